Source: an optimization exercise on an open RTL-to-GDS flow (aim: small area, a short achievable clock period and few clock cycles). Production flows keep margins and buffers that such runs may drop. At most, simulation tests tie the RTL to the original design; equivalence was not proved. Runs are listed by start time; runs that overlapped did not see each other's results, and the first one shown may already differ from the original design. The series may have gaps, and a smaller design here may also do less where the tests do not look. No functional check of the RTL was part of runs 3 to 22, 31, 32, 34 to 39 and 41. In runs 24 to 26 and 30 to 49 the design's own scripts or RTL, not TritonCTS, make the clock network. No driver is modelled on the clock port, so clock power and skew are understated where the tree is cut down; a real chip needs a root buffer or a tree. Power figures rest on the tool's default switching activity, not on a simulated workload.

==> flow/design.v <==
module daly_rx (
    input  wire        clk,
    input  wire        rst,
    input  wire        start_valid,
    output wire        start_ready,
    input  wire [7:0]  start_cmd,
    input  wire [7:0]  start_n,
    input  wire        start_w2,
    input  wire [7:0]  start_count,
    input  wire        rx_valid,
    output wire        rx_ready,
    input  wire [7:0]  rx_data,
    input  wire        rx_last,
    input  wire        rx_ctl,
    output wire        item_valid,
    input  wire        item_ready,
    output wire [15:0] item_data,
    output wire        log_valid,
    output wire        log_kind,
    output wire [7:0]  log_a,
    output wire [7:0]  log_b,
    output wire        done,
    output wire [7:0]  done_frames,
    output wire [7:0]  done_items,
    output wire [2:0]  done_detail
);
    localparam S_IDLE  = 3'd0;
    localparam S_RECV  = 3'd1;
    localparam S_CHECK = 3'd2;
    localparam S_EMIT  = 3'd3;
    localparam S_DONE  = 3'd4;
    localparam D_NONE      = 3'd0;
    localparam D_READ_ERR  = 3'd1;
    localparam D_NO_DATA   = 3'd2;
    localparam D_SHORT     = 3'd3;
    localparam D_CHECKSUM  = 3'd4;
    localparam D_COMMAND   = 3'd5;
    localparam LOG_SHORT_READ = 1'b0;
    localparam LOG_PAGE_INDEX = 1'b1;
    reg [2:0]  state;
    reg [7:0]  x_cmd;
    reg [7:0]  x_n;
    reg        x_w2;
    reg [7:0]  x_count;
    reg [7:0]  slot;           
    reg [7:0]  fbuf [0:12];    
    reg [3:0]  flen;           
    reg [7:0]  reply_count;    
    reg [7:0]  series_len;     
    reg [7:0]  exp_idx;        
    reg [2:0]  last_detail;
    reg [2:0]  item_j;         
    reg        log_v;
    reg        log_k;
    reg [7:0]  log_a_r;
    reg [7:0]  log_b_r;
    wire [7:0] sum = fbuf[0] + fbuf[1] + fbuf[2]  + fbuf[3]
                   + fbuf[4] + fbuf[5] + fbuf[6]  + fbuf[7]
                   + fbuf[8] + fbuf[9] + fbuf[10] + fbuf[11];
    wire       sum_ok = (sum == fbuf[12]);
    wire       cmd_ok = (fbuf[2] == x_cmd);
    wire [2:0] items_per_page = x_w2 ? 3'd3 : 3'd7;
    wire [3:0] w1_pos = 4'd5 + {1'b0, item_j};
    wire [3:0] w2_pos = 4'd5 + {item_j[2:0], 1'b0};
    wire [15:0] cur_item = x_w2 ? {fbuf[w2_pos], fbuf[w2_pos + 4'd1]}
                                : {{8{fbuf[w1_pos][7]}}, fbuf[w1_pos]};
    wire last_item = (series_len + 8'd1 == x_count) ||
                     (item_j == items_per_page - 3'd1);
    wire last_slot = (slot + 8'd1 == x_n);
    assign start_ready = (state == S_IDLE);
    assign rx_ready    = (state == S_RECV);
    assign item_valid  = (state == S_EMIT);
    assign item_data   = cur_item;
    assign log_valid   = log_v;
    assign log_kind    = log_k;
    assign log_a       = log_a_r;
    assign log_b       = log_b_r;
    assign done        = (state == S_DONE);
    assign done_frames = reply_count;
    assign done_items  = series_len;
    assign done_detail = last_detail;
    always @(posedge clk) begin
        if (rst) begin
            state <= S_IDLE;
            log_v <= 1'b0;
        end else begin
            log_v <= 1'b0;
            case (state)
                S_IDLE: begin
                    if (start_valid) begin
                        x_cmd       <= start_cmd;
                        x_n         <= start_n;
                        x_w2        <= start_w2;
                        x_count     <= start_count;
                        slot        <= 8'd0;
                        flen        <= 4'd0;
                        reply_count <= 8'd0;
                        series_len  <= 8'd0;
                        exp_idx     <= 8'd1;
                        last_detail <= D_NONE;
                        state       <= (start_n == 8'd0) ? S_DONE : S_RECV;
                    end
                end
                S_RECV: begin
                    if (rx_valid) begin
                        if (rx_ctl) begin
                            last_detail <= rx_data[0] ? D_READ_ERR : D_NO_DATA;
                            state       <= S_DONE;
                        end else begin
                            if (flen < 4'd13)
                                fbuf[flen] <= rx_data;
                            if (flen != 4'd15)
                                flen <= flen + 4'd1;
                            if (rx_last) begin
                                if (flen + 4'd1 < 4'd13) begin
                                    last_detail <= D_SHORT;
                                    log_v       <= 1'b1;
                                    log_k       <= LOG_SHORT_READ;
                                    log_a_r     <= {4'd0, flen + 4'd1};
                                    log_b_r     <= 8'd0;
                                    state       <= S_DONE;
                                end else begin
                                    state <= S_CHECK;
                                end
                            end
                        end
                    end
                end
                S_CHECK: begin
                    if (!sum_ok || !cmd_ok) begin
                        last_detail <= sum_ok ? D_COMMAND : D_CHECKSUM;
                        slot        <= slot + 8'd1;
                        flen        <= 4'd0;
                        state       <= last_slot ? S_DONE : S_RECV;
                    end else begin
                        reply_count <= reply_count + 8'd1;
                        if (series_len != x_count) begin
                            if (fbuf[4] != exp_idx) begin
                                log_v   <= 1'b1;
                                log_k   <= LOG_PAGE_INDEX;
                                log_a_r <= exp_idx;
                                log_b_r <= fbuf[4];
                            end
                            exp_idx <= exp_idx + 8'd1;
                            item_j  <= 3'd0;
                            state   <= S_EMIT;
                        end else begin
                            slot  <= slot + 8'd1;
                            flen  <= 4'd0;
                            state <= last_slot ? S_DONE : S_RECV;
                        end
                    end
                end
                S_EMIT: begin
                    if (item_ready) begin
                        series_len <= series_len + 8'd1;
                        item_j     <= item_j + 3'd1;
                        if (last_item) begin
                            slot  <= slot + 8'd1;
                            flen  <= 4'd0;
                            state <= last_slot ? S_DONE : S_RECV;
                        end
                    end
                end
                S_DONE: begin
                    state <= S_IDLE;
                end
                default: state <= S_IDLE;
            endcase
        end
    end
endmodule
==> flow/run.sh <==
#!/bin/bash
# synth_recipe.tcl (not shown) runs the flow's synth.tcl, then flattens the netlist and writes it again
# the make line also repeats each setting of config.mk as NAME=value (left out here)
make -C /OpenROAD-flow-scripts/flow DESIGN_CONFIG=/design/flow/config.mk WORK_HOME=/design/flow/orfs CLKGATE_MAP_FILE= SYNTH_SCRIPT=/design/flow/synth_recipe.tcl finish
==> flow/config.mk <==
export PLATFORM = sky130hd
export DESIGN_NAME = daly_rx
export DESIGN_NICKNAME = daly_rx
export VERILOG_FILES = /design/flow/design.v
export SDC_FILE = /design/flow/constraint.sdc
export NUM_CORES = 4
export LEC_CHECK = 0
export CAP_MARGIN = 20
export CORE_MARGIN = 2
export CORE_UTILIZATION = 40
export PLACE_DENSITY = 0.6
export SLEW_MARGIN = 20
==> flow/constraint.sdc <==
create_clock -name core_clock -period 6.5 [get_ports {clk}]
set_input_delay 1.3000 -clock core_clock [delete_from_list [all_inputs] [get_ports {clk}]]
set_output_delay 1.3000 -clock core_clock [all_outputs]
set_load 0.01 [all_outputs]
==> results_tabular.tex, run 1 <==
\begin{tabular}{lr}
\hline
Metric & Value \\
\hline
\multicolumn{2}{l}{\textbf{Setup path}} \\
\quad Data required time of the worst path & 6.70 ns \\
\quad Endpoint type of the worst setup path & register \\
\quad Class of the most critical setup path & register to register \\
\quad Maximum single-stage delay on the critical path & around 0.55 ns \\
\quad Reg-to-reg setup timing slack & around 0.67 ns \\
\quad Cells traversed along the worst timing path & fa\_1 -> inv\_1 -> fa\_1 -> fa\_1 -> fa\_1 -> inv\_1 -> fa\_1 -> ha\_1 -> inv\_1 -> fa\_1 -> xnor2\_1 -> nor4\_1 -> nand3\_1 -> nor2\_1 -> nand3\_1 -> o32ai\_2 -> buf\_4 \\
\quad Library cell appearing most often on the critical path & fa\_1 \\
\quad Family of cells with the greatest summed delay on the critical path & adder cells \\
\quad Critical path launch point & fbuf[11][2]\$\_DFFE\_PP\_ \\
\quad Reg-to-reg critical path startpoint & fbuf[11][2]\$\_DFFE\_PP\_ \\
\quad WP depth & 17 \\
\quad Largest fanout of any net on the critical path & 17 \\
\quad Type of element launching the critical path & register \\
\quad Buffers and inverters on the worst path & 4 \\
\quad FF-to-FF path depth & 17 \\
\quad RR Endpoint & log\_b\_r[6]\$\_SDFFCE\_PN0P\_ \\
\quad Critical path's slowest cell & fa\_1 \\
\quad End of the critical path & log\_b\_r[6]\$\_SDFFCE\_PN0P\_ \\
\quad Crit path DAT & about 6.0 ns \\
\multicolumn{2}{l}{\textbf{Die}} \\
\quad Die area & around 33,000 um2 \\
\quad Die Ht & approximately 180 um \\
\quad Core ar. & about 31,000 um2 \\
\quad Initial cell density of the core & 40.8\% \\
\quad X dimension of the die & about 180 um \\
\quad Number of top-level design ports & between 90 and 100 \\
\quad Core Rows & between 60 and 70 \\
\multicolumn{2}{l}{\textbf{Place}} \\
\quad Instance area after placement & 14,000 um2 \\
\quad HPWL after detailed placement & 22,800 um \\
\quad Total of buffers placed on input and output ports & between 90 and 100 \\
\quad Weighted congestion at the end of routability-driven global placement & between 0.8 and 0.9 \\
\multicolumn{2}{l}{\textbf{Clock network}} \\
\quad Clk slew on worst S/H paths & approximately 0.060 ns \\
\quad Inserted Clock Buffers & 25 \\
\quad Number of clock sinks & 216 \\
\quad Post-CTS Resized & 0 \\
\quad Post-CTS Setup Repair Bufs & 0 \\
\quad Clock tree from TritonCTS & done \\
\quad Count of hold buffers inserted by post-cts repair & 0 \\
\quad H-Tree Level Count & 1 \\
\quad Max Root-Sink Buffers & 3 \\
\quad CTS root buf & clkbuf\_16 \\
\quad Insertion delay to the later sink of the worst-skew pair & 0.52 ns \\
\multicolumn{2}{l}{\textbf{Detailed routing}} \\
\quad Final Routed Wirelength & between 30,000 and 40,000 um \\
\quad Via count normalized by instance count & 5.45 \\
\quad Routed length per placed instance & 22.4 um \\
\quad Post-DRT Antenna Nets & 0 \\
\quad Routed via count & $\sim$7,500 \\
\quad Post-route DRC & 0 \\
\quad Drt pass-1 iters & 4 \\
\quad Drt first-iter violations & about 610 \\
\multicolumn{2}{l}{\textbf{Outcome}} \\
\quad Status & timing/DRC/antenna clean \\
\multicolumn{2}{l}{\textbf{Timing}} \\
\quad Final hold violation count & 0 \\
\quad Max-Slew Margin vs Limit & around a quarter \\
\quad Highest attainable clock frequency & approximately 170 MHz \\
\quad Transition time at the pin with the least slew margin & about 1.1 ns \\
\quad Total setup violations reported at the end of the flow & 0 \\
\quad Slew Viols, Final & 0 \\
\quad RSZ-0062 raised after global routing & false \\
\quad Largest clock skew in the final design & approximately 0.020 ns \\
\quad Period minus WS final & approximately 5.8 ns \\
\quad Final period utilization & approximately nine tenths \\
\quad Summed negative setup slack over all endpoints & 0 ns \\
\multicolumn{2}{l}{\textbf{Logic synthesis}} \\
\quad Cell count after synthesis & 850 \\
\quad Sequential share of the synthesized area & approximately half \\
\quad Leading cell types by total area after synthesis & edfxtp\_1 51\%, mux4\_2 12\%, fa\_1 10\% \\
\quad Largest area contributor in the synthesized netlist & edfxtp\_1 \\
\quad Post-synthesis net count & approximately 1,000 \\
\quad Share of the synthesized area in the top cell type & between 50\% and 60\% \\
\quad Library cell with the highest instance count after synthesis & edfxtp\_1 \\
\quad Cell Area, Synth & 12,500 um2 \\
\quad Most common flop cell mapped by yosys & edfxtp\_1 \\
\quad Number of enable flip-flop cells after synthesis & 212 \\
\quad Most instantiated cells after synthesis & 212 x edfxtp\_1, 72 x inv\_1, 67 x mux4\_2 \\
\quad Synthesized area per cell & about 15 um2 \\
\quad Fraction of registers with async set/reset & 0\% \\
\quad Synth Warn \# & 1 \\
\quad Number of synthesized register bits & 216 \\
\quad Number of distinct library cells after synthesis & 58 \\
\multicolumn{2}{l}{\textbf{Power}} \\
\quad Post-layout power & $\sim$3.5 mW \\
\quad Worst ir drop on vdd & about 0.17 mV \\
\quad Power per cell area & 236 nW/um2 \\
\quad Lkg Pwr & between 5 and 6 nW \\
\multicolumn{2}{l}{\textbf{Min path}} \\
\quad Kind of path behind the tightest hold check & register to register \\
\multicolumn{2}{l}{\textbf{Final layout}} \\
\quad Layout cell share with drive strength beyond 1 & between 10 and 15\% \\
\quad Number of nets in the layout & approximately 1,100 \\
\quad Antenna diode instance count & 0 \\
\quad Layout filler cell count & between 2,000 and 3,000 \\
\quad Area delta synth->final & 17.9\% \\
\quad Summed area of non-filler cells in the final layout & 14,800 um2 \\
\multicolumn{2}{l}{\textbf{Global route}} \\
\quad Number of antenna violations at the first check in global routing & 0 \\
\quad First-pass GRT wire length & 47,200 um \\
\quad Fraction of met1 tracks used by global routing & a little over a quarter \\
\quad GR Util met3 & 2.54\% \\
\quad Met2 usage in global routing & 32.0\% \\
\quad GR Util All Layers & about a fifth \\
\quad Routing layer with the top usage in global route & met2 \\
\quad Sum of overflow across all layers after global routing & 0 \\
\quad Pin count of the biggest net entering global routing & $\sim$60 \\
\quad Vias in the first global route & 7,789 \\
\multicolumn{2}{l}{\textbf{Run}} \\
\quad Max-capacitance violation count & 0 \\
\hline
\end{tabular}
[metal layers]
layer  routed length, um  share of wire, %
met5                   0                 0
met4                 641               2.1
met3                1370               4.5
met2               15100                49
met1               13600                44
[area by class of cell]
cell class	count	area [um2]	area share, %
multi-input cells	528	5700	38.6
clock inverters	14	82.6	0.559
inverters	72	270	1.83
well taps	396	495	3.36
repair buffers	118	1130	7.65
clock buffers	29	641	4.34
flip-flops and latches	216	6450	43.7
[metrics by stage]
step / util, % / std cells / worst slack [ns] / hold WS, ns
after CTS: 48.1 / 1373 / 0.608 / 0.641
final: 48.1 / 1373 / 0.668 / 0.642
after global placement: 45.7 / 1329 / 0.738 / 0.613
after detailed placement: 45.7 / 1330 / 0.635 / 0.630
after global routing: 48.1 / 1373 / 0.330 / 0.673
after floorplan: - / 850 / 0.543 / 0.595
[tightest hold or removal path: stages (launching register included)]
cell,delay [ns]
edfxtp_1,0.37
xor2_1,0.08
nor2_1,0.08
[report_power, final]
group          switching (mW)  internal [mW]  leakage [nW]
registers              0.0782           1.61          1.98
logic                   0.280          0.241          2.94
clock network           0.541          0.734         0.354
total                   0.899           2.59          5.28
[state kept, by name, indices dropped and copies added, names as in the netlist]
signal,cells
log_b_r,8
series_len,8
exp_idx,8
log_v,1
flen,4
log_a_r,8
state,3
fbuf,128
x_cmd,8
slot,8
x_w2,1
last_detail,3
x_count,8
log_k,1
item_j,3
x_n,8
reply_count,8
[cells by family (layout without fill, tap and decap cells)]
logic type               after synthesis  in the layout  synth area share, %
flip-flops                           216            216                 51.5
AND/OR/NAND/NOR                      185            185                 7.20
buffers and inverters                106            233                 3.29
XOR/XNOR                              97             97                 7.51
multiplexers                          90             90                 14.6
adder cells (fa/ha/maj)               86             86                 12.4
AO/OA/AOI/OAI                         70             70                 3.59
[how the worst min path moves through the flow]
stage	from	end	slack (ns)	cells after the start
final	reply_count[7]$_SDFFCE_PN0P_	reply_count[7]$_SDFFCE_PN0P_	0.64	2
after global routing	state[1]$_SDFFE_PP0P_	state[1]$_SDFFE_PP0P_	0.67	1
after CTS	state[1]$_SDFFE_PP0P_	state[1]$_SDFFE_PP0P_	0.64	1
after detailed placement	state[1]$_SDFFE_PP0P_	state[1]$_SDFFE_PP0P_	0.63	1
after global placement	reply_count[7]$_SDFFCE_PN0P_	reply_count[7]$_SDFFCE_PN0P_	0.61	2
after floorplan	slot[5]$_SDFFCE_PN0P_	slot[5]$_SDFFCE_PN0P_	0.60	2
[layout by cell type (no fill, tap or decap), drive strengths merged, types with 10 or more instances in the layout]
| master | count |
|---|---|
| edfxtp | 212 |
| clkdlybuf4s50 | 96 |
| inv | 72 |
| mux4 | 72 |
| nor2 | 64 |
| fa | 63 |
| xnor2 | 61 |
| nand2 | 32 |
| xor2 | 31 |
| clkbuf | 29 |
| and3 | 28 |
| a21oi | 26 |
| ha | 23 |
| buf | 22 |
| nand3 | 19 |
| o21ai | 18 |
| mux2i | 17 |
| clkinv | 13 |
| nand4 | 10 |
Testbench counts, summed over its fixed seeds: cycles 65,973.
==> run 2: changes to the inputs <==
==> flow/design.v (replaced) <==
module daly_rx (
    input  wire        clk,
    input  wire        rst,
    input  wire        start_valid,
    output wire        start_ready,
    input  wire [7:0]  start_cmd,
    input  wire [7:0]  start_n,
    input  wire        start_w2,
    input  wire [7:0]  start_count,
    input  wire        rx_valid,
    output wire        rx_ready,
    input  wire [7:0]  rx_data,
    input  wire        rx_last,
    input  wire        rx_ctl,
    output wire        item_valid,
    input  wire        item_ready,
    output wire [15:0] item_data,
    output wire        log_valid,
    output wire        log_kind,
    output wire [7:0]  log_a,
    output wire [7:0]  log_b,
    output wire        done,
    output wire [7:0]  done_frames,
    output wire [7:0]  done_items,
    output wire [2:0]  done_detail
);
    localparam D_NONE      = 3'd0;
    localparam D_READ_ERR  = 3'd1;
    localparam D_NO_DATA   = 3'd2;
    localparam D_SHORT     = 3'd3;
    localparam D_CHECKSUM  = 3'd4;
    localparam D_COMMAND   = 3'd5;
    reg        busy;           
    reg        rx_on;          
    reg        done_r;
    reg        emit;           
    reg [2:0]  ij;             
    reg        inc_e;          
    reg [7:0]  x_cmd;
    reg        x_w2;
    reg [7:0]  x_count;
    reg [7:0]  nleft;          
    reg [3:0]  bc;             
    reg [7:0]  sum;            
    reg        cmd_ok;
    reg [7:0]  idx;            
    reg [7:0]  pb [0:6];       
    reg [7:0]  frames;
    reg [7:0]  series;
    reg [7:0]  eidx;
    reg [2:0]  detail;
    reg        log_v;
    reg        log_k;
    wire [2:0] ij2 = {ij[1:0], 1'b0};
    wire [15:0] cur_item = x_w2 ? {pb[ij2], pb[ij2 + 3'd1]}
                                : {{8{pb[ij][7]}}, pb[ij]};
    wire       last_item = (series + 8'd1 == x_count) ||
                           (ij == (x_w2 ? 3'd2 : 3'd6));
    wire [3:0] freed = x_w2 ? {ij, 1'b0} : {1'b0, ij};
    wire       stall = emit && (bc >= freed + 4'd5);
    assign start_ready = !busy;
    assign rx_ready    = rx_on && !stall;
    assign item_valid  = emit;
    assign item_data   = cur_item;
    assign log_valid   = log_v;
    assign log_kind    = log_k;
    assign log_a       = log_k ? eidx : {4'd0, bc};
    assign log_b       = log_k ? idx : 8'd0;
    assign done        = done_r;
    assign done_frames = frames;
    assign done_items  = series;
    assign done_detail = detail;
    wire take    = rx_valid && rx_ready;
    wire sum_ok  = (sum == rx_data);
    wire looked  = (series != x_count);
    reg  rx_on_n, emit_n;
    always @(*) begin
        rx_on_n = rx_on;
        emit_n  = emit;
        if (emit && item_ready && last_item)
            emit_n = 1'b0;
        if (take) begin
            if (rx_ctl)
                rx_on_n = 1'b0;
            else if (bc == 4'd12) begin
                if (nleft == 8'd1)
                    rx_on_n = 1'b0;
                if (sum_ok && cmd_ok && looked)
                    emit_n = 1'b1;
            end else if (rx_last)
                rx_on_n = 1'b0;
        end
    end
    always @(posedge clk) begin
        if (take && !rx_ctl) begin
            sum <= (bc == 4'd0 ? 8'd0 : sum) + rx_data;
            if (bc == 4'd2)
                cmd_ok <= (rx_data == x_cmd);
            if (bc == 4'd4)
                idx <= rx_data;
            if (bc >= 4'd5 && bc <= 4'd11)
                pb[bc - 4'd5] <= rx_data;
        end
        if (inc_e)
            eidx <= eidx + 8'd1;
        if (emit && item_ready) begin
            series <= series + 8'd1;
            ij     <= ij + 3'd1;
        end
        if (take) begin
            if (rx_ctl) begin
                detail <= rx_data[0] ? D_READ_ERR : D_NO_DATA;
            end else if (bc == 4'd12) begin
                bc    <= 4'd0;
                nleft <= nleft - 8'd1;
                if (!sum_ok)
                    detail <= D_CHECKSUM;
                else if (!cmd_ok)
                    detail <= D_COMMAND;
                else begin
                    frames <= frames + 8'd1;
                    if (looked) begin
                        log_k <= 1'b1;
                        ij    <= 3'd0;
                    end
                end
            end else begin
                bc <= bc + 4'd1;
                if (rx_last) begin
                    detail <= D_SHORT;
                    log_k  <= 1'b0;
                end
            end
        end
        if (start_valid && !busy) begin
            x_cmd   <= start_cmd;
            x_w2    <= start_w2;
            x_count <= start_count;
            nleft   <= start_n;
            bc      <= 4'd0;
            frames  <= 8'd0;
            series  <= 8'd0;
            eidx    <= 8'd1;
            detail  <= D_NONE;
        end
    end
    always @(posedge clk) begin
        if (rst) begin
            busy   <= 1'b0;
            rx_on  <= 1'b0;
            emit   <= 1'b0;
            done_r <= 1'b0;
            log_v  <= 1'b0;
            inc_e  <= 1'b0;
        end else begin
            log_v <= take && !rx_ctl &&
                     (bc == 4'd12 ? (sum_ok && cmd_ok && looked && idx != eidx)
                                  : rx_last);
            inc_e <= take && !rx_ctl && bc == 4'd12 && sum_ok && cmd_ok && looked;
            if (start_valid && !busy) begin
                busy   <= (start_n != 8'd0);
                rx_on  <= (start_n != 8'd0);
                emit   <= 1'b0;
                done_r <= (start_n == 8'd0);
            end else begin
                rx_on  <= rx_on_n;
                emit   <= emit_n;
                done_r <= busy && !rx_on_n && !emit_n;
                if (busy && !rx_on_n && !emit_n)
                    busy <= 1'b0;
            end
        end
    end
endmodule
==> run 2 against run 1 <==
Wire length down 43%. Critical path depth down 7. Design area down 38%. Die area down 41%. Fmax up 22%. Count of clock-buffer cells in the layout down 12. Critical path type is now register to primary output. Highest routed layer unchanged. Register-to-register slack better by 1.6 ns.
==> results_tabular.tex, run 2 <==
\begin{tabular}{lr}
\hline
Metric & Value \\
\hline
\multicolumn{2}{l}{\textbf{Detailed routing}} \\
\quad Drt first-iter violations & 460 \\
\quad Met2 wirelength from detailed routing & about 8400 um \\
\quad Drt pass-1 iters & 5 \\
\quad Via count normalized by instance count & 5.39 \\
\quad Final Routed Wirelength & approximately 17,000 um \\
\quad Routed length per placed instance & approximately 18 um \\
\quad Met3 WL post-DR & 904 um \\
\quad Post-DRT Antenna Nets & 0 \\
\quad Post-route DRC & 0 \\
\quad Met1 WL & around 7700 um \\
\quad Highest metal used & met4 \\
\quad Routed via count & approximately 5,200 \\
\multicolumn{2}{l}{\textbf{Logic synthesis}} \\
\quad Most common flop cell mapped by yosys & edfxtp\_1 \\
\quad Synthesized-area fraction occupied by ao, oa, aoi and oai cells & 9.93\% \\
\quad Most instantiated cells after synthesis & 99 x edfxtp\_1, 49 x nor2\_1, 47 x xnor2\_1 \\
\quad Adder-cell share of the synthesized area & under 10\% \\
\quad Fraction of registers with async set/reset & 0\% \\
\quad Leading cell types by total area after synthesis & edfxtp\_1 41\%, dfxtp\_1 11\%, xnor2\_1 5.6\% \\
\quad Share of the synthesized area in the top cell type & 40.7\% \\
\quad Cell count after synthesis & between 600 and 700 \\
\quad Number of enable flip-flop cells after synthesis & roughly 100 \\
\quad Synthesized area per cell & between 10 and 15 um2 \\
\quad Number of synthesized register bits & approximately 140 \\
\quad Combinational family with the most area after synthesis & simple AND/OR/NAND/NOR gates \\
\quad Number of distinct library cells after synthesis & 59 \\
\quad Post-synthesis net count & a little under 700 \\
\quad Multiplexer area fraction after synthesis & 8.18\% \\
\quad Library cell with the highest instance count after synthesis & edfxtp\_1 \\
\quad Cell Area, Synth & between 7000 and 8000 um2 \\
\quad Post-synthesis share of cell area spent on and, or, nand and nor gates & 14.1\% \\
\quad Largest area contributor in the synthesized netlist & edfxtp\_1 \\
\quad Synth Warn \# & 1 \\
\quad Share of the synthesized netlist area taken by xor and xnor gates & under 10\% \\
\quad Sequential share of the synthesized area & around half \\
\multicolumn{2}{l}{\textbf{Timing}} \\
\quad Slew Viols, Final & 0 \\
\quad Summed negative setup slack over all endpoints & 0 ns \\
\quad Highest attainable clock frequency & 209 MHz \\
\quad Largest clock skew in the final design & about 0.0065 ns \\
\quad Final hold violation count & 0 \\
\quad Final period utilization & between 70\% and 80\% \\
\quad Period minus WS final & between 4 and 5 ns \\
\quad Total setup violations reported at the end of the flow & 0 \\
\quad Max-Slew Margin vs Limit & between 30\% and 40\% \\
\quad Transition time at the pin with the least slew margin & 0.972 ns \\
\quad Final worst hold slack & 0.497 ns \\
\quad RSZ-0062 raised after global routing & false \\
\multicolumn{2}{l}{\textbf{Place}} \\
\quad Weighted congestion at the end of routability-driven global placement & a little under 0.9 \\
\quad HPWL after detailed placement & $\sim$13,000 um \\
\quad Total of buffers placed on input and output ports & between 90 and 100 \\
\multicolumn{2}{l}{\textbf{Die}} \\
\quad Die area & $\sim$19,000 um2 \\
\quad Die Ht & 139 um \\
\quad Number of top-level design ports & 97 \\
\quad X dimension of the die & approximately 140 um \\
\quad Core Rows & just under 50 \\
\quad Initial cell density of the core & 40.7\% \\
\quad Core ar. & 18,000 um2 \\
\multicolumn{2}{l}{\textbf{Power}} \\
\quad Lkg Pwr & roughly 3.3 nW \\
\quad Worst ir drop on vdd & around 0.21 mV \\
\quad Post-layout power & approximately 2.2 mW \\
\quad Power per cell area & 241 nW/um2 \\
\multicolumn{2}{l}{\textbf{Clock network}} \\
\quad Post-CTS Resized & 0 \\
\quad Number of clock sinks & approximately 140 \\
\quad Clock tree from TritonCTS & done \\
\quad Count of hold buffers inserted by post-cts repair & 0 \\
\quad Max Root-Sink Buffers & 2 \\
\quad H-Tree Level Count & 4 \\
\quad Clk slew on worst S/H paths & 0.06 ns \\
\quad CTS root buf & clkbuf\_16 \\
\quad Insertion delay to the later sink of the worst-skew pair & approximately 0.42 ns \\
\quad Post-CTS Setup Repair Bufs & 0 \\
\quad Inserted Clock Buffers & 17 \\
\multicolumn{2}{l}{\textbf{Setup path}} \\
\quad Endpoint type of the worst setup path & primary output \\
\quad Class of the most critical setup path & register to primary output \\
\quad Type of element launching the critical path & register \\
\quad Largest fanout of any net on the critical path & 19 \\
\quad Data required time of the worst path & between 5 and 6 ns \\
\quad Crit path DAT & 3.48 ns \\
\multicolumn{2}{l}{\textbf{Global route}} \\
\quad First-pass GRT wire length & 27,700 um \\
\quad Vias in the first global route & 5,144 \\
\quad Number of antenna violations at the first check in global routing & 0 \\
\quad Sum of overflow across all layers after global routing & 0 \\
\quad Pin count of the biggest net entering global routing & 63 \\
\quad GR Util All Layers & between 10\% and 20\% \\
\multicolumn{2}{l}{\textbf{Final layout}} \\
\quad Number of nets in the layout & roughly 800 \\
\quad Biggest register & pb \\
\quad Layout filler cell count & 1,591 \\
\quad Max reg flops & 56 \\
\quad Most frequent cells in the layout & 99 x edfxtp\_1, 96 x clkdlybuf4s50\_1, 49 x nor2\_1 \\
\quad Leading cell type in the layout, fill and taps excluded & edfxtp\_1 \\
\quad Antenna diode instance count & 0 \\
\quad Area delta synth->final & 25.1\% \\
\quad Layout cell share with drive strength beyond 1 & a little under an eighth \\
\multicolumn{2}{l}{\textbf{Outcome}} \\
\quad Status & timing/DRC/antenna clean \\
\multicolumn{2}{l}{\textbf{Min path}} \\
\quad Kind of path behind the tightest hold check & register to register \\
\multicolumn{2}{l}{\textbf{Run}} \\
\quad Max-capacitance violation count & 0 \\
\hline
\end{tabular}
==> run 2: cell type report <==
cell class              count  area, um2  share of cell area (%)
inverters                  23       87.6                   0.958
flip-flops and latches    139       3770                    41.3
repair buffers            103       1010                    11.1
multi-input cells         438       3340                    36.5
clock buffers              17        425                    4.65
clock inverters            15        221                    2.42
well taps                 229        287                    3.13
==> run 2: metal layers <==
metal  vias to the layer above  global-route usage [%]
li1                       2483                       -
met5                         -                       0
met1                      2524                    24.0
met2                       164                    29.7
met4                         0                    7.02
met3                        27                    4.14
==> run 2: worst paths after layout <==
kind                                             start                     end  slack, ns  depth (start not counted)
worst min-delay path            frames[6]$_SDFFE_PP0P_  frames[6]$_SDFFE_PP0P_       0.50                          2
worst min register to register  frames[6]$_SDFFE_PP0P_  frames[6]$_SDFFE_PP0P_       0.50                          2
worst max-delay path                     ij[0]$_DFF_P_                rx_ready       1.72                         10
worst max register to register           ij[0]$_DFF_P_      pb[0][2]$_DFFE_PP_       2.27                         11
==> run 2: power by group <==
| part | internal (mW) | switching [mW] | total, mW |
|---|---|---|---|
| sequential | 0.970 | 0.0122 | 0.982 |
| clock | 0.680 | 0.375 | 1.06 |
| combinational | 0.0763 | 0.0872 | 0.164 |
==> run 2: critical path: stages, from the launching register on <==
cell,delay (ns)
dfxtp_1,0.85
inv_1,0.20
nor2_1,0.19
ha_1,0.25
inv_1,0.06
ha_1,0.25
a211oi_4,0.30
nor2_1,0.08
o21ai_0,0.16
and2_1,0.18
clkdlybuf4s50_1,0.54
==> run 2: cells by family after synthesis <==
kind of cell | after synthesis
XOR/XNOR | 72
flip-flops | 139
adder cells (fa/ha/maj) | 25
AND/OR/NAND/NOR | 193
multiplexers | 38
AO/OA/AOI/OAI | 110
buffers and inverters | 51
==> run 2: stage by stage <==
| step | instance area [um2] | util (%) | worst slack (ns) | cells |
|---|---|---|---|---|
| 6_report | 9140 | 50.9 | 1.72 | 964 |
| 3_5_place_dp | 8470 | 47.2 | 1.90 | 931 |
| 5_1_grt | 9140 | 50.9 | 1.49 | 964 |
| 4_1_cts | 9120 | 50.8 | 1.51 | 963 |
| 3_3_place_gp | 8470 | 47.2 | 2.03 | 931 |
| 2_1_floorplan | 7310 | - | 2.42 | 628 |
Testbench counts for the RTL of run 2, summed over its fixed seeds: cycles 55,288.
==> run 3: changes to the inputs <==
==> flow/design.v (replaced) <==
module daly_rx (
    input  wire        clk,
    input  wire        rst,
    input  wire        start_valid,
    output wire        start_ready,
    input  wire [7:0]  start_cmd,
    input  wire [7:0]  start_n,
    input  wire        start_w2,
    input  wire [7:0]  start_count,
    input  wire        rx_valid,
    output wire        rx_ready,
    input  wire [7:0]  rx_data,
    input  wire        rx_last,
    input  wire        rx_ctl,
    output wire        item_valid,
    input  wire        item_ready,
    output wire [15:0] item_data,
    output wire        log_valid,
    output wire        log_kind,
    output wire [7:0]  log_a,
    output wire [7:0]  log_b,
    output wire        done,
    output wire [7:0]  done_frames,
    output wire [7:0]  done_items,
    output wire [2:0]  done_detail
);
    localparam D_NONE      = 3'd0;
    localparam D_READ_ERR  = 3'd1;
    localparam D_NO_DATA   = 3'd2;
    localparam D_SHORT     = 3'd3;
    localparam D_CHECKSUM  = 3'd4;
    localparam D_COMMAND   = 3'd5;
    reg        sr;             
    reg        rdy;            
    reg        rx_on;          
    reg        done_r;
    reg        emit;           
    reg [2:0]  ij;             
    reg        inc_e;          
    reg [7:0]  x_cmd;
    reg        x_w2;
    reg [7:0]  rem;            
    reg [7:0]  nleft;          
    reg [3:0]  bc;             
    reg [7:0]  sum;            
    reg        cmd_ok;
    reg [7:0]  idx;            
    reg [7:0]  pb [0:6];       
    reg [15:0] itm;            
    reg [7:0]  frames;
    reg [7:0]  series;
    reg [7:0]  eidx;           
    reg [2:0]  detail;
    reg        log_v;
    reg        log_k;
    assign start_ready = sr;
    assign rx_ready    = rdy;
    assign item_valid  = emit;
    assign item_data   = itm;
    assign log_valid   = log_v;
    assign log_kind    = log_k;
    assign log_a       = eidx;
    assign log_b       = idx;
    assign done        = done_r;
    assign done_frames = frames;
    assign done_items  = series;
    assign done_detail = detail;
    wire start_take = start_valid && sr;
    wire take  = rx_valid && rdy;
    wire dbeat = take && !rx_ctl;
    wire cbeat = take && rx_ctl;
    wire b12   = (bc == 4'd12);
    wire fin_slot = dbeat && b12;
    wire short = dbeat && !b12 && rx_last;
    wire eq    = (rx_data == sum);
    wire more  = (rem != 8'd0);
    wire okf   = fin_slot && eq && cmd_ok;
    wire lk    = okf && more;
    wire mm    = (idx != eidx);
    wire emit_take = emit && item_ready;
    wire last_item = (rem == 8'd1) || (ij == (x_w2 ? 3'd2 : 3'd6));
    wire emit_n    = lk || (emit && !(item_ready && last_item));
    wire rx_on_n   = rx_on && !(cbeat || short || (fin_slot && nleft == 8'd1));
    wire fin_n     = !rx_on_n && !emit_n;
    wire [3:0] freed = x_w2 ? {ij, 1'b1} : {1'b0, ij};
    wire [3:0] bc1   = bc + 4'd1;
    wire stall_t = emit && !b12 && (bc1 >= 4'd5) && (bc1 - 4'd5 > freed);
    wire stall_h = emit && (bc >= 4'd5) && (bc - 4'd5 > freed);
    wire stall_n = dbeat ? stall_t : stall_h;
    wire [2:0] sel = emit ? ij + 3'd1 : 3'd0;
    wire [2:0] sel2 = {sel[1:0], 1'b0};
    wire [15:0] item_sel = x_w2 ? {pb[sel2], pb[sel2 + 3'd1]}
                                : {{8{pb[sel][7]}}, pb[sel]};
    always @(posedge clk) begin
        if (dbeat) begin
            sum <= (bc == 4'd0 ? 8'd0 : sum) + rx_data;
            if (bc == 4'd2)
                cmd_ok <= (rx_data == x_cmd);
            if (bc == 4'd4)
                idx <= rx_data;
            if (bc >= 4'd5 && bc <= 4'd11)
                pb[bc - 4'd5] <= rx_data;
            bc <= b12 ? 4'd0 : bc1;
        end
        if (!emit || item_ready)
            itm <= item_sel;
        if (inc_e)
            eidx <= eidx + 8'd1;
        if (emit_take) begin
            series <= series + 8'd1;
            rem    <= rem - 8'd1;
            ij     <= ij + 3'd1;
        end
        if (lk)
            ij <= 3'd0;
        if (cbeat)
            detail <= rx_data[0] ? D_READ_ERR : D_NO_DATA;
        if (fin_slot) begin
            nleft <= nleft - 8'd1;
            log_k <= 1'b1;
            if (!eq)
                detail <= D_CHECKSUM;
            else if (!cmd_ok)
                detail <= D_COMMAND;
            else
                frames <= frames + 8'd1;
        end
        if (short) begin
            detail <= D_SHORT;
            log_k  <= 1'b0;
            eidx   <= {4'd0, bc1};
            idx    <= 8'd0;
        end
        if (start_take) begin
            x_cmd  <= start_cmd;
            x_w2   <= start_w2;
            rem    <= start_count;
            nleft  <= start_n;
            bc     <= 4'd0;
            frames <= 8'd0;
            series <= 8'd0;
            eidx   <= 8'd1;
            detail <= D_NONE;
        end
    end
    always @(posedge clk) begin
        if (rst) begin
            sr     <= 1'b1;
            rdy    <= 1'b0;
            rx_on  <= 1'b0;
            emit   <= 1'b0;
            done_r <= 1'b0;
            log_v  <= 1'b0;
            inc_e  <= 1'b0;
        end else begin
            log_v <= short || (lk && mm);
            inc_e <= lk;
            if (start_take) begin
                sr     <= (start_n == 8'd0);
                rdy    <= (start_n != 8'd0);
                rx_on  <= (start_n != 8'd0);
                emit   <= 1'b0;
                done_r <= (start_n == 8'd0);
            end else if (!sr) begin
                rx_on  <= rx_on_n;
                rdy    <= rx_on_n && !stall_n;
                emit   <= emit_n;
                done_r <= fin_n;
                sr     <= fin_n;
            end else begin
                done_r <= 1'b0;
            end
        end
    end
endmodule
--- a/flow/config.mk
+++ b/flow/config.mk
@@ -9,4 +9,5 @@
 export CORE_MARGIN = 2
 export CORE_UTILIZATION = 40
 export PLACE_DENSITY = 0.6
+export SETUP_SLACK_MARGIN = 3.8
 export SLEW_MARGIN = 20
==> run 3 against run 2 <==
Still clean on timing, DRC and antenna. Count of clock-buffer cells in the layout unchanged. Synthesized cell count rose by 22%. Sequential share of layout area increased by 0.61 points. Setup slack improved by 2.1 ns. Via count is 16% higher. Critical path depth shrank 1. Critical path type is now input pin to register. Largest cell class unchanged.
==> results_tabular.tex, run 3 <==
\begin{tabular}{lr}
\hline
Metric & Value \\
\hline
\multicolumn{2}{l}{\textbf{Outcome}} \\
\quad Status & timing/DRC/antenna clean \\
\multicolumn{2}{l}{\textbf{Die}} \\
\quad Initial cell density of the core & 40.8\% \\
\quad Core ar. & around 19,000 um2 \\
\quad Die Ht & roughly 140 um \\
\quad X dimension of the die & 145 um \\
\quad Die area & 21,000 um2 \\
\multicolumn{2}{l}{\textbf{Detailed routing}} \\
\quad Routed via count & between 6,000 and 7,000 \\
\quad Drt first-iter violations & slightly above 400 \\
\quad Drt pass-1 iters & 5 \\
\quad Routed length per placed instance & approximately 16 um \\
\quad Via count normalized by instance count & $\sim$5.2 \\
\quad Post-DRT Antenna Nets & 0 \\
\multicolumn{2}{l}{\textbf{Global route}} \\
\quad Pin count of the biggest net entering global routing & 43 \\
\quad GR Util All Layers & between 10\% and 20\% \\
\quad Number of antenna violations at the first check in global routing & 0 \\
\quad Sum of overflow across all layers after global routing & 0 \\
\multicolumn{2}{l}{\textbf{Logic synthesis}} \\
\quad Synth Warn \# & 1 \\
\quad Most common flop cell mapped by yosys & edfxtp\_1 \\
\quad Cell count after synthesis & between 700 and 800 \\
\quad Number of distinct library cells after synthesis & $\sim$60 \\
\quad Leading cell types by total area after synthesis & edfxtp\_1 40\%, dfxtp\_1 13\%, nand2\_1 5.3\% \\
\quad Number of enable flip-flop cells after synthesis & around 110 \\
\quad Library cell with the highest instance count after synthesis & nand2\_1 \\
\quad Fraction of registers with async set/reset & 0\% \\
\quad Cell Area, Synth & approximately 8000 um2 \\
\quad Largest area contributor in the synthesized netlist & edfxtp\_1 \\
\quad Share of the synthesized area in the top cell type & around two fifths \\
\quad Synthesized area per cell & 10.4 um2 \\
\quad Most instantiated cells after synthesis & 113 x nand2\_1, 106 x edfxtp\_1, 73 x nor2\_1 \\
\multicolumn{2}{l}{\textbf{Setup path}} \\
\quad RR Endpoint & sum[6]\$\_DFFE\_PP\_ \\
\quad Endpoint type of the worst setup path & register \\
\quad Largest fanout of any net on the critical path & 13 \\
\quad FF-to-FF path depth & 12 \\
\quad Reg-to-reg critical path startpoint & bc[0]\$\_SDFFE\_PP0P\_ \\
\quad Crit path DAT & $\sim$2.9 ns \\
\quad Data required time of the worst path & 6.67 ns \\
\quad Class of the most critical setup path & input pin to register \\
\quad Type of element launching the critical path & input pin \\
\multicolumn{2}{l}{\textbf{Final layout}} \\
\quad Max reg flops & 56 \\
\quad Most frequent cells in the layout & 111 x nand2\_1, 106 x edfxtp\_1, 69 x nor2\_1 \\
\quad Top flop regs & pb: 56 flops, itm: 16 flops \\
\quad Area delta synth->final & 26.9\% \\
\quad Number of nets in the layout & approximately 940 \\
\quad Antenna diode instance count & 0 \\
\quad Layout cell share with drive strength beyond 1 & around 15\% \\
\quad Biggest register & pb \\
\multicolumn{2}{l}{\textbf{Clock network}} \\
\quad Number of clock sinks & 156 \\
\quad CTS root buf & clkbuf\_16 \\
\quad H-Tree Level Count & 4 \\
\quad Insertion delay to the later sink of the worst-skew pair & 0.43 ns \\
\quad Clock tree from TritonCTS & done \\
\quad Inserted Clock Buffers & 17 \\
\multicolumn{2}{l}{\textbf{Timing}} \\
\quad Total setup violations reported at the end of the flow & 0 \\
\quad Highest attainable clock frequency & $\sim$370 MHz \\
\quad Period minus WS final & roughly 2.7 ns \\
\quad Largest clock skew in the final design & roughly 0.0081 ns \\
\quad Summed negative setup slack over all endpoints & 0 ns \\
\quad Slew Viols, Final & 0 \\
\quad Final hold violation count & 0 \\
\quad Max-Slew Margin vs Limit & between 20\% and 30\% \\
\quad Final worst slack & approximately 3.8 ns \\
\quad Transition time at the pin with the least slew margin & 1.07 ns \\
\multicolumn{2}{l}{\textbf{Min path}} \\
\quad Startpoint of the worst hold path & series[1]\$\_SDFFE\_PP0P\_ \\
\quad Worst hold path depth & 2 \\
\quad Kind of path behind the tightest hold check & register to register \\
\multicolumn{2}{l}{\textbf{Place}} \\
\quad Total of buffers placed on input and output ports & 96 \\
\quad Post-placement worst setup slack & 2.49 ns \\
\quad HPWL after detailed placement & 12,700 um \\
\multicolumn{2}{l}{\textbf{Power}} \\
\quad Worst ir drop on vdd & roughly 0.19 mV \\
\quad Lkg Pwr & between 3 and 4 nW \\
\multicolumn{2}{l}{\textbf{Run}} \\
\quad Max-capacitance violation count & 0 \\
\hline
\end{tabular}
[run 3: worst max-delay path by stage]
| stage | from | endpoint | slack, ns |
|---|---|---|---|
| after floorplan | rx_ctl | frames[4]$_SDFFE_PP0P_ | 3.70 |
| final | rx_data[0] | sum[6]$_DFFE_PP_ | 3.79 |
| after global placement | start_valid | frames[7]$_SDFFE_PP0P_ | 2.59 |
| after CTS | start_valid | frames[7]$_SDFFE_PP0P_ | 3.72 |
| after detailed placement | start_valid | frames[7]$_SDFFE_PP0P_ | 2.49 |
| after global routing | bc[0]$_SDFFE_PP0P_ | sum[6]$_DFFE_PP_ | 3.70 |
[run 3: worst max-delay path: stages]
cell and delay [ns]:
buf_4 0.20, ha_1 0.20, inv_1 0.05, fa_1 0.39, nor2b_1 0.13, o21ai_0 0.11, a21boi_1 0.26, or4_1 0.15
nand3_1 0.08
[run 3: logic make-up (layout without fill, tap and decap cells)]
logic type | after synthesis | count (layout) | synth area share (%)
adders and majority gates | 31 | 31 | 4.98
DFF | 156 | 156 | 52.7
and+or+nand+nor | 288 | 288 | 17.0
buffers and inverters | 62 | 178 | 3.07
muxes | 29 | 29 | 4.14
xor gates and xnor gates | 64 | 64 | 7.06
AOI/OAI and AO/OA | 137 | 137 | 11.1
[run 3: layout make-up]
cell class	count	area [um2]	area share (%)
Sequential cell	156	4220	41.9
Multi-Input combinational cell	549	3650	36.2
Timing Repair Buffer	122	1170	11.6
Clock buffer	17	425	4.22
Tap cell	265	332	3.29
Clock inverter	15	163	1.61
Inverter	24	115	1.14
[run 3: repair_timing]
item / 4_1_cts / 5_1_grt
setup endpoints to repair: 183 / 53
setup buffers: 15 / 5
cloned: 0 / 0
endpoints found under the hold margin: 0 / 0
pin swaps: 6 / 6
gates resized for setup: 95 / 35
[run 3: per-stage QoR]
stage	std cells	instance area [um2]	total power, mW	util, %
after floorplan	767	7950	1.24	-
after global placement	1096	9150	1.32	47.0
after detailed placement	1096	9150	1.32	47.0
after CTS	1143	9940	2.31	51.1
after global routing	1148	10100	2.39	51.8
final	1148	10100	2.30	51.8
[run 3: layer usage]
metal,GRT usage [%],routed length (um)
met1,26.5,9060
met2,28.7,8670
met3,3.72,964
met4,5.47,221
met5,0,0
[run 3: power breakdown]
group / switching [mW] / leakage [nW] / total (mW) / internal [mW]
clock: 0.423 / 0.282 / 0.994 / 0.571
sequential: 0.0260 / 1.41 / 1.12 / 1.09
combinational: 0.0998 / 2.17 / 0.189 / 0.0895
==> run 4: changes to the inputs <==
--- a/flow/config.mk
+++ b/flow/config.mk
@@ -9,5 +9,4 @@
 export CORE_MARGIN = 2
 export CORE_UTILIZATION = 40
 export PLACE_DENSITY = 0.6
-export SETUP_SLACK_MARGIN = 3.8
 export SLEW_MARGIN = 20
==> run 4 against run 3 <==
Sequential power about the same. Utilization down 1.8 points. Sequential cell count unchanged. Power down 2.8%. Design area down 3.4%. Die area unchanged. Clock power down 5.8%. Count of clock-buffer cells in the layout up 5. First-iteration DRC count up 10%. Setup slack worse by 0.87 ns. Synthesized cell count unchanged. Clock skew about the same. Largest cell class unchanged.
==> results_tabular.tex, run 4 <==
\begin{tabular}{lr}
\hline
Metric & Value \\
\hline
\multicolumn{2}{l}{\textbf{Final layout}} \\
\quad Sequential cell area & 4180 um2 \\
\quad Summed area of non-filler cells in the final layout & about 9700 um2 \\
\quad Most frequent cells in the layout & 113 x nand2\_1, 106 x edfxtp\_1, 96 x clkdlybuf4s50\_1 \\
\quad Area delta synth->final & 22.6\% \\
\quad Layout filler cell count & 1,801 \\
\quad Biggest register & pb \\
\quad Number of nets in the layout & about 920 \\
\quad Max reg flops & 56 \\
\quad Top flop regs & pb: 56 flops, itm: 16 flops \\
\quad Area of the multi-input gates & between 3000 and 4000 um2 \\
\quad Layout cell share with drive strength beyond 1 & around 7.3\% \\
\quad Leading cell type in the layout, fill and taps excluded & nand2\_1 \\
\quad Final standard cell utilization of the core & approximately 50\% \\
\multicolumn{2}{l}{\textbf{Global route}} \\
\quad Vias in the first global route & 5,740 \\
\quad Sum of overflow across all layers after global routing & 0 \\
\quad Pin count of the biggest net entering global routing & 43 \\
\quad GR Util All Layers & roughly a fifth \\
\quad Number of antenna violations at the first check in global routing & 0 \\
\quad First-pass GRT wire length & roughly 32,000 um \\
\multicolumn{2}{l}{\textbf{Timing}} \\
\quad Final hold violation count & 0 \\
\quad RSZ-0062 raised after global routing & false \\
\quad Highest attainable clock frequency & around 280 MHz \\
\quad Summed negative setup slack over all endpoints & 0 ns \\
\quad Total setup violations reported at the end of the flow & 0 \\
\quad Final period utilization & 55.1\% \\
\quad Slew Viols, Final & 0 \\
\multicolumn{2}{l}{\textbf{Power}} \\
\quad Relative contribution of the clock network to total power & a little over two fifths \\
\quad Net switching power & 0.509 mW \\
\quad Switching share of power & 22.8\% \\
\quad Lkg Pwr & 3.43 nW \\
\quad Combinational fraction of design power & just over 8\% \\
\quad Power per cell area & around 230 nW/um2 \\
\quad Part of the total power dissipated in sequential elements & 49.9\% \\
\quad Worst ir drop on vdd & 0.188 mV \\
\multicolumn{2}{l}{\textbf{Setup path}} \\
\quad Endpoint type of the worst setup path & register \\
\quad Class of the most critical setup path & input pin to register \\
\quad Crit path DAT & about 3.8 ns \\
\quad Data required time of the worst path & about 6.7 ns \\
\quad Largest fanout of any net on the critical path & 13 \\
\multicolumn{2}{l}{\textbf{Place}} \\
\quad Instance area after placement & roughly 9000 um2 \\
\quad Total of buffers placed on input and output ports & between 90 and 100 \\
\quad Post-placement worst setup slack & around 2.6 ns \\
\quad HPWL after detailed placement & 14,300 um \\
\multicolumn{2}{l}{\textbf{Detailed routing}} \\
\quad Post-DRT Antenna Nets & 0 \\
\quad Drt pass-1 iters & 5 \\
\quad Routed length per placed instance & approximately 18 um \\
\quad Drt first-iter violations & approximately 450 \\
\quad Post-route DRC & 0 \\
\quad Via count normalized by instance count & approximately 5.2 \\
\multicolumn{2}{l}{\textbf{Clock network}} \\
\quad Post-CTS Setup Repair Bufs & 0 \\
\quad Clk slew on worst S/H paths & 0.06 ns \\
\quad Insertion delay to the later sink of the worst-skew pair & 0.43 ns \\
\quad Clock tree from TritonCTS & done \\
\quad Max Root-Sink Buffers & 2 \\
\quad H-Tree Level Count & 4 \\
\multicolumn{2}{l}{\textbf{Die}} \\
\quad Die Ht & approximately 140 um \\
\quad X dimension of the die & approximately 140 um \\
\quad Number of top-level design ports & 97 \\
\quad Core ar. & roughly 19,000 um2 \\
\multicolumn{2}{l}{\textbf{Run}} \\
\quad Max-capacitance violation count & 0 \\
\multicolumn{2}{l}{\textbf{Min path}} \\
\quad Kind of path behind the tightest hold check & register to register \\
\multicolumn{2}{l}{\textbf{Logic synthesis}} \\
\quad Sequential share of the synthesized area & 52.7\% \\
\quad Library cell with the highest instance count after synthesis & nand2\_1 \\
\quad Post-synthesis net count & roughly 840 \\
\quad Synth Warn \# & 1 \\
\quad Most common flop cell mapped by yosys & edfxtp\_1 \\
\quad Number of distinct library cells after synthesis & 61 \\
\quad Most instantiated cells after synthesis & 113 x nand2\_1, 106 x edfxtp\_1, 73 x nor2\_1 \\
\quad Share of the synthesized area in the top cell type & 40.1\% \\
\quad Leading cell types by total area after synthesis & edfxtp\_1 40\%, dfxtp\_1 13\%, nand2\_1 5.3\% \\
\multicolumn{2}{l}{\textbf{Outcome}} \\
\quad Status & timing/DRC/antenna clean \\
\hline
\end{tabular}
-- run 4: changes by cell type in the layout (fill, tap and decap cells not counted), sizes merged --
cell           before  now
buf                28    9
clkinvlp            5    1
bufinv              2    1
inv                25   23
clkdlybuf4s50      63   96
clkbuf             23   22
dlygate4sd2        10    0
dlymetal6s2s       15    0
clkinv              7    9
-- run 4: worst max-delay path, stage by stage --
cell and delay [ns]:
clkdlybuf4s50_1 0.88, ha_1 0.28, inv_1 0.06, fa_1 0.41, nor2b_1 0.12, o21ai_0 0.11, a21boi_0 0.36, or4_1 0.17
nand3_1 0.07
-- run 4: cell type report --
type	count	area share [%]
clock inverters	10	0.951
repair buffers	105	10.6
flip-flops and latches	156	43.0
clock buffers	22	4.78
well taps	265	3.41
multi-input cells	549	36.3
inverters	24	0.977
-- run 4: path summary, 6_finish.rpt --
| path | from | end | slack [ns] | depth (start not counted) |
|---|---|---|---|---|
| setup / recovery | rx_data[0] | sum[6]$_DFFE_PP_ | 2.92 | 9 |
| hold / removal | series[7]$_SDFFE_PP0P_ | series[7]$_SDFFE_PP0P_ | 0.49 | 2 |
| setup reg to reg | bc[0]$_SDFFE_PP0P_ | sum[6]$_DFFE_PP_ | 3.21 | 12 |
| hold reg to reg | series[7]$_SDFFE_PP0P_ | series[7]$_SDFFE_PP0P_ | 0.49 | 2 |
-- run 4: stage by stage --
step / hold WS [ns] / instances / total power, mW
CTS: 0.496 / 1130 / 2.26
global route: 0.524 / 1131 / 2.32
detailed placement: 0.488 / 1098 / 1.32
finish: 0.488 / 1131 / 2.24
global placement: 0.480 / 1098 / 1.32
floorplan: 0.502 / 767 / 1.24
-- run 4: power by group through the flow --
stage	clock network [mW]	registers, mW	logic (mW)
global placement	0	1.14	0.184
floorplan	0	1.13	0.104
detailed placement	0	1.14	0.185
finish	0.936	1.12	0.185
CTS	0.958	1.12	0.186
global route	0.995	1.12	0.206
-- run 4: cells by family (layout without fill, tap and decap cells) --
logic type / after synthesis / in the layout / synth area share, %
simple gates: 288 / 288 / 17.0
flops: 156 / 156 / 52.7
compound gates: 137 / 137 / 11.1
xor+xnor: 64 / 64 / 7.06
buf+inv: 62 / 161 / 3.07
fa+ha+maj: 31 / 31 / 4.98
mux: 29 / 29 / 4.14
-- run 4: per-layer routing --
metal	vias up	global-route usage, %	share of wire (%)
met5	-	0	0
met4	0	6.23	1.5
met3	19	4.77	5.5
met2	140	32.0	46
met1	2824	27.8	47
li1	2927	-	-
==> run 5: changes to the inputs <==
--- a/flow/config.mk
+++ b/flow/config.mk
@@ -5,8 +5,10 @@
 export SDC_FILE = /design/flow/constraint.sdc
 export NUM_CORES = 4
 export LEC_CHECK = 0
+export ABC_CLOCK_PERIOD_IN_PS = 2000
 export CAP_MARGIN = 20
 export CORE_MARGIN = 2
 export CORE_UTILIZATION = 40
 export PLACE_DENSITY = 0.6
+export SETUP_SLACK_MARGIN = 4.3
 export SLEW_MARGIN = 20
==> run 5 against run 4 <==
Sequential share of layout area shrank 6.6 points. Synthesized cell count unchanged. Sequential cell count stayed put. First-iteration DRC count decreased by 10%. Wire length increased by 13%. Design area is 22% higher. Setup slack improved by 1.1 ns. Via count up 12%. Final cell count increased by 11%. Global-route usage grew 1.3 points. Critical path depth shrank 2. Hold slack improved by 0.018 ns. Critical path type unchanged. Critical endpoint is now frames[4]$_SDFFE_PP0P_.
==> results_tabular.tex, run 5 <==
\begin{tabular}{lr}
\hline
Metric & Value \\
\hline
\multicolumn{2}{l}{\textbf{Power}} \\
\quad Worst ir drop on vdd & about 0.18 mV \\
\quad Power per cell area & 201 nW/um2 \\
\quad Lkg Pwr & 4.52 nW \\
\multicolumn{2}{l}{\textbf{Setup path}} \\
\quad Data required time of the worst path & about 6.9 ns \\
\quad Class of the most critical setup path & input pin to register \\
\quad Endpoint type of the worst setup path & register \\
\quad Crit path DAT & 2.81 ns \\
\quad Type of element launching the critical path & input pin \\
\quad Largest fanout of any net on the critical path & 7 \\
\multicolumn{2}{l}{\textbf{Logic synthesis}} \\
\quad Most common flop cell mapped by yosys & edfxtp\_1 \\
\quad Synth Warn \# & 1 \\
\quad Number of synthesized register bits & around 160 \\
\quad Largest area contributor in the synthesized netlist & edfxtp\_1 \\
\quad Number of distinct library cells after synthesis & 61 \\
\quad Most instantiated cells after synthesis & 113 x nand2\_1, 106 x edfxtp\_1, 73 x nor2\_1 \\
\quad Leading cell types by total area after synthesis & edfxtp\_1 40\%, dfxtp\_1 13\%, nand2\_1 5.3\% \\
\quad Synthesized area per cell & between 10 and 15 um2 \\
\quad Share of the synthesized area in the top cell type & between 40\% and 50\% \\
\quad Library cell with the highest instance count after synthesis & nand2\_1 \\
\quad Number of enable flip-flop cells after synthesis & 106 \\
\quad Cell Area, Synth & between 7000 and 8000 um2 \\
\quad Cell count after synthesis & 767 \\
\quad Post-synthesis net count & around 840 \\
\quad Sequential share of the synthesized area & between 50\% and 60\% \\
\quad Fraction of registers with async set/reset & 0\% \\
\multicolumn{2}{l}{\textbf{Final layout}} \\
\quad Most frequent cells in the layout & 106 x edfxtp\_1, 103 x nand2\_1, 102 x buf\_4 \\
\quad Top flop regs & pb: 56 flops, itm: 16 flops \\
\quad Biggest register & pb \\
\quad Number of nets in the layout & 1,053 \\
\quad Summed area of non-filler cells in the final layout & 11,800 um2 \\
\quad Area of the multi-input gates & around 4200 um2 \\
\quad Layout filler cell count & 1,523 \\
\quad Leading cell type in the layout, fill and taps excluded & edfxtp\_1 \\
\quad Layout cell share with drive strength beyond 1 & 39.4\% \\
\quad Area delta synth->final & 49.1\% \\
\quad Sequential cell area & between 4000 and 5000 um2 \\
\quad Max reg flops & 56 \\
\quad Antenna diode instance count & 0 \\
\multicolumn{2}{l}{\textbf{Global route}} \\
\quad Number of antenna violations at the first check in global routing & 0 \\
\quad First-pass GRT wire length & about 34,000 um \\
\quad Pin count of the biggest net entering global routing & 43 \\
\quad GR Util All Layers & approximately 22\% \\
\quad Sum of overflow across all layers after global routing & 0 \\
\quad Vias in the first global route & around 6,600 \\
\multicolumn{2}{l}{\textbf{Timing}} \\
\quad Period minus WS final & around 2.5 ns \\
\quad Final period utilization & a little under two fifths \\
\quad Largest clock skew in the final design & between 0.009 and 0.01 ns \\
\quad Slew Viols, Final & 0 \\
\quad RSZ-0062 raised after global routing & true \\
\quad Total setup violations reported at the end of the flow & 0 \\
\quad Highest attainable clock frequency & 408 MHz \\
\quad Max-Slew Margin vs Limit & roughly two thirds \\
\quad Final worst hold slack & 0.506 ns \\
\quad Final hold violation count & 0 \\
\quad Summed negative setup slack over all endpoints & 0 ns \\
\quad Transition time at the pin with the least slew margin & $\sim$0.50 ns \\
\multicolumn{2}{l}{\textbf{Clock network}} \\
\quad CTS root buf & clkbuf\_16 \\
\quad Clock tree from TritonCTS & done \\
\quad Insertion delay to the later sink of the worst-skew pair & $\sim$0.43 ns \\
\quad Clk slew on worst S/H paths & around 0.070 ns \\
\quad Count of hold buffers inserted by post-cts repair & 0 \\
\quad Max Root-Sink Buffers & 2 \\
\quad H-Tree Level Count & 4 \\
\quad Number of clock sinks & 156 \\
\quad Inserted Clock Buffers & 17 \\
\multicolumn{2}{l}{\textbf{Die}} \\
\quad Die area & roughly 21,000 um2 \\
\quad Core ar. & slightly below 20,000 um2 \\
\quad Die Ht & 145 um \\
\quad Core Rows & 51 \\
\quad Number of top-level design ports & 97 \\
\quad X dimension of the die & between 100 and 150 um \\
\quad Initial cell density of the core & approximately two fifths \\
\multicolumn{2}{l}{\textbf{Place}} \\
\quad Instance area after placement & around 9300 um2 \\
\quad Weighted congestion at the end of routability-driven global placement & between 0.8 and 0.9 \\
\quad HPWL after detailed placement & between 10,000 and 15,000 um \\
\quad Total of buffers placed on input and output ports & 96 \\
\multicolumn{2}{l}{\textbf{Detailed routing}} \\
\quad Drt pass-1 iters & 5 \\
\quad Post-DRT Antenna Nets & 0 \\
\quad Routed length per placed instance & 18.2 um \\
\quad Final Routed Wirelength & about 23,000 um \\
\quad Via count normalized by instance count & between 5 and 6 \\
\quad Routed via count & 6,648 \\
\quad Drt first-iter violations & 408 \\
\quad Post-route DRC & 0 \\
\multicolumn{2}{l}{\textbf{Outcome}} \\
\quad Status & timing/DRC/antenna clean \\
\multicolumn{2}{l}{\textbf{Run}} \\
\quad Max-capacitance violation count & 0 \\
\multicolumn{2}{l}{\textbf{Min path}} \\
\quad Kind of path behind the tightest hold check & register to register \\
\hline
\end{tabular}
run 5: metal layers:
metal	up-vias	part of all wire, %	global-route usage, %
li1	3189	-	-
met1	3224	42	26.7
met2	191	52	37.9
met3	44	4.0	3.46
met4	0	2.4	8.64
met5	-	0	0
run 5: critical path, cell delays in order:
cell and delay [ns]:
buf_12 0.11, xnor2_4 0.12, nand4_1 0.13, buf_6 0.15, or3_4 0.42, or4_4 0.43, a21oi_2 0.14
run 5: cell families after synthesis:
kind of cell    Yosys count  share of synthesized area, %
mux                      29                          4.14
buf+inv                  62                          3.07
xor+xnor                 64                          7.06
fa+ha+maj                31                          4.98
compound gates          137                          11.1
simple gates            288                          17.0
flops                   156                          52.7
run 5: final timing paths:
kind	from	endpoint	slack, ns	depth (start not counted)
worst max-delay path	rx_data[1]	frames[4]$_SDFFE_PP0P_	4.05	7
worst min-delay path	log_k$_SDFFE_PP0P_	log_k$_SDFFE_PP0P_	0.51	2
worst max register to register	bc[0]$_SDFFE_PP0P_	sum[7]$_DFFE_PP_	4.21	11
worst min register to register	log_k$_SDFFE_PP0P_	log_k$_SDFFE_PP0P_	0.51	2
run 5: timing repair:
action / 4_1_cts / 5_1_grt
setup endpoints to repair: 246 / 163
pin swaps: 34 / 43
resized for setup: 491 / 77
cloned: 1 / 2
setup buffers: 95 / 36
run 5: power by group:
group | switching, mW | leakage, nW | internal, mW
clock | 0.470 | 0.293 | 0.518
sequential | 0.0206 | 1.43 | 1.08
combinational | 0.139 | 2.80 | 0.143
total | 0.629 | 4.52 | 1.74
run 5: per-stage QoR:
stage                     cells  total power [mW]  util (%)  setup slack (ns)
after global routing       1260              2.46      60.8              3.99
after detailed placement   1094              1.33      47.7              2.58
final                      1260              2.37      60.8              4.05
after global placement     1094              1.32      47.7              2.66
after CTS                  1222              2.34      57.4              4.07
after floorplan             767              1.25         -              3.72
run 5: final cells by class:
| cell class | count | area share, % |
|---|---|---|
| sequential | 156 | 36.4 |
| multi-input combinational | 551 | 35.8 |
| timing repair buffer | 232 | 19.1 |
| tap | 265 | 2.80 |
| inverter | 24 | 0.983 |
| clock buffer | 17 | 3.59 |
| clock inverter | 15 | 1.40 |
==> run 6: changes to the inputs <==
--- a/flow/config.mk
+++ b/flow/config.mk
@@ -5,7 +5,6 @@
 export SDC_FILE = /design/flow/constraint.sdc
 export NUM_CORES = 4
 export LEC_CHECK = 0
-export ABC_CLOCK_PERIOD_IN_PS = 2000
 export CAP_MARGIN = 20
 export CORE_MARGIN = 2
 export CORE_UTILIZATION = 40
==> run 6 against run 5 <==
Sequential share of layout area did not move. Design area stayed put. Combinational power about the same. Fmax is the same. Power did not move. Die area unchanged. Non-clock buffer count stayed put. Clock power about the same. Final cell count is the same. Via count did not move. Wire length stayed put. Hold slack unchanged. Critical path type unchanged. Critical endpoint unchanged. Largest cell class unchanged.
==> results_tabular.tex, run 6 <==
\begin{tabular}{lr}
\hline
Metric & Value \\
\hline
\multicolumn{2}{l}{\textbf{Power}} \\
\quad Power per cell area & between 200 and 250 nW/um2 \\
\quad Lkg Pwr & 4.52 nW \\
\quad Worst ir drop on vdd & 0.184 mV \\
\quad Post-layout power & about 2.4 mW \\
\multicolumn{2}{l}{\textbf{Clock network}} \\
\quad Clk slew on worst S/H paths & 0.07 ns \\
\quad CTS root buf & clkbuf\_16 \\
\quad Count of hold buffers inserted by post-cts repair & 0 \\
\quad Number of clock sinks & roughly 160 \\
\quad Max Root-Sink Buffers & 2 \\
\quad H-Tree Level Count & 4 \\
\multicolumn{2}{l}{\textbf{Logic synthesis}} \\
\quad Sequential share of the synthesized area & between 50\% and 60\% \\
\quad Synth Warn \# & 1 \\
\quad Synthesized area per cell & $\sim$10 um2 \\
\quad Most common flop cell mapped by yosys & edfxtp\_1 \\
\quad Post-synthesis net count & approximately 840 \\
\quad Leading cell types by total area after synthesis & edfxtp\_1 40\%, dfxtp\_1 13\%, nand2\_1 5.3\% \\
\quad Number of synthesized register bits & 156 \\
\quad Number of enable flip-flop cells after synthesis & between 100 and 150 \\
\quad Number of distinct library cells after synthesis & 61 \\
\quad Largest area contributor in the synthesized netlist & edfxtp\_1 \\
\multicolumn{2}{l}{\textbf{Global route}} \\
\quad GR Util All Layers & between 20\% and 30\% \\
\quad Number of antenna violations at the first check in global routing & 0 \\
\quad Pin count of the biggest net entering global routing & 43 \\
\quad Sum of overflow across all layers after global routing & 0 \\
\multicolumn{2}{l}{\textbf{Setup path}} \\
\quad Largest fanout of any net on the critical path & 7 \\
\quad Cells traversed along the worst timing path & buf\_12 -> xnor2\_4 -> nand4\_1 -> buf\_6 -> or3\_4 -> or4\_4 -> a21oi\_2 \\
\quad Type of element launching the critical path & input pin \\
\quad Reg-to-reg critical path startpoint & bc[0]\$\_SDFFE\_PP0P\_ \\
\quad Crit path DAT & between 2 and 3 ns \\
\quad Critical path's slowest cell & or4\_4 \\
\quad Maximum single-stage delay on the critical path & between 0.4 and 0.5 ns \\
\quad Family of cells with the greatest summed delay on the critical path & simple AND/OR/NAND/NOR gates \\
\quad RR Endpoint & sum[7]\$\_DFFE\_PP\_ \\
\quad Class of the most critical setup path & input pin to register \\
\quad Endpoint type of the worst setup path & register \\
\quad Buffers and inverters on the worst path & 2 \\
\multicolumn{2}{l}{\textbf{Place}} \\
\quad Weighted congestion at the end of routability-driven global placement & 0.826 \\
\quad Total of buffers placed on input and output ports & 96 \\
\quad Post-placement worst setup slack & approximately 2.6 ns \\
\quad Instance area after placement & about 9000 um2 \\
\multicolumn{2}{l}{\textbf{Die}} \\
\quad Die area & 21,000 um2 \\
\quad Core Rows & a little over 50 \\
\quad X dimension of the die & about 140 um \\
\quad Initial cell density of the core & between 40 and 50\% \\
\quad Number of top-level design ports & just under 100 \\
\quad Core ar. & around 19,000 um2 \\
\multicolumn{2}{l}{\textbf{Detailed routing}} \\
\quad Drt pass-1 iters & 5 \\
\quad Routed via count & between 6,000 and 7,000 \\
\quad Post-DRT Antenna Nets & 0 \\
\quad Via count normalized by instance count & 5.28 \\
\quad Final Routed Wirelength & 22,900 um \\
\quad Drt first-iter violations & between 400 and 500 \\
\quad Routed length per placed instance & about 18 um \\
\multicolumn{2}{l}{\textbf{Timing}} \\
\quad Final period utilization & a little under two fifths \\
\quad RSZ-0062 raised after global routing & true \\
\quad Summed negative setup slack over all endpoints & 0 ns \\
\quad Final hold violation count & 0 \\
\quad Largest clock skew in the final design & 0.00978 ns \\
\quad Slew Viols, Final & 0 \\
\quad Transition time at the pin with the least slew margin & 0.496 ns \\
\quad Final worst slack & 4.05 ns \\
\multicolumn{2}{l}{\textbf{Run}} \\
\quad Max-capacitance violation count & 0 \\
\multicolumn{2}{l}{\textbf{Min path}} \\
\quad Kind of path behind the tightest hold check & register to register \\
\multicolumn{2}{l}{\textbf{Final layout}} \\
\quad Max reg flops & 56 \\
\quad Most frequent cells in the layout & 106 x edfxtp\_1, 103 x nand2\_1, 102 x buf\_4 \\
\quad Antenna diode instance count & 0 \\
\quad Area delta synth->final & 49.1\% \\
\quad Layout cell share with drive strength beyond 1 & 39.4\% \\
\quad Summed area of non-filler cells in the final layout & 11,800 um2 \\
\quad Top flop regs & pb: 56 flops, itm: 16 flops \\
\multicolumn{2}{l}{\textbf{Outcome}} \\
\quad Status & timing/DRC/antenna clean \\
\hline
\end{tabular}
run 6: repair_timing:
item | 4_1_cts | 5_1_grt
pin swaps | 34 | 43
setup buffers | 95 | 36
setup endpoints to repair | 246 | 163
cloned | 1 | 2
gates resized for setup | 491 | 77
endpoints found under the hold margin | 0 | 0
run 6: area by class of cell:
| type | count | area, um2 |
|---|---|---|
| inverters | 24 | 116 |
| multi-input cells | 551 | 4240 |
| clock buffers | 17 | 425 |
| fillers | 1523 | 7630 |
| well taps | 265 | 332 |
| flip-flops and latches | 156 | 4300 |
| repair buffers | 232 | 2260 |
| clock inverters | 15 | 165 |
run 6: power by group:
group	internal, mW	switching [mW]	total, mW
logic	0.143	0.139	0.282
registers	1.08	0.0206	1.10
clock network	0.518	0.470	0.988
total	1.74	0.629	2.37
run 6: worst reg2reg max path, delay by kind of cell, from the launching register on:
family	cells	cell delay, ns
flip-flops	1	0.37
buffers and inverters	2	0.21
adder cells (fa/ha/maj)	2	0.39
AND/OR/NAND/NOR	3	0.27
AO/OA/AOI/OAI	3	0.68
XOR/XNOR	1	0.11
run 6: kinds of logic (layout without fill, tap and decap cells):
family	after synthesis	after routing	share of synthesized area, %
AO/OA/AOI/OAI	137	138	11.1
XOR/XNOR	64	64	7.06
adder cells (fa/ha/maj)	31	31	4.98
buffers and inverters	62	288	3.07
flip-flops	156	156	52.7
multiplexers	29	29	4.14
AND/OR/NAND/NOR	288	289	17.0
run 6: layer usage:
| metal | wire length, um | global-route usage, % |
|---|---|---|
| met1 | 9620 | 26.7 |
| met2 | 11800 | 37.9 |
| met3 | 925 | 3.46 |
| met4 | 559 | 8.64 |
| met5 | 0 | 0 |
run 6: worst max path at each step:
stage	from	to	slack, ns	depth (start not counted)
6_report	rx_data[1]	frames[4]$_SDFFE_PP0P_	4.05	7
5_1_grt	rx_data[1]	sum[7]$_DFFE_PP_	3.99	8
4_1_cts	rx_data[5]	frames[5]$_SDFFE_PP0P_	4.07	7
3_5_place_dp	rx_data[0]	sr$_SDFF_PP1_	2.58	6
3_3_place_gp	rx_data[0]	frames[5]$_SDFFE_PP0P_	2.66	6
2_1_floorplan	rx_ctl	frames[5]$_SDFFE_PP0P_	3.72	7
==> run 7: changes to the inputs <==
--- a/flow/design.v
+++ b/flow/design.v
@@ -42,10 +42,15 @@
     reg [7:0]  rem;            
     reg [7:0]  nleft;          
     reg [3:0]  bc;             
-    reg [7:0]  sum;            
     reg        cmd_ok;
     reg [7:0]  idx;            
     reg [7:0]  pb [0:6];       
+    reg [7:0]  d_r;
+    reg        v_r;            
+    reg        e_r;            
+    reg        s_r;            
+    reg        k_r;            
+    reg [7:0]  sum;            
     reg [15:0] itm;            
     reg [7:0]  frames;
     reg [7:0]  series;
@@ -72,16 +77,16 @@
     wire b12   = (bc == 4'd12);
     wire fin_slot = dbeat && b12;
     wire short = dbeat && !b12 && rx_last;
-    wire eq    = (rx_data == sum);
+    wire eq    = (d_r == sum);
     wire more  = (rem != 8'd0);
-    wire okf   = fin_slot && eq && cmd_ok;
+    wire okf   = e_r && eq && cmd_ok;
     wire lk    = okf && more;
     wire mm    = (idx != eidx);
     wire emit_take = emit && item_ready;
     wire last_item = (rem == 8'd1) || (ij == (x_w2 ? 3'd2 : 3'd6));
     wire emit_n    = lk || (emit && !(item_ready && last_item));
     wire rx_on_n   = rx_on && !(cbeat || short || (fin_slot && nleft == 8'd1));
-    wire fin_n     = !rx_on_n && !emit_n;
+    wire fin_n     = !rx_on_n && !emit_n && !take;
     wire [3:0] freed = x_w2 ? {ij, 1'b1} : {1'b0, ij};
     wire [3:0] bc1   = bc + 4'd1;
     wire stall_t = emit && !b12 && (bc1 >= 4'd5) && (bc1 - 4'd5 > freed);
@@ -93,7 +98,6 @@
                                 : {{8{pb[sel][7]}}, pb[sel]};
     always @(posedge clk) begin
         if (dbeat) begin
-            sum <= (bc == 4'd0 ? 8'd0 : sum) + rx_data;
             if (bc == 4'd2)
                 cmd_ok <= (rx_data == x_cmd);
             if (bc == 4'd4)
@@ -102,21 +106,20 @@
                 pb[bc - 4'd5] <= rx_data;
             bc <= b12 ? 4'd0 : bc1;
         end
-        if (!emit || item_ready)
-            itm <= item_sel;
-        if (inc_e)
-            eidx <= eidx + 8'd1;
-        if (emit_take) begin
-            series <= series + 8'd1;
-            rem    <= rem - 8'd1;
-            ij     <= ij + 3'd1;
-        end
-        if (lk)
-            ij <= 3'd0;
-        if (cbeat)
-            detail <= rx_data[0] ? D_READ_ERR : D_NO_DATA;
-        if (fin_slot) begin
+        if (fin_slot)
             nleft <= nleft - 8'd1;
+        d_r <= rx_data;
+        v_r <= dbeat;
+        e_r <= fin_slot;
+        s_r <= short;
+        k_r <= cbeat;
+        if (e_r)
+            sum <= 8'd0;
+        else if (v_r)
+            sum <= sum + d_r;
+        if (k_r)
+            detail <= d_r[0] ? D_READ_ERR : D_NO_DATA;
+        if (e_r) begin
             log_k <= 1'b1;
             if (!eq)
                 detail <= D_CHECKSUM;
@@ -125,18 +128,30 @@
             else
                 frames <= frames + 8'd1;
         end
-        if (short) begin
+        if (inc_e)
+            eidx <= eidx + 8'd1;
+        if (s_r) begin
             detail <= D_SHORT;
             log_k  <= 1'b0;
-            eidx   <= {4'd0, bc1};
+            eidx   <= {4'd0, bc};
             idx    <= 8'd0;
         end
+        if (!emit || item_ready)
+            itm <= item_sel;
+        if (emit_take) begin
+            series <= series + 8'd1;
+            rem    <= rem - 8'd1;
+            ij     <= ij + 3'd1;
+        end
+        if (lk)
+            ij <= 3'd0;
         if (start_take) begin
             x_cmd  <= start_cmd;
             x_w2   <= start_w2;
             rem    <= start_count;
             nleft  <= start_n;
             bc     <= 4'd0;
+            sum    <= 8'd0;
             frames <= 8'd0;
             series <= 8'd0;
             eidx   <= 8'd1;
@@ -153,7 +168,7 @@
             log_v  <= 1'b0;
             inc_e  <= 1'b0;
         end else begin
-            log_v <= short || (lk && mm);
+            log_v <= s_r || (lk && mm);
             inc_e <= lk;
             if (start_take) begin
                 sr     <= (start_n == 8'd0);
--- a/flow/config.mk
+++ b/flow/config.mk
@@ -9,5 +9,5 @@
 export CORE_MARGIN = 2
 export CORE_UTILIZATION = 40
 export PLACE_DENSITY = 0.6
-export SETUP_SLACK_MARGIN = 4.3
+export SETUP_SLACK_MARGIN = 3.8
 export SLEW_MARGIN = 20
==> run 7 against run 6 <==
Clock power decreased by 2%. First-iteration DRC count decreased by 13%. Via count decreased by 6.9%. Combinational power increased by 100%. Synthesized cell count increased by 2.6%. Global-route usage decreased by 3.4 points. Clock skew decreased by 0.0018 ns. Die area increased by 2.7%. Design area decreased by 13%. Final cell count decreased by 7.5%. Critical path type is now register to primary output. Largest cell class unchanged.
==> results_tabular.tex, run 7 <==
\begin{tabular}{lr}
\hline
Metric & Value \\
\hline
\multicolumn{2}{l}{\textbf{Global route}} \\
\quad Number of antenna violations at the first check in global routing & 0 \\
\quad Pin count of the biggest net entering global routing & 36 \\
\quad Sum of overflow across all layers after global routing & 0 \\
\quad First-pass GRT wire length & roughly 31,000 um \\
\multicolumn{2}{l}{\textbf{Final layout}} \\
\quad Max reg flops & 56 \\
\quad Biggest register & pb \\
\quad Number of nets in the layout & 953 \\
\quad Layout cell share with drive strength beyond 1 & 12.1\% \\
\quad Area delta synth->final & 25.7\% \\
\quad Top flop regs & pb: 56 flops, itm: 16 flops \\
\quad Leading cell type in the layout, fill and taps excluded & nand2\_1 \\
\quad Antenna diode instance count & 0 \\
\multicolumn{2}{l}{\textbf{Setup path}} \\
\quad Endpoint type of the worst setup path & primary output \\
\quad Type of element launching the critical path & register \\
\quad WP depth & 1 \\
\quad Largest fanout of any net on the critical path & 7 \\
\quad Reg-to-reg setup timing slack & between 3 and 4 ns \\
\quad Reg-to-reg critical path startpoint & x\_w2\$\_DFFE\_PP\_ \\
\quad Data required time of the worst path & roughly 5.2 ns \\
\quad Crit path DAT & 1.36 ns \\
\quad Family of cells with the greatest summed delay on the critical path & buffers and inverters \\
\quad FF-to-FF path depth & 7 \\
\quad Critical path's slowest cell & clkdlybuf4s50\_1 \\
\multicolumn{2}{l}{\textbf{Timing}} \\
\quad Largest clock skew in the final design & 0.00800 ns \\
\quad Period minus WS final & about 2.7 ns \\
\quad Slew Viols, Final & 0 \\
\quad Total setup violations reported at the end of the flow & 0 \\
\quad Summed negative setup slack over all endpoints & 0 ns \\
\quad Final period utilization & a little over 40\% \\
\quad Transition time at the pin with the least slew margin & $\sim$1.0 ns \\
\quad Max-Slew Margin vs Limit & 30.2\% \\
\quad Final hold violation count & 0 \\
\quad RSZ-0062 raised after global routing & true \\
\multicolumn{2}{l}{\textbf{Power}} \\
\quad Lkg Pwr & around 4 nW \\
\quad Switching share of power & roughly 28\% \\
\quad Part of the total power dissipated in sequential elements & between 40 and 50\% \\
\quad Relative contribution of the clock network to total power & between 30\% and 40\% \\
\quad Post-layout power & 2.78 mW \\
\quad Combinational fraction of design power & about a fifth \\
\quad Internal cell power & between 2 and 2.5 mW \\
\quad Worst ir drop on vdd & about 0.23 mV \\
\quad Net switching power & approximately 0.77 mW \\
\multicolumn{2}{l}{\textbf{Logic synthesis}} \\
\quad Sequential share of the synthesized area & a little over half \\
\quad Most instantiated cells after synthesis & 113 x nand2\_1, 98 x edfxtp\_1, 70 x dfxtp\_1 \\
\quad Number of enable flip-flop cells after synthesis & 98 \\
\quad Fraction of registers with async set/reset & 0\% \\
\quad Number of synthesized register bits & approximately 170 \\
\quad Largest area contributor in the synthesized netlist & edfxtp\_1 \\
\quad Share of the synthesized area in the top cell type & 36.1\% \\
\quad Library cell with the highest instance count after synthesis & nand2\_1 \\
\quad Post-synthesis net count & 857 \\
\quad Leading cell types by total area after synthesis & edfxtp\_1 36\%, dfxtp\_1 17\%, nand2\_1 5.2\% \\
\quad Cell count after synthesis & $\sim$790 \\
\quad Most common flop cell mapped by yosys & edfxtp\_1 \\
\multicolumn{2}{l}{\textbf{Outcome}} \\
\quad Status & timing/DRC/antenna clean \\
\multicolumn{2}{l}{\textbf{Clock network}} \\
\quad Count of hold buffers inserted by post-cts repair & 0 \\
\quad H-Tree Level Count & 4 \\
\quad Max Root-Sink Buffers & 2 \\
\quad Insertion delay to the later sink of the worst-skew pair & between 0.4 and 0.5 ns \\
\quad Clk slew on worst S/H paths & $\sim$0.060 ns \\
\quad CTS root buf & clkbuf\_16 \\
\multicolumn{2}{l}{\textbf{Detailed routing}} \\
\quad Routed via count & between 6,000 and 7,000 \\
\quad Drt first-iter violations & roughly 360 \\
\quad Final Routed Wirelength & 19,700 um \\
\quad Post-route DRC & 0 \\
\quad Drt pass-1 iters & 5 \\
\multicolumn{2}{l}{\textbf{Min path}} \\
\quad Worst hold path depth & 2 \\
\quad Kind of path behind the tightest hold check & register to register \\
\multicolumn{2}{l}{\textbf{Die}} \\
\quad Initial cell density of the core & about two fifths \\
\multicolumn{2}{l}{\textbf{Place}} \\
\quad HPWL after detailed placement & between 10,000 and 15,000 um \\
\quad Weighted congestion at the end of routability-driven global placement & approximately 0.8 \\
\hline
\end{tabular}
==> run 7: changes by cell type in the layout (fill, tap and decap cells not counted), sizes merged, moves of 8 or more <==
| cell | before | now |
|---|---|---|
| mux2i | 25 | 17 |
| a211oi | 9 | 17 |
| dfxtp | 50 | 70 |
| nor4 | 2 | 10 |
| a31oi | 9 | 18 |
| nand2b | 7 | 15 |
| dlymetal6s2s | 0 | 17 |
| xor2 | 20 | 29 |
| xnor2 | 44 | 27 |
| edfxtp | 106 | 98 |
| clkdlybuf4s50 | 19 | 73 |
| buf | 201 | 18 |
==> run 7: cell type report <==
type / instances / area (um2) / area share (%)
repair buffers: 114 / 1190 / 11.6
repair inverters: 1 / 6.26 / 0.0610
inverters: 21 / 86.3 / 0.842
well taps: 270 / 338 / 3.29
clock inverters: 8 / 60.1 / 0.586
clock buffers: 24 / 513 / 5.00
multi-input cells: 560 / 3680 / 35.9
flip-flops and latches: 168 / 4380 / 42.7
==> run 7: kinds of logic after synthesis <==
kind of cell / Yosys count / share of synthesized area (%)
AND/OR/NAND/NOR: 301 / 17.7
adder cells (fa/ha/maj): 30 / 4.69
multiplexers: 25 / 3.33
AO/OA/AOI/OAI: 146 / 11.5
flip-flops: 168 / 53.2
XOR/XNOR: 56 / 6.01
buffers and inverters: 61 / 3.57
==> run 7: metrics by stage <==
stage	utilization, %	instance area (um2)	instances	setup WS [ns]	hold slack, ns
final	51.0	10300	1166	3.84	0.479
after global routing	51.0	10300	1166	3.80	0.502
after CTS	50.6	10200	1165	3.73	0.481
after detailed placement	46.5	9350	1118	2.71	0.467
after global placement	46.5	9350	1118	2.80	0.461
after floorplan	-	8230	787	3.76	0.444
==> run 7: worst paths after layout <==
kind | endpoint
worst max-delay path | log_a[2]
worst min-delay path | sum[4]$_SDFFE_PP0P_
worst max register to register | rdy$_SDFFE_PP0P_
worst min register to register | sum[4]$_SDFFE_PP0P_
==> run 7: layer usage <==
layer  global-route usage (%)  vias up  wire (um)
li1                         -     3027          -
met3                     3.73       29        804
met1                     23.8     2974       8960
met2                     30.6      159       9520
met5                        0        -          0
met4                     5.78        0        365
==> run 7: power by group through the flow <==
| stage | clock [mW] | combinational [mW] | sequential, mW |
|---|---|---|---|
| 3_3_place_gp | 0 | 0.513 | 1.27 |
| 5_1_grt | 1.03 | 0.620 | 1.26 |
| 4_1_cts | 0.988 | 0.546 | 1.25 |
| 2_1_floorplan | 0 | 0.337 | 1.27 |
| 6_report | 0.968 | 0.564 | 1.25 |
| 3_5_place_dp | 0 | 0.518 | 1.27 |
==> run 7: timing repair <==
item	in CTS	in global routing
setup buffers	13	0
pin swaps	5	1
cloned	2	1
setup endpoints to repair	153	68
hold endpoints to repair	0	0
resized for setup	40	27
==> run 8: changes to the inputs <==
--- a/flow/config.mk
+++ b/flow/config.mk
@@ -9,5 +9,5 @@
 export CORE_MARGIN = 2
 export CORE_UTILIZATION = 40
 export PLACE_DENSITY = 0.6
-export SETUP_SLACK_MARGIN = 3.8
+export SETUP_SLACK_MARGIN = 4.2
 export SLEW_MARGIN = 20
==> run 8 against run 7 <==
Area after synthesis stayed put. Sequential cell count unchanged. Non-clock buffer count is 40 higher. Critical path depth up 6. Count of clock-buffer cells in the layout shrank 4. Sequential share of layout area is 0.23 points lower. Sequential power about the same. Global-route usage up 1.5 points. Power up 3.2%. Clock power rose by 11%. Via count is 2.1% higher. Critical path type is now input pin to register.
==> results_tabular.tex, run 8 <==
\begin{tabular}{lr}
\hline
Metric & Value \\
\hline
\multicolumn{2}{l}{\textbf{Logic synthesis}} \\
\quad Share of the synthesized area in the top cell type & 36.1\% \\
\quad Most instantiated cells after synthesis & 113 x nand2\_1, 98 x edfxtp\_1, 70 x dfxtp\_1 \\
\quad Cell count after synthesis & $\sim$790 \\
\quad Library cell with the highest instance count after synthesis & nand2\_1 \\
\quad Leading cell types by total area after synthesis & edfxtp\_1 36\%, dfxtp\_1 17\%, nand2\_1 5.2\% \\
\quad Post-synthesis net count & 857 \\
\quad Number of enable flip-flop cells after synthesis & roughly 100 \\
\quad Fraction of registers with async set/reset & 0\% \\
\quad Sequential share of the synthesized area & about 53\% \\
\quad Number of synthesized register bits & 168 \\
\quad Largest area contributor in the synthesized netlist & edfxtp\_1 \\
\quad Synthesized area per cell & a little over 10 um2 \\
\multicolumn{2}{l}{\textbf{Place}} \\
\quad HPWL after detailed placement & between 10,000 and 15,000 um \\
\quad Total of buffers placed on input and output ports & 96 \\
\quad Post-placement worst setup slack & between 2 and 3 ns \\
\quad Weighted congestion at the end of routability-driven global placement & about 0.80 \\
\multicolumn{2}{l}{\textbf{Clock network}} \\
\quad Clock tree from TritonCTS & done \\
\quad H-Tree Level Count & 4 \\
\quad Number of clock sinks & between 150 and 200 \\
\quad Clk slew on worst S/H paths & approximately 0.06 ns \\
\quad Inserted Clock Buffers & 17 \\
\quad Count of hold buffers inserted by post-cts repair & 0 \\
\quad Max Root-Sink Buffers & 2 \\
\multicolumn{2}{l}{\textbf{Global route}} \\
\quad Vias in the first global route & 6,083 \\
\quad First-pass GRT wire length & $\sim$33,000 um \\
\quad Number of antenna violations at the first check in global routing & 0 \\
\quad GR Util All Layers & 19.8\% \\
\multicolumn{2}{l}{\textbf{Die}} \\
\quad Initial cell density of the core & between 40\% and 50\% \\
\quad Number of top-level design ports & between 90 and 100 \\
\quad Die area & $\sim$22,000 um2 \\
\quad Core ar. & just over 20,000 um2 \\
\multicolumn{2}{l}{\textbf{Detailed routing}} \\
\quad Routed via count & around 6,300 \\
\quad Post-route DRC & 0 \\
\quad Drt first-iter violations & between 400 and 500 \\
\quad Routed length per placed instance & $\sim$17 um \\
\quad Final Routed Wirelength & a little over 20,000 um \\
\quad Drt pass-1 iters & 5 \\
\quad Via count normalized by instance count & 5.24 \\
\multicolumn{2}{l}{\textbf{Run}} \\
\quad Max-capacitance violation count & 0 \\
\multicolumn{2}{l}{\textbf{Final layout}} \\
\quad Max reg flops & 56 \\
\quad Leading cell type in the layout, fill and taps excluded & nand2\_1 \\
\quad Number of nets in the layout & $\sim$990 \\
\quad Biggest register & pb \\
\quad Antenna diode instance count & 0 \\
\quad Most frequent cells in the layout & 111 x nand2\_1, 98 x edfxtp\_1, 67 x nor2\_1 \\
\quad Area delta synth->final & 28.3\% \\
\quad Layout filler cell count & 1,804 \\
\quad Top flop regs & pb: 56 flops, itm: 16 flops \\
\multicolumn{2}{l}{\textbf{Timing}} \\
\quad Summed negative setup slack over all endpoints & 0 ns \\
\quad Period minus WS final & approximately 2.4 ns \\
\quad Max-Slew Margin vs Limit & 46.6\% \\
\quad Final period utilization & 36.7\% \\
\quad Total setup violations reported at the end of the flow & 0 \\
\quad Final worst slack & roughly 4.1 ns \\
\quad Slew Viols, Final & 0 \\
\quad Largest clock skew in the final design & around 0.011 ns \\
\quad RSZ-0062 raised after global routing & true \\
\quad Highest attainable clock frequency & around 420 MHz \\
\quad Final worst hold slack & about 0.47 ns \\
\multicolumn{2}{l}{\textbf{Setup path}} \\
\quad Crit path DAT & 2.53 ns \\
\quad Class of the most critical setup path & input pin to register \\
\quad Endpoint type of the worst setup path & register \\
\quad Largest fanout of any net on the critical path & 8 \\
\quad Type of element launching the critical path & input pin \\
\quad Reg-to-reg setup timing slack & about 4.2 ns \\
\multicolumn{2}{l}{\textbf{Power}} \\
\quad Power per cell area & between 200 and 300 nW/um2 \\
\quad Worst ir drop on vdd & roughly 0.21 mV \\
\multicolumn{2}{l}{\textbf{Outcome}} \\
\quad Status & timing/DRC/antenna clean \\
\multicolumn{2}{l}{\textbf{Min path}} \\
\quad Startpoint of the worst hold path & sum[4]\$\_SDFFE\_PP0P\_ \\
\quad Kind of path behind the tightest hold check & register to register \\
\quad Worst hold path depth & 2 \\
\hline
\end{tabular}
-- run 8: cell counts after synthesis --
Identical to the previous run, type by type.
-- run 8: power breakdown --
group          leakage, nW  total, mW  internal (mW)  switching (mW)
Clock                0.302       1.07          0.633           0.434
Sequential            1.52       1.25           1.20          0.0531
Combinational         2.26      0.551          0.246           0.305
Total                 4.08       2.87           2.08           0.792
-- run 8: how the worst max path moves through the flow --
stage | from | end | depth (start not counted) | slack [ns]
detailed placement | rx_ctl | pb[1][5]$_DFFE_PP_ | 4 | 2.86
finish | rx_ctl | pb[4][5]$_DFFE_PP_ | 7 | 4.11
CTS | rx_ctl | pb[4][5]$_DFFE_PP_ | 7 | 4.05
floorplan | rx_ctl | pb[0][0]$_DFFE_PP_ | 4 | 3.74
global placement | start_valid | x_cmd[3]$_DFFE_PP_ | 4 | 2.92
global route | rx_ctl | pb[1][0]$_DFFE_PP_ | 7 | 4.08
-- run 8: through the flow --
step | cells | util [%] | cell area, um2
floorplan | 787 | - | 8270
global placement | 1117 | 46.6 | 9360
detailed placement | 1117 | 46.6 | 9360
CTS | 1202 | 52.0 | 10400
global route | 1206 | 52.1 | 10500
finish | 1206 | 52.1 | 10500
-- run 8: kinds of logic (layout without fill, tap and decap cells) --
family                     Yosys count  count (layout)  share of synthesized area, %
adders and majority gates           30              30                          4.69
xor gates and xnor gates            56              56                          6.01
buffers and inverters               61             208                          3.57
DFF                                168             168                          53.2
muxes                               25              25                          3.33
and+or+nand+nor                    301             303                          17.7
AOI/OAI and AO/OA                  146             146                          11.5
-- run 8: metal layers --
layer	wire length [um]	part of all wire, %	track usage, %	vias up
li1	-	-	-	3116
met1	9310	45	26.8	2967
met2	9430	46	31.4	211
met3	1600	7.7	5.03	26
met4	298	1.4	5.73	0
met5	0	0	0	-
-- run 8: layout make-up --
type	instances	area, um2	share of cell area, %
flip-flops and latches	168	4450	42.5
clock inverters	12	163	1.55
inverters	21	96.3	0.920
multi-input cells	560	3740	35.7
clock buffers	20	458	4.37
repair inverters	1	8.76	0.0836
repair buffers	154	1230	11.7
well taps	270	338	3.23
-- run 8: critical path, stage by stage --
cell	delay, ns
buf_6	0.09
nand3b_1	0.16
buf_6	0.14
a2111o_1	0.40
buf_6	0.18
nor2_4	0.10
buf_12	0.14
-- run 8: repair_timing --
item | CTS | global route
gates cloned | 3 | 0
endpoints found under the setup margin | 235 | 90
pin swaps | 13 | 13
resized for setup | 325 | 20
setup buffers | 50 | 4
==> run 9: changes to the inputs <==
--- a/flow/design.v
+++ b/flow/design.v
@@ -75,7 +75,7 @@
     wire dbeat = take && !rx_ctl;
     wire cbeat = take && rx_ctl;
     wire b12   = (bc == 4'd12);
-    wire fin_slot = dbeat && b12;
+    wire fin_slot = take && b12;
     wire short = dbeat && !b12 && rx_last;
     wire eq    = (d_r == sum);
     wire more  = (rem != 8'd0);
@@ -91,19 +91,24 @@
     wire [3:0] bc1   = bc + 4'd1;
     wire stall_t = emit && !b12 && (bc1 >= 4'd5) && (bc1 - 4'd5 > freed);
     wire stall_h = emit && (bc >= 4'd5) && (bc - 4'd5 > freed);
-    wire stall_n = dbeat ? stall_t : stall_h;
+    wire stall_n = take ? stall_t : stall_h;
     wire [2:0] sel = emit ? ij + 3'd1 : 3'd0;
     wire [2:0] sel2 = {sel[1:0], 1'b0};
     wire [15:0] item_sel = x_w2 ? {pb[sel2], pb[sel2 + 3'd1]}
                                 : {{8{pb[sel][7]}}, pb[sel]};
     always @(posedge clk) begin
-        if (dbeat) begin
+        if (take) begin
             if (bc == 4'd2)
                 cmd_ok <= (rx_data == x_cmd);
             if (bc == 4'd4)
                 idx <= rx_data;
-            if (bc >= 4'd5 && bc <= 4'd11)
-                pb[bc - 4'd5] <= rx_data;
+            if (bc == 4'd5)  pb[0] <= rx_data;
+            if (bc == 4'd6)  pb[1] <= rx_data;
+            if (bc == 4'd7)  pb[2] <= rx_data;
+            if (bc == 4'd8)  pb[3] <= rx_data;
+            if (bc == 4'd9)  pb[4] <= rx_data;
+            if (bc == 4'd10) pb[5] <= rx_data;
+            if (bc == 4'd11) pb[6] <= rx_data;
             bc <= b12 ? 4'd0 : bc1;
         end
         if (fin_slot)
==> run 9 against run 8 <==
Count of clock-buffer cells in the layout unchanged. Die area is essentially flat. Sequential cell count is the same. Critical path type is now register to primary output. Still clean on timing, DRC and antenna. Design area fell by 1.1%. Setup slack improved by 0.12 ns. Critical path depth is 6 lower. Largest power group unchanged.
==> results_tabular.tex, run 9 <==
\begin{tabular}{lr}
\hline
Metric & Value \\
\hline
\multicolumn{2}{l}{\textbf{Place}} \\
\quad Post-placement worst setup slack & roughly 2.7 ns \\
\quad HPWL after detailed placement & $\sim$14,000 um \\
\multicolumn{2}{l}{\textbf{Die}} \\
\quad X dimension of the die & around 150 um \\
\quad Core ar. & just over 20,000 um2 \\
\quad Initial cell density of the core & between 40 and 50\% \\
\quad Number of top-level design ports & 97 \\
\quad Die area & $\sim$22,000 um2 \\
\quad Core Rows & 52 \\
\multicolumn{2}{l}{\textbf{Logic synthesis}} \\
\quad Fraction of registers with async set/reset & 0\% \\
\quad Leading cell types by total area after synthesis & edfxtp\_1 36\%, dfxtp\_1 17\%, ha\_1 5.4\% \\
\quad Synthesized-area fraction occupied by ao, oa, aoi and oai cells & 13.7\% \\
\quad Post-synthesis share of cell area spent on and, or, nand and nor gates & between 10\% and 20\% \\
\quad Largest area contributor in the synthesized netlist & edfxtp\_1 \\
\quad Most common flop cell mapped by yosys & edfxtp\_1 \\
\quad Share of the synthesized netlist area taken by xor and xnor gates & between 6 and 7\% \\
\quad Cell Area, Synth & just over 8000 um2 \\
\quad Synth Warn \# & 2 \\
\quad Multiplexer area fraction after synthesis & $\sim$3.7\% \\
\quad Number of enable flip-flop cells after synthesis & 98 \\
\quad Cell count after synthesis & 765 \\
\quad Library cell with the highest instance count after synthesis & edfxtp\_1 \\
\multicolumn{2}{l}{\textbf{Timing}} \\
\quad Slew Viols, Final & 0 \\
\quad Transition time at the pin with the least slew margin & approximately 0.8 ns \\
\quad Total setup violations reported at the end of the flow & 0 \\
\quad Max-Slew Margin vs Limit & between 40\% and 50\% \\
\quad Final worst slack & about 4.2 ns \\
\quad Summed negative setup slack over all endpoints & 0 ns \\
\quad Period minus WS final & approximately 2.3 ns \\
\quad Final hold violation count & 0 \\
\multicolumn{2}{l}{\textbf{Global route}} \\
\quad Number of antenna violations at the first check in global routing & 0 \\
\quad Sum of overflow across all layers after global routing & 0 \\
\quad Pin count of the biggest net entering global routing & 52 \\
\quad First-pass GRT wire length & between 30,000 and 40,000 um \\
\quad GR Util All Layers & 20.1\% \\
\multicolumn{2}{l}{\textbf{Setup path}} \\
\quad Reg-to-reg critical path startpoint & sum[1]\$\_SDFFE\_PP0P\_ \\
\quad Critical path's slowest cell & dfxtp\_2 \\
\quad Buffers and inverters on the worst path & 1 \\
\quad Crit path DAT & roughly 0.96 ns \\
\quad Data required time of the worst path & 5.20 ns \\
\quad Reg-to-reg setup timing slack & around 4.3 ns \\
\quad Cells traversed along the worst timing path & clkdlybuf4s15\_2 \\
\quad Largest fanout of any net on the critical path & 2 \\
\quad Critical path launch point & eidx[5]\$\_SDFFE\_PP0P\_ \\
\quad Class of the most critical setup path & register to primary output \\
\quad Type of element launching the critical path & register \\
\quad Family of cells with the greatest summed delay on the critical path & flip-flops \\
\quad RR Endpoint & frames[7]\$\_SDFFE\_PP0P\_ \\
\multicolumn{2}{l}{\textbf{Detailed routing}} \\
\quad Routed via count & between 6,000 and 7,000 \\
\quad Drt first-iter violations & 377 \\
\quad Post-route DRC & 0 \\
\quad Final Routed Wirelength & between 20,000 and 25,000 um \\
\multicolumn{2}{l}{\textbf{Final layout}} \\
\quad Area delta synth->final & 26.9\% \\
\quad Biggest register & pb \\
\quad Antenna diode instance count & 0 \\
\quad Number of nets in the layout & a little under 1,000 \\
\quad Non-Filler Instances & approximately 1,200 \\
\quad Max reg flops & between 50 and 60 \\
\quad Top flop regs & pb: 56 flops, itm: 16 flops \\
\multicolumn{2}{l}{\textbf{Clock network}} \\
\quad Insertion delay to the later sink of the worst-skew pair & about 0.42 ns \\
\quad H-Tree Level Count & 4 \\
\quad Inserted Clock Buffers & 17 \\
\quad CTS root buf & clkbuf\_16 \\
\quad Max Root-Sink Buffers & 2 \\
\multicolumn{2}{l}{\textbf{Power}} \\
\quad Power per cell area & $\sim$250 nW/um2 \\
\quad Post-layout power & between 2 and 3 mW \\
\multicolumn{2}{l}{\textbf{Run}} \\
\quad Max-capacitance violation count & 0 \\
\multicolumn{2}{l}{\textbf{Outcome}} \\
\quad Status & timing/DRC/antenna clean \\
\multicolumn{2}{l}{\textbf{Min path}} \\
\quad Startpoint of the worst hold path & log\_k\$\_SDFFE\_PP0P\_ \\
\quad Worst hold path depth & 2 \\
\quad Kind of path behind the tightest hold check & register to register \\
\quad End of the worst hold path & log\_k\$\_SDFFE\_PP0P\_ \\
\hline
\end{tabular}
[run 9: cell count changes after synthesis, moves of 12 or more]
cell,before,now
buf_2,16,1
nand2_1,113,78
clkbuf_1,15,31
o22ai_1,1,13
o221ai_1,1,17
nor2_1,69,55
[run 9: area by class of cell]
class	instances	area, um2
repair buffers	147	1120
clock buffers	20	478
inverters	27	105
fillers	1828	9750
flip-flops and latches	168	4450
clock inverters	12	87.6
multi-input cells	535	3780
well taps	270	338
[run 9: per-layer routing]
metal | up-vias | share of wire (%) | GRT usage [%]
met4 | 0 | 1.3 | 5.83
met3 | 19 | 5.3 | 4.35
li1 | 3090 | - | -
met2 | 186 | 47 | 32.5
met5 | - | 0 | 0
met1 | 3072 | 46 | 27.2
[run 9: tightest hold or removal path: cells and delay by family (launching register included)]
family           cells  cell delay [ns]
AND/OR/NAND/NOR      2             0.11
flip-flops           1             0.34
[run 9: through the flow]
step	hold WS (ns)	instance area, um2
floorplan	0.465	8190
global placement	0.480	9380
detailed placement	0.484	9380
CTS	0.490	10300
global route	0.501	10400
finish	0.482	10400
[run 9: how the worst max path moves through the flow]
stage                                     to  slack [ns]  cells past startpoint
after detailed placement    rem[4]$_DFFE_PP_        2.68                      5
after floorplan           nleft[0]$_DFFE_PP_        4.21                      2
final                               log_a[5]        4.24                      1
after global routing       itm[13]$_DFFE_PP_        4.20                      7
after global placement      rem[4]$_DFFE_PP_        2.74                      5
after CTS                           rx_ready        4.07                      1
[run 9: cell families after synthesis]
group	Yosys count
compound gates	169
xor+xnor	59
fa+ha+maj	36
buf+inv	62
flops	168
mux	29
simple gates	242
[run 9: power breakdown]
part	switching, mW	internal, mW
combinational	0.211	0.173
clock	0.425	0.536
sequential	0.0354	1.17
[run 9: repair_timing]
item | in CTS | in global routing
pin swaps | 5 | 3
hold buffers | 0 | 0
endpoints found under the setup margin | 245 | 49
gates resized for setup | 309 | 37
setup buffers | 40 | 4
cloned | 0 | 1
==> run 10: changes to the inputs <==
--- a/flow/config.mk
+++ b/flow/config.mk
@@ -7,7 +7,9 @@
 export LEC_CHECK = 0
 export CAP_MARGIN = 20
 export CORE_MARGIN = 2
-export CORE_UTILIZATION = 40
-export PLACE_DENSITY = 0.6
+export CORE_UTILIZATION = 60
+export CTS_BUF_LIST = sky130_fd_sc_hd__clkbuf_8
+export CTS_CLUSTER_SIZE = 30
+export PLACE_DENSITY = 0.7
 export SETUP_SLACK_MARGIN = 4.2
 export SLEW_MARGIN = 20
==> run 10 against run 9 <==
Clock skew increased by 0.0024 ns. Setup slack got worse by 0.097 ns. Critical path type unchanged. Critical path depth increased by 1. Largest power group unchanged. Wire length increased by 5.1%. Sequential share of layout area increased by 0.081 points. Design area decreased by 0.13%. Sequential cell count unchanged. Largest cell class unchanged.
==> results_tabular.tex, run 10 <==
\begin{tabular}{lr}
\hline
Metric & Value \\
\hline
\multicolumn{2}{l}{\textbf{Global route}} \\
\quad Sum of overflow across all layers after global routing & 0 \\
\quad Pin count of the biggest net entering global routing & 26 \\
\quad GR Util met3 & $\sim$5.7\% \\
\quad Vias in the first global route & 6,689 \\
\quad Fraction of met1 tracks used by global routing & between 30\% and 40\% \\
\quad GR Util All Layers & approximately a third \\
\quad Routing layer with the top usage in global route & met2 \\
\quad Number of antenna violations at the first check in global routing & 0 \\
\quad Met2 usage in global routing & 54.5\% \\
\quad First-pass GRT wire length & 35,100 um \\
\multicolumn{2}{l}{\textbf{Final layout}} \\
\quad Max reg flops & between 50 and 60 \\
\quad Area delta synth->final & 26.7\% \\
\quad Top flop regs & pb: 56 flops, itm: 16 flops \\
\quad Antenna diode instance count & 0 \\
\quad Most frequent cells in the layout & 98 x edfxtp\_1, 75 x nand2\_1, 55 x buf\_4 \\
\quad Number of nets in the layout & 986 \\
\quad Biggest register & pb \\
\quad Layout filler cell count & between 800 and 900 \\
\quad Non-Filler Instances & 1,099 \\
\quad Leading cell type in the layout, fill and taps excluded & edfxtp\_1 \\
\quad Layout cell share with drive strength beyond 1 & between 20\% and 30\% \\
\multicolumn{2}{l}{\textbf{Die}} \\
\quad Die Ht & about 120 um \\
\quad Core ar. & 13,200 um2 \\
\quad Initial cell density of the core & 61.6\% \\
\quad Number of top-level design ports & slightly below 100 \\
\quad Core Rows & 42 \\
\quad X dimension of the die & $\sim$120 um \\
\quad Die area & about 15,000 um2 \\
\multicolumn{2}{l}{\textbf{Timing}} \\
\quad Total setup violations reported at the end of the flow & 0 \\
\quad Summed negative setup slack over all endpoints & 0 ns \\
\quad Final worst hold slack & about 0.47 ns \\
\quad Highest attainable clock frequency & around 420 MHz \\
\quad Final period utilization & between 30\% and 40\% \\
\quad Max-Slew Margin vs Limit & between 40\% and 50\% \\
\quad RSZ-0062 raised after global routing & true \\
\quad Transition time at the pin with the least slew margin & 0.896 ns \\
\quad Period minus WS final & 2.36 ns \\
\quad Largest clock skew in the final design & around 0.011 ns \\
\quad Final hold violation count & 0 \\
\quad Slew Viols, Final & 0 \\
\multicolumn{2}{l}{\textbf{Logic synthesis}} \\
\quad Synthesized area per cell & 10.7 um2 \\
\quad Library cell with the highest instance count after synthesis & edfxtp\_1 \\
\quad Most instantiated cells after synthesis & 98 x edfxtp\_1, 78 x nand2\_1, 70 x dfxtp\_1 \\
\quad Cell count after synthesis & roughly 770 \\
\quad Leading cell types by total area after synthesis & edfxtp\_1 36\%, dfxtp\_1 17\%, ha\_1 5.4\% \\
\quad Synth Warn \# & 2 \\
\quad Largest area contributor in the synthesized netlist & edfxtp\_1 \\
\quad Fraction of registers with async set/reset & 0\% \\
\quad Cell Area, Synth & roughly 8200 um2 \\
\quad Number of enable flip-flop cells after synthesis & 98 \\
\quad Number of synthesized register bits & about 170 \\
\quad Sequential share of the synthesized area & 53.2\% \\
\quad Number of distinct library cells after synthesis & 63 \\
\quad Most common flop cell mapped by yosys & edfxtp\_1 \\
\quad Post-synthesis net count & approximately 840 \\
\quad Share of the synthesized area in the top cell type & 36.1\% \\
\multicolumn{2}{l}{\textbf{Setup path}} \\
\quad Crit path DAT & between 1 and 1.5 ns \\
\quad Largest fanout of any net on the critical path & 3 \\
\quad Class of the most critical setup path & register to primary output \\
\quad Type of element launching the critical path & register \\
\quad Data required time of the worst path & around 5.2 ns \\
\quad Endpoint type of the worst setup path & primary output \\
\multicolumn{2}{l}{\textbf{Power}} \\
\quad Power per cell area & around 230 nW/um2 \\
\quad Post-layout power & between 2 and 2.5 mW \\
\quad Worst ir drop on vdd & about 0.13 mV \\
\quad Lkg Pwr & around 4.1 nW \\
\multicolumn{2}{l}{\textbf{Detailed routing}} \\
\quad Via count normalized by instance count & between 6 and 7 \\
\quad Post-DRT Antenna Nets & 0 \\
\quad Routed via count & roughly 6,800 \\
\quad Drt pass-1 iters & 7 \\
\quad Routed length per placed instance & 20.5 um \\
\quad Post-route DRC & 0 \\
\quad Final Routed Wirelength & about 23,000 um \\
\quad Drt first-iter violations & between 600 and 700 \\
\multicolumn{2}{l}{\textbf{Clock network}} \\
\quad Clock tree from TritonCTS & done \\
\quad Inserted Clock Buffers & 17 \\
\quad Max Root-Sink Buffers & 2 \\
\quad CTS root buf & clkbuf\_8 \\
\quad Number of clock sinks & $\sim$170 \\
\quad H-Tree Level Count & 4 \\
\quad Clk slew on worst S/H paths & 0.08 ns \\
\quad Insertion delay to the later sink of the worst-skew pair & $\sim$0.47 ns \\
\multicolumn{2}{l}{\textbf{Run}} \\
\quad Max-capacitance violation count & 0 \\
\multicolumn{2}{l}{\textbf{Place}} \\
\quad Weighted congestion at the end of routability-driven global placement & about 0.88 \\
\quad Total of buffers placed on input and output ports & 96 \\
\quad Total instance count after detailed placement & slightly above 1,000 \\
\quad HPWL after detailed placement & between 10,000 and 15,000 um \\
\multicolumn{2}{l}{\textbf{Outcome}} \\
\quad Status & timing/DRC/antenna clean \\
\multicolumn{2}{l}{\textbf{Min path}} \\
\quad Kind of path behind the tightest hold check & register to register \\
\hline
\end{tabular}
## run 10: cell counts after synthesis
No cell type changed its count.
## run 10: final cells by class
class | instances | area, um2 | area share (%)
inverters | 27 | 109 | 1.05
clock inverters | 8 | 105 | 1.02
flip-flops and latches | 168 | 4450 | 43.0
repair buffers | 161 | 1340 | 12.9
well taps | 176 | 220 | 2.13
multi-input cells | 535 | 3790 | 36.7
clock buffers | 24 | 330 | 3.19
## run 10: final timing paths
kind,from,endpoint,slack [ns],cells after the start
setup reg to reg,d_r[0]$_DFF_P_,frames[7]$_SDFFE_PP0P_,4.22,7
setup / recovery,emit$_SDFFE_PP0N_,item_valid,4.14,2
hold reg to reg,log_k$_SDFFE_PP0P_,log_k$_SDFFE_PP0P_,0.47,2
hold / removal,log_k$_SDFFE_PP0P_,log_k$_SDFFE_PP0P_,0.47,2
## run 10: kinds of logic after synthesis
group	synth area share [%]
XOR/XNOR	6.43
flip-flops	53.2
AO/OA/AOI/OAI	13.7
adder cells (fa/ha/maj)	5.61
multiplexers	3.67
buffers and inverters	2.87
AND/OR/NAND/NOR	14.4
## run 10: where the power goes
group	internal [mW]	switching (mW)	total [mW]
Combinational	0.183	0.224	0.406
Clock	0.417	0.384	0.801
Sequential	1.17	0.0354	1.20
## run 10: layer usage
metal / share of wire [%] / wire, um
met1: 40 / 8990
met4: 2.9 / 656
met5: 0 / 0
met3: 6.9 / 1550
met2: 50 / 11300
## run 10: stage by stage
stage          area, um2  worst slack [ns]  util [%]
2_1_floorplan       8190              4.21         -
3_3_place_gp        9250              2.87      69.8
3_5_place_dp        9250              2.76      69.9
4_1_cts            10100              4.09      76.5
5_1_grt            10300              4.12      78.1
6_report           10300              4.14      78.1
## run 10: worst max-delay path, cell delays in order (launching register included)
cell and delay [ns]:
dfxtp_4 0.36, buf_12 0.12, buf_6 0.12
## run 10: repair_timing
item | in CTS | in global routing
hold buffers | 0 | 0
setup endpoints to repair | 238 | 45
setup buffers | 50 | 8
resized for setup | 336 | 31
cloned | 2 | 1
hold endpoints to repair | 0 | 0
pin swaps | 10 | 5
==> run 11: changes to the inputs <==
==> flow/flow/run.sh (new file) <==
#!/bin/bash
# Standard ORFS layout, with plain buffers on the ports and no dummy clock loads.
set -euo pipefail
export BUFFER_PORTS_ARGS="-buffer_cell sky130_fd_sc_hd__buf_2"
export CTS_ARGS="-sink_clustering_enable -repair_clock_nets -dont_use_dummy_load"
bash standard.sh > standard.log 2>&1
==> flow/standard.sh (new file) <==
#!/bin/bash
# synth_recipe.tcl (not shown) runs the flow's synth.tcl, then flattens the netlist and writes it again
# the make line also repeats each setting of config.mk as NAME=value (left out here)
make -C /OpenROAD-flow-scripts/flow DESIGN_CONFIG=/design/flow/config.mk WORK_HOME=/design/flow/orfs CLKGATE_MAP_FILE= SYNTH_SCRIPT=/design/flow/synth_recipe.tcl "${@:-finish}"
==> flow/config.mk (replaced) <==
export PLATFORM = sky130hd
export DESIGN_NAME = daly_rx
export DESIGN_NICKNAME = daly_rx
export VERILOG_FILES = /design/flow/design.v
export SDC_FILE = /design/flow/constraint.sdc
export NUM_CORES = 4
export LEC_CHECK = 0
export CAP_MARGIN = 20
export CORE_MARGIN = 2
export CORE_UTILIZATION = 55
export PLACE_DENSITY = 0.65
export SETUP_SLACK_MARGIN = 4.2
export SLEW_MARGIN = 20
removed: flow/run.sh
==> run 11 against run 10 <==
Still clean on timing, DRC and antenna. Sequential share of layout area rose by 2.3 points. Non-clock buffer count is 40 lower. Synthesized cell count unchanged. Hold slack improved by 0.022 ns. Area after synthesis unchanged. Via count is 5.0% lower. Register-to-register slack barely moved. Clock skew grew 0.0088 ns. Design area decreased by 6.5%. Critical path type unchanged. Highest routed layer unchanged.
==> results_tabular.tex, run 11 <==
\begin{tabular}{lr}
\hline
Metric & Value \\
\hline
\multicolumn{2}{l}{\textbf{Outcome}} \\
\quad Status & timing/DRC/antenna clean \\
\multicolumn{2}{l}{\textbf{Power}} \\
\quad Worst ir drop on vdd & $\sim$0.19 mV \\
\quad Lkg Pwr & between 3 and 4 nW \\
\quad Power per cell area & 247 nW/um2 \\
\multicolumn{2}{l}{\textbf{Clock network}} \\
\quad Clk slew on worst S/H paths & around 0.06 ns \\
\quad Max Root-Sink Buffers & 2 \\
\quad Insertion delay to the later sink of the worst-skew pair & around 0.42 ns \\
\quad H-Tree Level Count & 4 \\
\quad Count of hold buffers inserted by post-cts repair & 0 \\
\quad Number of clock sinks & around 170 \\
\multicolumn{2}{l}{\textbf{Logic synthesis}} \\
\quad Leading cell types by total area after synthesis & edfxtp\_1 36\%, dfxtp\_1 17\%, ha\_1 5.4\% \\
\quad Synth Warn \# & 2 \\
\quad Number of enable flip-flop cells after synthesis & slightly below 100 \\
\quad Share of the synthesized area in the top cell type & between 30\% and 40\% \\
\quad Most instantiated cells after synthesis & 98 x edfxtp\_1, 78 x nand2\_1, 70 x dfxtp\_1 \\
\quad Largest area contributor in the synthesized netlist & edfxtp\_1 \\
\quad Cell Area, Synth & 8160 um2 \\
\quad Most common flop cell mapped by yosys & edfxtp\_1 \\
\quad Library cell with the highest instance count after synthesis & edfxtp\_1 \\
\quad Number of distinct library cells after synthesis & 63 \\
\quad Sequential share of the synthesized area & a little over half \\
\multicolumn{2}{l}{\textbf{Timing}} \\
\quad RSZ-0062 raised after global routing & true \\
\quad Total setup violations reported at the end of the flow & 0 \\
\quad Period minus WS final & 2.30 ns \\
\quad Final hold violation count & 0 \\
\quad Summed negative setup slack over all endpoints & 0 ns \\
\quad Transition time at the pin with the least slew margin & 0.890 ns \\
\quad Final period utilization & a little over a third \\
\quad Max-Slew Margin vs Limit & slightly above 40\% \\
\multicolumn{2}{l}{\textbf{Setup path}} \\
\quad Crit path DAT & 1.00 ns \\
\quad End of the critical path & start\_ready \\
\quad Cells traversed along the worst timing path & buf\_2 \\
\quad Data required time of the worst path & between 5 and 6 ns \\
\quad RR Endpoint & itm[13]\$\_DFFE\_PP\_ \\
\quad Endpoint type of the worst setup path & primary output \\
\quad Reg-to-reg critical path startpoint & ij[0]\$\_SDFFE\_PP0P\_ \\
\quad Critical path's slowest cell & dfxtp\_4 \\
\quad Type of element launching the critical path & register \\
\quad Maximum single-stage delay on the critical path & roughly 0.43 ns \\
\quad Family of cells with the greatest summed delay on the critical path & flip-flops \\
\quad Class of the most critical setup path & register to primary output \\
\quad Largest fanout of any net on the critical path & 10 \\
\quad Buffers and inverters on the worst path & 1 \\
\quad Reg-to-reg setup timing slack & approximately 4.2 ns \\
\multicolumn{2}{l}{\textbf{Final layout}} \\
\quad Area delta synth->final & 18.6\% \\
\quad Most frequent cells in the layout & 98 x edfxtp\_1, 95 x buf\_2, 76 x nand2\_1 \\
\quad Final standard cell utilization of the core & around two thirds \\
\quad Area of the multi-input gates & 3780 um2 \\
\quad Number of nets in the layout & around 950 \\
\quad Sequential cell area & around 4400 um2 \\
\quad Antenna diode instance count & 0 \\
\quad Layout cell share with drive strength beyond 1 & approximately 24\% \\
\quad Layout filler cell count & between 1,000 and 1,500 \\
\multicolumn{2}{l}{\textbf{Detailed routing}} \\
\quad Routed via count & between 6,000 and 7,000 \\
\quad Post-DRT Antenna Nets & 0 \\
\quad Via count normalized by instance count & 6.11 \\
\quad Drt first-iter violations & between 500 and 600 \\
\multicolumn{2}{l}{\textbf{Run}} \\
\quad Max-capacitance violation count & 0 \\
\multicolumn{2}{l}{\textbf{Global route}} \\
\quad Pin count of the biggest net entering global routing & 31 \\
\quad Vias in the first global route & about 6,300 \\
\quad First-pass GRT wire length & around 33,000 um \\
\quad GR Util All Layers & approximately a quarter \\
\multicolumn{2}{l}{\textbf{Min path}} \\
\quad Worst hold path depth & 2 \\
\quad Kind of path behind the tightest hold check & register to register \\
\multicolumn{2}{l}{\textbf{Die}} \\
\quad Die Ht & between 100 and 150 um \\
\quad Core Rows & 44 \\
\quad Number of top-level design ports & 97 \\
\quad X dimension of the die & 126 um \\
\multicolumn{2}{l}{\textbf{Place}} \\
\quad HPWL after detailed placement & $\sim$14,000 um \\
\quad Instance area after placement & just under 9000 um2 \\
\quad Weighted congestion at the end of routability-driven global placement & around 0.88 \\
\hline
\end{tabular}
-- run 11: cell counts after synthesis --
Identical to the previous run, type by type.
-- run 11: how the worst min path moves through the flow --
| stage | slack (ns) | endpoint | from |
|---|---|---|---|
| after global routing | 0.51 | log_k$_SDFFE_PP0P_ | log_k$_SDFFE_PP0P_ |
| after CTS | 0.50 | series[7]$_SDFFE_PP0P_ | series[7]$_SDFFE_PP0P_ |
| after global placement | 0.46 | series[7]$_SDFFE_PP0P_ | series[7]$_SDFFE_PP0P_ |
| after floorplan | 0.46 | sum[0]$_SDFFE_PP0P_ | sum[0]$_SDFFE_PP0P_ |
| after detailed placement | 0.48 | log_k$_SDFFE_PP0P_ | log_k$_SDFFE_PP0P_ |
| final | 0.49 | idx[7]$_SDFFE_PP0P_ | idx[7]$_SDFFE_PP0P_ |
-- run 11: cell type report --
class	instances	share of cell area, %
clock buffer	17	4.40
timing repair inverter	1	0.0647
multi-input combinational	536	39.0
tap	184	2.38
sequential	168	45.4
inverter	27	1.15
timing repair buffer	121	7.61
-- run 11: where the power goes --
group          internal, mW  switching (mW)
logic                 0.155           0.208
registers              1.17          0.0415
clock network         0.454           0.360
total                  1.78           0.610
-- run 11: kinds of logic (layout without fill, tap and decap cells) --
family / after synthesis / in the layout / synth area share [%]
adders and majority gates: 36 / 36 / 5.61
AOI/OAI and AO/OA: 169 / 170 / 13.7
xor gates and xnor gates: 59 / 59 / 6.43
and+or+nand+nor: 242 / 242 / 14.4
DFF: 168 / 168 / 53.2
buffers and inverters: 62 / 166 / 2.87
muxes: 29 / 29 / 3.67
-- run 11: per-layer routing --
layer	vias up	routed length, um	global-route usage, %
li1	3011	-	-
met5	-	0	0
met2	249	10400	45.5
met1	3151	9070	34.8
met3	26	1430	6.20
met4	0	242	6.92
-- run 11: stage by stage --
step	std cells	worst slack (ns)	hold WS [ns]
floorplan	765	4.21	0.465
global placement	1013	2.64	0.465
detailed placement	1013	2.51	0.479
CTS	1043	4.17	0.495
global route	1054	4.18	0.507
finish	1054	4.20	0.492
-- run 11: timing repair --
item / 4_1_cts / 5_1_grt
setup endpoints to repair: 97 / 47
setup buffers: 11 / 10
pin swaps: 6 / 4
hold endpoints to repair: 0 / 0
gates cloned: 2 / 1
gates resized for setup: 44 / 27
==> run 12: changes to the inputs <==
==> flow/flow/run.sh (replaced) <==
#!/bin/bash
# Standard ORFS layout, with plain buffers on the ports, no dummy clock loads
# and larger sink clusters.
set -euo pipefail
export BUFFER_PORTS_ARGS="-buffer_cell sky130_fd_sc_hd__buf_2"
export CTS_ARGS="-sink_clustering_enable -repair_clock_nets -dont_use_dummy_load -sink_clustering_size 40 -sink_clustering_max_diameter 120 -buf_list sky130_fd_sc_hd__clkbuf_8"
bash standard.sh > standard.log 2>&1
==> run 12 against run 11 <==
Setup slack lost 0.011 ns. Final cell count increased by 0.28%. Area after synthesis did not move. Count of clock-buffer cells in the layout did not move. Synthesized cell count is the same. Hold slack worse by 0.013 ns. Critical path type unchanged. Combinational power about the same. Sequential cell count is the same. Die area unchanged. Design area fell by 1.5%. Sequential share of layout area increased by 1.2 points. Still clean on timing, DRC and antenna.
==> results_tabular.tex, run 12 <==
\begin{tabular}{lr}
\hline
Metric & Value \\
\hline
\multicolumn{2}{l}{\textbf{Clock network}} \\
\quad CTS root buf & clkbuf\_8 \\
\quad Clk slew on worst S/H paths & $\sim$0.07 ns \\
\quad Clock tree from TritonCTS & done \\
\quad Max Root-Sink Buffers & 2 \\
\quad H-Tree Level Count & 4 \\
\quad Insertion delay to the later sink of the worst-skew pair & roughly 0.45 ns \\
\quad Number of clock sinks & approximately 170 \\
\multicolumn{2}{l}{\textbf{Logic synthesis}} \\
\quad Number of synthesized register bits & between 150 and 200 \\
\quad Number of distinct library cells after synthesis & 63 \\
\quad Number of enable flip-flop cells after synthesis & 98 \\
\quad Post-synthesis net count & 841 \\
\quad Library cell with the highest instance count after synthesis & edfxtp\_1 \\
\quad Synth Warn \# & 2 \\
\quad Most instantiated cells after synthesis & 98 x edfxtp\_1, 78 x nand2\_1, 70 x dfxtp\_1 \\
\quad Synthesized area per cell & about 11 um2 \\
\quad Share of the synthesized area in the top cell type & between 30 and 40\% \\
\quad Fraction of registers with async set/reset & 0\% \\
\quad Most common flop cell mapped by yosys & edfxtp\_1 \\
\multicolumn{2}{l}{\textbf{Power}} \\
\quad Internal cell power & $\sim$1.6 mW \\
\quad Part of the total power dissipated in sequential elements & 56.6\% \\
\quad Lkg Pwr & 3.72 nW \\
\quad Combinational fraction of design power & around 17\% \\
\quad Switching share of power & 27.0\% \\
\quad Relative contribution of the clock network to total power & about a quarter \\
\quad Worst ir drop on vdd & 0.149 mV \\
\quad Power per cell area & 224 nW/um2 \\
\multicolumn{2}{l}{\textbf{Min path}} \\
\quad Kind of path behind the tightest hold check & register to register \\
\multicolumn{2}{l}{\textbf{Timing}} \\
\quad Slew Viols, Final & 0 \\
\quad RSZ-0062 raised after global routing & true \\
\quad Summed negative setup slack over all endpoints & 0 ns \\
\quad Max-Slew Margin vs Limit & about 40\% \\
\quad Total setup violations reported at the end of the flow & 0 \\
\quad Period minus WS final & 2.31 ns \\
\quad Final period utilization & 35.5\% \\
\quad Largest clock skew in the final design & 0.0291 ns \\
\quad Highest attainable clock frequency & about 430 MHz \\
\quad Final worst slack & about 4.2 ns \\
\multicolumn{2}{l}{\textbf{Final layout}} \\
\quad Layout cell share with drive strength beyond 1 & between 20\% and 30\% \\
\quad Top flop regs & pb: 56 flops, itm: 16 flops \\
\quad Area of the multi-input gates & about 3700 um2 \\
\quad Number of nets in the layout & 951 \\
\quad Most frequent cells in the layout & 98 x edfxtp\_1, 95 x buf\_2, 76 x nand2\_1 \\
\quad Antenna diode instance count & 0 \\
\quad Layout filler cell count & $\sim$1,200 \\
\quad Summed area of non-filler cells in the final layout & approximately 9500 um2 \\
\quad Max reg flops & between 50 and 60 \\
\multicolumn{2}{l}{\textbf{Outcome}} \\
\quad Status & timing/DRC/antenna clean \\
\multicolumn{2}{l}{\textbf{Detailed routing}} \\
\quad Highest metal used & met4 \\
\quad Met2 wirelength from detailed routing & between 10,000 and 15,000 um \\
\quad Post-route DRC & 0 \\
\quad Final Routed Wirelength & $\sim$21,000 um \\
\quad Via count normalized by instance count & roughly 6.1 \\
\quad Routed length per placed instance & roughly 20 um \\
\quad Post-DRT Antenna Nets & 0 \\
\quad Drt first-iter violations & between 400 and 500 \\
\multicolumn{2}{l}{\textbf{Setup path}} \\
\quad Class of the most critical setup path & register to primary output \\
\quad Endpoint type of the worst setup path & primary output \\
\quad Data required time of the worst path & approximately 5.2 ns \\
\multicolumn{2}{l}{\textbf{Place}} \\
\quad Instance area after placement & between 8000 and 9000 um2 \\
\quad Weighted congestion at the end of routability-driven global placement & between 0.8 and 0.9 \\
\quad Total of buffers placed on input and output ports & 96 \\
\multicolumn{2}{l}{\textbf{Die}} \\
\quad Number of top-level design ports & 97 \\
\quad Core Rows & 44 \\
\quad Die Ht & approximately 130 um \\
\quad Initial cell density of the core & 56.1\% \\
\quad X dimension of the die & approximately 130 um \\
\multicolumn{2}{l}{\textbf{Global route}} \\
\quad Vias in the first global route & 6,342 \\
\quad Number of antenna violations at the first check in global routing & 0 \\
\quad Pin count of the biggest net entering global routing & 31 \\
\quad GR Util All Layers & 26.7\% \\
\multicolumn{2}{l}{\textbf{Run}} \\
\quad Max-capacitance violation count & 0 \\
\hline
\end{tabular}
run 12: cell type report:
cell class	count	share of cell area, %
sequential	168	46.5
inverter	27	1.14
tap	184	2.42
multi-input combinational	535	39.3
clock buffer	17	2.46
timing repair inverter	1	0.0657
timing repair buffer	125	8.04
run 12: final timing paths:
kind                                          start                  end  slack (ns)  depth (start not counted)
worst max-delay path              emit$_SDFFE_PP0N_           item_valid        4.19                          2
worst min-delay path            idx[0]$_SDFFE_PP0P_  idx[0]$_SDFFE_PP0P_        0.48                          2
worst max register to register   ij[0]$_SDFFE_PP0P_     itm[5]$_DFFE_PP_        4.25                          6
worst min register to register  idx[0]$_SDFFE_PP0P_  idx[0]$_SDFFE_PP0P_        0.48                          2
run 12: cell families (layout without fill, tap and decap cells):
group | after synthesis | count (layout) | share of synthesized area, %
flops | 168 | 168 | 53.2
compound gates | 169 | 169 | 13.7
fa+ha+maj | 36 | 36 | 5.61
simple gates | 242 | 242 | 14.4
xor+xnor | 59 | 59 | 6.43
mux | 29 | 29 | 3.67
buf+inv | 62 | 170 | 2.87
run 12: repair_timing:
| action | CTS | global route |
|---|---|---|
| gates cloned | 2 | 0 |
| setup buffers | 12 | 13 |
| endpoints found under the setup margin | 111 | 52 |
| gates resized for setup | 65 | 24 |
| hold endpoints to repair | 0 | 0 |
| pin swaps | 6 | 3 |
run 12: power groups by stage:
stage	clock, mW	combinational (mW)	sequential [mW]
final	0.563	0.361	1.21
after detailed placement	0	0.301	1.24
after floorplan	0	0.217	1.22
after global routing	0.611	0.397	1.21
after global placement	0	0.292	1.23
after CTS	0.570	0.328	1.21
run 12: critical path, cell delays in order, from the launching register on:
cell     delay [ns]
dfxtp_4        0.35
buf_12         0.12
buf_6          0.11
run 12: stage by stage:
| step | std cells | util [%] | power (mW) |
|---|---|---|---|
| after global routing | 1057 | 65.5 | 2.22 |
| final | 1057 | 65.5 | 2.13 |
| after global placement | 1013 | 60.3 | 1.53 |
| after floorplan | 765 | - | 1.44 |
| after detailed placement | 1013 | 60.4 | 1.54 |
| after CTS | 1044 | 64.2 | 2.11 |
run 12: layer usage:
metal / vias up / global-route usage, %
li1: 3020 / -
met1: 3132 / 34.3
met2: 238 / 45.6
met3: 25 / 6.41
met4: 0 / 7.24
met5: - / 0
==> run 13: changes to the inputs <==
--- a/flow/design.v
+++ b/flow/design.v
@@ -42,15 +42,12 @@
     reg [7:0]  rem;            
     reg [7:0]  nleft;          
     reg [3:0]  bc;             
+    reg [7:0]  sum;            
     reg        cmd_ok;
     reg [7:0]  idx;            
     reg [7:0]  pb [0:6];       
-    reg [7:0]  d_r;
-    reg        v_r;            
-    reg        e_r;            
-    reg        s_r;            
-    reg        k_r;            
-    reg [7:0]  sum;            
+    reg        e_r;
+    reg        eq_r;           
     reg [15:0] itm;            
     reg [7:0]  frames;
     reg [7:0]  series;
@@ -72,21 +69,19 @@
     assign done_detail = detail;
     wire start_take = start_valid && sr;
     wire take  = rx_valid && rdy;
-    wire dbeat = take && !rx_ctl;
     wire cbeat = take && rx_ctl;
     wire b12   = (bc == 4'd12);
     wire fin_slot = take && b12;
-    wire short = dbeat && !b12 && rx_last;
-    wire eq    = (d_r == sum);
+    wire short = take && !rx_ctl && !b12 && rx_last;
+    wire eq    = (rx_data == sum);
     wire more  = (rem != 8'd0);
-    wire okf   = e_r && eq && cmd_ok;
-    wire lk    = okf && more;
+    wire lk    = fin_slot && eq && cmd_ok && more;
     wire mm    = (idx != eidx);
     wire emit_take = emit && item_ready;
     wire last_item = (rem == 8'd1) || (ij == (x_w2 ? 3'd2 : 3'd6));
     wire emit_n    = lk || (emit && !(item_ready && last_item));
     wire rx_on_n   = rx_on && !(cbeat || short || (fin_slot && nleft == 8'd1));
-    wire fin_n     = !rx_on_n && !emit_n && !take;
+    wire fin_n     = !rx_on_n && !emit_n && !fin_slot;
     wire [3:0] freed = x_w2 ? {ij, 1'b1} : {1'b0, ij};
     wire [3:0] bc1   = bc + 4'd1;
     wire stall_t = emit && !b12 && (bc1 >= 4'd5) && (bc1 - 4'd5 > freed);
@@ -98,6 +93,7 @@
                                 : {{8{pb[sel][7]}}, pb[sel]};
     always @(posedge clk) begin
         if (take) begin
+            sum <= (bc == 4'd0 ? 8'd0 : sum) + rx_data;
             if (bc == 4'd2)
                 cmd_ok <= (rx_data == x_cmd);
             if (bc == 4'd4)
@@ -109,54 +105,45 @@
             if (bc == 4'd9)  pb[4] <= rx_data;
             if (bc == 4'd10) pb[5] <= rx_data;
             if (bc == 4'd11) pb[6] <= rx_data;
-            bc <= b12 ? 4'd0 : bc1;
+            bc    <= b12 ? 4'd0 : bc1;
+            log_k <= b12;
         end
         if (fin_slot)
             nleft <= nleft - 8'd1;
-        d_r <= rx_data;
-        v_r <= dbeat;
-        e_r <= fin_slot;
-        s_r <= short;
-        k_r <= cbeat;
-        if (e_r)
-            sum <= 8'd0;
-        else if (v_r)
-            sum <= sum + d_r;
-        if (k_r)
-            detail <= d_r[0] ? D_READ_ERR : D_NO_DATA;
+        e_r  <= fin_slot;
+        eq_r <= eq;
         if (e_r) begin
-            log_k <= 1'b1;
-            if (!eq)
+            if (!eq_r)
                 detail <= D_CHECKSUM;
             else if (!cmd_ok)
                 detail <= D_COMMAND;
             else
                 frames <= frames + 8'd1;
         end
+        if (cbeat)
+            detail <= rx_data[0] ? D_READ_ERR : D_NO_DATA;
         if (inc_e)
             eidx <= eidx + 8'd1;
-        if (s_r) begin
+        if (short) begin
             detail <= D_SHORT;
-            log_k  <= 1'b0;
-            eidx   <= {4'd0, bc};
+            eidx   <= {4'd0, bc1};
             idx    <= 8'd0;
         end
         if (!emit || item_ready)
             itm <= item_sel;
+        if (!emit)
+            ij <= 3'd0;
         if (emit_take) begin
             series <= series + 8'd1;
             rem    <= rem - 8'd1;
             ij     <= ij + 3'd1;
         end
-        if (lk)
-            ij <= 3'd0;
         if (start_take) begin
             x_cmd  <= start_cmd;
             x_w2   <= start_w2;
             rem    <= start_count;
             nleft  <= start_n;
             bc     <= 4'd0;
-            sum    <= 8'd0;
             frames <= 8'd0;
             series <= 8'd0;
             eidx   <= 8'd1;
@@ -173,7 +160,7 @@
             log_v  <= 1'b0;
             inc_e  <= 1'b0;
         end else begin
-            log_v <= s_r || (lk && mm);
+            log_v <= short || (lk && mm);
             inc_e <= lk;
             if (start_take) begin
                 sr     <= (start_n == 8'd0);
==> run 13 against run 12 <==
Still clean. Via count down 4.4%. Count of clock-buffer cells in the layout unchanged. Power down 3.7%. Hold slack worse by 0.0023 ns. Design area down 0.18%. Critical path depth up 6. Sequential cell count down 10. First-iteration DRC count up 15%. Largest cell class unchanged. Largest power group unchanged. Highest routed layer unchanged.
==> results_tabular.tex, run 13 <==
\begin{tabular}{lr}
\hline
Metric & Value \\
\hline
\multicolumn{2}{l}{\textbf{Final layout}} \\
\quad Biggest register & pb \\
\quad Number of nets in the layout & $\sim$930 \\
\quad Antenna diode instance count & 0 \\
\quad Leading cell type in the layout, fill and taps excluded & edfxtp\_1 \\
\quad Layout cell share with drive strength beyond 1 & between 30\% and 40\% \\
\quad Layout filler cell count & $\sim$1,100 \\
\quad Max reg flops & 56 \\
\quad Final standard cell utilization of the core & around 68\% \\
\quad Summed area of non-filler cells in the final layout & approximately 9500 um2 \\
\multicolumn{2}{l}{\textbf{Detailed routing}} \\
\quad Post-DRT Antenna Nets & 0 \\
\quad Final Routed Wirelength & 19,200 um \\
\quad Drt first-iter violations & $\sim$550 \\
\quad Routed via count & a little over 6,000 \\
\quad Routed length per placed instance & $\sim$19 um \\
\quad Via count normalized by instance count & $\sim$6 \\
\quad Drt pass-1 iters & 7 \\
\multicolumn{2}{l}{\textbf{Setup path}} \\
\quad Endpoint type of the worst setup path & register \\
\quad Crit path DAT & roughly 2.6 ns \\
\quad Critical path's slowest cell & fa\_2 \\
\quad Data required time of the worst path & around 6.7 ns \\
\quad Largest fanout of any net on the critical path & 2 \\
\quad Cells traversed along the worst timing path & buf\_12 -> ha\_4 -> fa\_2 -> a21o\_1 -> a21oi\_2 -> o21bai\_1 -> a21oi\_1 -> xnor2\_1 \\
\quad Type of element launching the critical path & input pin \\
\multicolumn{2}{l}{\textbf{Logic synthesis}} \\
\quad Largest area contributor in the synthesized netlist & edfxtp\_1 \\
\quad Share of the synthesized area in the top cell type & 41.7\% \\
\quad Synthesized area per cell & about 11 um2 \\
\quad Cell count after synthesis & about 740 \\
\quad Number of enable flip-flop cells after synthesis & 110 \\
\quad Sequential share of the synthesized area & a little over half \\
\quad Most instantiated cells after synthesis & 110 x edfxtp\_1, 88 x nand2\_1, 52 x xnor2\_1 \\
\quad Cell Area, Synth & 7930 um2 \\
\quad Most common flop cell mapped by yosys & edfxtp\_1 \\
\quad Fraction of registers with async set/reset & 0\% \\
\quad Synth Warn \# & 2 \\
\multicolumn{2}{l}{\textbf{Place}} \\
\quad Total instance count after detailed placement & $\sim$990 \\
\quad Instance area after placement & 8680 um2 \\
\multicolumn{2}{l}{\textbf{Timing}} \\
\quad Transition time at the pin with the least slew margin & 0.903 ns \\
\quad Slew Viols, Final & 0 \\
\quad Largest clock skew in the final design & $\sim$0.025 ns \\
\quad Summed negative setup slack over all endpoints & 0 ns \\
\quad Period minus WS final & roughly 2.4 ns \\
\quad Final hold violation count & 0 \\
\quad RSZ-0062 raised after global routing & true \\
\quad Highest attainable clock frequency & around 420 MHz \\
\quad Final period utilization & around 36\% \\
\quad Final worst slack & between 4 and 5 ns \\
\multicolumn{2}{l}{\textbf{Power}} \\
\quad Switching share of power & 25.9\% \\
\quad Power per cell area & 216 nW/um2 \\
\quad Worst ir drop on vdd & roughly 0.13 mV \\
\quad Net switching power & 0.532 mW \\
\quad Relative contribution of the clock network to total power & about a quarter \\
\multicolumn{2}{l}{\textbf{Die}} \\
\quad Initial cell density of the core & between 50\% and 60\% \\
\quad X dimension of the die & roughly 120 um \\
\quad Core ar. & 14,000 um2 \\
\quad Die area & 15,400 um2 \\
\quad Number of top-level design ports & 97 \\
\multicolumn{2}{l}{\textbf{Global route}} \\
\quad Vias in the first global route & 5,600 \\
\quad Sum of overflow across all layers after global routing & 0 \\
\quad GR Util All Layers & 25.4\% \\
\quad Number of antenna violations at the first check in global routing & 0 \\
\quad First-pass GRT wire length & between 20,000 and 30,000 um \\
\quad Pin count of the biggest net entering global routing & 34 \\
\multicolumn{2}{l}{\textbf{Min path}} \\
\quad Worst hold path depth & 2 \\
\quad Kind of path behind the tightest hold check & register to register \\
\multicolumn{2}{l}{\textbf{Clock network}} \\
\quad H-Tree Level Count & 4 \\
\quad Insertion delay to the later sink of the worst-skew pair & between 0.4 and 0.5 ns \\
\quad CTS root buf & clkbuf\_8 \\
\quad Number of clock sinks & approximately 160 \\
\quad Clk slew on worst S/H paths & about 0.08 ns \\
\multicolumn{2}{l}{\textbf{Run}} \\
\quad Max-capacitance violation count & 0 \\
\multicolumn{2}{l}{\textbf{Outcome}} \\
\quad Status & timing/DRC/antenna clean \\
\hline
\end{tabular}
## run 13: changes by cell type after synthesis, sizes merged, moves of 8 or more
cell / change
mux2i: -13
edfxtp: +12
nor2: -9
dfxtp: -22
o221ai: -14
xor2: -15
o21ai: +8
nand2: +10
xnor2: +27
nor3: -19
or2: +9
## run 13: per-stage QoR
step	hold WS [ns]	power (mW)
2_1_floorplan	0.485	1.40
3_3_place_gp	0.464	1.47
3_5_place_dp	0.482	1.49
4_1_cts	0.479	2.04
5_1_grt	0.494	2.15
6_report	0.477	2.05
## run 13: kinds of logic (layout without fill, tap and decap cells)
group | count (synthesis) | count (layout) | share of synthesized area (%)
mux | 19 | 19 | 2.56
simple gates | 242 | 242 | 14.9
fa+ha+maj | 36 | 36 | 5.78
buf+inv | 57 | 174 | 2.78
xor+xnor | 71 | 71 | 7.84
flops | 158 | 158 | 53.8
compound gates | 154 | 155 | 12.4
## run 13: cell type report
class                      count  area (um2)  area share [%]
timing repair buffer         131         790            8.30
sequential                   158        4350            45.7
multi-input combinational    523        3790            39.9
inverter                      26         118            1.24
tap                          180         225            2.37
clock buffer                  17         234            2.46
## run 13: power groups by stage
stage / registers [mW] / logic, mW / clock network (mW)
5_1_grt: 1.16 / 0.400 / 0.588
6_report: 1.15 / 0.363 / 0.534
3_5_place_dp: 1.19 / 0.295 / 0
4_1_cts: 1.16 / 0.341 / 0.544
2_1_floorplan: 1.18 / 0.215 / 0
3_3_place_gp: 1.19 / 0.285 / 0
## run 13: timing repair
item / 4_1_cts / 5_1_grt
hold buffers: 0 / 0
setup buffers: 17 / 14
gates cloned: 0 / 1
pin swaps: 9 / 7
resized for setup: 75 / 45
endpoints found under the setup margin: 112 / 45
## run 13: path summary, 6_finish.rpt
kind	slack [ns]	to	from
setup / recovery	4.13	sum[6]$_DFFE_PP_	rx_data[0]
hold / removal	0.48	idx[3]$_SDFFE_PP0P_	idx[3]$_SDFFE_PP0P_
setup reg to reg	4.20	sum[6]$_DFFE_PP_	bc[0]$_SDFFE_PP0P_
hold reg to reg	0.48	idx[3]$_SDFFE_PP0P_	idx[3]$_SDFFE_PP0P_
## run 13: worst max-delay path: cells and delay by family
family / cells / cell delay, ns
AOI/OAI and AO/OA: 4 / 0.57
adders and majority gates: 2 / 0.52
buffers and inverters: 1 / 0.10
xor gates and xnor gates: 1 / 0.08
## run 13: per-layer routing
layer	part of all wire [%]	vias to the layer above	GRT usage, %	routed length, um
met5	0	-	0	0
met1	45	2910	37.3	8630
met2	46	283	37.7	8750
met3	7.9	32	5.72	1520
met4	1.5	0	7.65	283
li1	-	2908	-	-
==> run 14: changes to the inputs <==
==> flow/flow/run.sh (replaced) <==
#!/bin/bash
# Standard ORFS layout, with plain buffers on the ports, no dummy clock loads
# and larger sink clusters.
set -euo pipefail
export BUFFER_PORTS_ARGS="-buffer_cell sky130_fd_sc_hd__buf_2"
export CTS_ARGS="-sink_clustering_enable -repair_clock_nets -dont_use_dummy_load -sink_clustering_size 30 -sink_clustering_max_diameter 300 -buf_list sky130_fd_sc_hd__clkbuf_8"
bash standard.sh > standard.log 2>&1
==> run 14 against run 13 <==
Non-clock buffer count is the same. Synthesized cell count stayed put. Critical path type unchanged. Design area is the same. Utilization unchanged. Count of clock-buffer cells in the layout did not move. Wire length stayed put. Clock skew unchanged.
==> results_tabular.tex, run 14 <==
\begin{tabular}{lr}
\hline
Metric & Value \\
\hline
\multicolumn{2}{l}{\textbf{Setup path}} \\
\quad Crit path DAT & approximately 2.6 ns \\
\quad Data required time of the worst path & between 6 and 7 ns \\
\quad Type of element launching the critical path & input pin \\
\quad Maximum single-stage delay on the critical path & 0.36 ns \\
\quad Class of the most critical setup path & input pin to register \\
\quad Critical path's slowest cell & fa\_2 \\
\quad Cells traversed along the worst timing path & buf\_12 -> ha\_4 -> fa\_2 -> a21o\_1 -> a21oi\_2 -> o21bai\_1 -> a21oi\_1 -> xnor2\_1 \\
\quad Buffers and inverters on the worst path & 1 \\
\multicolumn{2}{l}{\textbf{Detailed routing}} \\
\quad Routed via count & a little over 6,000 \\
\quad Final Routed Wirelength & 19,200 um \\
\quad Via count normalized by instance count & between 5 and 6 \\
\quad Drt first-iter violations & between 500 and 600 \\
\quad Drt pass-1 iters & 7 \\
\quad Post-DRT Antenna Nets & 0 \\
\quad Post-route DRC & 0 \\
\multicolumn{2}{l}{\textbf{Final layout}} \\
\quad Top flop regs & pb: 56 flops, itm: 16 flops \\
\quad Antenna diode instance count & 0 \\
\quad Leading cell type in the layout, fill and taps excluded & edfxtp\_1 \\
\quad Max reg flops & 56 \\
\quad Biggest register & pb \\
\quad Number of nets in the layout & 933 \\
\quad Layout filler cell count & between 1,000 and 1,500 \\
\quad Area delta synth->final & 19.9\% \\
\quad Final standard cell utilization of the core & roughly two thirds \\
\multicolumn{2}{l}{\textbf{Timing}} \\
\quad Period minus WS final & 2.37 ns \\
\quad Total setup violations reported at the end of the flow & 0 \\
\quad Slew Viols, Final & 0 \\
\quad Transition time at the pin with the least slew margin & 0.903 ns \\
\quad Max-Slew Margin vs Limit & roughly two fifths \\
\quad Largest clock skew in the final design & around 0.025 ns \\
\quad Final period utilization & 36.4\% \\
\multicolumn{2}{l}{\textbf{Global route}} \\
\quad Sum of overflow across all layers after global routing & 0 \\
\quad Vias in the first global route & 5,600 \\
\quad GR Util All Layers & between 20 and 30\% \\
\quad Pin count of the biggest net entering global routing & 34 \\
\quad Number of antenna violations at the first check in global routing & 0 \\
\multicolumn{2}{l}{\textbf{Min path}} \\
\quad Worst hold path depth & 2 \\
\quad Startpoint of the worst hold path & idx[3]\$\_SDFFE\_PP0P\_ \\
\quad End of the worst hold path & idx[3]\$\_SDFFE\_PP0P\_ \\
\multicolumn{2}{l}{\textbf{Die}} \\
\quad Number of top-level design ports & 97 \\
\quad Initial cell density of the core & roughly 57\% \\
\quad X dimension of the die & approximately 120 um \\
\quad Die area & about 15,000 um2 \\
\quad Core Rows & between 40 and 50 \\
\quad Core ar. & 14,000 um2 \\
\quad Die Ht & between 100 and 150 um \\
\multicolumn{2}{l}{\textbf{Logic synthesis}} \\
\quad Most instantiated cells after synthesis & 110 x edfxtp\_1, 88 x nand2\_1, 52 x xnor2\_1 \\
\quad Fraction of registers with async set/reset & 0\% \\
\quad Most common flop cell mapped by yosys & edfxtp\_1 \\
\quad Library cell with the highest instance count after synthesis & edfxtp\_1 \\
\quad Synthesized area per cell & about 11 um2 \\
\quad Post-synthesis net count & approximately 810 \\
\quad Cell count after synthesis & roughly 740 \\
\quad Synth Warn \# & 2 \\
\quad Number of synthesized register bits & around 160 \\
\quad Number of enable flip-flop cells after synthesis & 110 \\
\quad Largest area contributor in the synthesized netlist & edfxtp\_1 \\
\multicolumn{2}{l}{\textbf{Clock network}} \\
\quad Inserted Clock Buffers & 17 \\
\quad Count of hold buffers inserted by post-cts repair & 0 \\
\quad CTS root buf & clkbuf\_8 \\
\quad H-Tree Level Count & 4 \\
\quad Number of clock sinks & around 160 \\
\quad Clock tree from TritonCTS & done \\
\quad Max Root-Sink Buffers & 2 \\
\multicolumn{2}{l}{\textbf{Power}} \\
\quad Lkg Pwr & about 3.6 nW \\
\quad Worst ir drop on vdd & $\sim$0.13 mV \\
\quad Post-layout power & $\sim$2.1 mW \\
\multicolumn{2}{l}{\textbf{Place}} \\
\quad Total of buffers placed on input and output ports & 96 \\
\quad Weighted congestion at the end of routability-driven global placement & between 0.9 and 1 \\
\multicolumn{2}{l}{\textbf{Outcome}} \\
\quad Status & timing/DRC/antenna clean \\
\multicolumn{2}{l}{\textbf{Run}} \\
\quad Max-capacitance violation count & 0 \\
\hline
\end{tabular}
-- run 14: cell counts after synthesis --
Identical to the previous run, type by type.
-- run 14: final cells by class --
class / count / area [um2] / area share [%]
flip-flops and latches: 158 / 4350 / 45.7
multi-input cells: 523 / 3790 / 39.9
repair buffers: 131 / 790 / 8.30
clock buffers: 17 / 234 / 2.46
well taps: 180 / 225 / 2.37
inverters: 26 / 118 / 1.24
-- run 14: worst min-delay path: cells and delay by family (launching register included) --
| kind | cells | cell delay (ns) |
|---|---|---|
| AO/OA/AOI/OAI | 1 | 0.05 |
| AND/OR/NAND/NOR | 1 | 0.05 |
| flip-flops | 1 | 0.34 |
-- run 14: how the worst max path moves through the flow --
| stage | start | endpoint | slack (ns) |
|---|---|---|---|
| floorplan | rx_data[0] | sum[6]$_DFFE_PP_ | 3.80 |
| global placement | ij[0]$_SDFFCE_PN0P_ | itm[10]$_DFFE_PP_ | 3.09 |
| detailed placement | start_valid | rem[4]$_DFFE_PP_ | 2.97 |
| CTS | rx_data[0] | sum[6]$_DFFE_PP_ | 4.10 |
| global route | rx_data[0] | sum[6]$_DFFE_PP_ | 4.09 |
| finish | rx_data[0] | sum[6]$_DFFE_PP_ | 4.13 |
-- run 14: layer usage --
metal  vias to the layer above  track usage [%]  wire (um)
li1                       2908                -          -
met1                      2910             37.3       8630
met2                       283             37.7       8750
met3                        32             5.72       1520
met4                         0             7.65        283
met5                         -                0          0
-- run 14: metrics by stage --
step | hold slack [ns] | setup WS, ns | std cells | instance area (um2)
after global routing | 0.494 | 4.09 | 1035 | 9510
after CTS | 0.479 | 4.10 | 1020 | 9250
after detailed placement | 0.482 | 2.97 | 986 | 8680
final | 0.477 | 4.13 | 1035 | 9510
after floorplan | 0.485 | 3.80 | 737 | 8120
after global placement | 0.464 | 3.09 | 986 | 8680
-- run 14: cell families (layout without fill, tap and decap cells) --
group                    count (synthesis)  count (layout)  share of synthesized area [%]
XOR/XNOR                                71              71                           7.84
AND/OR/NAND/NOR                        242             242                           14.9
multiplexers                            19              19                           2.56
flip-flops                             158             158                           53.8
adder cells (fa/ha/maj)                 36              36                           5.78
AO/OA/AOI/OAI                          154             155                           12.4
buffers and inverters                   57             174                           2.78
-- run 14: what timing repair did --
action / 4_1_cts / 5_1_grt
gates resized for setup: 75 / 45
gates cloned: 0 / 1
pin swaps: 9 / 7
endpoints found under the setup margin: 112 / 45
hold endpoints to repair: 0 / 0
setup buffers: 17 / 14
-- run 14: power by group --
| part | internal, mW | total, mW | switching, mW |
|---|---|---|---|
| registers | 1.12 | 1.15 | 0.0295 |
| clock network | 0.230 | 0.534 | 0.303 |
| logic | 0.164 | 0.363 | 0.199 |
==> run 15: changes to the inputs <==
--- a/flow/design.v
+++ b/flow/design.v
@@ -36,13 +36,14 @@
     reg        done_r;
     reg        emit;           
     reg [2:0]  ij;             
-    reg        inc_e;          
     reg [7:0]  x_cmd;
     reg        x_w2;
     reg [7:0]  rem;            
     reg [7:0]  nleft;          
     reg [3:0]  bc;             
-    reg [7:0]  sum;            
+    reg [3:0]  sum_lo;
+    reg [3:0]  sum_hi;
+    reg        sum_c;
     reg        cmd_ok;
     reg [7:0]  idx;            
     reg [7:0]  pb [0:6];       
@@ -51,7 +52,7 @@
     reg [15:0] itm;            
     reg [7:0]  frames;
     reg [7:0]  series;
-    reg [7:0]  eidx;           
+    reg [7:0]  la;             
     reg [2:0]  detail;
     reg        log_v;
     reg        log_k;
@@ -61,7 +62,7 @@
     assign item_data   = itm;
     assign log_valid   = log_v;
     assign log_kind    = log_k;
-    assign log_a       = eidx;
+    assign log_a       = la;
     assign log_b       = idx;
     assign done        = done_r;
     assign done_frames = frames;
@@ -73,10 +74,16 @@
     wire b12   = (bc == 4'd12);
     wire fin_slot = take && b12;
     wire short = take && !rx_ctl && !b12 && rx_last;
-    wire eq    = (rx_data == sum);
+    wire [3:0] sum_hr = sum_hi + {3'd0, sum_c};
+    wire eq    = (rx_data == {sum_hr, sum_lo});
+    wire       first = (bc == 4'd0);
+    wire [4:0] lo_n  = {1'b0, first ? 4'd0 : sum_lo} + {1'b0, rx_data[3:0]};
+    wire [3:0] hi_n  = (first ? 4'd0 : sum_hi) + rx_data[7:4]
+                     + {3'd0, !first && sum_c};
     wire more  = (rem != 8'd0);
     wire lk    = fin_slot && eq && cmd_ok && more;
-    wire mm    = (idx != eidx);
+    wire [7:0] frames1 = frames + 8'd1;
+    wire mm    = (idx != frames1);
     wire emit_take = emit && item_ready;
     wire last_item = (rem == 8'd1) || (ij == (x_w2 ? 3'd2 : 3'd6));
     wire emit_n    = lk || (emit && !(item_ready && last_item));
@@ -93,7 +100,9 @@
                                 : {{8{pb[sel][7]}}, pb[sel]};
     always @(posedge clk) begin
         if (take) begin
-            sum <= (bc == 4'd0 ? 8'd0 : sum) + rx_data;
+            sum_lo <= lo_n[3:0];
+            sum_c  <= lo_n[4];
+            sum_hi <= hi_n;
             if (bc == 4'd2)
                 cmd_ok <= (rx_data == x_cmd);
             if (bc == 4'd4)
@@ -118,15 +127,13 @@
             else if (!cmd_ok)
                 detail <= D_COMMAND;
             else
-                frames <= frames + 8'd1;
+                frames <= frames1;
         end
         if (cbeat)
             detail <= rx_data[0] ? D_READ_ERR : D_NO_DATA;
-        if (inc_e)
-            eidx <= eidx + 8'd1;
+        la <= short ? {4'd0, bc1} : frames1;
         if (short) begin
             detail <= D_SHORT;
-            eidx   <= {4'd0, bc1};
             idx    <= 8'd0;
         end
         if (!emit || item_ready)
@@ -146,7 +153,6 @@
             bc     <= 4'd0;
             frames <= 8'd0;
             series <= 8'd0;
-            eidx   <= 8'd1;
             detail <= D_NONE;
         end
     end
@@ -158,10 +164,8 @@
             emit   <= 1'b0;
             done_r <= 1'b0;
             log_v  <= 1'b0;
-            inc_e  <= 1'b0;
         end else begin
             log_v <= short || (lk && mm);
-            inc_e <= lk;
             if (start_take) begin
                 sr     <= (start_n == 8'd0);
                 rdy    <= (start_n != 8'd0);
==> flow/flow/run.sh (replaced) <==
#!/bin/bash
# Standard ORFS layout, with plain buffers on the ports, no dummy clock loads
# and larger sink clusters.
set -euo pipefail
export BUFFER_PORTS_ARGS="-buffer_cell sky130_fd_sc_hd__buf_2"
export CTS_ARGS="-sink_clustering_enable -repair_clock_nets -dont_use_dummy_load -sink_clustering_size 40 -sink_clustering_max_diameter 120 -buf_list sky130_fd_sc_hd__clkbuf_8"
bash standard.sh > standard.log 2>&1
--- a/flow/config.mk
+++ b/flow/config.mk
@@ -9,5 +9,5 @@
 export CORE_MARGIN = 2
 export CORE_UTILIZATION = 55
 export PLACE_DENSITY = 0.65
-export SETUP_SLACK_MARGIN = 4.2
+export SETUP_SLACK_MARGIN = 4.35
 export SLEW_MARGIN = 20
==> run 15 against run 14 <==
Power increased by 2.5%. First-iteration DRC count increased by 48%. Combinational power increased by 13%. Via count increased by 7.8%. Die area decreased by 0.10%. Non-clock buffer count increased by 57. Utilization increased by 6.8 points. Final cell count increased by 4.7%. Area after synthesis decreased by 0.11%. Count of clock-buffer cells in the layout unchanged. Sequential share of layout area decreased by 4.0 points. Hold slack improved by 0.024 ns. Critical endpoint is now emit$_SDFFE_PP0N_.
==> results_tabular.tex, run 15 <==
\begin{tabular}{lr}
\hline
Metric & Value \\
\hline
\multicolumn{2}{l}{\textbf{Final layout}} \\
\quad Top flop regs & pb: 56 flops, itm: 16 flops \\
\quad Area delta synth->final & 32.0\% \\
\quad Layout cell share with drive strength beyond 1 & 38.8\% \\
\quad Antenna diode instance count & 0 \\
\quad Number of nets in the layout & about 980 \\
\quad Non-Filler Instances & about 1,100 \\
\quad Max reg flops & 56 \\
\quad Biggest register & pb \\
\quad Leading cell type in the layout, fill and taps excluded & edfxtp\_1 \\
\multicolumn{2}{l}{\textbf{Power}} \\
\quad Internal cell power & 1.54 mW \\
\quad Power per cell area & 201 nW/um2 \\
\quad Combinational fraction of design power & between 10\% and 20\% \\
\quad Net switching power & between 0.5 and 0.6 mW \\
\multicolumn{2}{l}{\textbf{Place}} \\
\quad Weighted congestion at the end of routability-driven global placement & approximately 0.96 \\
\quad Total of buffers placed on input and output ports & 96 \\
\quad HPWL after detailed placement & between 10,000 and 15,000 um \\
\quad Total instance count after detailed placement & between 900 and 1,000 \\
\multicolumn{2}{l}{\textbf{Run}} \\
\quad Max-capacitance violation count & 0 \\
\multicolumn{2}{l}{\textbf{Logic synthesis}} \\
\quad Synth Warn \# & 2 \\
\quad Leading cell types by total area after synthesis & edfxtp\_1 42\%, dfxtp\_1 12\%, ha\_1 4.7\% \\
\quad Number of enable flip-flop cells after synthesis & roughly 110 \\
\quad Most instantiated cells after synthesis & 111 x edfxtp\_1, 67 x nand2\_1, 54 x a21oi\_1 \\
\quad Fraction of registers with async set/reset & 0\% \\
\quad Cell count after synthesis & around 730 \\
\quad Most common flop cell mapped by yosys & edfxtp\_1 \\
\quad Post-synthesis net count & $\sim$810 \\
\quad Number of synthesized register bits & around 160 \\
\quad Sequential share of the synthesized area & a little over half \\
\quad Cell Area, Synth & 7920 um2 \\
\quad Synthesized area per cell & between 10 and 15 um2 \\
\quad Library cell with the highest instance count after synthesis & edfxtp\_1 \\
\multicolumn{2}{l}{\textbf{Global route}} \\
\quad Vias in the first global route & 5,985 \\
\quad Met2 usage in global routing & between 40\% and 50\% \\
\quad First-pass GRT wire length & around 32,000 um \\
\quad Routing layer with the top usage in global route & met2 \\
\quad GR Util All Layers & between 20\% and 30\% \\
\quad Sum of overflow across all layers after global routing & 0 \\
\quad Pin count of the biggest net entering global routing & 55 \\
\multicolumn{2}{l}{\textbf{Setup path}} \\
\quad WP depth & 7 \\
\quad Reg-to-reg setup timing slack & around 4.2 ns \\
\quad Type of element launching the critical path & input pin \\
\quad Data required time of the worst path & about 7 ns \\
\quad Crit path DAT & approximately 2.7 ns \\
\quad Cells traversed along the worst timing path & buf\_12 -> xor2\_1 -> nor4\_2 -> nand3\_1 -> nor3\_4 -> nand4\_1 -> a221oi\_1 \\
\quad Class of the most critical setup path & input pin to register \\
\quad Maximum single-stage delay on the critical path & 0.31 ns \\
\quad Buffers and inverters on the worst path & 1 \\
\multicolumn{2}{l}{\textbf{Outcome}} \\
\quad Status & timing/DRC/antenna clean \\
\multicolumn{2}{l}{\textbf{Die}} \\
\quad X dimension of the die & 124 um \\
\quad Core Rows & between 40 and 50 \\
\quad Die Ht & approximately 120 um \\
\quad Number of top-level design ports & 97 \\
\multicolumn{2}{l}{\textbf{Detailed routing}} \\
\quad Routed via count & between 6,000 and 7,000 \\
\quad Met2 wirelength from detailed routing & between 10,000 and 15,000 um \\
\quad Met1 WL & 9210 um \\
\quad Met3 WL post-DR & roughly 2100 um \\
\quad Post-DRT Antenna Nets & 0 \\
\quad Final Routed Wirelength & approximately 22,000 um \\
\quad Drt first-iter violations & 814 \\
\quad Post-route DRC & 0 \\
\quad Highest metal used & met4 \\
\multicolumn{2}{l}{\textbf{Clock network}} \\
\quad CTS root buf & clkbuf\_8 \\
\quad Insertion delay to the later sink of the worst-skew pair & between 0.4 and 0.5 ns \\
\quad Max Root-Sink Buffers & 2 \\
\quad Clk slew on worst S/H paths & around 0.060 ns \\
\multicolumn{2}{l}{\textbf{Timing}} \\
\quad Slew Viols, Final & 0 \\
\quad Final hold violation count & 0 \\
\quad Transition time at the pin with the least slew margin & roughly 0.53 ns \\
\quad Highest attainable clock frequency & about 420 MHz \\
\quad Total setup violations reported at the end of the flow & 0 \\
\multicolumn{2}{l}{\textbf{Min path}} \\
\quad Kind of path behind the tightest hold check & register to register \\
\hline
\end{tabular}
-- run 15: changes by cell type in the layout (fill, tap and decap cells not counted), sizes merged, moves of 5 or more --
cell / delta
ha: -5
buf: +57
a32oi: -5
nor3: +8
nand2b: +7
o21ai: +9
inv: -5
and3: -9
xnor2: -13
a221oi: +11
nand2: -21
a21oi: +9
xor2: +7
-- run 15: through the flow --
step / power (mW) / setup WS [ns] / hold WS (ns) / cell area [um2]
after floorplan: 1.38 / 4.04 / 0.478 / 8130
after global placement: 1.46 / 3.07 / 0.464 / 8660
after detailed placement: 1.47 / 3.17 / 0.491 / 8660
after CTS: 2.08 / 4.16 / 0.491 / 10100
after global routing: 2.19 / 4.09 / 0.524 / 10500
final: 2.10 / 4.13 / 0.500 / 10500
-- run 15: power groups by stage --
stage | registers (mW) | clock network [mW] | logic [mW]
after floorplan | 1.18 | 0 | 0.206
after global placement | 1.18 | 0 | 0.286
after detailed placement | 1.18 | 0 | 0.295
after CTS | 1.15 | 0.552 | 0.376
after global routing | 1.15 | 0.588 | 0.447
final | 1.15 | 0.542 | 0.410
-- run 15: how the worst min path moves through the flow --
stage	startpoint	endpoint	depth (start not counted)
floorplan	rx_on$_SDFFE_PP0P_	rx_on$_SDFFE_PP0P_	2
global placement	series[7]$_SDFFE_PP0P_	series[7]$_SDFFE_PP0P_	2
detailed placement	series[7]$_SDFFE_PP0P_	series[7]$_SDFFE_PP0P_	2
CTS	bc[1]$_SDFFE_PP0N_	bc[1]$_SDFFE_PP0N_	2
global route	bc[1]$_SDFFE_PP0N_	bc[1]$_SDFFE_PP0N_	2
finish	bc[1]$_SDFFE_PP0N_	bc[1]$_SDFFE_PP0N_	2
-- run 15: what timing repair did --
| item | CTS | global route |
|---|---|---|
| cloned | 3 | 1 |
| gates resized for setup | 159 | 52 |
| setup endpoints to repair | 211 | 83 |
| setup buffers | 69 | 18 |
| hold buffers | 0 | 0 |
| pin swaps | 37 | 30 |
-- run 15: logic make-up after synthesis --
| logic type | Yosys count | share of synthesized area (%) |
|---|---|---|
| XOR/XNOR | 65 | 7.28 |
| AND/OR/NAND/NOR | 228 | 14.2 |
| adder cells (fa/ha/maj) | 33 | 5.50 |
| multiplexers | 18 | 2.40 |
| buffers and inverters | 58 | 2.92 |
| AO/OA/AOI/OAI | 172 | 13.7 |
| flip-flops | 158 | 54.0 |
-- run 15: layout make-up --
| class | count | area (um2) |
|---|---|---|
| Tap cell | 180 | 225 |
| Sequential cell | 158 | 4360 |
| Clock buffer | 17 | 234 |
| Fill cell | 940 | 3530 |
| Inverter | 23 | 116 |
| Multi-Input combinational cell | 518 | 3910 |
| Timing Repair Buffer | 188 | 1600 |
==> run 16: changes to the inputs <==
--- a/flow/config.mk
+++ b/flow/config.mk
@@ -9,5 +9,5 @@
 export CORE_MARGIN = 2
 export CORE_UTILIZATION = 55
 export PLACE_DENSITY = 0.65
-export SETUP_SLACK_MARGIN = 4.35
+export SETUP_SLACK_MARGIN = 4.2
 export SLEW_MARGIN = 20
==> run 16 against run 15 <==
Still clean on timing, DRC and antenna. Non-clock buffer count fell by 48. Hold slack worse by 0.023 ns. Wire length decreased by 5.8%. Utilization is 6.6 points lower. First-iteration DRC count fell by 33%. Setup slack got worse by 0.091 ns. Count of clock-buffer cells in the layout stayed put. Sequential cell count unchanged. Final cell count down 4.5%. Critical path depth unchanged. Sequential power barely moved. Critical endpoint unchanged. Largest power group unchanged.
==> results_tabular.tex, run 16 <==
\begin{tabular}{lr}
\hline
Metric & Value \\
\hline
\multicolumn{2}{l}{\textbf{Outcome}} \\
\quad Status & timing/DRC/antenna clean \\
\multicolumn{2}{l}{\textbf{Final layout}} \\
\quad Area delta synth->final & 20.3\% \\
\quad Antenna diode instance count & 0 \\
\quad Non-Filler Instances & 1,035 \\
\quad Number of nets in the layout & 930 \\
\quad Layout filler cell count & between 1,000 and 1,500 \\
\quad Final standard cell utilization of the core & about two thirds \\
\quad Most frequent cells in the layout & 111 x edfxtp\_1, 89 x buf\_2, 61 x nand2\_1 \\
\quad Top flop regs & pb: 56 flops, itm: 16 flops \\
\quad Max reg flops & between 50 and 60 \\
\quad Biggest register & pb \\
\quad Leading cell type in the layout, fill and taps excluded & edfxtp\_1 \\
\multicolumn{2}{l}{\textbf{Setup path}} \\
\quad Class of the most critical setup path & input pin to register \\
\quad Critical path's slowest cell & a221oi\_2 \\
\quad Family of cells with the greatest summed delay on the critical path & simple AND/OR/NAND/NOR gates \\
\quad Data required time of the worst path & 6.85 ns \\
\quad FF-to-FF path depth & 8 \\
\quad WP depth & 7 \\
\quad Cells traversed along the worst timing path & buf\_12 -> xor2\_1 -> nor4\_1 -> nand3\_1 -> nor3\_4 -> nand4\_1 -> a221oi\_2 \\
\quad Endpoint type of the worst setup path & register \\
\multicolumn{2}{l}{\textbf{Power}} \\
\quad Lkg Pwr & $\sim$3.7 nW \\
\quad Combinational fraction of design power & between 15 and 20\% \\
\quad Worst ir drop on vdd & roughly 0.15 mV \\
\quad Switching share of power & a little over a quarter \\
\quad Internal cell power & $\sim$1.5 mW \\
\quad Power per cell area & roughly 210 nW/um2 \\
\multicolumn{2}{l}{\textbf{Min path}} \\
\quad Kind of path behind the tightest hold check & register to register \\
\quad Worst hold path depth & 2 \\
\multicolumn{2}{l}{\textbf{Logic synthesis}} \\
\quad Sequential share of the synthesized area & between 50\% and 60\% \\
\quad Number of enable flip-flop cells after synthesis & approximately 110 \\
\quad Leading cell types by total area after synthesis & edfxtp\_1 42\%, dfxtp\_1 12\%, ha\_1 4.7\% \\
\quad Number of distinct library cells after synthesis & 60 \\
\quad Largest area contributor in the synthesized netlist & edfxtp\_1 \\
\quad Share of the synthesized area in the top cell type & a little over two fifths \\
\quad Most instantiated cells after synthesis & 111 x edfxtp\_1, 67 x nand2\_1, 54 x a21oi\_1 \\
\quad Synthesized area per cell & between 10 and 15 um2 \\
\quad Post-synthesis net count & just over 800 \\
\quad Cell Area, Synth & about 8000 um2 \\
\multicolumn{2}{l}{\textbf{Detailed routing}} \\
\quad Drt pass-1 iters & 9 \\
\quad Post-DRT Antenna Nets & 0 \\
\quad Post-route DRC & 0 \\
\quad Drt first-iter violations & $\sim$550 \\
\quad Met1 WL & roughly 9000 um \\
\quad Met2 wirelength from detailed routing & 9270 um \\
\quad Routed length per placed instance & approximately 20 um \\
\quad Via count normalized by instance count & $\sim$6.2 \\
\quad Routed via count & around 6,400 \\
\multicolumn{2}{l}{\textbf{Place}} \\
\quad Total of buffers placed on input and output ports & 96 \\
\quad Total instance count after detailed placement & roughly 1,000 \\
\quad HPWL after detailed placement & between 10,000 and 15,000 um \\
\multicolumn{2}{l}{\textbf{Die}} \\
\quad X dimension of the die & around 120 um \\
\quad Die Ht & between 100 and 150 um \\
\quad Core ar. & about 14,000 um2 \\
\quad Die area & around 15,000 um2 \\
\quad Initial cell density of the core & 56.6\% \\
\quad Number of top-level design ports & 97 \\
\multicolumn{2}{l}{\textbf{Global route}} \\
\quad Vias in the first global route & $\sim$6,000 \\
\quad First-pass GRT wire length & 32,100 um \\
\quad Sum of overflow across all layers after global routing & 0 \\
\quad GR Util All Layers & between 20\% and 30\% \\
\quad Number of antenna violations at the first check in global routing & 0 \\
\multicolumn{2}{l}{\textbf{Timing}} \\
\quad RSZ-0062 raised after global routing & true \\
\quad Total setup violations reported at the end of the flow & 0 \\
\quad Slew Viols, Final & 0 \\
\quad Largest clock skew in the final design & 0.0283 ns \\
\quad Max-Slew Margin vs Limit & 38.3\% \\
\quad Final period utilization & approximately 38\% \\
\multicolumn{2}{l}{\textbf{Clock network}} \\
\quad Clock tree from TritonCTS & done \\
\quad H-Tree Level Count & 4 \\
\quad Number of clock sinks & around 160 \\
\multicolumn{2}{l}{\textbf{Run}} \\
\quad Max-capacitance violation count & 0 \\
\hline
\end{tabular}
run 16: cell counts after synthesis:
Identical to the previous run, type by type.
run 16: final cells by class:
type | count | area, um2 | share of cell area [%]
Timing Repair Buffer | 140 | 930 | 9.76
Inverter | 23 | 110 | 1.16
Multi-Input combinational cell | 517 | 3680 | 38.7
Sequential cell | 158 | 4350 | 45.6
Clock buffer | 17 | 234 | 2.46
Tap cell | 180 | 225 | 2.36
run 16: per-layer routing:
layer	GRT usage, %	vias to the layer above
met5	0	-
met3	7.78	48
met1	39.7	3066
li1	-	2930
met2	41.5	343
met4	9.83	0
run 16: worst reg2reg max path: stages (launching register included):
cell	delay (ns)
edfxtp_1	0.40
ha_1	0.23
ha_1	0.29
xor2_1	0.14
nor4_1	0.21
nand3_1	0.17
nor3_4	0.21
nand4_1	0.26
a221oi_2	0.35
run 16: what timing repair did:
item                                    4_1_cts  5_1_grt
pin swaps                                    13       15
cloned                                        2        0
endpoints found under the setup margin      112       78
hold endpoints to repair                      0        0
resized for setup                            75       35
setup buffers                                26       13
run 16: worst paths after layout:
path	start	endpoint	slack, ns
setup / recovery	rx_data[3]	emit$_SDFFE_PP0N_	4.04
hold / removal	idx[7]$_SDFFE_PP0P_	idx[7]$_SDFFE_PP0P_	0.48
setup reg to reg	sum_hi[0]$_DFFE_PN_	emit$_SDFFE_PP0N_	4.13
hold reg to reg	idx[7]$_SDFFE_PP0P_	idx[7]$_SDFFE_PP0P_	0.48
run 16: per-stage QoR:
step                cell area (um2)  power (mW)  worst slack, ns
finish                         9530        2.05             4.04
global route                   9530        2.14             3.97
CTS                            9300        2.03             4.05
detailed placement             8590        1.47             2.95
global placement               8590        1.46             2.99
floorplan                      8020        1.38             4.04
run 16: power by group through the flow:
stage	clock network [mW]	logic (mW)	registers, mW
detailed placement	0	0.286	1.18
global placement	0	0.274	1.18
floorplan	0	0.198	1.18
global route	0.593	0.394	1.15
finish	0.539	0.359	1.15
CTS	0.551	0.331	1.15
run 16: logic make-up after synthesis:
kind of cell	count (synthesis)	synth area share (%)
fa+ha+maj	33	5.50
mux	18	2.40
buf+inv	58	2.92
compound gates	172	13.7
flops	158	54.0
simple gates	228	14.2
xor+xnor	65	7.28
==> run 17: changes to the inputs <==
--- a/flow/design.v
+++ b/flow/design.v
@@ -47,8 +47,6 @@
     reg        cmd_ok;
     reg [7:0]  idx;            
     reg [7:0]  pb [0:6];       
-    reg        e_r;
-    reg        eq_r;           
     reg [15:0] itm;            
     reg [7:0]  frames;
     reg [7:0]  series;
@@ -81,14 +79,16 @@
     wire [3:0] hi_n  = (first ? 4'd0 : sum_hi) + rx_data[7:4]
                      + {3'd0, !first && sum_c};
     wire more  = (rem != 8'd0);
-    wire lk    = fin_slot && eq && cmd_ok && more;
+    wire arm   = rdy && b12 && cmd_ok && more;
+    wire lk    = rx_valid && arm && eq;
     wire [7:0] frames1 = frames + 8'd1;
     wire mm    = (idx != frames1);
     wire emit_take = emit && item_ready;
     wire last_item = (rem == 8'd1) || (ij == (x_w2 ? 3'd2 : 3'd6));
-    wire emit_n    = lk || (emit && !(item_ready && last_item));
+    wire emit_h    = emit && !(item_ready && last_item);
+    wire emit_n    = lk || emit_h;
     wire rx_on_n   = rx_on && !(cbeat || short || (fin_slot && nleft == 8'd1));
-    wire fin_n     = !rx_on_n && !emit_n && !fin_slot;
+    wire fin_n     = !rx_on_n && !emit_n;
     wire [3:0] freed = x_w2 ? {ij, 1'b1} : {1'b0, ij};
     wire [3:0] bc1   = bc + 4'd1;
     wire stall_t = emit && !b12 && (bc1 >= 4'd5) && (bc1 - 4'd5 > freed);
@@ -119,10 +119,8 @@
         end
         if (fin_slot)
             nleft <= nleft - 8'd1;
-        e_r  <= fin_slot;
-        eq_r <= eq;
-        if (e_r) begin
-            if (!eq_r)
+        if (fin_slot) begin
+            if (!eq)
                 detail <= D_CHECKSUM;
             else if (!cmd_ok)
                 detail <= D_COMMAND;
@@ -157,25 +155,24 @@
         end
     end
     always @(posedge clk) begin
+        emit  <= !rst && emit_n;
+        log_v <= !rst && (short || (lk && mm));
+    end
+    always @(posedge clk) begin
         if (rst) begin
             sr     <= 1'b1;
             rdy    <= 1'b0;
             rx_on  <= 1'b0;
-            emit   <= 1'b0;
             done_r <= 1'b0;
-            log_v  <= 1'b0;
         end else begin
-            log_v <= short || (lk && mm);
             if (start_take) begin
                 sr     <= (start_n == 8'd0);
                 rdy    <= (start_n != 8'd0);
                 rx_on  <= (start_n != 8'd0);
-                emit   <= 1'b0;
                 done_r <= (start_n == 8'd0);
             end else if (!sr) begin
                 rx_on  <= rx_on_n;
                 rdy    <= rx_on_n && !stall_n;
-                emit   <= emit_n;
                 done_r <= fin_n;
                 sr     <= fin_n;
             end else begin
--- a/flow/config.mk
+++ b/flow/config.mk
@@ -9,5 +9,5 @@
 export CORE_MARGIN = 2
 export CORE_UTILIZATION = 55
 export PLACE_DENSITY = 0.65
-export SETUP_SLACK_MARGIN = 4.2
+export SETUP_SLACK_MARGIN = 4.25
 export SLEW_MARGIN = 20
==> run 17 against run 16 <==
Wire length grew 8.8%. Largest cell class unchanged. Die area grew 0.96%. Setup slack lost 0.066 ns. Largest power group unchanged. Count of clock-buffer cells in the layout is the same. Area after synthesis grew 1.0%. Critical path type unchanged. Combinational power shrank 33%. Power shrank 7.0%. Register-to-register slack lost 0.08 ns. Synthesized cell count grew 3.8%.
==> results_tabular.tex, run 17 <==
\begin{tabular}{lr}
\hline
Metric & Value \\
\hline
\multicolumn{2}{l}{\textbf{Logic synthesis}} \\
\quad Cell Area, Synth & approximately 8000 um2 \\
\quad Number of enable flip-flop cells after synthesis & between 100 and 150 \\
\quad Share of the synthesized area in the top cell type & a little over two fifths \\
\quad Cell count after synthesis & 760 \\
\quad Largest area contributor in the synthesized netlist & edfxtp\_1 \\
\quad Synthesized area per cell & about 11 um2 \\
\quad Synth Warn \# & 2 \\
\quad Post-synthesis net count & around 830 \\
\quad Fraction of registers with async set/reset & 0\% \\
\quad Most instantiated cells after synthesis & 111 x edfxtp\_1, 82 x nand2\_1, 55 x nor2\_1 \\
\quad Most common flop cell mapped by yosys & edfxtp\_1 \\
\quad Library cell with the highest instance count after synthesis & edfxtp\_1 \\
\multicolumn{2}{l}{\textbf{Place}} \\
\quad HPWL after detailed placement & 14,400 um \\
\quad Post-placement worst setup slack & roughly 2.6 ns \\
\quad Total instance count after detailed placement & 1,008 \\
\quad Weighted congestion at the end of routability-driven global placement & around 1.0 \\
\multicolumn{2}{l}{\textbf{Setup path}} \\
\quad Endpoint type of the worst setup path & register \\
\quad Critical path launch point & rx\_data[3] \\
\quad RR Endpoint & frames[6]\$\_SDFFE\_PP0P\_ \\
\quad Largest fanout of any net on the critical path & 7 \\
\quad FF-to-FF path depth & 8 \\
\quad End of the critical path & frames[6]\$\_SDFFE\_PP0P\_ \\
\quad Crit path DAT & 2.90 ns \\
\quad Reg-to-reg critical path startpoint & sum\_hi[0]\$\_DFFE\_PP\_ \\
\quad Reg-to-reg setup timing slack & 4.05 ns \\
\quad Type of element launching the critical path & input pin \\
\multicolumn{2}{l}{\textbf{Final layout}} \\
\quad Number of nets in the layout & around 1,000 \\
\quad Biggest register & pb \\
\quad Final standard cell utilization of the core & 72.1\% \\
\quad Summed area of non-filler cells in the final layout & just over 10,000 um2 \\
\quad Non-Filler Instances & 1,112 \\
\quad Layout cell share with drive strength beyond 1 & around a third \\
\quad Most frequent cells in the layout & 111 x edfxtp\_1, 78 x nand2\_1, 75 x buf\_4 \\
\quad Antenna diode instance count & 0 \\
\multicolumn{2}{l}{\textbf{Timing}} \\
\quad Final hold violation count & 0 \\
\quad Final worst hold slack & 0.473 ns \\
\quad RSZ-0062 raised after global routing & true \\
\quad Period minus WS final & around 2.5 ns \\
\quad Total setup violations reported at the end of the flow & 0 \\
\quad Transition time at the pin with the least slew margin & approximately 1.0 ns \\
\quad Final period utilization & around two fifths \\
\quad Final worst slack & about 4 ns \\
\quad Summed negative setup slack over all endpoints & 0 ns \\
\quad Slew Viols, Final & 0 \\
\quad Max-Slew Margin vs Limit & around a third \\
\multicolumn{2}{l}{\textbf{Detailed routing}} \\
\quad Via count normalized by instance count & 6.06 \\
\quad Drt first-iter violations & between 500 and 600 \\
\quad Final Routed Wirelength & 22,600 um \\
\quad Drt pass-1 iters & 6 \\
\quad Post-route DRC & 0 \\
\multicolumn{2}{l}{\textbf{Clock network}} \\
\quad Number of clock sinks & approximately 160 \\
\quad Max Root-Sink Buffers & 2 \\
\quad Insertion delay to the later sink of the worst-skew pair & 0.46 ns \\
\quad Clk slew on worst S/H paths & about 0.080 ns \\
\quad Inserted Clock Buffers & 17 \\
\quad H-Tree Level Count & 4 \\
\quad CTS root buf & clkbuf\_8 \\
\quad Count of hold buffers inserted by post-cts repair & 0 \\
\multicolumn{2}{l}{\textbf{Global route}} \\
\quad Sum of overflow across all layers after global routing & 0 \\
\quad GR Util All Layers & between 20\% and 30\% \\
\quad Pin count of the biggest net entering global routing & 53 \\
\multicolumn{2}{l}{\textbf{Power}} \\
\quad Lkg Pwr & approximately 4.2 nW \\
\quad Power per cell area & 184 nW/um2 \\
\quad Worst ir drop on vdd & 0.117 mV \\
\multicolumn{2}{l}{\textbf{Die}} \\
\quad Number of top-level design ports & 97 \\
\quad Initial cell density of the core & 55.7\% \\
\quad Die Ht & about 120 um \\
\quad X dimension of the die & 125 um \\
\quad Core Rows & 44 \\
\multicolumn{2}{l}{\textbf{Outcome}} \\
\quad Status & timing/DRC/antenna clean \\
\multicolumn{2}{l}{\textbf{Run}} \\
\quad Max-capacitance violation count & 0 \\
\hline
\end{tabular}
## run 17: changes by cell type in the layout (fill, tap and decap cells not counted), moves of 8 or more
cell	before	now
xnor2_1	37	29
nand2_1	61	78
dfxtp_1	18	7
buf_6	7	32
or2_1	9	0
buf_4	39	75
o211ai_1	0	9
inv_1	15	30
buf_2	89	66
dfxtp_2	15	26
## run 17: worst min path at each step
stage / start / endpoint / slack, ns / cells past startpoint
floorplan: detail[2]$_SDFFE_PP0P_ / detail[2]$_SDFFE_PP0P_ / 0.47 / 2
global placement: detail[2]$_SDFFE_PP0P_ / detail[2]$_SDFFE_PP0P_ / 0.45 / 2
global route: detail[2]$_SDFFE_PP0P_ / detail[2]$_SDFFE_PP0P_ / 0.50 / 2
finish: detail[2]$_SDFFE_PP0P_ / detail[2]$_SDFFE_PP0P_ / 0.47 / 2
detailed placement: detail[2]$_SDFFE_PP0P_ / detail[2]$_SDFFE_PP0P_ / 0.45 / 2
CTS: detail[2]$_SDFFE_PP0P_ / detail[2]$_SDFFE_PP0P_ / 0.46 / 2
## run 17: cells by family (layout without fill, tap and decap cells)
| kind of cell | Yosys count | count (layout) | share of synthesized area [%] |
|---|---|---|---|
| buffers and inverters | 71 | 238 | 3.83 |
| AO/OA/AOI/OAI | 173 | 174 | 13.3 |
| XOR/XNOR | 64 | 64 | 7.10 |
| adder cells (fa/ha/maj) | 34 | 34 | 5.60 |
| AND/OR/NAND/NOR | 238 | 238 | 14.2 |
| flip-flops | 156 | 156 | 52.9 |
| multiplexers | 24 | 24 | 3.11 |
## run 17: layer usage
layer | wire length [um] | GRT usage (%)
met1 | 9370 | 36.2
met2 | 10900 | 47.4
met3 | 1310 | 5.03
met4 | 977 | 12.1
met5 | 0 | 0
## run 17: cell type report
type	instances	area [um2]
clock buffer	17	234
fill	1021	4010
timing repair buffer	185	1520
inverter	36	153
multi-input combinational	534	3920
sequential	156	4310
tap	184	230
## run 17: where the power goes
| group | leakage [nW] | total, mW | internal [mW] | switching (mW) |
|---|---|---|---|---|
| clock network | 0.122 | 0.547 | 0.231 | 0.316 |
| logic | 2.59 | 0.239 | 0.105 | 0.134 |
| registers | 1.44 | 1.12 | 1.10 | 0.0232 |
## run 17: timing repair
item / in CTS / in global routing
endpoints found under the setup margin: 126 / 131
setup buffers: 43 / 40
cloned: 3 / 1
pin swaps: 13 / 32
resized for setup: 102 / 94
## run 17: critical path, cell delays in order
cell and delay [ns]:
buf_16 0.12, xor2_4 0.18, nor4_4 0.38, nand4_4 0.26
buf_6 0.21, or3_4 0.32, a21oi_2 0.13
==> run 18: changes to the inputs <==
--- a/flow/config.mk
+++ b/flow/config.mk
@@ -5,6 +5,7 @@
 export SDC_FILE = /design/flow/constraint.sdc
 export NUM_CORES = 4
 export LEC_CHECK = 0
+export ABC_AREA = 1
 export CAP_MARGIN = 20
 export CORE_MARGIN = 2
 export CORE_UTILIZATION = 55
==> run 18 against run 17 <==
Still clean on timing, DRC and antenna. Non-clock buffer count grew 2. Via count grew 6.5%. Clock power shrank 3%. Count of clock-buffer cells in the layout is the same. Global-route usage grew 0.33 points. Largest power group unchanged. Highest routed layer unchanged.
==> results_tabular.tex, run 18 <==
\begin{tabular}{lr}
\hline
Metric & Value \\
\hline
\multicolumn{2}{l}{\textbf{Logic synthesis}} \\
\quad Synth Warn \# & 2 \\
\quad Share of the synthesized area in the top cell type & 41.7\% \\
\quad Most instantiated cells after synthesis & 210 x nand2\_1, 117 x inv\_1, 111 x edfxtp\_1 \\
\quad Sequential share of the synthesized area & a little over half \\
\quad Number of distinct library cells after synthesis & between 40 and 50 \\
\quad Leading cell types by total area after synthesis & edfxtp\_1 42\%, dfxtp\_1 11\%, nand2\_1 9.9\% \\
\quad Largest area contributor in the synthesized netlist & edfxtp\_1 \\
\quad Number of synthesized register bits & $\sim$160 \\
\quad Most common flop cell mapped by yosys & edfxtp\_1 \\
\quad Cell count after synthesis & around 900 \\
\quad Post-synthesis net count & slightly below 1,000 \\
\multicolumn{2}{l}{\textbf{Setup path}} \\
\quad Family of cells with the greatest summed delay on the critical path & flip-flops \\
\quad Data required time of the worst path & about 5.2 ns \\
\quad Cells traversed along the worst timing path & buf\_2 \\
\quad Type of element launching the critical path & register \\
\quad Largest fanout of any net on the critical path & 1 \\
\quad Reg-to-reg setup timing slack & between 4 and 5 ns \\
\quad Crit path DAT & 0.99 ns \\
\quad RR Endpoint & itm[11]\$\_DFFE\_PP\_ \\
\quad Class of the most critical setup path & register to primary output \\
\multicolumn{2}{l}{\textbf{Power}} \\
\quad Lkg Pwr & between 4 and 5 nW \\
\quad Net switching power & approximately 0.47 mW \\
\quad Switching share of power & 24.5\% \\
\quad Relative contribution of the clock network to total power & 27.8\% \\
\quad Combinational fraction of design power & between 10\% and 20\% \\
\quad Worst ir drop on vdd & around 0.13 mV \\
\multicolumn{2}{l}{\textbf{Final layout}} \\
\quad Antenna diode instance count & 0 \\
\quad Max reg flops & between 50 and 60 \\
\quad Top flop regs & pb: 56 flops, itm: 16 flops \\
\quad Number of nets in the layout & roughly 1,200 \\
\quad Area delta synth->final & 28.8\% \\
\quad Summed area of non-filler cells in the final layout & just over 10,000 um2 \\
\multicolumn{2}{l}{\textbf{Clock network}} \\
\quad Clk slew on worst S/H paths & approximately 0.080 ns \\
\quad CTS root buf & clkbuf\_8 \\
\quad Max Root-Sink Buffers & 2 \\
\quad Insertion delay to the later sink of the worst-skew pair & approximately 0.46 ns \\
\quad Clock tree from TritonCTS & done \\
\quad Number of clock sinks & between 150 and 200 \\
\multicolumn{2}{l}{\textbf{Timing}} \\
\quad Max-Slew Margin vs Limit & a little over 50\% \\
\quad Summed negative setup slack over all endpoints & 0 ns \\
\quad Highest attainable clock frequency & $\sim$440 MHz \\
\quad Period minus WS final & $\sim$2.3 ns \\
\quad Total setup violations reported at the end of the flow & 0 \\
\quad Final hold violation count & 0 \\
\multicolumn{2}{l}{\textbf{Place}} \\
\quad Instance area after placement & slightly below 9000 um2 \\
\quad Post-placement worst setup slack & around 3.1 ns \\
\quad HPWL after detailed placement & about 15,000 um \\
\quad Total of buffers placed on input and output ports & 96 \\
\quad Total instance count after detailed placement & around 1,200 \\
\quad Weighted congestion at the end of routability-driven global placement & about 0.95 \\
\multicolumn{2}{l}{\textbf{Global route}} \\
\quad First-pass GRT wire length & about 34,000 um \\
\quad Sum of overflow across all layers after global routing & 0 \\
\quad GR Util All Layers & $\sim$29\% \\
\multicolumn{2}{l}{\textbf{Die}} \\
\quad Core ar. & about 14,000 um2 \\
\quad Core Rows & 44 \\
\quad Initial cell density of the core & $\sim$56\% \\
\quad X dimension of the die & 124 um \\
\quad Number of top-level design ports & between 90 and 100 \\
\quad Die Ht & $\sim$120 um \\
\multicolumn{2}{l}{\textbf{Detailed routing}} \\
\quad Final Routed Wirelength & about 23,000 um \\
\quad Routed length per placed instance & around 18 um \\
\quad Via count normalized by instance count & between 5 and 6 \\
\quad Drt first-iter violations & roughly 790 \\
\quad Drt pass-1 iters & 7 \\
\quad Post-DRT Antenna Nets & 0 \\
\quad Routed via count & between 7,000 and 8,000 \\
\multicolumn{2}{l}{\textbf{Min path}} \\
\quad Startpoint of the worst hold path & detail[2]\$\_SDFFE\_PP0P\_ \\
\quad End of the worst hold path & detail[2]\$\_SDFFE\_PP0P\_ \\
\quad Kind of path behind the tightest hold check & register to register \\
\quad Worst hold path depth & 2 \\
\multicolumn{2}{l}{\textbf{Outcome}} \\
\quad Status & timing/DRC/antenna clean \\
\hline
\end{tabular}
==> run 18: cell types whose count changed after synthesis, moves of 13 or more <==
cell	previous run	this run
nand2_1	82	210
inv_1	34	117
nor2_1	55	81
nand3_1	26	44
xnor2_1	32	15
mux2i_1	17	1
xor2_1	31	16
and2_1	13	0
nor3_1	7	20
==> run 18: layer usage <==
metal | GRT usage, % | wire length [um]
met4 | 12.2 | 738
met5 | 0 | 0
met3 | 5.84 | 2190
met1 | 38.9 | 9310
met2 | 44.9 | 10400
==> run 18: how the worst max path moves through the flow <==
stage	startpoint	to	slack, ns	depth (start not counted)
2_1_floorplan	rx_data[4]	sum_hi[1]$_DFFE_PP_	4.13	4
3_5_place_dp	rx_data[0]	frames[4]$_SDFFE_PP0P_	3.14	10
5_1_grt	ij[1]$_SDFFCE_PN0P_	itm[11]$_DFFE_PP_	4.10	13
6_report	log_k$_DFFE_PP_	log_kind	4.21	1
4_1_cts	log_k$_DFFE_PP_	log_kind	4.18	1
3_3_place_gp	rx_data[0]	frames[1]$_SDFFE_PP0P_	3.27	10
==> run 18: final cells by class <==
cell class	count	area (um2)
inverter	119	494
multi-input combinational	601	3590
clock buffer	17	234
timing repair buffer	187	1420
sequential	156	4310
tap	184	230
fill	1082	4090
==> run 18: tightest hold or removal path, cell delays in order, from the launching register on <==
cell and delay [ns]:
dfxtp_2 0.33, nand2_1 0.06, a21oi_1 0.05
==> run 18: power groups by stage <==
stage / Combinational (mW) / Sequential [mW] / Clock, mW
finish: 0.252 / 1.12 / 0.529
global route: 0.280 / 1.13 / 0.581
CTS: 0.220 / 1.12 / 0.540
detailed placement: 0.206 / 1.15 / 0
global placement: 0.198 / 1.15 / 0
floorplan: 0.131 / 1.15 / 0
==> run 18: logic make-up (layout without fill, tap and decap cells) <==
family | after synthesis | count (layout) | share of synthesized area [%]
fa+ha+maj | 34 | 34 | 5.61
simple gates | 387 | 389 | 20.5
mux | 1 | 1 | 0.125
flops | 156 | 156 | 53.0
buf+inv | 139 | 323 | 6.74
compound gates | 146 | 146 | 10.6
xor+xnor | 31 | 31 | 3.40
==> run 18: timing repair <==
item	CTS	global route
setup buffers	46	38
pin swaps	7	27
cloned	2	2
resized for setup	85	88
endpoints found under the setup margin	129	76
endpoints found under the hold margin	0	0
==> run 18: through the flow <==
step	power (mW)	util, %
floorplan	1.28	-
global placement	1.35	61.2
detailed placement	1.35	61.2
CTS	1.88	67.2
global route	1.99	71.5
finish	1.90	71.5
==> run 19: changes to the inputs <==
--- a/flow/design.v
+++ b/flow/design.v
@@ -47,6 +47,9 @@
     reg        cmd_ok;
     reg [7:0]  idx;            
     reg [7:0]  pb [0:6];       
+    reg        e_r;            
+    reg        eq_r;           
+    reg        s_r;            
     reg [15:0] itm;            
     reg [7:0]  frames;
     reg [7:0]  series;
@@ -73,22 +76,20 @@
     wire fin_slot = take && b12;
     wire short = take && !rx_ctl && !b12 && rx_last;
     wire [3:0] sum_hr = sum_hi + {3'd0, sum_c};
-    wire eq    = (rx_data == {sum_hr, sum_lo});
     wire       first = (bc == 4'd0);
     wire [4:0] lo_n  = {1'b0, first ? 4'd0 : sum_lo} + {1'b0, rx_data[3:0]};
     wire [3:0] hi_n  = (first ? 4'd0 : sum_hi) + rx_data[7:4]
                      + {3'd0, !first && sum_c};
     wire more  = (rem != 8'd0);
-    wire arm   = rdy && b12 && cmd_ok && more;
-    wire lk    = rx_valid && arm && eq;
+    wire okf   = e_r && eq_r && cmd_ok;
+    wire lk    = okf && more;
     wire [7:0] frames1 = frames + 8'd1;
     wire mm    = (idx != frames1);
     wire emit_take = emit && item_ready;
     wire last_item = (rem == 8'd1) || (ij == (x_w2 ? 3'd2 : 3'd6));
-    wire emit_h    = emit && !(item_ready && last_item);
-    wire emit_n    = lk || emit_h;
+    wire emit_n    = lk || (emit && !(item_ready && last_item));
     wire rx_on_n   = rx_on && !(cbeat || short || (fin_slot && nleft == 8'd1));
-    wire fin_n     = !rx_on_n && !emit_n;
+    wire fin_n     = !rx_on_n && !emit_n && !take;
     wire [3:0] freed = x_w2 ? {ij, 1'b1} : {1'b0, ij};
     wire [3:0] bc1   = bc + 4'd1;
     wire stall_t = emit && !b12 && (bc1 >= 4'd5) && (bc1 - 4'd5 > freed);
@@ -115,25 +116,29 @@
             if (bc == 4'd10) pb[5] <= rx_data;
             if (bc == 4'd11) pb[6] <= rx_data;
             bc    <= b12 ? 4'd0 : bc1;
-            log_k <= b12;
         end
         if (fin_slot)
             nleft <= nleft - 8'd1;
-        if (fin_slot) begin
-            if (!eq)
+        e_r  <= fin_slot;
+        eq_r <= (rx_data == {sum_hr, sum_lo});
+        s_r  <= short;
+        if (e_r) begin
+            log_k <= 1'b1;
+            if (!eq_r)
                 detail <= D_CHECKSUM;
             else if (!cmd_ok)
                 detail <= D_COMMAND;
             else
                 frames <= frames1;
         end
-        if (cbeat)
-            detail <= rx_data[0] ? D_READ_ERR : D_NO_DATA;
-        la <= short ? {4'd0, bc1} : frames1;
-        if (short) begin
+        if (s_r) begin
+            log_k  <= 1'b0;
             detail <= D_SHORT;
             idx    <= 8'd0;
         end
+        la <= s_r ? {4'd0, bc} : frames1;
+        if (cbeat)
+            detail <= rx_data[0] ? D_READ_ERR : D_NO_DATA;
         if (!emit || item_ready)
             itm <= item_sel;
         if (!emit)
@@ -156,7 +161,7 @@
     end
     always @(posedge clk) begin
         emit  <= !rst && emit_n;
-        log_v <= !rst && (short || (lk && mm));
+        log_v <= !rst && (s_r || (lk && mm));
     end
     always @(posedge clk) begin
         if (rst) begin
==> run 19 against run 18 <==
Combinational power is 9.5% lower. Clock power is 1% higher. Final cell count is 4.7% lower. Wire length is 9.6% lower. Setup slack better by 0.023 ns. Clock skew is 0.0025 ns higher. Synthesized cell count is 2.8% lower. Die area is 0.20% lower. Non-clock buffer count is 31 lower. Sequential power hardly changed.
==> results_tabular.tex, run 19 <==
\begin{tabular}{lr}
\hline
Metric & Value \\
\hline
\multicolumn{2}{l}{\textbf{Timing}} \\
\quad Slew Viols, Final & 0 \\
\quad Period minus WS final & 2.27 ns \\
\quad Total setup violations reported at the end of the flow & 0 \\
\quad Max-Slew Margin vs Limit & 42.5\% \\
\quad Largest clock skew in the final design & approximately 0.022 ns \\
\quad Final hold violation count & 0 \\
\quad Final worst slack & around 4.2 ns \\
\multicolumn{2}{l}{\textbf{Final layout}} \\
\quad Final standard cell utilization of the core & 70.0\% \\
\quad Leading cell type in the layout, fill and taps excluded & nand2\_1 \\
\quad Max reg flops & 56 \\
\quad Top flop regs & pb: 56 flops, itm: 16 flops \\
\quad Sequential cell area & $\sim$4400 um2 \\
\quad Biggest register & pb \\
\quad Area delta synth->final & 23.4\% \\
\quad Number of nets in the layout & roughly 1,100 \\
\quad Area of the multi-input gates & roughly 3500 um2 \\
\quad Layout cell share with drive strength beyond 1 & between 20\% and 30\% \\
\quad Summed area of non-filler cells in the final layout & 9830 um2 \\
\quad Layout filler cell count & $\sim$1,100 \\
\multicolumn{2}{l}{\textbf{Logic synthesis}} \\
\quad Largest area contributor in the synthesized netlist & edfxtp\_1 \\
\quad Number of enable flip-flop cells after synthesis & 110 \\
\quad Sequential share of the synthesized area & 53.8\% \\
\quad Leading cell types by total area after synthesis & edfxtp\_1 41\%, dfxtp\_1 12\%, nand2\_1 8.9\% \\
\quad Synth Warn \# & 2 \\
\quad Number of synthesized register bits & around 160 \\
\quad Synthesized area per cell & around 9.2 um2 \\
\quad Most instantiated cells after synthesis & 189 x nand2\_1, 110 x edfxtp\_1, 96 x inv\_1 \\
\quad Post-synthesis net count & 942 \\
\quad Share of the synthesized area in the top cell type & 41.5\% \\
\multicolumn{2}{l}{\textbf{Global route}} \\
\quad Vias in the first global route & approximately 6,300 \\
\quad GR Util All Layers & between 20\% and 30\% \\
\quad First-pass GRT wire length & $\sim$32,000 um \\
\quad Routing layer with the top usage in global route & met2 \\
\quad Met2 usage in global routing & a little over two fifths \\
\quad Number of antenna violations at the first check in global routing & 0 \\
\quad Sum of overflow across all layers after global routing & 0 \\
\multicolumn{2}{l}{\textbf{Setup path}} \\
\quad Critical path's slowest cell & edfxtp\_1 \\
\quad Crit path DAT & around 0.97 ns \\
\quad Largest fanout of any net on the critical path & 1 \\
\quad Data required time of the worst path & about 5.2 ns \\
\quad Critical path launch point & itm[4]\$\_DFFE\_PP\_ \\
\quad Maximum single-stage delay on the critical path & 0.38 ns \\
\quad Class of the most critical setup path & register to primary output \\
\quad Cells traversed along the worst timing path & buf\_2 \\
\quad Endpoint type of the worst setup path & primary output \\
\quad Reg-to-reg critical path startpoint & ij[1]\$\_SDFFCE\_PN0P\_ \\
\multicolumn{2}{l}{\textbf{Detailed routing}} \\
\quad Routed via count & 6,642 \\
\quad Via count normalized by instance count & 5.52 \\
\quad Drt first-iter violations & 600 \\
\quad Post-DRT Antenna Nets & 0 \\
\quad Post-route DRC & 0 \\
\multicolumn{2}{l}{\textbf{Die}} \\
\quad Die area & around 15,000 um2 \\
\quad Die Ht & about 120 um \\
\quad Core Rows & 43 \\
\quad X dimension of the die & between 100 and 150 um \\
\quad Initial cell density of the core & between 50\% and 60\% \\
\multicolumn{2}{l}{\textbf{Clock network}} \\
\quad Insertion delay to the later sink of the worst-skew pair & 0.45 ns \\
\quad Max Root-Sink Buffers & 2 \\
\quad Clock tree from TritonCTS & done \\
\quad Inserted Clock Buffers & 17 \\
\quad CTS root buf & clkbuf\_8 \\
\quad Count of hold buffers inserted by post-cts repair & 0 \\
\quad Clk slew on worst S/H paths & approximately 0.070 ns \\
\multicolumn{2}{l}{\textbf{Power}} \\
\quad Worst ir drop on vdd & roughly 0.12 mV \\
\quad Post-layout power & 1.90 mW \\
\quad Power per cell area & 194 nW/um2 \\
\quad Lkg Pwr & 4.15 nW \\
\multicolumn{2}{l}{\textbf{Outcome}} \\
\quad Status & timing/DRC/antenna clean \\
\multicolumn{2}{l}{\textbf{Place}} \\
\quad HPWL after detailed placement & between 10,000 and 15,000 um \\
\quad Post-placement worst setup slack & between 2 and 3 ns \\
\multicolumn{2}{l}{\textbf{Min path}} \\
\quad Startpoint of the worst hold path & detail[1]\$\_SDFFE\_PP0P\_ \\
\hline
\end{tabular}
==> run 19: cell types whose count changed after synthesis, sizes merged, moves of 4 or more <==
| cell | change |
|---|---|
| a31oi | -4 |
| nor3 | -5 |
| xor2 | +6 |
| nand2 | -17 |
| o221ai | -6 |
| inv | -18 |
| o21ai | +11 |
| dfxtp | +4 |
| nand4 | +6 |
| o22ai | -4 |
==> run 19: report_power, final <==
part	switching (mW)	leakage [nW]	internal [mW]
combinational	0.137	2.56	0.0909
sequential	0.0201	1.46	1.12
clock	0.306	0.122	0.231
==> run 19: cell type report <==
type,count,area share [%]
clock buffer,17,2.38
inverter,102,4.40
multi-input combinational,590,35.6
sequential,159,44.2
tap,180,2.29
timing repair buffer,156,11.1
==> run 19: worst register-to-register path, cell delays in order (launching register included) <==
cell and delay, ns:
edfxtp_1 0.50, buf_6 0.17, ha_4 0.17, xnor2_4 0.16, buf_6 0.15, nand2_4 0.10
nand3_4 0.07, nor2_4 0.19, nand2_1 0.09, nand2_1 0.09, inv_1 0.10, nand2_2 0.13
nand2_1 0.07
==> run 19: cells by family (layout without fill, tap and decap cells) <==
| logic type | Yosys count | in the layout | share of synthesized area, % |
|---|---|---|---|
| fa+ha+maj | 33 | 33 | 5.46 |
| mux | 1 | 1 | 0.126 |
| compound gates | 147 | 147 | 10.3 |
| xor+xnor | 40 | 40 | 4.49 |
| flops | 159 | 159 | 53.8 |
| simple gates | 367 | 369 | 19.8 |
| buf+inv | 122 | 275 | 6.05 |
==> run 19: layer usage <==
layer | vias up | wire length (um)
li1 | 3242 | -
met1 | 3090 | 8870
met2 | 264 | 9710
met3 | 46 | 1350
met4 | 0 | 516
met5 | - | 0
==> run 19: path summary, 6_finish.rpt <==
| path | end | slack (ns) | depth (start not counted) |
|---|---|---|---|
| worst max-delay path | item_data[4] | 4.23 | 1 |
| worst min-delay path | detail[1]$_SDFFE_PP0P_ | 0.47 | 2 |
| worst max register to register | itm[7]$_DFFE_PP_ | 4.27 | 12 |
| worst min register to register | detail[1]$_SDFFE_PP0P_ | 0.47 | 2 |
==> run 19: metrics by stage <==
stage / std cells / hold slack, ns
floorplan: 869 / 0.456
global placement: 1128 / 0.466
detailed placement: 1128 / 0.476
CTS: 1178 / 0.476
global route: 1204 / 0.500
finish: 1204 / 0.473
==> run 19: what timing repair did <==
action	CTS	global route
endpoints found under the setup margin	124	65
pin swaps	4	11
resized for setup	58	55
gates cloned	2	0
setup buffers	31	26
==> run 20: changes to the inputs <==
--- a/flow/config.mk
+++ b/flow/config.mk
@@ -5,7 +5,6 @@
 export SDC_FILE = /design/flow/constraint.sdc
 export NUM_CORES = 4
 export LEC_CHECK = 0
-export ABC_AREA = 1
 export CAP_MARGIN = 20
 export CORE_MARGIN = 2
 export CORE_UTILIZATION = 55
==> run 20 against run 19 <==
Final cell count is 9.4% lower. Setup slack worse by 0.13 ns. Wire length is 3.4% higher. Hold slack worse by 0.013 ns. Largest power group unchanged. Clock skew is 0.0028 ns lower. Non-clock buffer count is 2 higher. Fmax is 5.3% lower.
==> results_tabular.tex, run 20 <==
\begin{tabular}{lr}
\hline
Metric & Value \\
\hline
\multicolumn{2}{l}{\textbf{Outcome}} \\
\quad Status & timing/DRC/antenna clean \\
\multicolumn{2}{l}{\textbf{Detailed routing}} \\
\quad Final Routed Wirelength & between 20,000 and 25,000 um \\
\quad Post-DRT Antenna Nets & 0 \\
\quad Drt pass-1 iters & 5 \\
\quad Routed length per placed instance & approximately 19 um \\
\quad Via count normalized by instance count & between 5 and 6 \\
\quad Routed via count & between 6,000 and 7,000 \\
\quad Drt first-iter violations & slightly below 800 \\
\multicolumn{2}{l}{\textbf{Global route}} \\
\quad Number of antenna violations at the first check in global routing & 0 \\
\quad Vias in the first global route & 6,501 \\
\quad Sum of overflow across all layers after global routing & 0 \\
\quad Pin count of the biggest net entering global routing & 34 \\
\quad GR Util All Layers & between 20\% and 30\% \\
\multicolumn{2}{l}{\textbf{Timing}} \\
\quad Largest clock skew in the final design & $\sim$0.019 ns \\
\quad Period minus WS final & 2.39 ns \\
\quad Highest attainable clock frequency & around 420 MHz \\
\quad Final period utilization & a little under two fifths \\
\quad Final hold violation count & 0 \\
\quad Max-Slew Margin vs Limit & 43.9\% \\
\quad Transition time at the pin with the least slew margin & approximately 0.84 ns \\
\quad Final worst slack & 4.11 ns \\
\quad Slew Viols, Final & 0 \\
\multicolumn{2}{l}{\textbf{Setup path}} \\
\quad Data required time of the worst path & about 6.7 ns \\
\quad Type of element launching the critical path & register \\
\quad Critical path's slowest cell & edfxtp\_1 \\
\quad Endpoint type of the worst setup path & register \\
\quad Class of the most critical setup path & register to register \\
\quad Cells traversed along the worst timing path & buf\_12 -> ha\_4 -> xnor2\_4 -> mux2i\_1 -> o21ai\_1 -> a2111oi\_2 -> nor2b\_1 -> o221a\_2 \\
\multicolumn{2}{l}{\textbf{Logic synthesis}} \\
\quad Most common flop cell mapped by yosys & edfxtp\_1 \\
\quad Fraction of registers with async set/reset & 0\% \\
\quad Synth Warn \# & 2 \\
\quad Synthesized area per cell & between 10 and 15 um2 \\
\quad Number of enable flip-flop cells after synthesis & 110 \\
\quad Number of distinct library cells after synthesis & between 50 and 60 \\
\quad Post-synthesis net count & between 800 and 900 \\
\quad Cell Area, Synth & approximately 8000 um2 \\
\quad Sequential share of the synthesized area & between 50\% and 60\% \\
\quad Number of synthesized register bits & roughly 160 \\
\quad Library cell with the highest instance count after synthesis & edfxtp\_1 \\
\quad Most instantiated cells after synthesis & 110 x edfxtp\_1, 101 x nand2\_1, 54 x nor2\_1 \\
\multicolumn{2}{l}{\textbf{Final layout}} \\
\quad Biggest register & pb \\
\quad Number of nets in the layout & between 900 and 1,000 \\
\quad Non-Filler Instances & 1,091 \\
\quad Layout filler cell count & approximately 1,100 \\
\quad Summed area of non-filler cells in the final layout & 9950 um2 \\
\quad Most frequent cells in the layout & 110 x edfxtp\_1, 89 x nand2\_1, 69 x buf\_2 \\
\quad Final standard cell utilization of the core & 69.0\% \\
\multicolumn{2}{l}{\textbf{Power}} \\
\quad Internal cell power & 1.43 mW \\
\quad Combinational fraction of design power & between 10\% and 20\% \\
\quad Post-layout power & between 1.5 and 2 mW \\
\quad Part of the total power dissipated in sequential elements & roughly three fifths \\
\quad Relative contribution of the clock network to total power & between 20\% and 30\% \\
\quad Worst ir drop on vdd & approximately 0.14 mV \\
\quad Power per cell area & around 190 nW/um2 \\
\quad Net switching power & 0.452 mW \\
\multicolumn{2}{l}{\textbf{Clock network}} \\
\quad CTS root buf & clkbuf\_8 \\
\quad Clk slew on worst S/H paths & roughly 0.070 ns \\
\quad Number of clock sinks & approximately 160 \\
\quad Max Root-Sink Buffers & 2 \\
\quad Count of hold buffers inserted by post-cts repair & 0 \\
\quad Inserted Clock Buffers & 17 \\
\quad Clock tree from TritonCTS & done \\
\quad Insertion delay to the later sink of the worst-skew pair & about 0.45 ns \\
\quad H-Tree Level Count & 4 \\
\multicolumn{2}{l}{\textbf{Die}} \\
\quad Die Ht & roughly 120 um \\
\quad Core Rows & between 40 and 50 \\
\quad X dimension of the die & around 120 um \\
\multicolumn{2}{l}{\textbf{Min path}} \\
\quad Worst hold path depth & 2 \\
\multicolumn{2}{l}{\textbf{Place}} \\
\quad Total instance count after detailed placement & between 1,000 and 1,500 \\
\quad Instance area after placement & between 8000 and 9000 um2 \\
\quad Weighted congestion at the end of routability-driven global placement & $\sim$0.92 \\
\hline
\end{tabular}
-- run 20: changes by cell type after synthesis, sizes merged, moves of 9 or more --
cell and change:
nand2 -95, inv -72, nor2 -34, o21ai -27
xnor2 +27, nand3 -24, mux2i +19, and2 +14
a31oi +9, nor2b +9
-- run 20: metal layers --
| layer | vias up | wire length, um | track usage, % |
|---|---|---|---|
| li1 | 3042 | - | - |
| met1 | 3106 | 9190 | 36.7 |
| met2 | 317 | 9600 | 42.7 |
| met3 | 68 | 1630 | 7.35 |
| met4 | 0 | 717 | 9.48 |
| met5 | - | 0 | 0 |
-- run 20: logic make-up after synthesis --
logic type      Yosys count  synth area share, %
buf+inv                  65                 3.38
xor+xnor                 66                 7.29
mux                      23                 2.91
simple gates            258                 15.0
fa+ha+maj                33                 5.42
compound gates          161                 12.6
flops                   159                 53.3
-- run 20: worst register-to-register path: stages, from the launching register on --
cell and delay, ns:
edfxtp_1 0.48, buf_12 0.20, ha_4 0.18, xnor2_4 0.26, mux2i_1 0.23, o21ai_1 0.11, a2111oi_2 0.35, nor2b_1 0.10
o221a_2 0.25
-- run 20: power by group through the flow --
stage               clock [mW]  sequential, mW  combinational (mW)
detailed placement           0            1.17               0.187
CTS                      0.554            1.13               0.207
floorplan                    0            1.16               0.129
global placement             0            1.16               0.181
finish                   0.542            1.13               0.212
global route             0.594            1.14               0.236
-- run 20: what timing repair did --
item / in CTS / in global routing
pin swaps: 19 / 12
setup buffers: 48 / 9
cloned: 2 / 0
resized for setup: 86 / 56
setup endpoints to repair: 126 / 106
-- run 20: worst paths after layout --
path / endpoint / slack [ns] / from
hold / removal: log_k$_SDFFE_PP0P_ / 0.46 / log_k$_SDFFE_PP0P_
hold reg to reg: log_k$_SDFFE_PP0P_ / 0.46 / log_k$_SDFFE_PP0P_
setup / recovery: itm[6]$_DFFE_PP_ / 4.11 / ij[0]$_SDFFCE_PN0P_
setup reg to reg: itm[6]$_DFFE_PP_ / 4.11 / ij[0]$_SDFFCE_PN0P_
-- run 20: layout make-up --
type | count | area (um2) | share of cell area, %
Multi-Input combinational cell | 542 | 3780 | 38.0
Inverter | 31 | 160 | 1.61
Tap cell | 184 | 230 | 2.31
Timing Repair Buffer | 158 | 1180 | 11.8
Sequential cell | 159 | 4360 | 43.9
Clock buffer | 17 | 234 | 2.35
==> run 21: changes to the inputs <==
--- a/flow/design.v
+++ b/flow/design.v
@@ -35,7 +35,7 @@
     reg        rx_on;          
     reg        done_r;
     reg        emit;           
-    reg [2:0]  ij;             
+    reg [2:0]  nx;             
     reg [7:0]  x_cmd;
     reg        x_w2;
     reg [7:0]  rem;            
@@ -86,19 +86,18 @@
     wire [7:0] frames1 = frames + 8'd1;
     wire mm    = (idx != frames1);
     wire emit_take = emit && item_ready;
-    wire last_item = (rem == 8'd1) || (ij == (x_w2 ? 3'd2 : 3'd6));
+    wire last_item = (rem == 8'd1) || (nx == (x_w2 ? 3'd3 : 3'd7));
     wire emit_n    = lk || (emit && !(item_ready && last_item));
     wire rx_on_n   = rx_on && !(cbeat || short || (fin_slot && nleft == 8'd1));
     wire fin_n     = !rx_on_n && !emit_n && !take;
-    wire [3:0] freed = x_w2 ? {ij, 1'b1} : {1'b0, ij};
+    wire [3:0] freed = x_w2 ? {nx, 1'b0} : {1'b0, nx};
     wire [3:0] bc1   = bc + 4'd1;
-    wire stall_t = emit && !b12 && (bc1 >= 4'd5) && (bc1 - 4'd5 > freed);
-    wire stall_h = emit && (bc >= 4'd5) && (bc - 4'd5 > freed);
+    wire stall_t = emit && !b12 && (bc1 >= freed + 4'd5);
+    wire stall_h = emit && (bc >= freed + 4'd5);
     wire stall_n = take ? stall_t : stall_h;
-    wire [2:0] sel = emit ? ij + 3'd1 : 3'd0;
-    wire [2:0] sel2 = {sel[1:0], 1'b0};
+    wire [2:0] sel2 = {nx[1:0], 1'b0};
     wire [15:0] item_sel = x_w2 ? {pb[sel2], pb[sel2 + 3'd1]}
-                                : {{8{pb[sel][7]}}, pb[sel]};
+                                : {{8{pb[nx][7]}}, pb[nx]};
     always @(posedge clk) begin
         if (take) begin
             sum_lo <= lo_n[3:0];
@@ -142,11 +141,11 @@
         if (!emit || item_ready)
             itm <= item_sel;
         if (!emit)
-            ij <= 3'd0;
+            nx <= lk ? 3'd1 : 3'd0;
         if (emit_take) begin
             series <= series + 8'd1;
             rem    <= rem - 8'd1;
-            ij     <= ij + 3'd1;
+            nx     <= nx + 3'd1;
         end
         if (start_take) begin
             x_cmd  <= start_cmd;
--- a/flow/config.mk
+++ b/flow/config.mk
@@ -5,6 +5,7 @@
 export SDC_FILE = /design/flow/constraint.sdc
 export NUM_CORES = 4
 export LEC_CHECK = 0
+export ABC_AREA = 1
 export CAP_MARGIN = 20
 export CORE_MARGIN = 2
 export CORE_UTILIZATION = 55
==> run 21 against run 20 <==
Still clean on timing, DRC and antenna. Via count is 1.3% lower. Area after synthesis fell by 2.1%. Clock skew down 0.0053 ns. Hold slack better by 0.018 ns. Global-route usage rose by 0.14 points. Count of clock-buffer cells in the layout is the same. Sequential share of layout area up 2.4 points. Setup slack improved by 0.14 ns. Sequential cell count is the same. Design area down 5.3%. Wire length decreased by 4.6%. Largest cell class unchanged. Highest routed layer unchanged.
==> results_tabular.tex, run 21 <==
\begin{tabular}{lr}
\hline
Metric & Value \\
\hline
\multicolumn{2}{l}{\textbf{Outcome}} \\
\quad Status & timing/DRC/antenna clean \\
\multicolumn{2}{l}{\textbf{Clock network}} \\
\quad Max Root-Sink Buffers & 2 \\
\quad Count of hold buffers inserted by post-cts repair & 0 \\
\quad Inserted Clock Buffers & 17 \\
\quad Insertion delay to the later sink of the worst-skew pair & between 0.4 and 0.5 ns \\
\quad Number of clock sinks & about 160 \\
\quad Clk slew on worst S/H paths & approximately 0.07 ns \\
\quad CTS root buf & clkbuf\_8 \\
\quad H-Tree Level Count & 4 \\
\multicolumn{2}{l}{\textbf{Timing}} \\
\quad Max-Slew Margin vs Limit & between 40\% and 50\% \\
\quad Summed negative setup slack over all endpoints & 0 ns \\
\quad Largest clock skew in the final design & $\sim$0.013 ns \\
\quad RSZ-0062 raised after global routing & true \\
\quad Period minus WS final & approximately 2.3 ns \\
\quad Total setup violations reported at the end of the flow & 0 \\
\quad Transition time at the pin with the least slew margin & 0.806 ns \\
\quad Final period utilization & approximately a third \\
\quad Highest attainable clock frequency & 443 MHz \\
\quad Slew Viols, Final & 0 \\
\multicolumn{2}{l}{\textbf{Global route}} \\
\quad Vias in the first global route & a little over 6,000 \\
\quad Pin count of the biggest net entering global routing & 27 \\
\quad First-pass GRT wire length & 31,300 um \\
\quad GR Util All Layers & a little over a quarter \\
\quad Number of antenna violations at the first check in global routing & 0 \\
\multicolumn{2}{l}{\textbf{Logic synthesis}} \\
\quad Sequential share of the synthesized area & $\sim$54\% \\
\quad Fraction of registers with async set/reset & 0\% \\
\quad Number of distinct library cells after synthesis & between 40 and 50 \\
\quad Library cell with the highest instance count after synthesis & nand2\_1 \\
\quad Most common flop cell mapped by yosys & edfxtp\_1 \\
\quad Share of the synthesized area in the top cell type & 42.0\% \\
\quad Synth Warn \# & 2 \\
\quad Leading cell types by total area after synthesis & edfxtp\_1 42\%, dfxtp\_1 12\%, nand2\_1 8.3\% \\
\quad Post-synthesis net count & $\sim$910 \\
\quad Largest area contributor in the synthesized netlist & edfxtp\_1 \\
\quad Cell Area, Synth & 7870 um2 \\
\quad Most instantiated cells after synthesis & 174 x nand2\_1, 110 x edfxtp\_1, 82 x nor2\_1 \\
\quad Synthesized area per cell & $\sim$9.4 um2 \\
\multicolumn{2}{l}{\textbf{Setup path}} \\
\quad Maximum single-stage delay on the critical path & 0.36 ns \\
\quad Buffers and inverters on the worst path & 1 \\
\quad Largest fanout of any net on the critical path & 1 \\
\quad Data required time of the worst path & approximately 5.2 ns \\
\quad Endpoint type of the worst setup path & primary output \\
\quad Class of the most critical setup path & register to primary output \\
\quad Cells traversed along the worst timing path & buf\_2 \\
\quad Critical path's slowest cell & edfxtp\_1 \\
\quad Crit path DAT & between 0.9 and 1 ns \\
\quad Type of element launching the critical path & register \\
\multicolumn{2}{l}{\textbf{Detailed routing}} \\
\quad Post-DRT Antenna Nets & 0 \\
\quad Via count normalized by instance count & roughly 5.6 \\
\quad Routed via count & $\sim$6,400 \\
\quad Drt first-iter violations & between 500 and 600 \\
\quad Drt pass-1 iters & 5 \\
\quad Post-route DRC & 0 \\
\quad Routed length per placed instance & between 15 and 20 um \\
\multicolumn{2}{l}{\textbf{Die}} \\
\quad Initial cell density of the core & 56.5\% \\
\quad Number of top-level design ports & just under 100 \\
\quad Die Ht & $\sim$120 um \\
\quad Core ar. & $\sim$14,000 um2 \\
\multicolumn{2}{l}{\textbf{Final layout}} \\
\quad Leading cell type in the layout, fill and taps excluded & nand2\_1 \\
\quad Layout cell share with drive strength beyond 1 & 23.9\% \\
\quad Number of nets in the layout & approximately 1,000 \\
\quad Biggest register & pb \\
\quad Area delta synth->final & 19.8\% \\
\quad Antenna diode instance count & 0 \\
\quad Top flop regs & pb: 56 flops, itm: 16 flops \\
\quad Summed area of non-filler cells in the final layout & 9420 um2 \\
\multicolumn{2}{l}{\textbf{Place}} \\
\quad HPWL after detailed placement & approximately 14,000 um \\
\quad Instance area after placement & 8590 um2 \\
\quad Weighted congestion at the end of routability-driven global placement & 0.943 \\
\multicolumn{2}{l}{\textbf{Power}} \\
\quad Worst ir drop on vdd & roughly 0.11 mV \\
\quad Power per cell area & $\sim$200 nW/um2 \\
\hline
\end{tabular}
[run 21: cell count changes after synthesis, sizes merged, moves of 20 or more]
cell / delta
nand2: +76
nor2: +29
inv: +54
xnor2: -22
o21ai: +42
mux2i: -20
[run 21: worst register-to-register path: cells and delay by family, from the launching register on]
family	cells	cell delay, ns
adders and majority gates	2	0.57
buffers and inverters	1	0.23
and+or+nand+nor	4	0.49
DFF	1	0.44
AOI/OAI and AO/OA	2	0.23
[run 21: where the power goes]
group / switching (mW) / internal [mW]
combinational: 0.120 / 0.0801
clock: 0.309 / 0.230
sequential: 0.0214 / 1.12
total: 0.451 / 1.43
[run 21: metrics by stage]
step | setup WS, ns | std cells | utilization (%) | hold slack (ns) | power [mW]
after floorplan | 4.13 | 840 | - | 0.456 | 1.28
after global placement | 2.58 | 1092 | 61.5 | 0.456 | 1.33
after detailed placement | 2.71 | 1093 | 61.7 | 0.468 | 1.35
after CTS | 4.22 | 1135 | 65.8 | 0.476 | 1.88
after global routing | 4.12 | 1145 | 67.6 | 0.492 | 1.95
final | 4.24 | 1145 | 67.6 | 0.479 | 1.88
[run 21: final cells by class]
type / count / area (um2) / share of cell area [%]
flip-flops and latches: 159 / 4360 / 46.3
clock buffers: 17 / 234 / 2.48
well taps: 180 / 225 / 2.39
inverters: 84 / 338 / 3.58
multi-input cells: 572 / 3300 / 35.1
repair buffers: 133 / 963 / 10.2
[run 21: cells by family after synthesis]
kind of cell / after synthesis / synth area share (%)
AND/OR/NAND/NOR: 343 / 18.8
flip-flops: 159 / 54.5
AO/OA/AOI/OAI: 157 / 11.2
buffers and inverters: 109 / 5.61
XOR/XNOR: 38 / 4.23
adder cells (fa/ha/maj): 34 / 5.69
[run 21: final timing paths]
kind	from	end	slack, ns	cells past startpoint
setup / recovery	itm[10]$_DFFE_PP_	item_data[10]	4.24	1
hold / removal	series[7]$_SDFFE_PP0P_	series[7]$_SDFFE_PP0P_	0.48	2
setup reg to reg	nx[0]$_DFFE_PP_	itm[9]$_DFFE_PP_	4.27	9
hold reg to reg	series[7]$_SDFFE_PP0P_	series[7]$_SDFFE_PP0P_	0.48	2
[run 21: per-layer routing]
layer  track usage [%]  up-vias  share of wire, %
met5                 0        -                 0
met4              10.8        0               2.3
met3              5.40       49               6.4
met2              44.1      239                48
met1              36.6     3042                43
li1                  -     3119                 -
[run 21: what timing repair did]
| action | in CTS | in global routing |
|---|---|---|
| gates resized for setup | 57 | 42 |
| pin swaps | 1 | 3 |
| setup buffers | 25 | 10 |
| setup endpoints to repair | 132 | 74 |
==> run 22: changes to the inputs <==
--- a/flow/config.mk
+++ b/flow/config.mk
@@ -5,7 +5,6 @@
 export SDC_FILE = /design/flow/constraint.sdc
 export NUM_CORES = 4
 export LEC_CHECK = 0
-export ABC_AREA = 1
 export CAP_MARGIN = 20
 export CORE_MARGIN = 2
 export CORE_UTILIZATION = 55
==> run 22 against run 21 <==
Still clean. Sequential power about the same. Wire length fell by 6.0%. Utilization is 0.36 points higher. Design area is 0.24% lower. Setup slack got worse by 0.055 ns. Combinational power hardly changed. Non-clock buffer count is 12 higher. Hold slack got worse by 0.0032 ns. Highest routed layer unchanged.
==> results_tabular.tex, run 22 <==
\begin{tabular}{lr}
\hline
Metric & Value \\
\hline
\multicolumn{2}{l}{\textbf{Outcome}} \\
\quad Status & timing/DRC/antenna clean \\
\multicolumn{2}{l}{\textbf{Detailed routing}} \\
\quad Via count normalized by instance count & 5.92 \\
\quad Drt pass-1 iters & 6 \\
\quad Drt first-iter violations & $\sim$600 \\
\quad Routed length per placed instance & $\sim$19 um \\
\quad Final Routed Wirelength & 19,000 um \\
\quad Post-DRT Antenna Nets & 0 \\
\quad Routed via count & roughly 6,000 \\
\quad Post-route DRC & 0 \\
\multicolumn{2}{l}{\textbf{Clock network}} \\
\quad Clock tree from TritonCTS & done \\
\quad Inserted Clock Buffers & 17 \\
\quad Count of hold buffers inserted by post-cts repair & 0 \\
\quad Number of clock sinks & about 160 \\
\quad H-Tree Level Count & 4 \\
\quad Insertion delay to the later sink of the worst-skew pair & roughly 0.46 ns \\
\quad Max Root-Sink Buffers & 2 \\
\quad CTS root buf & clkbuf\_8 \\
\quad Clk slew on worst S/H paths & 0.08 ns \\
\multicolumn{2}{l}{\textbf{Logic synthesis}} \\
\quad Synthesized area per cell & about 11 um2 \\
\quad Most common flop cell mapped by yosys & edfxtp\_1 \\
\quad Fraction of registers with async set/reset & 0\% \\
\quad Most instantiated cells after synthesis & 110 x edfxtp\_1, 79 x nand2\_1, 49 x dfxtp\_1 \\
\quad Cell count after synthesis & between 700 and 800 \\
\quad Library cell with the highest instance count after synthesis & edfxtp\_1 \\
\quad Cell Area, Synth & roughly 8000 um2 \\
\quad Leading cell types by total area after synthesis & edfxtp\_1 42\%, dfxtp\_1 13\%, ha\_1 5.0\% \\
\quad Number of distinct library cells after synthesis & 61 \\
\quad Number of synthesized register bits & between 150 and 200 \\
\quad Share of the synthesized area in the top cell type & a little over two fifths \\
\quad Number of enable flip-flop cells after synthesis & 110 \\
\quad Sequential share of the synthesized area & roughly 55\% \\
\quad Largest area contributor in the synthesized netlist & edfxtp\_1 \\
\quad Post-synthesis net count & 780 \\
\quad Synth Warn \# & 2 \\
\multicolumn{2}{l}{\textbf{Global route}} \\
\quad Pin count of the biggest net entering global routing & 41 \\
\quad Sum of overflow across all layers after global routing & 0 \\
\quad First-pass GRT wire length & around 29,000 um \\
\quad Number of antenna violations at the first check in global routing & 0 \\
\quad GR Util All Layers & between 20\% and 30\% \\
\quad Vias in the first global route & about 5,700 \\
\multicolumn{2}{l}{\textbf{Place}} \\
\quad Total of buffers placed on input and output ports & 96 \\
\quad Total instance count after detailed placement & between 900 and 1,000 \\
\quad Weighted congestion at the end of routability-driven global placement & approximately 0.86 \\
\quad HPWL after detailed placement & 12,200 um \\
\multicolumn{2}{l}{\textbf{Die}} \\
\quad Core ar. & 13,800 um2 \\
\quad Core Rows & 43 \\
\quad Die area & approximately 15,000 um2 \\
\quad Die Ht & 123 um \\
\quad Number of top-level design ports & 97 \\
\quad X dimension of the die & 123 um \\
\quad Initial cell density of the core & 56.3\% \\
\multicolumn{2}{l}{\textbf{Final layout}} \\
\quad Area delta synth->final & 20.8\% \\
\quad Biggest register & pb \\
\quad Non-Filler Instances & roughly 1,000 \\
\quad Number of nets in the layout & $\sim$910 \\
\quad Most frequent cells in the layout & 110 x edfxtp\_1, 75 x nand2\_1, 73 x buf\_2 \\
\quad Antenna diode instance count & 0 \\
\quad Top flop regs & pb: 56 flops, itm: 16 flops \\
\quad Layout cell share with drive strength beyond 1 & about 30\% \\
\quad Max reg flops & 56 \\
\quad Leading cell type in the layout, fill and taps excluded & edfxtp\_1 \\
\multicolumn{2}{l}{\textbf{Timing}} \\
\quad Slew Viols, Final & 0 \\
\quad Summed negative setup slack over all endpoints & 0 ns \\
\quad Transition time at the pin with the least slew margin & roughly 0.87 ns \\
\quad Final period utilization & between 30\% and 40\% \\
\quad Largest clock skew in the final design & around 0.021 ns \\
\quad Highest attainable clock frequency & $\sim$430 MHz \\
\quad Max-Slew Margin vs Limit & between 40\% and 50\% \\
\quad Final hold violation count & 0 \\
\quad Period minus WS final & about 2.3 ns \\
\quad Final worst hold slack & between 0.4 and 0.5 ns \\
\quad Total setup violations reported at the end of the flow & 0 \\
\quad RSZ-0062 raised after global routing & true \\
\multicolumn{2}{l}{\textbf{Min path}} \\
\quad Kind of path behind the tightest hold check & register to register \\
\multicolumn{2}{l}{\textbf{Run}} \\
\quad Max-capacitance violation count & 0 \\
\multicolumn{2}{l}{\textbf{Power}} \\
\quad Switching share of power & 23.7\% \\
\quad Net switching power & between 0.4 and 0.5 mW \\
\quad Combinational fraction of design power & between 10\% and 20\% \\
\quad Part of the total power dissipated in sequential elements & 60.5\% \\
\quad Power per cell area & 200 nW/um2 \\
\quad Lkg Pwr & approximately 3.7 nW \\
\quad Relative contribution of the clock network to total power & between 20\% and 30\% \\
\quad Internal cell power & between 1 and 1.5 mW \\
\quad Worst ir drop on vdd & roughly 0.13 mV \\
\multicolumn{2}{l}{\textbf{Setup path}} \\
\quad Crit path DAT & approximately 2.7 ns \\
\quad Largest fanout of any net on the critical path & 5 \\
\quad Endpoint type of the worst setup path & register \\
\quad Class of the most critical setup path & register to register \\
\quad Type of element launching the critical path & register \\
\quad Data required time of the worst path & 6.85 ns \\
\hline
\end{tabular}
## run 22: cell families after synthesis
group | share of synthesized area, %
adder cells (fa/ha/maj) | 5.76
flip-flops | 55.1
AO/OA/AOI/OAI | 13.9
buffers and inverters | 3.36
AND/OR/NAND/NOR | 13.7
XOR/XNOR | 6.98
multiplexers | 1.29
## run 22: routing by layer
layer	vias to the layer above	track usage [%]	share of wire [%]
li1	2845	-	-
met1	2861	35.0	44
met2	259	41.3	47
met3	27	4.98	7.7
met4	0	9.55	1.9
met5	-	0	0
## run 22: worst paths after layout
kind	start	to	slack, ns	depth (start not counted)
setup reg to reg	nx[0]$_DFFE_PP_	rdy$_SDFFE_PP0P_	4.19	10
hold / removal	log_k$_SDFFE_PP0P_	log_k$_SDFFE_PP0P_	0.48	2
hold reg to reg	log_k$_SDFFE_PP0P_	log_k$_SDFFE_PP0P_	0.48	2
setup / recovery	nx[0]$_DFFE_PP_	rdy$_SDFFE_PP0P_	4.19	10
## run 22: final cells by class
type	count	area, um2
multi-input combinational	484	3380
fill	1051	4430
sequential	159	4360
inverter	27	116
clock buffer	17	234
timing repair buffer	145	1080
tap	180	225
## run 22: per-stage QoR
| step | setup WS, ns | utilization [%] | power [mW] | cell area (um2) |
|---|---|---|---|---|
| floorplan | 4.13 | - | 1.28 | 7880 |
| global placement | 3.54 | 61.0 | 1.34 | 8440 |
| detailed placement | 3.42 | 61.0 | 1.35 | 8440 |
| CTS | 4.20 | 66.4 | 1.88 | 9180 |
| global route | 4.07 | 68.0 | 1.96 | 9400 |
| finish | 4.19 | 68.0 | 1.88 | 9400 |
## run 22: power groups by stage
stage	Combinational, mW	Clock (mW)	Sequential [mW]
after CTS	0.197	0.549	1.13
after floorplan	0.121	0	1.16
final	0.203	0.540	1.14
after global routing	0.229	0.589	1.14
after global placement	0.175	0	1.17
after detailed placement	0.183	0	1.17
## run 22: repair_timing
item | in CTS | in global routing
cloned | 2 | 1
gates resized for setup | 72 | 34
setup buffers | 35 | 6
pin swaps | 5 | 13
setup endpoints to repair | 109 | 79
## run 22: critical path: stages, from the launching register on
cell	delay, ns
edfxtp_1	0.48
inv_2	0.12
nor2_1	0.06
ha_1	0.29
inv_2	0.05
ha_4	0.24
a21bo_4	0.21
a21oi_2	0.14
nor3_1	0.06
a311o_1	0.32
a41o_1	0.23
==> run 23: changes to the inputs <==
--- a/flow/design.v
+++ b/flow/design.v
@@ -41,15 +41,14 @@
     reg [7:0]  rem;            
     reg [7:0]  nleft;          
     reg [3:0]  bc;             
-    reg [3:0]  sum_lo;
-    reg [3:0]  sum_hi;
-    reg        sum_c;
+    reg [7:0]  d_r;
+    reg        v_r;            
+    reg        s_r;            
+    reg        k_r;            
+    reg [7:0]  sum;            
     reg        cmd_ok;
     reg [7:0]  idx;            
     reg [7:0]  pb [0:6];       
-    reg        e_r;            
-    reg        eq_r;           
-    reg        s_r;            
     reg [15:0] itm;            
     reg [7:0]  frames;
     reg [7:0]  series;
@@ -71,27 +70,22 @@
     assign done_detail = detail;
     wire start_take = start_valid && sr;
     wire take  = rx_valid && rdy;
-    wire cbeat = take && rx_ctl;
     wire b12   = (bc == 4'd12);
-    wire fin_slot = take && b12;
+    wire [3:0] bc1 = bc + 4'd1;
     wire short = take && !rx_ctl && !b12 && rx_last;
-    wire [3:0] sum_hr = sum_hi + {3'd0, sum_c};
-    wire       first = (bc == 4'd0);
-    wire [4:0] lo_n  = {1'b0, first ? 4'd0 : sum_lo} + {1'b0, rx_data[3:0]};
-    wire [3:0] hi_n  = (first ? 4'd0 : sum_hi) + rx_data[7:4]
-                     + {3'd0, !first && sum_c};
+    wire rx_on_n = rx_on && !(take && (rx_ctl || (b12 ? nleft == 8'd1 : rx_last)));
+    wire e_r   = v_r && (bc == 4'd0);      
+    wire eq    = (d_r == sum);
     wire more  = (rem != 8'd0);
-    wire okf   = e_r && eq_r && cmd_ok;
+    wire okf   = e_r && eq && cmd_ok;
     wire lk    = okf && more;
     wire [7:0] frames1 = frames + 8'd1;
     wire mm    = (idx != frames1);
     wire emit_take = emit && item_ready;
     wire last_item = (rem == 8'd1) || (nx == (x_w2 ? 3'd3 : 3'd7));
     wire emit_n    = lk || (emit && !(item_ready && last_item));
-    wire rx_on_n   = rx_on && !(cbeat || short || (fin_slot && nleft == 8'd1));
     wire fin_n     = !rx_on_n && !emit_n && !take;
     wire [3:0] freed = x_w2 ? {nx, 1'b0} : {1'b0, nx};
-    wire [3:0] bc1   = bc + 4'd1;
     wire stall_t = emit && !b12 && (bc1 >= freed + 4'd5);
     wire stall_h = emit && (bc >= freed + 4'd5);
     wire stall_n = take ? stall_t : stall_h;
@@ -99,45 +93,44 @@
     wire [15:0] item_sel = x_w2 ? {pb[sel2], pb[sel2 + 3'd1]}
                                 : {{8{pb[nx][7]}}, pb[nx]};
     always @(posedge clk) begin
-        if (take) begin
-            sum_lo <= lo_n[3:0];
-            sum_c  <= lo_n[4];
-            sum_hi <= hi_n;
-            if (bc == 4'd2)
-                cmd_ok <= (rx_data == x_cmd);
-            if (bc == 4'd4)
-                idx <= rx_data;
-            if (bc == 4'd5)  pb[0] <= rx_data;
-            if (bc == 4'd6)  pb[1] <= rx_data;
-            if (bc == 4'd7)  pb[2] <= rx_data;
-            if (bc == 4'd8)  pb[3] <= rx_data;
-            if (bc == 4'd9)  pb[4] <= rx_data;
-            if (bc == 4'd10) pb[5] <= rx_data;
-            if (bc == 4'd11) pb[6] <= rx_data;
-            bc    <= b12 ? 4'd0 : bc1;
+        if (take)
+            bc <= b12 ? 4'd0 : bc1;
+        d_r <= rx_data;
+        v_r <= !rst && take;
+        s_r <= !rst && short;
+        k_r <= !rst && take && rx_ctl;
+        if (v_r) begin
+            sum <= (bc == 4'd1 ? 8'd0 : sum) + d_r;
+            if (bc == 4'd3)
+                cmd_ok <= (d_r == x_cmd);
+            if (bc == 4'd5)
+                idx <= d_r;
+            if (bc == 4'd6)  pb[0] <= d_r;
+            if (bc == 4'd7)  pb[1] <= d_r;
+            if (bc == 4'd8)  pb[2] <= d_r;
+            if (bc == 4'd9)  pb[3] <= d_r;
+            if (bc == 4'd10) pb[4] <= d_r;
+            if (bc == 4'd11) pb[5] <= d_r;
+            if (bc == 4'd12) pb[6] <= d_r;
         end
-        if (fin_slot)
+        if (e_r) begin
             nleft <= nleft - 8'd1;
-        e_r  <= fin_slot;
-        eq_r <= (rx_data == {sum_hr, sum_lo});
-        s_r  <= short;
-        if (e_r) begin
             log_k <= 1'b1;
-            if (!eq_r)
+            if (!eq)
                 detail <= D_CHECKSUM;
             else if (!cmd_ok)
                 detail <= D_COMMAND;
             else
                 frames <= frames1;
         end
+        if (k_r)
+            detail <= d_r[0] ? D_READ_ERR : D_NO_DATA;
         if (s_r) begin
             log_k  <= 1'b0;
             detail <= D_SHORT;
             idx    <= 8'd0;
         end
         la <= s_r ? {4'd0, bc} : frames1;
-        if (cbeat)
-            detail <= rx_data[0] ? D_READ_ERR : D_NO_DATA;
         if (!emit || item_ready)
             itm <= item_sel;
         if (!emit)
--- a/flow/config.mk
+++ b/flow/config.mk
@@ -5,9 +5,10 @@
 export SDC_FILE = /design/flow/constraint.sdc
 export NUM_CORES = 4
 export LEC_CHECK = 0
+export ABC_AREA = 1
 export CAP_MARGIN = 20
 export CORE_MARGIN = 2
 export CORE_UTILIZATION = 55
 export PLACE_DENSITY = 0.65
-export SETUP_SLACK_MARGIN = 4.25
+export SETUP_SLACK_MARGIN = 4.3
 export SLEW_MARGIN = 20
==> run 23 against run 22 <==
Clock power is 1% higher. Combinational power is 29% higher. Final cell count is 15% higher. Critical endpoint is now item_data[9].
==> results_tabular.tex, run 23 <==
\begin{tabular}{lr}
\hline
Metric & Value \\
\hline
\multicolumn{2}{l}{\textbf{Outcome}} \\
\quad Status & timing/DRC/antenna clean \\
\multicolumn{2}{l}{\textbf{Timing}} \\
\quad Period minus WS final & approximately 2.3 ns \\
\quad Summed negative setup slack over all endpoints & 0 ns \\
\quad Total setup violations reported at the end of the flow & 0 \\
\quad Final hold violation count & 0 \\
\quad Transition time at the pin with the least slew margin & approximately 0.96 ns \\
\quad Largest clock skew in the final design & about 0.033 ns \\
\quad RSZ-0062 raised after global routing & true \\
\quad Final period utilization & approximately a third \\
\quad Max-Slew Margin vs Limit & approximately 36\% \\
\quad Slew Viols, Final & 0 \\
\quad Highest attainable clock frequency & between 400 and 500 MHz \\
\multicolumn{2}{l}{\textbf{Detailed routing}} \\
\quad Drt pass-1 iters & 5 \\
\quad Post-route DRC & 0 \\
\quad Post-DRT Antenna Nets & 0 \\
\quad Drt first-iter violations & 635 \\
\quad Via count normalized by instance count & 5.57 \\
\quad Routed via count & $\sim$6,500 \\
\quad Final Routed Wirelength & just under 20,000 um \\
\quad Routed length per placed instance & around 17 um \\
\multicolumn{2}{l}{\textbf{Setup path}} \\
\quad Buffers and inverters on the worst path & 1 \\
\quad Critical path's slowest cell & edfxtp\_1 \\
\quad Data required time of the worst path & 5.20 ns \\
\quad Class of the most critical setup path & register to primary output \\
\quad Family of cells with the greatest summed delay on the critical path & flip-flops \\
\quad Crit path DAT & approximately 1 ns \\
\quad Endpoint type of the worst setup path & primary output \\
\quad Maximum single-stage delay on the critical path & slightly below 0.4 ns \\
\quad Type of element launching the critical path & register \\
\quad Cells traversed along the worst timing path & buf\_2 \\
\quad Largest fanout of any net on the critical path & 1 \\
\multicolumn{2}{l}{\textbf{Place}} \\
\quad HPWL after detailed placement & around 13,000 um \\
\quad Total of buffers placed on input and output ports & 96 \\
\quad Total instance count after detailed placement & approximately 1,100 \\
\quad Instance area after placement & 8620 um2 \\
\quad Weighted congestion at the end of routability-driven global placement & 0.857 \\
\multicolumn{2}{l}{\textbf{Global route}} \\
\quad Pin count of the biggest net entering global routing & 27 \\
\quad First-pass GRT wire length & roughly 32,000 um \\
\quad Sum of overflow across all layers after global routing & 0 \\
\quad GR Util All Layers & 26.0\% \\
\quad Vias in the first global route & 6,445 \\
\quad Number of antenna violations at the first check in global routing & 0 \\
\multicolumn{2}{l}{\textbf{Power}} \\
\quad Post-layout power & about 2 mW \\
\quad Power per cell area & 210 nW/um2 \\
\quad Worst ir drop on vdd & about 0.13 mV \\
\quad Lkg Pwr & 3.93 nW \\
\multicolumn{2}{l}{\textbf{Final layout}} \\
\quad Layout cell share with drive strength beyond 1 & approximately a quarter \\
\quad Layout filler cell count & about 1,200 \\
\quad Biggest register & pb \\
\quad Summed area of non-filler cells in the final layout & 9640 um2 \\
\quad Area delta synth->final & 20.6\% \\
\quad Number of nets in the layout & between 1,000 and 1,500 \\
\quad Most frequent cells in the layout & 147 x nand2\_1, 109 x edfxtp\_1, 84 x nor2\_1 \\
\quad Antenna diode instance count & 0 \\
\quad Non-Filler Instances & 1,163 \\
\quad Leading cell type in the layout, fill and taps excluded & nand2\_1 \\
\quad Top flop regs & pb: 56 flops, itm: 16 flops \\
\quad Max reg flops & 56 \\
\multicolumn{2}{l}{\textbf{Logic synthesis}} \\
\quad Synthesized area per cell & approximately 9.5 um2 \\
\quad Leading cell types by total area after synthesis & edfxtp\_1 41\%, dfxtp\_1 14\%, nand2\_1 7.0\% \\
\quad Number of enable flip-flop cells after synthesis & about 110 \\
\quad Share of the synthesized area in the top cell type & 40.9\% \\
\quad Most common flop cell mapped by yosys & edfxtp\_1 \\
\quad Number of synthesized register bits & roughly 170 \\
\quad Library cell with the highest instance count after synthesis & nand2\_1 \\
\quad Cell count after synthesis & $\sim$840 \\
\quad Post-synthesis net count & 915 \\
\quad Sequential share of the synthesized area & a little under three fifths \\
\quad Most instantiated cells after synthesis & 149 x nand2\_1, 109 x edfxtp\_1, 86 x nor2\_1 \\
\quad Number of distinct library cells after synthesis & 46 \\
\quad Fraction of registers with async set/reset & 0\% \\
\quad Largest area contributor in the synthesized netlist & edfxtp\_1 \\
\quad Synth Warn \# & 2 \\
\quad Cell Area, Synth & between 7000 and 8000 um2 \\
\multicolumn{2}{l}{\textbf{Clock network}} \\
\quad Clock tree from TritonCTS & done \\
\quad H-Tree Level Count & 4 \\
\quad CTS root buf & clkbuf\_8 \\
\quad Max Root-Sink Buffers & 2 \\
\quad Inserted Clock Buffers & 17 \\
\quad Number of clock sinks & roughly 170 \\
\quad Clk slew on worst S/H paths & approximately 0.090 ns \\
\quad Insertion delay to the later sink of the worst-skew pair & 0.46 ns \\
\multicolumn{2}{l}{\textbf{Die}} \\
\quad Number of top-level design ports & 97 \\
\quad Core ar. & approximately 14,000 um2 \\
\quad Initial cell density of the core & between 50\% and 60\% \\
\quad X dimension of the die & between 100 and 150 um \\
\quad Die Ht & $\sim$120 um \\
\quad Die area & around 16,000 um2 \\
\quad Core Rows & 44 \\
\multicolumn{2}{l}{\textbf{Min path}} \\
\quad Kind of path behind the tightest hold check & register to register \\
\multicolumn{2}{l}{\textbf{Run}} \\
\quad Max-capacitance violation count & 0 \\
\hline
\end{tabular}
[run 23: cell types whose count changed after synthesis, moves of 9 or more]
cell      before  now
a21o_1        13    1
a222oi_1      23    0
and2_1        13    0
clkbuf_1      23   12
inv_1         26   82
nand2_1       79  149
nand3_1       20   44
nor2_1        46   86
o21ai_0       40   67
o21ai_1        0   17
o21ai_2        0    9
xnor2_1       36   22
[run 23: cell families after synthesis]
logic type | Yosys count | synth area share, %
DFF | 166 | 55.2
xor gates and xnor gates | 42 | 4.60
and+or+nand+nor | 309 | 16.2
buffers and inverters | 116 | 5.84
adders and majority gates | 31 | 4.94
AOI/OAI and AO/OA | 180 | 13.2
[run 23: layout make-up]
class | instances | area, um2 | share of cell area [%]
Sequential cell | 166 | 4500 | 46.7
Inverter | 93 | 365 | 3.79
Timing Repair Buffer | 141 | 1050 | 10.9
Clock buffer | 17 | 234 | 2.43
Tap cell | 184 | 230 | 2.39
Multi-Input combinational cell | 562 | 3270 | 33.9
[run 23: per-layer routing]
layer	vias up	global-route usage [%]	wire length, um
met1	3022	33.6	8150
met5	-	0	0
met3	42	5.71	1430
met2	267	43.8	9830
li1	3147	-	-
met4	0	8.39	419
[run 23: what timing repair did]
item | 4_1_cts | 5_1_grt
resized for setup | 100 | 23
gates cloned | 0 | 0
setup endpoints to repair | 124 | 83
pin swaps | 5 | 4
hold buffers | 0 | 0
setup buffers | 33 | 11
[run 23: final timing paths]
kind	depth (start not counted)	startpoint	slack, ns	to
worst max register to register	13	bc[1]$_SDFFE_PP0P_	4.38	sum[6]$_DFFE_PP_
worst max-delay path	1	itm[9]$_DFFE_PP_	4.21	item_data[9]
worst min-delay path	2	log_k$_SDFFE_PP0P_	0.49	log_k$_SDFFE_PP0P_
worst min register to register	2	log_k$_SDFFE_PP0P_	0.49	log_k$_SDFFE_PP0P_
[run 23: power breakdown]
| group | total (mW) | switching (mW) | internal (mW) |
|---|---|---|---|
| combinational | 0.261 | 0.140 | 0.121 |
| sequential | 1.22 | 0.0416 | 1.17 |
| clock | 0.546 | 0.315 | 0.231 |
| total | 2.02 | 0.497 | 1.53 |
[run 23: metrics by stage]
| step | setup WS [ns] | utilization, % | hold WS, ns |
|---|---|---|---|
| final | 4.21 | 67.1 | 0.488 |
| after global routing | 4.15 | 67.1 | 0.514 |
| after CTS | 4.20 | 65.9 | 0.492 |
| after detailed placement | 2.84 | 60.0 | 0.450 |
| after global placement | 2.88 | 60.0 | 0.435 |
| after floorplan | 4.30 | - | 0.469 |
Testbench counts for the RTL of run 23, summed over its fixed seeds: cycles 56,088.
==> run 24: changes to the inputs <==
==> flow/flow/run.sh (replaced) <==
#!/bin/bash
# The standard ORFS layout, with two changes: the ports get plain buf_2
# buffers, and the clock tree is built by hand (flow/manual_cts.tcl, run as
# ORFS's PRE_CTS hook) as two levels of clkbuf_16 buffers.
set -euo pipefail
here=$(cd "$(dirname "${BASH_SOURCE[0]}")" && pwd)
export BUFFER_PORTS_ARGS="-buffer_cell sky130_fd_sc_hd__buf_2"
export PRE_CTS_TCL="$here/manual_cts.tcl"
bash standard.sh > standard.log 2>&1
==> flow/flow/manual_cts.tcl (new file) <==
# PRE_CTS_TCL hook: builds the clock tree by hand and leaves ORFS's
# clock_tree_synthesis with nothing to do. The clock port drives four root
# clkbuf_16 buffers; each drives two leaf clkbuf_16 buffers, and each leaf
# drives the flip-flops of one placement region (regions made by splitting
# the flip-flops at the median, along the wider side, three times). Every
# register sits two buffers from the clock port. The rest of the CTS step
# (legalizing, timing repair) runs as usual.

# Splits items {x y ...} into k groups by recursive median bisection.
proc mct_bisect {items k} {
  if {$k <= 1 || [llength $items] < 2} { return [list $items] }
  set xs [lsort -integer [lmap i $items {lindex $i 0}]]
  set ys [lsort -integer [lmap i $items {lindex $i 1}]]
  set dx [expr {[lindex $xs end] - [lindex $xs 0]}]
  set dy [expr {[lindex $ys end] - [lindex $ys 0]}]
  set sorted [lsort -integer -index [expr {$dx >= $dy ? 0 : 1}] $items]
  set k1 [expr {$k / 2}]
  set n1 [expr {[llength $sorted] * $k1 / $k}]
  return [concat [mct_bisect [lrange $sorted 0 [expr {$n1 - 1}]] $k1] \
                 [mct_bisect [lrange $sorted $n1 end] [expr {$k - $k1}]]]
}

proc mct_centroid {grp} {
  set sx 0
  set sy 0
  foreach s $grp {
    incr sx [lindex $s 0]
    incr sy [lindex $s 1]
  }
  return [list [expr {$sx / [llength $grp]}] [expr {$sy / [llength $grp]}]]
}

proc mct_add_buf {block master name loc innet} {
  set inst [odb::dbInst_create $block $master $name]
  $inst setLocation {*}$loc
  $inst setPlacementStatus PLACED
  set net [odb::dbNet_create $block "${name}_net"]
  $net setSigType CLOCK
  [$inst findITerm A] connect $innet
  [$inst findITerm X] connect $net
  return $net
}

proc manual_clock_tree {nroot nleaf bufname} {
  set block [ord::get_db_block]
  set master [[ord::get_db] findMaster $bufname]
  set clknet [$block findNet clk]
  set sinks {}
  foreach it [$clknet getITerms] {
    lassign [[$it getInst] getLocation] x y
    lappend sinks [list $x $y $it]
  }
  set leaves [mct_bisect $sinks $nleaf]
  set litems {}
  set i 0
  foreach grp $leaves {
    lappend litems [list {*}[mct_centroid $grp] $i]
    incr i
  }
  set r 0
  foreach rgrp [mct_bisect $litems $nroot] {
    set rnet [mct_add_buf $block $master "clkroot_$r" [mct_centroid $rgrp] $clknet]
    foreach l $rgrp {
      set i [lindex $l 2]
      set grp [lindex $leaves $i]
      set lnet [mct_add_buf $block $master "clkleaf_$i" [lrange $l 0 1] $rnet]
      foreach s $grp {
        set it [lindex $s 2]
        $it disconnect
        $it connect $lnet
      }
      puts "manual clock tree: clkroot_$r -> clkleaf_$i -> [llength $grp] clock pins"
    }
    incr r
  }
}

manual_clock_tree 4 8 sky130_fd_sc_hd__clkbuf_16
set_propagated_clock [all_clocks]
rename clock_tree_synthesis orfs_clock_tree_synthesis_unused
proc clock_tree_synthesis {args} {
  puts "clock_tree_synthesis skipped: the clock tree was built by the PRE_CTS hook"
}
--- a/flow/config.mk
+++ b/flow/config.mk
@@ -10,5 +10,5 @@
 export CORE_MARGIN = 2
 export CORE_UTILIZATION = 55
 export PLACE_DENSITY = 0.65
-export SETUP_SLACK_MARGIN = 4.3
+export SETUP_SLACK_MARGIN = 4.4
 export SLEW_MARGIN = 20
==> run 24 against run 23 <==
Still clean. Die area unchanged. Clock skew shrank 0.018 ns. Setup slack improved by 0.18 ns. Largest power group unchanged.
==> results_tabular.tex, run 24 <==
\begin{tabular}{lr}
\hline
Metric & Value \\
\hline
\multicolumn{2}{l}{\textbf{Global route}} \\
\quad GR Util All Layers & about a quarter \\
\quad Sum of overflow across all layers after global routing & 0 \\
\quad Pin count of the biggest net entering global routing & 27 \\
\quad Number of antenna violations at the first check in global routing & 0 \\
\quad First-pass GRT wire length & around 32,000 um \\
\quad Vias in the first global route & 6,109 \\
\multicolumn{2}{l}{\textbf{Final layout}} \\
\quad Layout filler cell count & approximately 1,100 \\
\quad Leading cell type in the layout, fill and taps excluded & nand2\_1 \\
\quad Antenna diode instance count & 0 \\
\quad Max reg flops & 56 \\
\quad Top flop regs & pb: 56 flops, itm: 16 flops \\
\quad Area delta synth->final & 23.2\% \\
\quad Layout cell share with drive strength beyond 1 & 28.1\% \\
\quad Most frequent cells in the layout & 142 x nand2\_1, 109 x edfxtp\_1, 93 x buf\_2 \\
\quad Biggest register & pb \\
\quad Number of nets in the layout & $\sim$1,100 \\
\multicolumn{2}{l}{\textbf{Place}} \\
\quad HPWL after detailed placement & approximately 14,000 um \\
\quad Weighted congestion at the end of routability-driven global placement & 0.931 \\
\quad Total of buffers placed on input and output ports & 96 \\
\quad Post-placement worst setup slack & $\sim$3.4 ns \\
\multicolumn{2}{l}{\textbf{Logic synthesis}} \\
\quad Number of enable flip-flop cells after synthesis & 109 \\
\quad Post-synthesis net count & 915 \\
\quad Number of distinct library cells after synthesis & 46 \\
\quad Largest area contributor in the synthesized netlist & edfxtp\_1 \\
\quad Synth Warn \# & 2 \\
\quad Share of the synthesized area in the top cell type & 40.9\% \\
\quad Most instantiated cells after synthesis & 149 x nand2\_1, 109 x edfxtp\_1, 86 x nor2\_1 \\
\quad Synthesized area per cell & roughly 9.5 um2 \\
\quad Cell count after synthesis & roughly 840 \\
\quad Fraction of registers with async set/reset & 0\% \\
\quad Leading cell types by total area after synthesis & edfxtp\_1 41\%, dfxtp\_1 14\%, nand2\_1 7.0\% \\
\quad Number of synthesized register bits & around 170 \\
\quad Sequential share of the synthesized area & 55.2\% \\
\quad Cell Area, Synth & $\sim$8000 um2 \\
\quad Library cell with the highest instance count after synthesis & nand2\_1 \\
\quad Most common flop cell mapped by yosys & edfxtp\_1 \\
\multicolumn{2}{l}{\textbf{Die}} \\
\quad Number of top-level design ports & 97 \\
\quad Initial cell density of the core & $\sim$56\% \\
\quad X dimension of the die & 125 um \\
\quad Core ar. & between 10,000 and 15,000 um2 \\
\quad Die area & roughly 16,000 um2 \\
\quad Core Rows & between 40 and 50 \\
\quad Die Ht & approximately 120 um \\
\multicolumn{2}{l}{\textbf{Timing}} \\
\quad Highest attainable clock frequency & $\sim$470 MHz \\
\quad Final period utilization & approximately a third \\
\quad Period minus WS final & around 2.1 ns \\
\quad Final hold violation count & 0 \\
\quad Slew Viols, Final & 0 \\
\quad Final worst hold slack & about 0.46 ns \\
\quad RSZ-0062 raised after global routing & true \\
\quad Largest clock skew in the final design & 0.0148 ns \\
\quad Total setup violations reported at the end of the flow & 0 \\
\quad Max-Slew Margin vs Limit & 43.7\% \\
\quad Summed negative setup slack over all endpoints & 0 ns \\
\quad Final worst slack & 4.39 ns \\
\quad Transition time at the pin with the least slew margin & 0.841 ns \\
\multicolumn{2}{l}{\textbf{Setup path}} \\
\quad Data required time of the worst path & 5.20 ns \\
\quad Largest fanout of any net on the critical path & 3 \\
\quad Class of the most critical setup path & register to primary output \\
\quad Endpoint type of the worst setup path & primary output \\
\quad Crit path DAT & between 0.8 and 0.9 ns \\
\quad Critical path launch point & rdy\$\_SDFFE\_PP0P\_ \\
\quad Critical path's slowest cell & dfxtp\_1 \\
\quad Type of element launching the critical path & register \\
\quad Maximum single-stage delay on the critical path & approximately 0.37 ns \\
\quad Family of cells with the greatest summed delay on the critical path & flip-flops \\
\quad Cells traversed along the worst timing path & buf\_2 \\
\quad Reg-to-reg critical path startpoint & nx[1]\$\_SDFFCE\_PN0P\_ \\
\quad Buffers and inverters on the worst path & 1 \\
\multicolumn{2}{l}{\textbf{Power}} \\
\quad Net switching power & 0.488 mW \\
\quad Switching share of power & 23.3\% \\
\quad Power per cell area & around 210 nW/um2 \\
\quad Worst ir drop on vdd & between 0.1 and 0.15 mV \\
\quad Lkg Pwr & roughly 4 nW \\
\quad Part of the total power dissipated in sequential elements & about 58\% \\
\quad Relative contribution of the clock network to total power & 30.4\% \\
\quad Combinational fraction of design power & around an eighth \\
\quad Internal cell power & between 1.5 and 2 mW \\
\multicolumn{2}{l}{\textbf{Detailed routing}} \\
\quad Drt first-iter violations & about 700 \\
\quad Via count normalized by instance count & $\sim$5.5 \\
\quad Drt pass-1 iters & 5 \\
\quad Post-DRT Antenna Nets & 0 \\
\quad Post-route DRC & 0 \\
\quad Routed length per placed instance & between 15 and 20 um \\
\quad Routed via count & between 6,000 and 7,000 \\
\quad Final Routed Wirelength & just over 20,000 um \\
\multicolumn{2}{l}{\textbf{Clock network}} \\
\quad Insertion delay to the later sink of the worst-skew pair & 0.28 ns \\
\quad Count of hold buffers inserted by post-cts repair & 0 \\
\quad Clk slew on worst S/H paths & about 0.090 ns \\
\multicolumn{2}{l}{\textbf{Run}} \\
\quad Max-capacitance violation count & 0 \\
\multicolumn{2}{l}{\textbf{Min path}} \\
\quad Kind of path behind the tightest hold check & register to register \\
\quad Startpoint of the worst hold path & detail[2]\$\_SDFFE\_PP0P\_ \\
\multicolumn{2}{l}{\textbf{Outcome}} \\
\quad Status & timing/DRC/antenna clean \\
\hline
\end{tabular}
run 24: routing by layer:
| layer | wire length (um) | part of all wire (%) | vias up | global-route usage, % |
|---|---|---|---|---|
| met4 | 337 | 1.7 | 0 | 3.83 |
| li1 | - | - | 3187 | - |
| met3 | 1380 | 6.8 | 32 | 2.66 |
| met5 | 0 | 0 | - | 0 |
| met1 | 8850 | 43 | 3071 | 34.8 |
| met2 | 9840 | 48 | 268 | 42.4 |
run 24: area by class of cell:
class / instances / area [um2] / area share, %
well taps: 184 / 230 / 2.34
multi-input cells: 563 / 3370 / 34.3
flip-flops and latches: 166 / 4500 / 45.7
plain buffers: 12 / 300 / 3.05
repair buffers: 163 / 1040 / 10.6
repair inverters: 1 / 16.3 / 0.165
inverters: 93 / 389 / 3.95
run 24: power by group through the flow:
stage                     clock [mW]  combinational (mW)  sequential [mW]
after floorplan                    0               0.144             1.24
after global placement             0               0.209             1.24
after detailed placement           0               0.214             1.24
after CTS                      0.644               0.232             1.21
after global routing           0.684               0.281             1.22
final                          0.637               0.250             1.21
run 24: final timing paths:
kind,endpoint,slack [ns],depth (start not counted)
min reg2reg,detail[2]$_SDFFE_PP0P_,0.46,2
max reg2reg,itm[8]$_DFFE_PP_,4.40,11
max,rx_ready,4.39,1
min,detail[2]$_SDFFE_PP0P_,0.46,2
run 24: cells by family after synthesis:
group / after synthesis / share of synthesized area, %
fa+ha+maj: 31 / 4.94
buf+inv: 116 / 5.84
flops: 166 / 55.2
xor+xnor: 42 / 4.60
simple gates: 309 / 16.2
compound gates: 180 / 13.2
run 24: per-stage QoR:
stage               instances  util, %  power [mW]  area [um2]
finish                   1182     68.5        2.10        9850
detailed placement       1102     60.1        1.45        8630
global placement         1102     60.1        1.45        8630
global route             1182     68.5        2.18        9850
CTS                      1142     65.1        2.09        9360
floorplan                 844        -        1.38        8040
run 24: timing repair:
item,4_1_cts,5_1_grt
pin swaps,8,19
resized for setup,67,51
endpoints found under the setup margin,116,86
setup buffers,26,40
cloned,2,0
==> run 25: changes to the inputs <==
--- a/flow/config.mk
+++ b/flow/config.mk
@@ -10,5 +10,5 @@
 export CORE_MARGIN = 2
 export CORE_UTILIZATION = 55
 export PLACE_DENSITY = 0.65
-export SETUP_SLACK_MARGIN = 4.4
+export SETUP_SLACK_MARGIN = 4.2
 export SLEW_MARGIN = 20
==> run 25 against run 24 <==
Sequential cell count unchanged. Final cell count fell by 5.1%. Utilization is 5.2 points lower. Synthesized cell count unchanged.
==> results_tabular.tex, run 25 <==
\begin{tabular}{lr}
\hline
Metric & Value \\
\hline
\multicolumn{2}{l}{\textbf{Setup path}} \\
\quad Crit path DAT & about 0.96 ns \\
\quad WP depth & 1 \\
\quad Class of the most critical setup path & register to primary output \\
\quad Data required time of the worst path & $\sim$5.2 ns \\
\quad Maximum single-stage delay on the critical path & around 0.48 ns \\
\quad Reg-to-reg critical path startpoint & bc[1]\$\_SDFFE\_PP0P\_ \\
\quad Critical path's slowest cell & dfxtp\_1 \\
\quad RR Endpoint & sum[6]\$\_DFFE\_PP\_ \\
\quad Type of element launching the critical path & register \\
\quad Cells traversed along the worst timing path & buf\_2 \\
\quad FF-to-FF path depth & 13 \\
\quad Family of cells with the greatest summed delay on the critical path & flip-flops \\
\quad Reg-to-reg setup timing slack & around 4.3 ns \\
\quad Endpoint type of the worst setup path & primary output \\
\quad Buffers and inverters on the worst path & 1 \\
\quad Largest fanout of any net on the critical path & 7 \\
\multicolumn{2}{l}{\textbf{Global route}} \\
\quad First-pass GRT wire length & 30,100 um \\
\quad Vias in the first global route & a little over 6,000 \\
\quad GR Util All Layers & 23.3\% \\
\quad Pin count of the biggest net entering global routing & 40 \\
\quad Number of antenna violations at the first check in global routing & 0 \\
\quad Sum of overflow across all layers after global routing & 0 \\
\multicolumn{2}{l}{\textbf{Logic synthesis}} \\
\quad Most common flop cell mapped by yosys & edfxtp\_1 \\
\quad Share of the synthesized area in the top cell type & approximately two fifths \\
\quad Number of enable flip-flop cells after synthesis & between 100 and 150 \\
\quad Synthesized area per cell & around 9.5 um2 \\
\quad Post-synthesis net count & slightly above 900 \\
\quad Largest area contributor in the synthesized netlist & edfxtp\_1 \\
\quad Library cell with the highest instance count after synthesis & nand2\_1 \\
\quad Leading cell types by total area after synthesis & edfxtp\_1 41\%, dfxtp\_1 14\%, nand2\_1 7.0\% \\
\quad Fraction of registers with async set/reset & 0\% \\
\quad Number of distinct library cells after synthesis & 46 \\
\quad Most instantiated cells after synthesis & 149 x nand2\_1, 109 x edfxtp\_1, 86 x nor2\_1 \\
\quad Cell Area, Synth & 8000 um2 \\
\quad Synth Warn \# & 2 \\
\quad Sequential share of the synthesized area & between 50\% and 60\% \\
\quad Number of synthesized register bits & around 170 \\
\quad Cell count after synthesis & 844 \\
\multicolumn{2}{l}{\textbf{Final layout}} \\
\quad Biggest register & pb \\
\quad Top flop regs & pb: 56 flops, itm: 16 flops \\
\quad Most frequent cells in the layout & 147 x nand2\_1, 109 x edfxtp\_1, 96 x buf\_2 \\
\quad Layout cell share with drive strength beyond 1 & 18.3\% \\
\quad Final standard cell utilization of the core & between 60\% and 70\% \\
\quad Leading cell type in the layout, fill and taps excluded & nand2\_1 \\
\quad Max reg flops & 56 \\
\quad Number of nets in the layout & between 1,000 and 1,500 \\
\quad Antenna diode instance count & 0 \\
\quad Area delta synth->final & 13.8\% \\
\multicolumn{2}{l}{\textbf{Clock network}} \\
\quad Count of hold buffers inserted by post-cts repair & 0 \\
\quad Insertion delay to the later sink of the worst-skew pair & 0.28 ns \\
\quad Clk slew on worst S/H paths & about 0.08 ns \\
\multicolumn{2}{l}{\textbf{Detailed routing}} \\
\quad Via count normalized by instance count & $\sim$5.5 \\
\quad Routed length per placed instance & between 15 and 20 um \\
\quad Post-DRT Antenna Nets & 0 \\
\quad Drt first-iter violations & between 400 and 500 \\
\quad Routed via count & 6,197 \\
\quad Drt pass-1 iters & 5 \\
\quad Final Routed Wirelength & roughly 19,000 um \\
\quad Post-route DRC & 0 \\
\multicolumn{2}{l}{\textbf{Timing}} \\
\quad Transition time at the pin with the least slew margin & about 0.9 ns \\
\quad Largest clock skew in the final design & about 0.015 ns \\
\quad Total setup violations reported at the end of the flow & 0 \\
\quad Slew Viols, Final & 0 \\
\quad Final worst slack & around 4.2 ns \\
\quad Final hold violation count & 0 \\
\quad Final period utilization & 34.7\% \\
\quad Max-Slew Margin vs Limit & around 40\% \\
\quad RSZ-0062 raised after global routing & true \\
\quad Final worst hold slack & between 0.4 and 0.5 ns \\
\quad Highest attainable clock frequency & 443 MHz \\
\quad Summed negative setup slack over all endpoints & 0 ns \\
\quad Period minus WS final & around 2.3 ns \\
\multicolumn{2}{l}{\textbf{Min path}} \\
\quad End of the worst hold path & detail[2]\$\_SDFFE\_PP0P\_ \\
\quad Startpoint of the worst hold path & detail[2]\$\_SDFFE\_PP0P\_ \\
\quad Worst hold path depth & 2 \\
\quad Kind of path behind the tightest hold check & register to register \\
\multicolumn{2}{l}{\textbf{Outcome}} \\
\quad Status & timing/DRC/antenna clean \\
\multicolumn{2}{l}{\textbf{Die}} \\
\quad Die area & between 15,000 and 20,000 um2 \\
\quad X dimension of the die & between 100 and 150 um \\
\quad Initial cell density of the core & a little under three fifths \\
\quad Core ar. & 14,400 um2 \\
\quad Core Rows & 44 \\
\quad Number of top-level design ports & 97 \\
\quad Die Ht & between 100 and 150 um \\
\multicolumn{2}{l}{\textbf{Place}} \\
\quad Weighted congestion at the end of routability-driven global placement & between 0.9 and 1 \\
\quad Total of buffers placed on input and output ports & 96 \\
\quad Post-placement worst setup slack & between 3 and 4 ns \\
\quad HPWL after detailed placement & 13,300 um \\
\multicolumn{2}{l}{\textbf{Power}} \\
\quad Worst ir drop on vdd & 0.146 mV \\
\quad Lkg Pwr & 3.71 nW \\
\quad Post-layout power & roughly 2.1 mW \\
\quad Power per cell area & between 200 and 250 nW/um2 \\
\multicolumn{2}{l}{\textbf{Run}} \\
\quad Max-capacitance violation count & 0 \\
\hline
\end{tabular}
-- run 25: through the flow --
stage / instance area [um2] / instances
after detailed placement: 8610 / 1103
after floorplan: 8000 / 844
after global routing: 9100 / 1122
after CTS: 9010 / 1119
final: 9100 / 1122
after global placement: 8610 / 1103
-- run 25: cell type report --
class | instances | area, um2
timing repair buffer | 105 | 564
buffer | 12 | 300
fill | 1224 | 5270
sequential | 166 | 4420
inverter | 93 | 352
multi-input combinational | 562 | 3230
tap | 184 | 230
-- run 25: per-layer routing --
layer	track usage (%)	share of wire (%)	up-vias
li1	-	-	3062
met1	32.0	43	2879
met2	40.4	48	229
met3	2.88	7.2	27
met4	4.43	1.8	0
met5	0	0	-
-- run 25: how the worst max path moves through the flow --
stage,start,slack [ns],endpoint
floorplan,start_valid,4.22,nleft[0]$_DFFE_PP_
global placement,start_valid,3.27,rdy$_SDFFE_PP0P_
detailed placement,start_valid,3.25,rdy$_SDFFE_PP0P_
CTS,x_w2$_DFFE_PP_,4.20,rdy$_SDFFE_PP0P_
global route,bc[1]$_SDFFE_PP0P_,4.13,sum[6]$_DFFE_PP_
finish,frames[0]$_SDFFE_PP0P_,4.24,done_frames[0]
-- run 25: cell families after synthesis --
| kind of cell | Yosys count | synth area share, % |
|---|---|---|
| xor gates and xnor gates | 42 | 4.60 |
| buffers and inverters | 116 | 5.84 |
| AOI/OAI and AO/OA | 180 | 13.2 |
| and+or+nand+nor | 309 | 16.2 |
| DFF | 166 | 55.2 |
| adders and majority gates | 31 | 4.94 |
-- run 25: where the power goes --
group | switching [mW] | internal (mW)
combinational | 0.130 | 0.0969
sequential | 0.0418 | 1.17
clock | 0.303 | 0.330
-- run 25: what timing repair did --
action | CTS | global route
setup endpoints to repair | 71 | 21
setup buffers | 4 | 3
resized for setup | 17 | 15
pin swaps | 3 | 3
gates cloned | 0 | 0
==> run 26: changes to the inputs <==
--- a/flow/config.mk
+++ b/flow/config.mk
@@ -8,7 +8,7 @@
 export ABC_AREA = 1
 export CAP_MARGIN = 20
 export CORE_MARGIN = 2
-export CORE_UTILIZATION = 55
-export PLACE_DENSITY = 0.65
-export SETUP_SLACK_MARGIN = 4.2
+export CORE_UTILIZATION = 65
+export PLACE_DENSITY = 0.75
+export SETUP_SLACK_MARGIN = 4.25
 export SLEW_MARGIN = 20
==> run 26 against run 25 <==
Global-route usage increased by 5.9 points. Sequential share of layout area decreased by 0.68 points. First-iteration DRC count grew 44%. Critical path depth unchanged. Wire length grew 4.8%. Largest cell class unchanged.
==> results_tabular.tex, run 26 <==
\begin{tabular}{lr}
\hline
Metric & Value \\
\hline
\multicolumn{2}{l}{\textbf{Outcome}} \\
\quad Status & timing/DRC/antenna clean \\
\multicolumn{2}{l}{\textbf{Place}} \\
\quad Total of buffers placed on input and output ports & 96 \\
\quad Weighted congestion at the end of routability-driven global placement & 0.889 \\
\quad HPWL after detailed placement & around 13,000 um \\
\quad Total instance count after detailed placement & around 1,100 \\
\multicolumn{2}{l}{\textbf{Timing}} \\
\quad Summed negative setup slack over all endpoints & 0 ns \\
\quad Final worst hold slack & around 0.46 ns \\
\quad RSZ-0062 raised after global routing & true \\
\quad Max-Slew Margin vs Limit & around two fifths \\
\quad Period minus WS final & roughly 2.2 ns \\
\quad Total setup violations reported at the end of the flow & 0 \\
\quad Highest attainable clock frequency & between 400 and 500 MHz \\
\quad Final hold violation count & 0 \\
\quad Final period utilization & approximately a third \\
\quad Largest clock skew in the final design & $\sim$0.012 ns \\
\quad Transition time at the pin with the least slew margin & $\sim$0.88 ns \\
\quad Slew Viols, Final & 0 \\
\multicolumn{2}{l}{\textbf{Setup path}} \\
\quad Maximum single-stage delay on the critical path & between 0.4 and 0.5 ns \\
\quad Critical path's slowest cell & dfxtp\_1 \\
\quad Endpoint type of the worst setup path & primary output \\
\quad Cells traversed along the worst timing path & buf\_2 \\
\quad Largest fanout of any net on the critical path & 4 \\
\quad Class of the most critical setup path & register to primary output \\
\quad Family of cells with the greatest summed delay on the critical path & flip-flops \\
\quad FF-to-FF path depth & 12 \\
\quad Type of element launching the critical path & register \\
\quad Data required time of the worst path & $\sim$5.2 ns \\
\quad Buffers and inverters on the worst path & 1 \\
\quad Crit path DAT & 0.94 ns \\
\quad WP depth & 1 \\
\multicolumn{2}{l}{\textbf{Global route}} \\
\quad Number of antenna violations at the first check in global routing & 0 \\
\quad First-pass GRT wire length & 30,900 um \\
\quad Fraction of met1 tracks used by global routing & 41.1\% \\
\quad Sum of overflow across all layers after global routing & 0 \\
\quad Met2 usage in global routing & between 40\% and 50\% \\
\quad GR Util met3 & $\sim$2.7\% \\
\quad Pin count of the biggest net entering global routing & 45 \\
\quad GR Util All Layers & about 30\% \\
\quad Vias in the first global route & about 6,100 \\
\quad Routing layer with the top usage in global route & met2 \\
\multicolumn{2}{l}{\textbf{Run}} \\
\quad Max-capacitance violation count & 0 \\
\multicolumn{2}{l}{\textbf{Detailed routing}} \\
\quad Via count normalized by instance count & about 5.9 \\
\quad Drt pass-1 iters & 7 \\
\quad Final Routed Wirelength & 19,500 um \\
\quad Routed length per placed instance & between 15 and 20 um \\
\quad Post-route DRC & 0 \\
\quad Routed via count & 6,501 \\
\quad Post-DRT Antenna Nets & 0 \\
\quad Drt first-iter violations & between 700 and 800 \\
\multicolumn{2}{l}{\textbf{Final layout}} \\
\quad Most frequent cells in the layout & 147 x nand2\_1, 109 x edfxtp\_1, 96 x buf\_2 \\
\quad Antenna diode instance count & 0 \\
\quad Max reg flops & between 50 and 60 \\
\quad Layout filler cell count & 809 \\
\quad Non-Filler Instances & about 1,100 \\
\quad Leading cell type in the layout, fill and taps excluded & nand2\_1 \\
\quad Layout cell share with drive strength beyond 1 & roughly a fifth \\
\quad Top flop regs & pb: 56 flops, itm: 16 flops \\
\quad Area delta synth->final & 15.6\% \\
\quad Biggest register & pb \\
\quad Number of nets in the layout & roughly 1,000 \\
\multicolumn{2}{l}{\textbf{Power}} \\
\quad Post-layout power & approximately 2.1 mW \\
\quad Power per cell area & approximately 230 nW/um2 \\
\quad Worst ir drop on vdd & 0.155 mV \\
\quad Lkg Pwr & about 3.8 nW \\
\multicolumn{2}{l}{\textbf{Min path}} \\
\quad Worst hold path depth & 2 \\
\quad Kind of path behind the tightest hold check & register to register \\
\multicolumn{2}{l}{\textbf{Die}} \\
\quad X dimension of the die & 115 um \\
\quad Number of top-level design ports & 97 \\
\quad Die area & $\sim$13,000 um2 \\
\quad Initial cell density of the core & roughly two thirds \\
\quad Core Rows & 40 \\
\quad Core ar. & between 10,000 and 15,000 um2 \\
\quad Die Ht & 115 um \\
\multicolumn{2}{l}{\textbf{Logic synthesis}} \\
\quad Number of synthesized register bits & around 170 \\
\quad Library cell with the highest instance count after synthesis & nand2\_1 \\
\quad Largest area contributor in the synthesized netlist & edfxtp\_1 \\
\quad Most instantiated cells after synthesis & 149 x nand2\_1, 109 x edfxtp\_1, 86 x nor2\_1 \\
\quad Most common flop cell mapped by yosys & edfxtp\_1 \\
\quad Fraction of registers with async set/reset & 0\% \\
\quad Post-synthesis net count & a little over 900 \\
\quad Number of distinct library cells after synthesis & 46 \\
\quad Number of enable flip-flop cells after synthesis & 109 \\
\quad Leading cell types by total area after synthesis & edfxtp\_1 41\%, dfxtp\_1 14\%, nand2\_1 7.0\% \\
\quad Share of the synthesized area in the top cell type & $\sim$40\% \\
\quad Synth Warn \# & 2 \\
\quad Cell count after synthesis & around 840 \\
\quad Cell Area, Synth & between 7000 and 8000 um2 \\
\quad Sequential share of the synthesized area & between 50\% and 60\% \\
\quad Synthesized area per cell & around 9.5 um2 \\
\multicolumn{2}{l}{\textbf{Clock network}} \\
\quad Insertion delay to the later sink of the worst-skew pair & 0.29 ns \\
\quad Clk slew on worst S/H paths & around 0.080 ns \\
\hline
\end{tabular}
run 26: cell count changes in the layout (fill, tap and decap cells not counted), moves of 3 or more:
cell	previous run	this run
dfxtp_1	53	50
buf_4	7	22
inv_1	79	75
ha_4	4	7
run 26: what timing repair did:
action / in CTS / in global routing
setup buffers: 5 / 17
pin swaps: 3 / 9
hold buffers: 0 / 0
gates resized for setup: 26 / 30
setup endpoints to repair: 83 / 21
run 26: cell families after synthesis:
family,share of synthesized area [%]
AOI/OAI and AO/OA,13.2
buffers and inverters,5.84
adders and majority gates,4.94
xor gates and xnor gates,4.60
and+or+nand+nor,16.2
DFF,55.2
run 26: final cells by class:
cell class	count	area [um2]	area share [%]
buffer	12	300	3.25
inverter	93	377	4.07
multi-input combinational	562	3290	35.5
sequential	166	4430	47.9
tap	147	184	1.99
timing repair buffer	119	666	7.20
run 26: routing by layer:
| metal | up-vias | wire length (um) |
|---|---|---|
| met5 | - | 0 |
| met4 | 0 | 634 |
| met3 | 50 | 1650 |
| met2 | 341 | 9210 |
| met1 | 3009 | 8050 |
| li1 | 3101 | - |
run 26: metrics by stage:
stage          utilization [%]  setup WS [ns]  cell area (um2)
2_1_floorplan                -           4.26             8010
3_3_place_gp              71.3           2.59             8560
3_5_place_dp              71.3           3.00             8560
4_1_cts                   75.0           4.19             9010
5_1_grt                   76.9           4.16             9240
6_report                  76.9           4.26             9240
run 26: path summary, 6_finish.rpt:
kind / startpoint / slack (ns) / end
max: sr$_SDFF_PP1_ / 4.26 / start_ready
min: detail[2]$_SDFFE_PP0P_ / 0.46 / detail[2]$_SDFFE_PP0P_
max reg2reg: bc[0]$_SDFFE_PP0P_ / 4.29 / sum[6]$_DFFE_PP_
min reg2reg: detail[2]$_SDFFE_PP0P_ / 0.46 / detail[2]$_SDFFE_PP0P_
run 26: where the power goes:
part / total (mW) / internal, mW / switching, mW / leakage, nW
Clock: 0.638 / 0.330 / 0.308 / 0.148
Sequential: 1.22 / 1.17 / 0.0433 / 1.51
Combinational: 0.243 / 0.103 / 0.140 / 2.16
Total: 2.10 / 1.61 / 0.491 / 3.81
==> run 27: changes to the inputs <==
==> flow/flow/run.sh (replaced) <==
#!/bin/bash
# The standard ORFS layout, with two changes: the ports get plain buf_2
# buffers, and the clock tree is built by hand (flow/manual_cts_inv.tcl, run as
# ORFS's PRE_CTS hook) as two levels of clkinv_16 inverters.
set -euo pipefail
here=$(cd "$(dirname "${BASH_SOURCE[0]}")" && pwd)
export BUFFER_PORTS_ARGS="-buffer_cell sky130_fd_sc_hd__buf_2"
export PRE_CTS_TCL="$here/manual_cts_inv.tcl"
bash standard.sh > standard.log 2>&1
==> flow/flow/manual_cts_inv.tcl (new file) <==
# PRE_CTS_TCL hook: builds the clock tree by hand and leaves ORFS's
# clock_tree_synthesis with nothing to do. The clock port drives four root
# clkinv_16 inverters; each drives two leaf clkinv_16 inverters, and each
# leaf drives the flip-flops of one placement region (regions made by
# splitting the flip-flops at the median, along the wider side, three
# times). Every register sits two inversions from the clock port, so it
# sees the clock's own polarity. The rest of the CTS step (legalizing,
# timing repair) runs as usual.

# Splits items {x y ...} into k groups by recursive median bisection.
proc mct_bisect {items k} {
  if {$k <= 1 || [llength $items] < 2} { return [list $items] }
  set xs [lsort -integer [lmap i $items {lindex $i 0}]]
  set ys [lsort -integer [lmap i $items {lindex $i 1}]]
  set dx [expr {[lindex $xs end] - [lindex $xs 0]}]
  set dy [expr {[lindex $ys end] - [lindex $ys 0]}]
  set sorted [lsort -integer -index [expr {$dx >= $dy ? 0 : 1}] $items]
  set k1 [expr {$k / 2}]
  set n1 [expr {[llength $sorted] * $k1 / $k}]
  return [concat [mct_bisect [lrange $sorted 0 [expr {$n1 - 1}]] $k1] \
                 [mct_bisect [lrange $sorted $n1 end] [expr {$k - $k1}]]]
}

proc mct_centroid {grp} {
  set sx 0
  set sy 0
  foreach s $grp {
    incr sx [lindex $s 0]
    incr sy [lindex $s 1]
  }
  return [list [expr {$sx / [llength $grp]}] [expr {$sy / [llength $grp]}]]
}

proc mct_add_buf {block master name loc innet} {
  set inst [odb::dbInst_create $block $master $name]
  $inst setLocation {*}$loc
  $inst setPlacementStatus PLACED
  set net [odb::dbNet_create $block "${name}_net"]
  $net setSigType CLOCK
  [$inst findITerm A] connect $innet
  [$inst findITerm X] connect $net
  return $net
}

proc manual_clock_tree {nroot nleaf bufname} {
  set block [ord::get_db_block]
  set master [[ord::get_db] findMaster $bufname]
  set clknet [$block findNet clk]
  set sinks {}
  foreach it [$clknet getITerms] {
    lassign [[$it getInst] getLocation] x y
    lappend sinks [list $x $y $it]
  }
  set leaves [mct_bisect $sinks $nleaf]
  set litems {}
  set i 0
  foreach grp $leaves {
    lappend litems [list {*}[mct_centroid $grp] $i]
    incr i
  }
  set r 0
  foreach rgrp [mct_bisect $litems $nroot] {
    set rnet [mct_add_buf $block $master "clkinvroot_$r" [mct_centroid $rgrp] $clknet]
    foreach l $rgrp {
      set i [lindex $l 2]
      set grp [lindex $leaves $i]
      set lnet [mct_add_buf $block $master "clkinvleaf_$i" [lrange $l 0 1] $rnet]
      foreach s $grp {
        set it [lindex $s 2]
        $it disconnect
        $it connect $lnet
      }
      puts "manual clock tree: clkinvroot_$r -> clkinvleaf_$i -> [llength $grp] clock pins"
    }
    incr r
  }
}

set mct_out Y
manual_clock_tree 4 8 sky130_fd_sc_hd__clkinv_16
set_propagated_clock [all_clocks]
rename clock_tree_synthesis orfs_clock_tree_synthesis_unused
proc clock_tree_synthesis {args} {
  puts "clock_tree_synthesis skipped: the clock tree was built by the PRE_CTS hook"
}
--- a/flow/config.mk
+++ b/flow/config.mk
@@ -8,7 +8,7 @@
 export ABC_AREA = 1
 export CAP_MARGIN = 20
 export CORE_MARGIN = 2
-export CORE_UTILIZATION = 65
-export PLACE_DENSITY = 0.75
-export SETUP_SLACK_MARGIN = 4.25
+export CORE_UTILIZATION = 55
+export PLACE_DENSITY = 0.65
+export SETUP_SLACK_MARGIN = 4.4
 export SLEW_MARGIN = 20
removed: flow/flow/manual_cts.tcl
==> run 27 against run 26 <==
Area after synthesis did not move. Synthesized cell count did not move. The run now fails in clock tree synthesis.
==> results_tabular.tex, run 27 <==
\begin{tabular}{lr}
\hline
Metric & Value \\
\hline
\multicolumn{2}{l}{\textbf{Logic synthesis}} \\
\quad Number of synthesized register bits & around 170 \\
\quad Fraction of registers with async set/reset & 0\% \\
\quad Synthesized-area fraction occupied by ao, oa, aoi and oai cells & a little over an eighth \\
\quad Cell Area, Synth & between 7000 and 8000 um2 \\
\quad Library cell with the highest instance count after synthesis & nand2\_1 \\
\quad Share of the synthesized area in the top cell type & between 40\% and 50\% \\
\quad Cell count after synthesis & about 840 \\
\quad Combinational family with the most area after synthesis & simple AND/OR/NAND/NOR gates \\
\quad Synth Warn \# & 2 \\
\quad Share of the synthesized netlist area taken by xor and xnor gates & under 10\% \\
\quad Leading cell types by total area after synthesis & edfxtp\_1 41\%, dfxtp\_1 14\%, nand2\_1 7.0\% \\
\quad Synthesized area per cell & 9.47 um2 \\
\quad Post-synthesis share of cell area spent on and, or, nand and nor gates & between 15 and 20\% \\
\quad Most instantiated cells after synthesis & 149 x nand2\_1, 109 x edfxtp\_1, 86 x nor2\_1 \\
\quad Number of enable flip-flop cells after synthesis & $\sim$110 \\
\quad Multiplexer area fraction after synthesis & 0\% \\
\quad Number of distinct library cells after synthesis & between 40 and 50 \\
\quad Largest area contributor in the synthesized netlist & edfxtp\_1 \\
\quad Post-synthesis net count & 915 \\
\quad Most common flop cell mapped by yosys & edfxtp\_1 \\
\quad Adder-cell share of the synthesized area & under 10\% \\
\quad Sequential share of the synthesized area & a little under three fifths \\
\multicolumn{2}{l}{\textbf{Place}} \\
\quad HPWL after detailed placement & $\sim$14,000 um \\
\quad Total instance count after detailed placement & around 1,100 \\
\quad Post-placement worst setup slack & 3.40 ns \\
\quad Total of buffers placed on input and output ports & 96 \\
\quad Weighted congestion at the end of routability-driven global placement & 0.931 \\
\quad Instance area after placement & between 8000 and 9000 um2 \\
\multicolumn{2}{l}{\textbf{Die}} \\
\quad X dimension of the die & 125 um \\
\quad Die Ht & approximately 120 um \\
\quad Number of top-level design ports & 97 \\
\quad Core Rows & 44 \\
\quad Initial cell density of the core & a little under three fifths \\
\multicolumn{2}{l}{\textbf{Outcome}} \\
\quad Status & aborted with a tool error \\
\quad Stop err & Error: cts.tcl, 6 invalid command name "NULL" \\
\quad Last stage & clock tree synthesis \\
\hline
\end{tabular}
[run 27: logic make-up after synthesis]
logic type,Yosys count
AOI/OAI and AO/OA,180
DFF,166
adders and majority gates,31
buffers and inverters,116
and+or+nand+nor,309
xor gates and xnor gates,42
[run 27: how the worst max path moves through the flow]
| stage | from | endpoint | depth (start not counted) |
|---|---|---|---|
| floorplan | item_ready | series[7]$_SDFFE_PP0P_ | 8 |
| detailed placement | start_valid | rdy$_SDFFE_PP0P_ | 8 |
| global placement | start_valid | rdy$_SDFFE_PP0P_ | 8 |
[run 27: power by group through the flow]
stage	sequential [mW]	clock [mW]	combinational, mW
floorplan	1.24	0	0.144
global placement	1.24	0	0.209
detailed placement	1.24	0	0.214
==> run 28: changes to the inputs <==
--- a/flow/flow/manual_cts_inv.tcl
+++ b/flow/flow/manual_cts_inv.tcl
@@ -38,7 +38,7 @@
   set net [odb::dbNet_create $block "${name}_net"]
   $net setSigType CLOCK
   [$inst findITerm A] connect $innet
-  [$inst findITerm X] connect $net
+  [$inst findITerm $::mct_out] connect $net
   return $net
 }
 
==> run 28 against run 27 <==
The run again fails in clock tree synthesis. Area after synthesis unchanged. Synthesized cell count unchanged.
==> results_tabular.tex, run 28 <==
\begin{tabular}{lr}
\hline
Metric & Value \\
\hline
\multicolumn{2}{l}{\textbf{Outcome}} \\
\quad Status & aborted with a tool error \\
\quad Last stage & clock tree synthesis \\
\quad Stop err & Error: cts.tcl, 6 can't read "::mct\_out": no such variable \\
\multicolumn{2}{l}{\textbf{Die}} \\
\quad Core Rows & 44 \\
\quad Die Ht & $\sim$120 um \\
\quad X dimension of the die & about 120 um \\
\quad Number of top-level design ports & 97 \\
\quad Initial cell density of the core & between 50\% and 60\% \\
\multicolumn{2}{l}{\textbf{Logic synthesis}} \\
\quad Cell count after synthesis & between 800 and 900 \\
\quad Most instantiated cells after synthesis & 149 x nand2\_1, 109 x edfxtp\_1, 86 x nor2\_1 \\
\quad Library cell with the highest instance count after synthesis & nand2\_1 \\
\quad Most common flop cell mapped by yosys & edfxtp\_1 \\
\quad Post-synthesis net count & 915 \\
\quad Number of distinct library cells after synthesis & 46 \\
\quad Number of synthesized register bits & 166 \\
\quad Leading cell types by total area after synthesis & edfxtp\_1 41\%, dfxtp\_1 14\%, nand2\_1 7.0\% \\
\quad Largest area contributor in the synthesized netlist & edfxtp\_1 \\
\quad Synthesized area per cell & approximately 9.5 um2 \\
\quad Synth Warn \# & 2 \\
\quad Share of the synthesized area in the top cell type & 40.9\% \\
\quad Fraction of registers with async set/reset & 0\% \\
\quad Cell Area, Synth & between 7000 and 8000 um2 \\
\quad Sequential share of the synthesized area & 55.2\% \\
\quad Number of enable flip-flop cells after synthesis & 109 \\
\multicolumn{2}{l}{\textbf{Place}} \\
\quad HPWL after detailed placement & 13,600 um \\
\quad Total of buffers placed on input and output ports & 96 \\
\quad Instance area after placement & 8630 um2 \\
\quad Post-placement worst setup slack & 3.40 ns \\
\quad Weighted congestion at the end of routability-driven global placement & 0.931 \\
\hline
\end{tabular}
-- run 28: cell counts after synthesis --
Identical to the previous run, type by type.
-- run 28: metrics by stage --
| stage | instances | total power [mW] | util (%) |
|---|---|---|---|
| 2_1_floorplan | 844 | 1.38 | - |
| 3_3_place_gp | 1102 | 1.45 | 60.1 |
| 3_5_place_dp | 1102 | 1.45 | 60.1 |
-- run 28: kinds of logic after synthesis --
kind of cell	share of synthesized area [%]
buf+inv	5.84
xor+xnor	4.60
simple gates	16.2
fa+ha+maj	4.94
compound gates	13.2
flops	55.2
-- run 28: worst min path at each step --
stage	endpoint	cells after the start
after detailed placement	detail[2]$_SDFFE_PP0P_	2
after global placement	detail[2]$_SDFFE_PP0P_	2
after floorplan	detail[2]$_SDFFE_PP0P_	2
-- run 28: power groups by stage --
stage          clock, mW  combinational (mW)  sequential, mW
2_1_floorplan          0               0.144            1.24
3_3_place_gp           0               0.209            1.24
3_5_place_dp           0               0.214            1.24
==> run 29: changes to the inputs <==
--- a/flow/flow/manual_cts_inv.tcl
+++ b/flow/flow/manual_cts_inv.tcl
@@ -76,7 +76,7 @@
   }
 }
 
-set mct_out Y
+set ::mct_out Y
 manual_clock_tree 4 8 sky130_fd_sc_hd__clkinv_16
 set_propagated_clock [all_clocks]
 rename clock_tree_synthesis orfs_clock_tree_synthesis_unused
==> run 29 against run 28 <==
Area after synthesis stayed put. The run again fails in clock tree synthesis. Synthesized cell count stayed put.
==> results_tabular.tex, run 29 <==
\begin{tabular}{lr}
\hline
Metric & Value \\
\hline
\multicolumn{2}{l}{\textbf{Outcome}} \\
\quad Status & aborted with a tool error \\
\quad Last stage & clock tree synthesis \\
\quad Stop err & [ERROR DPL-0038] Utilization greater than 100\%, impossible to legalize \\
\multicolumn{2}{l}{\textbf{Logic synthesis}} \\
\quad Largest area contributor in the synthesized netlist & edfxtp\_1 \\
\quad Share of the synthesized area in the top cell type & 40.9\% \\
\quad Synth Warn \# & 2 \\
\quad Most instantiated cells after synthesis & 149 x nand2\_1, 109 x edfxtp\_1, 86 x nor2\_1 \\
\quad Most common flop cell mapped by yosys & edfxtp\_1 \\
\quad Number of distinct library cells after synthesis & 46 \\
\quad Library cell with the highest instance count after synthesis & nand2\_1 \\
\quad Post-synthesis net count & between 900 and 1,000 \\
\quad Leading cell types by total area after synthesis & edfxtp\_1 41\%, dfxtp\_1 14\%, nand2\_1 7.0\% \\
\quad Number of synthesized register bits & around 170 \\
\quad Cell Area, Synth & between 7000 and 8000 um2 \\
\quad Number of enable flip-flop cells after synthesis & around 110 \\
\quad Cell count after synthesis & between 800 and 900 \\
\quad Synthesized area per cell & approximately 9.5 um2 \\
\quad Sequential share of the synthesized area & a little under three fifths \\
\quad Fraction of registers with async set/reset & 0\% \\
\multicolumn{2}{l}{\textbf{Die}} \\
\quad Die Ht & approximately 120 um \\
\quad Core Rows & 44 \\
\quad X dimension of the die & 125 um \\
\quad Number of top-level design ports & 97 \\
\quad Initial cell density of the core & a little under three fifths \\
\multicolumn{2}{l}{\textbf{Clock network}} \\
\quad Count of hold buffers inserted by post-cts repair & 0 \\
\quad Post-CTS Setup Repair Bufs & 65 \\
\quad Post-CTS Resized & approximately 150 \\
\multicolumn{2}{l}{\textbf{Place}} \\
\quad HPWL after detailed placement & about 14,000 um \\
\quad Total of buffers placed on input and output ports & 96 \\
\quad Weighted congestion at the end of routability-driven global placement & slightly above 0.9 \\
\hline
\end{tabular}
==> run 29: power groups by stage <==
stage	Combinational, mW	Clock [mW]	Sequential, mW
detailed placement	0.214	0	1.24
floorplan	0.144	0	1.24
global placement	0.209	0	1.24
==> run 29: worst max path at each step <==
stage	to	slack, ns	depth (start not counted)
3_3_place_gp	rdy$_SDFFE_PP0P_	3.46	8
3_5_place_dp	rdy$_SDFFE_PP0P_	3.40	8
2_1_floorplan	series[7]$_SDFFE_PP0P_	4.40	8
==> run 29: logic make-up after synthesis <==
group,share of synthesized area (%)
AOI/OAI and AO/OA,13.2
xor gates and xnor gates,4.60
adders and majority gates,4.94
buffers and inverters,5.84
DFF,55.2
and+or+nand+nor,16.2
==> run 29: stage by stage <==
step	hold slack (ns)	utilization (%)	worst slack, ns	std cells	instance area (um2)
3_5_place_dp	0.444	60.1	3.40	1102	8630
2_1_floorplan	0.469	-	4.40	844	8040
3_3_place_gp	0.435	60.1	3.46	1102	8630
==> run 30: changes to the inputs <==
--- a/flow/flow/manual_cts_inv.tcl
+++ b/flow/flow/manual_cts_inv.tcl
@@ -83,3 +83,10 @@
 proc clock_tree_synthesis {args} {
   puts "clock_tree_synthesis skipped: the clock tree was built by the PRE_CTS hook"
 }
+# cts.tcl runs repair_clock_inverters after this hook; it would clone the
+# tree's inverters next to every register. The design has no other clock
+# inverters, so it has nothing else to do.
+rename repair_clock_inverters orfs_repair_clock_inverters_unused
+proc repair_clock_inverters {args} {
+  puts "repair_clock_inverters skipped: the clock tree was built by the PRE_CTS hook"
+}
==> run 30 against run 29 <==
The run now finishes clean. Area after synthesis is the same. Synthesized cell count is the same.
==> results_tabular.tex, run 30 <==
\begin{tabular}{lr}
\hline
Metric & Value \\
\hline
\multicolumn{2}{l}{\textbf{Global route}} \\
\quad Pin count of the biggest net entering global routing & 27 \\
\quad Number of antenna violations at the first check in global routing & 0 \\
\quad GR Util All Layers & around 25\% \\
\quad Vias in the first global route & 6,099 \\
\quad First-pass GRT wire length & 31,300 um \\
\quad Sum of overflow across all layers after global routing & 0 \\
\multicolumn{2}{l}{\textbf{Logic synthesis}} \\
\quad Number of enable flip-flop cells after synthesis & 109 \\
\quad Library cell with the highest instance count after synthesis & nand2\_1 \\
\quad Synth Warn \# & 2 \\
\quad Most instantiated cells after synthesis & 149 x nand2\_1, 109 x edfxtp\_1, 86 x nor2\_1 \\
\quad Share of the synthesized area in the top cell type & about two fifths \\
\quad Most common flop cell mapped by yosys & edfxtp\_1 \\
\quad Synthesized area per cell & $\sim$9.5 um2 \\
\quad Post-synthesis net count & $\sim$920 \\
\quad Sequential share of the synthesized area & 55.2\% \\
\quad Leading cell types by total area after synthesis & edfxtp\_1 41\%, dfxtp\_1 14\%, nand2\_1 7.0\% \\
\quad Largest area contributor in the synthesized netlist & edfxtp\_1 \\
\quad Cell Area, Synth & roughly 8000 um2 \\
\quad Number of distinct library cells after synthesis & 46 \\
\quad Fraction of registers with async set/reset & 0\% \\
\quad Number of synthesized register bits & between 150 and 200 \\
\quad Cell count after synthesis & 844 \\
\multicolumn{2}{l}{\textbf{Final layout}} \\
\quad Most frequent cells in the layout & 138 x nand2\_1, 109 x edfxtp\_1, 96 x buf\_2 \\
\quad Layout cell share with drive strength beyond 1 & around a quarter \\
\quad Biggest register & pb \\
\quad Antenna diode instance count & 0 \\
\quad Max reg flops & between 50 and 60 \\
\quad Leading cell type in the layout, fill and taps excluded & nand2\_1 \\
\quad Area delta synth->final & 22.8\% \\
\quad Number of nets in the layout & approximately 1,100 \\
\quad Top flop regs & pb: 56 flops, itm: 16 flops \\
\multicolumn{2}{l}{\textbf{Power}} \\
\quad Lkg Pwr & 4.06 nW \\
\quad Worst ir drop on vdd & 0.122 mV \\
\quad Post-layout power & approximately 2.0 mW \\
\quad Power per cell area & between 200 and 250 nW/um2 \\
\multicolumn{2}{l}{\textbf{Die}} \\
\quad Die Ht & between 100 and 150 um \\
\quad Core ar. & between 10,000 and 15,000 um2 \\
\quad Core Rows & 44 \\
\quad X dimension of the die & approximately 120 um \\
\quad Initial cell density of the core & between 50\% and 60\% \\
\quad Die area & approximately 16,000 um2 \\
\quad Number of top-level design ports & 97 \\
\multicolumn{2}{l}{\textbf{Timing}} \\
\quad Total setup violations reported at the end of the flow & 0 \\
\quad Transition time at the pin with the least slew margin & around 0.83 ns \\
\quad Final period utilization & between 30\% and 40\% \\
\quad Highest attainable clock frequency & approximately 470 MHz \\
\quad Period minus WS final & roughly 2.1 ns \\
\quad Summed negative setup slack over all endpoints & 0 ns \\
\quad Max-Slew Margin vs Limit & 44.2\% \\
\quad Final hold violation count & 0 \\
\quad Slew Viols, Final & 0 \\
\quad Final worst slack & around 4.4 ns \\
\quad Largest clock skew in the final design & 0.0130 ns \\
\quad RSZ-0062 raised after global routing & true \\
\multicolumn{2}{l}{\textbf{Setup path}} \\
\quad Largest fanout of any net on the critical path & 3 \\
\quad Type of element launching the critical path & input pin \\
\quad Class of the most critical setup path & input pin to register \\
\quad Cells traversed along the worst timing path & buf\_2 -> nor2\_1 -> nand4\_1 -> a21oi\_2 -> inv\_1 -> nor2\_1 -> a21oi\_1 \\
\quad Family of cells with the greatest summed delay on the critical path & simple AND/OR/NAND/NOR gates \\
\quad Library cell appearing most often on the critical path & nor2\_1 \\
\quad Maximum single-stage delay on the critical path & between 0.2 and 0.25 ns \\
\quad Buffers and inverters on the worst path & 2 \\
\quad Endpoint type of the worst setup path & register \\
\quad Critical path's slowest cell & a21oi\_2 \\
\quad Data required time of the worst path & 6.53 ns \\
\quad Crit path DAT & $\sim$2.2 ns \\
\multicolumn{2}{l}{\textbf{Min path}} \\
\quad Kind of path behind the tightest hold check & register to register \\
\multicolumn{2}{l}{\textbf{Clock network}} \\
\quad Insertion delay to the later sink of the worst-skew pair & around 0.14 ns \\
\quad Count of hold buffers inserted by post-cts repair & 0 \\
\quad Clk slew on worst S/H paths & 0.06 ns \\
\multicolumn{2}{l}{\textbf{Place}} \\
\quad HPWL after detailed placement & 13,600 um \\
\quad Post-placement worst setup slack & 3.40 ns \\
\quad Total of buffers placed on input and output ports & between 90 and 100 \\
\quad Weighted congestion at the end of routability-driven global placement & 0.931 \\
\multicolumn{2}{l}{\textbf{Detailed routing}} \\
\quad Drt first-iter violations & 675 \\
\quad Routed length per placed instance & approximately 17 um \\
\quad Final Routed Wirelength & between 20,000 and 25,000 um \\
\quad Post-DRT Antenna Nets & 0 \\
\quad Via count normalized by instance count & about 5.6 \\
\quad Routed via count & approximately 6,500 \\
\quad Post-route DRC & 0 \\
\quad Drt pass-1 iters & 6 \\
\multicolumn{2}{l}{\textbf{Run}} \\
\quad Max-capacitance violation count & 0 \\
\multicolumn{2}{l}{\textbf{Outcome}} \\
\quad Status & timing/DRC/antenna clean \\
\hline
\end{tabular}
==> run 30: path summary, 6_finish.rpt <==
| kind | cells past startpoint | endpoint | slack (ns) | from |
|---|---|---|---|---|
| setup / recovery | 7 | rdy$_SDFFE_PP0P_ | 4.37 | start_n[4] |
| hold / removal | 2 | detail[2]$_SDFFE_PP0P_ | 0.45 | detail[2]$_SDFFE_PP0P_ |
| setup reg to reg | 12 | itm[12]$_DFFE_PP_ | 4.43 | nx[0]$_DFFE_PP_ |
| hold reg to reg | 2 | detail[2]$_SDFFE_PP0P_ | 0.45 | detail[2]$_SDFFE_PP0P_ |
==> run 30: layout make-up <==
cell class | instances | area [um2]
fillers | 1140 | 4550
inverters | 105 | 749
multi-input cells | 563 | 3410
flip-flops and latches | 166 | 4440
well taps | 184 | 230
repair buffers | 154 | 978
repair inverters | 1 | 16.3
==> run 30: report_power, final <==
part | internal, mW | switching (mW) | leakage (nW) | total (mW)
logic | 0.110 | 0.142 | 2.41 | 0.251
clock network | 0.153 | 0.427 | 0.137 | 0.579
registers | 1.18 | 0.0426 | 1.51 | 1.22
==> run 30: per-stage QoR <==
step / cell area, um2 / cells / hold slack [ns] / utilization, %
2_1_floorplan: 8040 / 844 / 0.469 / -
3_3_place_gp: 8630 / 1102 / 0.435 / 60.1
3_5_place_dp: 8630 / 1102 / 0.444 / 60.1
4_1_cts: 9380 / 1140 / 0.452 / 65.3
5_1_grt: 9820 / 1173 / 0.473 / 68.3
6_report: 9820 / 1173 / 0.452 / 68.3
==> run 30: per-layer routing <==
layer | share of wire (%) | track usage, % | up-vias
met2 | 48 | 41.8 | 291
met4 | 2.0 | 4.96 | 0
met3 | 6.3 | 1.80 | 43
li1 | - | - | 3170
met5 | 0 | 0 | -
met1 | 44 | 34.9 | 3027
==> run 30: worst register-to-register path, stage by stage (launching register included) <==
cell and delay (ns):
edfxtp_1 0.44, buf_6 0.16, buf_6 0.11, ha_4 0.19, nand2_4 0.09, inv_6 0.04
nand2_2 0.04, o211ai_1 0.09, nor2_1 0.16, nand3_2 0.12, o211ai_4 0.13, clkbuf_16 0.20
o21ai_2 0.05
==> run 30: cell families after synthesis <==
logic type	Yosys count	synth area share (%)
flops	166	55.2
fa+ha+maj	31	4.94
simple gates	309	16.2
compound gates	180	13.2
xor+xnor	42	4.60
buf+inv	116	5.84
==> run 30: what timing repair did <==
item,4_1_cts,5_1_grt
gates cloned,1,2
resized for setup,43,50
setup buffers,25,31
hold endpoints to repair,0,0
endpoints found under the setup margin,100,87
pin swaps,12,21
==> run 31: changes to the inputs <==
--- a/flow/design.v
+++ b/flow/design.v
@@ -41,7 +41,7 @@
     reg [7:0]  rem;            
     reg [7:0]  nleft;          
     reg [3:0]  bc;             
-    reg [7:0]  d_r;
+    reg [7:0]  d_r;            
     reg        v_r;            
     reg        s_r;            
     reg        k_r;            
@@ -73,7 +73,8 @@
     wire b12   = (bc == 4'd12);
     wire [3:0] bc1 = bc + 4'd1;
     wire short = take && !rx_ctl && !b12 && rx_last;
-    wire rx_on_n = rx_on && !(take && (rx_ctl || (b12 ? nleft == 8'd1 : rx_last)));
+    wire rx_on_n = rx_on && nleft != 8'd0 &&
+                   !(take && (rx_ctl || (b12 ? nleft == 8'd1 : rx_last)));
     wire e_r   = v_r && (bc == 4'd0);      
     wire eq    = (d_r == sum);
     wire more  = (rem != 8'd0);
@@ -86,21 +87,18 @@
     wire emit_n    = lk || (emit && !(item_ready && last_item));
     wire fin_n     = !rx_on_n && !emit_n && !take;
     wire [3:0] freed = x_w2 ? {nx, 1'b0} : {1'b0, nx};
-    wire stall_t = emit && !b12 && (bc1 >= freed + 4'd5);
-    wire stall_h = emit && (bc >= freed + 4'd5);
-    wire stall_n = take ? stall_t : stall_h;
-    wire [2:0] sel2 = {nx[1:0], 1'b0};
-    wire [15:0] item_sel = x_w2 ? {pb[sel2], pb[sel2 + 3'd1]}
+    wire stall_n = emit && (b12 || bc >= freed + 4'd4);
+    wire [15:0] item_sel = x_w2 ? {pb[{nx[1:0], 1'b0}], pb[{nx[1:0], 1'b1}]}
                                 : {{8{pb[nx][7]}}, pb[nx]};
     always @(posedge clk) begin
         if (take)
             bc <= b12 ? 4'd0 : bc1;
-        d_r <= rx_data;
+        d_r <= take ? rx_data : 8'd0;
         v_r <= !rst && take;
         s_r <= !rst && short;
         k_r <= !rst && take && rx_ctl;
+        sum <= (v_r && bc == 4'd1 ? 8'd0 : sum) + d_r;
         if (v_r) begin
-            sum <= (bc == 4'd1 ? 8'd0 : sum) + d_r;
             if (bc == 4'd3)
                 cmd_ok <= (d_r == x_cmd);
             if (bc == 4'd5)
@@ -163,10 +161,10 @@
             done_r <= 1'b0;
         end else begin
             if (start_take) begin
-                sr     <= (start_n == 8'd0);
-                rdy    <= (start_n != 8'd0);
-                rx_on  <= (start_n != 8'd0);
-                done_r <= (start_n == 8'd0);
+                sr     <= 1'b0;
+                rdy    <= 1'b1;
+                rx_on  <= 1'b1;
+                done_r <= 1'b0;
             end else if (!sr) begin
                 rx_on  <= rx_on_n;
                 rdy    <= rx_on_n && !stall_n;
--- a/flow/config.mk
+++ b/flow/config.mk
@@ -5,10 +5,9 @@
 export SDC_FILE = /design/flow/constraint.sdc
 export NUM_CORES = 4
 export LEC_CHECK = 0
-export ABC_AREA = 1
 export CAP_MARGIN = 20
 export CORE_MARGIN = 2
 export CORE_UTILIZATION = 55
 export PLACE_DENSITY = 0.65
-export SETUP_SLACK_MARGIN = 4.4
+export SETUP_SLACK_MARGIN = 4.45
 export SLEW_MARGIN = 20
==> run 31 against run 30 <==
Still clean on timing, DRC and antenna. Critical path depth is the same. First-iteration DRC count decreased by 9.2%. Clock power up 1%. Sequential share of layout area grew 0.46 points. Sequential cell count stayed put. Setup slack worse by 0.12 ns. Fmax down 5.5%. Hold slack improved by 0.021 ns. Area after synthesis fell by 4.9%. Via count shrank 11%. Highest routed layer is now met5.
==> results_tabular.tex, run 31 <==
\begin{tabular}{lr}
\hline
Metric & Value \\
\hline
\multicolumn{2}{l}{\textbf{Final layout}} \\
\quad Sequential cell area & 4400 um2 \\
\quad Leading cell type in the layout, fill and taps excluded & edfxtp\_1 \\
\quad Area of the multi-input gates & between 3000 and 4000 um2 \\
\quad Biggest register & pb \\
\quad Layout filler cell count & about 960 \\
\quad Max reg flops & 56 \\
\quad Most frequent cells in the layout & 101 x edfxtp\_1, 94 x buf\_2, 73 x nand2\_1 \\
\quad Top flop regs & pb: 56 flops, itm: 16 flops \\
\quad Antenna diode instance count & 0 \\
\multicolumn{2}{l}{\textbf{Logic synthesis}} \\
\quad Cell count after synthesis & 685 \\
\quad Synthesized area per cell & 11.1 um2 \\
\quad Leading cell types by total area after synthesis & edfxtp\_1 40\%, dfxtp\_1 17\%, ha\_1 4.8\% \\
\quad Most instantiated cells after synthesis & 101 x edfxtp\_1, 81 x nand2\_1, 65 x dfxtp\_1 \\
\quad Number of distinct library cells after synthesis & 56 \\
\quad Combinational family with the most area after synthesis & simple AND/OR/NAND/NOR gates \\
\quad Adder-cell share of the synthesized area & about 5.0\% \\
\quad Largest area contributor in the synthesized netlist & edfxtp\_1 \\
\quad Number of synthesized register bits & 166 \\
\quad Number of enable flip-flop cells after synthesis & 101 \\
\quad Share of the synthesized area in the top cell type & $\sim$40\% \\
\quad Post-synthesis net count & 755 \\
\quad Multiplexer area fraction after synthesis & between 2 and 2.5\% \\
\quad Synth Warn \# & 2 \\
\quad Share of the synthesized netlist area taken by xor and xnor gates & around 7\% \\
\quad Most common flop cell mapped by yosys & edfxtp\_1 \\
\quad Sequential share of the synthesized area & a little under three fifths \\
\quad Fraction of registers with async set/reset & 0\% \\
\multicolumn{2}{l}{\textbf{Setup path}} \\
\quad Largest fanout of any net on the critical path & 3 \\
\quad Family of cells with the greatest summed delay on the critical path & compound AO/OA/AOI/OAI gates \\
\quad Data required time of the worst path & around 6.6 ns \\
\quad Cells traversed along the worst timing path & buf\_8 -> and2\_4 -> a31oi\_4 -> o32ai\_2 -> o21a\_1 -> nand3\_2 -> o21ai\_1 \\
\quad Buffers and inverters on the worst path & 1 \\
\quad FF-to-FF path depth & 9 \\
\quad Type of element launching the critical path & input pin \\
\quad WP depth & 7 \\
\quad Maximum single-stage delay on the critical path & between 0.2 and 0.25 ns \\
\multicolumn{2}{l}{\textbf{Place}} \\
\quad Weighted congestion at the end of routability-driven global placement & between 0.9 and 1 \\
\quad HPWL after detailed placement & 12,100 um \\
\multicolumn{2}{l}{\textbf{Timing}} \\
\quad Final hold violation count & 0 \\
\quad Highest attainable clock frequency & around 440 MHz \\
\quad Summed negative setup slack over all endpoints & 0 ns \\
\quad Transition time at the pin with the least slew margin & 0.940 ns \\
\quad Max-Slew Margin vs Limit & between 30 and 40\% \\
\quad Largest clock skew in the final design & between 0.006 and 0.007 ns \\
\quad Final period utilization & approximately a third \\
\quad Total setup violations reported at the end of the flow & 0 \\
\multicolumn{2}{l}{\textbf{Global route}} \\
\quad Pin count of the biggest net entering global routing & slightly below 50 \\
\quad GR Util met3 & under 10\% \\
\quad Number of antenna violations at the first check in global routing & 1 \\
\quad Fraction of met1 tracks used by global routing & a little under two fifths \\
\quad First-pass GRT wire length & approximately 28,000 um \\
\quad Routing layer with the top usage in global route & met2 \\
\quad GR Util All Layers & 24.3\% \\
\quad Sum of overflow across all layers after global routing & 0 \\
\multicolumn{2}{l}{\textbf{Power}} \\
\quad Power per cell area & between 200 and 250 nW/um2 \\
\quad Lkg Pwr & 3.74 nW \\
\quad Worst ir drop on vdd & between 0.15 and 0.2 mV \\
\multicolumn{2}{l}{\textbf{Detailed routing}} \\
\quad Routed length per placed instance & 18.8 um \\
\quad Drt first-iter violations & 613 \\
\quad Drt pass-1 iters & 8 \\
\quad Via count normalized by instance count & around 5.8 \\
\quad Post-DRT Antenna Nets & 0 \\
\quad Final Routed Wirelength & around 19,000 um \\
\multicolumn{2}{l}{\textbf{Outcome}} \\
\quad Status & timing/DRC/antenna clean \\
\multicolumn{2}{l}{\textbf{Clock network}} \\
\quad Count of hold buffers inserted by post-cts repair & 0 \\
\quad Insertion delay to the later sink of the worst-skew pair & between 0.1 and 0.15 ns \\
\quad Clk slew on worst S/H paths & 0.05 ns \\
\multicolumn{2}{l}{\textbf{Die}} \\
\quad Core ar. & 13,300 um2 \\
\quad Initial cell density of the core & roughly 57\% \\
\multicolumn{2}{l}{\textbf{Run}} \\
\quad Max-capacitance violation count & 0 \\
\multicolumn{2}{l}{\textbf{Min path}} \\
\quad Worst hold path depth & 2 \\
\hline
\end{tabular}
## run 31: changes by cell type in the layout (fill, tap and decap cells not counted), sizes merged, moves of 11 or more
cell,delta
mux2,+11
xnor2,+17
o21ai,-55
and3,+13
nand2,-69
nand3,-31
nor2,-30
a222oi,+22
inv,-65
## run 31: repair_timing
item / CTS / global route
setup buffers: 32 / 27
gates resized for setup: 70 / 65
endpoints found under the setup margin: 105 / 89
pin swaps: 29 / 38
gates cloned: 2 / 4
## run 31: final timing paths
check,startpoint,endpoint,slack (ns)
max,rx_valid,sr$_SDFF_PP1_,4.25
min,log_k$_SDFFE_PP0P_,log_k$_SDFFE_PP0P_,0.47
max reg2reg,nx[0]$_DFFE_PP_,rdy$_SDFFE_PP0P_,4.27
min reg2reg,log_k$_SDFFE_PP0P_,log_k$_SDFFE_PP0P_,0.47
## run 31: metal layers
layer | vias to the layer above | routed length [um]
met1 | 2731 | 8320
met5 | - | 13
li1 | 2797 | -
met2 | 267 | 8650
met4 | 2 | 250
met3 | 22 | 1700
## run 31: stage by stage
step	std cells	cell area [um2]	util, %	hold WS (ns)	setup WS [ns]
finish	1007	9630	72.1	0.473	4.25
global route	1007	9630	72.1	0.484	4.21
CTS	976	9190	68.8	0.474	4.23
detailed placement	930	8270	62.0	0.466	3.65
global placement	930	8270	62.0	0.463	3.70
floorplan	685	7720	-	0.444	4.22
## run 31: layout make-up
type	count	share of cell area (%)
inverters	36	5.02
multi-input cells	469	36.0
flip-flops and latches	166	45.7
well taps	176	2.29
repair buffers	159	10.9
repair inverters	1	0.117
## run 31: logic make-up after synthesis
logic type / count (synthesis)
AND/OR/NAND/NOR: 217
flip-flops: 166
AO/OA/AOI/OAI: 144
XOR/XNOR: 61
buffers and inverters: 53
adder cells (fa/ha/maj): 30
multiplexers: 14
## run 31: where the power goes
group	switching [mW]	total, mW	internal (mW)
Combinational	0.162	0.334	0.172
Clock	0.432	0.585	0.153
Sequential	0.0540	1.23	1.18
Total	0.647	2.15	1.50
## run 31: worst reg2reg max path: cells and delay by family (launching register included)
kind / cells / cell delay [ns]
AO/OA/AOI/OAI: 4 / 0.96
adder cells (fa/ha/maj): 1 / 0.27
buffers and inverters: 1 / 0.16
flip-flops: 1 / 0.46
AND/OR/NAND/NOR: 3 / 0.27
==> run 32: changes to the inputs <==
--- a/flow/config.mk
+++ b/flow/config.mk
@@ -5,6 +5,7 @@
 export SDC_FILE = /design/flow/constraint.sdc
 export NUM_CORES = 4
 export LEC_CHECK = 0
+export ABC_AREA = 1
 export CAP_MARGIN = 20
 export CORE_MARGIN = 2
 export CORE_UTILIZATION = 55
==> run 32 against run 31 <==
Via count grew 12%. Hold slack worse by 0.0096 ns. Sequential share of layout area down 0.43 points. Global-route usage is 0.15 points higher. Synthesized cell count rose by 25%. Power up 0.29%. Final cell count up 16%.
==> results_tabular.tex, run 32 <==
\begin{tabular}{lr}
\hline
Metric & Value \\
\hline
\multicolumn{2}{l}{\textbf{Outcome}} \\
\quad Status & timing/DRC/antenna clean \\
\multicolumn{2}{l}{\textbf{Detailed routing}} \\
\quad Routed length per placed instance & 17.0 um \\
\quad Final Routed Wirelength & just under 20,000 um \\
\quad Routed via count & $\sim$6,500 \\
\quad Via count normalized by instance count & between 5 and 6 \\
\quad Drt first-iter violations & about 520 \\
\quad Post-DRT Antenna Nets & 0 \\
\quad Drt pass-1 iters & 5 \\
\quad Post-route DRC & 0 \\
\multicolumn{2}{l}{\textbf{Logic synthesis}} \\
\quad Number of distinct library cells after synthesis & 48 \\
\quad Synthesized area per cell & approximately 9.3 um2 \\
\quad Synth Warn \# & 2 \\
\quad Library cell with the highest instance count after synthesis & nand2\_1 \\
\quad Cell count after synthesis & between 800 and 900 \\
\quad Fraction of registers with async set/reset & 0\% \\
\quad Leading cell types by total area after synthesis & edfxtp\_1 38\%, dfxtp\_1 16\%, nand2\_1 6.8\% \\
\quad Number of enable flip-flop cells after synthesis & 101 \\
\quad Share of the synthesized area in the top cell type & 38.1\% \\
\quad Number of synthesized register bits & 166 \\
\quad Most common flop cell mapped by yosys & edfxtp\_1 \\
\quad Post-synthesis net count & approximately 920 \\
\quad Cell Area, Synth & a little under 8000 um2 \\
\quad Sequential share of the synthesized area & between 50 and 60\% \\
\quad Most instantiated cells after synthesis & 143 x nand2\_1, 114 x inv\_1, 101 x edfxtp\_1 \\
\quad Largest area contributor in the synthesized netlist & edfxtp\_1 \\
\multicolumn{2}{l}{\textbf{Timing}} \\
\quad Transition time at the pin with the least slew margin & 0.938 ns \\
\quad Max-Slew Margin vs Limit & between 30 and 40\% \\
\quad Final worst hold slack & between 0.4 and 0.5 ns \\
\quad Largest clock skew in the final design & 0.0125 ns \\
\quad Total setup violations reported at the end of the flow & 0 \\
\quad RSZ-0062 raised after global routing & true \\
\quad Slew Viols, Final & 0 \\
\quad Period minus WS final & between 2 and 2.5 ns \\
\quad Highest attainable clock frequency & 483 MHz \\
\quad Summed negative setup slack over all endpoints & 0 ns \\
\quad Final hold violation count & 0 \\
\quad Final period utilization & 31.8\% \\
\multicolumn{2}{l}{\textbf{Final layout}} \\
\quad Most frequent cells in the layout & 133 x nand2\_1, 102 x inv\_1, 101 x edfxtp\_1 \\
\quad Biggest register & pb \\
\quad Antenna diode instance count & 0 \\
\quad Summed area of non-filler cells in the final layout & just under 10,000 um2 \\
\quad Number of nets in the layout & between 1,000 and 1,500 \\
\quad Max reg flops & between 50 and 60 \\
\quad Final standard cell utilization of the core & 69.0\% \\
\quad Layout cell share with drive strength beyond 1 & 28.1\% \\
\quad Leading cell type in the layout, fill and taps excluded & nand2\_1 \\
\quad Area delta synth->final & 21.4\% \\
\quad Top flop regs & pb: 56 flops, itm: 16 flops \\
\multicolumn{2}{l}{\textbf{Die}} \\
\quad Number of top-level design ports & 97 \\
\quad X dimension of the die & approximately 120 um \\
\quad Core ar. & about 14,000 um2 \\
\quad Die area & about 15,000 um2 \\
\quad Initial cell density of the core & approximately 57\% \\
\quad Core Rows & between 40 and 50 \\
\quad Die Ht & between 100 and 150 um \\
\multicolumn{2}{l}{\textbf{Setup path}} \\
\quad Largest fanout of any net on the critical path & 6 \\
\quad Reg-to-reg setup timing slack & between 4 and 5 ns \\
\quad Data required time of the worst path & 6.52 ns \\
\quad RR Endpoint & sum[5]\$\_DFF\_P\_ \\
\quad Reg-to-reg critical path startpoint & bc[1]\$\_SDFFE\_PP0P\_ \\
\quad Endpoint type of the worst setup path & register \\
\quad Type of element launching the critical path & input pin \\
\quad Class of the most critical setup path & input pin to register \\
\quad FF-to-FF path depth & 10 \\
\quad Crit path DAT & $\sim$2.1 ns \\
\multicolumn{2}{l}{\textbf{Global route}} \\
\quad GR Util All Layers & between 20 and 25\% \\
\quad Sum of overflow across all layers after global routing & 0 \\
\quad First-pass GRT wire length & $\sim$31,000 um \\
\quad Pin count of the biggest net entering global routing & 34 \\
\quad Vias in the first global route & approximately 6,300 \\
\quad Number of antenna violations at the first check in global routing & 0 \\
\multicolumn{2}{l}{\textbf{Place}} \\
\quad HPWL after detailed placement & between 10,000 and 15,000 um \\
\quad Weighted congestion at the end of routability-driven global placement & between 0.9 and 1 \\
\quad Total of buffers placed on input and output ports & 96 \\
\quad Instance area after placement & 8640 um2 \\
\multicolumn{2}{l}{\textbf{Clock network}} \\
\quad Count of hold buffers inserted by post-cts repair & 0 \\
\quad Clk slew on worst S/H paths & 0.05 ns \\
\quad Insertion delay to the later sink of the worst-skew pair & roughly 0.14 ns \\
\multicolumn{2}{l}{\textbf{Min path}} \\
\quad Worst hold path depth & 2 \\
\quad End of the worst hold path & log\_k\$\_SDFFE\_PP0P\_ \\
\quad Kind of path behind the tightest hold check & register to register \\
\quad Startpoint of the worst hold path & log\_k\$\_SDFFE\_PP0P\_ \\
\multicolumn{2}{l}{\textbf{Power}} \\
\quad Power per cell area & approximately 220 nW/um2 \\
\quad Lkg Pwr & approximately 4.1 nW \\
\quad Worst ir drop on vdd & approximately 0.14 mV \\
\multicolumn{2}{l}{\textbf{Run}} \\
\quad Max-capacitance violation count & 0 \\
\hline
\end{tabular}
## run 32: cell count changes after synthesis, sizes merged, moves of 22 or more
cell | previous run | this run
a222oi | 22 | 0
nor2 | 59 | 95
nand2 | 81 | 157
xnor2 | 39 | 10
inv | 24 | 123
o21ai | 38 | 66
## run 32: final cells by class
cell class	instances	area, um2
flip-flops and latches	166	4370
fillers	1092	4330
multi-input cells	544	3310
repair buffers	139	881
inverters	138	868
well taps	180	225
## run 32: stage by stage
| step | power (mW) | cells | setup WS (ns) |
|---|---|---|---|
| after floorplan | 1.45 | 853 | 4.42 |
| after global placement | 1.52 | 1113 | 3.90 |
| after detailed placement | 1.54 | 1113 | 3.80 |
| after CTS | 2.14 | 1149 | 4.41 |
| after global routing | 2.26 | 1167 | 4.35 |
| final | 2.15 | 1167 | 4.43 |
## run 32: worst max path at each step
stage | start | to | slack [ns] | cells past startpoint
floorplan | item_ready | series[7]$_SDFFE_PP0P_ | 4.42 | 8
global placement | start_valid | nleft[6]$_DFFE_PP_ | 3.90 | 6
detailed placement | start_valid | nleft[0]$_DFFE_PP_ | 3.80 | 6
CTS | rdy$_SDFFE_PP0P_ | rx_ready | 4.41 | 1
global route | item_ready | series[6]$_SDFFE_PP0P_ | 4.35 | 7
finish | item_ready | series[6]$_SDFFE_PP0P_ | 4.43 | 7
## run 32: routing by layer
layer  wire length, um  track usage [%]  up-vias
met3              1270             1.94       37
li1                  -                -     3147
met2              9510             41.3      278
met1              8560             34.3     3051
met4               460             6.08        0
met5                 0                0        -
## run 32: what timing repair did
item / in CTS / in global routing
resized for setup: 54 / 47
setup buffers: 23 / 16
pin swaps: 9 / 19
cloned: 1 / 2
setup endpoints to repair: 109 / 54
## run 32: worst max-delay path, stage by stage
cell	delay (ns)
buf_6	0.09
nand2_4	0.05
buf_6	0.14
nor3_4	0.16
nand4_1	0.15
o21ai_1	0.15
a21oi_1	0.05
## run 32: cell families after synthesis
logic type / after synthesis / synth area share (%)
AND/OR/NAND/NOR: 316 / 17.6
adder cells (fa/ha/maj): 30 / 4.82
AO/OA/AOI/OAI: 170 / 13.2
XOR/XNOR: 27 / 2.97
flip-flops: 166 / 54.5
buffers and inverters: 144 / 6.96
## run 32: power breakdown
| part | internal (mW) | switching (mW) |
|---|---|---|
| registers | 1.18 | 0.0488 |
| clock network | 0.153 | 0.436 |
| logic | 0.147 | 0.189 |
==> run 33: changes to the inputs <==
--- a/flow/design.v
+++ b/flow/design.v
@@ -73,8 +73,7 @@
     wire b12   = (bc == 4'd12);
     wire [3:0] bc1 = bc + 4'd1;
     wire short = take && !rx_ctl && !b12 && rx_last;
-    wire rx_on_n = rx_on && nleft != 8'd0 &&
-                   !(take && (rx_ctl || (b12 ? nleft == 8'd1 : rx_last)));
+    wire rx_on_n = rx_on && !(take && (rx_ctl || (b12 ? nleft == 8'd1 : rx_last)));
     wire e_r   = v_r && (bc == 4'd0);      
     wire eq    = (d_r == sum);
     wire more  = (rem != 8'd0);
@@ -161,10 +160,10 @@
             done_r <= 1'b0;
         end else begin
             if (start_take) begin
-                sr     <= 1'b0;
-                rdy    <= 1'b1;
-                rx_on  <= 1'b1;
-                done_r <= 1'b0;
+                sr     <= (start_n == 8'd0);
+                rdy    <= (start_n != 8'd0);
+                rx_on  <= (start_n != 8'd0);
+                done_r <= (start_n == 8'd0);
             end else if (!sr) begin
                 rx_on  <= rx_on_n;
                 rdy    <= rx_on_n && !stall_n;
--- a/flow/config.mk
+++ b/flow/config.mk
@@ -10,5 +10,5 @@
 export CORE_MARGIN = 2
 export CORE_UTILIZATION = 55
 export PLACE_DENSITY = 0.65
-export SETUP_SLACK_MARGIN = 4.45
+export SETUP_SLACK_MARGIN = 4.4
 export SLEW_MARGIN = 20
==> run 33 against run 32 <==
Critical endpoint is now rdy$_SDFFE_PP0P_. Sequential share of layout area rose by 0.75 points. Clock skew grew 0.00054 ns. Die area about the same. Utilization down 1.4 points. Register-to-register slack worse by 0.03 ns. Hold slack gained 0.012 ns. Combinational power is 3% higher. Final cell count down 3.0%.
==> results_tabular.tex, run 33 <==
\begin{tabular}{lr}
\hline
Metric & Value \\
\hline
\multicolumn{2}{l}{\textbf{Final layout}} \\
\quad Area of the multi-input gates & 3380 um2 \\
\quad Layout cell share with drive strength beyond 1 & about 24\% \\
\quad Antenna diode instance count & 0 \\
\quad Most frequent cells in the layout & 130 x nand2\_1, 101 x edfxtp\_1, 94 x inv\_1, 94 x buf\_2, 71 x nor2\_1 \\
\quad Sequential cell area & 4350 um2 \\
\quad Biggest register & pb \\
\quad Top flop regs & pb: 56 flops, itm: 16 flops \\
\quad Max reg flops & 56 \\
\quad Area delta synth->final & 18.9\% \\
\quad Leading cell type in the layout, fill and taps excluded & nand2\_1 \\
\quad Layout filler cell count & $\sim$1,100 \\
\quad Number of nets in the layout & 1,023 \\
\multicolumn{2}{l}{\textbf{Logic synthesis}} \\
\quad Synthesized area per cell & about 9.5 um2 \\
\quad Synth Warn \# & 2 \\
\quad Cell count after synthesis & 838 \\
\quad Number of synthesized register bits & 166 \\
\quad Post-synthesis net count & just over 900 \\
\quad Cell Area, Synth & 7950 um2 \\
\quad Number of enable flip-flop cells after synthesis & about 100 \\
\quad Most instantiated cells after synthesis & 138 x nand2\_1, 101 x edfxtp\_1, 100 x inv\_1 \\
\quad Share of the synthesized area in the top cell type & between 30\% and 40\% \\
\quad Number of distinct library cells after synthesis & 48 \\
\quad Fraction of registers with async set/reset & 0\% \\
\quad Library cell with the highest instance count after synthesis & nand2\_1 \\
\quad Sequential share of the synthesized area & 54.5\% \\
\quad Most common flop cell mapped by yosys & edfxtp\_1 \\
\quad Leading cell types by total area after synthesis & edfxtp\_1 38\%, dfxtp\_1 16\%, nand2\_1 6.5\% \\
\quad Largest area contributor in the synthesized netlist & edfxtp\_1 \\
\multicolumn{2}{l}{\textbf{Clock network}} \\
\quad Insertion delay to the later sink of the worst-skew pair & $\sim$0.14 ns \\
\quad Clk slew on worst S/H paths & 0.05 ns \\
\multicolumn{2}{l}{\textbf{Timing}} \\
\quad Slew Viols, Final & 0 \\
\quad RSZ-0062 raised after global routing & true \\
\quad Period minus WS final & between 2 and 2.5 ns \\
\quad Final hold violation count & 0 \\
\quad Max-Slew Margin vs Limit & between 50\% and 60\% \\
\quad Total setup violations reported at the end of the flow & 0 \\
\quad Largest clock skew in the final design & $\sim$0.013 ns \\
\quad Final period utilization & between 30\% and 40\% \\
\quad Final worst hold slack & 0.476 ns \\
\quad Highest attainable clock frequency & between 400 and 500 MHz \\
\quad Summed negative setup slack over all endpoints & 0 ns \\
\quad Transition time at the pin with the least slew margin & 0.734 ns \\
\multicolumn{2}{l}{\textbf{Die}} \\
\quad Initial cell density of the core & 56.9\% \\
\quad Die area & between 15,000 and 20,000 um2 \\
\quad Core Rows & 43 \\
\quad X dimension of the die & about 120 um \\
\quad Number of top-level design ports & 97 \\
\quad Die Ht & 124 um \\
\quad Core ar. & about 14,000 um2 \\
\multicolumn{2}{l}{\textbf{Detailed routing}} \\
\quad Post-route DRC & 0 \\
\quad Post-DRT Antenna Nets & 0 \\
\quad Via count normalized by instance count & roughly 5.6 \\
\quad Drt first-iter violations & 500 \\
\quad Drt pass-1 iters & 5 \\
\quad Final Routed Wirelength & $\sim$19,000 um \\
\quad Routed length per placed instance & roughly 17 um \\
\quad Routed via count & 6,392 \\
\multicolumn{2}{l}{\textbf{Global route}} \\
\quad First-pass GRT wire length & about 30,000 um \\
\quad GR Util All Layers & between 20\% and 30\% \\
\quad Pin count of the biggest net entering global routing & 44 \\
\quad Number of antenna violations at the first check in global routing & 0 \\
\quad Vias in the first global route & around 6,200 \\
\quad Sum of overflow across all layers after global routing & 0 \\
\multicolumn{2}{l}{\textbf{Min path}} \\
\quad Kind of path behind the tightest hold check & register to register \\
\multicolumn{2}{l}{\textbf{Setup path}} \\
\quad Maximum single-stage delay on the critical path & around 0.27 ns \\
\quad Buffers and inverters on the worst path & 1 \\
\quad Family of cells with the greatest summed delay on the critical path & simple AND/OR/NAND/NOR gates \\
\quad Data required time of the worst path & 6.52 ns \\
\quad Type of element launching the critical path & input pin \\
\quad Class of the most critical setup path & input pin to register \\
\quad Cells traversed along the worst timing path & buf\_4 -> nor4\_4 -> and2\_4 -> nor2\_4 -> a21oi\_1 -> a21oi\_1 \\
\quad Library cell appearing most often on the critical path & a21oi\_1 \\
\quad Largest fanout of any net on the critical path & 2 \\
\quad Endpoint type of the worst setup path & register \\
\quad Critical path's slowest cell & nor4\_4 \\
\quad Crit path DAT & 2.14 ns \\
\multicolumn{2}{l}{\textbf{Run}} \\
\quad Max-capacitance violation count & 0 \\
\multicolumn{2}{l}{\textbf{Place}} \\
\quad Total of buffers placed on input and output ports & 96 \\
\quad Weighted congestion at the end of routability-driven global placement & $\sim$0.9 \\
\quad HPWL after detailed placement & between 10,000 and 15,000 um \\
\multicolumn{2}{l}{\textbf{Power}} \\
\quad Power per cell area & 229 nW/um2 \\
\quad Post-layout power & around 2.2 mW \\
\quad Worst ir drop on vdd & slightly below 0.2 mV \\
\quad Lkg Pwr & approximately 3.9 nW \\
\multicolumn{2}{l}{\textbf{Outcome}} \\
\quad Status & timing/DRC/antenna clean \\
\hline
\end{tabular}
-- run 33: cell types whose count changed after synthesis, moves of 6 or more --
cell	change
a21oi_1	+12
xor2_1	+7
o211ai_1	+7
nor2_1	-13
inv_1	-14
nand2_2	-6
-- run 33: cell type report --
| cell class | instances | area share (%) |
|---|---|---|
| sequential | 166 | 46.0 |
| timing repair buffer | 120 | 7.25 |
| inverter | 125 | 8.64 |
| tap | 180 | 2.38 |
| multi-input combinational | 541 | 35.8 |
-- run 33: metal layers --
layer	vias to the layer above	global-route usage, %	share of wire, %
met5	-	0	0
met4	0	6.01	2.2
met3	35	3.18	7.4
met2	290	37.9	46
met1	2978	34.7	45
li1	3089	-	-
-- run 33: final timing paths --
kind	startpoint	endpoint	slack, ns	cells after the start
max	start_n[6]	rdy$_SDFFE_PP0P_	4.38	6
min	detail[2]$_SDFFE_PP0P_	detail[2]$_SDFFE_PP0P_	0.48	2
max reg2reg	x_w2$_DFFE_PP_	rdy$_SDFFE_PP0P_	4.43	8
min reg2reg	detail[2]$_SDFFE_PP0P_	detail[2]$_SDFFE_PP0P_	0.48	2
-- run 33: repair_timing --
| action | CTS | global route |
|---|---|---|
| setup buffers | 18 | 5 |
| hold buffers | 0 | 0 |
| gates cloned | 0 | 0 |
| pin swaps | 9 | 9 |
| resized for setup | 36 | 38 |
| setup endpoints to repair | 98 | 60 |
-- run 33: kinds of logic (layout without fill, tap and decap cells) --
logic type	count (synthesis)	in the layout	synth area share, %
simple gates	306	306	17.8
compound gates	172	172	12.9
flops	166	166	54.5
buf+inv	131	245	6.39
xor+xnor	34	34	3.74
fa+ha+maj	29	29	4.66
-- run 33: worst register-to-register path: stages, from the launching register on --
cell and delay, ns:
edfxtp_1 0.64, ha_1 0.33, xnor2_1 0.13, ha_1 0.31, a21oi_1 0.18, nand4_1 0.11, nand2_1 0.07, nand3_1 0.06
a21oi_1 0.16
-- run 33: stage by stage --
| stage | worst slack, ns | instances | cell area (um2) | utilization (%) |
|---|---|---|---|---|
| after detailed placement | 3.41 | 1097 | 8620 | 61.6 |
| final | 4.38 | 1132 | 9460 | 67.6 |
| after floorplan | 4.40 | 838 | 7990 | - |
| after global routing | 4.32 | 1132 | 9460 | 67.6 |
| after global placement | 3.48 | 1097 | 8620 | 61.6 |
| after CTS | 4.33 | 1127 | 9270 | 66.2 |
-- run 33: power breakdown --
group	switching [mW]	internal, mW
registers	0.0558	1.19
logic	0.199	0.147
clock network	0.425	0.153
Testbench counts for the RTL of run 33, summed over its fixed seeds: cycles 56,088.
==> run 34: changes to the inputs <==
--- a/flow/design.v
+++ b/flow/design.v
@@ -73,7 +73,8 @@
     wire b12   = (bc == 4'd12);
     wire [3:0] bc1 = bc + 4'd1;
     wire short = take && !rx_ctl && !b12 && rx_last;
-    wire rx_on_n = rx_on && !(take && (rx_ctl || (b12 ? nleft == 8'd1 : rx_last)));
+    wire rx_on_n = rx_on && nleft != 8'd0 &&
+                   !(take && (rx_ctl || (b12 ? nleft == 8'd1 : rx_last)));
     wire e_r   = v_r && (bc == 4'd0);      
     wire eq    = (d_r == sum);
     wire more  = (rem != 8'd0);
@@ -160,10 +161,10 @@
             done_r <= 1'b0;
         end else begin
             if (start_take) begin
-                sr     <= (start_n == 8'd0);
-                rdy    <= (start_n != 8'd0);
-                rx_on  <= (start_n != 8'd0);
-                done_r <= (start_n == 8'd0);
+                sr     <= 1'b0;
+                rdy    <= 1'b1;
+                rx_on  <= 1'b1;
+                done_r <= 1'b0;
             end else if (!sr) begin
                 rx_on  <= rx_on_n;
                 rdy    <= rx_on_n && !stall_n;
==> flow/flow/run.sh (replaced) <==
#!/bin/bash
# The standard ORFS layout, with two changes: the ports get plain buf_2
# buffers, and the clock tree is built by hand (flow/manual_cts_inv8.tcl, run as
# ORFS's PRE_CTS hook) as two levels of clkinv_8 inverters.
set -euo pipefail
here=$(cd "$(dirname "${BASH_SOURCE[0]}")" && pwd)
export BUFFER_PORTS_ARGS="-buffer_cell sky130_fd_sc_hd__buf_2"
export PRE_CTS_TCL="$here/manual_cts_inv8.tcl"
bash standard.sh > standard.log 2>&1
==> flow/flow/manual_cts_inv8.tcl (new file) <==
# PRE_CTS_TCL hook: builds the clock tree by hand and leaves ORFS's
# clock_tree_synthesis with nothing to do. The clock port drives four root
# clkinv_8 inverters; each drives three leaf clkinv_8 inverters, and each
# leaf drives the flip-flops of one placement region (regions made by
# splitting the flip-flops at the median, along the wider side, again and
# again). Every register sits two inversions from the clock port, so it
# sees the clock's own polarity. The rest of the CTS step (legalizing,
# timing repair) runs as usual.

# Splits items {x y ...} into k groups by recursive median bisection.
proc mct_bisect {items k} {
  if {$k <= 1 || [llength $items] < 2} { return [list $items] }
  set xs [lsort -integer [lmap i $items {lindex $i 0}]]
  set ys [lsort -integer [lmap i $items {lindex $i 1}]]
  set dx [expr {[lindex $xs end] - [lindex $xs 0]}]
  set dy [expr {[lindex $ys end] - [lindex $ys 0]}]
  set sorted [lsort -integer -index [expr {$dx >= $dy ? 0 : 1}] $items]
  set k1 [expr {$k / 2}]
  set n1 [expr {[llength $sorted] * $k1 / $k}]
  return [concat [mct_bisect [lrange $sorted 0 [expr {$n1 - 1}]] $k1] \
                 [mct_bisect [lrange $sorted $n1 end] [expr {$k - $k1}]]]
}

proc mct_centroid {grp} {
  set sx 0
  set sy 0
  foreach s $grp {
    incr sx [lindex $s 0]
    incr sy [lindex $s 1]
  }
  return [list [expr {$sx / [llength $grp]}] [expr {$sy / [llength $grp]}]]
}

proc mct_add_buf {block master name loc innet} {
  set inst [odb::dbInst_create $block $master $name]
  $inst setLocation {*}$loc
  $inst setPlacementStatus PLACED
  set net [odb::dbNet_create $block "${name}_net"]
  $net setSigType CLOCK
  [$inst findITerm A] connect $innet
  [$inst findITerm $::mct_out] connect $net
  return $net
}

proc manual_clock_tree {nroot nleaf bufname} {
  set block [ord::get_db_block]
  set master [[ord::get_db] findMaster $bufname]
  set clknet [$block findNet clk]
  set sinks {}
  foreach it [$clknet getITerms] {
    lassign [[$it getInst] getLocation] x y
    lappend sinks [list $x $y $it]
  }
  set leaves [mct_bisect $sinks $nleaf]
  set litems {}
  set i 0
  foreach grp $leaves {
    lappend litems [list {*}[mct_centroid $grp] $i]
    incr i
  }
  set r 0
  foreach rgrp [mct_bisect $litems $nroot] {
    set rnet [mct_add_buf $block $master "clkinvroot_$r" [mct_centroid $rgrp] $clknet]
    foreach l $rgrp {
      set i [lindex $l 2]
      set grp [lindex $leaves $i]
      set lnet [mct_add_buf $block $master "clkinvleaf_$i" [lrange $l 0 1] $rnet]
      foreach s $grp {
        set it [lindex $s 2]
        $it disconnect
        $it connect $lnet
      }
      puts "manual clock tree: clkinvroot_$r -> clkinvleaf_$i -> [llength $grp] clock pins"
    }
    incr r
  }
}

set ::mct_out Y
manual_clock_tree 4 12 sky130_fd_sc_hd__clkinv_8
set_propagated_clock [all_clocks]
rename clock_tree_synthesis orfs_clock_tree_synthesis_unused
proc clock_tree_synthesis {args} {
  puts "clock_tree_synthesis skipped: the clock tree was built by the PRE_CTS hook"
}
# cts.tcl runs repair_clock_inverters after this hook; it would clone the
# tree's inverters next to every register. The design has no other clock
# inverters, so it has nothing else to do.
rename repair_clock_inverters orfs_repair_clock_inverters_unused
proc repair_clock_inverters {args} {
  puts "repair_clock_inverters skipped: the clock tree was built by the PRE_CTS hook"
}
--- a/flow/config.mk
+++ b/flow/config.mk
@@ -8,7 +8,7 @@
 export ABC_AREA = 1
 export CAP_MARGIN = 20
 export CORE_MARGIN = 2
-export CORE_UTILIZATION = 55
-export PLACE_DENSITY = 0.65
-export SETUP_SLACK_MARGIN = 4.4
+export CORE_UTILIZATION = 65
+export PLACE_DENSITY = 0.75
+export SETUP_SLACK_MARGIN = 4.45
 export SLEW_MARGIN = 20
removed: flow/flow/manual_cts_inv.tcl
==> run 34 against run 33 <==
Critical endpoint is now sum[6]$_DFF_P_. Clock power decreased by 9.5%. Design area rose by 4.2%. Sequential share of layout area shrank 1.6 points. Setup slack worse by 0.032 ns. Register-to-register slack got worse by 0.08 ns. Fmax shrank 1.5%. Hold slack better by 0.014 ns. Largest cell class unchanged. Final cell count is 2.8% higher. Critical path depth is 7 higher.
==> results_tabular.tex, run 34 <==
\begin{tabular}{lr}
\hline
Metric & Value \\
\hline
\multicolumn{2}{l}{\textbf{Outcome}} \\
\quad Status & timing/DRC/antenna clean \\
\multicolumn{2}{l}{\textbf{Timing}} \\
\quad Period minus WS final & between 2 and 2.5 ns \\
\quad Transition time at the pin with the least slew margin & around 1 ns \\
\quad Highest attainable clock frequency & 466 MHz \\
\quad Final hold violation count & 0 \\
\quad Total setup violations reported at the end of the flow & 0 \\
\quad RSZ-0062 raised after global routing & true \\
\quad Summed negative setup slack over all endpoints & 0 ns \\
\quad Slew Viols, Final & 0 \\
\quad Final worst hold slack & 0.489 ns \\
\quad Max-Slew Margin vs Limit & 31.5\% \\
\multicolumn{2}{l}{\textbf{Setup path}} \\
\quad Cells traversed along the worst timing path & inv\_4 -> ha\_4 -> nand2\_4 -> nor2\_4 -> nor2\_2 -> ha\_2 -> inv\_2 -> fa\_2 -> o21ai\_2 -> a21oi\_2 -> nor2\_1 -> nor2\_1 -> xnor2\_1 \\
\quad RR Endpoint & sum[6]\$\_DFF\_P\_ \\
\quad Reg-to-reg setup timing slack & approximately 4.4 ns \\
\quad Type of element launching the critical path & register \\
\quad Library cell appearing most often on the critical path & nor2\_1 \\
\quad Maximum single-stage delay on the critical path & 0.37 ns \\
\quad Endpoint type of the worst setup path & register \\
\quad Family of cells with the greatest summed delay on the critical path & adder cells \\
\quad FF-to-FF path depth & 13 \\
\quad Crit path DAT & 2.19 ns \\
\quad Reg-to-reg critical path startpoint & bc[1]\$\_SDFFE\_PP0P\_ \\
\quad Class of the most critical setup path & register to register \\
\multicolumn{2}{l}{\textbf{Detailed routing}} \\
\quad Drt first-iter violations & about 900 \\
\quad Via count normalized by instance count & approximately 6 \\
\quad Routed via count & 7,123 \\
\quad Post-route DRC & 0 \\
\quad Routed length per placed instance & around 20 um \\
\quad Drt pass-1 iters & 6 \\
\quad Post-DRT Antenna Nets & 0 \\
\multicolumn{2}{l}{\textbf{Die}} \\
\quad Core ar. & 12,000 um2 \\
\quad Initial cell density of the core & about two thirds \\
\quad Number of top-level design ports & between 90 and 100 \\
\quad Die area & about 13,000 um2 \\
\quad X dimension of the die & between 100 and 150 um \\
\quad Die Ht & around 110 um \\
\multicolumn{2}{l}{\textbf{Final layout}} \\
\quad Antenna diode instance count & 0 \\
\quad Biggest register & pb \\
\quad Non-Filler Instances & 1,164 \\
\quad Leading cell type in the layout, fill and taps excluded & nand2\_1 \\
\quad Number of nets in the layout & 1,089 \\
\quad Area delta synth->final & 23.9\% \\
\quad Final standard cell utilization of the core & 82.4\% \\
\quad Most frequent cells in the layout & 129 x nand2\_1, 101 x inv\_1, 101 x edfxtp\_1 \\
\quad Top flop regs & pb: 56 flops, itm: 16 flops \\
\multicolumn{2}{l}{\textbf{Logic synthesis}} \\
\quad Fraction of registers with async set/reset & 0\% \\
\quad Most instantiated cells after synthesis & 143 x nand2\_1, 114 x inv\_1, 101 x edfxtp\_1 \\
\quad Library cell with the highest instance count after synthesis & nand2\_1 \\
\quad Post-synthesis net count & 923 \\
\quad Synthesized area per cell & slightly above 9 um2 \\
\quad Largest area contributor in the synthesized netlist & edfxtp\_1 \\
\quad Number of distinct library cells after synthesis & 48 \\
\quad Synth Warn \# & 2 \\
\quad Leading cell types by total area after synthesis & edfxtp\_1 38\%, dfxtp\_1 16\%, nand2\_1 6.8\% \\
\quad Cell Area, Synth & approximately 8000 um2 \\
\quad Most common flop cell mapped by yosys & edfxtp\_1 \\
\multicolumn{2}{l}{\textbf{Global route}} \\
\quad Number of antenna violations at the first check in global routing & 0 \\
\quad First-pass GRT wire length & between 30,000 and 40,000 um \\
\quad Pin count of the biggest net entering global routing & 34 \\
\quad GR Util All Layers & between 30\% and 40\% \\
\multicolumn{2}{l}{\textbf{Place}} \\
\quad Total instance count after detailed placement & around 1,100 \\
\quad Weighted congestion at the end of routability-driven global placement & 0.980 \\
\quad Instance area after placement & about 8600 um2 \\
\quad Total of buffers placed on input and output ports & between 90 and 100 \\
\multicolumn{2}{l}{\textbf{Min path}} \\
\quad End of the worst hold path & detail[2]\$\_SDFFE\_PP0P\_ \\
\quad Kind of path behind the tightest hold check & register to register \\
\multicolumn{2}{l}{\textbf{Power}} \\
\quad Lkg Pwr & 4.24 nW \\
\quad Power per cell area & between 200 and 250 nW/um2 \\
\quad Worst ir drop on vdd & a little over 0.2 mV \\
\multicolumn{2}{l}{\textbf{Clock network}} \\
\quad Clk slew on worst S/H paths & roughly 0.060 ns \\
\multicolumn{2}{l}{\textbf{Run}} \\
\quad Max-capacitance violation count & 0 \\
\hline
\end{tabular}
## run 34: cell types whose count changed after synthesis, moves of 6 or more
cell,delta
a21oi_1,-12
inv_1,+14
nand2_2,+6
nor2_1,+13
o211ai_1,-7
xor2_1,-7
## run 34: cells by family after synthesis
| logic type | after synthesis | synth area share, % |
|---|---|---|
| buffers and inverters | 144 | 6.96 |
| XOR/XNOR | 27 | 2.97 |
| adder cells (fa/ha/maj) | 30 | 4.82 |
| AO/OA/AOI/OAI | 170 | 13.2 |
| flip-flops | 166 | 54.5 |
| AND/OR/NAND/NOR | 316 | 17.6 |
## run 34: worst min-delay path, cell delays in order, from the launching register on
cell and delay [ns]:
dfxtp_1 0.32, inv_1 0.07, a21oi_1 0.06
## run 34: per-layer routing
metal,vias to the layer above,wire [um],global-route usage (%)
li1,3212,-,-
met1,3313,9120,44.3
met2,512,11100,51.6
met3,86,2460,4.45
met4,0,843,10.4
met5,-,0,0
## run 34: final cells by class
type / count / area, um2
repair buffers: 163 / 1040
fillers: 661 / 2110
flip-flops and latches: 166 / 4370
inverters: 142 / 781
multi-input cells: 546 / 3470
well taps: 147 / 184
## run 34: worst max path at each step
| stage | to | startpoint | slack (ns) | cells past startpoint |
|---|---|---|---|---|
| after CTS | start_ready | sr$_SDFF_PP1_ | 4.40 | 1 |
| after global routing | sum[7]$_DFF_P_ | bc[1]$_SDFFE_PP0P_ | 4.27 | 12 |
| after detailed placement | rem[7]$_DFFE_PP_ | start_valid | 3.12 | 5 |
| after floorplan | series[7]$_SDFFE_PP0P_ | item_ready | 4.42 | 8 |
| final | sum[6]$_DFF_P_ | bc[1]$_SDFFE_PP0P_ | 4.35 | 13 |
| after global placement | nleft[6]$_DFFE_PP_ | start_valid | 3.22 | 5 |
## run 34: per-stage QoR
step	setup slack, ns	power (mW)
finish	4.35	2.15
global route	4.27	2.22
CTS	4.40	2.08
detailed placement	3.12	1.54
global placement	3.22	1.52
floorplan	4.42	1.45
## run 34: timing repair
item,in CTS,in global routing
setup buffers,36,30
pin swaps,18,32
resized for setup,79,56
gates cloned,1,2
endpoints found under the setup margin,133,73
## run 34: report_power, final
group          internal (mW)  switching, mW
Combinational          0.165          0.230
Sequential              1.18         0.0533
Clock                  0.105          0.418
==> run 35: changes to the inputs <==
==> flow/flow/run.sh (replaced) <==
#!/bin/bash
# The standard ORFS layout, with two changes: the ports get plain buf_2
# buffers, and the clock tree is built by hand (flow/manual_cts_inv.tcl, run as
# ORFS's PRE_CTS hook) as two levels of clkinv_16 inverters.
set -euo pipefail
here=$(cd "$(dirname "${BASH_SOURCE[0]}")" && pwd)
export BUFFER_PORTS_ARGS="-buffer_cell sky130_fd_sc_hd__buf_2"
export PRE_CTS_TCL="$here/manual_cts_inv.tcl"
bash standard.sh > standard.log 2>&1
==> flow/flow/manual_cts_inv.tcl (new file) <==
# PRE_CTS_TCL hook: builds the clock tree by hand and leaves ORFS's
# clock_tree_synthesis with nothing to do. The clock port drives four root
# clkinv_16 inverters; each drives two leaf clkinv_16 inverters, and each
# leaf drives the flip-flops of one placement region (regions made by
# splitting the flip-flops at the median, along the wider side, again and
# again). Every register sits two inversions from the clock port, so it
# sees the clock's own polarity. The rest of the CTS step (legalizing,
# timing repair) runs as usual.

# Splits items {x y ...} into k groups by recursive median bisection.
proc mct_bisect {items k} {
  if {$k <= 1 || [llength $items] < 2} { return [list $items] }
  set xs [lsort -integer [lmap i $items {lindex $i 0}]]
  set ys [lsort -integer [lmap i $items {lindex $i 1}]]
  set dx [expr {[lindex $xs end] - [lindex $xs 0]}]
  set dy [expr {[lindex $ys end] - [lindex $ys 0]}]
  set sorted [lsort -integer -index [expr {$dx >= $dy ? 0 : 1}] $items]
  set k1 [expr {$k / 2}]
  set n1 [expr {[llength $sorted] * $k1 / $k}]
  return [concat [mct_bisect [lrange $sorted 0 [expr {$n1 - 1}]] $k1] \
                 [mct_bisect [lrange $sorted $n1 end] [expr {$k - $k1}]]]
}

proc mct_centroid {grp} {
  set sx 0
  set sy 0
  foreach s $grp {
    incr sx [lindex $s 0]
    incr sy [lindex $s 1]
  }
  return [list [expr {$sx / [llength $grp]}] [expr {$sy / [llength $grp]}]]
}

proc mct_add_buf {block master name loc innet} {
  set inst [odb::dbInst_create $block $master $name]
  $inst setLocation {*}$loc
  $inst setPlacementStatus PLACED
  set net [odb::dbNet_create $block "${name}_net"]
  $net setSigType CLOCK
  [$inst findITerm A] connect $innet
  [$inst findITerm $::mct_out] connect $net
  return $net
}

proc manual_clock_tree {nroot nleaf bufname} {
  set block [ord::get_db_block]
  set master [[ord::get_db] findMaster $bufname]
  set clknet [$block findNet clk]
  set sinks {}
  foreach it [$clknet getITerms] {
    lassign [[$it getInst] getLocation] x y
    lappend sinks [list $x $y $it]
  }
  set leaves [mct_bisect $sinks $nleaf]
  set litems {}
  set i 0
  foreach grp $leaves {
    lappend litems [list {*}[mct_centroid $grp] $i]
    incr i
  }
  set r 0
  foreach rgrp [mct_bisect $litems $nroot] {
    set rnet [mct_add_buf $block $master "clkinvroot_$r" [mct_centroid $rgrp] $clknet]
    foreach l $rgrp {
      set i [lindex $l 2]
      set grp [lindex $leaves $i]
      set lnet [mct_add_buf $block $master "clkinvleaf_$i" [lrange $l 0 1] $rnet]
      foreach s $grp {
        set it [lindex $s 2]
        $it disconnect
        $it connect $lnet
      }
      puts "manual clock tree: clkinvroot_$r -> clkinvleaf_$i -> [llength $grp] clock pins"
    }
    incr r
  }
}

set ::mct_out Y
manual_clock_tree 4 8 sky130_fd_sc_hd__clkinv_16
set_propagated_clock [all_clocks]
rename clock_tree_synthesis orfs_clock_tree_synthesis_unused
proc clock_tree_synthesis {args} {
  puts "clock_tree_synthesis skipped: the clock tree was built by the PRE_CTS hook"
}
# cts.tcl runs repair_clock_inverters after this hook; it would clone the
# tree's inverters next to every register. The design has no other clock
# inverters, so it has nothing else to do.
rename repair_clock_inverters orfs_repair_clock_inverters_unused
proc repair_clock_inverters {args} {
  puts "repair_clock_inverters skipped: the clock tree was built by the PRE_CTS hook"
}
--- a/flow/config.mk
+++ b/flow/config.mk
@@ -8,7 +8,7 @@
 export ABC_AREA = 1
 export CAP_MARGIN = 20
 export CORE_MARGIN = 2
-export CORE_UTILIZATION = 65
-export PLACE_DENSITY = 0.75
-export SETUP_SLACK_MARGIN = 4.45
+export CORE_UTILIZATION = 55
+export PLACE_DENSITY = 0.65
+export SETUP_SLACK_MARGIN = 4.5
 export SLEW_MARGIN = 20
removed: flow/flow/manual_cts_inv8.tcl
==> run 35 against run 34 <==
Global-route usage decreased by 6.4 points. Sequential cell count unchanged. Highest routed layer unchanged. Sequential share of layout area increased by 0.097 points. Wire length decreased by 9.4%. Clock skew decreased by 0.0085 ns. First-iteration DRC count decreased by 32%.
==> results_tabular.tex, run 35 <==
\begin{tabular}{lr}
\hline
Metric & Value \\
\hline
\multicolumn{2}{l}{\textbf{Logic synthesis}} \\
\quad Largest area contributor in the synthesized netlist & edfxtp\_1 \\
\quad Most common flop cell mapped by yosys & edfxtp\_1 \\
\quad Post-synthesis net count & about 920 \\
\quad Synth Warn \# & 2 \\
\quad Leading cell types by total area after synthesis & edfxtp\_1 38\%, dfxtp\_1 16\%, nand2\_1 6.8\% \\
\quad Sequential share of the synthesized area & between 50 and 60\% \\
\quad Share of the synthesized area in the top cell type & a little under two fifths \\
\quad Number of distinct library cells after synthesis & 48 \\
\quad Synthesized area per cell & between 9 and 10 um2 \\
\quad Synthesized-area fraction occupied by ao, oa, aoi and oai cells & between 10\% and 20\% \\
\quad Combinational family with the most area after synthesis & simple AND/OR/NAND/NOR gates \\
\quad Multiplexer area fraction after synthesis & 0\% \\
\quad Library cell with the highest instance count after synthesis & nand2\_1 \\
\quad Number of synthesized register bits & 166 \\
\quad Share of the synthesized netlist area taken by xor and xnor gates & 2.97\% \\
\multicolumn{2}{l}{\textbf{Die}} \\
\quad X dimension of the die & between 100 and 150 um \\
\quad Die Ht & about 120 um \\
\quad Die area & 15,400 um2 \\
\quad Initial cell density of the core & between 50\% and 60\% \\
\quad Number of top-level design ports & between 90 and 100 \\
\multicolumn{2}{l}{\textbf{Global route}} \\
\quad Vias in the first global route & between 6,000 and 7,000 \\
\quad First-pass GRT wire length & $\sim$32,000 um \\
\quad Pin count of the biggest net entering global routing & 34 \\
\quad Number of antenna violations at the first check in global routing & 0 \\
\multicolumn{2}{l}{\textbf{Power}} \\
\quad Part of the total power dissipated in sequential elements & between 50\% and 60\% \\
\quad Worst ir drop on vdd & $\sim$0.15 mV \\
\quad Lkg Pwr & roughly 4.2 nW \\
\quad Switching share of power & 31.4\% \\
\quad Combinational fraction of design power & between 10\% and 20\% \\
\quad Net switching power & between 0.6 and 0.7 mW \\
\quad Internal cell power & 1.47 mW \\
\multicolumn{2}{l}{\textbf{Final layout}} \\
\quad Area of the multi-input gates & $\sim$3400 um2 \\
\quad Biggest register & pb \\
\quad Number of nets in the layout & 1,072 \\
\quad Layout cell share with drive strength beyond 1 & between 30\% and 40\% \\
\quad Max reg flops & 56 \\
\quad Layout filler cell count & roughly 1,100 \\
\quad Top flop regs & pb: 56 flops, itm: 16 flops \\
\quad Sequential cell area & $\sim$4400 um2 \\
\quad Final standard cell utilization of the core & 70.6\% \\
\multicolumn{2}{l}{\textbf{Setup path}} \\
\quad Reg-to-reg setup timing slack & 4.45 ns \\
\quad Critical path's slowest cell & dfxtp\_2 \\
\quad Reg-to-reg critical path startpoint & bc[1]\$\_SDFFE\_PP0P\_ \\
\quad Buffers and inverters on the worst path & 1 \\
\quad Family of cells with the greatest summed delay on the critical path & flip-flops \\
\quad Maximum single-stage delay on the critical path & roughly 0.51 ns \\
\quad Critical path launch point & sr\$\_SDFF\_PP1\_ \\
\quad RR Endpoint & sum[6]\$\_DFF\_P\_ \\
\quad Cells traversed along the worst timing path & buf\_2 \\
\quad Class of the most critical setup path & register to primary output \\
\quad Type of element launching the critical path & register \\
\quad Data required time of the worst path & 5.20 ns \\
\quad Largest fanout of any net on the critical path & 5 \\
\multicolumn{2}{l}{\textbf{Place}} \\
\quad HPWL after detailed placement & 14,200 um \\
\quad Total of buffers placed on input and output ports & 96 \\
\quad Weighted congestion at the end of routability-driven global placement & just over 0.9 \\
\multicolumn{2}{l}{\textbf{Outcome}} \\
\quad Status & timing/DRC/antenna clean \\
\multicolumn{2}{l}{\textbf{Timing}} \\
\quad Period minus WS final & around 2.1 ns \\
\quad Max-Slew Margin vs Limit & 34.9\% \\
\quad Highest attainable clock frequency & about 470 MHz \\
\quad Final worst slack & 4.36 ns \\
\quad Summed negative setup slack over all endpoints & 0 ns \\
\quad Final period utilization & between 30 and 40\% \\
\quad Slew Viols, Final & 0 \\
\quad Final hold violation count & 0 \\
\multicolumn{2}{l}{\textbf{Detailed routing}} \\
\quad Post-route DRC & 0 \\
\multicolumn{2}{l}{\textbf{Min path}} \\
\quad Kind of path behind the tightest hold check & register to register \\
\multicolumn{2}{l}{\textbf{Clock network}} \\
\quad Clk slew on worst S/H paths & 0.05 ns \\
\quad Insertion delay to the later sink of the worst-skew pair & approximately 0.14 ns \\
\quad Count of hold buffers inserted by post-cts repair & 0 \\
\multicolumn{2}{l}{\textbf{Run}} \\
\quad Max-capacitance violation count & 0 \\
\hline
\end{tabular}
[run 35: cell types whose count changed in the layout (fill, tap and decap cells not counted), sizes merged]
cell,change
inv,+1
nand2,-1
clkinv,-4
clkinvlp,-1
buf,-12
[run 35: worst min path at each step]
stage / from / endpoint / slack [ns] / cells past startpoint
after floorplan: rx_on$_SDFFE_PP0P_ / rx_on$_SDFFE_PP0P_ / 0.45 / 2
after global placement: detail[2]$_SDFFE_PP0P_ / detail[2]$_SDFFE_PP0P_ / 0.45 / 2
after detailed placement: detail[2]$_SDFFE_PP0P_ / detail[2]$_SDFFE_PP0P_ / 0.46 / 2
after CTS: detail[2]$_SDFFE_PP0P_ / detail[2]$_SDFFE_PP0P_ / 0.47 / 2
after global routing: detail[2]$_SDFFE_PP0P_ / detail[2]$_SDFFE_PP0P_ / 0.49 / 2
final: detail[2]$_SDFFE_PP0P_ / detail[2]$_SDFFE_PP0P_ / 0.47 / 2
[run 35: final cells by class]
class                      count  area share, %
sequential                   166           44.5
multi-input combinational    545           34.9
timing repair buffer         151           9.49
inverter                     138           8.85
tap                          180           2.28
[run 35: kinds of logic after synthesis]
| group | after synthesis |
|---|---|
| buffers and inverters | 144 |
| and+or+nand+nor | 316 |
| adders and majority gates | 30 |
| DFF | 166 |
| AOI/OAI and AO/OA | 170 |
| xor gates and xnor gates | 27 |
[run 35: timing repair]
item / in CTS / in global routing
setup buffers: 28 / 27
gates cloned: 0 / 2
gates resized for setup: 76 / 69
pin swaps: 14 / 30
setup endpoints to repair: 137 / 103
[run 35: power groups by stage]
stage / clock [mW] / combinational [mW] / sequential (mW)
floorplan: 0 / 0.209 / 1.24
global placement: 0 / 0.273 / 1.25
detailed placement: 0 / 0.285 / 1.25
CTS: 0.591 / 0.305 / 1.23
global route: 0.639 / 0.373 / 1.24
finish: 0.580 / 0.335 / 1.23
[run 35: layer usage]
| layer | share of wire [%] | vias up | GRT usage (%) |
|---|---|---|---|
| li1 | - | 3181 | - |
| met1 | 42 | 3147 | 35.8 |
| met2 | 49 | 288 | 42.9 |
| met3 | 5.9 | 47 | 2.28 |
| met4 | 2.5 | 0 | 5.35 |
| met5 | 0 | - | 0 |
[run 35: through the flow]
step	cell area, um2	hold slack (ns)
after floorplan	8040	0.454
after global placement	8650	0.454
final	9880	0.467
after detailed placement	8650	0.459
after global routing	9880	0.494
after CTS	9450	0.466
==> run 36: changes to the inputs <==
--- a/flow/config.mk
+++ b/flow/config.mk
@@ -10,5 +10,5 @@
 export CORE_MARGIN = 2
 export CORE_UTILIZATION = 55
 export PLACE_DENSITY = 0.65
-export SETUP_SLACK_MARGIN = 4.5
+export SETUP_SLACK_MARGIN = 4.35
 export SLEW_MARGIN = 20
==> run 36 against run 35 <==
Setup slack improved by 0.0027 ns. Via count fell by 2.1%. Utilization fell by 2.6 points. Largest cell class unchanged.
==> results_tabular.tex, run 36 <==
\begin{tabular}{lr}
\hline
Metric & Value \\
\hline
\multicolumn{2}{l}{\textbf{Final layout}} \\
\quad Final standard cell utilization of the core & just under 70\% \\
\quad Summed area of non-filler cells in the final layout & $\sim$9500 um2 \\
\quad Max reg flops & 56 \\
\quad Layout filler cell count & between 1,000 and 1,500 \\
\quad Most frequent cells in the layout & 136 x nand2\_1, 104 x inv\_1, 101 x edfxtp\_1 \\
\quad Area delta synth->final & 19.7\% \\
\quad Top flop regs & pb: 56 flops, itm: 16 flops \\
\quad Biggest register & pb \\
\multicolumn{2}{l}{\textbf{Detailed routing}} \\
\quad Drt first-iter violations & between 500 and 600 \\
\quad Routed via count & $\sim$6,500 \\
\quad Via count normalized by instance count & $\sim$5.6 \\
\quad Post-DRT Antenna Nets & 0 \\
\quad Routed length per placed instance & between 15 and 20 um \\
\quad Drt pass-1 iters & 5 \\
\quad Post-route DRC & 0 \\
\multicolumn{2}{l}{\textbf{Clock network}} \\
\quad Insertion delay to the later sink of the worst-skew pair & about 0.14 ns \\
\multicolumn{2}{l}{\textbf{Logic synthesis}} \\
\quad Leading cell types by total area after synthesis & edfxtp\_1 38\%, dfxtp\_1 16\%, nand2\_1 6.8\% \\
\quad Number of distinct library cells after synthesis & 48 \\
\quad Cell Area, Synth & between 7000 and 8000 um2 \\
\quad Sequential share of the synthesized area & $\sim$55\% \\
\quad Number of enable flip-flop cells after synthesis & around 100 \\
\quad Most instantiated cells after synthesis & 143 x nand2\_1, 114 x inv\_1, 101 x edfxtp\_1 \\
\quad Cell count after synthesis & about 850 \\
\quad Share of the synthesized area in the top cell type & about two fifths \\
\quad Synthesized area per cell & just over 9 um2 \\
\quad Library cell with the highest instance count after synthesis & nand2\_1 \\
\quad Most common flop cell mapped by yosys & edfxtp\_1 \\
\quad Number of synthesized register bits & 166 \\
\multicolumn{2}{l}{\textbf{Setup path}} \\
\quad Maximum single-stage delay on the critical path & roughly 0.15 ns \\
\quad Reg-to-reg setup timing slack & 4.40 ns \\
\quad Library cell appearing most often on the critical path & buf\_12 \\
\quad Critical path launch point & start\_valid \\
\quad RR Endpoint & sum[6]\$\_DFF\_P\_ \\
\quad Critical path's slowest cell & buf\_12 \\
\quad Data required time of the worst path & 6.38 ns \\
\quad Cells traversed along the worst timing path & buf\_2 -> nand2\_4 -> buf\_12 -> clkinvlp\_4 -> buf\_12 -> nand2\_1 -> o21ai\_0 \\
\quad FF-to-FF path depth & 13 \\
\quad Reg-to-reg critical path startpoint & bc[1]\$\_SDFFE\_PP0P\_ \\
\quad End of the critical path & nleft[1]\$\_DFFE\_PP\_ \\
\quad Class of the most critical setup path & input pin to register \\
\quad Type of element launching the critical path & input pin \\
\quad Crit path DAT & around 2 ns \\
\multicolumn{2}{l}{\textbf{Place}} \\
\quad Total of buffers placed on input and output ports & 96 \\
\quad Weighted congestion at the end of routability-driven global placement & 0.952 \\
\quad Instance area after placement & roughly 8600 um2 \\
\multicolumn{2}{l}{\textbf{Die}} \\
\quad Die Ht & about 120 um \\
\quad X dimension of the die & between 100 and 150 um \\
\quad Number of top-level design ports & 97 \\
\quad Core Rows & 43 \\
\quad Initial cell density of the core & 56.8\% \\
\quad Core ar. & 14,000 um2 \\
\multicolumn{2}{l}{\textbf{Timing}} \\
\quad Summed negative setup slack over all endpoints & 0 ns \\
\quad Transition time at the pin with the least slew margin & between 1 and 1.5 ns \\
\quad Period minus WS final & between 2 and 2.5 ns \\
\quad Max-Slew Margin vs Limit & approximately a quarter \\
\quad Highest attainable clock frequency & about 470 MHz \\
\multicolumn{2}{l}{\textbf{Power}} \\
\quad Post-layout power & around 2.1 mW \\
\quad Part of the total power dissipated in sequential elements & a little under three fifths \\
\quad Power per cell area & $\sim$230 nW/um2 \\
\quad Worst ir drop on vdd & approximately 0.15 mV \\
\quad Internal cell power & between 1 and 1.5 mW \\
\quad Combinational fraction of design power & approximately 16\% \\
\quad Relative contribution of the clock network to total power & 27.2\% \\
\quad Switching share of power & a little under a third \\
\multicolumn{2}{l}{\textbf{Global route}} \\
\quad First-pass GRT wire length & around 32,000 um \\
\quad Sum of overflow across all layers after global routing & 0 \\
\quad Pin count of the biggest net entering global routing & 22 \\
\quad Vias in the first global route & around 6,300 \\
\multicolumn{2}{l}{\textbf{Min path}} \\
\quad Kind of path behind the tightest hold check & register to register \\
\multicolumn{2}{l}{\textbf{Run}} \\
\quad Max-capacitance violation count & 0 \\
\multicolumn{2}{l}{\textbf{Outcome}} \\
\quad Status & timing/DRC/antenna clean \\
\hline
\end{tabular}
==> run 36: cell counts after synthesis <==
No cell type changed its count.
==> run 36: worst min path at each step <==
stage                                       from                     end  slack, ns  depth (start not counted)
after global placement    detail[2]$_SDFFE_PP0P_  detail[2]$_SDFFE_PP0P_       0.45                          2
after global routing      detail[2]$_SDFFE_PP0P_  detail[2]$_SDFFE_PP0P_       0.46                          2
final                     detail[2]$_SDFFE_PP0P_  detail[2]$_SDFFE_PP0P_       0.45                          2
after floorplan               rx_on$_SDFFE_PP0P_      rx_on$_SDFFE_PP0P_       0.45                          2
after CTS                 detail[2]$_SDFFE_PP0P_  detail[2]$_SDFFE_PP0P_       0.45                          2
after detailed placement  detail[2]$_SDFFE_PP0P_  detail[2]$_SDFFE_PP0P_       0.44                          2
==> run 36: area by class of cell <==
| type | count | area [um2] | share of cell area (%) |
|---|---|---|---|
| Tap cell | 180 | 225 | 2.37 |
| Timing Repair inverter | 1 | 7.51 | 0.0789 |
| Multi-Input combinational cell | 543 | 3280 | 34.5 |
| Timing Repair Buffer | 131 | 798 | 8.39 |
| Inverter | 138 | 848 | 8.92 |
| Sequential cell | 166 | 4350 | 45.8 |
==> run 36: metrics by stage <==
stage               hold WS, ns  std cells  setup WS [ns]
floorplan                 0.454        853           4.35
global placement          0.449       1114           3.55
detailed placement        0.437       1114           3.42
CTS                       0.446       1148           4.35
global route              0.464       1159           4.22
finish                    0.446       1159           4.36
==> run 36: power groups by stage <==
stage	logic (mW)	registers [mW]	clock network [mW]
2_1_floorplan	0.204	1.24	0
3_5_place_dp	0.290	1.25	0
6_report	0.335	1.23	0.586
5_1_grt	0.377	1.24	0.654
3_3_place_gp	0.273	1.25	0
4_1_cts	0.313	1.23	0.595
==> run 36: worst max-delay path, delay by kind of cell <==
family	cells	cell delay, ns
simple gates	2	0.13
buf+inv	4	0.51
compound gates	1	0.07
==> run 36: repair_timing <==
action                     4_1_cts  5_1_grt
gates resized for setup         41       35
hold buffers                     0        0
setup buffers                   20       11
setup endpoints to repair       97       41
gates cloned                     2        0
pin swaps                        6        9
==> run 36: logic make-up (layout without fill, tap and decap cells) <==
group                    after synthesis  count (layout)  share of synthesized area, %
AND/OR/NAND/NOR                      316             316                          17.6
buffers and inverters                144             270                          6.96
XOR/XNOR                              27              27                          2.97
AO/OA/AOI/OAI                        170             170                          13.2
flip-flops                           166             166                          54.5
adder cells (fa/ha/maj)               30              30                          4.82
==> run 36: metal layers <==
metal,vias up,GRT usage [%],wire length [um]
met5,-,0,0
met4,0,7.01,658
met3,59,2.67,1120
met2,272,43.8,9900
met1,3065,34.1,8640
li1,3124,-,-
==> run 37: changes to the inputs <==
--- a/flow/design.v
+++ b/flow/design.v
@@ -45,7 +45,9 @@
     reg        v_r;            
     reg        s_r;            
     reg        k_r;            
-    reg [7:0]  sum;            
+    reg [7:0]  sum_s;
+    reg [2:0]  sum_c;
+    reg        eq_r;           
     reg        cmd_ok;
     reg [7:0]  idx;            
     reg [7:0]  pb [0:6];       
@@ -76,10 +78,17 @@
     wire rx_on_n = rx_on && nleft != 8'd0 &&
                    !(take && (rx_ctl || (b12 ? nleft == 8'd1 : rx_last)));
     wire e_r   = v_r && (bc == 4'd0);      
-    wire eq    = (d_r == sum);
+    wire       first = (bc == 4'd0);
+    wire [7:0] cs = first ? 8'd0 : sum_s;
+    wire [2:0] cc = first ? 3'd0 : sum_c;
+    wire [2:0] ch0 = {1'b0, cs[1:0]} + {1'b0, rx_data[1:0]};
+    wire [2:0] ch1 = {1'b0, cs[3:2]} + {1'b0, rx_data[3:2]} + {2'd0, cc[0]};
+    wire [2:0] ch2 = {1'b0, cs[5:4]} + {1'b0, rx_data[5:4]} + {2'd0, cc[1]};
+    wire [1:0] ch3 = cs[7:6] + rx_data[7:6] + {1'b0, cc[2]};
+    wire [7:0] sum_r = sum_s + {1'b0, sum_c[2], 1'b0, sum_c[1], 1'b0, sum_c[0], 2'b0};
+    wire eq    = (rx_data == sum_r);
     wire more  = (rem != 8'd0);
-    wire okf   = e_r && eq && cmd_ok;
-    wire lk    = okf && more;
+    wire lk    = take && b12 && cmd_ok && more && eq;
     wire [7:0] frames1 = frames + 8'd1;
     wire mm    = (idx != frames1);
     wire emit_take = emit && item_ready;
@@ -91,13 +100,18 @@
     wire [15:0] item_sel = x_w2 ? {pb[{nx[1:0], 1'b0}], pb[{nx[1:0], 1'b1}]}
                                 : {{8{pb[nx][7]}}, pb[nx]};
     always @(posedge clk) begin
-        if (take)
-            bc <= b12 ? 4'd0 : bc1;
+        if (take) begin
+            bc    <= b12 ? 4'd0 : bc1;
+            if (b12)
+                log_k <= 1'b1;
+            sum_s <= {ch3, ch2[1:0], ch1[1:0], ch0[1:0]};
+            sum_c <= {ch2[2], ch1[2], ch0[2]};
+        end
+        eq_r <= eq;
         d_r <= take ? rx_data : 8'd0;
         v_r <= !rst && take;
         s_r <= !rst && short;
         k_r <= !rst && take && rx_ctl;
-        sum <= (v_r && bc == 4'd1 ? 8'd0 : sum) + d_r;
         if (v_r) begin
             if (bc == 4'd3)
                 cmd_ok <= (d_r == x_cmd);
@@ -113,8 +127,7 @@
         end
         if (e_r) begin
             nleft <= nleft - 8'd1;
-            log_k <= 1'b1;
-            if (!eq)
+            if (!eq_r)
                 detail <= D_CHECKSUM;
             else if (!cmd_ok)
                 detail <= D_COMMAND;
--- a/flow/config.mk
+++ b/flow/config.mk
@@ -10,5 +10,5 @@
 export CORE_MARGIN = 2
 export CORE_UTILIZATION = 55
 export PLACE_DENSITY = 0.65
-export SETUP_SLACK_MARGIN = 4.35
+export SETUP_SLACK_MARGIN = 4.45
 export SLEW_MARGIN = 20
==> run 37 against run 36 <==
Design area grew 6.6%. Sequential cell count up 4. Combinational power fell by 18%. Die area rose by 2.8%. Critical endpoint is now sum_s[3]$_DFFE_PP_. Largest cell class unchanged. Sequential share of layout area shrank 0.92 points. Clock power is 0.7% higher. Synthesized cell count is 2.3% higher. Wire length increased by 4.4%. Critical path depth down 2. First-iteration DRC count up 8.3%.
==> results_tabular.tex, run 37 <==
\begin{tabular}{lr}
\hline
Metric & Value \\
\hline
\multicolumn{2}{l}{\textbf{Outcome}} \\
\quad Status & timing/DRC/antenna clean \\
\multicolumn{2}{l}{\textbf{Detailed routing}} \\
\quad Met3 WL post-DR & $\sim$1700 um \\
\quad Met2 wirelength from detailed routing & roughly 10,000 um \\
\quad Drt pass-1 iters & 5 \\
\quad Highest metal used & met4 \\
\quad Met1 WL & between 8000 and 9000 um \\
\quad Via count normalized by instance count & 5.59 \\
\quad Routed length per placed instance & between 15 and 20 um \\
\quad Final Routed Wirelength & about 21,000 um \\
\quad Post-DRT Antenna Nets & 0 \\
\quad Routed via count & 6,677 \\
\multicolumn{2}{l}{\textbf{Die}} \\
\quad Number of top-level design ports & 97 \\
\quad Core Rows & 44 \\
\quad Die Ht & between 100 and 150 um \\
\quad Die area & approximately 16,000 um2 \\
\quad Initial cell density of the core & about 56\% \\
\quad X dimension of the die & approximately 130 um \\
\multicolumn{2}{l}{\textbf{Setup path}} \\
\quad Reg-to-reg setup timing slack & between 4 and 5 ns \\
\quad Type of element launching the critical path & input pin \\
\quad Data required time of the worst path & around 6.4 ns \\
\quad Largest fanout of any net on the critical path & 2 \\
\quad Crit path DAT & approximately 2.3 ns \\
\quad End of the critical path & sum\_s[3]\$\_DFFE\_PP\_ \\
\quad RR Endpoint & sum\_s[3]\$\_DFFE\_PP\_ \\
\quad FF-to-FF path depth & 7 \\
\quad Endpoint type of the worst setup path & register \\
\quad Reg-to-reg critical path startpoint & bc[0]\$\_SDFFE\_PP0P\_ \\
\quad Class of the most critical setup path & input pin to register \\
\multicolumn{2}{l}{\textbf{Timing}} \\
\quad Total setup violations reported at the end of the flow & 0 \\
\quad Highest attainable clock frequency & between 400 and 500 MHz \\
\quad Final hold violation count & 0 \\
\quad Slew Viols, Final & 0 \\
\quad Final period utilization & a little under two fifths \\
\quad Summed negative setup slack over all endpoints & 0 ns \\
\quad Max-Slew Margin vs Limit & between 30 and 40\% \\
\quad RSZ-0062 raised after global routing & true \\
\quad Largest clock skew in the final design & around 0.0092 ns \\
\quad Period minus WS final & around 2.4 ns \\
\multicolumn{2}{l}{\textbf{Run}} \\
\quad Max-capacitance violation count & 0 \\
\multicolumn{2}{l}{\textbf{Logic synthesis}} \\
\quad Library cell with the highest instance count after synthesis & nand2\_1 \\
\quad Synth Warn \# & 2 \\
\quad Fraction of registers with async set/reset & 0\% \\
\quad Number of distinct library cells after synthesis & 44 \\
\quad Cell count after synthesis & around 870 \\
\quad Cell Area, Synth & around 8000 um2 \\
\quad Number of synthesized register bits & 170 \\
\quad Most instantiated cells after synthesis & 175 x nand2\_1, 115 x inv\_1, 112 x edfxtp\_1 \\
\quad Post-synthesis net count & about 950 \\
\quad Largest area contributor in the synthesized netlist & edfxtp\_1 \\
\multicolumn{2}{l}{\textbf{Final layout}} \\
\quad Biggest register & pb \\
\quad Antenna diode instance count & 0 \\
\quad Layout cell share with drive strength beyond 1 & 26.4\% \\
\quad Most frequent cells in the layout & 161 x nand2\_1, 112 x edfxtp\_1, 103 x inv\_1 \\
\quad Top flop regs & pb: 56 flops, itm: 16 flops \\
\quad Area delta synth->final & 24.0\% \\
\quad Summed area of non-filler cells in the final layout & around 10,000 um2 \\
\quad Layout filler cell count & roughly 1,100 \\
\quad Max reg flops & 56 \\
\multicolumn{2}{l}{\textbf{Min path}} \\
\quad Kind of path behind the tightest hold check & register to register \\
\multicolumn{2}{l}{\textbf{Global route}} \\
\quad Pin count of the biggest net entering global routing & 37 \\
\quad Number of antenna violations at the first check in global routing & 0 \\
\quad First-pass GRT wire length & around 33,000 um \\
\quad Vias in the first global route & around 6,300 \\
\quad GR Util All Layers & 25.8\% \\
\multicolumn{2}{l}{\textbf{Clock network}} \\
\quad Insertion delay to the later sink of the worst-skew pair & about 0.14 ns \\
\multicolumn{2}{l}{\textbf{Place}} \\
\quad HPWL after detailed placement & 14,500 um \\
\quad Total of buffers placed on input and output ports & 96 \\
\quad Weighted congestion at the end of routability-driven global placement & just under 0.9 \\
\multicolumn{2}{l}{\textbf{Power}} \\
\quad Power per cell area & between 200 and 250 nW/um2 \\
\quad Lkg Pwr & approximately 4.3 nW \\
\quad Post-layout power & roughly 2.1 mW \\
\hline
\end{tabular}
## run 37: cell types whose count changed after synthesis, sizes merged, moves of 5 or more
cell	change
nand2	+24
edfxtp	+11
dfxtp	-7
nand3	+7
nand4	-7
o22ai	-6
xor2	-6
a21oi	-5
buf	+5
fa	+5
## run 37: per-stage QoR
step / setup slack [ns] / util [%] / hold slack (ns) / instances
finish: 4.07 / 69.8 / 0.460 / 1194
global route: 4.01 / 69.8 / 0.488 / 1194
CTS: 4.11 / 67.4 / 0.464 / 1169
detailed placement: 3.47 / 61.4 / 0.456 / 1131
global placement: 3.55 / 61.4 / 0.435 / 1131
floorplan: 4.08 / - / 0.454 / 873
## run 37: logic make-up (layout without fill, tap and decap cells)
kind of cell	after synthesis	count (layout)	share of synthesized area, %
AO/OA/AOI/OAI	162	163	11.7
XOR/XNOR	25	25	2.68
adder cells (fa/ha/maj)	33	33	5.60
buffers and inverters	145	279	6.88
flip-flops	170	170	55.3
multiplexers	1	1	0.122
AND/OR/NAND/NOR	337	339	17.7
## run 37: worst min path at each step
stage                      startpoint                endpoint  slack [ns]  cells after the start
2_1_floorplan      rx_on$_SDFFE_PP0P_      rx_on$_SDFFE_PP0P_        0.45                      2
3_3_place_gp   series[7]$_SDFFE_PP0P_  series[7]$_SDFFE_PP0P_        0.43                      1
3_5_place_dp   detail[2]$_SDFFE_PP0P_  detail[2]$_SDFFE_PP0P_        0.46                      2
4_1_cts        detail[2]$_SDFFE_PP0P_  detail[2]$_SDFFE_PP0P_        0.46                      2
5_1_grt        detail[2]$_SDFFE_PP0P_  detail[2]$_SDFFE_PP0P_        0.49                      2
6_report       detail[2]$_SDFFE_PP0P_  detail[2]$_SDFFE_PP0P_        0.46                      2
## run 37: report_power, final
part	switching [mW]	internal (mW)	leakage [nW]
clock network	0.436	0.153	0.137
logic	0.161	0.113	2.57
registers	0.0378	1.20	1.54
## run 37: area by class of cell
cell class              count  area, um2  share of cell area [%]
well taps                 184        230                    2.27
repair buffers            142        936                    9.23
repair inverters            2       22.5                   0.222
multi-input cells         561       3500                    34.6
flip-flops and latches    170       4550                    44.8
inverters                 135        901                    8.88
## run 37: worst max-delay path, cell delays in order
cell and delay [ns]:
buf_12 0.09, inv_12 0.03, fa_2 0.34, fa_2 0.54
inv_1 0.04
## run 37: what timing repair did
item / CTS / global route
pin swaps: 34 / 31
setup buffers: 23 / 23
cloned: 3 / 2
hold buffers: 0 / 0
gates resized for setup: 68 / 50
setup endpoints to repair: 127 / 69
## run 37: routing by layer
metal / vias to the layer above / GRT usage [%]
met5: - / 0
met4: 0 / 3.81
met3: 27 / 2.85
met2: 319 / 42.7
met1: 3134 / 38.0
li1: 3197 / -
==> run 38: changes to the inputs <==
--- a/flow/design.v
+++ b/flow/design.v
@@ -45,9 +45,7 @@
     reg        v_r;            
     reg        s_r;            
     reg        k_r;            
-    reg [7:0]  sum_s;
-    reg [2:0]  sum_c;
-    reg        eq_r;           
+    reg [7:0]  sum;            
     reg        cmd_ok;
     reg [7:0]  idx;            
     reg [7:0]  pb [0:6];       
@@ -78,17 +76,10 @@
     wire rx_on_n = rx_on && nleft != 8'd0 &&
                    !(take && (rx_ctl || (b12 ? nleft == 8'd1 : rx_last)));
     wire e_r   = v_r && (bc == 4'd0);      
-    wire       first = (bc == 4'd0);
-    wire [7:0] cs = first ? 8'd0 : sum_s;
-    wire [2:0] cc = first ? 3'd0 : sum_c;
-    wire [2:0] ch0 = {1'b0, cs[1:0]} + {1'b0, rx_data[1:0]};
-    wire [2:0] ch1 = {1'b0, cs[3:2]} + {1'b0, rx_data[3:2]} + {2'd0, cc[0]};
-    wire [2:0] ch2 = {1'b0, cs[5:4]} + {1'b0, rx_data[5:4]} + {2'd0, cc[1]};
-    wire [1:0] ch3 = cs[7:6] + rx_data[7:6] + {1'b0, cc[2]};
-    wire [7:0] sum_r = sum_s + {1'b0, sum_c[2], 1'b0, sum_c[1], 1'b0, sum_c[0], 2'b0};
-    wire eq    = (rx_data == sum_r);
+    wire eq    = (d_r == sum);
     wire more  = (rem != 8'd0);
-    wire lk    = take && b12 && cmd_ok && more && eq;
+    wire okf   = e_r && eq && cmd_ok;
+    wire lk    = okf && more;
     wire [7:0] frames1 = frames + 8'd1;
     wire mm    = (idx != frames1);
     wire emit_take = emit && item_ready;
@@ -100,18 +91,13 @@
     wire [15:0] item_sel = x_w2 ? {pb[{nx[1:0], 1'b0}], pb[{nx[1:0], 1'b1}]}
                                 : {{8{pb[nx][7]}}, pb[nx]};
     always @(posedge clk) begin
-        if (take) begin
-            bc    <= b12 ? 4'd0 : bc1;
-            if (b12)
-                log_k <= 1'b1;
-            sum_s <= {ch3, ch2[1:0], ch1[1:0], ch0[1:0]};
-            sum_c <= {ch2[2], ch1[2], ch0[2]};
-        end
-        eq_r <= eq;
+        if (take)
+            bc <= b12 ? 4'd0 : bc1;
         d_r <= take ? rx_data : 8'd0;
         v_r <= !rst && take;
         s_r <= !rst && short;
         k_r <= !rst && take && rx_ctl;
+        sum <= (v_r && bc == 4'd1 ? 8'd0 : sum) + d_r;
         if (v_r) begin
             if (bc == 4'd3)
                 cmd_ok <= (d_r == x_cmd);
@@ -127,7 +113,8 @@
         end
         if (e_r) begin
             nleft <= nleft - 8'd1;
-            if (!eq_r)
+            log_k <= 1'b1;
+            if (!eq)
                 detail <= D_CHECKSUM;
             else if (!cmd_ok)
                 detail <= D_COMMAND;
--- a/flow/config.mk
+++ b/flow/config.mk
@@ -7,8 +7,10 @@
 export LEC_CHECK = 0
 export ABC_AREA = 1
 export CAP_MARGIN = 20
+export CELL_PAD_IN_SITES_DETAIL_PLACEMENT = 0
+export CELL_PAD_IN_SITES_GLOBAL_PLACEMENT = 0
 export CORE_MARGIN = 2
 export CORE_UTILIZATION = 55
 export PLACE_DENSITY = 0.65
-export SETUP_SLACK_MARGIN = 4.45
+export SETUP_SLACK_MARGIN = 4.42
 export SLEW_MARGIN = 20
==> run 38 against run 37 <==
Via count decreased by 1.1%. Wire length fell by 3.2%. Combinational power is 24% higher. Clock power is 1% lower. Register-to-register slack better by 0.21 ns. Setup slack gained 0.30 ns. Global-route usage is 0.20 points lower. Die area fell by 2.7%. Sequential power about the same. Power is 2.4% higher. Critical path depth is 4 higher. Utilization rose by 0.26 points. Critical path type unchanged.
==> results_tabular.tex, run 38 <==
\begin{tabular}{lr}
\hline
Metric & Value \\
\hline
\multicolumn{2}{l}{\textbf{Timing}} \\
\quad Final hold violation count & 0 \\
\quad Max-Slew Margin vs Limit & $\sim$37\% \\
\quad Transition time at the pin with the least slew margin & roughly 0.95 ns \\
\quad Slew Viols, Final & 0 \\
\quad Total setup violations reported at the end of the flow & 0 \\
\quad Period minus WS final & 2.13 ns \\
\quad Highest attainable clock frequency & about 470 MHz \\
\quad Summed negative setup slack over all endpoints & 0 ns \\
\multicolumn{2}{l}{\textbf{Logic synthesis}} \\
\quad Most common flop cell mapped by yosys & edfxtp\_1 \\
\quad Library cell with the highest instance count after synthesis & nand2\_1 \\
\quad Synthesized-area fraction occupied by ao, oa, aoi and oai cells & between 10\% and 20\% \\
\quad Number of distinct library cells after synthesis & 48 \\
\quad Number of synthesized register bits & 166 \\
\quad Synth Warn \# & 2 \\
\quad Multiplexer area fraction after synthesis & 0\% \\
\quad Share of the synthesized netlist area taken by xor and xnor gates & 2.97\% \\
\quad Leading cell types by total area after synthesis & edfxtp\_1 38\%, dfxtp\_1 16\%, nand2\_1 6.8\% \\
\quad Post-synthesis share of cell area spent on and, or, nand and nor gates & about 18\% \\
\quad Share of the synthesized area in the top cell type & between 30\% and 40\% \\
\quad Most instantiated cells after synthesis & 143 x nand2\_1, 114 x inv\_1, 101 x edfxtp\_1 \\
\quad Post-synthesis net count & between 900 and 1,000 \\
\quad Number of enable flip-flop cells after synthesis & 101 \\
\quad Cell Area, Synth & $\sim$8000 um2 \\
\multicolumn{2}{l}{\textbf{Place}} \\
\quad Instance area after placement & 8640 um2 \\
\quad HPWL after detailed placement & 14,100 um \\
\quad Total of buffers placed on input and output ports & between 90 and 100 \\
\quad Weighted congestion at the end of routability-driven global placement & approximately 0.94 \\
\multicolumn{2}{l}{\textbf{Die}} \\
\quad Core Rows & 43 \\
\quad Number of top-level design ports & 97 \\
\quad X dimension of the die & 124 um \\
\quad Die Ht & between 100 and 150 um \\
\multicolumn{2}{l}{\textbf{Detailed routing}} \\
\quad Via count normalized by instance count & approximately 5.6 \\
\quad Drt first-iter violations & 526 \\
\quad Routed via count & approximately 6,600 \\
\quad Post-route DRC & 0 \\
\quad Final Routed Wirelength & between 20,000 and 25,000 um \\
\multicolumn{2}{l}{\textbf{Setup path}} \\
\quad Buffers and inverters on the worst path & 3 \\
\quad Cells traversed along the worst timing path & buf\_8 -> nand2\_4 -> nor3\_4 -> nand2\_2 -> buf\_6 -> buf\_6 -> o21bai\_1 -> nand2\_1 -> nor2\_1 \\
\quad Largest fanout of any net on the critical path & 3 \\
\quad Class of the most critical setup path & input pin to register \\
\quad FF-to-FF path depth & 13 \\
\quad Family of cells with the greatest summed delay on the critical path & simple AND/OR/NAND/NOR gates \\
\quad Data required time of the worst path & roughly 6.6 ns \\
\quad Reg-to-reg critical path startpoint & bc[1]\$\_SDFFE\_PP0P\_ \\
\quad WP depth & 9 \\
\quad Critical path's slowest cell & nor3\_4 \\
\quad RR Endpoint & sum[6]\$\_DFF\_P\_ \\
\quad Type of element launching the critical path & input pin \\
\quad Reg-to-reg setup timing slack & roughly 4.4 ns \\
\quad Maximum single-stage delay on the critical path & around 0.15 ns \\
\quad Library cell appearing most often on the critical path & buf\_6 \\
\multicolumn{2}{l}{\textbf{Min path}} \\
\quad Kind of path behind the tightest hold check & register to register \\
\quad Worst hold path depth & 2 \\
\quad Startpoint of the worst hold path & detail[2]\$\_SDFFE\_PP0P\_ \\
\multicolumn{2}{l}{\textbf{Final layout}} \\
\quad Area delta synth->final & 23.2\% \\
\quad Antenna diode instance count & 0 \\
\quad Max reg flops & 56 \\
\quad Number of nets in the layout & roughly 1,100 \\
\quad Biggest register & pb \\
\quad Most frequent cells in the layout & 131 x nand2\_1, 101 x edfxtp\_1, 100 x inv\_1 \\
\multicolumn{2}{l}{\textbf{Global route}} \\
\quad GR Util All Layers & $\sim$26\% \\
\quad Sum of overflow across all layers after global routing & 0 \\
\quad Vias in the first global route & 6,327 \\
\quad First-pass GRT wire length & 32,700 um \\
\quad Pin count of the biggest net entering global routing & 22 \\
\quad Number of antenna violations at the first check in global routing & 0 \\
\multicolumn{2}{l}{\textbf{Power}} \\
\quad Worst ir drop on vdd & $\sim$0.13 mV \\
\quad Lkg Pwr & approximately 4.2 nW \\
\multicolumn{2}{l}{\textbf{Run}} \\
\quad Max-capacitance violation count & 0 \\
\multicolumn{2}{l}{\textbf{Outcome}} \\
\quad Status & timing/DRC/antenna clean \\
\multicolumn{2}{l}{\textbf{Clock network}} \\
\quad Insertion delay to the later sink of the worst-skew pair & 0.14 ns \\
\hline
\end{tabular}
-- run 38: how the worst max path moves through the flow --
stage	start	end	slack, ns
after global placement	start_valid	nleft[6]$_DFFE_PP_	3.54
final	item_ready	series[5]$_SDFFE_PP0P_	4.37
after floorplan	rx_valid	sr$_SDFF_PP1_	4.42
after detailed placement	start_valid	rem[6]$_DFFE_PP_	3.43
after global routing	item_ready	series[5]$_SDFFE_PP0P_	4.29
after CTS	item_ready	series[6]$_SDFFE_PP0P_	4.39
-- run 38: logic make-up (layout without fill, tap and decap cells) --
group | Yosys count | in the layout
compound gates | 170 | 170
fa+ha+maj | 30 | 30
xor+xnor | 27 | 27
flops | 166 | 166
simple gates | 316 | 318
buf+inv | 144 | 291
-- run 38: tightest hold or removal path: stages, from the launching register on --
cell and delay [ns]:
dfxtp_1 0.30, inv_1 0.05, a21oi_1 0.06
-- run 38: final cells by class --
type / count / area, um2
sequential: 166 / 4360
fill: 1092 / 4190
timing repair inverter: 1 / 7.51
tap: 180 / 225
timing repair buffer: 152 / 978
multi-input combinational: 545 / 3370
inverter: 138 / 856
-- run 38: per-layer routing --
| layer | part of all wire [%] | global-route usage (%) | vias to the layer above |
|---|---|---|---|
| met3 | 6.4 | 2.15 | 34 |
| met5 | 0 | 0 | - |
| li1 | - | - | 3178 |
| met4 | 2.4 | 6.15 | 0 |
| met2 | 48 | 42.6 | 284 |
| met1 | 43 | 36.7 | 3107 |
-- run 38: what timing repair did --
action / CTS / global route
pin swaps: 8 / 25
hold buffers: 0 / 0
setup buffers: 19 / 32
cloned: 3 / 1
resized for setup: 54 / 53
endpoints found under the setup margin: 101 / 89
-- run 38: stage by stage --
step | utilization [%] | setup WS [ns] | instances | power [mW] | hold slack [ns]
global placement | 61.8 | 3.54 | 1115 | 1.52 | 0.446
global route | 70.0 | 4.29 | 1182 | 2.27 | 0.473
finish | 70.0 | 4.37 | 1182 | 2.15 | 0.453
floorplan | - | 4.42 | 853 | 1.45 | 0.454
CTS | 67.0 | 4.39 | 1149 | 2.14 | 0.458
detailed placement | 61.8 | 3.43 | 1115 | 1.53 | 0.450
-- run 38: report_power, final --
group,total [mW],switching (mW),internal [mW]
clock,0.584,0.431,0.153
combinational,0.342,0.193,0.149
sequential,1.23,0.0457,1.18
total,2.15,0.669,1.48
==> run 39: changes to the inputs <==
--- a/flow/config.mk
+++ b/flow/config.mk
@@ -7,10 +7,8 @@
 export LEC_CHECK = 0
 export ABC_AREA = 1
 export CAP_MARGIN = 20
-export CELL_PAD_IN_SITES_DETAIL_PLACEMENT = 0
-export CELL_PAD_IN_SITES_GLOBAL_PLACEMENT = 0
 export CORE_MARGIN = 2
 export CORE_UTILIZATION = 55
-export PLACE_DENSITY = 0.65
+export PLACE_DENSITY = 0.5
 export SETUP_SLACK_MARGIN = 4.42
 export SLEW_MARGIN = 20
==> run 39 against run 38 <==
Still clean on timing, DRC and antenna. Design area increased by 0.41%. Clock power about the same. Fmax decreased by 0.23%. Final cell count decreased by 0.34%. Clock skew about the same. Hold slack about the same. Utilization increased by 0.29 points. Sequential power about the same. Via count decreased by 1.0%.
==> results_tabular.tex, run 39 <==
\begin{tabular}{lr}
\hline
Metric & Value \\
\hline
\multicolumn{2}{l}{\textbf{Detailed routing}} \\
\quad Final Routed Wirelength & roughly 21,000 um \\
\quad Routed length per placed instance & 17.6 um \\
\quad Via count normalized by instance count & between 5 and 6 \\
\quad Post-route DRC & 0 \\
\quad Routed via count & 6,537 \\
\quad Post-DRT Antenna Nets & 0 \\
\quad Drt first-iter violations & approximately 550 \\
\quad Drt pass-1 iters & 5 \\
\multicolumn{2}{l}{\textbf{Outcome}} \\
\quad Status & timing/DRC/antenna clean \\
\multicolumn{2}{l}{\textbf{Timing}} \\
\quad Highest attainable clock frequency & $\sim$470 MHz \\
\quad RSZ-0062 raised after global routing & true \\
\quad Slew Viols, Final & 0 \\
\quad Max-Slew Margin vs Limit & 35.8\% \\
\quad Transition time at the pin with the least slew margin & between 0.9 and 1 ns \\
\quad Largest clock skew in the final design & slightly above 0.008 ns \\
\quad Period minus WS final & 2.13 ns \\
\quad Final period utilization & 32.8\% \\
\quad Summed negative setup slack over all endpoints & 0 ns \\
\quad Total setup violations reported at the end of the flow & 0 \\
\quad Final hold violation count & 0 \\
\multicolumn{2}{l}{\textbf{Final layout}} \\
\quad Layout cell share with drive strength beyond 1 & $\sim$29\% \\
\quad Top flop regs & pb: 56 flops, itm: 16 flops \\
\quad Final standard cell utilization of the core & between 70\% and 80\% \\
\quad Summed area of non-filler cells in the final layout & about 9800 um2 \\
\quad Leading cell type in the layout, fill and taps excluded & nand2\_1 \\
\quad Antenna diode instance count & 0 \\
\quad Number of nets in the layout & between 1,000 and 1,500 \\
\quad Layout filler cell count & roughly 1,100 \\
\quad Area delta synth->final & 23.7\% \\
\quad Non-Filler Instances & about 1,200 \\
\quad Most frequent cells in the layout & 131 x nand2\_1, 103 x inv\_1, 101 x edfxtp\_1 \\
\quad Max reg flops & 56 \\
\quad Biggest register & pb \\
\multicolumn{2}{l}{\textbf{Die}} \\
\quad Die area & 15,400 um2 \\
\quad X dimension of the die & around 120 um \\
\quad Initial cell density of the core & 56.8\% \\
\quad Die Ht & $\sim$120 um \\
\quad Core ar. & about 14,000 um2 \\
\quad Number of top-level design ports & 97 \\
\quad Core Rows & 43 \\
\multicolumn{2}{l}{\textbf{Setup path}} \\
\quad Data required time of the worst path & between 6 and 7 ns \\
\quad Largest fanout of any net on the critical path & 4 \\
\quad Type of element launching the critical path & input pin \\
\quad Crit path DAT & about 2.2 ns \\
\quad Endpoint type of the worst setup path & register \\
\quad Class of the most critical setup path & input pin to register \\
\multicolumn{2}{l}{\textbf{Logic synthesis}} \\
\quad Synth Warn \# & 2 \\
\quad Largest area contributor in the synthesized netlist & edfxtp\_1 \\
\quad Library cell with the highest instance count after synthesis & nand2\_1 \\
\quad Synthesized area per cell & around 9.3 um2 \\
\quad Number of enable flip-flop cells after synthesis & 101 \\
\quad Number of distinct library cells after synthesis & 48 \\
\quad Leading cell types by total area after synthesis & edfxtp\_1 38\%, dfxtp\_1 16\%, nand2\_1 6.8\% \\
\quad Sequential share of the synthesized area & between 50 and 60\% \\
\quad Share of the synthesized area in the top cell type & 38.1\% \\
\quad Most instantiated cells after synthesis & 143 x nand2\_1, 114 x inv\_1, 101 x edfxtp\_1 \\
\quad Number of synthesized register bits & between 150 and 200 \\
\quad Fraction of registers with async set/reset & 0\% \\
\quad Most common flop cell mapped by yosys & edfxtp\_1 \\
\quad Cell count after synthesis & around 850 \\
\quad Cell Area, Synth & 7950 um2 \\
\quad Post-synthesis net count & about 920 \\
\multicolumn{2}{l}{\textbf{Global route}} \\
\quad Vias in the first global route & around 6,400 \\
\quad Sum of overflow across all layers after global routing & 0 \\
\quad Number of antenna violations at the first check in global routing & 0 \\
\quad Pin count of the biggest net entering global routing & 22 \\
\quad First-pass GRT wire length & roughly 32,000 um \\
\quad GR Util All Layers & around 25\% \\
\multicolumn{2}{l}{\textbf{Place}} \\
\quad Weighted congestion at the end of routability-driven global placement & about 0.94 \\
\quad Total instance count after detailed placement & approximately 1,100 \\
\quad Instance area after placement & a little under 9000 um2 \\
\quad Total of buffers placed on input and output ports & 96 \\
\quad HPWL after detailed placement & around 14,000 um \\
\multicolumn{2}{l}{\textbf{Run}} \\
\quad Max-capacitance violation count & 0 \\
\multicolumn{2}{l}{\textbf{Power}} \\
\quad Power per cell area & 223 nW/um2 \\
\quad Post-layout power & 2.19 mW \\
\quad Lkg Pwr & 4.19 nW \\
\quad Worst ir drop on vdd & approximately 0.18 mV \\
\multicolumn{2}{l}{\textbf{Min path}} \\
\quad Kind of path behind the tightest hold check & register to register \\
\multicolumn{2}{l}{\textbf{Clock network}} \\
\quad Count of hold buffers inserted by post-cts repair & 0 \\
\quad Insertion delay to the later sink of the worst-skew pair & 0.14 ns \\
\quad Clk slew on worst S/H paths & roughly 0.05 ns \\
\hline
\end{tabular}
run 39: where the power goes:
group	internal, mW	leakage [nW]	switching, mW	total, mW
clock	0.152	0.137	0.433	0.586
combinational	0.167	2.56	0.209	0.376
sequential	1.18	1.49	0.0472	1.23
run 39: path summary, 6_finish.rpt:
check | cells after the start | slack, ns | endpoint | startpoint
max | 9 | 4.37 | series[7]$_SDFFE_PP0P_ | item_ready
min | 2 | 0.45 | detail[2]$_SDFFE_PP0P_ | detail[2]$_SDFFE_PP0P_
max reg2reg | 14 | 4.38 | sum[6]$_DFF_P_ | bc[1]$_SDFFE_PP0P_
min reg2reg | 2 | 0.45 | detail[2]$_SDFFE_PP0P_ | detail[2]$_SDFFE_PP0P_
run 39: logic make-up (layout without fill, tap and decap cells):
logic type	after synthesis	in the layout	synth area share [%]
XOR/XNOR	27	27	2.97
AO/OA/AOI/OAI	170	170	13.2
flip-flops	166	166	54.5
buffers and inverters	144	289	6.96
adder cells (fa/ha/maj)	30	30	4.82
AND/OR/NAND/NOR	316	316	17.6
run 39: metal layers:
layer  track usage, %  vias to the layer above  share of wire (%)
met4             4.76                        0                1.4
li1                 -                     3157                  -
met1             35.0                     3151                 43
met3             2.24                       22                5.4
met2             44.3                      207                 50
met5                0                        -                  0
run 39: critical path, cell delays in order:
cell	delay, ns
buf_12	0.09
nand2_8	0.06
nor3_4	0.16
nand2_2	0.09
inv_2	0.09
nand3_4	0.08
nor2_4	0.14
a21oi_2	0.06
o21a_1	0.10
run 39: stage by stage:
stage,hold slack [ns],worst slack (ns)
floorplan,0.454,4.42
global placement,0.451,3.54
detailed placement,0.452,3.45
CTS,0.460,4.40
global route,0.472,4.29
finish,0.454,4.37
run 39: layout make-up:
type / instances / area (um2) / share of cell area (%)
repair buffers: 150 / 1000 / 10.2
repair inverters: 1 / 7.51 / 0.0763
well taps: 180 / 225 / 2.29
multi-input cells: 543 / 3380 / 34.3
inverters: 138 / 858 / 8.73
flip-flops and latches: 166 / 4370 / 44.4
run 39: repair_timing:
item	4_1_cts	5_1_grt
setup buffers	27	21
gates resized for setup	54	59
endpoints found under the hold margin	0	0
cloned	2	0
setup endpoints to repair	101	72
pin swaps	10	22
==> run 40: changes to the inputs <==
--- a/flow/design.v
+++ b/flow/design.v
@@ -73,8 +73,7 @@
     wire b12   = (bc == 4'd12);
     wire [3:0] bc1 = bc + 4'd1;
     wire short = take && !rx_ctl && !b12 && rx_last;
-    wire rx_on_n = rx_on && nleft != 8'd0 &&
-                   !(take && (rx_ctl || (b12 ? nleft == 8'd1 : rx_last)));
+    wire rx_on_n = rx_on && !(take && (rx_ctl || (b12 ? nleft == 8'd1 : rx_last)));
     wire e_r   = v_r && (bc == 4'd0);      
     wire eq    = (d_r == sum);
     wire more  = (rem != 8'd0);
@@ -161,10 +160,10 @@
             done_r <= 1'b0;
         end else begin
             if (start_take) begin
-                sr     <= 1'b0;
-                rdy    <= 1'b1;
-                rx_on  <= 1'b1;
-                done_r <= 1'b0;
+                sr     <= (start_n == 8'd0);
+                rdy    <= (start_n != 8'd0);
+                rx_on  <= (start_n != 8'd0);
+                done_r <= (start_n == 8'd0);
             end else if (!sr) begin
                 rx_on  <= rx_on_n;
                 rdy    <= rx_on_n && !stall_n;
==> flow/flow/run.sh (replaced) <==
#!/bin/bash
# The standard ORFS layout, with two changes: the ports get plain buf_2
# buffers, and the clock tree is built by hand (flow/manual_cts_inv8x8.tcl, run as
# ORFS's PRE_CTS hook) as two levels of clkinv_8 inverters.
set -euo pipefail
here=$(cd "$(dirname "${BASH_SOURCE[0]}")" && pwd)
export BUFFER_PORTS_ARGS="-buffer_cell sky130_fd_sc_hd__buf_2"
export PRE_CTS_TCL="$here/manual_cts_inv8x8.tcl"
bash standard.sh > standard.log 2>&1
==> flow/flow/manual_cts_inv8x8.tcl (new file) <==
# PRE_CTS_TCL hook: builds the clock tree by hand and leaves ORFS's
# clock_tree_synthesis with nothing to do. The clock port drives four root
# clkinv_8 inverters; each drives two leaf clkinv_8 inverters, and each
# leaf drives the flip-flops of one placement region (regions made by
# splitting the flip-flops at the median, along the wider side, again and
# again). Every register sits two inversions from the clock port, so it
# sees the clock's own polarity. The rest of the CTS step (legalizing,
# timing repair) runs as usual.

# Splits items {x y ...} into k groups by recursive median bisection.
proc mct_bisect {items k} {
  if {$k <= 1 || [llength $items] < 2} { return [list $items] }
  set xs [lsort -integer [lmap i $items {lindex $i 0}]]
  set ys [lsort -integer [lmap i $items {lindex $i 1}]]
  set dx [expr {[lindex $xs end] - [lindex $xs 0]}]
  set dy [expr {[lindex $ys end] - [lindex $ys 0]}]
  set sorted [lsort -integer -index [expr {$dx >= $dy ? 0 : 1}] $items]
  set k1 [expr {$k / 2}]
  set n1 [expr {[llength $sorted] * $k1 / $k}]
  return [concat [mct_bisect [lrange $sorted 0 [expr {$n1 - 1}]] $k1] \
                 [mct_bisect [lrange $sorted $n1 end] [expr {$k - $k1}]]]
}

proc mct_centroid {grp} {
  set sx 0
  set sy 0
  foreach s $grp {
    incr sx [lindex $s 0]
    incr sy [lindex $s 1]
  }
  return [list [expr {$sx / [llength $grp]}] [expr {$sy / [llength $grp]}]]
}

proc mct_add_buf {block master name loc innet} {
  set inst [odb::dbInst_create $block $master $name]
  $inst setLocation {*}$loc
  $inst setPlacementStatus PLACED
  set net [odb::dbNet_create $block "${name}_net"]
  $net setSigType CLOCK
  [$inst findITerm A] connect $innet
  [$inst findITerm $::mct_out] connect $net
  return $net
}

proc manual_clock_tree {nroot nleaf bufname} {
  set block [ord::get_db_block]
  set master [[ord::get_db] findMaster $bufname]
  set clknet [$block findNet clk]
  set sinks {}
  foreach it [$clknet getITerms] {
    lassign [[$it getInst] getLocation] x y
    lappend sinks [list $x $y $it]
  }
  set leaves [mct_bisect $sinks $nleaf]
  set litems {}
  set i 0
  foreach grp $leaves {
    lappend litems [list {*}[mct_centroid $grp] $i]
    incr i
  }
  set r 0
  foreach rgrp [mct_bisect $litems $nroot] {
    set rnet [mct_add_buf $block $master "clkinvroot_$r" [mct_centroid $rgrp] $clknet]
    foreach l $rgrp {
      set i [lindex $l 2]
      set grp [lindex $leaves $i]
      set lnet [mct_add_buf $block $master "clkinvleaf_$i" [lrange $l 0 1] $rnet]
      foreach s $grp {
        set it [lindex $s 2]
        $it disconnect
        $it connect $lnet
      }
      puts "manual clock tree: clkinvroot_$r -> clkinvleaf_$i -> [llength $grp] clock pins"
    }
    incr r
  }
}

set ::mct_out Y
manual_clock_tree 4 8 sky130_fd_sc_hd__clkinv_8
set_propagated_clock [all_clocks]
rename clock_tree_synthesis orfs_clock_tree_synthesis_unused
proc clock_tree_synthesis {args} {
  puts "clock_tree_synthesis skipped: the clock tree was built by the PRE_CTS hook"
}
# cts.tcl runs repair_clock_inverters after this hook; it would clone the
# tree's inverters next to every register. The design has no other clock
# inverters, so it has nothing else to do.
rename repair_clock_inverters orfs_repair_clock_inverters_unused
proc repair_clock_inverters {args} {
  puts "repair_clock_inverters skipped: the clock tree was built by the PRE_CTS hook"
}
--- a/flow/config.mk
+++ b/flow/config.mk
@@ -9,6 +9,6 @@
 export CAP_MARGIN = 20
 export CORE_MARGIN = 2
 export CORE_UTILIZATION = 55
-export PLACE_DENSITY = 0.5
-export SETUP_SLACK_MARGIN = 4.42
+export PLACE_DENSITY = 0.65
+export SETUP_SLACK_MARGIN = 4.4
 export SLEW_MARGIN = 20
removed: flow/flow/manual_cts_inv.tcl
==> run 40 against run 39 <==
Still clean. Clock power down 25%. Via count down 0.80%. Area after synthesis about the same. Hold slack better by 0.026 ns. Critical endpoint is now nleft[4]$_DFFE_PP_.
==> results_tabular.tex, run 40 <==
\begin{tabular}{lr}
\hline
Metric & Value \\
\hline
\multicolumn{2}{l}{\textbf{Final layout}} \\
\quad Antenna diode instance count & 0 \\
\quad Top flop regs & pb: 56 flops, itm: 16 flops \\
\quad Summed area of non-filler cells in the final layout & $\sim$9400 um2 \\
\quad Area delta synth->final & 18.1\% \\
\quad Non-Filler Instances & between 1,000 and 1,500 \\
\quad Max reg flops & 56 \\
\quad Final standard cell utilization of the core & 67.1\% \\
\quad Biggest register & pb \\
\quad Most frequent cells in the layout & 130 x nand2\_1, 101 x edfxtp\_1, 93 x inv\_1, 93 x buf\_2, 71 x nor2\_1 \\
\quad Layout cell share with drive strength beyond 1 & 25.4\% \\
\quad Number of nets in the layout & a little over 1,000 \\
\quad Leading cell type in the layout, fill and taps excluded & nand2\_1 \\
\multicolumn{2}{l}{\textbf{Logic synthesis}} \\
\quad Post-synthesis net count & about 910 \\
\quad Most common flop cell mapped by yosys & edfxtp\_1 \\
\quad Number of synthesized register bits & $\sim$170 \\
\quad Number of distinct library cells after synthesis & 48 \\
\quad Fraction of registers with async set/reset & 0\% \\
\quad Most instantiated cells after synthesis & 138 x nand2\_1, 101 x edfxtp\_1, 100 x inv\_1 \\
\quad Leading cell types by total area after synthesis & edfxtp\_1 38\%, dfxtp\_1 16\%, nand2\_1 6.5\% \\
\quad Cell count after synthesis & roughly 840 \\
\quad Library cell with the highest instance count after synthesis & nand2\_1 \\
\quad Number of enable flip-flop cells after synthesis & approximately 100 \\
\quad Cell Area, Synth & a little under 8000 um2 \\
\quad Synthesized area per cell & 9.49 um2 \\
\quad Largest area contributor in the synthesized netlist & edfxtp\_1 \\
\quad Share of the synthesized area in the top cell type & a little under two fifths \\
\quad Sequential share of the synthesized area & 54.5\% \\
\quad Synth Warn \# & 2 \\
\multicolumn{2}{l}{\textbf{Die}} \\
\quad Core ar. & 14,000 um2 \\
\quad Core Rows & between 40 and 50 \\
\quad Initial cell density of the core & a little under three fifths \\
\quad Die Ht & 124 um \\
\quad Die area & 15,400 um2 \\
\quad Number of top-level design ports & 97 \\
\quad X dimension of the die & roughly 120 um \\
\multicolumn{2}{l}{\textbf{Timing}} \\
\quad Total setup violations reported at the end of the flow & 0 \\
\quad Highest attainable clock frequency & roughly 470 MHz \\
\quad Final period utilization & between 30\% and 40\% \\
\quad Largest clock skew in the final design & about 0.020 ns \\
\quad Slew Viols, Final & 0 \\
\quad Max-Slew Margin vs Limit & 50.4\% \\
\quad RSZ-0062 raised after global routing & true \\
\quad Transition time at the pin with the least slew margin & roughly 0.74 ns \\
\quad Summed negative setup slack over all endpoints & 0 ns \\
\quad Period minus WS final & between 2 and 2.5 ns \\
\quad Final hold violation count & 0 \\
\multicolumn{2}{l}{\textbf{Place}} \\
\quad Total of buffers placed on input and output ports & 96 \\
\quad Total instance count after detailed placement & approximately 1,100 \\
\quad Weighted congestion at the end of routability-driven global placement & 0.922 \\
\quad Instance area after placement & between 8000 and 9000 um2 \\
\quad HPWL after detailed placement & $\sim$14,000 um \\
\multicolumn{2}{l}{\textbf{Power}} \\
\quad Net switching power & just over 0.6 mW \\
\quad Combinational fraction of design power & $\sim$17\% \\
\quad Power per cell area & between 200 and 250 nW/um2 \\
\quad Worst ir drop on vdd & about 0.16 mV \\
\quad Lkg Pwr & a little under 4 nW \\
\quad Internal cell power & roughly 1.4 mW \\
\quad Part of the total power dissipated in sequential elements & about three fifths \\
\quad Post-layout power & 2.03 mW \\
\quad Switching share of power & a little under a third \\
\quad Relative contribution of the clock network to total power & approximately 22\% \\
\multicolumn{2}{l}{\textbf{Detailed routing}} \\
\quad Drt pass-1 iters & 7 \\
\quad Post-DRT Antenna Nets & 0 \\
\quad Via count normalized by instance count & about 5.7 \\
\quad Final Routed Wirelength & between 15,000 and 20,000 um \\
\quad Routed via count & roughly 6,500 \\
\quad Drt first-iter violations & between 500 and 600 \\
\quad Post-route DRC & 0 \\
\quad Routed length per placed instance & 17.1 um \\
\multicolumn{2}{l}{\textbf{Global route}} \\
\quad First-pass GRT wire length & between 30,000 and 40,000 um \\
\quad Number of antenna violations at the first check in global routing & 0 \\
\quad Vias in the first global route & just over 6,000 \\
\quad Sum of overflow across all layers after global routing & 0 \\
\quad GR Util All Layers & approximately a quarter \\
\quad Pin count of the biggest net entering global routing & 44 \\
\multicolumn{2}{l}{\textbf{Clock network}} \\
\quad Insertion delay to the later sink of the worst-skew pair & around 0.15 ns \\
\quad Clk slew on worst S/H paths & around 0.090 ns \\
\multicolumn{2}{l}{\textbf{Setup path}} \\
\quad Class of the most critical setup path & input pin to register \\
\quad Endpoint type of the worst setup path & register \\
\quad Maximum single-stage delay on the critical path & 0.25 ns \\
\quad Crit path DAT & roughly 1.9 ns \\
\quad Largest fanout of any net on the critical path & 8 \\
\quad Data required time of the worst path & approximately 6.3 ns \\
\quad Cells traversed along the worst timing path & buf\_2 -> nand2\_8 -> o21ai\_2 \\
\quad Type of element launching the critical path & input pin \\
\quad Critical path's slowest cell & o21ai\_2 \\
\multicolumn{2}{l}{\textbf{Outcome}} \\
\quad Status & timing/DRC/antenna clean \\
\multicolumn{2}{l}{\textbf{Run}} \\
\quad Max-capacitance violation count & 0 \\
\multicolumn{2}{l}{\textbf{Min path}} \\
\quad Kind of path behind the tightest hold check & register to register \\
\hline
\end{tabular}
run 40: cell types whose count changed after synthesis, sizes merged, moves of 4 or more:
cell	change
inv	-15
o22ai	-5
nor2	-10
xor2	+7
o211ai	+7
nand3	+6
nand2	-11
nor3	+4
a21oi	+7
o21ai	-4
run 40: worst max-delay path, delay by kind of cell:
family	cells	cell delay, ns
AOI/OAI and AO/OA	1	0.25
buffers and inverters	1	0.22
and+or+nand+nor	1	0.15
run 40: path summary, 6_finish.rpt:
path / start / endpoint / cells after the start / slack [ns]
setup / recovery: start_valid / nleft[4]$_DFFE_PP_ / 3 / 4.36
hold reg to reg: detail[2]$_SDFFE_PP0P_ / detail[2]$_SDFFE_PP0P_ / 2 / 0.48
hold / removal: detail[2]$_SDFFE_PP0P_ / detail[2]$_SDFFE_PP0P_ / 2 / 0.48
setup reg to reg: nx[1]$_SDFFCE_PN0P_ / itm[0]$_DFFE_PP_ / 8 / 4.45
run 40: final cells by class:
type,instances,area [um2]
fill,1103,4600
sequential,166,4350
multi-input combinational,544,3400
timing repair buffer,128,752
inverter,125,657
tap,180,225
timing repair inverter,1,11.3
run 40: power groups by stage:
| stage | Clock (mW) | Sequential, mW | Combinational, mW |
|---|---|---|---|
| finish | 0.441 | 1.24 | 0.347 |
| global route | 0.493 | 1.25 | 0.392 |
| CTS | 0.447 | 1.24 | 0.311 |
| detailed placement | 0 | 1.26 | 0.298 |
| global placement | 0 | 1.26 | 0.286 |
| floorplan | 0 | 1.26 | 0.216 |
run 40: routing by layer:
layer / GRT usage [%] / wire [um]
met4: 5.75 / 473
met5: 0 / 0
met1: 34.1 / 8740
met2: 38.0 / 8810
met3: 3.78 / 1590
run 40: cells by family (layout without fill, tap and decap cells):
family          after synthesis  in the layout  synth area share [%]
xor+xnor                     34             34                  3.74
buf+inv                     131            254                  6.39
flops                       166            166                  54.5
compound gates              172            172                  12.9
fa+ha+maj                    29             29                  4.66
simple gates                306            309                  17.8
run 40: repair_timing:
action,4_1_cts,5_1_grt
gates cloned,0,4
setup buffers,15,16
gates resized for setup,41,33
setup endpoints to repair,99,56
hold buffers,0,0
pin swaps,10,12
run 40: through the flow:
step / setup WS, ns / hold slack [ns]
floorplan: 4.40 / 0.469
global placement: 3.48 / 0.447
detailed placement: 3.41 / 0.461
CTS: 4.34 / 0.473
global route: 4.32 / 0.511
finish: 4.36 / 0.480
Testbench counts for the RTL of run 40, summed over its fixed seeds: cycles 56,088.
==> run 41: changes to the inputs <==
--- a/flow/design.v
+++ b/flow/design.v
@@ -73,7 +73,8 @@
     wire b12   = (bc == 4'd12);
     wire [3:0] bc1 = bc + 4'd1;
     wire short = take && !rx_ctl && !b12 && rx_last;
-    wire rx_on_n = rx_on && !(take && (rx_ctl || (b12 ? nleft == 8'd1 : rx_last)));
+    wire rx_on_n = rx_on && nleft != 8'd0 &&
+                   !(take && (rx_ctl || (b12 ? nleft == 8'd1 : rx_last)));
     wire e_r   = v_r && (bc == 4'd0);      
     wire eq    = (d_r == sum);
     wire more  = (rem != 8'd0);
@@ -160,10 +161,10 @@
             done_r <= 1'b0;
         end else begin
             if (start_take) begin
-                sr     <= (start_n == 8'd0);
-                rdy    <= (start_n != 8'd0);
-                rx_on  <= (start_n != 8'd0);
-                done_r <= (start_n == 8'd0);
+                sr     <= 1'b0;
+                rdy    <= 1'b1;
+                rx_on  <= 1'b1;
+                done_r <= 1'b0;
             end else if (!sr) begin
                 rx_on  <= rx_on_n;
                 rdy    <= rx_on_n && !stall_n;
--- a/flow/config.mk
+++ b/flow/config.mk
@@ -10,5 +10,5 @@
 export CORE_MARGIN = 2
 export CORE_UTILIZATION = 55
 export PLACE_DENSITY = 0.65
-export SETUP_SLACK_MARGIN = 4.4
+export SETUP_SLACK_MARGIN = 4.45
 export SLEW_MARGIN = 20
==> run 41 against run 40 <==
Critical path depth rose by 2. Die area barely moved. Sequential share of layout area fell by 0.69 points. Synthesized cell count increased by 1.8%. Wire length grew 1.4%. Register-to-register slack worse by 0.02 ns. Sequential power about the same. Sequential cell count unchanged. Largest cell class unchanged. Power down 0.36%. Final cell count grew 2.4%.
==> results_tabular.tex, run 41 <==
\begin{tabular}{lr}
\hline
Metric & Value \\
\hline
\multicolumn{2}{l}{\textbf{Setup path}} \\
\quad Crit path DAT & roughly 2.2 ns \\
\quad Data required time of the worst path & around 6.6 ns \\
\quad Critical path's slowest cell & o21ai\_0 \\
\quad FF-to-FF path depth & 13 \\
\quad Reg-to-reg setup timing slack & about 4.4 ns \\
\quad Type of element launching the critical path & input pin \\
\quad Reg-to-reg critical path startpoint & bc[1]\$\_SDFFE\_PP0P\_ \\
\quad Maximum single-stage delay on the critical path & approximately 0.38 ns \\
\quad Class of the most critical setup path & input pin to register \\
\quad Critical path launch point & item\_ready \\
\quad Cells traversed along the worst timing path & buf\_6 -> inv\_1 -> o21ai\_0 -> nand2\_1 -> o21ai\_1 \\
\multicolumn{2}{l}{\textbf{Final layout}} \\
\quad Top flop regs & pb: 56 flops, itm: 16 flops \\
\quad Max reg flops & 56 \\
\quad Antenna diode instance count & 0 \\
\quad Non-Filler Instances & approximately 1,200 \\
\quad Leading cell type in the layout, fill and taps excluded & nand2\_1 \\
\quad Number of nets in the layout & between 1,000 and 1,500 \\
\quad Layout cell share with drive strength beyond 1 & between 20\% and 30\% \\
\quad Area delta synth->final & 20.6\% \\
\quad Layout filler cell count & between 1,000 and 1,500 \\
\multicolumn{2}{l}{\textbf{Timing}} \\
\quad Summed negative setup slack over all endpoints & 0 ns \\
\quad Slew Viols, Final & 0 \\
\quad Final period utilization & 32.1\% \\
\quad Highest attainable clock frequency & around 480 MHz \\
\quad Max-Slew Margin vs Limit & between 30\% and 40\% \\
\quad Final hold violation count & 0 \\
\quad RSZ-0062 raised after global routing & true \\
\quad Total setup violations reported at the end of the flow & 0 \\
\quad Largest clock skew in the final design & $\sim$0.015 ns \\
\quad Transition time at the pin with the least slew margin & approximately 0.9 ns \\
\multicolumn{2}{l}{\textbf{Detailed routing}} \\
\quad Post-route DRC & 0 \\
\quad Routed via count & approximately 6,500 \\
\quad Final Routed Wirelength & approximately 20,000 um \\
\quad Drt pass-1 iters & 5 \\
\quad Post-DRT Antenna Nets & 0 \\
\quad Routed length per placed instance & about 17 um \\
\quad Drt first-iter violations & about 500 \\
\multicolumn{2}{l}{\textbf{Logic synthesis}} \\
\quad Post-synthesis net count & roughly 900 \\
\quad Most common flop cell mapped by yosys & edfxtp\_1 \\
\quad Number of synthesized register bits & 166 \\
\quad Fraction of registers with async set/reset & 0\% \\
\quad Most instantiated cells after synthesis & 143 x nand2\_1, 114 x inv\_1, 101 x edfxtp\_1 \\
\quad Cell count after synthesis & $\sim$850 \\
\quad Number of enable flip-flop cells after synthesis & around 100 \\
\quad Sequential share of the synthesized area & a little over half \\
\quad Synth Warn \# & 2 \\
\quad Library cell with the highest instance count after synthesis & nand2\_1 \\
\quad Largest area contributor in the synthesized netlist & edfxtp\_1 \\
\quad Cell Area, Synth & about 8000 um2 \\
\quad Number of distinct library cells after synthesis & 48 \\
\quad Leading cell types by total area after synthesis & edfxtp\_1 38\%, dfxtp\_1 16\%, nand2\_1 6.8\% \\
\multicolumn{2}{l}{\textbf{Die}} \\
\quad X dimension of the die & 124 um \\
\quad Core Rows & 43 \\
\quad Core ar. & 14,000 um2 \\
\quad Die area & 15,400 um2 \\
\quad Number of top-level design ports & 97 \\
\multicolumn{2}{l}{\textbf{Power}} \\
\quad Post-layout power & 2.02 mW \\
\quad Worst ir drop on vdd & 0.186 mV \\
\quad Lkg Pwr & just over 4 nW \\
\quad Power per cell area & 211 nW/um2 \\
\multicolumn{2}{l}{\textbf{Min path}} \\
\quad Worst hold path depth & 2 \\
\quad Kind of path behind the tightest hold check & register to register \\
\quad End of the worst hold path & log\_k\$\_SDFFE\_PP0P\_ \\
\multicolumn{2}{l}{\textbf{Global route}} \\
\quad GR Util All Layers & 24.2\% \\
\quad Pin count of the biggest net entering global routing & 34 \\
\multicolumn{2}{l}{\textbf{Outcome}} \\
\quad Status & timing/DRC/antenna clean \\
\multicolumn{2}{l}{\textbf{Place}} \\
\quad Total instance count after detailed placement & $\sim$1,100 \\
\quad Weighted congestion at the end of routability-driven global placement & $\sim$0.92 \\
\quad Total of buffers placed on input and output ports & 96 \\
\multicolumn{2}{l}{\textbf{Clock network}} \\
\quad Clk slew on worst S/H paths & 0.08 ns \\
\quad Insertion delay to the later sink of the worst-skew pair & $\sim$0.15 ns \\
\hline
\end{tabular}
-- run 41: changes by cell type after synthesis, moves of 6 or more --
cell      previous run  this run
nand2_2              7        13
a21oi_1             50        38
xor2_1              24        17
nor2_1              75        88
inv_1              100       114
o211ai_1            20        13
-- run 41: worst reg2reg max path, stage by stage, from the launching register on --
cell and delay (ns):
dfxtp_4 0.37, inv_4 0.04, ha_4 0.15, nand2_4 0.07, nor2_4 0.07, nor2_2 0.11
ha_2 0.19, inv_2 0.06, fa_2 0.37, o21ai_2 0.18, a21oi_2 0.07, nor2_1 0.10
nor2_1 0.06, xnor2_1 0.11
-- run 41: cell families after synthesis --
family                     count (synthesis)  synth area share [%]
DFF                                      166                  54.5
and+or+nand+nor                          316                  17.6
AOI/OAI and AO/OA                        170                  13.2
xor gates and xnor gates                  27                  2.97
adders and majority gates                 30                  4.82
buffers and inverters                    144                  6.96
-- run 41: metrics by stage --
step	hold slack [ns]	util (%)	setup WS [ns]	cell area, um2
2_1_floorplan	0.454	-	4.42	8020
3_3_place_gp	0.453	61.7	3.90	8640
3_5_place_dp	0.457	61.8	3.80	8640
4_1_cts	0.474	65.7	4.40	9190
5_1_grt	0.501	68.6	4.33	9590
6_report	0.471	68.6	4.41	9590
-- run 41: layout make-up --
type	count	area, um2	share of cell area, %
flip-flops and latches	166	4380	45.6
multi-input cells	544	3350	34.9
repair buffers	144	931	9.71
inverters	138	708	7.39
well taps	180	225	2.35
-- run 41: worst max-delay path by stage --
| stage | to | depth (start not counted) |
|---|---|---|
| floorplan | series[7]$_SDFFE_PP0P_ | 8 |
| global placement | nleft[6]$_DFFE_PP_ | 6 |
| detailed placement | nleft[0]$_DFFE_PP_ | 6 |
| CTS | rx_ready | 1 |
| global route | sum[6]$_DFF_P_ | 13 |
| finish | sr$_SDFF_PP1_ | 5 |
-- run 41: per-layer routing --
metal  GRT usage, %  vias to the layer above  wire (um)
li1               -                     3165          -
met3           2.32                       45       1250
met4           5.95                        0        556
met2           40.9                      273       9470
met1           33.9                     3060       8610
met5              0                        -          0
-- run 41: what timing repair did --
action / CTS / global route
gates resized for setup: 54 / 57
pin swaps: 8 / 26
setup endpoints to repair: 108 / 47
gates cloned: 1 / 2
setup buffers: 19 / 25
-- run 41: power breakdown --
group          total (mW)  leakage (nW)  internal [mW]  switching [mW]
sequential           1.23          1.49           1.18          0.0482
clock               0.446        0.0827         0.0842           0.362
combinational       0.349          2.53          0.154           0.196
==> run 42: changes to the inputs <==
--- a/flow/design.v
+++ b/flow/design.v
@@ -73,8 +73,7 @@
     wire b12   = (bc == 4'd12);
     wire [3:0] bc1 = bc + 4'd1;
     wire short = take && !rx_ctl && !b12 && rx_last;
-    wire rx_on_n = rx_on && nleft != 8'd0 &&
-                   !(take && (rx_ctl || (b12 ? nleft == 8'd1 : rx_last)));
+    wire rx_on_n = rx_on && !(take && (rx_ctl || (b12 ? nleft == 8'd1 : rx_last)));
     wire e_r   = v_r && (bc == 4'd0);      
     wire eq    = (d_r == sum);
     wire more  = (rem != 8'd0);
@@ -161,10 +160,10 @@
             done_r <= 1'b0;
         end else begin
             if (start_take) begin
-                sr     <= 1'b0;
-                rdy    <= 1'b1;
-                rx_on  <= 1'b1;
-                done_r <= 1'b0;
+                sr     <= (start_n == 8'd0);
+                rdy    <= (start_n != 8'd0);
+                rx_on  <= (start_n != 8'd0);
+                done_r <= (start_n == 8'd0);
             end else if (!sr) begin
                 rx_on  <= rx_on_n;
                 rdy    <= rx_on_n && !stall_n;
==> flow/flow/run.sh (replaced) <==
#!/bin/bash
# The standard ORFS layout, with two changes: the ports get plain buf_2
# buffers, and the clock tree is built by hand (flow/manual_cts_inv.tcl, run as
# ORFS's PRE_CTS hook) as two levels of clkinv_16 inverters.
set -euo pipefail
here=$(cd "$(dirname "${BASH_SOURCE[0]}")" && pwd)
export BUFFER_PORTS_ARGS="-buffer_cell sky130_fd_sc_hd__buf_2"
export PRE_CTS_TCL="$here/manual_cts_inv.tcl"
bash standard.sh > standard.log 2>&1
==> flow/flow/manual_cts_inv.tcl: back to that of run 35 <==
removed: flow/flow/manual_cts_inv8x8.tcl
==> run 42 against run 41 <==
Synthesized cell count decreased by 1.8%. Design area is 4.6% higher. Critical path depth is 4 lower. Largest cell class unchanged.
==> results_tabular.tex, run 42 <==
\begin{tabular}{lr}
\hline
Metric & Value \\
\hline
\multicolumn{2}{l}{\textbf{Final layout}} \\
\quad Area of the multi-input gates & $\sim$3500 um2 \\
\quad Top flop regs & pb: 56 flops, itm: 16 flops \\
\quad Number of nets in the layout & roughly 1,100 \\
\quad Layout filler cell count & roughly 1,000 \\
\quad Summed area of non-filler cells in the final layout & between 10,000 and 15,000 um2 \\
\quad Antenna diode instance count & 0 \\
\quad Sequential cell area & roughly 4400 um2 \\
\quad Area delta synth->final & 26.1\% \\
\quad Non-Filler Instances & $\sim$1,200 \\
\quad Layout cell share with drive strength beyond 1 & between 20 and 30\% \\
\multicolumn{2}{l}{\textbf{Logic synthesis}} \\
\quad Post-synthesis net count & around 910 \\
\quad Cell count after synthesis & 838 \\
\quad Most common flop cell mapped by yosys & edfxtp\_1 \\
\quad Synth Warn \# & 2 \\
\quad Library cell with the highest instance count after synthesis & nand2\_1 \\
\quad Leading cell types by total area after synthesis & edfxtp\_1 38\%, dfxtp\_1 16\%, nand2\_1 6.5\% \\
\quad Post-synthesis share of cell area spent on and, or, nand and nor gates & roughly 18\% \\
\quad Largest area contributor in the synthesized netlist & edfxtp\_1 \\
\quad Most instantiated cells after synthesis & 138 x nand2\_1, 101 x edfxtp\_1, 100 x inv\_1 \\
\quad Sequential share of the synthesized area & about 54\% \\
\quad Multiplexer area fraction after synthesis & 0\% \\
\quad Share of the synthesized area in the top cell type & 38.1\% \\
\quad Synthesized-area fraction occupied by ao, oa, aoi and oai cells & roughly 13\% \\
\quad Share of the synthesized netlist area taken by xor and xnor gates & approximately 3.7\% \\
\quad Synthesized area per cell & between 9 and 10 um2 \\
\quad Number of distinct library cells after synthesis & 48 \\
\multicolumn{2}{l}{\textbf{Timing}} \\
\quad Period minus WS final & between 2 and 2.5 ns \\
\quad Largest clock skew in the final design & 0.0160 ns \\
\quad Final worst hold slack & roughly 0.46 ns \\
\quad Final period utilization & 32.0\% \\
\quad RSZ-0062 raised after global routing & true \\
\quad Summed negative setup slack over all endpoints & 0 ns \\
\quad Highest attainable clock frequency & approximately 480 MHz \\
\quad Final hold violation count & 0 \\
\quad Max-Slew Margin vs Limit & 27.9\% \\
\multicolumn{2}{l}{\textbf{Setup path}} \\
\quad Largest fanout of any net on the critical path & 3 \\
\quad Maximum single-stage delay on the critical path & 0.46 ns \\
\quad Class of the most critical setup path & register to primary output \\
\quad Endpoint type of the worst setup path & primary output \\
\quad Cells traversed along the worst timing path & buf\_2 \\
\quad Buffers and inverters on the worst path & 1 \\
\quad Critical path's slowest cell & dfxtp\_1 \\
\quad Data required time of the worst path & approximately 5.2 ns \\
\quad Family of cells with the greatest summed delay on the critical path & flip-flops \\
\multicolumn{2}{l}{\textbf{Detailed routing}} \\
\quad Routed via count & about 6,700 \\
\quad Routed length per placed instance & roughly 19 um \\
\quad Post-DRT Antenna Nets & 0 \\
\quad Via count normalized by instance count & around 5.7 \\
\quad Drt pass-1 iters & 5 \\
\quad Post-route DRC & 0 \\
\multicolumn{2}{l}{\textbf{Die}} \\
\quad Core Rows & 43 \\
\quad Initial cell density of the core & a little under three fifths \\
\quad Core ar. & between 10,000 and 15,000 um2 \\
\quad Die area & between 15,000 and 20,000 um2 \\
\quad Number of top-level design ports & 97 \\
\multicolumn{2}{l}{\textbf{Power}} \\
\quad Power per cell area & roughly 220 nW/um2 \\
\quad Relative contribution of the clock network to total power & about a quarter \\
\quad Combinational fraction of design power & 16.9\% \\
\quad Worst ir drop on vdd & 0.181 mV \\
\multicolumn{2}{l}{\textbf{Place}} \\
\quad HPWL after detailed placement & approximately 14,000 um \\
\quad Instance area after placement & about 8600 um2 \\
\quad Weighted congestion at the end of routability-driven global placement & approximately 0.9 \\
\quad Total of buffers placed on input and output ports & 96 \\
\multicolumn{2}{l}{\textbf{Global route}} \\
\quad GR Util All Layers & $\sim$25\% \\
\quad Pin count of the biggest net entering global routing & 24 \\
\quad First-pass GRT wire length & around 32,000 um \\
\multicolumn{2}{l}{\textbf{Run}} \\
\quad Max-capacitance violation count & 0 \\
\multicolumn{2}{l}{\textbf{Clock network}} \\
\quad Insertion delay to the later sink of the worst-skew pair & 0.15 ns \\
\quad Count of hold buffers inserted by post-cts repair & 0 \\
\quad Clk slew on worst S/H paths & about 0.050 ns \\
\multicolumn{2}{l}{\textbf{Outcome}} \\
\quad Status & timing/DRC/antenna clean \\
\hline
\end{tabular}
## run 42: cell types whose count changed after synthesis, sizes merged, moves of 4 or more
cell,delta
xor2,+7
nor3,+4
a21oi,+7
nand3,+6
o21ai,-4
nor2,-10
o22ai,-5
nand2,-11
o211ai,+7
inv,-15
## run 42: area by class of cell
class	count	share of cell area, %
Multi-Input combinational cell	544	35.3
Timing Repair inverter	3	0.387
Timing Repair Buffer	148	10.3
Tap cell	180	2.25
Inverter	125	8.29
Sequential cell	166	43.5
## run 42: worst register-to-register path: cells and delay by family, from the launching register on
| kind | cells | cell delay [ns] |
|---|---|---|
| AOI/OAI and AO/OA | 2 | 0.51 |
| adders and majority gates | 1 | 0.18 |
| buffers and inverters | 3 | 0.38 |
| DFF | 1 | 0.42 |
| and+or+nand+nor | 2 | 0.30 |
## run 42: routing by layer
| metal | vias to the layer above | track usage (%) | wire length (um) |
|---|---|---|---|
| met5 | - | 0 | 0 |
| met4 | 0 | 4.30 | 423 |
| met3 | 39 | 2.58 | 1720 |
| met2 | 318 | 43.3 | 10500 |
| met1 | 3177 | 35.9 | 9110 |
| li1 | 3162 | - | - |
## run 42: worst paths after layout
check / endpoint / from / cells past startpoint
min reg2reg: detail[2]$_SDFFE_PP0P_ / detail[2]$_SDFFE_PP0P_ / 2
max: rx_ready / rdy$_SDFFE_PP0P_ / 1
min: detail[2]$_SDFFE_PP0P_ / detail[2]$_SDFFE_PP0P_ / 2
max reg2reg: itm[12]$_DFFE_PP_ / nx[1]$_SDFFCE_PN0P_ / 8
## run 42: per-stage QoR
step                setup WS (ns)  power [mW]
floorplan                    4.40        1.47
global placement             3.48        1.55
detailed placement           3.40        1.56
CTS                          4.31        2.17
global route                 4.35        2.31
finish                       4.42        2.21
## run 42: power groups by stage
stage | Clock [mW] | Combinational [mW] | Sequential [mW]
4_1_cts | 0.598 | 0.330 | 1.24
3_3_place_gp | 0 | 0.288 | 1.26
5_1_grt | 0.642 | 0.414 | 1.25
3_5_place_dp | 0 | 0.302 | 1.26
6_report | 0.588 | 0.374 | 1.24
2_1_floorplan | 0 | 0.217 | 1.26
## run 42: repair_timing
action,in CTS,in global routing
endpoints found under the setup margin,121,48
pin swaps,19,35
setup buffers,15,32
cloned,3,5
gates resized for setup,56,63
## run 42: cell families (layout without fill, tap and decap cells)
| family | Yosys count | count (layout) |
|---|---|---|
| compound gates | 172 | 173 |
| xor+xnor | 34 | 34 |
| fa+ha+maj | 29 | 29 |
| flops | 166 | 166 |
| simple gates | 306 | 308 |
| buf+inv | 131 | 276 |
Testbench counts for the RTL of run 42, summed over its fixed seeds: cycles 56,088.
==> run 43: changes to the inputs <==
==> flow/flow/run.sh (replaced) <==
#!/bin/bash
# The standard ORFS layout, with two changes: the ports get plain buf_2
# buffers, and the clock tree is built by hand (flow/manual_cts_inv8x8.tcl, run as
# ORFS's PRE_CTS hook) as two levels of clkinv_8 inverters.
set -euo pipefail
here=$(cd "$(dirname "${BASH_SOURCE[0]}")" && pwd)
export BUFFER_PORTS_ARGS="-buffer_cell sky130_fd_sc_hd__buf_2"
export PRE_CTS_TCL="$here/manual_cts_inv8x8.tcl"
bash standard.sh > standard.log 2>&1
==> flow/flow/manual_cts_inv8x8.tcl: back to that of run 40 <==
removed: flow/flow/manual_cts_inv.tcl
==> run 43 against run 42 <==
Fmax decreased by 0.84%. Area after synthesis stayed put. Die area unchanged. Sequential share of layout area rose by 1.5 points. Power shrank 6.8%. Utilization fell by 2.3 points. Synthesized cell count unchanged. Sequential power barely moved. Sequential cell count unchanged. Critical endpoint is now nleft[3]$_DFFE_PP_.
==> results_tabular.tex, run 43 <==
\begin{tabular}{lr}
\hline
Metric & Value \\
\hline
\multicolumn{2}{l}{\textbf{Setup path}} \\
\quad Cells traversed along the worst timing path & buf\_4 -> nand2\_8 -> buf\_4 -> nor2\_1 -> a21oi\_1 \\
\quad Class of the most critical setup path & input pin to register \\
\quad Library cell appearing most often on the critical path & buf\_4 \\
\quad Buffers and inverters on the worst path & 2 \\
\quad Endpoint type of the worst setup path & register \\
\quad Data required time of the worst path & $\sim$6.4 ns \\
\quad Type of element launching the critical path & input pin \\
\quad Critical path's slowest cell & buf\_4 \\
\quad Largest fanout of any net on the critical path & 9 \\
\quad Family of cells with the greatest summed delay on the critical path & buffers and inverters \\
\quad Maximum single-stage delay on the critical path & about 0.20 ns \\
\quad Crit path DAT & roughly 2.0 ns \\
\multicolumn{2}{l}{\textbf{Place}} \\
\quad Total of buffers placed on input and output ports & 96 \\
\quad Weighted congestion at the end of routability-driven global placement & roughly 0.9 \\
\quad HPWL after detailed placement & approximately 14,000 um \\
\quad Instance area after placement & 8640 um2 \\
\multicolumn{2}{l}{\textbf{Power}} \\
\quad Post-layout power & just over 2 mW \\
\quad Power per cell area & 212 nW/um2 \\
\quad Worst ir drop on vdd & approximately 0.16 mV \\
\quad Lkg Pwr & 4.05 nW \\
\multicolumn{2}{l}{\textbf{Clock network}} \\
\quad Clk slew on worst S/H paths & about 0.080 ns \\
\quad Insertion delay to the later sink of the worst-skew pair & about 0.15 ns \\
\multicolumn{2}{l}{\textbf{Timing}} \\
\quad RSZ-0062 raised after global routing & true \\
\quad Transition time at the pin with the least slew margin & $\sim$1.1 ns \\
\quad Max-Slew Margin vs Limit & between 20\% and 30\% \\
\quad Final worst hold slack & around 0.46 ns \\
\quad Final hold violation count & 0 \\
\quad Summed negative setup slack over all endpoints & 0 ns \\
\quad Slew Viols, Final & 0 \\
\quad Highest attainable clock frequency & between 400 and 500 MHz \\
\quad Largest clock skew in the final design & 0.0225 ns \\
\quad Final period utilization & approximately 32\% \\
\quad Period minus WS final & $\sim$2.1 ns \\
\quad Total setup violations reported at the end of the flow & 0 \\
\multicolumn{2}{l}{\textbf{Final layout}} \\
\quad Leading cell type in the layout, fill and taps excluded & nand2\_1 \\
\quad Antenna diode instance count & 0 \\
\quad Summed area of non-filler cells in the final layout & roughly 9700 um2 \\
\quad Layout cell share with drive strength beyond 1 & approximately 27\% \\
\quad Max reg flops & 56 \\
\quad Area delta synth->final & 21.9\% \\
\quad Top flop regs & pb: 56 flops, itm: 16 flops \\
\quad Biggest register & pb \\
\quad Most frequent cells in the layout & 133 x nand2\_1, 101 x edfxtp\_1, 92 x inv\_1 \\
\quad Number of nets in the layout & 1,055 \\
\multicolumn{2}{l}{\textbf{Detailed routing}} \\
\quad Final Routed Wirelength & around 21,000 um \\
\quad Drt pass-1 iters & 6 \\
\quad Via count normalized by instance count & about 5.7 \\
\quad Routed via count & approximately 6,700 \\
\quad Post-route DRC & 0 \\
\quad Drt first-iter violations & about 630 \\
\quad Post-DRT Antenna Nets & 0 \\
\quad Routed length per placed instance & approximately 18 um \\
\multicolumn{2}{l}{\textbf{Logic synthesis}} \\
\quad Cell count after synthesis & approximately 840 \\
\quad Cell Area, Synth & a little under 8000 um2 \\
\quad Library cell with the highest instance count after synthesis & nand2\_1 \\
\quad Sequential share of the synthesized area & a little over half \\
\quad Synth Warn \# & 2 \\
\quad Fraction of registers with async set/reset & 0\% \\
\quad Post-synthesis net count & around 900 \\
\quad Share of the synthesized area in the top cell type & a little under two fifths \\
\quad Number of synthesized register bits & roughly 170 \\
\quad Number of enable flip-flop cells after synthesis & approximately 100 \\
\quad Leading cell types by total area after synthesis & edfxtp\_1 38\%, dfxtp\_1 16\%, nand2\_1 6.5\% \\
\quad Most common flop cell mapped by yosys & edfxtp\_1 \\
\quad Most instantiated cells after synthesis & 138 x nand2\_1, 101 x edfxtp\_1, 100 x inv\_1 \\
\quad Number of distinct library cells after synthesis & 48 \\
\quad Synthesized area per cell & 9.49 um2 \\
\quad Largest area contributor in the synthesized netlist & edfxtp\_1 \\
\multicolumn{2}{l}{\textbf{Global route}} \\
\quad GR Util All Layers & about 25\% \\
\quad Sum of overflow across all layers after global routing & 0 \\
\quad Pin count of the biggest net entering global routing & 24 \\
\quad Vias in the first global route & about 6,300 \\
\quad First-pass GRT wire length & 32,300 um \\
\quad Number of antenna violations at the first check in global routing & 0 \\
\multicolumn{2}{l}{\textbf{Die}} \\
\quad Number of top-level design ports & 97 \\
\quad Core ar. & 14,000 um2 \\
\quad X dimension of the die & between 100 and 150 um \\
\quad Core Rows & 43 \\
\quad Die Ht & $\sim$120 um \\
\quad Die area & roughly 15,000 um2 \\
\quad Initial cell density of the core & 56.9\% \\
\multicolumn{2}{l}{\textbf{Min path}} \\
\quad Kind of path behind the tightest hold check & register to register \\
\multicolumn{2}{l}{\textbf{Outcome}} \\
\quad Status & timing/DRC/antenna clean \\
\multicolumn{2}{l}{\textbf{Run}} \\
\quad Max-capacitance violation count & 0 \\
\hline
\end{tabular}
-- run 43: cell counts after synthesis --
Identical to the previous run, type by type.
-- run 43: layout make-up --
class | instances | area, um2
Fill cell | 1084 | 4290
Inverter | 125 | 658
Multi-Input combinational cell | 543 | 3450
Sequential cell | 166 | 4370
Tap cell | 180 | 225
Timing Repair Buffer | 148 | 975
Timing Repair inverter | 2 | 27.5
-- run 43: final timing paths --
check	slack (ns)	start	to	cells past startpoint
setup / recovery	4.41	start_valid	nleft[3]$_DFFE_PP_	5
setup reg to reg	4.45	bc[0]$_SDFFE_PP0P_	sum[4]$_DFF_P_	10
hold / removal	0.46	detail[2]$_SDFFE_PP0P_	detail[2]$_SDFFE_PP0P_	2
hold reg to reg	0.46	detail[2]$_SDFFE_PP0P_	detail[2]$_SDFFE_PP0P_	2
-- run 43: routing by layer --
| metal | up-vias | GRT usage [%] | share of wire, % |
|---|---|---|---|
| met5 | - | 0 | 0 |
| met4 | 0 | 4.36 | 2.0 |
| met3 | 52 | 2.49 | 7.4 |
| met2 | 300 | 42.9 | 47 |
| met1 | 3154 | 36.0 | 43 |
| li1 | 3159 | - | - |
-- run 43: timing repair --
action	4_1_cts	5_1_grt
endpoints found under the setup margin	120	49
cloned	3	2
hold endpoints to repair	0	0
pin swaps	20	29
setup buffers	19	29
resized for setup	55	47
hold buffers	0	0
-- run 43: cell families (layout without fill, tap and decap cells) --
kind of cell / after synthesis / in the layout / share of synthesized area (%)
AO/OA/AOI/OAI: 172 / 173 / 12.9
adder cells (fa/ha/maj): 29 / 29 / 4.66
buffers and inverters: 131 / 275 / 6.39
flip-flops: 166 / 166 / 54.5
XOR/XNOR: 34 / 34 / 3.74
AND/OR/NAND/NOR: 306 / 307 / 17.8
-- run 43: worst reg2reg max path, cell delays in order (launching register included) --
cell and delay (ns):
dfxtp_4 0.40, ha_4 0.15, nand2_4 0.05, nor2_4 0.22
nor2_1 0.07, ha_1 0.35, a21oi_2 0.19, o21ai_4 0.08
buf_4 0.13, buf_4 0.12, xor2_1 0.13
-- run 43: stage by stage --
step / std cells / setup WS [ns] / util [%]
floorplan: 838 / 4.40 / -
global placement: 1099 / 3.48 / 61.7
detailed placement: 1099 / 3.40 / 61.7
CTS: 1133 / 4.29 / 66.2
global route: 1164 / 4.31 / 69.3
finish: 1164 / 4.41 / 69.3
-- run 43: where the power goes --
group / total [mW] / internal (mW) / switching (mW) / leakage (nW)
Clock: 0.442 / 0.0843 / 0.358 / 0.0827
Combinational: 0.374 / 0.159 / 0.216 / 2.46
Sequential: 1.24 / 1.18 / 0.0537 / 1.51
Total: 2.05 / 1.43 / 0.627 / 4.05
==> run 44: changes to the inputs <==
--- a/flow/config.mk
+++ b/flow/config.mk
@@ -10,5 +10,5 @@
 export CORE_MARGIN = 2
 export CORE_UTILIZATION = 55
 export PLACE_DENSITY = 0.65
-export SETUP_SLACK_MARGIN = 4.45
+export SETUP_SLACK_MARGIN = 4.37
 export SLEW_MARGIN = 20
==> run 44 against run 43 <==
Power decreased by 1.6%. Global-route usage is 0.57 points lower. Sequential cell count is the same. Utilization decreased by 1.9 points. Final cell count decreased by 1.5%. Register-to-register slack got worse by 0.02 ns. Combinational power fell by 9.1%. Area after synthesis unchanged. Fmax decreased by 1.6%. Hold slack about the same. Sequential share of layout area up 1.1 points. Largest power group unchanged.
==> results_tabular.tex, run 44 <==
\begin{tabular}{lr}
\hline
Metric & Value \\
\hline
\multicolumn{2}{l}{\textbf{Outcome}} \\
\quad Status & timing/DRC/antenna clean \\
\multicolumn{2}{l}{\textbf{Final layout}} \\
\quad Area delta synth->final & 18.7\% \\
\quad Max reg flops & 56 \\
\quad Most frequent cells in the layout & 132 x nand2\_1, 101 x edfxtp\_1, 93 x inv\_1, 93 x buf\_2, 72 x nor2\_1 \\
\quad Top flop regs & pb: 56 flops, itm: 16 flops \\
\quad Number of nets in the layout & just over 1,000 \\
\quad Antenna diode instance count & 0 \\
\quad Non-Filler Instances & 1,147 \\
\quad Biggest register & pb \\
\quad Leading cell type in the layout, fill and taps excluded & nand2\_1 \\
\quad Layout cell share with drive strength beyond 1 & roughly a quarter \\
\multicolumn{2}{l}{\textbf{Logic synthesis}} \\
\quad Post-synthesis net count & 907 \\
\quad Most instantiated cells after synthesis & 138 x nand2\_1, 101 x edfxtp\_1, 100 x inv\_1 \\
\quad Synth Warn \# & 2 \\
\quad Number of distinct library cells after synthesis & 48 \\
\quad Number of enable flip-flop cells after synthesis & roughly 100 \\
\quad Most common flop cell mapped by yosys & edfxtp\_1 \\
\quad Leading cell types by total area after synthesis & edfxtp\_1 38\%, dfxtp\_1 16\%, nand2\_1 6.5\% \\
\quad Cell Area, Synth & about 8000 um2 \\
\quad Fraction of registers with async set/reset & 0\% \\
\quad Largest area contributor in the synthesized netlist & edfxtp\_1 \\
\quad Number of synthesized register bits & $\sim$170 \\
\quad Synthesized area per cell & between 9 and 10 um2 \\
\quad Share of the synthesized area in the top cell type & 38.1\% \\
\quad Cell count after synthesis & 838 \\
\quad Sequential share of the synthesized area & 54.5\% \\
\quad Library cell with the highest instance count after synthesis & nand2\_1 \\
\multicolumn{2}{l}{\textbf{Power}} \\
\quad Lkg Pwr & between 3 and 4 nW \\
\quad Post-layout power & 2.02 mW \\
\quad Power per cell area & approximately 210 nW/um2 \\
\quad Worst ir drop on vdd & roughly 0.17 mV \\
\multicolumn{2}{l}{\textbf{Die}} \\
\quad Die area & about 15,000 um2 \\
\quad Core Rows & between 40 and 50 \\
\quad Die Ht & approximately 120 um \\
\quad Initial cell density of the core & 56.9\% \\
\quad X dimension of the die & between 100 and 150 um \\
\quad Core ar. & 14,000 um2 \\
\quad Number of top-level design ports & between 90 and 100 \\
\multicolumn{2}{l}{\textbf{Clock network}} \\
\quad Clk slew on worst S/H paths & 0.08 ns \\
\quad Insertion delay to the later sink of the worst-skew pair & 0.15 ns \\
\quad Count of hold buffers inserted by post-cts repair & 0 \\
\multicolumn{2}{l}{\textbf{Detailed routing}} \\
\quad Post-DRT Antenna Nets & 0 \\
\quad Routed via count & between 6,000 and 7,000 \\
\quad Post-route DRC & 0 \\
\quad Via count normalized by instance count & approximately 5.7 \\
\quad Drt first-iter violations & between 600 and 700 \\
\quad Final Routed Wirelength & about 20,000 um \\
\quad Routed length per placed instance & about 18 um \\
\quad Drt pass-1 iters & 5 \\
\multicolumn{2}{l}{\textbf{Setup path}} \\
\quad Class of the most critical setup path & input pin to register \\
\quad Endpoint type of the worst setup path & register \\
\quad Type of element launching the critical path & input pin \\
\quad Crit path DAT & between 2 and 2.5 ns \\
\quad Largest fanout of any net on the critical path & 4 \\
\quad Data required time of the worst path & $\sim$6.5 ns \\
\multicolumn{2}{l}{\textbf{Global route}} \\
\quad GR Util All Layers & approximately a quarter \\
\quad Pin count of the biggest net entering global routing & between 40 and 50 \\
\quad First-pass GRT wire length & 31,700 um \\
\quad Met2 usage in global routing & around 42\% \\
\quad GR Util met3 & approximately 2.8\% \\
\quad Sum of overflow across all layers after global routing & 0 \\
\quad Routing layer with the top usage in global route & met2 \\
\quad Fraction of met1 tracks used by global routing & a little over a third \\
\quad Vias in the first global route & between 6,000 and 7,000 \\
\quad Number of antenna violations at the first check in global routing & 0 \\
\multicolumn{2}{l}{\textbf{Timing}} \\
\quad Period minus WS final & approximately 2.1 ns \\
\quad Final hold violation count & 0 \\
\quad Total setup violations reported at the end of the flow & 0 \\
\quad Max-Slew Margin vs Limit & between 30\% and 40\% \\
\quad Summed negative setup slack over all endpoints & 0 ns \\
\quad Slew Viols, Final & 0 \\
\quad Largest clock skew in the final design & 0.0124 ns \\
\quad Highest attainable clock frequency & $\sim$470 MHz \\
\quad Final period utilization & between 30\% and 40\% \\
\quad Final worst hold slack & between 0.4 and 0.5 ns \\
\quad RSZ-0062 raised after global routing & true \\
\quad Transition time at the pin with the least slew margin & roughly 1 ns \\
\multicolumn{2}{l}{\textbf{Place}} \\
\quad Weighted congestion at the end of routability-driven global placement & 0.955 \\
\quad Total instance count after detailed placement & about 1,100 \\
\quad HPWL after detailed placement & 14,000 um \\
\quad Total of buffers placed on input and output ports & between 90 and 100 \\
\multicolumn{2}{l}{\textbf{Min path}} \\
\quad Kind of path behind the tightest hold check & register to register \\
\multicolumn{2}{l}{\textbf{Run}} \\
\quad Max-capacitance violation count & 0 \\
\hline
\end{tabular}
## run 44: cell types whose count changed in the layout (fill, tap and decap cells not counted), sizes merged
cell      before  now
clkinv        19   17
buf          147  131
clkinvlp       1    2
## run 44: what timing repair did
action	in CTS	in global routing
pin swaps	11	19
cloned	1	3
setup endpoints to repair	108	64
resized for setup	35	40
setup buffers	14	20
## run 44: kinds of logic after synthesis
family / count (synthesis) / share of synthesized area, %
buffers and inverters: 131 / 6.39
flip-flops: 166 / 54.5
AND/OR/NAND/NOR: 306 / 17.8
XOR/XNOR: 34 / 3.74
adder cells (fa/ha/maj): 29 / 4.66
AO/OA/AOI/OAI: 172 / 12.9
## run 44: routing by layer
layer	part of all wire, %	vias to the layer above
met5	0	-
met4	0.99	0
met3	7.3	17
met2	48	265
met1	43	3129
li1	-	3124
## run 44: metrics by stage
step           utilization, %  cell area (um2)  setup slack [ns]
6_report                 67.5             9440              4.37
5_1_grt                  67.5             9440              4.28
4_1_cts                  65.1             9110              4.35
3_5_place_dp             61.6             8610              2.98
3_3_place_gp             61.6             8610              3.08
2_1_floorplan               -             7980              4.36
## run 44: report_power, final
group	switching, mW	leakage (nW)	internal [mW]
registers	0.0533	1.51	1.19
clock network	0.359	0.0827	0.0841
logic	0.198	2.35	0.142
## run 44: worst paths after layout
| path | from | end | slack (ns) | cells after the start |
|---|---|---|---|---|
| setup / recovery | item_ready | series[7]$_SDFFE_PP0P_ | 4.37 | 9 |
| hold / removal | detail[2]$_SDFFE_PP0P_ | detail[2]$_SDFFE_PP0P_ | 0.46 | 2 |
| setup reg to reg | bc[1]$_SDFFE_PP0P_ | sum[6]$_DFF_P_ | 4.43 | 13 |
| hold reg to reg | detail[2]$_SDFFE_PP0P_ | detail[2]$_SDFFE_PP0P_ | 0.46 | 2 |
## run 44: layout make-up
type / instances / area (um2)
Multi-Input combinational cell: 543 / 3380
Timing Repair Buffer: 132 / 812
Timing Repair inverter: 1 / 11.3
Sequential cell: 166 / 4350
Fill cell: 1136 / 4550
Inverter: 125 / 661
Tap cell: 180 / 225
## run 44: critical path: stages
cell and delay (ns):
buf_6 0.08, nand2_4 0.06, nor3_4 0.19, nand2_2 0.08
inv_2 0.08, nand3_4 0.07, nor2_4 0.13, a21oi_2 0.06
o21a_1 0.10
==> run 45: changes to the inputs <==
==> flow/flow/run.sh (replaced) <==
#!/bin/bash
# The standard ORFS layout, with two changes: the ports get plain buf_2
# buffers, and the clock tree is built by hand (flow/manual_cts_inv.tcl, run as
# ORFS's PRE_CTS hook) as two levels of clkinv_16 inverters.
set -euo pipefail
here=$(cd "$(dirname "${BASH_SOURCE[0]}")" && pwd)
export BUFFER_PORTS_ARGS="-buffer_cell sky130_fd_sc_hd__buf_2"
export PRE_CTS_TCL="$here/manual_cts_inv.tcl"
bash standard.sh > standard.log 2>&1
==> flow/flow/manual_cts_inv.tcl: back to that of run 35 <==
removed: flow/flow/manual_cts_inv8x8.tcl
==> run 45 against run 44 <==
Still clean. Clock skew shrank 0.0032 ns. Setup slack lost 0.022 ns. Sequential share of layout area decreased by 1.4 points. Clock power grew 32%. Wire length increased by 1.1%. Utilization grew 2.1 points. Critical path depth is 5 lower. Critical path type unchanged. Largest power group unchanged.
==> results_tabular.tex, run 45 <==
\begin{tabular}{lr}
\hline
Metric & Value \\
\hline
\multicolumn{2}{l}{\textbf{Die}} \\
\quad Die Ht & about 120 um \\
\quad X dimension of the die & 124 um \\
\quad Die area & about 15,000 um2 \\
\quad Number of top-level design ports & 97 \\
\quad Initial cell density of the core & between 50\% and 60\% \\
\quad Core Rows & 43 \\
\quad Core ar. & roughly 14,000 um2 \\
\multicolumn{2}{l}{\textbf{Timing}} \\
\quad RSZ-0062 raised after global routing & true \\
\quad Final period utilization & 33.1\% \\
\quad Max-Slew Margin vs Limit & about a third \\
\quad Period minus WS final & 2.15 ns \\
\quad Highest attainable clock frequency & around 460 MHz \\
\quad Transition time at the pin with the least slew margin & between 0.9 and 1 ns \\
\quad Final worst slack & around 4.3 ns \\
\quad Slew Viols, Final & 0 \\
\quad Total setup violations reported at the end of the flow & 0 \\
\quad Summed negative setup slack over all endpoints & 0 ns \\
\quad Final hold violation count & 0 \\
\quad Largest clock skew in the final design & 0.00915 ns \\
\multicolumn{2}{l}{\textbf{Final layout}} \\
\quad Most frequent cells in the layout & 132 x nand2\_1, 101 x edfxtp\_1, 93 x buf\_2 \\
\quad Area delta synth->final & 22.4\% \\
\quad Number of nets in the layout & 1,047 \\
\quad Max reg flops & 56 \\
\quad Non-Filler Instances & between 1,000 and 1,500 \\
\quad Sequential cell area & between 4000 and 5000 um2 \\
\quad Area of the multi-input gates & 3420 um2 \\
\quad Antenna diode instance count & 0 \\
\quad Top flop regs & pb: 56 flops, itm: 16 flops \\
\quad Layout cell share with drive strength beyond 1 & 26.7\% \\
\quad Leading cell type in the layout, fill and taps excluded & nand2\_1 \\
\quad Biggest register & pb \\
\quad Final standard cell utilization of the core & roughly 70\% \\
\quad Layout filler cell count & $\sim$1,100 \\
\multicolumn{2}{l}{\textbf{Logic synthesis}} \\
\quad Leading cell types by total area after synthesis & edfxtp\_1 38\%, dfxtp\_1 16\%, nand2\_1 6.5\% \\
\quad Post-synthesis net count & roughly 910 \\
\quad Cell Area, Synth & approximately 8000 um2 \\
\quad Most common flop cell mapped by yosys & edfxtp\_1 \\
\quad Sequential share of the synthesized area & between 50 and 60\% \\
\quad Synth Warn \# & 2 \\
\quad Largest area contributor in the synthesized netlist & edfxtp\_1 \\
\quad Library cell with the highest instance count after synthesis & nand2\_1 \\
\quad Synthesized area per cell & between 9 and 10 um2 \\
\quad Share of the synthesized area in the top cell type & 38.1\% \\
\quad Fraction of registers with async set/reset & 0\% \\
\quad Number of synthesized register bits & about 170 \\
\quad Number of enable flip-flop cells after synthesis & 101 \\
\quad Number of distinct library cells after synthesis & 48 \\
\quad Cell count after synthesis & 838 \\
\quad Most instantiated cells after synthesis & 138 x nand2\_1, 101 x edfxtp\_1, 100 x inv\_1 \\
\multicolumn{2}{l}{\textbf{Detailed routing}} \\
\quad Met1 WL & around 9000 um \\
\quad Drt first-iter violations & $\sim$580 \\
\quad Met3 WL post-DR & between 1000 and 1500 um \\
\quad Post-DRT Antenna Nets & 0 \\
\quad Drt pass-1 iters & 6 \\
\quad Highest metal used & met4 \\
\quad Post-route DRC & 0 \\
\quad Via count normalized by instance count & approximately 5.7 \\
\quad Final Routed Wirelength & 20,700 um \\
\quad Routed length per placed instance & roughly 18 um \\
\quad Routed via count & 6,585 \\
\quad Met2 wirelength from detailed routing & around 10,000 um \\
\multicolumn{2}{l}{\textbf{Power}} \\
\quad Power per cell area & 223 nW/um2 \\
\quad Worst ir drop on vdd & 0.165 mV \\
\quad Lkg Pwr & between 4 and 5 nW \\
\quad Post-layout power & roughly 2.2 mW \\
\multicolumn{2}{l}{\textbf{Setup path}} \\
\quad FF-to-FF path depth & 13 \\
\quad Buffers and inverters on the worst path & 2 \\
\quad WP depth & 4 \\
\quad Largest fanout of any net on the critical path & 9 \\
\quad Endpoint type of the worst setup path & register \\
\quad Data required time of the worst path & around 6.3 ns \\
\quad Cells traversed along the worst timing path & buf\_2 -> nand2\_8 -> buf\_4 -> nand2\_2 \\
\quad Maximum single-stage delay on the critical path & between 0.15 and 0.2 ns \\
\quad Type of element launching the critical path & input pin \\
\quad Crit path DAT & 1.98 ns \\
\quad Class of the most critical setup path & input pin to register \\
\quad Critical path's slowest cell & nand2\_2 \\
\quad Family of cells with the greatest summed delay on the critical path & buffers and inverters \\
\multicolumn{2}{l}{\textbf{Clock network}} \\
\quad Insertion delay to the later sink of the worst-skew pair & 0.14 ns \\
\quad Clk slew on worst S/H paths & approximately 0.060 ns \\
\multicolumn{2}{l}{\textbf{Min path}} \\
\quad Worst hold path depth & 2 \\
\quad Kind of path behind the tightest hold check & register to register \\
\multicolumn{2}{l}{\textbf{Place}} \\
\quad Weighted congestion at the end of routability-driven global placement & about 0.96 \\
\quad Total instance count after detailed placement & 1,097 \\
\quad HPWL after detailed placement & around 14,000 um \\
\quad Total of buffers placed on input and output ports & 96 \\
\quad Post-placement worst setup slack & between 2 and 3 ns \\
\multicolumn{2}{l}{\textbf{Global route}} \\
\quad First-pass GRT wire length & roughly 32,000 um \\
\quad GR Util All Layers & 25.1\% \\
\quad Vias in the first global route & 6,220 \\
\quad Pin count of the biggest net entering global routing & 44 \\
\quad Sum of overflow across all layers after global routing & 0 \\
\quad Number of antenna violations at the first check in global routing & 0 \\
\multicolumn{2}{l}{\textbf{Outcome}} \\
\quad Status & timing/DRC/antenna clean \\
\multicolumn{2}{l}{\textbf{Run}} \\
\quad Max-capacitance violation count & 0 \\
\hline
\end{tabular}
[run 45: cell counts after synthesis]
Identical to the previous run, type by type.
[run 45: power by group]
| group | switching [mW] | total [mW] | internal, mW |
|---|---|---|---|
| Combinational | 0.201 | 0.347 | 0.146 |
| Sequential | 0.0525 | 1.24 | 1.19 |
| Clock | 0.432 | 0.585 | 0.153 |
| Total | 0.686 | 2.17 | 1.49 |
[run 45: repair_timing]
| item | 4_1_cts | 5_1_grt |
|---|---|---|
| pin swaps | 12 | 23 |
| resized for setup | 42 | 45 |
| gates cloned | 2 | 2 |
| hold buffers | 0 | 0 |
| endpoints found under the setup margin | 106 | 38 |
| setup buffers | 15 | 28 |
[run 45: cell type report]
cell class	count	share of cell area, %
sequential	166	44.7
multi-input combinational	543	35.2
timing repair buffer	141	9.18
inverter	125	8.52
tap	180	2.31
timing repair inverter	1	0.116
[run 45: per-layer routing]
metal  vias up  global-route usage, %
met5         -                      0
met4         0                   3.24
met3        23                   2.32
met2       279                   43.1
met1      3144                   35.9
li1       3139                      -
[run 45: per-stage QoR]
step	instance area [um2]	hold WS (ns)
2_1_floorplan	7980	0.469
3_3_place_gp	8610	0.433
3_5_place_dp	8610	0.447
4_1_cts	9310	0.455
5_1_grt	9740	0.480
6_report	9740	0.454
[run 45: final timing paths]
| check | from | to | slack (ns) |
|---|---|---|---|
| max | start_valid | rem[2]$_DFFE_PP_ | 4.35 |
| min | detail[2]$_SDFFE_PP0P_ | detail[2]$_SDFFE_PP0P_ | 0.45 |
| max reg2reg | bc[1]$_SDFFE_PP0P_ | sum[6]$_DFF_P_ | 4.38 |
| min reg2reg | detail[2]$_SDFFE_PP0P_ | detail[2]$_SDFFE_PP0P_ | 0.45 |
[run 45: worst reg2reg max path, delay by kind of cell (launching register included)]
family                     cells  cell delay [ns]
and+or+nand+nor                5             0.41
xor gates and xnor gates       1             0.12
AOI/OAI and AO/OA              2             0.28
adders and majority gates      3             0.72
buffers and inverters          2             0.09
DFF                            1             0.38
[run 45: kinds of logic (layout without fill, tap and decap cells)]
family,count (synthesis),count (layout),share of synthesized area (%)
AOI/OAI and AO/OA,172,173,12.9
DFF,166,166,54.5
buffers and inverters,131,267,6.39
xor gates and xnor gates,34,34,3.74
adders and majority gates,29,29,4.66
and+or+nand+nor,306,307,17.8
==> run 46: changes to the inputs <==
--- a/flow/config.mk
+++ b/flow/config.mk
@@ -8,7 +8,7 @@
 export ABC_AREA = 1
 export CAP_MARGIN = 20
 export CORE_MARGIN = 2
-export CORE_UTILIZATION = 55
-export PLACE_DENSITY = 0.65
-export SETUP_SLACK_MARGIN = 4.37
+export CORE_UTILIZATION = 65
+export PLACE_DENSITY = 0.72
+export SETUP_SLACK_MARGIN = 4.4
 export SLEW_MARGIN = 20
==> run 46 against run 45 <==
Still clean. Design area fell by 1.6%. Critical path depth rose by 2. Wire length rose by 1.1%. Combinational power rose by 4%. Sequential cell count did not move. Clock skew rose by 0.0029 ns. Setup slack improved by 0.0095 ns. Sequential power barely moved. Critical endpoint is now rdy$_SDFFE_PP0P_.
==> results_tabular.tex, run 46 <==
\begin{tabular}{lr}
\hline
Metric & Value \\
\hline
\multicolumn{2}{l}{\textbf{Outcome}} \\
\quad Status & timing/DRC/antenna clean \\
\multicolumn{2}{l}{\textbf{Detailed routing}} \\
\quad Post-DRT Antenna Nets & 0 \\
\quad Post-route DRC & 0 \\
\quad Routed via count & 6,784 \\
\quad Routed length per placed instance & about 19 um \\
\quad Drt first-iter violations & 772 \\
\quad Final Routed Wirelength & approximately 21,000 um \\
\quad Drt pass-1 iters & 5 \\
\quad Via count normalized by instance count & 6.06 \\
\multicolumn{2}{l}{\textbf{Setup path}} \\
\quad Class of the most critical setup path & input pin to register \\
\quad Critical path's slowest cell & nor4\_2 \\
\quad Maximum single-stage delay on the critical path & 0.25 ns \\
\quad Crit path DAT & about 2.2 ns \\
\quad Cells traversed along the worst timing path & buf\_2 -> nor4\_2 -> and2\_1 -> nor2\_1 -> a21oi\_1 -> a21oi\_2 \\
\quad Type of element launching the critical path & input pin \\
\quad Data required time of the worst path & 6.53 ns \\
\quad Endpoint type of the worst setup path & register \\
\quad Buffers and inverters on the worst path & 1 \\
\quad Largest fanout of any net on the critical path & 2 \\
\quad Family of cells with the greatest summed delay on the critical path & simple AND/OR/NAND/NOR gates \\
\multicolumn{2}{l}{\textbf{Clock network}} \\
\quad Insertion delay to the later sink of the worst-skew pair & $\sim$0.14 ns \\
\quad Count of hold buffers inserted by post-cts repair & 0 \\
\quad Clk slew on worst S/H paths & $\sim$0.050 ns \\
\multicolumn{2}{l}{\textbf{Timing}} \\
\quad RSZ-0062 raised after global routing & true \\
\quad Transition time at the pin with the least slew margin & 0.871 ns \\
\quad Period minus WS final & around 2.1 ns \\
\quad Largest clock skew in the final design & between 0.01 and 0.015 ns \\
\quad Highest attainable clock frequency & roughly 470 MHz \\
\quad Summed negative setup slack over all endpoints & 0 ns \\
\quad Total setup violations reported at the end of the flow & 0 \\
\quad Final hold violation count & 0 \\
\quad Max-Slew Margin vs Limit & 41.7\% \\
\quad Final worst slack & $\sim$4.4 ns \\
\quad Final period utilization & about a third \\
\quad Slew Viols, Final & 0 \\
\multicolumn{2}{l}{\textbf{Min path}} \\
\quad Kind of path behind the tightest hold check & register to register \\
\multicolumn{2}{l}{\textbf{Die}} \\
\quad Number of top-level design ports & 97 \\
\quad Die Ht & approximately 110 um \\
\quad X dimension of the die & 115 um \\
\quad Core ar. & 12,000 um2 \\
\quad Initial cell density of the core & between 60\% and 70\% \\
\quad Core Rows & 40 \\
\quad Die area & approximately 13,000 um2 \\
\multicolumn{2}{l}{\textbf{Logic synthesis}} \\
\quad Fraction of registers with async set/reset & 0\% \\
\quad Largest area contributor in the synthesized netlist & edfxtp\_1 \\
\quad Number of synthesized register bits & 166 \\
\quad Most common flop cell mapped by yosys & edfxtp\_1 \\
\quad Synth Warn \# & 2 \\
\quad Number of enable flip-flop cells after synthesis & between 100 and 150 \\
\quad Synthesized area per cell & between 9 and 10 um2 \\
\quad Number of distinct library cells after synthesis & 48 \\
\quad Sequential share of the synthesized area & between 50\% and 60\% \\
\quad Cell Area, Synth & a little under 8000 um2 \\
\quad Share of the synthesized area in the top cell type & about two fifths \\
\quad Most instantiated cells after synthesis & 138 x nand2\_1, 101 x edfxtp\_1, 100 x inv\_1 \\
\quad Leading cell types by total area after synthesis & edfxtp\_1 38\%, dfxtp\_1 16\%, nand2\_1 6.5\% \\
\quad Library cell with the highest instance count after synthesis & nand2\_1 \\
\quad Post-synthesis net count & about 900 \\
\quad Cell count after synthesis & approximately 840 \\
\multicolumn{2}{l}{\textbf{Final layout}} \\
\quad Layout filler cell count & between 600 and 700 \\
\quad Most frequent cells in the layout & 131 x nand2\_1, 101 x edfxtp\_1, 94 x inv\_1, 94 x buf\_2, 69 x nor2\_1 \\
\quad Leading cell type in the layout, fill and taps excluded & nand2\_1 \\
\quad Layout cell share with drive strength beyond 1 & a little over a quarter \\
\quad Area delta synth->final & 20.5\% \\
\quad Biggest register & pb \\
\quad Antenna diode instance count & 0 \\
\quad Number of nets in the layout & 1,043 \\
\quad Max reg flops & 56 \\
\quad Top flop regs & pb: 56 flops, itm: 16 flops \\
\multicolumn{2}{l}{\textbf{Place}} \\
\quad Weighted congestion at the end of routability-driven global placement & roughly 0.94 \\
\quad HPWL after detailed placement & approximately 14,000 um \\
\quad Post-placement worst setup slack & 3.47 ns \\
\quad Total of buffers placed on input and output ports & 96 \\
\multicolumn{2}{l}{\textbf{Global route}} \\
\quad Sum of overflow across all layers after global routing & 0 \\
\quad First-pass GRT wire length & around 32,000 um \\
\quad GR Util All Layers & 30.2\% \\
\quad Pin count of the biggest net entering global routing & between 40 and 50 \\
\quad Number of antenna violations at the first check in global routing & 0 \\
\quad Vias in the first global route & 6,471 \\
\multicolumn{2}{l}{\textbf{Power}} \\
\quad Lkg Pwr & 4.01 nW \\
\quad Power per cell area & roughly 230 nW/um2 \\
\quad Worst ir drop on vdd & between 0.2 and 0.25 mV \\
\multicolumn{2}{l}{\textbf{Run}} \\
\quad Max-capacitance violation count & 0 \\
\hline
\end{tabular}
[run 46: cell counts after synthesis]
No cell type changed its count.
[run 46: area by class of cell]
type / count / area [um2] / share of cell area (%)
sequential: 166 / 4360 / 45.5
timing repair buffer: 135 / 802 / 8.37
timing repair inverter: 1 / 11.3 / 0.118
tap: 147 / 184 / 1.92
inverter: 125 / 820 / 8.55
multi-input combinational: 545 / 3410 / 35.6
[run 46: per-stage QoR]
stage                     power, mW  util [%]  hold slack, ns  instances  cell area (um2)
after floorplan                1.47         -           0.469        838             7990
after global placement         1.54      71.8           0.446       1065             8580
after detailed placement       1.56      71.8           0.449       1065             8580
after CTS                      2.15      77.3           0.465       1095             9250
after global routing           2.28      80.1           0.480       1119             9580
final                          2.18      80.1           0.470       1119             9580
[run 46: per-layer routing]
layer  vias to the layer above  track usage (%)  part of all wire [%]
met5                         -                0                     0
met2                       438             52.0                    48
met4                         0             9.35                   3.7
met3                        74             3.18                   9.4
met1                      3153             40.5                    39
li1                       3119                -                     -
[run 46: power breakdown]
group | total [mW] | internal, mW | leakage, nW | switching, mW
combinational | 0.361 | 0.142 | 2.36 | 0.219
clock | 0.580 | 0.153 | 0.137 | 0.427
sequential | 1.24 | 1.19 | 1.51 | 0.0547
[run 46: cell families after synthesis]
family | count (synthesis) | synth area share (%)
AO/OA/AOI/OAI | 172 | 12.9
XOR/XNOR | 34 | 3.74
adder cells (fa/ha/maj) | 29 | 4.66
buffers and inverters | 131 | 6.39
flip-flops | 166 | 54.5
AND/OR/NAND/NOR | 306 | 17.8
[run 46: timing repair]
action / 4_1_cts / 5_1_grt
resized for setup: 38 / 40
pin swaps: 10 / 24
setup buffers: 18 / 19
endpoints found under the hold margin: 0 / 0
cloned: 0 / 5
setup endpoints to repair: 107 / 68
[run 46: worst paths after layout]
check                                            start                endpoint  slack, ns  depth (start not counted)
worst max register to register      bc[0]$_SDFFE_PP0P_          sum[6]$_DFF_P_       4.36                         11
worst min register to register  detail[2]$_SDFFE_PP0P_  detail[2]$_SDFFE_PP0P_       0.47                          2
worst min-delay path            detail[2]$_SDFFE_PP0P_  detail[2]$_SDFFE_PP0P_       0.47                          2
worst max-delay path                        start_n[2]        rdy$_SDFFE_PP0P_       4.36                          6
[run 46: tightest hold or removal path, stage by stage, from the launching register on]
cell	delay, ns
dfxtp_1	0.30
inv_1	0.05
a21oi_1	0.07
==> run 47: changes to the inputs <==
--- a/flow/config.mk
+++ b/flow/config.mk
@@ -8,7 +8,7 @@
 export ABC_AREA = 1
 export CAP_MARGIN = 20
 export CORE_MARGIN = 2
-export CORE_UTILIZATION = 65
-export PLACE_DENSITY = 0.72
+export CORE_UTILIZATION = 45
+export PLACE_DENSITY = 0.6
 export SETUP_SLACK_MARGIN = 4.4
 export SLEW_MARGIN = 20
==> run 47 against run 46 <==
Sequential cell count did not move. Clock skew shrank 0.0046 ns. Highest routed layer unchanged. Sequential power is essentially flat. Global-route usage down 10 points. Combinational power decreased by about 10%. Register-to-register slack improved by 0.06 ns. Clock power rose by 0.7%. First-iteration DRC count is 30% lower. Fmax grew 0.62%. Power decreased by 1.7%. Still clean on timing, DRC and antenna. Setup slack better by 0.013 ns. Hold slack worse by 0.014 ns. Largest power group unchanged.
==> results_tabular.tex, run 47 <==
\begin{tabular}{lr}
\hline
Metric & Value \\
\hline
\multicolumn{2}{l}{\textbf{Logic synthesis}} \\
\quad Post-synthesis net count & roughly 900 \\
\quad Number of synthesized register bits & 166 \\
\quad Synth Warn \# & 2 \\
\quad Most common flop cell mapped by yosys & edfxtp\_1 \\
\quad Cell Area, Synth & 7950 um2 \\
\quad Largest area contributor in the synthesized netlist & edfxtp\_1 \\
\quad Share of the synthesized area in the top cell type & around two fifths \\
\quad Cell count after synthesis & around 840 \\
\quad Number of enable flip-flop cells after synthesis & between 100 and 150 \\
\quad Leading cell types by total area after synthesis & edfxtp\_1 38\%, dfxtp\_1 16\%, nand2\_1 6.5\% \\
\quad Sequential share of the synthesized area & a little over half \\
\quad Fraction of registers with async set/reset & 0\% \\
\quad Number of distinct library cells after synthesis & 48 \\
\quad Library cell with the highest instance count after synthesis & nand2\_1 \\
\quad Most instantiated cells after synthesis & 138 x nand2\_1, 101 x edfxtp\_1, 100 x inv\_1 \\
\quad Synthesized area per cell & $\sim$9.5 um2 \\
\multicolumn{2}{l}{\textbf{Outcome}} \\
\quad Status & timing/DRC/antenna clean \\
\multicolumn{2}{l}{\textbf{Die}} \\
\quad X dimension of the die & approximately 140 um \\
\quad Core Rows & 48 \\
\quad Core ar. & about 17,000 um2 \\
\quad Die area & roughly 19,000 um2 \\
\quad Die Ht & $\sim$140 um \\
\quad Initial cell density of the core & 46.0\% \\
\quad Number of top-level design ports & 97 \\
\multicolumn{2}{l}{\textbf{Setup path}} \\
\quad Data required time of the worst path & roughly 6.3 ns \\
\quad Critical path's slowest cell & buf\_2 \\
\quad Crit path DAT & 1.93 ns \\
\quad Type of element launching the critical path & input pin \\
\quad Class of the most critical setup path & input pin to register \\
\quad Largest fanout of any net on the critical path & 8 \\
\quad Buffers and inverters on the worst path & 2 \\
\quad Endpoint type of the worst setup path & register \\
\quad Maximum single-stage delay on the critical path & about 0.21 ns \\
\quad Cells traversed along the worst timing path & buf\_2 -> nand2\_8 -> buf\_12 -> o21ai\_4 \\
\quad Family of cells with the greatest summed delay on the critical path & buffers and inverters \\
\multicolumn{2}{l}{\textbf{Final layout}} \\
\quad Number of nets in the layout & 1,039 \\
\quad Most frequent cells in the layout & 132 x nand2\_1, 101 x edfxtp\_1, 93 x inv\_1 \\
\quad Max reg flops & 56 \\
\quad Top flop regs & pb: 56 flops, itm: 16 flops \\
\quad Leading cell type in the layout, fill and taps excluded & nand2\_1 \\
\quad Non-Filler Instances & 1,193 \\
\quad Antenna diode instance count & 0 \\
\quad Area delta synth->final & 22.0\% \\
\quad Layout cell share with drive strength beyond 1 & 24.8\% \\
\quad Biggest register & pb \\
\multicolumn{2}{l}{\textbf{Timing}} \\
\quad Transition time at the pin with the least slew margin & $\sim$1 ns \\
\quad Total setup violations reported at the end of the flow & 0 \\
\quad Slew Viols, Final & 0 \\
\quad Final worst slack & between 4 and 5 ns \\
\quad Highest attainable clock frequency & between 400 and 500 MHz \\
\quad Max-Slew Margin vs Limit & between 30\% and 40\% \\
\quad Final hold violation count & 0 \\
\quad Final period utilization & between 30 and 40\% \\
\quad Summed negative setup slack over all endpoints & 0 ns \\
\quad RSZ-0062 raised after global routing & true \\
\quad Largest clock skew in the final design & approximately 0.0075 ns \\
\quad Period minus WS final & 2.13 ns \\
\multicolumn{2}{l}{\textbf{Place}} \\
\quad Weighted congestion at the end of routability-driven global placement & around 0.86 \\
\quad HPWL after detailed placement & 13,300 um \\
\quad Post-placement worst setup slack & roughly 3.3 ns \\
\quad Total of buffers placed on input and output ports & 96 \\
\quad Total instance count after detailed placement & 1,142 \\
\multicolumn{2}{l}{\textbf{Detailed routing}} \\
\quad Final Routed Wirelength & 19,500 um \\
\quad Post-DRT Antenna Nets & 0 \\
\quad Drt pass-1 iters & 6 \\
\quad Via count normalized by instance count & 5.31 \\
\quad Post-route DRC & 0 \\
\quad Drt first-iter violations & 540 \\
\quad Routed via count & between 6,000 and 7,000 \\
\quad Routed length per placed instance & 16.4 um \\
\multicolumn{2}{l}{\textbf{Run}} \\
\quad Max-capacitance violation count & 0 \\
\multicolumn{2}{l}{\textbf{Global route}} \\
\quad First-pass GRT wire length & slightly above 30,000 um \\
\quad Number of antenna violations at the first check in global routing & 0 \\
\quad GR Util All Layers & 20.1\% \\
\quad Sum of overflow across all layers after global routing & 0 \\
\quad Pin count of the biggest net entering global routing & 44 \\
\quad Vias in the first global route & 6,056 \\
\multicolumn{2}{l}{\textbf{Power}} \\
\quad Power per cell area & around 220 nW/um2 \\
\quad Worst ir drop on vdd & 0.144 mV \\
\quad Lkg Pwr & approximately 4 nW \\
\multicolumn{2}{l}{\textbf{Clock network}} \\
\quad Count of hold buffers inserted by post-cts repair & 0 \\
\quad Insertion delay to the later sink of the worst-skew pair & $\sim$0.14 ns \\
\quad Clk slew on worst S/H paths & $\sim$0.050 ns \\
\multicolumn{2}{l}{\textbf{Min path}} \\
\quad Kind of path behind the tightest hold check & register to register \\
\hline
\end{tabular}
==> run 47: logic make-up after synthesis <==
logic type                 Yosys count  synth area share (%)
and+or+nand+nor                    306                  17.8
AOI/OAI and AO/OA                  172                  12.9
DFF                                166                  54.5
buffers and inverters              131                  6.39
xor gates and xnor gates            34                  3.74
adders and majority gates           29                  4.66
==> run 47: worst paths after layout <==
kind | from | end | slack (ns) | depth (start not counted)
hold / removal | detail[2]$_SDFFE_PP0P_ | detail[2]$_SDFFE_PP0P_ | 0.46 | 2
hold reg to reg | detail[2]$_SDFFE_PP0P_ | detail[2]$_SDFFE_PP0P_ | 0.46 | 2
setup / recovery | start_valid | nleft[5]$_DFFE_PP_ | 4.37 | 4
setup reg to reg | bc[1]$_SDFFE_PP0P_ | sum[6]$_DFF_P_ | 4.42 | 13
==> run 47: where the power goes <==
group / internal, mW / switching, mW / total [mW]
Clock: 0.153 / 0.430 / 0.584
Combinational: 0.138 / 0.187 / 0.325
Sequential: 1.19 / 0.0507 / 1.24
==> run 47: timing repair <==
action,CTS,global route
hold endpoints to repair,0,0
endpoints found under the setup margin,103,49
cloned,1,5
gates resized for setup,39,34
setup buffers,17,16
pin swaps,14,16
==> run 47: per-layer routing <==
layer	share of wire (%)	vias to the layer above	wire (um)	track usage, %
li1	-	3126	-	-
met1	46	2931	9020	29.6
met2	46	252	9020	33.0
met3	6.1	29	1190	2.04
met4	1.4	0	278	2.86
met5	0	-	0	0
==> run 47: layout make-up <==
class,count,area [um2]
sequential,166,4350
timing repair buffer,132,862
inverter,125,828
tap,225,282
timing repair inverter,1,11.3
fill,1556,7590
multi-input combinational,544,3370
==> run 47: tightest hold or removal path, stage by stage (launching register included) <==
cell and delay, ns:
dfxtp_1 0.31, inv_1 0.05, a21oi_1 0.05
==> run 47: metrics by stage <==
stage	util [%]	hold slack (ns)	instance area (um2)	power (mW)
floorplan	-	0.469	7990	1.47
global placement	50.2	0.450	8680	1.55
detailed placement	50.2	0.447	8680	1.56
CTS	54.2	0.456	9370	2.15
global route	56.1	0.482	9710	2.27
finish	56.1	0.456	9710	2.15
==> run 48: changes to the inputs <==
--- a/flow/design.v
+++ b/flow/design.v
@@ -38,13 +38,12 @@
     reg [2:0]  nx;             
     reg [7:0]  x_cmd;
     reg        x_w2;
-    reg [7:0]  rem;            
+    reg [7:0]  x_count;
     reg [7:0]  nleft;          
     reg [3:0]  bc;             
     reg [7:0]  d_r;            
     reg        v_r;            
     reg        s_r;            
-    reg        k_r;            
     reg [7:0]  sum;            
     reg        cmd_ok;
     reg [7:0]  idx;            
@@ -76,13 +75,14 @@
     wire rx_on_n = rx_on && !(take && (rx_ctl || (b12 ? nleft == 8'd1 : rx_last)));
     wire e_r   = v_r && (bc == 4'd0);      
     wire eq    = (d_r == sum);
-    wire more  = (rem != 8'd0);
+    wire [7:0] series1 = series + 8'd1;
+    wire more  = (series != x_count);
     wire okf   = e_r && eq && cmd_ok;
     wire lk    = okf && more;
     wire [7:0] frames1 = frames + 8'd1;
     wire mm    = (idx != frames1);
     wire emit_take = emit && item_ready;
-    wire last_item = (rem == 8'd1) || (nx == (x_w2 ? 3'd3 : 3'd7));
+    wire last_item = (series1 == x_count) || (nx == (x_w2 ? 3'd3 : 3'd7));
     wire emit_n    = lk || (emit && !(item_ready && last_item));
     wire fin_n     = !rx_on_n && !emit_n && !take;
     wire [3:0] freed = x_w2 ? {nx, 1'b0} : {1'b0, nx};
@@ -95,7 +95,6 @@
         d_r <= take ? rx_data : 8'd0;
         v_r <= !rst && take;
         s_r <= !rst && short;
-        k_r <= !rst && take && rx_ctl;
         sum <= (v_r && bc == 4'd1 ? 8'd0 : sum) + d_r;
         if (v_r) begin
             if (bc == 4'd3)
@@ -120,27 +119,26 @@
             else
                 frames <= frames1;
         end
-        if (k_r)
-            detail <= d_r[0] ? D_READ_ERR : D_NO_DATA;
         if (s_r) begin
             log_k  <= 1'b0;
             detail <= D_SHORT;
             idx    <= 8'd0;
         end
         la <= s_r ? {4'd0, bc} : frames1;
+        if (take && rx_ctl)
+            detail <= rx_data[0] ? D_READ_ERR : D_NO_DATA;
         if (!emit || item_ready)
             itm <= item_sel;
         if (!emit)
             nx <= lk ? 3'd1 : 3'd0;
         if (emit_take) begin
-            series <= series + 8'd1;
-            rem    <= rem - 8'd1;
+            series <= series1;
             nx     <= nx + 3'd1;
         end
         if (start_take) begin
             x_cmd  <= start_cmd;
             x_w2   <= start_w2;
-            rem    <= start_count;
+            x_count <= start_count;
             nleft  <= start_n;
             bc     <= 4'd0;
             frames <= 8'd0;
--- a/flow/config.mk
+++ b/flow/config.mk
@@ -8,7 +8,7 @@
 export ABC_AREA = 1
 export CAP_MARGIN = 20
 export CORE_MARGIN = 2
-export CORE_UTILIZATION = 45
-export PLACE_DENSITY = 0.6
+export CORE_UTILIZATION = 55
+export PLACE_DENSITY = 0.65
 export SETUP_SLACK_MARGIN = 4.4
 export SLEW_MARGIN = 20
==> run 48 against run 47 <==
Still clean on timing, DRC and antenna. Die area decreased by 17%. Sequential cell count fell by 1. Sequential power about the same.
==> results_tabular.tex, run 48 <==
\begin{tabular}{lr}
\hline
Metric & Value \\
\hline
\multicolumn{2}{l}{\textbf{Timing}} \\
\quad Total setup violations reported at the end of the flow & 0 \\
\quad Largest clock skew in the final design & roughly 0.013 ns \\
\quad Final period utilization & 33.0\% \\
\quad Summed negative setup slack over all endpoints & 0 ns \\
\quad Max-Slew Margin vs Limit & between 30\% and 40\% \\
\quad Highest attainable clock frequency & between 400 and 500 MHz \\
\quad Slew Viols, Final & 0 \\
\quad Period minus WS final & 2.14 ns \\
\quad Final hold violation count & 0 \\
\quad RSZ-0062 raised after global routing & true \\
\quad Transition time at the pin with the least slew margin & between 1 and 1.5 ns \\
\quad Final worst hold slack & 0.460 ns \\
\multicolumn{2}{l}{\textbf{Logic synthesis}} \\
\quad Cell count after synthesis & just under 900 \\
\quad Most common flop cell mapped by yosys & edfxtp\_1 \\
\quad Share of the synthesized area in the top cell type & 38.0\% \\
\quad Sequential share of the synthesized area & approximately 54\% \\
\quad Number of distinct library cells after synthesis & 47 \\
\quad Most instantiated cells after synthesis & 199 x nand2\_1, 101 x edfxtp\_1, 98 x inv\_1 \\
\quad Library cell with the highest instance count after synthesis & nand2\_1 \\
\quad Number of synthesized register bits & roughly 170 \\
\quad Number of enable flip-flop cells after synthesis & between 100 and 150 \\
\quad Leading cell types by total area after synthesis & edfxtp\_1 38\%, dfxtp\_1 16\%, nand2\_1 9.4\% \\
\quad Synthesized area per cell & between 8 and 9 um2 \\
\quad Largest area contributor in the synthesized netlist & edfxtp\_1 \\
\quad Post-synthesis net count & $\sim$950 \\
\quad Cell Area, Synth & between 7000 and 8000 um2 \\
\quad Fraction of registers with async set/reset & 0\% \\
\quad Synth Warn \# & 2 \\
\multicolumn{2}{l}{\textbf{Detailed routing}} \\
\quad Post-route DRC & 0 \\
\quad Via count normalized by instance count & about 5.6 \\
\quad Routed via count & 6,720 \\
\quad Routed length per placed instance & roughly 17 um \\
\quad Drt pass-1 iters & 8 \\
\quad Post-DRT Antenna Nets & 0 \\
\quad Drt first-iter violations & about 530 \\
\quad Final Routed Wirelength & 19,800 um \\
\multicolumn{2}{l}{\textbf{Die}} \\
\quad Core ar. & between 10,000 and 15,000 um2 \\
\quad Die area & roughly 15,000 um2 \\
\quad Number of top-level design ports & 97 \\
\quad Die Ht & between 100 and 150 um \\
\quad Core Rows & 44 \\
\quad X dimension of the die & about 120 um \\
\quad Initial cell density of the core & 55.5\% \\
\multicolumn{2}{l}{\textbf{Final layout}} \\
\quad Layout cell share with drive strength beyond 1 & between 20\% and 30\% \\
\quad Most frequent cells in the layout & 192 x nand2\_1, 101 x edfxtp\_1, 97 x buf\_2 \\
\quad Top flop regs & pb: 56 flops, itm: 16 flops \\
\quad Leading cell type in the layout, fill and taps excluded & nand2\_1 \\
\quad Max reg flops & between 50 and 60 \\
\quad Biggest register & pb \\
\quad Non-Filler Instances & roughly 1,200 \\
\quad Area delta synth->final & 19.3\% \\
\quad Number of nets in the layout & roughly 1,100 \\
\quad Layout filler cell count & between 1,000 and 1,500 \\
\quad Antenna diode instance count & 0 \\
\multicolumn{2}{l}{\textbf{Outcome}} \\
\quad Status & timing/DRC/antenna clean \\
\multicolumn{2}{l}{\textbf{Setup path}} \\
\quad Class of the most critical setup path & input pin to register \\
\quad Type of element launching the critical path & input pin \\
\quad Largest fanout of any net on the critical path & 2 \\
\quad Crit path DAT & about 2.2 ns \\
\quad Data required time of the worst path & approximately 6.5 ns \\
\quad Endpoint type of the worst setup path & register \\
\multicolumn{2}{l}{\textbf{Place}} \\
\quad HPWL after detailed placement & roughly 14,000 um \\
\quad Total instance count after detailed placement & 1,143 \\
\quad Total of buffers placed on input and output ports & 96 \\
\quad Weighted congestion at the end of routability-driven global placement & 0.904 \\
\multicolumn{2}{l}{\textbf{Power}} \\
\quad Worst ir drop on vdd & roughly 0.17 mV \\
\quad Post-layout power & approximately 2.1 mW \\
\quad Power per cell area & between 200 and 250 nW/um2 \\
\quad Lkg Pwr & 3.94 nW \\
\multicolumn{2}{l}{\textbf{Global route}} \\
\quad Number of antenna violations at the first check in global routing & 0 \\
\quad GR Util All Layers & about a quarter \\
\quad Sum of overflow across all layers after global routing & 0 \\
\quad First-pass GRT wire length & a little over 30,000 um \\
\quad Vias in the first global route & slightly above 6,000 \\
\quad Pin count of the biggest net entering global routing & 39 \\
\multicolumn{2}{l}{\textbf{Min path}} \\
\quad Kind of path behind the tightest hold check & register to register \\
\multicolumn{2}{l}{\textbf{Clock network}} \\
\quad Clk slew on worst S/H paths & roughly 0.050 ns \\
\quad Insertion delay to the later sink of the worst-skew pair & approximately 0.14 ns \\
\multicolumn{2}{l}{\textbf{Run}} \\
\quad Max-capacitance violation count & 0 \\
\hline
\end{tabular}
run 48: cell count changes after synthesis, sizes merged, moves of 6 or more:
| cell | change |
|---|---|
| a21oi | -7 |
| a221oi | +9 |
| buf | +6 |
| nand2 | +56 |
| o211ai | -12 |
| o21ai | +16 |
| o221ai | -10 |
| xnor2 | +9 |
| xor2 | -13 |
run 48: metrics by stage:
| step | setup WS (ns) | cell area, um2 | util (%) |
|---|---|---|---|
| floorplan | 4.40 | 8020 | - |
| global placement | 3.39 | 8580 | 59.7 |
| detailed placement | 3.27 | 8580 | 59.7 |
| CTS | 4.38 | 9250 | 64.4 |
| global route | 4.34 | 9520 | 66.2 |
| finish | 4.36 | 9520 | 66.2 |
run 48: final timing paths:
| kind | endpoint | start | depth (start not counted) | slack [ns] |
|---|---|---|---|---|
| setup / recovery | rdy$_SDFFE_PP0P_ | start_n[0] | 7 | 4.36 |
| setup reg to reg | rdy$_SDFFE_PP0P_ | nx[2]$_SDFFCE_PN0P_ | 9 | 4.48 |
| hold / removal | log_k$_SDFFE_PP0P_ | log_k$_SDFFE_PP0P_ | 2 | 0.46 |
| hold reg to reg | log_k$_SDFFE_PP0P_ | log_k$_SDFFE_PP0P_ | 2 | 0.46 |
run 48: timing repair:
item,4_1_cts,5_1_grt
endpoints found under the setup margin,104,42
resized for setup,46,37
setup buffers,19,17
pin swaps,11,13
cloned,0,3
hold buffers,0,0
run 48: where the power goes:
part / internal [mW] / switching (mW) / total, mW
sequential: 1.17 / 0.0384 / 1.21
clock: 0.153 / 0.430 / 0.583
combinational: 0.128 / 0.169 / 0.297
run 48: layout make-up:
cell class	count	area (um2)	share of cell area (%)
inverter	121	803	8.44
multi-input combinational	591	3390	35.6
sequential	165	4340	45.6
tap	184	230	2.42
timing repair buffer	132	748	7.86
timing repair inverter	1	7.51	0.0789
run 48: per-layer routing:
layer | up-vias | wire (um) | track usage, %
met1 | 3153 | 8410 | 34.0
met5 | - | 0 | 0
met2 | 287 | 9550 | 41.5
met4 | 0 | 367 | 3.17
li1 | 3240 | - | -
met3 | 40 | 1470 | 2.53
run 48: cells by family after synthesis:
kind of cell,share of synthesized area [%]
AND/OR/NAND/NOR,19.6
flip-flops,54.1
AO/OA/AOI/OAI,11.9
buffers and inverters,6.64
XOR/XNOR,3.59
adder cells (fa/ha/maj),4.17
run 48: critical path: stages:
cell	delay, ns
buf_2	0.11
nor2_1	0.09
nand2_1	0.08
nor3_2	0.11
nor3b_2	0.23
or2_2	0.16
a31oi_1	0.08
Testbench counts for the RTL of run 48, summed over its fixed seeds: cycles 56,088.
==> run 49: changes to the inputs <==
==> flow/flow/run.sh (replaced) <==
#!/bin/bash
# The standard ORFS layout, with two changes: the ports get plain buf_2
# buffers, and the clock tree is built by hand (flow/manual_cts_inv8x8.tcl, run as
# ORFS's PRE_CTS hook) as two levels of clkinv_8 inverters.
set -euo pipefail
here=$(cd "$(dirname "${BASH_SOURCE[0]}")" && pwd)
export BUFFER_PORTS_ARGS="-buffer_cell sky130_fd_sc_hd__buf_2"
export PRE_CTS_TCL="$here/manual_cts_inv8x8.tcl"
bash standard.sh > standard.log 2>&1
==> flow/flow/manual_cts_inv8x8.tcl: back to that of run 40 <==
removed: flow/flow/manual_cts_inv.tcl
==> run 49 against run 48 <==
Still clean on timing, DRC and antenna. Power fell by 6.3%. Clock skew up 0.0085 ns. Clock power fell by 25%. Via count is 1.5% lower. Fmax increased by 2.0%. Critical path type unchanged. Largest power group unchanged.
==> results_tabular.tex, run 49 <==
\begin{tabular}{lr}
\hline
Metric & Value \\
\hline
\multicolumn{2}{l}{\textbf{Min path}} \\
\quad Kind of path behind the tightest hold check & register to register \\
\multicolumn{2}{l}{\textbf{Global route}} \\
\quad Sum of overflow across all layers after global routing & 0 \\
\quad First-pass GRT wire length & approximately 30,000 um \\
\quad Vias in the first global route & between 6,000 and 7,000 \\
\quad GR Util All Layers & between 20\% and 30\% \\
\quad Pin count of the biggest net entering global routing & 39 \\
\quad Number of antenna violations at the first check in global routing & 0 \\
\multicolumn{2}{l}{\textbf{Final layout}} \\
\quad Sequential cell area & 4340 um2 \\
\quad Layout filler cell count & 1,205 \\
\quad Most frequent cells in the layout & 190 x nand2\_1, 101 x edfxtp\_1, 93 x buf\_2 \\
\quad Biggest register & pb \\
\quad Max reg flops & 56 \\
\quad Final standard cell utilization of the core & between 60\% and 70\% \\
\quad Layout cell share with drive strength beyond 1 & between 20 and 25\% \\
\quad Number of nets in the layout & about 1,100 \\
\quad Summed area of non-filler cells in the final layout & 9450 um2 \\
\quad Leading cell type in the layout, fill and taps excluded & nand2\_1 \\
\quad Area delta synth->final & 18.4\% \\
\quad Top flop regs & pb: 56 flops, itm: 16 flops \\
\quad Non-Filler Instances & around 1,200 \\
\quad Area of the multi-input gates & between 3000 and 4000 um2 \\
\quad Antenna diode instance count & 0 \\
\multicolumn{2}{l}{\textbf{Setup path}} \\
\quad Type of element launching the critical path & input pin \\
\quad Reg-to-reg critical path startpoint & bc[0]\$\_SDFFE\_PP0P\_ \\
\quad Crit path DAT & between 2 and 2.5 ns \\
\quad Data required time of the worst path & roughly 6.5 ns \\
\quad End of the critical path & rx\_on\$\_SDFFE\_PP0P\_ \\
\quad FF-to-FF path depth & 11 \\
\quad RR Endpoint & sum[6]\$\_DFF\_P\_ \\
\quad Critical path launch point & start\_n[0] \\
\quad Reg-to-reg setup timing slack & around 4.5 ns \\
\quad Endpoint type of the worst setup path & register \\
\quad Largest fanout of any net on the critical path & 2 \\
\quad Class of the most critical setup path & input pin to register \\
\multicolumn{2}{l}{\textbf{Place}} \\
\quad Post-placement worst setup slack & $\sim$3.3 ns \\
\quad Total instance count after detailed placement & $\sim$1,100 \\
\quad Total of buffers placed on input and output ports & 96 \\
\quad Weighted congestion at the end of routability-driven global placement & 0.904 \\
\quad Instance area after placement & 8580 um2 \\
\quad HPWL after detailed placement & about 14,000 um \\
\multicolumn{2}{l}{\textbf{Logic synthesis}} \\
\quad Sequential share of the synthesized area & 54.1\% \\
\quad Number of distinct library cells after synthesis & 47 \\
\quad Library cell with the highest instance count after synthesis & nand2\_1 \\
\quad Cell count after synthesis & around 890 \\
\quad Number of enable flip-flop cells after synthesis & $\sim$100 \\
\quad Synthesized area per cell & roughly 9.0 um2 \\
\quad Largest area contributor in the synthesized netlist & edfxtp\_1 \\
\quad Fraction of registers with async set/reset & 0\% \\
\quad Most instantiated cells after synthesis & 199 x nand2\_1, 101 x edfxtp\_1, 98 x inv\_1 \\
\quad Number of synthesized register bits & around 170 \\
\quad Cell Area, Synth & 7980 um2 \\
\quad Post-synthesis net count & around 950 \\
\quad Most common flop cell mapped by yosys & edfxtp\_1 \\
\quad Leading cell types by total area after synthesis & edfxtp\_1 38\%, dfxtp\_1 16\%, nand2\_1 9.4\% \\
\quad Share of the synthesized area in the top cell type & 38.0\% \\
\quad Synth Warn \# & 2 \\
\multicolumn{2}{l}{\textbf{Timing}} \\
\quad Total setup violations reported at the end of the flow & 0 \\
\quad Summed negative setup slack over all endpoints & 0 ns \\
\quad Final period utilization & $\sim$32\% \\
\quad Final worst slack & $\sim$4.4 ns \\
\quad Period minus WS final & 2.10 ns \\
\quad Transition time at the pin with the least slew margin & $\sim$1 ns \\
\quad Final worst hold slack & 0.465 ns \\
\quad Max-Slew Margin vs Limit & between 30\% and 40\% \\
\quad Highest attainable clock frequency & around 480 MHz \\
\quad Final hold violation count & 0 \\
\quad RSZ-0062 raised after global routing & true \\
\quad Slew Viols, Final & 0 \\
\quad Largest clock skew in the final design & around 0.022 ns \\
\multicolumn{2}{l}{\textbf{Die}} \\
\quad Die area & between 15,000 and 20,000 um2 \\
\quad Number of top-level design ports & just under 100 \\
\quad Core ar. & $\sim$14,000 um2 \\
\quad Initial cell density of the core & between 50\% and 60\% \\
\quad Die Ht & $\sim$120 um \\
\quad X dimension of the die & 124 um \\
\quad Core Rows & 44 \\
\multicolumn{2}{l}{\textbf{Clock network}} \\
\quad Count of hold buffers inserted by post-cts repair & 0 \\
\quad Insertion delay to the later sink of the worst-skew pair & approximately 0.15 ns \\
\quad Clk slew on worst S/H paths & roughly 0.08 ns \\
\multicolumn{2}{l}{\textbf{Detailed routing}} \\
\quad Highest metal used & met4 \\
\quad Via count normalized by instance count & roughly 5.5 \\
\quad Final Routed Wirelength & 19,900 um \\
\quad Drt first-iter violations & 580 \\
\quad Routed length per placed instance & 16.6 um \\
\quad Met3 WL post-DR & between 1000 and 1500 um \\
\quad Met1 WL & 8700 um \\
\quad Post-route DRC & 0 \\
\quad Routed via count & 6,620 \\
\quad Met2 wirelength from detailed routing & approximately 9600 um \\
\quad Post-DRT Antenna Nets & 0 \\
\quad Drt pass-1 iters & 6 \\
\multicolumn{2}{l}{\textbf{Outcome}} \\
\quad Status & timing/DRC/antenna clean \\
\multicolumn{2}{l}{\textbf{Power}} \\
\quad Worst ir drop on vdd & 0.153 mV \\
\quad Post-layout power & about 2.0 mW \\
\quad Power per cell area & between 200 and 250 nW/um2 \\
\quad Lkg Pwr & around 3.9 nW \\
\multicolumn{2}{l}{\textbf{Run}} \\
\quad Max-capacitance violation count & 0 \\
\hline
\end{tabular}
-- run 49: changes by cell type in the layout (fill, tap and decap cells not counted), moves of 3 or more --
cell and change:
clkinv_16 -12, clkinv_8 +12, buf_2 -4, buf_4 +3
buf_6 +3, nand2_2 +3
-- run 49: what timing repair did --
item                       4_1_cts  5_1_grt
gates cloned                     0        3
setup buffers                   23       17
setup endpoints to repair       87       65
resized for setup               49       51
pin swaps                       11       18
-- run 49: per-layer routing --
layer  global-route usage [%]  vias to the layer above
met3                     2.02                       29
met4                     4.16                        0
met1                     34.5                     3101
met2                     40.9                      238
met5                        0                        -
li1                         -                     3252
-- run 49: worst min path at each step --
stage,slack (ns),cells past startpoint,to,start
detailed placement,0.45,2,log_k$_SDFFE_PP0P_,log_k$_SDFFE_PP0P_
finish,0.47,2,log_k$_SDFFE_PP0P_,log_k$_SDFFE_PP0P_
global route,0.50,2,detail[1]$_SDFFE_PP0P_,detail[1]$_SDFFE_PP0P_
floorplan,0.48,2,rx_on$_SDFFE_PP0P_,rx_on$_SDFFE_PP0P_
global placement,0.45,2,log_k$_SDFFE_PP0P_,log_k$_SDFFE_PP0P_
CTS,0.47,2,log_k$_SDFFE_PP0P_,log_k$_SDFFE_PP0P_
-- run 49: critical path: stages --
cell     delay [ns]
buf_8          0.10
nor2_4         0.10
nand2_2        0.06
nor3_2         0.10
nor3b_4        0.24
or2_4          0.16
a31oi_1        0.07
-- run 49: where the power goes --
group / switching, mW / internal [mW] / leakage, nW
clock: 0.356 / 0.0841 / 0.0827
sequential: 0.0388 / 1.17 / 1.49
combinational: 0.175 / 0.136 / 2.33
-- run 49: cell families after synthesis --
logic type,synth area share (%)
adders and majority gates,4.17
xor gates and xnor gates,3.59
DFF,54.1
and+or+nand+nor,19.6
buffers and inverters,6.64
AOI/OAI and AO/OA,11.9
-- run 49: cell type report --
type,instances,area share (%)
timing repair inverter,1,0.0530
multi-input combinational,591,36.2
tap,184,2.44
sequential,165,46.0
timing repair buffer,136,8.62
inverter,121,6.75

## afterwards: timing with drivers on the ports
Ports are ideal in the flow. The routed layouts listed here were re-timed in OpenROAD. Step 1 (the two cells are an assumption about what drives the block):
set clk [get_ports {clk}]
set_driving_cell -lib_cell sky130_fd_sc_hd__clkbuf_16 $clk
set_driving_cell -lib_cell sky130_fd_sc_hd__buf_2 [delete_from_list [all_inputs] $clk]
Step 2 adds t to the input delays and takes it off the output delays; t is the mean of the earliest and latest rising clock arrival at the registers after step 1. Input paths then give back, and output paths get back, about the clock's delay inside the block. a / b / c = no drivers / after step 1 / after step 2; a / b = the first two.
run | shift t [ns] | setup WS [ns] | worst hold slack (ns) | worst setup path at the end
run 1 | 0.562 | 0.668 / 0.668 / 0.668 | 0.642 / 0.642 / 0.642 | register to register
run 2 | 0.463 | 1.717 / 1.676 / 2.139 | 0.497 / 0.497 / 0.497 | register to output
run 3 | 0.472 | 3.789 / 3.787 / 3.335 | 0.498 / 0.498 / 0.498 | input to register
run 4 | 0.464 | 2.919 / 2.921 / 2.457 | 0.488 / 0.488 / 0.488 | input to register
run 5 | 0.470 | 4.049 / 4.042 / 3.572 | 0.506 / 0.506 / 0.506 | input to register
run 6 | 0.470 | 4.049 / 4.042 / 3.572 | 0.506 / 0.506 / 0.506 | input to register
run 7 | 0.462 | 3.839 / 3.798 / 3.458 | 0.479 / 0.479 / 0.479 | input to register
run 8 | 0.473 | 4.112 / 4.123 / 3.650 | 0.465 / 0.465 / 0.465 | input to register
run 9 | 0.468 | 4.236 / 4.189 / 3.825 | 0.482 / 0.482 / 0.482 | input to register
run 10 | 0.504 | 4.139 / 4.098 / 3.740 | 0.470 / 0.470 / 0.470 | input to register
run 11 | 0.458 | 4.203 / 4.157 / 3.819 | 0.492 / 0.492 / 0.492 | input to register
run 12 | 0.479 | 4.192 / 4.152 / 3.815 | 0.479 / 0.479 / 0.479 | input to register
run 13 | 0.479 | 4.131 / 4.121 / 3.643 | 0.477 / 0.477 / 0.477 | input to register
run 14 | 0.479 | 4.131 / 4.121 / 3.643 | 0.477 / 0.477 / 0.477 | input to register
run 15 | 0.487 | 4.132 / 4.129 / 3.642 | 0.500 / 0.500 / 0.500 | input to register
run 16 | 0.482 | 4.042 / 4.034 / 3.552 | 0.477 / 0.477 / 0.477 | input to register
run 17 | 0.485 | 3.975 / 3.948 / 3.463 | 0.473 / 0.473 / 0.473 | input to register
run 18 | 0.486 | 4.208 / 4.169 / 3.737 | 0.475 / 0.475 / 0.475 | input to register
run 19 | 0.483 | 4.232 / 4.193 / 3.831 | 0.473 / 0.473 / 0.473 | input to register
run 20 | 0.482 | 4.106 / 4.106 / 3.800 | 0.461 / 0.461 / 0.461 | input to register
run 21 | 0.485 | 4.242 / 4.203 / 3.829 | 0.479 / 0.479 / 0.479 | input to register
run 22 | 0.481 | 4.187 / 4.187 / 3.805 | 0.476 / 0.476 / 0.476 | input to register
run 23 | 0.482 | 4.213 / 4.176 / 3.940 | 0.488 / 0.488 / 0.488 | input to register
run 24 | 0.366 | 4.394 / 4.303 / 4.165 | 0.456 / 0.456 / 0.456 | input to register
run 25 | 0.364 | 4.245 / 4.154 / 4.044 | 0.453 / 0.453 / 0.453 | input to register
run 26 | 0.370 | 4.264 / 4.172 / 4.013 | 0.462 / 0.462 / 0.462 | input to register
run 30 | 0.347 | 4.371 / 4.201 / 4.213 | 0.452 / 0.453 / 0.453 | input to register
run 31 | 0.350 | 4.246 / 4.121 / 4.057 | 0.473 / 0.474 / 0.474 | input to register
run 32 | 0.352 | 4.431 / 4.250 / 4.257 | 0.463 / 0.464 / 0.464 | input to register
run 33 | 0.349 | 4.384 / 4.245 / 4.215 | 0.476 / 0.476 / 0.476 | input to register
run 34 | 0.301 | 4.352 / 4.209 / 4.170 | 0.489 / 0.490 / 0.490 | input to register
run 35 | 0.350 | 4.357 / 4.139 / 4.205 | 0.467 / 0.467 / 0.467 | input to register
run 36 | 0.353 | 4.360 / 4.167 / 4.207 | 0.446 / 0.446 / 0.446 | input to register
run 37 | 0.350 | 4.069 / 4.222 / 3.871 | 0.460 / 0.460 / 0.460 | input to register
run 38 | 0.350 | 4.371 / 4.209 / 4.151 | 0.453 / 0.454 / 0.454 | input to register
run 39 | 0.350 | 4.366 / 4.233 / 4.163 | 0.454 / 0.454 / 0.454 | input to register
run 40 | 0.291 | 4.358 / 4.287 / 4.192 | 0.480 / 0.480 / 0.480 | input to register
run 41 | 0.292 | 4.412 / 4.321 / 4.233 | 0.471 / 0.471 / 0.471 | input to register
run 42 | 0.357 | 4.423 / 4.202 / 4.243 | 0.462 / 0.462 / 0.462 | input to register
run 43 | 0.286 | 4.405 / 4.277 / 4.243 | 0.460 / 0.461 / 0.461 | input to register
run 44 | 0.286 | 4.370 / 4.299 / 4.186 | 0.460 / 0.460 / 0.460 | input to register
run 45 | 0.345 | 4.349 / 4.252 / 4.170 | 0.454 / 0.455 / 0.455 | input to register
run 46 | 0.343 | 4.358 / 4.226 / 4.202 | 0.470 / 0.470 / 0.470 | input to register
run 47 | 0.349 | 4.372 / 4.254 / 4.215 | 0.456 / 0.456 / 0.456 | input to register
run 48 | 0.353 | 4.355 / 4.201 / 4.190 | 0.460 / 0.460 / 0.460 | input to register
run 49 | 0.287 | 4.396 / 4.277 / 4.211 | 0.465 / 0.466 / 0.466 | input to register
After both steps setup and hold are still met in every run listed. For run 17, which loses most, drivers alone change the setup slack by -0.027 ns; drivers and shift together by -0.512 ns.
